From an optimization exercise on the open Yosys and OpenROAD flow, aimed at small area, a short achievable clock period and few clock cycles; shortcuts taken in it are not production practice. In this exercise RTL edits were held to simulation tests only and were not proved equivalent to the original. Order is by start time. A run may have started before the one above it ended, and the first run may already hold edits. The series may have gaps, and a smaller design here may also do less where the tests do not look.

===== flow/run.sh =====
#!/bin/bash
# synth_recipe.tcl (not shown) runs the flow's synth.tcl, then flattens the netlist and writes it again
# the make line also repeats each setting of config.mk as NAME=value (left out here)
make -C /OpenROAD-flow-scripts/flow DESIGN_CONFIG=/design/flow/config.mk WORK_HOME=/design/flow/orfs CLKGATE_MAP_FILE= SYNTH_SCRIPT=/design/flow/synth_recipe.tcl finish

===== flow/config.mk =====
export PLATFORM = sky130hd
export DESIGN_NAME = autd3_cpu
export DESIGN_NICKNAME = autd3_cpu
export VERILOG_FILES = /design/flow/design.v
export SDC_FILE = /design/flow/constraint.sdc
export NUM_CORES = 4
export LEC_CHECK = 0
export CAP_MARGIN = 20
export CORE_MARGIN = 2
export CORE_UTILIZATION = 40
export PLACE_DENSITY = 0.6
export SLEW_MARGIN = 20

===== flow/constraint.sdc =====
create_clock -name core_clock -period 9.0 [get_ports {clk}]
set_input_delay 1.8000 -clock core_clock [delete_from_list [all_inputs] [get_ports {clk}]]
set_output_delay 1.8000 -clock core_clock [all_outputs]
set_load 0.01 [all_outputs]

===== flow/design.v =====
module autd3_cpu (
    input  wire        clk,
    input  wire        rst,
    input  wire        frame_valid,
    input  wire        tick_valid,
    output wire        evt_ready,
    output reg  [6:0]  hdr_addr,
    input  wire [7:0]  hdr_data,
    output reg  [7:0]  bulk_addr,
    input  wire [15:0] bulk_data,
    output reg         bus_valid,
    output reg         bus_we,
    output reg  [2:0]  bus_bank,
    output reg  [13:0] bus_addr,
    output reg  [15:0] bus_wdata,
    input  wire        bus_ready,
    input  wire [15:0] bus_rdata,
    input  wire [63:0] dc_now,
    input  wire [63:0] dc_next_start,
    input  wire [63:0] dc_period,
    output wire [15:0] tx_ack
);
    localparam [7:0]  N_TR_LAST      = 8'd248;       
    localparam [6:0]  MOD_CHUNK_MAX  = 7'd123;
    localparam [6:0]  POINT_MAX      = 7'd61;
    localparam [15:0] CPU_VERSION    = 16'h0107;
    localparam [64:0] SYNC_GUARD     = 65'd200000;
    localparam [2:0] BANK_CONFIG = 3'd0;
    localparam [2:0] BANK_MOD    = 3'd1;
    localparam [2:0] BANK_DRIVE  = 3'd2;
    localparam [2:0] BANK_SEQ    = 3'd3;
    localparam [2:0] BANK_DELAY  = 3'd4;
    localparam [13:0] CTRL_FLAG       = 14'h00;
    localparam [13:0] FPGA_INFO       = 14'h01;
    localparam [13:0] FPGA_VERSION    = 14'h02;
    localparam [13:0] MOD_BANK_OFFSET = 14'h03;
    localparam [13:0] MOD_CYCLE       = 14'h04;
    localparam [13:0] SEQ_BANK_OFFSET = 14'h05;
    localparam [13:0] SEQ_CYCLE       = 14'h06;
    localparam [13:0] SEQ_DIV         = 14'h07;
    localparam [13:0] MOD_SYNC_TIME   = 14'h08;
    localparam [13:0] SEQ_SYNC_TIME   = 14'h0C;
    localparam [7:0] CMD_CLEAR     = 8'h00;
    localparam [7:0] CMD_RD_CPU_L  = 8'h01;
    localparam [7:0] CMD_RD_CPU_M  = 8'h02;
    localparam [7:0] CMD_RD_FPGA_L = 8'h03;
    localparam [7:0] CMD_RD_FPGA_M = 8'h04;
    localparam [7:0] CMD_OPERATE   = 8'h05;
    localparam [7:0] CMD_SEQ_POINT = 8'h06;
    localparam [7:0] CMD_SEQ_GAIN  = 8'h07;
    localparam [7:0] CMD_SET_DELAY = 8'h08;
    localparam [1:0] MODE_FULL       = 2'd0;
    localparam [1:0] MODE_PHASE_FULL = 2'd1;
    localparam [1:0] MODE_PHASE_HALF = 2'd2;
    localparam [5:0]
        S_CLR_DRV  = 6'd0,    
        S_CLR_REG  = 6'd1,    
        S_IDLE     = 6'd2,
        S_H0       = 6'd3,    
        S_H1       = 6'd4,
        S_H2       = 6'd5,
        S_H3       = 6'd6,
        S_INFO     = 6'd7,    
        S_DISP     = 6'd8,
        S_VER      = 6'd9,    
        S_DRV      = 6'd10,   
        S_MSTART   = 6'd11,
        S_MB       = 6'd12,   
        S_MLEN     = 6'd13,
        S_MBYTE    = 6'd14,
        S_MSEG     = 6'd15,
        S_MEND     = 6'd16,
        S_MCARRY   = 6'd17,
        S_MCYC     = 6'd18,
        S_FLAGS    = 6'd19,
        S_SB_OFF   = 6'd20,   
        S_SB_DIV   = 6'd21,
        S_GMODE    = 6'd22,
        S_PLEN     = 6'd23,
        S_PW       = 6'd24,
        S_PSEG     = 6'd25,
        S_GW       = 6'd26,
        S_GSEG     = 6'd27,
        S_SENDCHK  = 6'd28,
        S_SEND     = 6'd29,
        S_DLY      = 6'd30,
        S_DONE     = 6'd31,
        S_T0       = 6'd32,   
        S_T1       = 6'd33,
        S_RDN      = 6'd34,
        S_POLL     = 6'd35,
        S_CMP      = 6'd36,
        S_WT       = 6'd37,
        S_INIT     = 6'd38,
        S_AWAIT    = 6'd39,
        S_FIN      = 6'd40,
        S_FINFO    = 6'd41,
        S_TEND     = 6'd42;
    reg [5:0]  state;
    reg        from_reset;      
    reg [7:0]  idx;
    reg [5:0]  rec;
    reg [1:0]  kw;
    reg [1:0]  jc;
    reg [2:0]  creg;
    reg [6:0]  nlen;
    reg [7:0]  msg_id;
    reg [7:0]  fpga_in;
    reg [7:0]  cpu_in;
    reg [7:0]  cmd;
    reg [7:0]  last_msg_id;
    reg [15:0] ack_w;           
    reg [15:0] ack;             
    reg        ack_info_req;
    reg [15:0] tx_ack_r;
    reg [7:0]  fpga_flags;
    reg [31:0] mod_cursor;
    reg [31:0] mod_cycle;
    reg [7:0]  mod_carry;
    reg        mod_carry_valid;
    reg        mod_pending;
    reg [31:0] seq_cursor;
    reg [31:0] seq_cycle;
    reg [1:0]  seq_data_mode;
    reg        seq_pending;
    reg        which;           
    reg [63:0] sync_n;
    reg [63:0] sync_now;
    reg [63:0] target;
    assign evt_ready = (state == S_IDLE);
    assign tx_ack    = tx_ack_r;
    wire [31:0] mod_cursor_inc = mod_cursor + 32'd1;
    wire [31:0] mod_cursor_dec = mod_cursor - 32'd1;
    wire [31:0] seq_cursor_inc = seq_cursor + 32'd1;
    wire [6:0]  hdr_len   = (hdr_data > {1'b0, MOD_CHUNK_MAX}) ? MOD_CHUNK_MAX : hdr_data[6:0];
    wire [6:0]  point_len = (bulk_data > {9'd0, POINT_MAX}) ? POINT_MAX : bulk_data[6:0];
    wire [1:0]  gain_last = (seq_data_mode == MODE_PHASE_FULL) ? 2'd1 :
                            (seq_data_mode == MODE_PHASE_HALF) ? 2'd3 : 2'd0;
    reg  [15:0] gain_word;
    reg  [3:0]  nib;
    always @* begin
        nib = bulk_data[3:0];
        case (jc)
            2'd0: nib = bulk_data[3:0];
            2'd1: nib = bulk_data[7:4];
            2'd2: nib = bulk_data[11:8];
            2'd3: nib = bulk_data[15:12];
        endcase
        case (seq_data_mode)
            MODE_PHASE_FULL: gain_word = {8'hFF, jc[0] ? bulk_data[15:8] : bulk_data[7:0]};
            MODE_PHASE_HALF: gain_word = {8'hFF, nib, nib};
            default:         gain_word = bulk_data;
        endcase
    end
    reg [13:0] clr_off;
    reg [15:0] clr_val;
    always @* begin
        case (creg)
            3'd0:    begin clr_off = MOD_BANK_OFFSET; clr_val = 16'h0000; end
            3'd1:    begin clr_off = MOD_CYCLE;       clr_val = 16'h0000; end
            3'd2:    begin clr_off = SEQ_BANK_OFFSET; clr_val = 16'h0000; end
            3'd3:    begin clr_off = SEQ_CYCLE;       clr_val = 16'h0000; end
            3'd4:    begin clr_off = SEQ_DIV;         clr_val = 16'h0000; end
            default: begin clr_off = CTRL_FLAG;       clr_val = 16'h0004; end
        endcase
    end
    wire [64:0] guard_limit  = {1'b0, sync_n} + SYNC_GUARD;
    wire [64:0] period_limit = {1'b0, sync_n} + {1'b0, dc_period};
    wire        before_guard = {1'b0, sync_now} < guard_limit;
    wire        overshoot    = {1'b0, sync_now} >= period_limit;
    reg [15:0] target_word;
    always @* begin
        case (kw)
            2'd0: target_word = target[15:0];
            2'd1: target_word = target[31:16];
            2'd2: target_word = target[47:32];
            default: target_word = target[63:48];
        endcase
    end
    always @* begin
        bus_valid = 1'b0;
        bus_we    = 1'b1;
        bus_bank  = BANK_CONFIG;
        bus_addr  = 14'd0;
        bus_wdata = 16'd0;
        hdr_addr  = 7'd0;
        bulk_addr = 8'd0;
        case (state)
            S_CLR_DRV: begin
                bus_valid = 1'b1; bus_bank = BANK_DRIVE; bus_addr = {6'd0, idx};
                bus_wdata = 16'h0000;
            end
            S_CLR_REG: begin
                bus_valid = 1'b1; bus_addr = clr_off; bus_wdata = clr_val;
            end
            S_H0: hdr_addr = 7'd0;
            S_H1: hdr_addr = 7'd1;
            S_H2: hdr_addr = 7'd2;
            S_H3: hdr_addr = 7'd3;
            S_INFO, S_FINFO: begin
                bus_valid = 1'b1; bus_we = 1'b0; bus_addr = FPGA_INFO;
            end
            S_VER: begin
                bus_valid = 1'b1; bus_we = 1'b0; bus_addr = FPGA_VERSION;
            end
            S_DRV: begin
                bulk_addr = idx;
                bus_valid = 1'b1; bus_bank = BANK_DRIVE; bus_addr = {6'd0, idx};
                bus_wdata = bulk_data;
            end
            S_DLY: begin
                bulk_addr = idx;
                bus_valid = 1'b1; bus_bank = BANK_DELAY; bus_addr = {6'd0, idx};
                bus_wdata = bulk_data;
            end
            S_MB: begin
                bus_valid = 1'b1; bus_addr = MOD_BANK_OFFSET; bus_wdata = 16'h0000;
            end
            S_MLEN: hdr_addr = 7'd4;
            S_MBYTE: begin
                hdr_addr = 7'd4 + idx[6:0];
                if (mod_carry_valid) begin
                    bus_valid = 1'b1; bus_bank = BANK_MOD;
                    bus_addr  = mod_cursor_dec[14:1];
                    bus_wdata = {hdr_data, mod_carry};
                end
            end
            S_MSEG: begin
                bus_valid = 1'b1; bus_addr = MOD_BANK_OFFSET; bus_wdata = mod_cursor[30:15];
            end
            S_MCARRY: begin
                bus_valid = 1'b1; bus_bank = BANK_MOD;
                bus_addr  = mod_cursor_dec[14:1];
                bus_wdata = {8'h00, mod_carry};
            end
            S_MCYC: begin
                bus_valid = 1'b1; bus_addr = MOD_CYCLE; bus_wdata = mod_cycle[15:0];
            end
            S_FLAGS: begin
                bus_valid = 1'b1; bus_addr = CTRL_FLAG; bus_wdata = {8'h00, fpga_in};
            end
            S_SB_OFF: begin
                bus_valid = 1'b1; bus_addr = SEQ_BANK_OFFSET; bus_wdata = 16'h0000;
            end
            S_SB_DIV: begin
                bulk_addr = 8'd1;
                bus_valid = 1'b1; bus_addr = SEQ_DIV; bus_wdata = bulk_data;
            end
            S_GMODE, S_PLEN: bulk_addr = 8'd0;
            S_PW: begin
                bulk_addr = 8'd4 + {rec, kw};
                bus_valid = 1'b1; bus_bank = BANK_SEQ;
                bus_addr  = {1'b0, seq_cursor[10:0], kw};
                bus_wdata = bulk_data;
            end
            S_PSEG: begin
                bus_valid = 1'b1; bus_addr = SEQ_BANK_OFFSET; bus_wdata = seq_cursor[26:11];
            end
            S_GW: begin
                bulk_addr = idx;
                bus_valid = 1'b1; bus_bank = BANK_SEQ;
                bus_addr  = {seq_cursor[5:0], idx};
                bus_wdata = gain_word;
            end
            S_GSEG: begin
                bus_valid = 1'b1; bus_addr = SEQ_BANK_OFFSET; bus_wdata = seq_cursor[21:6];
            end
            S_SEND: begin
                bus_valid = 1'b1; bus_addr = SEQ_CYCLE; bus_wdata = seq_cycle[15:0];
            end
            S_WT: begin
                bus_valid = 1'b1;
                bus_addr  = (which ? SEQ_SYNC_TIME : MOD_SYNC_TIME) + {12'd0, kw};
                bus_wdata = target_word;
            end
            S_INIT: begin
                bus_valid = 1'b1; bus_addr = CTRL_FLAG;
                bus_wdata = {6'd0, which, ~which, fpga_flags};
            end
            S_AWAIT: begin
                bus_valid = 1'b1; bus_we = 1'b0; bus_addr = CTRL_FLAG;
            end
            default: ;
        endcase
    end
    wire done_acc = bus_valid & bus_ready;    
    always @(posedge clk) begin
        if (rst) begin
            state           <= S_CLR_DRV;
            from_reset      <= 1'b1;
            idx             <= 8'd0;
            rec             <= 6'd0;
            kw              <= 2'd0;
            jc              <= 2'd0;
            creg            <= 3'd0;
            nlen            <= 7'd0;
            msg_id          <= 8'd0;
            fpga_in         <= 8'd0;
            cpu_in          <= 8'd0;
            cmd             <= 8'd0;
            last_msg_id     <= 8'd0;
            ack_w           <= 16'd0;
            ack             <= 16'd0;
            ack_info_req    <= 1'b0;
            tx_ack_r        <= 16'd0;
            fpga_flags      <= 8'h04;
            mod_cursor      <= 32'd0;
            mod_cycle       <= 32'd0;
            mod_carry       <= 8'd0;
            mod_carry_valid <= 1'b0;
            mod_pending     <= 1'b0;
            seq_cursor      <= 32'd0;
            seq_cycle       <= 32'd0;
            seq_data_mode   <= MODE_FULL;
            seq_pending     <= 1'b0;
            which           <= 1'b0;
            sync_n          <= 64'd0;
            sync_now        <= 64'd0;
            target          <= 64'd0;
        end else begin
            case (state)
                S_CLR_DRV: if (done_acc) begin
                    if (idx == N_TR_LAST) begin
                        idx  <= 8'd0;
                        creg <= 3'd0;
                        state <= S_CLR_REG;
                    end else begin
                        idx <= idx + 8'd1;
                    end
                end
                S_CLR_REG: if (done_acc) begin
                    if (creg == 3'd5) begin
                        mod_cursor      <= 32'd0;
                        mod_cycle       <= 32'd0;
                        mod_carry       <= 8'd0;
                        mod_carry_valid <= 1'b0;
                        seq_cursor      <= 32'd0;
                        seq_cycle       <= 32'd0;
                        seq_data_mode   <= MODE_FULL;
                        fpga_flags      <= 8'h04;
                        mod_pending     <= 1'b0;
                        seq_pending     <= 1'b0;
                        state <= from_reset ? S_IDLE : S_DONE;
                    end else begin
                        creg <= creg + 3'd1;
                    end
                end
                S_IDLE: begin
                    if (frame_valid)     state <= S_H0;
                    else if (tick_valid) state <= S_T0;
                end
                S_H0: begin
                    msg_id <= hdr_data;
                    state  <= (hdr_data == last_msg_id) ? S_IDLE : S_H1;
                end
                S_H1: begin
                    fpga_in <= hdr_data;
                    state   <= S_H2;
                end
                S_H2: begin
                    cpu_in <= hdr_data;
                    state  <= S_H3;
                end
                S_H3: begin
                    cmd          <= hdr_data;
                    ack_w        <= {msg_id, 8'h00};
                    ack_info_req <= cpu_in[5];
                    state        <= cpu_in[5] ? S_INFO : S_DISP;
                end
                S_INFO: if (done_acc) begin
                    ack_w[7:0] <= bus_rdata[7:0];
                    state      <= S_DISP;
                end
                S_DISP: begin
                    idx <= 8'd0;
                    case (cmd)
                        CMD_CLEAR: begin
                            from_reset <= 1'b0;
                            state      <= S_CLR_DRV;
                        end
                        CMD_RD_CPU_L: begin
                            ack_w[7:0] <= CPU_VERSION[7:0];
                            state      <= S_DONE;
                        end
                        CMD_RD_CPU_M: begin
                            ack_w[7:0] <= CPU_VERSION[15:8];
                            state      <= S_DONE;
                        end
                        CMD_RD_FPGA_L, CMD_RD_FPGA_M: state <= S_VER;
                        CMD_OPERATE:   state <= fpga_in[4] ? S_MSTART : S_DRV;
                        CMD_SEQ_POINT: state <= cpu_in[2] ? S_SB_OFF : S_PLEN;
                        CMD_SEQ_GAIN: begin
                            jc    <= 2'd0;
                            state <= cpu_in[2] ? S_SB_OFF : S_GW;
                        end
                        CMD_SET_DELAY: state <= S_DLY;
                        default:       state <= S_DONE;
                    endcase
                end
                S_VER: if (done_acc) begin
                    ack_w[7:0] <= (cmd == CMD_RD_FPGA_L) ? bus_rdata[7:0] : bus_rdata[15:8];
                    state      <= S_DONE;
                end
                S_DRV: if (done_acc) begin
                    if (idx == N_TR_LAST) state <= S_MSTART;
                    else                  idx   <= idx + 8'd1;
                end
                S_MSTART: state <= cpu_in[0] ? S_MB : S_MLEN;
                S_MB: if (done_acc) begin
                    mod_cursor      <= 32'd0;
                    mod_cycle       <= 32'd0;
                    mod_carry       <= 8'd0;
                    mod_carry_valid <= 1'b0;
                    state           <= S_MLEN;
                end
                S_MLEN: begin
                    nlen  <= hdr_len;
                    idx   <= 8'd1;
                    state <= (hdr_len == 7'd0) ? S_MEND : S_MBYTE;
                end
                S_MBYTE: begin
                    if (!mod_carry_valid || bus_ready) begin
                        if (mod_carry_valid) begin
                            mod_carry_valid <= 1'b0;
                        end else begin
                            mod_carry       <= hdr_data;
                            mod_carry_valid <= 1'b1;
                        end
                        mod_cursor <= mod_cursor_inc;
                        mod_cycle  <= mod_cycle + 32'd1;
                        if (mod_cursor_inc[14:0] == 15'd0)  state <= S_MSEG;
                        else if (idx[6:0] == nlen)          state <= S_MEND;
                        else                                idx   <= idx + 8'd1;
                    end
                end
                S_MSEG: if (done_acc) begin
                    if (idx[6:0] == nlen) begin
                        state <= S_MEND;
                    end else begin
                        idx   <= idx + 8'd1;
                        state <= S_MBYTE;
                    end
                end
                S_MEND: begin
                    if (!cpu_in[1])          state <= S_FLAGS;
                    else if (mod_carry_valid) state <= S_MCARRY;
                    else                      state <= S_MCYC;
                end
                S_MCARRY: if (done_acc) state <= S_MCYC;
                S_MCYC: if (done_acc) begin
                    mod_pending <= 1'b1;
                    state       <= S_FLAGS;
                end
                S_FLAGS: if (done_acc) begin
                    fpga_flags <= fpga_in;
                    state      <= S_DONE;
                end
                S_SB_OFF: if (done_acc) begin
                    seq_cursor <= 32'd0;
                    seq_cycle  <= 32'd0;
                    state      <= S_SB_DIV;
                end
                S_SB_DIV: if (done_acc) begin
                    state <= (cmd == CMD_SEQ_GAIN) ? S_GMODE : S_PLEN;
                end
                S_GMODE: begin
                    if (bulk_data == 16'd1)      seq_data_mode <= MODE_PHASE_FULL;
                    else if (bulk_data == 16'd2) seq_data_mode <= MODE_PHASE_HALF;
                    else                         seq_data_mode <= MODE_FULL;
                    state <= S_SENDCHK;
                end
                S_PLEN: begin
                    nlen  <= point_len;
                    rec   <= 6'd0;
                    kw    <= 2'd0;
                    state <= (point_len == 7'd0) ? S_SENDCHK : S_PW;
                end
                S_PW: if (done_acc) begin
                    kw <= kw + 2'd1;
                    if (kw == 2'd3) begin
                        seq_cursor <= seq_cursor_inc;
                        seq_cycle  <= seq_cycle + 32'd1;
                        if (seq_cursor_inc[10:0] == 11'd0)      state <= S_PSEG;
                        else if ({1'b0, rec} == nlen - 7'd1)     state <= S_SENDCHK;
                        else                                     rec   <= rec + 6'd1;
                    end
                end
                S_PSEG: if (done_acc) begin
                    if ({1'b0, rec} == nlen - 7'd1) begin
                        state <= S_SENDCHK;
                    end else begin
                        rec   <= rec + 6'd1;
                        state <= S_PW;
                    end
                end
                S_GW: if (done_acc) begin
                    if (idx == N_TR_LAST) begin
                        idx        <= 8'd0;
                        seq_cursor <= seq_cursor_inc;
                        seq_cycle  <= seq_cycle + 32'd1;
                        if (seq_cursor_inc[5:0] == 6'd0) state <= S_GSEG;
                        else if (jc == gain_last)        state <= S_SENDCHK;
                        else                             jc    <= jc + 2'd1;
                    end else begin
                        idx <= idx + 8'd1;
                    end
                end
                S_GSEG: if (done_acc) begin
                    if (jc == gain_last) begin
                        state <= S_SENDCHK;
                    end else begin
                        jc    <= jc + 2'd1;
                        state <= S_GW;
                    end
                end
                S_SENDCHK: state <= cpu_in[3] ? S_SEND : S_DONE;
                S_SEND: if (done_acc) begin
                    seq_pending <= 1'b1;
                    state       <= S_DONE;
                end
                S_DLY: if (done_acc) begin
                    if (idx == N_TR_LAST) state <= S_DONE;
                    else                  idx   <= idx + 8'd1;
                end
                S_DONE: begin
                    ack         <= ack_w;
                    last_msg_id <= msg_id;
                    state       <= S_IDLE;
                end
                S_T0: begin
                    if (mod_pending) begin
                        which <= 1'b0;
                        state <= S_RDN;
                    end else begin
                        state <= S_T1;
                    end
                end
                S_T1: begin
                    if (seq_pending) begin
                        which <= 1'b1;
                        state <= S_RDN;
                    end else begin
                        state <= S_TEND;
                    end
                end
                S_RDN: begin
                    sync_n <= dc_next_start;
                    state  <= S_POLL;
                end
                S_POLL: begin
                    sync_now <= dc_now;
                    state    <= S_CMP;
                end
                S_CMP: begin
                    if (before_guard) begin
                        state <= S_POLL;
                    end else if (overshoot) begin
                        state <= S_RDN;
                    end else begin
                        target <= period_limit[63:0];
                        kw     <= 2'd0;
                        state  <= S_WT;
                    end
                end
                S_WT: if (done_acc) begin
                    kw <= kw + 2'd1;
                    if (kw == 2'd3) state <= S_INIT;
                end
                S_INIT: if (done_acc) state <= S_AWAIT;
                S_AWAIT: if (done_acc) begin
                    if (!bus_rdata[{3'b100, which}]) state <= S_FIN;
                end
                S_FIN: begin
                    if (which) seq_pending <= 1'b0;
                    else       mod_pending <= 1'b0;
                    if (ack_info_req) state <= S_FINFO;
                    else              state <= which ? S_TEND : S_T1;
                end
                S_FINFO: if (done_acc) begin
                    ack[7:0] <= bus_rdata[7:0];
                    state    <= which ? S_TEND : S_T1;
                end
                S_TEND: begin
                    tx_ack_r <= ack;
                    state    <= S_IDLE;
                end
                default: state <= S_IDLE;
            endcase
        end
    end
endmodule

==> reports/qor.txt, run 1 <==
Run status - no timing/DRC/antenna violations
Most used DFF post-synth - dfxtp_1
H-tree depth - 2
Gr busiest metal - met2
Worst hold path depth - 2
Max Cap Viol - 0
Main combinational cell family by area after synthesis - simple AND/OR/NAND/NOR gates
Routability cong. - 1.00
Clock slew at reported path FFs - 0.06 ns
Final hold viol count - 0
Hold-fix buffers, CTS - 0
Setup TNS - 0 ns
CTS Buf Count - 49
Tot GR Track Use - 0.273
Clock Skews - 0.0140 ns
Clk Latency, worst-skew pair - 0.61 ns
Crit path launch type - input port
Worst slack, placed - 0.743 ns
Final count of negative-setup-slack endpoints - 0
Yosys Warn Count - 1
Period utilization - 0.850
Worst Setup End Kind - flip-flop
Slew Limit Fails - 0
Hold Path Class - flip-flop to flip-flop
Synth area leaders - dfxtp_1 (30%), ha_1 (9.5%), nand2_1 (8.8%)
Vias in the first global route - 27100
Post-CTS Resized - 0
Buffers added on ports - 303
Met1 Usage GRT - 0.356
Commonest cells after routing, fill and taps aside - nand2_1 (675), a21oi_1 (425), dfxtp_1 (425)
Drt pass-1 iters - 9
Initial antenna violation count - 2
Fin worst setup slack - 1.35 ns
Dpl hpwl - 79300 um
RSZ-0062 raised after global routing - no
Synth area leader - dfxtp_1
Root buf cell - clkbuf_16
Post-Syn Area - 28700 um2
R2R depth - 22
Max Buffers Root-to-Sink - 3
Period minus WS final - 7.65 ns
Post-Syn Nets - 4303
Io pins - 304
Grt ovf - 0
Simple-Gate Fraction of Synth Area - 0.256
Syn_area_per_cell - 7.47 um2
Nets - 4473
Slew headroom - 0.236
M3 GR Usage - 0.0465
Finished Layout Cells - 5006
Fmax - 131 MHz
Crit-path max FO - 56
Unique masters post-synth - 87
Post-synthesis sequential area ratio - 0.296
Post-synthesis xor/xnor area fraction - 0.0686
Initial drt markers - 2972
WP data required - 9.49 ns
Async SR Flop Fraction - 0
Die Width - 272 um
Rows - 98
Core Region - 71400 um2
Initial Util - 0.403
Vias - 29100
CTS tree - built
Most common cell after layout, fill and taps aside - nand2_1
Post-synthesis compound-gate area fraction - 0.230
Setup Buffers After CTS - 0
Largest net degree at the start of global routing - 85
Die ar. - 74000 um2
Yosys reg bits - 425
Die Y - 272 um
Antenna Cells - 0
Slew @ Worst Pin - 1.14 ns
Adder-cell share of the synthesized area - 0.0956
First-pass GRT wire length - 160000 um
Drt drc - 0
Avg WL per Cell - 21.0 um
Mapped Cells - 3847
Cells after DPL - 4916
Worst Setup Path Type - input port to flip-flop
Met2 GRT Util - 0.457
Multiplexer area fraction after synthesis - 0.0121
Post-Route WL - 105000 um
CP Data Arrival Time - 8.14 ns
DR vias/cell - 5.81
Final ANT Viol Nets - 0
Post-synth EDFFs - 0
Clk sink count - 425
Post-synth top area share - 0.296
Area delta synth->final - 18.8%
Share of cells above drive strength 1 - 0.0498
[state kept, by name (all words and copies together), names as in the netlist, 27 cells and up]
signal      cells
mod_cursor     31
target         64
seq_cursor     27
sync_n         64
sync_now       64
[cell type report]
type                            count  area [um2]
Multi-Input combinational cell   3113       19100
Tap cell                          950        1190
Timing Repair Buffer              358        3450
Fill cell                        7292       37200
Clock inverter                     20         200
Sequential cell                   425        8510
Inverter                           70         263
Clock buffer                       70        1440
[synthesized netlist by cell type (all sizes together) (6+ instances only)]
master	n
nand2	677
a21oi	426
dfxtp	425
nor2	326
ha	218
clkbuf	199
o21ai	190
nand3	118
xnor2	115
xor2	110
nand4	88
inv	70
nor3	65
a21o	53
and3	53
nand2b	52
a211oi	51
buf	40
a22oi	39
a222oi	38
and2	35
nor2b	35
nor4	35
mux2i	28
or3	28
a31oi	27
a221oi	22
o211ai	20
o22ai	20
o31ai	20
o21a	19
and4	18
or2	18
o21bai	17
a22o	12
o2111ai	12
nor3b	11
or4	11
a2111oi	10
a221o	8
a311oi	7
a31o	7
a21boi	6
a32oi	6
mux2	6
[metal layers]
layer / vias up / wire length, um
met5: - / 0
met4: 0 / 3880
met3: 213 / 7730
met2: 1098 / 48500
met1: 13700 / 45000
li1: 14100 / -
[worst max-delay path: stages]
cell and delay, ns:
clkdlybuf4s50_1 0.43, ha_1 0.44, nand3_1 0.19, nor4_1 0.39, o2111ai_1 0.16, o211a_1 0.25
a21oi_1 0.57, a2111oi_0 0.27, o21a_1 0.30, nor2_1 0.19, nor2_1 0.08, xor2_1 0.15
ha_1 0.30, nand4_1 0.12, nor3_1 0.22, nand4_1 0.12, o21a_1 0.20, a221oi_1 0.28
o31ai_1 0.16, a31oi_4 0.48, or3_4 0.61, nor4_1 0.11, a311o_1 0.29
[cells by family (layout without fill, tap and decap cells)]
| group | Yosys count | after routing |
|---|---|---|
| AOI/OAI and AO/OA | 1047 | 1047 |
| DFF | 425 | 425 |
| adders and majority gates | 219 | 219 |
| muxes | 34 | 34 |
| xor gates and xnor gates | 225 | 225 |
| buffers and inverters | 309 | 518 |
| and+or+nand+nor | 1588 | 1588 |
[metrics by stage]
| step | hold slack, ns | area (um2) | utilization |
|---|---|---|---|
| floorplan | 0.431 | 28700 | - |
| global route | 0.471 | 34100 | 0.479 |
| global placement | 0.439 | 32500 | 0.455 |
| CTS | 0.456 | 34100 | 0.478 |
| detailed placement | 0.444 | 32500 | 0.455 |
| finish | 0.453 | 34100 | 0.479 |
[final timing paths]
| path | from | end | slack [ns] |
|---|---|---|---|
| max reg2reg | sync_n[29]$_SDFFE_PP0P_ | target[57]$_SDFFE_PP0P_ | 2.05 |
| min reg2reg | ack[15]$_SDFFE_PP0P_ | tx_ack_r[15]$_SDFFE_PP0N_ | 0.45 |
| min | ack[15]$_SDFFE_PP0P_ | tx_ack_r[15]$_SDFFE_PP0N_ | 0.45 |
| max | dc_period[16] | target[57]$_SDFFE_PP0P_ | 1.35 |
Testbench counts, summed over its fixed seeds: cycles 65,778.
Power of run 1 is not shown: the default activity estimate is doubtful for this run.
==> inputs of run 2 (changes only) <==
==> flow/design.v (replaced) <==
module autd3_cpu (
    input  wire        clk,
    input  wire        rst,
    input  wire        frame_valid,
    input  wire        tick_valid,
    output reg         evt_ready,
    output reg  [6:0]  hdr_addr,
    input  wire [7:0]  hdr_data,
    output reg  [7:0]  bulk_addr,
    input  wire [15:0] bulk_data,
    output reg         bus_valid,
    output reg         bus_we,
    output reg  [2:0]  bus_bank,
    output reg  [13:0] bus_addr,
    output reg  [15:0] bus_wdata,
    input  wire        bus_ready,
    input  wire [15:0] bus_rdata,
    input  wire [63:0] dc_now,
    input  wire [63:0] dc_next_start,
    input  wire [63:0] dc_period,
    output reg  [15:0] tx_ack
);
    localparam [7:0]  N_TR_LAST   = 8'd248;
    localparam [63:0] SYNC_GUARD  = 64'd200000;
    localparam [2:0] BANK_CONFIG = 3'd0;
    localparam [2:0] BANK_MOD    = 3'd1;
    localparam [2:0] BANK_DRIVE  = 3'd2;
    localparam [2:0] BANK_SEQ    = 3'd3;
    localparam [2:0] BANK_DELAY  = 3'd4;
    localparam [13:0] CTRL_FLAG       = 14'h00;
    localparam [13:0] FPGA_INFO       = 14'h01;
    localparam [13:0] FPGA_VERSION    = 14'h02;
    localparam [13:0] MOD_BANK_OFFSET = 14'h03;
    localparam [13:0] MOD_CYCLE       = 14'h04;
    localparam [13:0] SEQ_BANK_OFFSET = 14'h05;
    localparam [13:0] SEQ_CYCLE       = 14'h06;
    localparam [13:0] SEQ_DIV         = 14'h07;
    localparam [1:0] MODE_FULL       = 2'd0;
    localparam [1:0] MODE_PHASE_FULL = 2'd1;
    localparam [1:0] MODE_PHASE_HALF = 2'd2;
    localparam [2:0] C_NONE  = 3'd0,
                     C_CLEAR = 3'd1,
                     C_OPER  = 3'd2,
                     C_POINT = 3'd3,
                     C_GAIN  = 3'd4,
                     C_DELAY = 3'd5,
                     C_VLO   = 3'd6,
                     C_VHI   = 3'd7;
    localparam [4:0]
        S_IDLE  = 5'd0,
        S_H0    = 5'd1,    
        S_H1    = 5'd2,    
        S_H2    = 5'd3,    
        S_H3    = 5'd4,    
        S_CDRV  = 5'd5,    
        S_CREG  = 5'd6,    
        S_DRV   = 5'd7,    
        S_MHEAD = 5'd8,    
        S_MBYTE = 5'd9,
        S_MSEG  = 5'd10,
        S_MEND  = 5'd11,
        S_MCYC  = 5'd12,
        S_MFLG  = 5'd13,
        S_SBOFF = 5'd14,   
        S_SBDIV = 5'd15,
        S_PPRE  = 5'd16,
        S_PW    = 5'd17,
        S_PSEG  = 5'd18,
        S_GW    = 5'd19,
        S_GSEG  = 5'd20,
        S_SSEND = 5'd21,
        S_DLY   = 5'd22,
        S_END   = 5'd23,   
        S_TRD   = 5'd24,   
        S_TW1   = 5'd25,
        S_TCMP  = 5'd26,
        S_TWT   = 5'd27,
        S_TINIT = 5'd28,
        S_TINF  = 5'd29,
        S_TAW   = 5'd30;
    reg [4:0]  st;
    reg [2:0]  cc;              
    reg        f_mb, f_me, f_sb, f_se;
    reg        info_req;
    reg [15:0] ack;             
    reg [7:0]  fpga_flags;
    reg [6:0]  nlen;            
    reg [1:0]  jc;
    reg [30:0] mod_cur;         
    reg [7:0]  mod_carry;
    reg        mod_pending;
    reg [26:0] seq_cur;         
    reg [1:0]  seq_mode;
    reg        seq_pending;
    reg        which;
    reg [63:0] sync_n;
    reg [63:0] now_s;
    reg        v_ok, v_ovs;
    reg [1:0]  kw;
    reg        tcar;
    wire slot_free = ~bus_valid | bus_ready;
    wire rd_done   = bus_valid & ~bus_we & bus_ready;
    wire [1:0] gain_last = (seq_mode == MODE_PHASE_FULL) ? 2'd1 :
                           (seq_mode == MODE_PHASE_HALF) ? 2'd3 : 2'd0;
    reg  [3:0]  nib;
    reg  [15:0] gain_word;
    always @* begin
        case (jc)
            2'd0: nib = bulk_data[3:0];
            2'd1: nib = bulk_data[7:4];
            2'd2: nib = bulk_data[11:8];
            default: nib = bulk_data[15:12];
        endcase
        case (seq_mode)
            MODE_PHASE_FULL: gain_word = {8'hFF, jc[0] ? bulk_data[15:8] : bulk_data[7:0]};
            MODE_PHASE_HALF: gain_word = {8'hFF, nib, nib};
            default:         gain_word = bulk_data;
        endcase
    end
    wire [6:0] mlen_end  = (hdr_data > 8'd123) ? 7'd127 : (hdr_data[6:0] + 7'd4);
    wire [6:0] point_len = (bulk_data > 16'd61) ? 7'd61 : bulk_data[6:0];
    reg [13:0] clr_off;
    always @* begin
        case (bulk_addr[2:0])
            3'd0:    clr_off = MOD_BANK_OFFSET;
            3'd1:    clr_off = MOD_CYCLE;
            3'd2:    clr_off = SEQ_BANK_OFFSET;
            3'd3:    clr_off = SEQ_CYCLE;
            3'd4:    clr_off = SEQ_DIV;
            default: clr_off = CTRL_FLAG;
        endcase
    end
    wire [64:0] dnow  = {1'b0, now_s} - {1'b0, sync_n};
    wire        ge_g  = ~dnow[64] & (dnow[63:0] >= SYNC_GUARD);
    wire        ge_p  = ~dnow[64] & (dnow[63:0] >= dc_period);
    reg [15:0] per_w;
    always @* begin
        case (kw)
            2'd0: per_w = dc_period[15:0];
            2'd1: per_w = dc_period[31:16];
            2'd2: per_w = dc_period[47:32];
            default: per_w = dc_period[63:48];
        endcase
    end
    wire [16:0] tsum = {1'b0, sync_n[15:0]} + {1'b0, per_w} + {16'd0, tcar};
    reg [4:0] disp;
    always @* begin
        case (cc)
            C_CLEAR: disp = S_CDRV;
            C_OPER:  disp = hdr_data[4] ? S_MHEAD : S_DRV;
            C_POINT: disp = f_sb ? S_SBOFF :
                            (bulk_data == 16'd0) ? (f_se ? S_SSEND : S_END) : S_PPRE;
            C_GAIN:  disp = f_sb ? S_SBOFF : S_GW;
            C_DELAY: disp = S_DLY;
            default: disp = S_IDLE;
        endcase
    end
    wire [4:0] est = (st == S_H3) ? disp : st;
    wire [4:0] seq_tail = f_se ? S_SSEND : S_END;
    always @(posedge clk) begin
        now_s <= dc_now;
        v_ok  <= ge_g;
        v_ovs <= ge_p;
        if (rst) begin
            st          <= S_CDRV;
            evt_ready   <= 1'b0;
            bus_valid   <= 1'b0;
            hdr_addr    <= 7'd0;
            bulk_addr   <= 8'd0;
            ack         <= 16'd0;
            tx_ack      <= 16'd0;
            info_req    <= 1'b0;
            fpga_flags  <= 8'h04;
            mod_cur     <= 31'd0;
            mod_pending <= 1'b0;
            seq_cur     <= 27'd0;
            seq_mode    <= MODE_FULL;
            seq_pending <= 1'b0;
            jc          <= 2'd0;
        end else begin
            if (slot_free) bus_valid <= 1'b0;
            if (rd_done) begin
                if (bus_addr[1:0] == 2'd1)
                    ack[7:0] <= bus_rdata[7:0];
                else if (bus_addr[1:0] == 2'd2)
                    ack[7:0] <= (cc == C_VHI) ? bus_rdata[15:8] : bus_rdata[7:0];
            end
            if (st == S_H3 && slot_free) begin
                st <= disp;
                if (cc == C_POINT) nlen <= point_len;
                if (cc == C_GAIN && f_sb) begin
                    if (bulk_data == 16'd1)      seq_mode <= MODE_PHASE_FULL;
                    else if (bulk_data == 16'd2) seq_mode <= MODE_PHASE_HALF;
                    else                         seq_mode <= MODE_FULL;
                end
                if ((cc == C_POINT || cc == C_GAIN) && f_sb) seq_cur <= 27'd0;
                if (cc == C_OPER && f_mb) mod_cur <= 31'd0;
                if (cc == C_CLEAR) begin
                    mod_cur     <= 31'd0;
                    seq_cur     <= 27'd0;
                    seq_mode    <= MODE_FULL;
                    fpga_flags  <= 8'h04;
                    mod_pending <= 1'b0;
                    seq_pending <= 1'b0;
                end
            end
            if (st == S_H3 && !slot_free) begin
            end else if (st == S_H3 && disp == S_IDLE) begin
                hdr_addr  <= 7'd0;
                evt_ready <= 1'b1;
                st        <= S_IDLE;
            end else begin
                case (est)
                    S_IDLE: begin
                        if (frame_valid) begin
                            evt_ready <= 1'b0;
                            st        <= S_H0;
                        end else if (tick_valid) begin
                            if (mod_pending | seq_pending) begin
                                evt_ready <= 1'b0;
                                which     <= ~mod_pending;
                                st        <= S_TRD;
                            end else begin
                                tx_ack <= ack;
                            end
                        end
                    end
                    S_H0: begin
                        if (hdr_data == ack[15:8]) begin
                            evt_ready <= 1'b1;
                            st        <= S_IDLE;
                        end else begin
                            ack      <= {hdr_data, 8'h00};
                            hdr_addr <= 7'd2;
                            st       <= S_H1;
                        end
                    end
                    S_H1: begin
                        f_mb     <= hdr_data[0];
                        f_me     <= hdr_data[1];
                        f_sb     <= hdr_data[2];
                        f_se     <= hdr_data[3];
                        info_req <= hdr_data[5];
                        hdr_addr <= 7'd3;
                        st       <= S_H2;
                    end
                    S_H2: begin
                        case (hdr_data)
                            8'h00: cc <= C_CLEAR;
                            8'h03: cc <= C_VLO;
                            8'h04: cc <= C_VHI;
                            8'h05: cc <= C_OPER;
                            8'h06: cc <= C_POINT;
                            8'h07: cc <= C_GAIN;
                            8'h08: cc <= C_DELAY;
                            default: cc <= C_NONE;
                        endcase
                        if (hdr_data == 8'h01) ack[7:0] <= 8'h07;
                        if (hdr_data == 8'h02) ack[7:0] <= 8'h01;
                        if (hdr_data == 8'h03 || hdr_data == 8'h04) begin
                            bus_valid <= 1'b1; bus_we <= 1'b0;
                            bus_bank  <= BANK_CONFIG; bus_addr <= FPGA_VERSION;
                        end else if (info_req && !(hdr_data == 8'h01 || hdr_data == 8'h02)) begin
                            bus_valid <= 1'b1; bus_we <= 1'b0;
                            bus_bank  <= BANK_CONFIG; bus_addr <= FPGA_INFO;
                        end
                        hdr_addr <= 7'd1;
                        st       <= S_H3;
                    end
                    S_CDRV: if (slot_free) begin
                        bus_valid <= 1'b1; bus_we <= 1'b1; bus_bank <= BANK_DRIVE;
                        bus_addr  <= {6'd0, bulk_addr}; bus_wdata <= 16'h0000;
                        if (bulk_addr == N_TR_LAST) begin
                            bulk_addr <= 8'd0;
                            st        <= S_CREG;
                        end else begin
                            bulk_addr <= bulk_addr + 8'd1;
                        end
                    end
                    S_CREG: if (slot_free) begin
                        bus_valid <= 1'b1; bus_we <= 1'b1; bus_bank <= BANK_CONFIG;
                        bus_addr  <= clr_off;
                        bus_wdata <= (bulk_addr[2:0] == 3'd5) ? 16'h0004 : 16'h0000;
                        if (bulk_addr[2:0] == 3'd5) begin
                            bulk_addr <= 8'd0;
                            st        <= S_END;
                        end else begin
                            bulk_addr <= bulk_addr + 8'd1;
                        end
                    end
                    S_DRV: begin
                        if (hdr_addr == 7'd4) begin
                            nlen     <= mlen_end;
                            hdr_addr <= 7'd5;
                        end else if (hdr_addr != 7'd5) begin
                            hdr_addr <= 7'd4;
                        end
                        if (slot_free) begin
                            bus_valid <= 1'b1; bus_we <= 1'b1; bus_bank <= BANK_DRIVE;
                            bus_addr  <= {6'd0, bulk_addr}; bus_wdata <= bulk_data;
                            if (bulk_addr == N_TR_LAST) begin
                                bulk_addr <= 8'd0;
                                if (f_mb) begin
                                    st <= S_MHEAD;
                                end else if (nlen == 7'd4) begin
                                    hdr_addr <= 7'd1;
                                    st       <= S_MEND;
                                end else begin
                                    st <= S_MBYTE;
                                end
                            end else begin
                                bulk_addr <= bulk_addr + 8'd1;
                            end
                        end
                    end
                    S_MHEAD: begin
                        if (f_mb && slot_free) begin
                            bus_valid <= 1'b1; bus_we <= 1'b1; bus_bank <= BANK_CONFIG;
                            bus_addr  <= MOD_BANK_OFFSET; bus_wdata <= 16'h0000;
                            f_mb      <= 1'b0;
                        end
                        if (hdr_addr == 7'd4) begin
                            nlen     <= mlen_end;
                            hdr_addr <= 7'd5;
                        end else if (hdr_addr != 7'd5) begin
                            hdr_addr <= 7'd4;
                        end
                        if ((!f_mb || slot_free) && hdr_addr[2]) begin
                            if ((hdr_addr == 7'd4) ? (hdr_data == 8'd0) : (nlen == 7'd4)) begin
                                hdr_addr <= 7'd1;
                                st       <= S_MEND;
                            end else begin
                                st <= S_MBYTE;
                            end
                        end
                    end
                    S_MBYTE: if (!mod_cur[0] || slot_free) begin
                        if (mod_cur[0]) begin
                            bus_valid <= 1'b1; bus_we <= 1'b1; bus_bank <= BANK_MOD;
                            bus_addr  <= mod_cur[14:1]; bus_wdata <= {hdr_data, mod_carry};
                        end else begin
                            mod_carry <= hdr_data;
                        end
                        mod_cur <= mod_cur + 31'd1;
                        if (mod_cur[14:0] == 15'h7FFF) begin
                            st <= S_MSEG;
                        end else if (hdr_addr == nlen) begin
                            hdr_addr <= 7'd1;
                            st       <= S_MEND;
                        end else begin
                            hdr_addr <= hdr_addr + 7'd1;
                        end
                    end
                    S_MSEG: if (slot_free) begin
                        bus_valid <= 1'b1; bus_we <= 1'b1; bus_bank <= BANK_CONFIG;
                        bus_addr  <= MOD_BANK_OFFSET; bus_wdata <= mod_cur[30:15];
                        if (hdr_addr == nlen) begin
                            hdr_addr <= 7'd1;
                            st       <= S_MEND;
                        end else begin
                            hdr_addr <= hdr_addr + 7'd1;
                            st       <= S_MBYTE;
                        end
                    end
                    S_MEND: if (slot_free) begin
                        bus_valid <= 1'b1; bus_we <= 1'b1;
                        if (f_me && mod_cur[0]) begin
                            bus_bank  <= BANK_MOD; bus_addr <= mod_cur[14:1];
                            bus_wdata <= {8'h00, mod_carry};
                            st        <= S_MCYC;
                        end else if (f_me) begin
                            bus_bank    <= BANK_CONFIG; bus_addr <= MOD_CYCLE;
                            bus_wdata   <= mod_cur[15:0];
                            mod_pending <= 1'b1;
                            st          <= S_MFLG;
                        end else begin
                            bus_bank   <= BANK_CONFIG; bus_addr <= CTRL_FLAG;
                            bus_wdata  <= {8'h00, hdr_data};
                            fpga_flags <= hdr_data;
                            st         <= S_END;
                        end
                    end
                    S_MCYC: if (slot_free) begin
                        bus_valid   <= 1'b1; bus_we <= 1'b1; bus_bank <= BANK_CONFIG;
                        bus_addr    <= MOD_CYCLE; bus_wdata <= mod_cur[15:0];
                        mod_pending <= 1'b1;
                        st          <= S_MFLG;
                    end
                    S_MFLG: if (slot_free) begin
                        bus_valid  <= 1'b1; bus_we <= 1'b1; bus_bank <= BANK_CONFIG;
                        bus_addr   <= CTRL_FLAG; bus_wdata <= {8'h00, hdr_data};
                        fpga_flags <= hdr_data;
                        st         <= S_END;
                    end
                    S_SBOFF: if (slot_free) begin
                        bus_valid <= 1'b1; bus_we <= 1'b1; bus_bank <= BANK_CONFIG;
                        bus_addr  <= SEQ_BANK_OFFSET; bus_wdata <= 16'h0000;
                        bulk_addr <= 8'd1;
                        st        <= S_SBDIV;
                    end
                    S_SBDIV: if (slot_free) begin
                        bus_valid <= 1'b1; bus_we <= 1'b1; bus_bank <= BANK_CONFIG;
                        bus_addr  <= SEQ_DIV; bus_wdata <= bulk_data;
                        if (cc == C_POINT && nlen != 7'd0) begin
                            bulk_addr <= 8'd4;
                            st        <= S_PW;
                        end else begin
                            bulk_addr <= 8'd0;
                            st        <= seq_tail;
                        end
                    end
                    S_PPRE: begin
                        bulk_addr <= 8'd4;
                        st        <= S_PW;
                    end
                    S_PW: if (slot_free) begin
                        bus_valid <= 1'b1; bus_we <= 1'b1; bus_bank <= BANK_SEQ;
                        bus_addr  <= {1'b0, seq_cur[10:0], bulk_addr[1:0]};
                        bus_wdata <= bulk_data;
                        if (bulk_addr[1:0] == 2'd3) begin
                            seq_cur <= seq_cur + 27'd1;
                            if (seq_cur[10:0] == 11'h7FF) begin
                                st <= S_PSEG;
                            end else if (bulk_addr[7:2] == nlen[5:0]) begin
                                bulk_addr <= 8'd0;
                                st        <= seq_tail;
                            end else begin
                                bulk_addr <= bulk_addr + 8'd1;
                            end
                        end else begin
                            bulk_addr <= bulk_addr + 8'd1;
                        end
                    end
                    S_PSEG: if (slot_free) begin
                        bus_valid <= 1'b1; bus_we <= 1'b1; bus_bank <= BANK_CONFIG;
                        bus_addr  <= SEQ_BANK_OFFSET; bus_wdata <= seq_cur[26:11];
                        if (bulk_addr[7:2] == nlen[5:0]) begin
                            bulk_addr <= 8'd0;
                            st        <= seq_tail;
                        end else begin
                            bulk_addr <= bulk_addr + 8'd1;
                            st        <= S_PW;
                        end
                    end
                    S_GW: if (slot_free) begin
                        bus_valid <= 1'b1; bus_we <= 1'b1; bus_bank <= BANK_SEQ;
                        bus_addr  <= {seq_cur[5:0], bulk_addr};
                        bus_wdata <= gain_word;
                        if (bulk_addr == N_TR_LAST) begin
                            bulk_addr <= 8'd0;
                            seq_cur   <= seq_cur + 27'd1;
                            if (seq_cur[5:0] == 6'h3F) st <= S_GSEG;
                            else if (jc == gain_last) begin
                                jc <= 2'd0;
                                st <= seq_tail;
                            end
                            else                       jc <= jc + 2'd1;
                        end else begin
                            bulk_addr <= bulk_addr + 8'd1;
                        end
                    end
                    S_GSEG: if (slot_free) begin
                        bus_valid <= 1'b1; bus_we <= 1'b1; bus_bank <= BANK_CONFIG;
                        bus_addr  <= SEQ_BANK_OFFSET; bus_wdata <= seq_cur[21:6];
                        if (jc == gain_last) begin
                            jc <= 2'd0;
                            st <= seq_tail;
                        end else begin
                            jc <= jc + 2'd1;
                            st <= S_GW;
                        end
                    end
                    S_SSEND: if (slot_free) begin
                        bus_valid   <= 1'b1; bus_we <= 1'b1; bus_bank <= BANK_CONFIG;
                        bus_addr    <= SEQ_CYCLE; bus_wdata <= seq_cur[15:0];
                        seq_pending <= 1'b1;
                        bulk_addr   <= 8'd0;
                        st          <= S_END;
                    end
                    S_DLY: if (slot_free) begin
                        bus_valid <= 1'b1; bus_we <= 1'b1; bus_bank <= BANK_DELAY;
                        bus_addr  <= {6'd0, bulk_addr}; bus_wdata <= bulk_data;
                        if (bulk_addr == N_TR_LAST) begin
                            bulk_addr <= 8'd0;
                            st        <= S_END;
                        end else begin
                            bulk_addr <= bulk_addr + 8'd1;
                        end
                    end
                    S_END: if (slot_free) begin
                        hdr_addr  <= 7'd0;
                        bulk_addr <= 8'd0;
                        evt_ready <= 1'b1;
                        st        <= S_IDLE;
                    end
                    S_TRD: begin
                        sync_n <= dc_next_start;
                        st     <= S_TW1;
                    end
                    S_TW1: st <= S_TCMP;
                    S_TCMP: begin
                        if (!v_ok) begin
                            st <= S_TCMP;
                        end else if (v_ovs) begin
                            sync_n <= dc_next_start;
                            st     <= S_TW1;
                        end else begin
                            kw   <= 2'd0;
                            tcar <= 1'b0;
                            st   <= S_TWT;
                        end
                    end
                    S_TWT: if (slot_free) begin
                        bus_valid <= 1'b1; bus_we <= 1'b1; bus_bank <= BANK_CONFIG;
                        bus_addr  <= {10'd0, 1'b1, which, kw};
                        bus_wdata <= tsum[15:0];
                        tcar      <= tsum[16];
                        sync_n    <= {sync_n[15:0], sync_n[63:16]};
                        kw        <= kw + 2'd1;
                        if (kw == 2'd3) st <= S_TINIT;
                    end
                    S_TINIT: if (slot_free) begin
                        bus_valid <= 1'b1; bus_we <= 1'b1; bus_bank <= BANK_CONFIG;
                        bus_addr  <= CTRL_FLAG;
                        bus_wdata <= {6'd0, which, ~which, fpga_flags};
                        st        <= info_req ? S_TINF : S_TAW;
                    end
                    S_TINF: if (slot_free) begin
                        bus_valid <= 1'b1; bus_we <= 1'b0; bus_bank <= BANK_CONFIG;
                        bus_addr  <= FPGA_INFO;
                        st        <= S_TAW;
                    end
                    S_TAW: if (slot_free) begin
                        if (rd_done && bus_addr[1:0] == 2'd0 && !bus_rdata[{3'b100, which}]) begin
                            if (which) seq_pending <= 1'b0;
                            else       mod_pending <= 1'b0;
                            if (!which && seq_pending) begin
                                which <= 1'b1;
                                st    <= S_TRD;
                            end else begin
                                tx_ack    <= ack;
                                evt_ready <= 1'b1;
                                st        <= S_IDLE;
                            end
                        end else begin
                            bus_valid <= 1'b1; bus_we <= 1'b0; bus_bank <= BANK_CONFIG;
                            bus_addr  <= CTRL_FLAG;
                        end
                    end
                    default: st <= S_IDLE;
                endcase
            end
        end
    end
endmodule
==> run 2 against run 1 <==
Against the previous run: still clean; global-route usage rose by 8.7 points; core utilization rose by 1.3 points; synthesized cell count fell by 22%.
==> reports/qor.txt, run 2 <==
Max Cap Viol - 0
DR vias/cell - 6.37
Worst path top cell family by delay - simple AND/OR/NAND/NOR gates
Die Width - 248 um
Core Region - 58900 um2
Most numerous cell in the Yosys netlist - nand2_1
Max Buffers Root-to-Sink - 3
Syn_area_per_cell - 7.90 um2
Dpl hpwl - 90300 um
CP Buf/Inv Count - 3
Post-Syn Area - 23800 um2
Period utilization - 0.705
Post-Route WL - 114000 um
Vias - 25800
Tot GR Track Use - 0.360
Nets - 3655
Yosys Warn Count - 1
CTS Buf Count - 39
Main combinational cell family by area after synthesis - compound AO/OA/AOI/OAI gates
RSZ-0062 raised after global routing - no
Slew Limit Fails - 0
Most common cell after layout, fill and taps aside - nand2_1
Initial Util - 0.404
Multiplexer area fraction after synthesis - 0.0251
Crit-path max FO - 24
Hold Path Class - flip-flop to flip-flop
Grt ovf - 0
H-tree depth - 2
Slew @ Worst Pin - 1.12 ns
Post-synthesis xor/xnor area fraction - 0.0324
CTS tree - built
Mapped Cells - 3017
Die ar. - 61500 um2
Simple-Gate Fraction of Synth Area - 0.210
Crit path launch type - input port
Initial antenna violation count - 4
Area delta synth->final - 21.6%
Post-synth top area share - 0.162
Fmax - 158 MHz
Post-synthesis compound-gate area fraction - 0.265
Commonest cells after routing, fill and taps aside - nand2_1 (315), clkdlybuf4s50_1 (302), nor2_1 (264)
Clk sink count - 317
Setup TNS - 0 ns
Largest net degree at the start of global routing - 114
Post-CTS Resized - 0
Commonest cells post-synth - nand2_1 (316), nor2_1 (267), a21oi_1 (258)
Worst Setup End Kind - flip-flop
Worst reg2reg setup slack - 3.22 ns
Hold-fix buffers, CTS - 0
Clock Skews - 0.0325 ns
Root buf cell - clkbuf_16
Async SR Flop Fraction - 0
Buffers added on ports - 303
Biggest registers after layout - now_s (64), sync_n (64), mod_cur (31)
Initial drt markers - 3167
Drt drc - 0
Yosys reg bits - 317
Most used DFF post-synth - dfxtp_1
Post-synthesis sequential area ratio - 0.319
Final ANT Viol Nets - 0
Clk Latency, worst-skew pair - 0.60 ns
Post-Syn Nets - 3425
Run status - no timing/DRC/antenna violations
Share of cells above drive strength 1 - 0.0531
WP data required - 9.46 ns
Post-synth EDFFs - 124
Final count of negative-setup-slack endpoints - 0
Rows - 89
Clock slew at reported path FFs - 0.07 ns
Util after Layout - 0.492
Critical path cell sequence - clkdlybuf4s50_1 > nor4_2 > and4_1 > nand4_1 > o211ai_2 > buf_4 > nand3_1 > nor3_1 > nand2_1 > o21ai_0 > buf_4 > nand2_1 > nand3_1 > a221o_1
Vias in the first global route - 24400
Finished Layout Cells - 4050
Period minus WS final - 6.35 ns
Design Area, Final - 29000 um2
Die Y - 248 um
Routability cong. - 1.04
Unique masters post-synth - 91
Worst path slowest cell - nor3_1
Slew headroom - 0.251
Final hold viol count - 0
Io pins - 304
Drt pass-1 iters - 10
Synth area leaders - dfxtp_1 (16%), edfxtp_1 (16%), ha_1 (8.8%)
Worst Setup Path Type - input port to flip-flop
Adder-cell share of the synthesized area - 0.0908
Setup Buffers After CTS - 0
Cells after DPL - 3979
First-pass GRT wire length - 162000 um
CP Data Arrival Time - 6.80 ns
CP peak stage delay - 0.90 ns
Synth area leader - dfxtp_1
Avg WL per Cell - 28.2 um
Dpl cell area - 27600 um2
-- run 2: final timing paths --
path                                 start                       end  cells past startpoint
setup / recovery              bulk_data[8]   bus_wdata[11]$_DFFE_PP_                     14
hold / removal    fpga_flags[0]$_SDFF_PP0_  fpga_flags[0]$_SDFF_PP0_                      2
setup reg to reg      sync_n[15]$_DFFE_PP_             v_ovs$_DFF_P_                     22
hold reg to reg   fpga_flags[0]$_SDFF_PP0_  fpga_flags[0]$_SDFF_PP0_                      2
-- run 2: cell type report --
| cell class | instances | area [um2] |
|---|---|---|
| fillers | 5706 | 29900 |
| multi-input cells | 2338 | 15000 |
| well taps | 773 | 967 |
| repair buffers | 350 | 3380 |
| inverters | 201 | 754 |
| flip-flops and latches | 317 | 7590 |
| clock buffers | 53 | 1150 |
| diodes | 1 | 2.50 |
| clock inverters | 17 | 168 |
-- run 2: kinds of logic (layout without fill, tap and decap cells) --
logic type | after synthesis | after routing
other | 0 | 1
adders and majority gates | 171 | 171
DFF | 317 | 317
AOI/OAI and AO/OA | 972 | 972
muxes | 59 | 59
xor gates and xnor gates | 88 | 88
buffers and inverters | 362 | 621
and+or+nand+nor | 1048 | 1048
-- run 2: routing by layer --
metal / vias to the layer above / wire (um) / track usage / share of wire
li1: 11600 / - / - / -
met1: 12300 / 45100 / 0.456 / 0.39
met5: - / 23 / 0 / 0.00020
met4: 4 / 7690 / 0.204 / 0.067
met2: 1515 / 51400 / 0.578 / 0.45
met3: 321 / 9960 / 0.0632 / 0.087
-- run 2: tightest hold or removal path: stages, from the launching register on --
cell     delay, ns
dfxtp_1       0.31
nand3_1       0.06
a21oi_1       0.05
-- run 2: per-stage QoR --
stage	hold slack, ns	worst slack [ns]
floorplan	0.448	2.14
global placement	0.460	2.20
detailed placement	0.465	2.29
CTS	0.473	2.90
global route	0.501	2.54
finish	0.476	2.65
Testbench counts for the RTL of run 2, summed over its fixed seeds: cycles 63,716.
Power of run 2 is not shown: the default activity estimate is doubtful for this run.
==> inputs of run 3 (changes only) <==
--- a/flow/design.v
+++ b/flow/design.v
@@ -63,7 +63,6 @@
         S_MFLG  = 5'd13,
         S_SBOFF = 5'd14,   
         S_SBDIV = 5'd15,
-        S_PPRE  = 5'd16,
         S_PW    = 5'd17,
         S_PSEG  = 5'd18,
         S_GW    = 5'd19,
@@ -72,7 +71,6 @@
         S_DLY   = 5'd22,
         S_END   = 5'd23,   
         S_TRD   = 5'd24,   
-        S_TW1   = 5'd25,
         S_TCMP  = 5'd26,
         S_TWT   = 5'd27,
         S_TINIT = 5'd28,
@@ -95,7 +93,7 @@
     reg        which;
     reg [63:0] sync_n;
     reg [63:0] now_s;
-    reg        v_ok, v_ovs;
+    reg        c_sub, c_geg, c_gep;
     reg [1:0]  kw;
     reg        tcar;
     wire slot_free = ~bus_valid | bus_ready;
@@ -130,9 +128,15 @@
             default: clr_off = CTRL_FLAG;
         endcase
     end
-    wire [64:0] dnow  = {1'b0, now_s} - {1'b0, sync_n};
-    wire        ge_g  = ~dnow[64] & (dnow[63:0] >= SYNC_GUARD);
-    wire        ge_p  = ~dnow[64] & (dnow[63:0] >= dc_period);
+    reg [15:0] guard_w;
+    always @* begin
+        case (kw)
+            2'd0: guard_w = SYNC_GUARD[15:0];
+            2'd1: guard_w = SYNC_GUARD[31:16];
+            2'd2: guard_w = SYNC_GUARD[47:32];
+            default: guard_w = SYNC_GUARD[63:48];
+        endcase
+    end
     reg [15:0] per_w;
     always @* begin
         case (kw)
@@ -143,24 +147,11 @@
         endcase
     end
     wire [16:0] tsum = {1'b0, sync_n[15:0]} + {1'b0, per_w} + {16'd0, tcar};
-    reg [4:0] disp;
-    always @* begin
-        case (cc)
-            C_CLEAR: disp = S_CDRV;
-            C_OPER:  disp = hdr_data[4] ? S_MHEAD : S_DRV;
-            C_POINT: disp = f_sb ? S_SBOFF :
-                            (bulk_data == 16'd0) ? (f_se ? S_SSEND : S_END) : S_PPRE;
-            C_GAIN:  disp = f_sb ? S_SBOFF : S_GW;
-            C_DELAY: disp = S_DLY;
-            default: disp = S_IDLE;
-        endcase
-    end
-    wire [4:0] est = (st == S_H3) ? disp : st;
+    wire [16:0] dsub = {1'b0, now_s[15:0]} + {1'b0, ~sync_n[15:0]} + {16'd0, c_sub};
+    wire [16:0] dgeg = {1'b0, dsub[15:0]} + {1'b0, ~guard_w} + {16'd0, c_geg};
+    wire [16:0] dgep = {1'b0, dsub[15:0]} + {1'b0, ~per_w} + {16'd0, c_gep};
     wire [4:0] seq_tail = f_se ? S_SSEND : S_END;
     always @(posedge clk) begin
-        now_s <= dc_now;
-        v_ok  <= ge_g;
-        v_ovs <= ge_p;
         if (rst) begin
             st          <= S_CDRV;
             evt_ready   <= 1'b0;
@@ -185,32 +176,77 @@
                 else if (bus_addr[1:0] == 2'd2)
                     ack[7:0] <= (cc == C_VHI) ? bus_rdata[15:8] : bus_rdata[7:0];
             end
-            if (st == S_H3 && slot_free) begin
-                st <= disp;
-                if (cc == C_POINT) nlen <= point_len;
-                if (cc == C_GAIN && f_sb) begin
-                    if (bulk_data == 16'd1)      seq_mode <= MODE_PHASE_FULL;
-                    else if (bulk_data == 16'd2) seq_mode <= MODE_PHASE_HALF;
-                    else                         seq_mode <= MODE_FULL;
-                end
-                if ((cc == C_POINT || cc == C_GAIN) && f_sb) seq_cur <= 27'd0;
-                if (cc == C_OPER && f_mb) mod_cur <= 31'd0;
-                if (cc == C_CLEAR) begin
-                    mod_cur     <= 31'd0;
-                    seq_cur     <= 27'd0;
-                    seq_mode    <= MODE_FULL;
-                    fpga_flags  <= 8'h04;
-                    mod_pending <= 1'b0;
-                    seq_pending <= 1'b0;
+            if (st == S_H3) begin
+                if (slot_free) begin
+                    case (cc)
+                        C_CLEAR: begin
+                            mod_cur     <= 31'd0;
+                            seq_cur     <= 27'd0;
+                            seq_mode    <= MODE_FULL;
+                            fpga_flags  <= 8'h04;
+                            mod_pending <= 1'b0;
+                            seq_pending <= 1'b0;
+                            bus_valid <= 1'b1; bus_we <= 1'b1; bus_bank <= BANK_DRIVE;
+                            bus_addr  <= 14'd0; bus_wdata <= 16'h0000;
+                            bulk_addr <= 8'd1;
+                            st        <= S_CDRV;
+                        end
+                        C_OPER: begin
+                            if (f_mb) mod_cur <= 31'd0;
+                            hdr_addr <= 7'd4;
+                            if (!hdr_data[4]) begin
+                                bus_valid <= 1'b1; bus_we <= 1'b1; bus_bank <= BANK_DRIVE;
+                                bus_addr  <= 14'd0; bus_wdata <= bulk_data;
+                                bulk_addr <= 8'd1;
+                                st        <= S_DRV;
+                            end else begin
+                                if (f_mb) begin
+                                    bus_valid <= 1'b1; bus_we <= 1'b1; bus_bank <= BANK_CONFIG;
+                                    bus_addr  <= MOD_BANK_OFFSET; bus_wdata <= 16'h0000;
+                                end
+                                f_mb <= 1'b0;
+                                st   <= S_MHEAD;
+                            end
+                        end
+                        C_POINT, C_GAIN: begin
+                            if (f_sb) begin
+                                seq_cur   <= 27'd0;
+                                bus_valid <= 1'b1; bus_we <= 1'b1; bus_bank <= BANK_CONFIG;
+                                bus_addr  <= SEQ_BANK_OFFSET; bus_wdata <= 16'h0000;
+                                bulk_addr <= 8'd1;
+                                st        <= S_SBDIV;
+                                if (cc == C_GAIN) begin
+                                    if (bulk_data == 16'd1)      seq_mode <= MODE_PHASE_FULL;
+                                    else if (bulk_data == 16'd2) seq_mode <= MODE_PHASE_HALF;
+                                    else                         seq_mode <= MODE_FULL;
+                                end
+                            end else if (cc == C_GAIN) begin
+                                bus_valid <= 1'b1; bus_we <= 1'b1; bus_bank <= BANK_SEQ;
+                                bus_addr  <= {seq_cur[5:0], 8'd0}; bus_wdata <= gain_word;
+                                bulk_addr <= 8'd1;
+                                st        <= S_GW;
+                            end else if (nlen == 7'd0) begin
+                                st <= seq_tail;
+                            end else begin
+                                bulk_addr <= 8'd4;
+                                st        <= S_PW;
+                            end
+                        end
+                        C_DELAY: begin
+                            bus_valid <= 1'b1; bus_we <= 1'b1; bus_bank <= BANK_DELAY;
+                            bus_addr  <= 14'd0; bus_wdata <= bulk_data;
+                            bulk_addr <= 8'd1;
+                            st        <= S_DLY;
+                        end
+                        default: begin
+                            hdr_addr  <= 7'd0;
+                            evt_ready <= 1'b1;
+                            st        <= S_IDLE;
+                        end
+                    endcase
                 end
-            end
-            if (st == S_H3 && !slot_free) begin
-            end else if (st == S_H3 && disp == S_IDLE) begin
-                hdr_addr  <= 7'd0;
-                evt_ready <= 1'b1;
-                st        <= S_IDLE;
             end else begin
-                case (est)
+                case (st)
                     S_IDLE: begin
                         if (frame_valid) begin
                             evt_ready <= 1'b0;
@@ -264,6 +300,7 @@
                             bus_valid <= 1'b1; bus_we <= 1'b0;
                             bus_bank  <= BANK_CONFIG; bus_addr <= FPGA_INFO;
                         end
+                        nlen     <= point_len;
                         hdr_addr <= 7'd1;
                         st       <= S_H3;
                     end
@@ -409,10 +446,6 @@
                             st        <= seq_tail;
                         end
                     end
-                    S_PPRE: begin
-                        bulk_addr <= 8'd4;
-                        st        <= S_PW;
-                    end
                     S_PW: if (slot_free) begin
                         bus_valid <= 1'b1; bus_we <= 1'b1; bus_bank <= BANK_SEQ;
                         bus_addr  <= {1'b0, seq_cur[10:0], bulk_addr[1:0]};
@@ -495,19 +528,33 @@
                     end
                     S_TRD: begin
                         sync_n <= dc_next_start;
-                        st     <= S_TW1;
+                        now_s  <= dc_now;
+                        kw     <= 2'd0;
+                        c_sub  <= 1'b1;
+                        c_geg  <= 1'b1;
+                        c_gep  <= 1'b1;
+                        st     <= S_TCMP;
                     end
-                    S_TW1: st <= S_TCMP;
                     S_TCMP: begin
-                        if (!v_ok) begin
-                            st <= S_TCMP;
-                        end else if (v_ovs) begin
-                            sync_n <= dc_next_start;
-                            st     <= S_TW1;
-                        end else begin
-                            kw   <= 2'd0;
-                            tcar <= 1'b0;
-                            st   <= S_TWT;
+                        now_s  <= {16'd0, now_s[63:16]};
+                        sync_n <= {sync_n[15:0], sync_n[63:16]};
+                        kw     <= kw + 2'd1;
+                        c_sub  <= dsub[16];
+                        c_geg  <= dgeg[16];
+                        c_gep  <= dgep[16];
+                        if (kw == 2'd3) begin
+                            c_sub <= 1'b1;
+                            c_geg <= 1'b1;
+                            c_gep <= 1'b1;
+                            if (!(dsub[16] && dgeg[16])) begin
+                                now_s <= dc_now;              
+                            end else if (dgep[16]) begin
+                                sync_n <= dc_next_start;      
+                                now_s  <= dc_now;
+                            end else begin
+                                tcar <= 1'b0;
+                                st   <= S_TWT;
+                            end
                         end
                     end
                     S_TWT: if (slot_free) begin
--- a/flow/config.mk
+++ b/flow/config.mk
@@ -7,6 +7,6 @@
 export LEC_CHECK = 0
 export CAP_MARGIN = 20
 export CORE_MARGIN = 2
-export CORE_UTILIZATION = 40
-export PLACE_DENSITY = 0.6
+export CORE_UTILIZATION = 65
+export PLACE_DENSITY = 0.75
 export SLEW_MARGIN = 20
==> run 3 against run 2 <==
Against the previous run: still clean on timing, DRC and antenna; register-to-register slack got worse by 1.2 ns; flip-flop and latch count rose by 1; first-iteration DRC count is 15% higher.
==> reports/qor.txt, run 3 <==
Hold Startpoint - fpga_flags[7]$_SDFFE_PP0P_
Syn_area_per_cell - 9.25 um2
Initial Util - 0.658
Mapped Cells - 2171
First-pass GRT wire length - 118000 um
FF-to-FF End - now_s[45]$_DFFE_PP_
Setup TNS - 0 ns
Clock Skews - 0.0189 ns
Commonest cells post-synth - nor2_1 (226), nand2_1 (193), edfxtp_1 (191)
DR vias/cell - 7.18
Fmax - 143 MHz
Post-Route WL - 79200 um
Highest Signal Layer - met4
Final ANT Viol Nets - 0
WP data required - 9.27 ns
Dpl cell area - 23400 um2
RR Startpoint - sync_n[0]$_DFFE_PP_
Die Width - 180 um
Most used DFF post-synth - edfxtp_1
Post-Syn Area - 20100 um2
Worst Setup Path Type - flip-flop to flip-flop
Post-CTS Resized - 0
Slew headroom - 0.238
Buffers added on ports - 303
Die ar. - 32300 um2
Worst Setup End Kind - flip-flop
Worst reg2reg setup slack - 1.99 ns
Biggest registers after layout - now_s (64), sync_n (64), mod_cur (31)
Commonest cells after routing, fill and taps aside - clkdlybuf4s50_1 (302), nor2_1 (225), nand2_1 (193)
Avg WL per Cell - 27.8 um
Period minus WS final - 7.01 ns
Die Y - 180 um
Run status - no timing/DRC/antenna violations
Initial antenna violation count - 4
Async SR Flop Fraction - 0
Crit-path max FO - 33
Yosys Warn Count - 1
Tot GR Track Use - 0.471
Worst hold path depth - 2
Hold-fix buffers, CTS - 0
Clock slew at reported path FFs - 0.07 ns
Area delta synth->final - 22.5%
Hold Path End - fpga_flags[7]$_SDFFE_PP0P_
CP Data Arrival Time - 7.28 ns
WL met3 - 10500 um
Final hold viol count - 0
Grt ovf - 0
Max Buffers Root-to-Sink - 3
Initial drt markers - 3647
Max Cap Viol - 0
Clk sink count - 318
R2R depth - 20
Routability cong. - 1.07
Io pins - 304
Vias - 20500
Dpl hpwl - 56000 um
CTS Buf Count - 35
Critical path cell sequence - fa_1 > inv_1 > fa_1 > a21o_1 > a31oi_1 > o21bai_1 > a21o_1 > a211oi_1 > nor2_1 > ha_1 > or4_1 > a211oi_1 > or3b_1 > o221a_2 > a2111oi_2 > nor4b_2 > nor2_1 > a31oi_4 > buf_4 > mux2_2
Post-Syn Nets - 2490
Synth area leaders - edfxtp_1 (29%), dfxtp_1 (13%), ha_1 (4.9%)
Final count of negative-setup-slack endpoints - 0
Share of cells above drive strength 1 - 0.0792
Drt pass-1 iters - 9
Vias in the first global route - 19800
Drt drc - 0
Slew @ Worst Pin - 1.14 ns
Yosys reg bits - 318
Post-synth EDFFs - 191
Post-synthesis sequential area ratio - 0.412
CP peak stage delay - 0.90 ns
H-tree depth - 2
Largest net degree at the start of global routing - 68
Period utilization - 0.779
Crit path launch type - flip-flop
Synth area leader - edfxtp_1
Metal2 WL - 35700 um
Core Region - 30500 um2
Setup Buffers After CTS - 0
Design Area, Final - 24600 um2
Most numerous cell in the Yosys netlist - nor2_1
Clk Latency, worst-skew pair - 0.54 ns
Met1 wire length - 26600 um
Nets - 2741
Hold WS - 0.458 ns
RSZ-0062 raised after global routing - no
Most common cell after layout, fill and taps aside - clkdlybuf4s50_1
Rows - 64
Hold Path Class - flip-flop to flip-flop
Util after Layout - 0.806
Root buf cell - clkbuf_16
Slew Limit Fails - 0
CTS tree - built
Unique masters post-synth - 84
Worst path slowest cell - a31oi_4
Post-synth top area share - 0.286
[run 3: cell count changes in the layout (fill, tap and decap cells not counted), sizes merged, moves of 66 or more]
cell,previous run,this run
a21oi,258,161
dfxtp,193,127
edfxtp,124,191
ha,168,78
inv,203,93
mux2,6,128
nand2,317,193
o21ai,253,100
[run 3: worst max-delay path, delay by kind of cell (launching register included)]
family                   cells  cell delay [ns]
multiplexers                 1             0.39
AO/OA/AOI/OAI                9             2.93
adder cells (fa/ha/maj)      3             0.93
flip-flops                   1             0.47
AND/OR/NAND/NOR              5             1.45
buffers and inverters        2             0.52
[run 3: kinds of logic after synthesis]
| kind of cell | count (synthesis) | share of synthesized area |
|---|---|---|
| buffers and inverters | 219 | 0.0439 |
| and+or+nand+nor | 733 | 0.173 |
| xor gates and xnor gates | 96 | 0.0419 |
| AOI/OAI and AO/OA | 556 | 0.185 |
| DFF | 318 | 0.412 |
| adders and majority gates | 82 | 0.0526 |
| muxes | 167 | 0.0912 |
[run 3: how the worst max path moves through the flow]
stage / from / endpoint / slack, ns
CTS: now_s[0]$_DFFE_PP_ / now_s[14]$_DFFE_PP_ / 2.26
global route: sync_n[0]$_DFFE_PP_ / now_s[14]$_DFFE_PP_ / 1.72
detailed placement: sync_n[0]$_DFFE_PP_ / now_s[14]$_DFFE_PP_ / 2.30
finish: sync_n[0]$_DFFE_PP_ / now_s[45]$_DFFE_PP_ / 1.99
floorplan: bus_ready / kw[0]$_SDFFCE_PP0P_ / 1.59
global placement: sync_n[4]$_DFFE_PP_ / now_s[47]$_DFFE_PP_ / 2.53
[run 3: routing by layer]
metal,GRT usage,vias to the layer above
met5,0,-
met4,0.307,0
met3,0.132,500
met2,0.755,1899
met1,0.556,9500
li1,-,8561
[run 3: area by class of cell]
type,instances,area [um2]
clock inverters,14,165
fillers,1788,5910
well taps,396,495
repair buffers,342,3330
clock buffers,50,1000
flip-flops and latches,318,8280
multi-input cells,1634,11000
inverters,91,342
diodes,4,10.0
[run 3: per-stage QoR]
| stage | cells | worst slack (ns) |
|---|---|---|
| after floorplan | 2171 | 1.59 |
| after global placement | 2780 | 2.53 |
| after detailed placement | 2780 | 2.30 |
| after CTS | 2844 | 2.26 |
| after global routing | 2847 | 1.72 |
| final | 2849 | 1.99 |
Testbench counts for the RTL of run 3, summed over its fixed seeds: cycles 63,898.
Power of run 3 is not shown: the default activity estimate is doubtful for this run.
==> inputs of run 4 (changes only) <==
--- a/flow/config.mk
+++ b/flow/config.mk
@@ -7,6 +7,6 @@
 export LEC_CHECK = 0
 export CAP_MARGIN = 20
 export CORE_MARGIN = 2
-export CORE_UTILIZATION = 65
-export PLACE_DENSITY = 0.75
+export CORE_UTILIZATION = 40
+export PLACE_DENSITY = 0.6
 export SLEW_MARGIN = 20
==> run 4 against run 3 <==
Against the previous run: design area rose by 1.8%; worst hold slack better by 0.0015 ns; highest routed layer is now met5; cell count grew 10%; die area up 61%; global-route usage shrank 18 points; register-to-register slack better by 0.29 ns; clock skew increased by 0.0072 ns; via count fell by 8.8%; core utilization down 30 points; routed wire length shrank 2.0%; critical path type unchanged; synthesized cell count did not move; flip-flop and latch count is the same.
==> reports/qor.txt, run 4 <==
Die Width - 228 um
Initial Util - 0.403
Hold-fix buffers, CTS - 0
Die Y - 228 um
Biggest registers after layout - now_s (64), sync_n (64), mod_cur (31)
CTS Buf Count - 39
Final ANT Viol Nets - 0
Share of cells above drive strength 1 - 0.0836
H-tree depth - 2
Largest net degree at the start of global routing - 68
Worst reg2reg setup slack - 2.28 ns
Clk sink count - 318
Yosys reg bits - 318
CP peak stage delay - 0.60 ns
Grt ovf - 0
WP data required - 9.30 ns
Drt pass-1 iters - 6
Post-Route WL - 77600 um
WP depth - 18
Max Cap Viol - 0
Post-synth EDFFs - 191
Post-synthesis sequential area ratio - 0.412
Synth area leaders - edfxtp_1 (29%), dfxtp_1 (13%), ha_1 (4.9%)
Most numerous cell in the Yosys netlist - nor2_1
Slew @ Worst Pin - 1.17 ns
Post-Syn Area - 20100 um2
Clock slew at reported path FFs - 0.06 ns
Slew Limit Fails - 0
Yosys Warn Count - 1
CP Data Arrival Time - 7.01 ns
Post-CTS Resized - 0
Post-Syn Nets - 2490
RSZ-0062 raised after global routing - no
Critical path cell sequence - inv_1 > ha_1 > a2111o_1 > a31oi_1 > o21bai_1 > a21o_1 > a211oi_1 > nor2_1 > ha_1 > or4_1 > a211oi_1 > or3b_1 > o221a_2 > a2111oi_2 > or4b_4 > a21oi_4 > buf_4 > mux2_2
R2R depth - 18
Buffers added on ports - 303
Nets - 2754
Final count of negative-setup-slack endpoints - 0
Unique masters post-synth - 84
Register Area - 8280 um2
Crit-path max FO - 29
Core Region - 49900 um2
Hold Startpoint - fpga_flags[0]$_SDFFE_PP0P_
Post-synth top area share - 0.286
Io pins - 304
Worst path slowest cell - a21oi_4
Initial antenna violation count - 3
CP startpoint - sync_n[4]$_DFFE_PP_
Slew headroom - 0.201
RR Startpoint - sync_n[4]$_DFFE_PP_
Critical Path Sink - sync_n[60]$_DFFE_PP_
Async SR Flop Fraction - 0
Synth area leader - edfxtp_1
Mapped Cells - 2171
Area delta synth->final - 24.6%
Rows - 82
Drt drc - 0
Clock Skews - 0.0262 ns
Die ar. - 52000 um2
Worst Setup End Kind - flip-flop
Vias in the first global route - 18200
FF-to-FF End - sync_n[60]$_DFFE_PP_
Worst Setup Path Type - flip-flop to flip-flop
Vias - 18700
Hold Path Class - flip-flop to flip-flop
Clk Latency, worst-skew pair - 0.57 ns
Crit path launch type - flip-flop
Commonest cells post-synth - nor2_1 (226), nand2_1 (193), edfxtp_1 (191)
Max Buffers Root-to-Sink - 3
Period utilization - 0.746
CP Buf/Inv Count - 2
Initial drt markers - 2195
Multi-input gate area in the final layout - 11000 um2
Worst path top cell family by delay - compound AO/OA/AOI/OAI gates
Most common cell after layout, fill and taps aside - clkdlybuf4s50_1
Avg WL per Cell - 24.8 um
First-pass GRT wire length - 115000 um
Dpl hpwl - 58300 um
Period minus WS final - 6.72 ns
Setup Buffers After CTS - 0
Routability cong. - 1.01
Fmax - 149 MHz
Most used DFF post-synth - edfxtp_1
Root buf cell - clkbuf_16
Setup TNS - 0 ns
Tot GR Track Use - 0.290
DR vias/cell - 5.95
Final hold viol count - 0
Commonest cells after routing, fill and taps aside - clkdlybuf4s50_1 (302), nor2_1 (225), nand2_1 (192)
CTS tree - built
Run status - no timing/DRC/antenna violations
Filler cells - 4714
Syn_area_per_cell - 9.25 um2
==> run 4: cell counts after synthesis <==
No cell type changed its count.
==> run 4: routing by layer <==
layer  share of wire  wire length (um)  GRT usage  vias up
li1                -                 -          -     8581
met1            0.41             32200      0.381     9007
met2            0.46             35700      0.471      927
met3           0.087              6750     0.0576      152
met4           0.039              3030      0.113        2
met5         0.00017                13          0        -
==> run 4: worst min-delay path by stage <==
stage | cells past startpoint | to | slack (ns)
finish | 2 | fpga_flags[0]$_SDFFE_PP0P_ | 0.46
global route | 2 | fpga_flags[4]$_SDFFE_PP0P_ | 0.48
CTS | 2 | fpga_flags[0]$_SDFFE_PP0P_ | 0.46
detailed placement | 2 | fpga_flags[0]$_SDFFE_PP0P_ | 0.45
global placement | 2 | fpga_flags[1]$_SDFFE_PP0P_ | 0.44
floorplan | 2 | fpga_flags[3]$_SDFFE_PP0P_ | 0.43
==> run 4: layout make-up <==
class	instances	area share
Inverter	91	0.0136
Timing Repair Buffer	351	0.136
Clock inverter	14	0.00415
Tap cell	672	0.0336
Clock buffer	56	0.0444
Multi-Input combinational cell	1634	0.438
Antenna cell	1	0.000100
Sequential cell	318	0.331
==> run 4: cell families (layout without fill, tap and decap cells) <==
family	after synthesis	in the layout	share of synthesized area
buffers and inverters	219	512	0.0439
XOR/XNOR	96	96	0.0419
AND/OR/NAND/NOR	733	733	0.173
other	0	1	0
multiplexers	167	167	0.0912
adder cells (fa/ha/maj)	82	82	0.0526
AO/OA/AOI/OAI	556	556	0.185
flip-flops	318	318	0.412
==> run 4: metrics by stage <==
stage	cell area, um2	cells	worst slack (ns)	util	hold slack [ns]
global placement	23800	3065	2.54	0.477	0.440
CTS	25000	3135	2.32	0.502	0.457
detailed placement	23800	3065	2.36	0.477	0.449
finish	25000	3137	2.28	0.502	0.460
global route	25000	3136	1.98	0.502	0.484
floorplan	20100	2171	1.59	-	0.431
==> run 4: worst register-to-register path: cells and delay by family (launching register included) <==
| kind | cells | cell delay, ns |
|---|---|---|
| AOI/OAI and AO/OA | 9 | 2.89 |
| and+or+nand+nor | 4 | 1.56 |
| adders and majority gates | 2 | 0.64 |
| buffers and inverters | 2 | 0.55 |
| DFF | 1 | 0.43 |
| muxes | 1 | 0.39 |
Power of run 4 is not shown: the default activity estimate is doubtful for this run.
==> inputs of run 5 (changes only) <==
--- a/flow/config.mk
+++ b/flow/config.mk
@@ -9,4 +9,5 @@
 export CORE_MARGIN = 2
 export CORE_UTILIZATION = 40
 export PLACE_DENSITY = 0.6
+export SETUP_SLACK_MARGIN = 5
 export SLEW_MARGIN = 20
==> run 5 against run 4 <==
Against the previous run: still clean on timing, DRC and antenna; die area is the same; worst hold slack improved by 0.0010 ns; first-iteration DRC count down 18%; count of clock-buffer cells in the layout fell by 5; flip-flop and latch count did not move; non-clock buffer count rose by 63; global-route usage grew 1.4 points; design area rose by 7.6%; core utilization increased by 3.8 points; worst setup slack better by 1.2 ns; largest cell class unchanged.
==> reports/qor.txt, run 5 <==
Crit path launch type - flip-flop
Post-Syn Area - 20100 um2
Mapped Cells - 2171
Die ar. - 52000 um2
Initial Util - 0.403
Most numerous cell in the Yosys netlist - nor2_1
Worst hold path depth - 2
Syn_area_per_cell - 9.25 um2
CTS Buf Count - 39
Hold-fix buffers, CTS - 0
First-pass GRT wire length - 120000 um
Post-synth EDFFs - 191
FF-to-FF End - sync_n[62]$_DFFE_PP_
Worst path top cell family by delay - compound AO/OA/AOI/OAI gates
Slew @ Worst Pin - 1.10 ns
Slew Limit Fails - 0
Initial antenna violation count - 2
Worst slack, placed - 2.44 ns
Final ANT Viol Nets - 0
Area delta synth->final - 34.1%
Root buf cell - clkbuf_16
Clock slew at reported path FFs - 0.06 ns
R2R depth - 21
WP data required - 9.32 ns
Io pins - 304
Post-Route WL - 81800 um
Initial drt markers - 1798
Drt pass-1 iters - 9
RR Startpoint - now_s[0]$_DFFE_PP_
Period minus WS final - 5.52 ns
Most used DFF post-synth - edfxtp_1
CP peak stage delay - 0.54 ns
Nets - 2818
Hold WS - 0.461 ns
Buffers added on ports - 303
CP Data Arrival Time - 5.84 ns
Largest net degree at the start of global routing - 68
Share of cells above drive strength 1 - 0.170
Unique masters post-synth - 84
Core Region - 49900 um2
Run status - no timing/DRC/antenna violations
Setup TNS - 0 ns
DR vias/cell - 5.97
Most common cell after layout, fill and taps aside - clkdlybuf4s50_1
Commonest cells post-synth - nor2_1 (226), nand2_1 (193), edfxtp_1 (191)
Slew headroom - 0.269
CP startpoint - now_s[0]$_DFFE_PP_
Util after Layout - 0.540
Hold Path End - fpga_flags[0]$_SDFFE_PP0P_
WP depth - 21
Period utilization - 0.613
Worst Setup End Kind - flip-flop
Worst path slowest cell - or4b_4
H-tree depth - 2
Commonest cells after routing, fill and taps aside - clkdlybuf4s50_1 (289), nor2_1 (218), edfxtp_1 (191)
Grt ovf - 0
CTS tree - built
Avg WL per Cell - 25.5 um
Max Buffers Root-to-Sink - 3
Synth area leader - edfxtp_1
Drt drc - 0
Routability cong. - 0.994
Final hold viol count - 0
Vias in the first global route - 18800
Hold Path Class - flip-flop to flip-flop
Tot GR Track Use - 0.304
Biggest registers after layout - now_s (64), sync_n (64), mod_cur (31)
CP Buf/Inv Count - 6
Post-Syn Nets - 2490
Clk Latency, worst-skew pair - 0.57 ns
Post-synthesis sequential area ratio - 0.412
Worst reg2reg setup slack - 3.48 ns
Fmax - 181 MHz
Crit-path max FO - 7
Max Cap Viol - 0
Rows - 82
Hold Startpoint - fpga_flags[0]$_SDFFE_PP0P_
Die Width - 228 um
Synth area leaders - edfxtp_1 (29%), dfxtp_1 (13%), ha_1 (4.9%)
Final count of negative-setup-slack endpoints - 0
Vias - 19100
Dpl hpwl - 59600 um
Yosys Warn Count - 1
Post-synth top area share - 0.286
RSZ-0062 raised after global routing - yes
Async SR Flop Fraction - 0
Worst Setup Path Type - flip-flop to flip-flop
Fin worst setup slack - 3.48 ns
Critical path cell sequence - inv_2 > fa_2 > inv_2 > fa_2 > a21o_1 > buf_4 > a31o_2 > a21oi_1 > xnor2_1 > ha_1 > or4_4 > a211oi_2 > or3b_1 > o221a_2 > a2111oi_4 > or4b_4 > a21oi_4 > buf_12 > buf_4 > buf_16 > mux2_2
Die Y - 228 um
Clock Skews - 0.0239 ns
Yosys reg bits - 318
Clk sink count - 318
run 5: cell count changes in the layout (fill, tap and decap cells not counted), sizes merged, moves of 3 or more:
cell / previous run / this run
buf: 49 / 116
clkdlybuf4s50: 302 / 289
dlygate4sd2: 0 / 5
inv: 92 / 97
clkbuf: 56 / 53
run 5: worst max-delay path by stage:
stage | endpoint | slack [ns]
final | sync_n[62]$_DFFE_PP_ | 3.48
after global routing | sync_n[29]$_DFFE_PP_ | 3.31
after CTS | sync_n[29]$_DFFE_PP_ | 3.55
after detailed placement | sync_n[29]$_DFFE_PP_ | 2.44
after global placement | sync_n[30]$_DFFE_PP_ | 2.56
after floorplan | sync_n[13]$_DFFE_PP_ | 3.81
run 5: logic make-up (layout without fill, tap and decap cells):
kind of cell | count (synthesis) | count (layout) | synth area share
xor gates and xnor gates | 96 | 96 | 0.0419
muxes | 167 | 167 | 0.0912
AOI/OAI and AO/OA | 556 | 557 | 0.185
and+or+nand+nor | 733 | 733 | 0.173
adders and majority gates | 82 | 82 | 0.0526
other | 0 | 3 | 0
DFF | 318 | 318 | 0.412
buffers and inverters | 219 | 575 | 0.0439
run 5: timing repair:
item,4_1_cts,5_1_grt
cloned,9,2
hold endpoints to repair,0,0
pin swaps,36,12
setup buffers,45,12
endpoints found under the setup margin,200,202
gates resized for setup,127,52
run 5: layout make-up:
type	instances	area (um2)
antenna	3	7.51
clock buffer	51	1090
clock inverter	19	144
fill	4582	22900
inverter	91	342
multi-input combinational	1635	11900
sequential	318	8280
tap	672	841
timing repair buffer	414	4300
run 5: through the flow:
stage,cell area [um2],std cells
6_report,26900,3203
2_1_floorplan,20600,2171
5_1_grt,26900,3200
3_3_place_gp,24200,3062
4_1_cts,26600,3186
3_5_place_dp,24200,3062
run 5: routing by layer:
layer	track usage	part of all wire	vias to the layer above
met5	0	0	-
met4	0.148	0.051	0
met3	0.0589	0.075	200
met2	0.485	0.46	922
met1	0.396	0.42	9275
li1	-	-	8727
run 5: worst register-to-register path, stage by stage (launching register included):
cell       delay [ns]
edfxtp_1         0.40
inv_2            0.08
fa_2             0.22
inv_2            0.04
fa_2             0.36
a21o_1           0.23
buf_4            0.15
a31o_2           0.23
a21oi_1          0.16
xnor2_1          0.17
ha_1             0.27
or4_4            0.43
a211oi_2         0.14
or3b_1           0.36
o221a_2          0.31
a2111oi_4        0.25
or4b_4           0.54
a21oi_4          0.17
buf_12           0.16
buf_4            0.14
buf_16           0.11
mux2_2           0.33
Power of run 5 is not shown: the default activity estimate is doubtful for this run.
==> inputs of run 6 (changes only) <==
--- a/flow/design.v
+++ b/flow/design.v
@@ -72,6 +72,7 @@
         S_END   = 5'd23,   
         S_TRD   = 5'd24,   
         S_TCMP  = 5'd26,
+        S_TDEC  = 5'd25,
         S_TWT   = 5'd27,
         S_TINIT = 5'd28,
         S_TINF  = 5'd29,
@@ -93,7 +94,8 @@
     reg        which;
     reg [63:0] sync_n;
     reg [63:0] now_s;
-    reg        c_sub, c_geg, c_gep;
+    reg [1:0]  c_g, c_p;
+    reg [15:0] per_r;
     reg [1:0]  kw;
     reg        tcar;
     wire slot_free = ~bus_valid | bus_ready;
@@ -128,28 +130,36 @@
             default: clr_off = CTRL_FLAG;
         endcase
     end
+    reg [15:0] n_w;
     reg [15:0] guard_w;
     always @* begin
         case (kw)
-            2'd0: guard_w = SYNC_GUARD[15:0];
-            2'd1: guard_w = SYNC_GUARD[31:16];
-            2'd2: guard_w = SYNC_GUARD[47:32];
-            default: guard_w = SYNC_GUARD[63:48];
+            2'd0: begin n_w = sync_n[15:0];  guard_w = SYNC_GUARD[15:0];  end
+            2'd1: begin n_w = sync_n[31:16]; guard_w = SYNC_GUARD[31:16]; end
+            2'd2: begin n_w = sync_n[47:32]; guard_w = SYNC_GUARD[47:32]; end
+            default: begin n_w = sync_n[63:48]; guard_w = SYNC_GUARD[63:48]; end
         endcase
     end
-    reg [15:0] per_w;
+    reg [15:0] per_nx;          
     always @* begin
         case (kw)
-            2'd0: per_w = dc_period[15:0];
-            2'd1: per_w = dc_period[31:16];
-            2'd2: per_w = dc_period[47:32];
-            default: per_w = dc_period[63:48];
+            2'd0: per_nx = dc_period[31:16];
+            2'd1: per_nx = dc_period[47:32];
+            2'd2: per_nx = dc_period[63:48];
+            default: per_nx = dc_period[15:0];
         endcase
     end
-    wire [16:0] tsum = {1'b0, sync_n[15:0]} + {1'b0, per_w} + {16'd0, tcar};
-    wire [16:0] dsub = {1'b0, now_s[15:0]} + {1'b0, ~sync_n[15:0]} + {16'd0, c_sub};
-    wire [16:0] dgeg = {1'b0, dsub[15:0]} + {1'b0, ~guard_w} + {16'd0, c_geg};
-    wire [16:0] dgep = {1'b0, dsub[15:0]} + {1'b0, ~per_w} + {16'd0, c_gep};
+    wire [15:0] s_w   = now_s[15:0];
+    wire [15:0] nn_w  = ~n_w;
+    wire [15:0] ng_w  = ~guard_w;
+    wire [15:0] np_w  = ~per_r;
+    wire [15:0] g_s   = s_w ^ nn_w ^ ng_w;
+    wire [15:0] g_c   = (s_w & nn_w) | (s_w & ng_w) | (nn_w & ng_w);
+    wire [15:0] p_s   = s_w ^ nn_w ^ np_w;
+    wire [15:0] p_c   = (s_w & nn_w) | (s_w & np_w) | (nn_w & np_w);
+    wire [17:0] g_sum = {2'b00, g_s} + {1'b0, g_c, 1'b0} + {16'd0, c_g};
+    wire [17:0] p_sum = {2'b00, p_s} + {1'b0, p_c, 1'b0} + {16'd0, c_p};
+    wire [16:0] tsum  = {1'b0, n_w} + {1'b0, per_r} + {16'd0, tcar};
     wire [4:0] seq_tail = f_se ? S_SSEND : S_END;
     always @(posedge clk) begin
         if (rst) begin
@@ -529,40 +539,40 @@
                     S_TRD: begin
                         sync_n <= dc_next_start;
                         now_s  <= dc_now;
+                        per_r  <= dc_period[15:0];
                         kw     <= 2'd0;
-                        c_sub  <= 1'b1;
-                        c_geg  <= 1'b1;
-                        c_gep  <= 1'b1;
+                        c_g    <= 2'd2;
+                        c_p    <= 2'd2;
+                        tcar   <= 1'b0;
                         st     <= S_TCMP;
                     end
                     S_TCMP: begin
-                        now_s  <= {16'd0, now_s[63:16]};
-                        sync_n <= {sync_n[15:0], sync_n[63:16]};
-                        kw     <= kw + 2'd1;
-                        c_sub  <= dsub[16];
-                        c_geg  <= dgeg[16];
-                        c_gep  <= dgep[16];
-                        if (kw == 2'd3) begin
-                            c_sub <= 1'b1;
-                            c_geg <= 1'b1;
-                            c_gep <= 1'b1;
-                            if (!(dsub[16] && dgeg[16])) begin
-                                now_s <= dc_now;              
-                            end else if (dgep[16]) begin
-                                sync_n <= dc_next_start;      
-                                now_s  <= dc_now;
-                            end else begin
-                                tcar <= 1'b0;
-                                st   <= S_TWT;
-                            end
+                        now_s <= {tsum[15:0], now_s[63:16]};
+                        per_r <= per_nx;
+                        tcar  <= tsum[16];
+                        c_g   <= g_sum[17:16];
+                        c_p   <= p_sum[17:16];
+                        kw    <= kw + 2'd1;
+                        if (kw == 2'd3) st <= S_TDEC;
+                    end
+                    S_TDEC: begin
+                        if (c_g != 2'd2 || c_p == 2'd2) begin
+                            if (c_g == 2'd2) sync_n <= dc_next_start;
+                            now_s <= dc_now;
+                            per_r <= dc_period[15:0];
+                            c_g   <= 2'd2;
+                            c_p   <= 2'd2;
+                            tcar  <= 1'b0;
+                            st    <= S_TCMP;
+                        end else begin
+                            st <= S_TWT;
                         end
                     end
                     S_TWT: if (slot_free) begin
                         bus_valid <= 1'b1; bus_we <= 1'b1; bus_bank <= BANK_CONFIG;
                         bus_addr  <= {10'd0, 1'b1, which, kw};
-                        bus_wdata <= tsum[15:0];
-                        tcar      <= tsum[16];
-                        sync_n    <= {sync_n[15:0], sync_n[63:16]};
+                        bus_wdata <= now_s[15:0];
+                        now_s     <= {16'd0, now_s[63:16]};
                         kw        <= kw + 2'd1;
                         if (kw == 2'd3) st <= S_TINIT;
                     end
--- a/flow/config.mk
+++ b/flow/config.mk
@@ -9,5 +9,4 @@
 export CORE_MARGIN = 2
 export CORE_UTILIZATION = 40
 export PLACE_DENSITY = 0.6
-export SETUP_SLACK_MARGIN = 5
 export SLEW_MARGIN = 20
==> run 6 against run 5 <==
Against the previous run: still clean; worst hold slack got worse by 0.0021 ns; global-route usage shrank 0.87 points; flip-flop and latch count increased by 17; routed wire length is 1.9% lower; register-to-register slack better by 0.80 ns; critical path type unchanged.
==> reports/qor.txt, run 6 <==
Run status - no timing/DRC/antenna violations
Area delta synth->final - 23.9%
Rows - 83
Setup TNS - 0 ns
CTS tree - built
Finished Layout Cells - 3159
Critical path cell sequence - inv_1 > ha_1 > buf_4 > a222oi_1 > nand2_1 > o21ai_0 > fa_1 > fa_1 > nor2b_1 > o31a_1 > o31a_1 > o41ai_1 > o21ai_0 > xnor2_1 > o21ai_0
WP data required - 9.27 ns
R2R depth - 15
Period utilization - 0.524
Syn_area_per_cell - 9.52 um2
Clock slew at reported path FFs - 0.06 ns
Yosys reg bits - 335
Share of cells above drive strength 1 - 0.0819
Initial antenna violation count - 1
Filler cells - 4826
Yosys Warn Count - 1
Drt pass-1 iters - 11
Initial drt markers - 2094
Io pins - 304
CP peak stage delay - 0.57 ns
Most numerous cell in the Yosys netlist - nor2_1
Post-Route WL - 80200 um
Final ANT Viol Nets - 0
Grt ovf - 0
Post-synth top area share - 0.299
Tot GR Track Use - 0.295
Slew @ Worst Pin - 1.07 ns
Util after Layout - 0.503
Clk Latency, worst-skew pair - 0.58 ns
Drt drc - 0
CP dominant cell by count - o21ai_0
Post-synth EDFFs - 208
Avg WL per Cell - 25.4 um
Mapped Cells - 2196
Cells after DPL - 3090
DR vias/cell - 5.98
Nets - 2838
Die Width - 233 um
Worst Setup End Kind - flip-flop
Hold Path Class - flip-flop to flip-flop
First-pass GRT wire length - 120000 um
Worst path top cell family by delay - compound AO/OA/AOI/OAI gates
Die Y - 233 um
RSZ-0062 raised after global routing - no
Largest net degree at the start of global routing - 67
Final count of negative-setup-slack endpoints - 0
CP Data Arrival Time - 4.99 ns
Crit-path max FO - 32
Post-Syn Area - 20900 um2
Most common cell after layout, fill and taps aside - clkdlybuf4s50_1
WP depth - 15
Clock Skews - 0.0113 ns
Synth area leaders - edfxtp_1 (30%), dfxtp_1 (12%), ha_1 (7.5%)
CTS Buf Count - 39
Clk sink count - 335
Root buf cell - clkbuf_16
Hold WS - 0.459 ns
Max Cap Viol - 0
Biggest registers after layout - now_s (64), sync_n (64), mod_cur (31)
Setup Buffers After CTS - 0
Async SR Flop Fraction - 0
Unique masters post-synth - 82
Worst Setup Path Type - flip-flop to flip-flop
Post-synthesis sequential area ratio - 0.421
Synth area leader - edfxtp_1
Worst path slowest cell - o41ai_1
Routability cong. - 1.00
Vias in the first global route - 18800
Slew headroom - 0.283
Most used DFF post-synth - edfxtp_1
Buffers added on ports - 303
Vias - 18900
Commonest cells post-synth - nor2_1 (227), edfxtp_1 (208), nand2_1 (185)
Core Region - 51500 um2
Max Buffers Root-to-Sink - 3
Initial Util - 0.406
Dpl hpwl - 60500 um
Post-Syn Nets - 2583
Period minus WS final - 4.72 ns
Final hold viol count - 0
Worst hold path depth - 2
Die ar. - 54100 um2
Hold-fix buffers, CTS - 0
Antenna Cells - 0
Crit path launch type - flip-flop
Commonest cells after routing, fill and taps aside - clkdlybuf4s50_1 (302), nor2_1 (225), edfxtp_1 (208)
Fmax - 212 MHz
CP Buf/Inv Count - 2
Slew Limit Fails - 0
Post-CTS Resized - 0
H-tree depth - 2
-- run 6: cell types whose count changed in the layout (fill, tap and decap cells not counted), sizes merged, moves of 25 or more --
cell	before	now
inv	97	122
mux2	128	64
ha	78	125
buf	116	41
-- run 6: worst paths after layout --
kind / from / endpoint / slack, ns
worst max register to register: kw[0]$_SDFFCE_PP0P_ / now_s[62]$_DFFE_PP_ / 4.28
worst min-delay path: fpga_flags[6]$_SDFFE_PP0P_ / fpga_flags[6]$_SDFFE_PP0P_ / 0.46
worst min register to register: fpga_flags[6]$_SDFFE_PP0P_ / fpga_flags[6]$_SDFFE_PP0P_ / 0.46
worst max-delay path: kw[0]$_SDFFCE_PP0P_ / now_s[62]$_DFFE_PP_ / 4.28
-- run 6: per-layer routing --
metal,track usage,share of wire,vias to the layer above
met3,0.0623,0.085,199
met5,0,0.00016,-
met4,0.140,0.052,2
met2,0.484,0.47,912
met1,0.371,0.40,9135
li1,-,-,8643
-- run 6: cells by family after synthesis --
family	synth area share
AO/OA/AOI/OAI	0.175
XOR/XNOR	0.0415
adder cells (fa/ha/maj)	0.0988
buffers and inverters	0.0459
flip-flops	0.421
multiplexers	0.0484
AND/OR/NAND/NOR	0.170
-- run 6: tightest hold or removal path, cell delays in order, from the launching register on --
cell     delay [ns]
dfxtp_1        0.31
nand2_1        0.05
a21oi_1        0.05
-- run 6: stage by stage --
step                area (um2)  setup WS (ns)
global route             25900           4.08
detailed placement       24600           4.16
floorplan                20900           1.18
finish                   25900           4.28
CTS                      25900           4.33
global placement         24600           4.20
-- run 6: final cells by class --
cell class / instances / area (um2) / share of cell area
Sequential cell: 335 / 8790 / 0.339
Multi-Input combinational cell: 1610 / 11200 / 0.433
Clock buffer: 56 / 1080 / 0.0417
Inverter: 122 / 458 / 0.0177
Timing Repair Buffer: 343 / 3330 / 0.129
Tap cell: 680 / 851 / 0.0329
Clock inverter: 13 / 163 / 0.00628
Testbench counts for the RTL of run 6, summed over its fixed seeds: cycles 63,979.
Power of run 6 is not shown: the default activity estimate is doubtful for this run.
==> inputs of run 7 (changes only) <==
--- a/flow/config.mk
+++ b/flow/config.mk
@@ -9,4 +9,5 @@
 export CORE_MARGIN = 2
 export CORE_UTILIZATION = 40
 export PLACE_DENSITY = 0.6
+export SETUP_SLACK_MARGIN = 5
 export SLEW_MARGIN = 20
==> run 7 against run 6 <==
Against the previous run: still clean; critical path depth increased by 2; first-iteration DRC count decreased by 10%; fmax increased by 21%; worst hold slack improved by 0.0039 ns; design area increased by 1.9%; worst setup slack improved by 0.81 ns; register-to-register slack improved by 0.81 ns; global-route usage decreased by 0.19 points; core utilization increased by 0.95 points.
==> reports/qor.txt, run 7 <==
Run status - no timing/DRC/antenna violations
Final ANT Viol Nets - 0
Post-Syn Area - 20900 um2
Clk Latency, worst-skew pair - 0.58 ns
Post-synthesis sequential area ratio - 0.421
Nets - 2858
Crit-path max FO - 32
CP Buf/Inv Count - 3
Initial antenna violation count - 0
Rows - 83
Worst hold path depth - 2
Cells after DPL - 3092
Period utilization - 0.434
Commonest cells after routing, fill and taps aside - clkdlybuf4s50_1 (296), nor2_1 (223), edfxtp_1 (208)
Commonest cells post-synth - nor2_1 (227), edfxtp_1 (208), nand2_1 (185)
Filler cells - 4837
Most used DFF post-synth - edfxtp_1
Synth area leader - edfxtp_1
Antenna Cells - 0
Share of cells above drive strength 1 - 0.102
WP data required - 9.32 ns
Post-Syn Nets - 2583
Avg WL per Cell - 25.2 um
Worst Setup Path Type - flip-flop to flip-flop
RR Startpoint - kw[1]$_SDFFCE_PP0P_
Clk sink count - 335
Finished Layout Cells - 3183
Die Width - 233 um
Multi-input gate area in the final layout - 11400 um2
Syn_area_per_cell - 9.52 um2
Die ar. - 54100 um2
Synth area leaders - edfxtp_1 (30%), dfxtp_1 (12%), ha_1 (7.5%)
Core Region - 51500 um2
Routability cong. - 0.970
Async SR Flop Fraction - 0
Dpl hpwl - 60400 um
Area delta synth->final - 26.3%
Worst Setup End Kind - flip-flop
Io pins - 304
Hold Path Class - flip-flop to flip-flop
Clock Skews - 0.0206 ns
Worst path top cell family by delay - adder cells
Mapped Cells - 2196
Vias in the first global route - 18700
Post-Route WL - 80100 um
FF-to-FF End - c_p[0]$_SDFFCE_PN0P_
Max Buffers Root-to-Sink - 3
Unique masters post-synth - 82
CTS tree - built
Crit path launch type - flip-flop
Initial drt markers - 1879
Tot GR Track Use - 0.293
Drt pass-1 iters - 10
Vias - 19000
Setup TNS - 0 ns
Worst path slowest cell - edfxtp_1
First-pass GRT wire length - 119000 um
Biggest registers after layout - now_s (64), sync_n (64), mod_cur (31)
Util after Layout - 0.512
Initial Util - 0.406
Max Cap Viol - 0
Final hold viol count - 0
Yosys Warn Count - 1
Drt drc - 0
CP Data Arrival Time - 4.23 ns
RSZ-0062 raised after global routing - yes
Die Y - 233 um
Root buf cell - clkbuf_16
Grt ovf - 0
Final count of negative-setup-slack endpoints - 0
Critical Path Sink - c_p[0]$_SDFFCE_PN0P_
CTS Buf Count - 42
WP depth - 17
Fmax - 256 MHz
Slew headroom - 0.198
CP peak stage delay - 0.42 ns
Post-synth EDFFs - 208
Slew @ Worst Pin - 1.19 ns
Slew Limit Fails - 0
R2R depth - 17
Largest net degree at the start of global routing - 67
Yosys reg bits - 335
CP startpoint - kw[1]$_SDFFCE_PP0P_
Clock slew at reported path FFs - 0.06 ns
Post-synth top area share - 0.299
DR vias/cell - 5.96
Most numerous cell in the Yosys netlist - nor2_1
H-tree depth - 2
Critical path cell sequence - inv_2 > ha_2 > buf_12 > a22oi_1 > nand2_1 > mux2_2 > inv_2 > fa_1 > ha_1 > ha_1 > a21oi_2 > nand2b_1 > o211ai_1 > a21oi_1 > o221ai_2 > xnor2_1 > nor2_1
Worst reg2reg setup slack - 5.09 ns
Period minus WS final - 3.91 ns
Buffers added on ports - 303
Most common cell after layout, fill and taps aside - clkdlybuf4s50_1
Register Area - 8790 um2
-- run 7: cell type report --
class,instances,share of cell area
Timing Repair Buffer,360,0.133
Tap cell,680,0.0322
Sequential cell,335,0.333
Multi-Input combinational cell,1610,0.432
Inverter,122,0.0175
Clock buffer,56,0.0450
Clock inverter,20,0.00678
-- run 7: kinds of logic (layout without fill, tap and decap cells) --
kind of cell	after synthesis	count (layout)	share of synthesized area
DFF	335	335	0.421
muxes	93	93	0.0484
adders and majority gates	150	150	0.0988
AOI/OAI and AO/OA	540	540	0.175
and+or+nand+nor	728	728	0.170
xor gates and xnor gates	99	99	0.0415
buffers and inverters	251	558	0.0459
-- run 7: worst min-delay path, stage by stage (launching register included) --
cell and delay, ns:
dfxtp_1 0.31, nand2_1 0.05, a21oi_1 0.05
-- run 7: metrics by stage --
step	instance area, um2	setup slack [ns]	hold slack (ns)
6_report	26400	5.09	0.463
5_1_grt	26400	4.92	0.495
4_1_cts	26200	5.00	0.461
3_5_place_dp	24700	4.01	0.445
3_3_place_gp	24700	4.14	0.442
2_1_floorplan	21000	4.59	0.431
-- run 7: metal layers --
| metal | vias up | track usage | part of all wire |
|---|---|---|---|
| met5 | - | 0 | 0 |
| met4 | 0 | 0.144 | 0.052 |
| met3 | 201 | 0.0506 | 0.076 |
| met2 | 918 | 0.486 | 0.47 |
| met1 | 9166 | 0.370 | 0.40 |
| li1 | 8678 | - | - |
-- run 7: how the worst min path moves through the flow --
stage / start / to / slack, ns
after CTS: fpga_flags[1]$_SDFFE_PP0P_ / fpga_flags[1]$_SDFFE_PP0P_ / 0.46
final: fpga_flags[1]$_SDFFE_PP0P_ / fpga_flags[1]$_SDFFE_PP0P_ / 0.46
after detailed placement: fpga_flags[1]$_SDFFE_PP0P_ / fpga_flags[1]$_SDFFE_PP0P_ / 0.44
after global routing: fpga_flags[4]$_SDFFE_PP0P_ / fpga_flags[4]$_SDFFE_PP0P_ / 0.50
after global placement: fpga_flags[3]$_SDFFE_PP0P_ / fpga_flags[3]$_SDFFE_PP0P_ / 0.44
after floorplan: fpga_flags[5]$_SDFFE_PP0P_ / fpga_flags[5]$_SDFFE_PP0P_ / 0.43
-- run 7: timing repair --
action                                  4_1_cts  5_1_grt
hold buffers                                  0        0
setup buffers                                 4       10
endpoints found under the setup margin       67       40
gates resized for setup                      36       24
cloned                                        1        0
pin swaps                                     5       11
hold endpoints to repair                      0        0
Power of run 7 is not shown: the default activity estimate is doubtful for this run.
==> inputs of run 8 (changes only) <==
--- a/flow/design.v
+++ b/flow/design.v
@@ -130,36 +130,59 @@
             default: clr_off = CTRL_FLAG;
         endcase
     end
-    reg [15:0] n_w;
+    function [16:0] cla16;
+        input [15:0] a;
+        input [15:0] b;
+        input        cin;
+        reg   [15:0] g, p, c;
+        reg   [3:0]  gg, gp;
+        reg   [4:0]  gc;
+        integer j;
+        begin
+            g = a & b;
+            p = a ^ b;
+            for (j = 0; j < 4; j = j + 1) begin
+                gg[j] = g[4*j+3] | (p[4*j+3] & g[4*j+2]) | (p[4*j+3] & p[4*j+2] & g[4*j+1]) |
+                        (p[4*j+3] & p[4*j+2] & p[4*j+1] & g[4*j]);
+                gp[j] = p[4*j+3] & p[4*j+2] & p[4*j+1] & p[4*j];
+            end
+            gc[0] = cin;
+            gc[1] = gg[0] | (gp[0] & cin);
+            gc[2] = gg[1] | (gp[1] & gg[0]) | (gp[1] & gp[0] & cin);
+            gc[3] = gg[2] | (gp[2] & gg[1]) | (gp[2] & gp[1] & gg[0]) | (gp[2] & gp[1] & gp[0] & cin);
+            gc[4] = gg[3] | (gp[3] & gg[2]) | (gp[3] & gp[2] & gg[1]) | (gp[3] & gp[2] & gp[1] & gg[0]) |
+                    (gp[3] & gp[2] & gp[1] & gp[0] & cin);
+            for (j = 0; j < 4; j = j + 1) begin
+                c[4*j]   = gc[j];
+                c[4*j+1] = g[4*j] | (p[4*j] & gc[j]);
+                c[4*j+2] = g[4*j+1] | (p[4*j+1] & g[4*j]) | (p[4*j+1] & p[4*j] & gc[j]);
+                c[4*j+3] = g[4*j+2] | (p[4*j+2] & g[4*j+1]) | (p[4*j+2] & p[4*j+1] & g[4*j]) |
+                           (p[4*j+2] & p[4*j+1] & p[4*j] & gc[j]);
+            end
+            cla16 = {gc[4], p ^ c};
+        end
+    endfunction
     reg [15:0] guard_w;
-    always @* begin
-        case (kw)
-            2'd0: begin n_w = sync_n[15:0];  guard_w = SYNC_GUARD[15:0];  end
-            2'd1: begin n_w = sync_n[31:16]; guard_w = SYNC_GUARD[31:16]; end
-            2'd2: begin n_w = sync_n[47:32]; guard_w = SYNC_GUARD[47:32]; end
-            default: begin n_w = sync_n[63:48]; guard_w = SYNC_GUARD[63:48]; end
-        endcase
-    end
     reg [15:0] per_nx;          
     always @* begin
         case (kw)
-            2'd0: per_nx = dc_period[31:16];
-            2'd1: per_nx = dc_period[47:32];
-            2'd2: per_nx = dc_period[63:48];
-            default: per_nx = dc_period[15:0];
+            2'd0: begin guard_w = SYNC_GUARD[15:0];  per_nx = dc_period[31:16]; end
+            2'd1: begin guard_w = SYNC_GUARD[31:16]; per_nx = dc_period[47:32]; end
+            2'd2: begin guard_w = SYNC_GUARD[47:32]; per_nx = dc_period[63:48]; end
+            default: begin guard_w = SYNC_GUARD[63:48]; per_nx = dc_period[15:0]; end
         endcase
     end
     wire [15:0] s_w   = now_s[15:0];
-    wire [15:0] nn_w  = ~n_w;
+    wire [15:0] nn_w  = ~sync_n[15:0];
     wire [15:0] ng_w  = ~guard_w;
     wire [15:0] np_w  = ~per_r;
     wire [15:0] g_s   = s_w ^ nn_w ^ ng_w;
     wire [15:0] g_c   = (s_w & nn_w) | (s_w & ng_w) | (nn_w & ng_w);
     wire [15:0] p_s   = s_w ^ nn_w ^ np_w;
     wire [15:0] p_c   = (s_w & nn_w) | (s_w & np_w) | (nn_w & np_w);
-    wire [17:0] g_sum = {2'b00, g_s} + {1'b0, g_c, 1'b0} + {16'd0, c_g};
-    wire [17:0] p_sum = {2'b00, p_s} + {1'b0, p_c, 1'b0} + {16'd0, c_p};
-    wire [16:0] tsum  = {1'b0, n_w} + {1'b0, per_r} + {16'd0, tcar};
+    wire [16:0] g_sum = cla16(g_s, {g_c[14:0], c_g[0]}, c_g[1]);
+    wire [16:0] p_sum = cla16(p_s, {p_c[14:0], c_p[0]}, c_p[1]);
+    wire [16:0] tsum  = cla16(sync_n[15:0], per_r, tcar);
     wire [4:0] seq_tail = f_se ? S_SSEND : S_END;
     always @(posedge clk) begin
         if (rst) begin
@@ -272,16 +295,17 @@
                         end
                     end
                     S_H0: begin
+                        ack[15:8] <= hdr_data;    
                         if (hdr_data == ack[15:8]) begin
                             evt_ready <= 1'b1;
                             st        <= S_IDLE;
                         end else begin
-                            ack      <= {hdr_data, 8'h00};
                             hdr_addr <= 7'd2;
                             st       <= S_H1;
                         end
                     end
                     S_H1: begin
+                        ack[7:0] <= 8'h00;
                         f_mb     <= hdr_data[0];
                         f_me     <= hdr_data[1];
                         f_sb     <= hdr_data[2];
@@ -541,27 +565,28 @@
                         now_s  <= dc_now;
                         per_r  <= dc_period[15:0];
                         kw     <= 2'd0;
-                        c_g    <= 2'd2;
-                        c_p    <= 2'd2;
+                        c_g    <= 2'd3;
+                        c_p    <= 2'd3;
                         tcar   <= 1'b0;
                         st     <= S_TCMP;
                     end
                     S_TCMP: begin
-                        now_s <= {tsum[15:0], now_s[63:16]};
-                        per_r <= per_nx;
-                        tcar  <= tsum[16];
-                        c_g   <= g_sum[17:16];
-                        c_p   <= p_sum[17:16];
-                        kw    <= kw + 2'd1;
+                        now_s  <= {tsum[15:0], now_s[63:16]};
+                        sync_n <= {sync_n[15:0], sync_n[63:16]};
+                        per_r  <= per_nx;
+                        tcar   <= tsum[16];
+                        c_g    <= {g_c[15], g_sum[16]};
+                        c_p    <= {p_c[15], p_sum[16]};
+                        kw     <= kw + 2'd1;
                         if (kw == 2'd3) st <= S_TDEC;
                     end
                     S_TDEC: begin
-                        if (c_g != 2'd2 || c_p == 2'd2) begin
-                            if (c_g == 2'd2) sync_n <= dc_next_start;
+                        if (c_g != 2'd3 || c_p == 2'd3) begin
+                            if (c_g == 2'd3) sync_n <= dc_next_start;
                             now_s <= dc_now;
                             per_r <= dc_period[15:0];
-                            c_g   <= 2'd2;
-                            c_p   <= 2'd2;
+                            c_g   <= 2'd3;
+                            c_p   <= 2'd3;
                             tcar  <= 1'b0;
                             st    <= S_TCMP;
                         end else begin
@@ -572,7 +597,7 @@
                         bus_valid <= 1'b1; bus_we <= 1'b1; bus_bank <= BANK_CONFIG;
                         bus_addr  <= {10'd0, 1'b1, which, kw};
                         bus_wdata <= now_s[15:0];
-                        now_s     <= {16'd0, now_s[63:16]};
+                        now_s     <= {tsum[15:0], now_s[63:16]};
                         kw        <= kw + 2'd1;
                         if (kw == 2'd3) st <= S_TINIT;
                     end
==> run 8 against run 7 <==
Against the previous run: routed wire length grew 1.1%; core utilization shrank 1.2 points; sequential share of layout area grew 0.081 points; first-iteration DRC count grew 17%; clock skew grew 0.0071 ns; non-clock buffer count shrank 32; synthesized area grew 1.8%; critical endpoint is now bus_addr[5]$_SDFFCE_PP0P_; highest routed layer is now met5.
==> reports/qor.txt, run 8 <==
Critical path cell sequence - clkdlybuf4s50_1 > or4_1 > a21o_1 > and2_1 > a31oi_4 > o211a_4
Synth area leader - edfxtp_1
Simple-Gate Fraction of Synth Area - 0.157
Post-synth EDFFs - 208
Setup TNS - 0 ns
Fmax - 257 MHz
Tot GR Track Use - 0.284
Worst path slowest cell - or4_1
Drt pass-1 iters - 8
CTS tree - built
Avg WL per Cell - 25.9 um
Final hold viol count - 0
Clock Skews - 0.0277 ns
Rows - 84
Largest net degree at the start of global routing - 85
Multiplexer area fraction after synthesis - 0.0797
Crit-path max FO - 10
Register Area - 8790 um2
Most common cell after layout, fill and taps aside - clkdlybuf4s50_1
Period minus WS final - 3.89 ns
Commonest cells post-synth - edfxtp_1 (208), nor2_1 (195), a21oi_1 (148), nand2_1 (148), dfxtp_1 (127)
WP data required - 9.27 ns
Worst Setup Path Type - input port to flip-flop
CTS Buf Count - 40
Final ANT Viol Nets - 0
Yosys Warn Count - 1
Adder-cell share of the synthesized area - 0.0880
Die Y - 235 um
Grt ovf - 0
Clock slew at reported path FFs - 0.06 ns
Die ar. - 55000 um2
H-tree depth - 2
CP peak stage delay - 0.68 ns
Final count of negative-setup-slack endpoints - 0
Multi-input gate area in the final layout - 11600 um2
Synth area leaders - edfxtp_1 (29%), dfxtp_1 (12%), mux2_2 (6.6%)
Routability cong. - 0.973
Worst Setup End Kind - flip-flop
First-pass GRT wire length - 119000 um
Max Cap Viol - 0
Post-synthesis compound-gate area fraction - 0.175
Slew @ Worst Pin - 1.13 ns
Max Buffers Root-to-Sink - 3
Yosys reg bits - 335
Unique masters post-synth - 96
Root buf cell - clkbuf_16
Post-synthesis xor/xnor area fraction - 0.0387
Util after Layout - 0.501
Main combinational cell family by area after synthesis - compound AO/OA/AOI/OAI gates
Clk Latency, worst-skew pair - 0.59 ns
Clk sink count - 335
Biggest registers after layout - now_s (64), sync_n (64), mod_cur (31)
Slew Limit Fails - 0
Die Width - 235 um
Mapped Cells - 2177
Post-synth top area share - 0.294
Initial Util - 0.405
Drt drc - 0
Most used DFF post-synth - edfxtp_1
Post-Syn Nets - 2548
Vias in the first global route - 18400
DR vias/cell - 6.03
Dpl hpwl - 60200 um
Syn_area_per_cell - 9.77 um2
Commonest cells after routing, fill and taps aside - clkdlybuf4s50_1 (295), edfxtp_1 (208), nor2_1 (194)
Most numerous cell in the Yosys netlist - edfxtp_1
Initial drt markers - 2190
Nets - 2781
Post-synthesis sequential area ratio - 0.413
Area delta synth->final - 23.7%
Buffers added on ports - 303
Post-Route WL - 81000 um
CP Data Arrival Time - 4.16 ns
Period utilization - 0.432
Vias - 18900
Slew headroom - 0.242
Filler cells - 4887
Share of cells above drive strength 1 - 0.110
Crit path launch type - input port
Core Region - 52600 um2
Run status - no timing/DRC/antenna violations
Io pins - 304
Post-Syn Area - 21300 um2
Async SR Flop Fraction - 0
Hold Path Class - flip-flop to flip-flop
Initial antenna violation count - 5
RSZ-0062 raised after global routing - no
-- run 8: cell count changes in the layout (fill, tap and decap cells not counted), sizes merged, moves of 16 or more --
cell,before,now
mux2,64,124
nor3,54,38
buf,57,26
nand2,185,149
nor2,229,196
xor2,56,72
a22oi,59,42
ha,125,108
xnor2,43,22
-- run 8: layout make-up --
type	count	area share
diodes	2	0.000190
clock buffers	58	0.0444
clock inverters	15	0.00661
inverters	118	0.0168
multi-input cells	1587	0.442
flip-flops and latches	335	0.334
well taps	688	0.0327
repair buffers	328	0.123
-- run 8: worst max-delay path, delay by kind of cell --
| family | cells | cell delay (ns) |
|---|---|---|
| AO/OA/AOI/OAI | 3 | 0.85 |
| AND/OR/NAND/NOR | 2 | 0.87 |
| buffers and inverters | 1 | 0.63 |
-- run 8: kinds of logic after synthesis --
family	count (synthesis)
AO/OA/AOI/OAI	544
XOR/XNOR	94
adder cells (fa/ha/maj)	134
buffers and inverters	256
flip-flops	335
multiplexers	154
AND/OR/NAND/NOR	660
-- run 8: metrics by stage --
step	hold WS (ns)	setup slack, ns	std cells	cell area, um2
2_1_floorplan	0.432	4.76	2177	21300
3_3_place_gp	0.440	3.83	3052	24800
3_5_place_dp	0.444	3.73	3052	24800
4_1_cts	0.453	5.00	3126	26200
5_1_grt	0.477	5.01	3131	26300
6_report	0.458	5.11	3131	26300
-- run 8: routing by layer --
layer | vias to the layer above | global-route usage | routed length [um]
met5 | - | 0 | 37
met4 | 6 | 0.117 | 3660
met3 | 184 | 0.0600 | 7020
met2 | 932 | 0.467 | 38100
met1 | 9203 | 0.363 | 32200
li1 | 8562 | - | -
-- run 8: path summary, 6_finish.rpt --
check,end,depth (start not counted),slack (ns),startpoint
max,bus_addr[5]$_SDFFCE_PP0P_,6,5.11,hdr_data[7]
min,fpga_flags[3]$_SDFFE_PP0P_,2,0.46,fpga_flags[3]$_SDFFE_PP0P_
max reg2reg,c_g[0]$_SDFFCE_PN1P_,12,5.19,kw[1]$_SDFFCE_PP0P_
min reg2reg,fpga_flags[3]$_SDFFE_PP0P_,2,0.46,fpga_flags[3]$_SDFFE_PP0P_
-- run 8: repair_timing --
action / CTS / global route
pin swaps: 0 / 2
setup endpoints to repair: 83 / 118
hold buffers: 0 / 0
gates cloned: 0 / 1
setup buffers: 1 / 2
hold endpoints to repair: 0 / 0
gates resized for setup: 12 / 13
Testbench counts for the RTL of run 8, summed over its fixed seeds: cycles 63,979.
Power of run 8 is not shown: the default activity estimate is doubtful for this run.
==> inputs of run 9 (changes only) <==
--- a/flow/design.v
+++ b/flow/design.v
@@ -95,8 +95,8 @@
     reg [63:0] sync_n;
     reg [63:0] now_s;
     reg [1:0]  c_g, c_p;
-    reg [15:0] per_r;
-    reg [1:0]  kw;
+    reg [7:0]  per_r;
+    reg [2:0]  kc;
     reg        tcar;
     wire slot_free = ~bus_valid | bus_ready;
     wire rd_done   = bus_valid & ~bus_we & bus_ready;
@@ -130,59 +130,24 @@
             default: clr_off = CTRL_FLAG;
         endcase
     end
-    function [16:0] cla16;
-        input [15:0] a;
-        input [15:0] b;
-        input        cin;
-        reg   [15:0] g, p, c;
-        reg   [3:0]  gg, gp;
-        reg   [4:0]  gc;
-        integer j;
-        begin
-            g = a & b;
-            p = a ^ b;
-            for (j = 0; j < 4; j = j + 1) begin
-                gg[j] = g[4*j+3] | (p[4*j+3] & g[4*j+2]) | (p[4*j+3] & p[4*j+2] & g[4*j+1]) |
-                        (p[4*j+3] & p[4*j+2] & p[4*j+1] & g[4*j]);
-                gp[j] = p[4*j+3] & p[4*j+2] & p[4*j+1] & p[4*j];
-            end
-            gc[0] = cin;
-            gc[1] = gg[0] | (gp[0] & cin);
-            gc[2] = gg[1] | (gp[1] & gg[0]) | (gp[1] & gp[0] & cin);
-            gc[3] = gg[2] | (gp[2] & gg[1]) | (gp[2] & gp[1] & gg[0]) | (gp[2] & gp[1] & gp[0] & cin);
-            gc[4] = gg[3] | (gp[3] & gg[2]) | (gp[3] & gp[2] & gg[1]) | (gp[3] & gp[2] & gp[1] & gg[0]) |
-                    (gp[3] & gp[2] & gp[1] & gp[0] & cin);
-            for (j = 0; j < 4; j = j + 1) begin
-                c[4*j]   = gc[j];
-                c[4*j+1] = g[4*j] | (p[4*j] & gc[j]);
-                c[4*j+2] = g[4*j+1] | (p[4*j+1] & g[4*j]) | (p[4*j+1] & p[4*j] & gc[j]);
-                c[4*j+3] = g[4*j+2] | (p[4*j+2] & g[4*j+1]) | (p[4*j+2] & p[4*j+1] & g[4*j]) |
-                           (p[4*j+2] & p[4*j+1] & p[4*j] & gc[j]);
-            end
-            cla16 = {gc[4], p ^ c};
-        end
-    endfunction
-    reg [15:0] guard_w;
-    reg [15:0] per_nx;          
+    reg [7:0] guard_b;
+    reg [7:0] per_nx;           
     always @* begin
-        case (kw)
-            2'd0: begin guard_w = SYNC_GUARD[15:0];  per_nx = dc_period[31:16]; end
-            2'd1: begin guard_w = SYNC_GUARD[31:16]; per_nx = dc_period[47:32]; end
-            2'd2: begin guard_w = SYNC_GUARD[47:32]; per_nx = dc_period[63:48]; end
-            default: begin guard_w = SYNC_GUARD[63:48]; per_nx = dc_period[15:0]; end
+        case (kc)
+            3'd0: begin guard_b = SYNC_GUARD[7:0];   per_nx = dc_period[15:8];  end
+            3'd1: begin guard_b = SYNC_GUARD[15:8];  per_nx = dc_period[23:16]; end
+            3'd2: begin guard_b = SYNC_GUARD[23:16]; per_nx = dc_period[31:24]; end
+            3'd3: begin guard_b = SYNC_GUARD[31:24]; per_nx = dc_period[39:32]; end
+            3'd4: begin guard_b = SYNC_GUARD[39:32]; per_nx = dc_period[47:40]; end
+            3'd5: begin guard_b = SYNC_GUARD[47:40]; per_nx = dc_period[55:48]; end
+            3'd6: begin guard_b = SYNC_GUARD[55:48]; per_nx = dc_period[63:56]; end
+            default: begin guard_b = SYNC_GUARD[63:56]; per_nx = dc_period[7:0]; end
         endcase
     end
-    wire [15:0] s_w   = now_s[15:0];
-    wire [15:0] nn_w  = ~sync_n[15:0];
-    wire [15:0] ng_w  = ~guard_w;
-    wire [15:0] np_w  = ~per_r;
-    wire [15:0] g_s   = s_w ^ nn_w ^ ng_w;
-    wire [15:0] g_c   = (s_w & nn_w) | (s_w & ng_w) | (nn_w & ng_w);
-    wire [15:0] p_s   = s_w ^ nn_w ^ np_w;
-    wire [15:0] p_c   = (s_w & nn_w) | (s_w & np_w) | (nn_w & np_w);
-    wire [16:0] g_sum = cla16(g_s, {g_c[14:0], c_g[0]}, c_g[1]);
-    wire [16:0] p_sum = cla16(p_s, {p_c[14:0], c_p[0]}, c_p[1]);
-    wire [16:0] tsum  = cla16(sync_n[15:0], per_r, tcar);
+    wire [9:0] g_sum = {2'b00, now_s[7:0]} + {2'b00, ~sync_n[7:0]} + {2'b00, ~guard_b} + {8'd0, c_g};
+    wire [9:0] p_sum = {2'b00, now_s[7:0]} + {2'b00, ~sync_n[7:0]} + {2'b00, ~per_r} + {8'd0, c_p};
+    wire [8:0] tsum  = {1'b0, sync_n[7:0]} + {1'b0, per_r} + {8'd0, tcar};
+    wire [1:0] kw    = kc[1:0];
     wire [4:0] seq_tail = f_se ? S_SSEND : S_END;
     always @(posedge clk) begin
         if (rst) begin
@@ -295,17 +260,16 @@
                         end
                     end
                     S_H0: begin
-                        ack[15:8] <= hdr_data;    
                         if (hdr_data == ack[15:8]) begin
                             evt_ready <= 1'b1;
                             st        <= S_IDLE;
                         end else begin
+                            ack      <= {hdr_data, 8'h00};
                             hdr_addr <= 7'd2;
                             st       <= S_H1;
                         end
                     end
                     S_H1: begin
-                        ack[7:0] <= 8'h00;
                         f_mb     <= hdr_data[0];
                         f_me     <= hdr_data[1];
                         f_sb     <= hdr_data[2];
@@ -563,30 +527,30 @@
                     S_TRD: begin
                         sync_n <= dc_next_start;
                         now_s  <= dc_now;
-                        per_r  <= dc_period[15:0];
-                        kw     <= 2'd0;
-                        c_g    <= 2'd3;
-                        c_p    <= 2'd3;
+                        per_r  <= dc_period[7:0];
+                        kc     <= 3'd0;
+                        c_g    <= 2'd2;
+                        c_p    <= 2'd2;
                         tcar   <= 1'b0;
                         st     <= S_TCMP;
                     end
                     S_TCMP: begin
-                        now_s  <= {tsum[15:0], now_s[63:16]};
-                        sync_n <= {sync_n[15:0], sync_n[63:16]};
+                        now_s  <= {tsum[7:0], now_s[63:8]};
+                        sync_n <= {sync_n[7:0], sync_n[63:8]};
                         per_r  <= per_nx;
-                        tcar   <= tsum[16];
-                        c_g    <= {g_c[15], g_sum[16]};
-                        c_p    <= {p_c[15], p_sum[16]};
-                        kw     <= kw + 2'd1;
-                        if (kw == 2'd3) st <= S_TDEC;
+                        tcar   <= tsum[8];
+                        c_g    <= g_sum[9:8];
+                        c_p    <= p_sum[9:8];
+                        kc     <= kc + 3'd1;
+                        if (kc == 3'd7) st <= S_TDEC;
                     end
                     S_TDEC: begin
-                        if (c_g != 2'd3 || c_p == 2'd3) begin
-                            if (c_g == 2'd3) sync_n <= dc_next_start;
+                        if (c_g != 2'd2 || c_p == 2'd2) begin
+                            if (c_g == 2'd2) sync_n <= dc_next_start;
                             now_s <= dc_now;
-                            per_r <= dc_period[15:0];
-                            c_g   <= 2'd3;
-                            c_p   <= 2'd3;
+                            per_r <= dc_period[7:0];
+                            c_g   <= 2'd2;
+                            c_p   <= 2'd2;
                             tcar  <= 1'b0;
                             st    <= S_TCMP;
                         end else begin
@@ -597,9 +561,12 @@
                         bus_valid <= 1'b1; bus_we <= 1'b1; bus_bank <= BANK_CONFIG;
                         bus_addr  <= {10'd0, 1'b1, which, kw};
                         bus_wdata <= now_s[15:0];
-                        now_s     <= {tsum[15:0], now_s[63:16]};
-                        kw        <= kw + 2'd1;
-                        if (kw == 2'd3) st <= S_TINIT;
+                        now_s     <= {16'd0, now_s[63:16]};
+                        kc        <= kc + 3'd1;
+                        if (kw == 2'd3) begin
+                            kc <= 3'd0;
+                            st <= S_TINIT;
+                        end
                     end
                     S_TINIT: if (slot_free) begin
                         bus_valid <= 1'b1; bus_we <= 1'b1; bus_bank <= BANK_CONFIG;
==> run 9 against run 8 <==
Against the previous run: still clean on timing, DRC and antenna; cell count increased by 1.8%; die area decreased by 6.0%; critical path depth increased by 2; synthesized cell count increased by 4.0%; global-route usage increased by 1.6 points; routed wire length decreased by 2.4%; synthesized area decreased by 6.1%; count of clock-buffer cells in the layout decreased by 5.
==> reports/qor.txt, run 9 <==
Run status - no timing/DRC/antenna violations
Crit path launch type - flip-flop
Final hold viol count - 0
Multiplexer area fraction after synthesis - 0.0252
Most common cell after layout, fill and taps aside - nand2_1
Grt ovf - 0
Post-Syn Nets - 2572
Post-synth EDFFs - 201
Rows - 81
Worst path slowest cell - nand3b_1
CP Data Arrival Time - 4.42 ns
Buffers added on ports - 303
CP Buf/Inv Count - 2
Drt drc - 0
Tot GR Track Use - 0.300
Post-synth top area share - 0.302
Dpl hpwl - 57500 um
Vias in the first global route - 18600
Worst path top cell family by delay - simple AND/OR/NAND/NOR gates
Post-Syn Area - 20000 um2
Yosys reg bits - 328
Commonest cells after routing, fill and taps aside - nand2_1 (334), clkdlybuf4s50_1 (296), edfxtp_1 (201)
Dpl cell area - 23500 um2
Initial Util - 0.407
Clk Latency, worst-skew pair - 0.58 ns
Drt pass-1 iters - 13
Syn_area_per_cell - 8.83 um2
Clock Skews - 0.0243 ns
Root buf cell - clkbuf_16
First-pass GRT wire length - 116000 um
Most used DFF post-synth - edfxtp_1
Slew Limit Fails - 0
Clock slew at reported path FFs - 0.07 ns
Post-Route WL - 79100 um
Biggest registers after layout - now_s (64), sync_n (64), mod_cur (31)
Register Area - 8580 um2
Io pins - 304
Crit-path max FO - 52
Die Y - 228 um
Hold-fix buffers, CTS - 0
Hold WS - 0.450 ns
Die ar. - 51800 um2
Unique masters post-synth - 75
Fmax - 253 MHz
Max Buffers Root-to-Sink - 3
Main combinational cell family by area after synthesis - compound AO/OA/AOI/OAI gates
Die Width - 228 um
Period utilization - 0.440
Post-synthesis compound-gate area fraction - 0.210
Synth area leaders - edfxtp_1 (30%), dfxtp_1 (13%), nand2_1 (6.3%)
Hold Path Class - flip-flop to flip-flop
Design Area, Final - 25000 um2
WP data required - 9.46 ns
Area delta synth->final - 24.8%
Setup Buffers After CTS - 0
Post-synthesis sequential area ratio - 0.429
Most numerous cell in the Yosys netlist - nand2_1
Slew headroom - 0.265
Worst Setup End Kind - flip-flop
H-tree depth - 2
Worst Setup Path Type - flip-flop to flip-flop
Multi-input gate area in the final layout - 10500 um2
Commonest cells post-synth - nand2_1 (334), nor2_1 (205), edfxtp_1 (201)
Max Cap Viol - 0
Period minus WS final - 3.96 ns
Critical path cell sequence - buf_4 > nand3b_1 > nor2_4 > buf_4 > a21oi_1 > o2111a_1 > and4_2 > a221o_1
Mapped Cells - 2263
CTS tree - built
Final count of negative-setup-slack endpoints - 0
RSZ-0062 raised after global routing - no
Final ANT Viol Nets - 0
Clk sink count - 328
CP peak stage delay - 0.66 ns
Largest net degree at the start of global routing - 115
CP dominant cell by count - buf_4
Initial drt markers - 2640
Core Region - 49200 um2
Setup TNS - 0 ns
Vias - 19400
Avg WL per Cell - 24.8 um
Nets - 2795
Post-synthesis xor/xnor area fraction - 0.0368
Initial antenna violation count - 5
Routability cong. - 1.02
Filler cells - 4692
Adder-cell share of the synthesized area - 0.0470
Share of cells above drive strength 1 - 0.0620
Synth area leader - edfxtp_1
CTS Buf Count - 41
Slew @ Worst Pin - 1.10 ns
DR vias/cell - 6.10
Simple-Gate Fraction of Synth Area - 0.197
Async SR Flop Fraction - 0
Yosys Warn Count - 1
[run 9: changes by cell type in the layout (fill, tap and decap cells not counted), moves of 13 or more]
| cell | before | now |
|---|---|---|
| xor2_1 | 72 | 55 |
| nand2_1 | 148 | 334 |
| ha_1 | 106 | 67 |
| o21ai_0 | 86 | 111 |
| fa_1 | 26 | 5 |
| a211oi_1 | 23 | 8 |
| mux2_2 | 124 | 19 |
| a221oi_1 | 14 | 27 |
| a222oi_1 | 32 | 71 |
[run 9: layout make-up]
| cell class | instances | share of cell area |
|---|---|---|
| multi-input combinational | 1657 | 0.419 |
| tap | 664 | 0.0333 |
| timing repair buffer | 334 | 0.131 |
| antenna | 4 | 0.000401 |
| sequential | 328 | 0.344 |
| inverter | 124 | 0.0188 |
| clock buffer | 53 | 0.0446 |
| clock inverter | 22 | 0.00893 |
[run 9: cell families (layout without fill, tap and decap cells)]
kind of cell               Yosys count  after routing
buffers and inverters              280            533
muxes                               48             48
xor gates and xnor gates            84             84
DFF                                328            328
other                                0              4
AOI/OAI and AO/OA                  599            599
and+or+nand+nor                    852            854
adders and majority gates           72             72
[run 9: final timing paths]
path,from,slack (ns),cells past startpoint,end
max,st[3]$_SDFFE_PP0P_,5.04,8,st[0]$_SDFFE_PP1P_
min,fpga_flags[5]$_SDFFE_PP0P_,0.45,2,fpga_flags[5]$_SDFFE_PP0P_
max reg2reg,st[3]$_SDFFE_PP0P_,5.04,8,st[0]$_SDFFE_PP1P_
min reg2reg,fpga_flags[5]$_SDFFE_PP0P_,0.45,2,fpga_flags[5]$_SDFFE_PP0P_
[run 9: tightest hold or removal path: cells and delay by family (launching register included)]
family           cells  cell delay [ns]
AND/OR/NAND/NOR      1             0.05
flip-flops           1             0.31
AO/OA/AOI/OAI        1             0.05
[run 9: timing repair]
item	CTS	global route
cloned	1	1
endpoints found under the setup margin	24	43
pin swaps	1	2
gates resized for setup	6	7
[run 9: per-stage QoR]
stage,utilization,setup WS [ns],instances
3_3_place_gp,0.479,4.33,3105
2_1_floorplan,-,4.40,2263
5_1_grt,0.508,5.01,3185
3_5_place_dp,0.479,4.28,3105
4_1_cts,0.507,5.02,3181
6_report,0.508,5.04,3186
[run 9: per-layer routing]
| metal | part of all wire | global-route usage | vias up |
|---|---|---|---|
| met5 | 0.00010 | 0 | - |
| met4 | 0.047 | 0.136 | 2 |
| met3 | 0.094 | 0.0629 | 223 |
| met2 | 0.44 | 0.462 | 1048 |
| met1 | 0.42 | 0.405 | 9357 |
| li1 | - | - | 8802 |
Testbench counts for the RTL of run 9, summed over its fixed seeds: cycles 64,321.
Power of run 9 is not shown: the default activity estimate is doubtful for this run.
==> inputs of run 10 (changes only) <==
==> flow/flow/run.sh (new file) <==
#!/bin/bash
# Standard layout, with the port buffers made from sky130_fd_sc_hd__buf_1
# instead of the delay cell buffer_ports picks by default.
set -euo pipefail
bash standard.sh "BUFFER_PORTS_ARGS=-buffer_cell sky130_fd_sc_hd__buf_1" finish > standard_flow.log 2>&1
==> flow/standard.sh (new file) <==
#!/bin/bash
# synth_recipe.tcl (not shown) runs the flow's synth.tcl, then flattens the netlist and writes it again
# the make line also repeats each setting of config.mk as NAME=value (left out here)
make -C /OpenROAD-flow-scripts/flow DESIGN_CONFIG=/design/flow/config.mk WORK_HOME=/design/flow/orfs CLKGATE_MAP_FILE= SYNTH_SCRIPT=/design/flow/synth_recipe.tcl "${@:-finish}"
removed: flow/run.sh
==> run 10 against run 9 <==
Against the previous run: cell count is essentially flat; clock skew shrank 0.00067 ns; synthesized area is the same; sequential share of layout area grew 3.0 points; die area is the same; register-to-register slack is essentially flat; critical path depth grew 1; first-iteration DRC count grew 10%; global-route usage shrank 0.79 points; count of clock-buffer cells in the layout shrank 6; via count grew 0.34%.
==> reports/qor.txt, run 10 <==
CP dominant cell by count - buf_4
First-pass GRT wire length - 114000 um
Drt pass-1 iters - 13
Io pins - 304
WP data required - 9.49 ns
Worst reg2reg setup slack - 5.05 ns
RR Startpoint - st[0]$_SDFFE_PP1P_
Clk sink count - 328
Core Region - 49200 um2
Nets - 2798
Post-Route WL - 76400 um
Util after Layout - 0.468
Grt ovf - 0
Post-Syn Area - 20000 um2
Dpl hpwl - 56200 um
RSZ-0062 raised after global routing - no
Biggest registers after layout - now_s (64), sync_n (64), mod_cur (31)
Max Buffers Root-to-Sink - 3
CP peak stage delay - 0.56 ns
Crit-path max FO - 56
Final ANT Viol Nets - 0
Vias - 19500
Most numerous cell in the Yosys netlist - nand2_1
Filler cells - 4840
H-tree depth - 2
Slew headroom - 0.221
Setup Buffers After CTS - 0
Synth area leader - edfxtp_1
Setup TNS - 0 ns
Post-synth EDFFs - 201
CTS Buf Count - 39
Avg WL per Cell - 24.0 um
Design Area, Final - 23000 um2
Die ar. - 51800 um2
Rows - 81
Die Width - 228 um
Hold Path Class - flip-flop to flip-flop
Worst Setup Path Type - flip-flop to flip-flop
Max Cap Viol - 0
Most common cell after layout, fill and taps aside - nand2_1
Run status - no timing/DRC/antenna violations
Hold Startpoint - fpga_flags[1]$_SDFFE_PP0P_
Worst path slowest cell - a311oi_1
Post-synthesis sequential area ratio - 0.429
Clock Skews - 0.0236 ns
FF-to-FF End - seq_cur[15]$_SDFFE_PP0P_
Share of cells above drive strength 1 - 0.0619
Drt drc - 0
Period minus WS final - 3.95 ns
Post-synth top area share - 0.302
Tot GR Track Use - 0.292
Commonest cells after routing, fill and taps aside - nand2_1 (334), buf_1 (301), edfxtp_1 (201)
Final hold viol count - 0
Routability cong. - 0.996
Most used DFF post-synth - edfxtp_1
Vias in the first global route - 18500
Finished Layout Cells - 3187
Syn_area_per_cell - 8.83 um2
Period utilization - 0.439
Initial drt markers - 2909
Yosys Warn Count - 1
Largest net degree at the start of global routing - 86
Fmax - 253 MHz
Clock slew at reported path FFs - 0.07 ns
CP Data Arrival Time - 4.44 ns
Crit path launch type - flip-flop
R2R depth - 9
Commonest cells post-synth - nand2_1 (334), nor2_1 (205), edfxtp_1 (201)
Final count of negative-setup-slack endpoints - 0
Worst hold path depth - 2
DR vias/cell - 6.12
Worst Setup End Kind - flip-flop
Hold Path End - fpga_flags[1]$_SDFFE_PP0P_
Clk Latency, worst-skew pair - 0.57 ns
Die Y - 228 um
Post-Syn Nets - 2572
Dpl cell area - 21700 um2
CTS tree - built
Slew Limit Fails - 0
Slew @ Worst Pin - 1.16 ns
Async SR Flop Fraction - 0
Area delta synth->final - 15.0%
Initial Util - 0.407
Cells after DPL - 3112
Critical path cell sequence - buf_4 > or2_2 > nor2_1 > buf_4 > a311oi_1 > and2_1 > nand2_1 > or3_1 > a21oi_1
Unique masters post-synth - 75
Yosys reg bits - 328
Initial antenna violation count - 7
Root buf cell - clkbuf_16
Mapped Cells - 2263
Synth area leaders - edfxtp_1 (30%), dfxtp_1 (13%), nand2_1 (6.3%)
Buffers added on ports - 303
==> run 10: cell counts after synthesis <==
No cell type changed its count.
==> run 10: worst max path at each step <==
stage,depth (start not counted),slack [ns],from,to
2_1_floorplan,5,4.40,rst,sync_n[0]$_DFFE_PP_
3_3_place_gp,7,4.72,bus_ready,mod_cur[25]$_SDFFE_PP0P_
3_5_place_dp,7,4.64,hdr_data[0],st[1]$_SDFFE_PP0P_
4_1_cts,5,5.20,st[4]$_SDFFE_PP0P_,per_r[3]$_DFFE_PP_
5_1_grt,9,5.03,st[0]$_SDFFE_PP1P_,seq_cur[15]$_SDFFE_PP0P_
6_report,9,5.05,st[0]$_SDFFE_PP1P_,seq_cur[15]$_SDFFE_PP0P_
==> run 10: area by class of cell <==
type                            instances  area, um2  area share
Antenna cell                            4       10.0    0.000436
Inverter                              124        465      0.0203
Multi-Input combinational cell       1655      10400       0.453
Clock buffer                           47       1050      0.0456
Clock inverter                         24        196     0.00855
Sequential cell                       328       8580       0.373
Timing Repair Buffer                  341       1430      0.0622
Tap cell                              664        831      0.0362
==> run 10: critical path: cells and delay by family, from the launching register on <==
| kind | cells | cell delay, ns |
|---|---|---|
| compound gates | 2 | 0.73 |
| buf+inv | 2 | 0.79 |
| flops | 1 | 0.31 |
| simple gates | 5 | 1.97 |
==> run 10: logic make-up (layout without fill, tap and decap cells) <==
logic type                 count (synthesis)  after routing  synth area share
AOI/OAI and AO/OA                        599            599             0.210
xor gates and xnor gates                  84             84            0.0368
adders and majority gates                 72             72            0.0470
buffers and inverters                    280            536            0.0542
DFF                                      328            328             0.429
muxes                                     48             48            0.0252
other                                      0              4                 0
and+or+nand+nor                          852            852             0.197
==> run 10: per-layer routing <==
layer,track usage,up-vias,part of all wire
li1,-,8798,-
met1,0.405,9332,0.42
met2,0.434,1147,0.43
met3,0.0643,220,0.10
met4,0.131,2,0.047
met5,0,-,0.00016
==> run 10: timing repair <==
| action | CTS | global route |
|---|---|---|
| hold buffers | 0 | 0 |
| setup endpoints to repair | 0 | 7 |
| gates resized for setup | 0 | 5 |
| endpoints found under the hold margin | 0 | 0 |
==> run 10: per-stage QoR <==
stage          setup slack, ns  hold slack [ns]
6_report                  5.05            0.460
5_1_grt                   5.03            0.480
4_1_cts                   5.20            0.457
3_5_place_dp              4.64            0.449
3_3_place_gp              4.72            0.438
2_1_floorplan             4.40            0.432
Power of run 10 is not shown: the default activity estimate is doubtful for this run.
==> inputs of run 11 (changes only) <==
==> flow/flow/run.sh (replaced) <==
#!/bin/bash
# Standard layout, with the port buffers made from sky130_fd_sc_hd__buf_1
# instead of the delay cell buffer_ports picks by default, and timing repair
# aiming at a setup slack of 5.6 ns.
set -euo pipefail
bash standard.sh "BUFFER_PORTS_ARGS=-buffer_cell sky130_fd_sc_hd__buf_1" SETUP_SLACK_MARGIN=5.6 finish > standard_flow.log 2>&1
==> run 11 against run 10 <==
Against the previous run: worst setup slack better by 0.58 ns; synthesized cell count unchanged; synthesized area unchanged; non-clock buffer count up 18; largest cell class unchanged; critical path depth down 1; worst hold slack worse by 0.0016 ns; still clean; clock skew up 0.012 ns.
==> reports/qor.txt, run 11 <==
Tot GR Track Use - 0.293
R2R depth - 13
Setup TNS - 0 ns
Buffers added on ports - 303
First-pass GRT wire length - 114000 um
Worst reg2reg setup slack - 5.68 ns
CP Data Arrival Time - 3.83 ns
Initial drt markers - 2795
Post-Syn Nets - 2572
Post-synth top area share - 0.302
RR Startpoint - now_s[0]$_DFFE_PP_
Clk sink count - 328
Most used DFF post-synth - edfxtp_1
Post-Syn Area - 20000 um2
Unique masters post-synth - 75
Post-synthesis sequential area ratio - 0.429
Hold Startpoint - fpga_flags[5]$_SDFFE_PP0P_
Run status - no timing/DRC/antenna violations
Vias in the first global route - 18500
Rows - 81
Slew Limit Fails - 0
Worst Setup Path Type - input port to flip-flop
Area delta synth->final - 17.8%
Hold-fix buffers, CTS - 0
Yosys Warn Count - 1
Worst hold path depth - 2
Io pins - 304
Biggest registers after layout - now_s (64), sync_n (64), mod_cur (31)
CP peak stage delay - 0.36 ns
CTS Buf Count - 39
Nets - 2817
Critical path cell sequence - buf_1 > nand3b_1 > nor4_4 > nor2_2 > a211oi_4 > and4_4 > o211ai_1 > a221o_1
Final ANT Viol Nets - 0
Vias - 19600
Worst Setup End Kind - flip-flop
Die Width - 228 um
Max Cap Viol - 0
H-tree depth - 2
Drt pass-1 iters - 10
CP startpoint - bus_ready
Commonest cells post-synth - nand2_1 (334), nor2_1 (205), edfxtp_1 (201)
Clock slew at reported path FFs - 0.06 ns
Period minus WS final - 3.37 ns
Grt ovf - 0
Final hold viol count - 0
Final count of negative-setup-slack endpoints - 0
Share of cells above drive strength 1 - 0.0906
FF-to-FF End - c_p[1]$_SDFFCE_PN1P_
Synth area leaders - edfxtp_1 (30%), dfxtp_1 (13%), nand2_1 (6.3%)
Syn_area_per_cell - 8.83 um2
Avg WL per Cell - 24.2 um
Synth area leader - edfxtp_1
Largest net degree at the start of global routing - 113
RSZ-0062 raised after global routing - no
Clk Latency, worst-skew pair - 0.59 ns
Die Y - 228 um
Crit-path max FO - 9
Routability cong. - 1.01
Hold Path End - fpga_flags[5]$_SDFFE_PP0P_
WP data required - 9.46 ns
Post-synth EDFFs - 201
Slew @ Worst Pin - 1.09 ns
Async SR Flop Fraction - 0
Clock Skews - 0.0361 ns
Worst path slowest cell - and4_4
Root buf cell - clkbuf_16
DR vias/cell - 6.10
Slew headroom - 0.261
Drt drc - 0
CTS tree - built
Dpl hpwl - 55700 um
Commonest cells after routing, fill and taps aside - nand2_1 (333), buf_1 (297), edfxtp_1 (201)
Yosys reg bits - 328
Most numerous cell in the Yosys netlist - nand2_1
Initial Util - 0.407
Most common cell after layout, fill and taps aside - nand2_1
Crit path launch type - input port
Core Region - 49200 um2
Worst path top cell family by delay - simple AND/OR/NAND/NOR gates
Period utilization - 0.374
Max Buffers Root-to-Sink - 3
Mapped Cells - 2263
Initial antenna violation count - 3
WP depth - 8
Hold Path Class - flip-flop to flip-flop
Fmax - 297 MHz
Die ar. - 51800 um2
Post-Route WL - 77400 um
CP Buf/Inv Count - 1
run 11: changes by cell type in the layout (fill, tap and decap cells not counted), sizes merged:
cell and delta:
buf +17, clkbuf +10, clkinv -4, clkinvlp -3, bufinv -2, nand3 +1
run 11: area by class of cell:
| class | instances | area (um2) |
|---|---|---|
| inverter | 124 | 468 |
| fill | 4756 | 25600 |
| tap | 664 | 831 |
| multi-input combinational | 1656 | 10800 |
| antenna | 4 | 10.0 |
| clock inverter | 15 | 124 |
| sequential | 328 | 8580 |
| timing repair buffer | 359 | 1640 |
| clock buffer | 56 | 1100 |
run 11: worst max-delay path by stage:
stage                         endpoint  slack [ns]
2_1_floorplan       now_s[0]$_DFFE_PP_        5.25
3_3_place_gp   bus_wdata[12]$_DFFE_PP_        4.68
3_5_place_dp     bus_addr[8]$_DFFE_PP_        4.56
4_1_cts           c_p[1]$_SDFFCE_PN1P_        5.61
5_1_grt           c_p[1]$_SDFFCE_PN1P_        5.54
6_report            st[0]$_SDFFE_PP1P_        5.63
run 11: cell families after synthesis:
| kind of cell | synth area share |
|---|---|
| AO/OA/AOI/OAI | 0.210 |
| XOR/XNOR | 0.0368 |
| adder cells (fa/ha/maj) | 0.0470 |
| buffers and inverters | 0.0542 |
| flip-flops | 0.429 |
| multiplexers | 0.0252 |
| AND/OR/NAND/NOR | 0.197 |
run 11: metrics by stage:
step	util	cells	instance area, um2	hold WS, ns	setup slack (ns)
floorplan	-	2263	20200	0.432	5.25
global placement	0.443	3110	21800	0.438	4.68
global route	0.479	3205	23500	0.481	5.54
finish	0.479	3206	23500	0.458	5.63
CTS	0.472	3193	23200	0.457	5.61
detailed placement	0.443	3110	21800	0.448	4.56
run 11: tightest hold or removal path: stages, from the launching register on:
cell and delay (ns):
dfxtp_1 0.31, nand2_1 0.05, a21oi_1 0.05
run 11: layer usage:
layer	track usage	vias up	wire length, um
met5	0	-	0
met4	0.125	0	3150
met3	0.0605	166	7190
met2	0.458	1059	35000
met1	0.394	9473	32100
li1	-	8865	-
run 11: what timing repair did:
action                     CTS  global route
pin swaps                   14            18
setup buffers               11             9
gates resized for setup     34            49
cloned                       1             0
setup endpoints to repair  259           195
Power of run 11 is not shown: the default activity estimate is doubtful for this run.
==> inputs of run 12 (changes only) <==
==> flow/flow/run.sh (replaced) <==
#!/bin/bash
# Standard layout, with the port buffers made from sky130_fd_sc_hd__buf_1
# instead of the delay cell buffer_ports picks by default, and timing repair
# aiming at a setup slack of 6.2 ns.
set -euo pipefail
bash standard.sh "BUFFER_PORTS_ARGS=-buffer_cell sky130_fd_sc_hd__buf_1" SETUP_SLACK_MARGIN=6.2 finish > standard_flow.log 2>&1
==> run 12 against run 11 <==
Against the previous run: still clean on timing, DRC and antenna; core utilization is 6.1 points higher; die area unchanged; first-iteration DRC count rose by 14%; critical endpoint is now c_p[1]$_SDFFCE_PN1P_; largest cell class unchanged; highest routed layer unchanged.
==> reports/qor.txt, run 12 <==
Yosys reg bits - 328
Max Cap Viol - 0
Post-Syn Nets - 2572
Clk Latency, worst-skew pair - 0.58 ns
Post-Syn Area - 20000 um2
Vias in the first global route - 19100
Commonest cells after routing, fill and taps aside - nand2_1 (326), buf_1 (216), edfxtp_1 (201)
Async SR Flop Fraction - 0
Clk sink count - 328
Hold Startpoint - fpga_flags[0]$_SDFFE_PP0P_
Routability cong. - 0.946
First-pass GRT wire length - 120000 um
Die Width - 228 um
Slew Limit Fails - 0
Hold Path Class - flip-flop to flip-flop
Syn_area_per_cell - 8.83 um2
Clock slew at reported path FFs - 0.06 ns
Slew @ Worst Pin - 1.17 ns
Die Y - 228 um
Worst hold path depth - 2
Crit path launch type - flip-flop
Fmax - 302 MHz
Root buf cell - clkbuf_16
Die ar. - 51800 um2
DR vias/cell - 6.16
Multiplexer area fraction after synthesis - 0.0252
Most numerous cell in the Yosys netlist - nand2_1
Mapped Cells - 2263
Drt pass-1 iters - 12
Hold-fix buffers, CTS - 0
Most used DFF post-synth - edfxtp_1
Final hold viol count - 0
FF-to-FF End - c_p[1]$_SDFFCE_PN1P_
H-tree depth - 2
Final count of negative-setup-slack endpoints - 0
Post-synth EDFFs - 201
Filler cells - 4459
CTS Buf Count - 39
Post-Route WL - 83300 um
Nets - 2954
Period utilization - 0.368
Post-synthesis sequential area ratio - 0.429
Hold Path End - fpga_flags[0]$_SDFFE_PP0P_
Initial drt markers - 3183
Core Region - 49200 um2
RR Startpoint - now_s[1]$_DFFE_PP_
Post-synthesis compound-gate area fraction - 0.210
Vias - 20600
Dpl hpwl - 55300 um
Biggest registers after layout - now_s (64), sync_n (64), mod_cur (31)
Crit-path max FO - 2
Initial Util - 0.407
Worst Setup End Kind - flip-flop
Worst Setup Path Type - flip-flop to flip-flop
Main combinational cell family by area after synthesis - compound AO/OA/AOI/OAI gates
R2R depth - 13
Unique masters post-synth - 75
Simple-Gate Fraction of Synth Area - 0.197
Most common cell after layout, fill and taps aside - nand2_1
Worst reg2reg setup slack - 5.69 ns
CP Data Arrival Time - 3.64 ns
Grt ovf - 0
CTS tree - built
Design Area, Final - 26600 um2
Initial antenna violation count - 5
Run status - no timing/DRC/antenna violations
Tot GR Track Use - 0.308
Avg WL per Cell - 24.9 um
Buffers added on ports - 303
Post-synth top area share - 0.302
Slew headroom - 0.221
Max Buffers Root-to-Sink - 3
Adder-cell share of the synthesized area - 0.0470
Yosys Warn Count - 1
Clock Skews - 0.0214 ns
Period minus WS final - 3.31 ns
Synth area leaders - edfxtp_1 (30%), dfxtp_1 (13%), nand2_1 (6.3%)
RSZ-0062 raised after global routing - yes
Drt drc - 0
Area delta synth->final - 32.8%
Largest net degree at the start of global routing - 69
Setup TNS - 0 ns
Dpl cell area - 22100 um2
Commonest cells post-synth - nand2_1 (334), nor2_1 (205), edfxtp_1 (201)
WP data required - 9.33 ns
Final ANT Viol Nets - 0
Synth area leader - edfxtp_1
Io pins - 304
Share of cells above drive strength 1 - 0.230
Post-synthesis xor/xnor area fraction - 0.0368
Rows - 81
==> run 12: critical path, cell delays in order (launching register included) <==
cell	delay (ns)
edfxtp_1	0.46
buf_4	0.20
fa_2	0.40
a21o_1	0.20
a21oi_4	0.16
o21bai_1	0.10
a21oi_2	0.21
xnor2_2	0.18
ha_1	0.28
ha_1	0.29
nor3_1	0.13
nor2_1	0.06
o41a_1	0.13
a211o_1	0.27
==> run 12: logic make-up after synthesis <==
group | after synthesis
AO/OA/AOI/OAI | 599
XOR/XNOR | 84
adder cells (fa/ha/maj) | 72
buffers and inverters | 280
flip-flops | 328
multiplexers | 48
AND/OR/NAND/NOR | 852
==> run 12: area by class of cell <==
type / instances / area (um2) / share of cell area
sequential: 328 / 8680 / 0.327
clock buffer: 52 / 1110 / 0.0418
timing repair buffer: 492 / 3540 / 0.133
clock inverter: 20 / 220 / 0.00829
inverter: 124 / 473 / 0.0178
multi-input combinational: 1660 / 11700 / 0.440
antenna: 5 / 12.5 / 0.000471
tap: 664 / 831 / 0.0313
==> run 12: per-stage QoR <==
stage                     setup WS (ns)  hold WS (ns)  utilization  std cells
after floorplan                    5.25         0.430            -       2263
after global placement             4.58         0.438        0.449       3106
after detailed placement           4.38         0.444        0.449       3106
after CTS                          5.71         0.452        0.514       3273
after global routing               5.54         0.471        0.540       3344
final                              5.69         0.455        0.540       3345
==> run 12: layer usage <==
layer / vias to the layer above / track usage / wire length, um
met3: 260 / 0.0671 / 8590
met1: 9900 / 0.412 / 33600
met4: 0 / 0.146 / 3860
met5: - / 0 / 0
li1: 9137 / - / -
met2: 1322 / 0.476 / 37200
==> run 12: timing repair <==
action | in CTS | in global routing
pin swaps | 40 | 69
setup endpoints to repair | 550 | 252
gates resized for setup | 291 | 186
cloned | 11 | 5
setup buffers | 84 | 62
==> run 12: worst max path at each step <==
stage / start / endpoint / depth (start not counted)
global placement: hdr_data[3] / bus_addr[11]$_DFFE_PP_ / 7
detailed placement: hdr_data[3] / bus_addr[8]$_DFFE_PP_ / 7
finish: now_s[1]$_DFFE_PP_ / c_p[1]$_SDFFCE_PN1P_ / 13
global route: now_s[0]$_DFFE_PP_ / c_p[1]$_SDFFCE_PN1P_ / 14
floorplan: rst / now_s[0]$_DFFE_PP_ / 5
CTS: now_s[0]$_DFFE_PP_ / c_p[1]$_SDFFCE_PN1P_ / 14
Power of run 12 is not shown: the default activity estimate is doubtful for this run.
==> inputs of run 13 (changes only) <==
==> flow/flow/run.sh (replaced) <==
#!/bin/bash
# Standard layout, with the port buffers made from sky130_fd_sc_hd__buf_1
# instead of the delay cell buffer_ports picks by default, and timing repair
# aiming at a setup slack of 5.75 ns.
set -euo pipefail
bash standard.sh "BUFFER_PORTS_ARGS=-buffer_cell sky130_fd_sc_hd__buf_1" SETUP_SLACK_MARGIN=5.75 finish > standard_flow.log 2>&1
==> run 13 against run 12 <==
Against the previous run: synthesized area unchanged; synthesized cell count unchanged; cell count down 3.9%.
==> reports/qor.txt, run 13 <==
Run status - no timing/DRC/antenna violations
Routability cong. - 0.983
Drt drc - 0
Most common cell after layout, fill and taps aside - nand2_1
Synth area leader - edfxtp_1
Core Region - 49200 um2
Hold Path Class - flip-flop to flip-flop
Vias - 19700
Most used DFF post-synth - edfxtp_1
Die ar. - 51800 um2
Clock slew at reported path FFs - 0.07 ns
RR Startpoint - now_s[1]$_DFFE_PP_
Post-Syn Area - 20000 um2
Worst path top cell family by delay - compound AO/OA/AOI/OAI gates
Final hold viol count - 0
WP depth - 12
Period minus WS final - 3.37 ns
Finished Layout Cells - 3216
Yosys reg bits - 328
Buffers added on ports - 303
Mapped Cells - 2263
R2R depth - 12
Largest net degree at the start of global routing - 78
Slew @ Worst Pin - 1.03 ns
Crit path launch type - flip-flop
Commonest cells after routing, fill and taps aside - nand2_1 (332), buf_1 (297), edfxtp_1 (201)
H-tree depth - 2
Worst Setup Path Type - flip-flop to flip-flop
Clk Latency, worst-skew pair - 0.58 ns
Worst path slowest cell - edfxtp_1
Most numerous cell in the Yosys netlist - nand2_1
Initial Util - 0.407
Root buf cell - clkbuf_16
Initial drt markers - 2708
CP Data Arrival Time - 3.70 ns
Post-Route WL - 77600 um
Die Width - 228 um
WP data required - 9.33 ns
Synth area leaders - edfxtp_1 (30%), dfxtp_1 (13%), nand2_1 (6.3%)
Post-synthesis sequential area ratio - 0.429
Drt pass-1 iters - 14
Async SR Flop Fraction - 0
Tot GR Track Use - 0.293
Final ANT Viol Nets - 0
Rows - 81
Worst Setup End Kind - flip-flop
Util after Layout - 0.486
Die Y - 228 um
Post-synth EDFFs - 201
Critical Path Sink - c_p[1]$_SDFFCE_PN1P_
Dpl hpwl - 55000 um
CTS Buf Count - 39
CP peak stage delay - 0.45 ns
Slew Limit Fails - 0
Unique masters post-synth - 75
Crit-path max FO - 2
Post-Syn Nets - 2572
Clock Skews - 0.0197 ns
CP startpoint - now_s[1]$_DFFE_PP_
Io pins - 304
RSZ-0062 raised after global routing - yes
Max Cap Viol - 0
DR vias/cell - 6.13
FF-to-FF End - c_p[1]$_SDFFCE_PN1P_
Setup TNS - 0 ns
Worst reg2reg setup slack - 5.63 ns
Grt ovf - 0
Max Buffers Root-to-Sink - 3
Yosys Warn Count - 1
Commonest cells post-synth - nand2_1 (334), nor2_1 (205), edfxtp_1 (201)
Critical path cell sequence - ha_1 > a21o_1 > a21oi_2 > o21bai_1 > a21oi_2 > xnor2_2 > ha_1 > ha_1 > o21ai_2 > a21oi_2 > o41a_1 > a211o_1
CTS tree - built
Slew headroom - 0.308
Period utilization - 0.374
Final count of negative-setup-slack endpoints - 0
Share of cells above drive strength 1 - 0.102
Nets - 2827
CP Buf/Inv Count - 0
Cells after DPL - 3106
Post-synth top area share - 0.302
Area delta synth->final - 19.4%
Avg WL per Cell - 24.1 um
Syn_area_per_cell - 8.83 um2
Biggest registers after layout - now_s (64), sync_n (64), mod_cur (31)
Vias in the first global route - 18400
Filler cells - 4732
First-pass GRT wire length - 114000 um
Clk sink count - 328
Fmax - 297 MHz
Initial antenna violation count - 5
## run 13: metal layers
metal | vias up | wire length (um) | track usage
met5 | - | 13 | 0
met4 | 2 | 3370 | 0.118
met3 | 205 | 7180 | 0.0550
met2 | 1107 | 35100 | 0.462
met1 | 9535 | 31900 | 0.397
li1 | 8858 | - | -
## run 13: cell families (layout without fill, tap and decap cells)
| logic type | count (synthesis) | count (layout) | share of synthesized area |
|---|---|---|---|
| flip-flops | 328 | 328 | 0.429 |
| adder cells (fa/ha/maj) | 72 | 72 | 0.0470 |
| AND/OR/NAND/NOR | 852 | 857 | 0.197 |
| multiplexers | 48 | 48 | 0.0252 |
| AO/OA/AOI/OAI | 599 | 599 | 0.210 |
| XOR/XNOR | 84 | 84 | 0.0368 |
| buffers and inverters | 280 | 560 | 0.0542 |
| other | 0 | 4 | 0 |
## run 13: final cells by class
class / count / area, um2 / area share
inverter: 124 / 465 / 0.0195
multi-input combinational: 1660 / 10900 / 0.457
antenna: 4 / 10.0 / 0.000419
sequential: 328 / 8590 / 0.360
tap: 664 / 831 / 0.0348
clock inverter: 26 / 359 / 0.0150
timing repair buffer: 365 / 1690 / 0.0708
clock buffer: 45 / 1020 / 0.0427
## run 13: timing repair
item                                    CTS  global route
setup buffers                             9            20
hold buffers                              0             0
resized for setup                        36            58
pin swaps                                22            27
cloned                                    4             1
endpoints found under the setup margin  393           247
## run 13: tightest hold or removal path, cell delays in order (launching register included)
cell and delay [ns]:
dfxtp_1 0.31, nand2_1 0.05, a21oi_1 0.05
## run 13: worst min path at each step
stage / depth (start not counted) / from / endpoint / slack [ns]
2_1_floorplan: 2 / fpga_flags[3]$_SDFFE_PP0P_ / fpga_flags[3]$_SDFFE_PP0P_ / 0.43
3_3_place_gp: 2 / fpga_flags[5]$_SDFFE_PP0P_ / fpga_flags[5]$_SDFFE_PP0P_ / 0.44
3_5_place_dp: 2 / fpga_flags[7]$_SDFFE_PP0P_ / fpga_flags[7]$_SDFFE_PP0P_ / 0.44
4_1_cts: 2 / fpga_flags[5]$_SDFFE_PP0P_ / fpga_flags[5]$_SDFFE_PP0P_ / 0.45
5_1_grt: 2 / fpga_flags[1]$_SDFFE_PP0P_ / fpga_flags[1]$_SDFFE_PP0P_ / 0.47
6_report: 2 / fpga_flags[5]$_SDFFE_PP0P_ / fpga_flags[5]$_SDFFE_PP0P_ / 0.45
## run 13: through the flow
step           setup slack, ns  hold WS (ns)  instance area [um2]
2_1_floorplan             5.25         0.432                20300
3_3_place_gp              4.66         0.441                21800
3_5_place_dp              4.57         0.445                21800
4_1_cts                   5.64         0.451                23400
5_1_grt                   5.53         0.469                23900
6_report                  5.63         0.454                23900
Power of run 13 is not shown: the default activity estimate is doubtful for this run.
==> inputs of run 14 (changes only) <==
==> flow/design.v (replaced) <==
module autd3_cpu (
    input  wire        clk,
    input  wire        rst,
    input  wire        frame_valid,
    input  wire        tick_valid,
    output wire        evt_ready,
    output reg  [6:0]  hdr_addr,
    input  wire [7:0]  hdr_data,
    output reg  [7:0]  bulk_addr,
    input  wire [15:0] bulk_data,
    output reg         bus_valid,
    output reg         bus_we,
    output reg  [2:0]  bus_bank,
    output reg  [13:0] bus_addr,
    output reg  [15:0] bus_wdata,
    input  wire        bus_ready,
    input  wire [15:0] bus_rdata,
    input  wire [63:0] dc_now,
    input  wire [63:0] dc_next_start,
    input  wire [63:0] dc_period,
    output reg  [15:0] tx_ack
);
    localparam [63:0] SYNC_GUARD = 64'd200000;
    localparam [1:0] MODE_FULL       = 2'd0;
    localparam [1:0] MODE_PHASE_FULL = 2'd1;
    localparam [1:0] MODE_PHASE_HALF = 2'd2;
    reg s_idle;                 
    reg s_h0, s_h1, s_h2, s_h3;                       
    reg s_cdrv, s_creg;                               
    reg s_drv, s_mhead, s_mbyte, s_mseg, s_mend, s_mcyc, s_mflg;    
    reg s_sbdiv, s_pw, s_pseg, s_gw, s_gseg, s_ssend;               
    reg s_dly;                                        
    reg s_end;                                        
    reg s_trd, s_tcmp, s_tdec, s_twt, s_tinit, s_tinf, s_taw;       
    assign evt_ready = s_idle;
    reg c_clear, c_oper, c_point, c_gain, c_delay, c_vhi;
    reg        f_mb, f_me, f_sb, f_se;
    reg        info_req;
    reg [15:0] ack;             
    reg [7:0]  fpga_flags;
    reg [6:0]  nlen;            
    reg [1:0]  jc;
    reg [30:0] mod_cur;         
    reg [7:0]  mod_carry;
    reg        mod_pending;
    reg [26:0] seq_cur;         
    reg [1:0]  seq_mode;
    reg        seq_pending;
    reg        which;
    reg [63:0] sync_n;
    reg [63:0] now_s;
    reg [1:0]  c_g, c_p;
    reg [7:0]  per_r;
    reg [2:0]  kc;
    reg        tcar;
    wire sf      = ~bus_valid | bus_ready;           
    wire rd_done = bus_valid & ~bus_we & bus_ready;
    wire [6:0] ha_inc = hdr_addr + 7'd1;
    wire [7:0] ba_inc = bulk_addr + 8'd1;
    wire       t_last = (bulk_addr == 8'd248);
    wire [1:0] gain_last = (seq_mode == MODE_PHASE_FULL) ? 2'd1 :
                           (seq_mode == MODE_PHASE_HALF) ? 2'd3 : 2'd0;
    wire       g_last    = (jc == gain_last);
    reg  [3:0]  nib;
    reg  [15:0] gain_word;
    always @* begin
        case (jc)
            2'd0: nib = bulk_data[3:0];
            2'd1: nib = bulk_data[7:4];
            2'd2: nib = bulk_data[11:8];
            default: nib = bulk_data[15:12];
        endcase
        case (seq_mode)
            MODE_PHASE_FULL: gain_word = {8'hFF, jc[0] ? bulk_data[15:8] : bulk_data[7:0]};
            MODE_PHASE_HALF: gain_word = {8'hFF, nib, nib};
            default:         gain_word = bulk_data;
        endcase
    end
    wire [6:0] mlen_end  = (hdr_data > 8'd123) ? 7'd127 : (hdr_data[6:0] + 7'd4);
    wire [6:0] point_len = (bulk_data > 16'd61) ? 7'd61 : bulk_data[6:0];
    wire [30:0] mod_inc = mod_cur + 31'd1;
    wire [26:0] seq_inc = seq_cur + 27'd1;
    wire        m_wrap  = (mod_cur[14:0] == 15'h7FFF);
    wire        m_last  = (hdr_addr == nlen);
    wire        p_k3    = (bulk_addr[1:0] == 2'd3);
    wire        p_wrap  = (seq_cur[10:0] == 11'h7FF);
    wire        p_last  = (bulk_addr[7:2] == nlen[5:0]);
    wire        g_wrap  = (seq_cur[5:0] == 6'h3F);
    wire        n_zero  = (nlen == 7'd0);
    wire        cr_last = (bulk_addr[2:0] == 3'd5);
    reg [7:0] guard_b;
    reg [7:0] per_nx;           
    always @* begin
        case (kc)
            3'd0: begin guard_b = SYNC_GUARD[7:0];   per_nx = dc_period[15:8];  end
            3'd1: begin guard_b = SYNC_GUARD[15:8];  per_nx = dc_period[23:16]; end
            3'd2: begin guard_b = SYNC_GUARD[23:16]; per_nx = dc_period[31:24]; end
            3'd3: begin guard_b = SYNC_GUARD[31:24]; per_nx = dc_period[39:32]; end
            3'd4: begin guard_b = SYNC_GUARD[39:32]; per_nx = dc_period[47:40]; end
            3'd5: begin guard_b = SYNC_GUARD[47:40]; per_nx = dc_period[55:48]; end
            3'd6: begin guard_b = SYNC_GUARD[55:48]; per_nx = dc_period[63:56]; end
            default: begin guard_b = SYNC_GUARD[63:56]; per_nx = dc_period[7:0]; end
        endcase
    end
    wire [9:0] g_sum = {2'b00, now_s[7:0]} + {2'b00, ~sync_n[7:0]} + {2'b00, ~guard_b} + {8'd0, c_g};
    wire [9:0] p_sum = {2'b00, now_s[7:0]} + {2'b00, ~sync_n[7:0]} + {2'b00, ~per_r} + {8'd0, c_p};
    wire [8:0] tsum  = {1'b0, sync_n[7:0]} + {1'b0, per_r} + {8'd0, tcar};
    wire [1:0] kw    = kc[1:0];
    wire rep      = (hdr_data == ack[15:8]);
    wire tick_go  = ~frame_valid & tick_valid;
    wire pend     = mod_pending | seq_pending;
    wire cmd_clear = (hdr_data == 8'h00);
    wire cmd_12    = (hdr_data == 8'h01) | (hdr_data == 8'h02);
    wire cmd_34    = (hdr_data == 8'h03) | (hdr_data == 8'h04);
    wire cmd_oper  = (hdr_data == 8'h05);
    wire cmd_point = (hdr_data == 8'h06);
    wire cmd_gain  = (hdr_data == 8'h07);
    wire cmd_delay = (hdr_data == 8'h08);
    wire h2_rd     = s_h2 & (cmd_34 | (info_req & ~cmd_12));
    wire g3       = s_h3 & sf;
    wire c_none   = ~(c_clear | c_oper | c_point | c_gain | c_delay);
    wire d_clr    = g3 & c_clear;
    wire d_drv    = g3 & c_oper & ~hdr_data[4];
    wire d_mh     = g3 & c_oper & hdr_data[4];
    wire d_sbo    = g3 & (c_point | c_gain) & f_sb;
    wire d_gw     = g3 & c_gain & ~f_sb;
    wire d_pw     = g3 & c_point & ~f_sb & ~n_zero;
    wire d_ptail  = g3 & c_point & ~f_sb & n_zero;
    wire d_dly    = g3 & c_delay;
    wire d_idle   = g3 & c_none;
    wire cd_go    = s_cdrv & sf;
    wire cd_done  = cd_go & t_last;
    wire cr_go    = s_creg & sf;
    wire cr_done  = cr_go & cr_last;
    wire dr_go    = s_drv & sf;
    wire dr_done  = dr_go & t_last;
    wire mh_exit  = s_mhead & (~f_mb | sf);
    wire mh_empty = (hdr_addr == 7'd4) ? (hdr_data == 8'd0) : (nlen == 7'd4);
    wire mb_adv   = s_mbyte & (~mod_cur[0] | sf);
    wire ms_go    = s_mseg & sf;
    wire me_go    = s_mend & sf;
    wire me_car   = me_go & f_me & mod_cur[0];
    wire me_cyc   = me_go & f_me & ~mod_cur[0];
    wire me_flg   = me_go & ~f_me;
    wire mc_go    = s_mcyc & sf;
    wire mf_go    = s_mflg & sf;
    wire sd_go    = s_sbdiv & sf;
    wire sd_pw    = sd_go & c_point & ~n_zero;
    wire pw_go    = s_pw & sf;
    wire pw_rec   = pw_go & p_k3;
    wire ps_go    = s_pseg & sf;
    wire gw_go    = s_gw & sf;
    wire gw_slot  = gw_go & t_last;
    wire gs_go    = s_gseg & sf;
    wire ss_go    = s_ssend & sf;
    wire dl_go    = s_dly & sf;
    wire dl_done  = dl_go & t_last;
    wire en_go    = s_end & sf;
    wire tail_go  = d_ptail | (sd_go & ~sd_pw) | (pw_rec & ~p_wrap & p_last) | (ps_go & p_last) |
                    (gw_slot & ~g_wrap & g_last) | (gs_go & g_last);
    wire redo     = (c_g != 2'd2) | (c_p == 2'd2);
    wire tw_go    = s_twt & sf;
    wire tw_done  = tw_go & (kw == 2'd3);
    wire ti_go    = s_tinit & sf;
    wire tf_go    = s_tinf & sf;
    wire aw_done  = s_taw & rd_done & (bus_addr[1:0] == 2'd0) & ~bus_rdata[{3'b100, which}];
    wire aw_rd    = s_taw & sf & ~aw_done;
    wire aw_next  = aw_done & ~which & seq_pending;
    wire w_drive  = d_clr | d_drv | cd_go | dr_go;            
    wire w_delay  = d_dly | dl_go;                            
    wire w_mod    = (mb_adv & mod_cur[0]) | me_car;           
    wire w_gain   = d_gw | gw_go;                             
    wire w_point  = pw_go;                                    
    wire w_moff   = (d_mh & f_mb) | (s_mhead & f_mb & sf) | ms_go;    
    wire w_mcyc   = me_cyc | mc_go;                           
    wire w_ctrl   = me_flg | mf_go | ti_go | aw_rd;           
    wire w_soff   = d_sbo | ps_go | gs_go;                    
    wire w_sdiv   = sd_go;
    wire w_scyc   = ss_go;
    wire w_sync   = tw_go;
    wire w_creg   = cr_go;
    wire r_info   = (h2_rd & ~cmd_34) | tf_go;
    wire r_ver    = h2_rd & cmd_34;
    wire issue    = w_drive | w_delay | w_mod | w_gain | w_point | w_moff | w_mcyc | w_ctrl |
                    w_soff | w_sdiv | w_scyc | w_sync | w_creg | r_info | r_ver;
    wire is_rd    = r_info | r_ver | aw_rd;
    reg [2:0] clr_off;
    always @* begin
        case (bulk_addr[2:0])
            3'd0:    clr_off = 3'd3;    
            3'd1:    clr_off = 3'd4;    
            3'd2:    clr_off = 3'd5;    
            3'd3:    clr_off = 3'd6;    
            3'd4:    clr_off = 3'd7;    
            default: clr_off = 3'd0;    
        endcase
    end
    wire [2:0] nx_bank = {w_delay, w_drive | w_gain | w_point, w_mod | w_gain | w_point};
    wire [13:0] nx_addr =
        ({14{w_drive | w_delay}} & {6'd0, bulk_addr}) |
        ({14{w_mod}}             & mod_cur[14:1]) |
        ({14{w_gain}}            & {seq_cur[5:0], bulk_addr}) |
        ({14{w_point}}           & {1'b0, seq_cur[10:0], bulk_addr[1:0]}) |
        ({14{w_moff}}            & 14'h0003) |
        ({14{w_mcyc}}            & 14'h0004) |
        ({14{w_soff}}            & 14'h0005) |
        ({14{w_scyc}}            & 14'h0006) |
        ({14{w_sdiv}}            & 14'h0007) |
        ({14{w_sync}}            & {10'd0, 1'b1, which, kw}) |
        ({14{w_creg}}            & {11'd0, clr_off}) |
        ({14{r_info}}            & 14'h0001) |
        ({14{r_ver}}             & 14'h0002);
    wire [15:0] nx_wdata =
        ({16{d_drv | dr_go | w_delay | sd_go | pw_go}} & bulk_data) |
        ({16{w_gain}}                & gain_word) |
        ({16{mb_adv}}                & {hdr_data, mod_carry}) |
        ({16{me_car}}                & {8'h00, mod_carry}) |
        ({16{ms_go}}                 & {1'b0, mod_cur[30:15]}) |
        ({16{w_mcyc}}                & mod_cur[15:0]) |
        ({16{me_flg | mf_go}}        & {8'h00, hdr_data}) |
        ({16{ps_go}}                 & seq_cur[26:11]) |
        ({16{gs_go}}                 & seq_cur[21:6]) |
        ({16{ss_go}}                 & seq_cur[15:0]) |
        ({16{tw_go}}                 & now_s[15:0]) |
        ({16{ti_go}}                 & {6'd0, which, ~which, fpga_flags}) |
        ({16{cr_go & cr_last}}       & 16'h0004);
    wire ha_set2 = s_h0 & ~rep;
    wire ha_set3 = s_h1;
    wire ha_set1 = s_h2 | (mh_exit & mh_empty) | (dr_done & ~f_mb & (nlen == 7'd4)) | (mb_adv & ~m_wrap & m_last) | (ms_go & m_last);
    wire ha_set4 = d_drv | d_mh;
    wire ha_set5 = (s_drv | s_mhead) & (hdr_addr == 7'd4) & ~(mh_exit & mh_empty);
    wire ha_inc1 = (mb_adv & ~m_wrap & ~m_last) | (ms_go & ~m_last);
    wire ha_zero = d_idle | en_go;
    wire ha_ld   = ha_set1 | ha_set2 | ha_set3 | ha_set4 | ha_set5 | ha_inc1 | ha_zero;
    wire [6:0] nx_ha = ({7{ha_set1}} & 7'd1) | ({7{ha_set2}} & 7'd2) | ({7{ha_set3}} & 7'd3) |
                       ({7{ha_set4}} & 7'd4) | ({7{ha_set5}} & 7'd5) | ({7{ha_inc1}} & ha_inc);
    wire ba_set1 = d_clr | d_drv | d_dly | d_sbo | d_gw;
    wire ba_set4 = d_pw | sd_pw;
    wire ba_inc1 = (cd_go & ~t_last) | (cr_go & ~cr_last) | (dr_go & ~t_last) | (dl_go & ~t_last) |
                   (gw_go & ~t_last) | (pw_go & ~(p_k3 & (p_wrap | p_last))) | (ps_go & ~p_last);
    wire ba_zero = cd_done | cr_done | dr_done | dl_done | gw_slot | (sd_go & ~sd_pw) |
                   (pw_rec & ~p_wrap & p_last) | (ps_go & p_last) | ss_go | en_go;
    wire ba_ld   = ba_set1 | ba_set4 | ba_inc1 | ba_zero;
    wire [7:0] nx_ba = ({8{ba_set1}} & 8'd1) | ({8{ba_set4}} & 8'd4) | ({8{ba_inc1}} & ba_inc);
    always @(posedge clk) begin
        if (rst) begin
            s_idle <= 1'b0; s_h0 <= 1'b0; s_h1 <= 1'b0; s_h2 <= 1'b0; s_h3 <= 1'b0;
            s_cdrv <= 1'b1; s_creg <= 1'b0;
            s_drv <= 1'b0; s_mhead <= 1'b0; s_mbyte <= 1'b0; s_mseg <= 1'b0;
            s_mend <= 1'b0; s_mcyc <= 1'b0; s_mflg <= 1'b0;
            s_sbdiv <= 1'b0; s_pw <= 1'b0; s_pseg <= 1'b0; s_gw <= 1'b0; s_gseg <= 1'b0;
            s_ssend <= 1'b0; s_dly <= 1'b0; s_end <= 1'b0;
            s_trd <= 1'b0; s_tcmp <= 1'b0; s_tdec <= 1'b0; s_twt <= 1'b0;
            s_tinit <= 1'b0; s_tinf <= 1'b0; s_taw <= 1'b0;
        end else begin
            s_idle  <= (s_idle & ~frame_valid & ~(tick_go & pend)) | (s_h0 & rep) | d_idle | en_go |
                       (aw_done & ~aw_next);
            s_h0    <= s_idle & frame_valid;
            s_h1    <= s_h0 & ~rep;
            s_h2    <= s_h1;
            s_h3    <= s_h2 | (s_h3 & ~sf);
            s_cdrv  <= d_clr | (s_cdrv & ~cd_done);
            s_creg  <= cd_done | (s_creg & ~cr_done);
            s_drv   <= d_drv | (s_drv & ~dr_done);
            s_mhead <= d_mh | (dr_done & f_mb) | (s_mhead & ~mh_exit);
            s_mbyte <= (dr_done & ~f_mb & (nlen != 7'd4)) | (mh_exit & ~mh_empty) |
                       (s_mbyte & ~(mb_adv & (m_wrap | m_last))) | (ms_go & ~m_last);
            s_mseg  <= (mb_adv & m_wrap) | (s_mseg & ~sf);
            s_mend  <= (dr_done & ~f_mb & (nlen == 7'd4)) | (mh_exit & mh_empty) |
                       (mb_adv & ~m_wrap & m_last) | (ms_go & m_last) | (s_mend & ~sf);
            s_mcyc  <= me_car | (s_mcyc & ~sf);
            s_mflg  <= me_cyc | mc_go | (s_mflg & ~sf);
            s_sbdiv <= d_sbo | (s_sbdiv & ~sf);
            s_pw    <= d_pw | sd_pw | (s_pw & ~(pw_rec & (p_wrap | p_last))) | (ps_go & ~p_last);
            s_pseg  <= (pw_rec & p_wrap) | (s_pseg & ~sf);
            s_gw    <= d_gw | (s_gw & ~(gw_slot & (g_wrap | g_last))) | (gs_go & ~g_last);
            s_gseg  <= (gw_slot & g_wrap) | (s_gseg & ~sf);
            s_ssend <= (tail_go & f_se) | (s_ssend & ~sf);
            s_dly   <= d_dly | (s_dly & ~dl_done);
            s_end   <= (tail_go & ~f_se) | cr_done | me_flg | mf_go | ss_go | dl_done | (s_end & ~sf);
            s_trd   <= (s_idle & ~frame_valid & tick_go & pend) | aw_next;
            s_tcmp  <= s_trd | (s_tcmp & (kc != 3'd7)) | (s_tdec & redo);
            s_tdec  <= s_tcmp & (kc == 3'd7);
            s_twt   <= (s_tdec & ~redo) | (s_twt & ~tw_done);
            s_tinit <= tw_done | (s_tinit & ~sf);
            s_tinf  <= (ti_go & info_req) | (s_tinf & ~sf);
            s_taw   <= (ti_go & ~info_req) | tf_go | (s_taw & ~aw_done);
        end
    end
    always @(posedge clk) begin
        if (rst) begin
            bus_valid <= 1'b0;
        end else begin
            bus_valid <= issue | (bus_valid & ~bus_ready);
        end
        if (issue) begin
            bus_we    <= ~is_rd;
            bus_bank  <= nx_bank;
            bus_addr  <= nx_addr;
            bus_wdata <= nx_wdata;
        end
    end
    always @(posedge clk) begin
        if (rst) begin
            hdr_addr  <= 7'd0;
            bulk_addr <= 8'd0;
        end else begin
            if (ha_ld | ha_zero) hdr_addr  <= nx_ha;
            if (ba_ld)           bulk_addr <= nx_ba;
        end
    end
    always @(posedge clk) begin
        if (s_h1) begin
            f_mb <= hdr_data[0];
            f_me <= hdr_data[1];
            f_sb <= hdr_data[2];
            f_se <= hdr_data[3];
        end else if (d_mh | (s_mhead & sf)) begin
            f_mb <= 1'b0;
        end
        if (s_h2) begin
            c_clear <= cmd_clear;
            c_oper  <= cmd_oper;
            c_point <= cmd_point;
            c_gain  <= cmd_gain;
            c_delay <= cmd_delay;
            c_vhi   <= (hdr_data == 8'h04);
        end
        if (s_h2 | ((s_drv | s_mhead) & (hdr_addr == 7'd4)))
            nlen <= s_h2 ? point_len : mlen_end;
        if (mb_adv & ~mod_cur[0])
            mod_carry <= hdr_data;
        if (s_idle & ~frame_valid & tick_go) which <= ~mod_pending;
        else if (aw_next)                    which <= 1'b1;
        if (rst) begin
            ack         <= 16'd0;
            tx_ack      <= 16'd0;
            info_req    <= 1'b0;
            fpga_flags  <= 8'h04;
            mod_cur     <= 31'd0;
            mod_pending <= 1'b0;
            seq_cur     <= 27'd0;
            seq_mode    <= MODE_FULL;
            seq_pending <= 1'b0;
            jc          <= 2'd0;
        end else begin
            if (s_h0) ack[15:8] <= hdr_data;      
            if (s_h1)
                ack[7:0] <= 8'h00;
            else if (s_h2 & cmd_12)
                ack[7:0] <= hdr_data[0] ? 8'h07 : 8'h01;
            else if (rd_done & (bus_addr[1:0] == 2'd1))
                ack[7:0] <= bus_rdata[7:0];
            else if (rd_done & (bus_addr[1:0] == 2'd2))
                ack[7:0] <= c_vhi ? bus_rdata[15:8] : bus_rdata[7:0];
            if (s_h1) info_req <= hdr_data[5];
            if ((s_idle & ~frame_valid & tick_go & ~pend) | (aw_done & ~aw_next))
                tx_ack <= ack;
            if (d_clr) begin
                fpga_flags  <= 8'h04;
                seq_mode    <= MODE_FULL;
            end else begin
                if (me_flg | mf_go) fpga_flags <= hdr_data;
                if (g3 & c_gain & f_sb) begin
                    if (bulk_data == 16'd1)      seq_mode <= MODE_PHASE_FULL;
                    else if (bulk_data == 16'd2) seq_mode <= MODE_PHASE_HALF;
                    else                         seq_mode <= MODE_FULL;
                end
            end
            if (d_clr | (d_mh & f_mb) | (d_drv & f_mb)) mod_cur <= 31'd0;
            else if (mb_adv)                            mod_cur <= mod_inc;
            if (d_clr | d_sbo)                          seq_cur <= 27'd0;
            else if (pw_rec | gw_slot)                  seq_cur <= seq_inc;
            if (d_clr)                                  mod_pending <= 1'b0;
            else if (w_mcyc)                            mod_pending <= 1'b1;
            else if (aw_done & ~which)                  mod_pending <= 1'b0;
            if (d_clr)                                  seq_pending <= 1'b0;
            else if (ss_go)                             seq_pending <= 1'b1;
            else if (aw_done & which)                   seq_pending <= 1'b0;
            if ((gw_slot & ~g_wrap & g_last) | (gs_go & g_last)) jc <= 2'd0;
            else if ((gw_slot & ~g_wrap) | gs_go)                jc <= jc + 2'd1;
        end
    end
    always @(posedge clk) begin
        if (s_trd | (s_tdec & redo)) begin
            if (s_trd | (c_g == 2'd2)) sync_n <= dc_next_start;
            now_s <= dc_now;
            per_r <= dc_period[7:0];
            c_g   <= 2'd2;
            c_p   <= 2'd2;
            tcar  <= 1'b0;
            kc    <= 3'd0;
        end else if (s_tcmp) begin
            now_s  <= {tsum[7:0], now_s[63:8]};
            sync_n <= {sync_n[7:0], sync_n[63:8]};
            per_r  <= per_nx;
            tcar   <= tsum[8];
            c_g    <= g_sum[9:8];
            c_p    <= p_sum[9:8];
            kc     <= kc + 3'd1;
        end else if (tw_go) begin
            now_s  <= {16'd0, now_s[63:16]};
            kc     <= (kw == 2'd3) ? 3'd0 : kc + 3'd1;
        end
    end
endmodule
==> flow/flow/run.sh (replaced) <==
#!/bin/bash
# Standard layout, with the port buffers made from sky130_fd_sc_hd__buf_1
# instead of the delay cell buffer_ports picks by default, and timing repair
# aiming at a setup slack of 5.6 ns.
set -euo pipefail
bash standard.sh "BUFFER_PORTS_ARGS=-buffer_cell sky130_fd_sc_hd__buf_1" SETUP_SLACK_MARGIN=5.6 finish > standard_flow.log 2>&1
==> run 14 against run 13 <==
Against the previous run: still clean; routed wire length shrank 22%; die area shrank 5.8%; flip-flop and latch count grew 26; synthesized area shrank 5.9%; non-clock buffer count shrank 27; sequential share of layout area grew 4.5 points; clock skew grew 0.0050 ns; synthesized cell count shrank 10%; count of clock-buffer cells in the layout grew 6; register-to-register slack gained 0.17 ns; highest routed layer unchanged.
==> reports/qor.txt, run 14 <==
Run status - no timing/DRC/antenna violations
Tot GR Track Use - 0.239
Clock Skews - 0.0247 ns
Post-synth top area share - 0.313
Io pins - 304
Initial Util - 0.405
First-pass GRT wire length - 92500 um
Clk Latency, worst-skew pair - 0.57 ns
Adder-cell share of the synthesized area - 0.0492
Setup TNS - 0 ns
Grt ovf - 0
Filler cells - 4456
Yosys Warn Count - 1
RSZ-0062 raised after global routing - yes
CTS Buf Count - 42
Post-synth EDFFs - 196
Mapped Cells - 2034
Syn_area_per_cell - 9.25 um2
Synth area leader - edfxtp_1
Crit-path max FO - 20
Fmax - 295 MHz
Share of cells above drive strength 1 - 0.0767
Root buf cell - clkbuf_16
Dpl hpwl - 44200 um
Post-synthesis xor/xnor area fraction - 0.0424
Clk sink count - 354
Post-Syn Nets - 2342
Period minus WS final - 3.39 ns
Post-synthesis sequential area ratio - 0.481
Commonest cells post-synth - nand2_1 (399), edfxtp_1 (196), nor2_1 (184)
Area delta synth->final - 18.9%
Vias in the first global route - 16000
Async SR Flop Fraction - 0
Drt drc - 0
Largest net degree at the start of global routing - 109
CP Data Arrival Time - 3.67 ns
Post-synthesis compound-gate area fraction - 0.150
Max Cap Viol - 0
Rows - 79
Core Region - 46500 um2
H-tree depth - 2
WP data required - 9.28 ns
Synth area leaders - edfxtp_1 (31%), dfxtp_1 (17%), nand2_1 (8.0%)
Yosys reg bits - 354
Buffers added on ports - 303
Die Y - 221 um
Final ANT Viol Nets - 0
Hold-fix buffers, CTS - 0
Register Area - 9050 um2
Final count of negative-setup-slack endpoints - 0
Critical path cell sequence - clkbuf_2 > nand2b_4 > and2_4 > a222oi_1 > nand3_1 > a221o_1 > a21oi_1 > o21ai_0
Post-Route WL - 60400 um
Vias - 16500
Initial drt markers - 1917
Biggest registers after layout - now_s (64), sync_n (64), mod_cur (31)
Multi-input gate area in the final layout - 9340 um2
Most numerous cell in the Yosys netlist - nand2_1
Commonest cells after routing, fill and taps aside - nand2_1 (395), buf_1 (300), edfxtp_1 (196)
Post-Syn Area - 18800 um2
Multiplexer area fraction after synthesis - 0.0475
Slew Limit Fails - 0
DR vias/cell - 5.61
CTS tree - built
Most used DFF post-synth - edfxtp_1
Initial antenna violation count - 3
Max Buffers Root-to-Sink - 3
Simple-Gate Fraction of Synth Area - 0.190
Hold Path Class - flip-flop to flip-flop
Period utilization - 0.376
Unique masters post-synth - 77
Die Width - 221 um
Crit path launch type - input port
Drt pass-1 iters - 9
Most common cell after layout, fill and taps aside - nand2_1
Worst Setup Path Type - input port to flip-flop
Main combinational cell family by area after synthesis - simple AND/OR/NAND/NOR gates
Slew @ Worst Pin - 1.02 ns
Final hold viol count - 0
Die ar. - 48800 um2
Worst path slowest cell - a222oi_1
Routability cong. - 0.943
Slew headroom - 0.314
CP peak stage delay - 0.39 ns
Clock slew at reported path FFs - 0.06 ns
Nets - 2613
Avg WL per Cell - 20.5 um
Worst Setup End Kind - flip-flop
## run 14: cell types whose count changed after synthesis, sizes merged, moves of 17 or more
cell | previous run | this run
nand2 | 334 | 400
mux2i | 29 | 87
inv | 124 | 83
a21oi | 154 | 114
dfxtp | 127 | 158
clkbuf | 115 | 85
a22oi | 50 | 21
nor3 | 46 | 18
a221oi | 27 | 4
a222oi | 71 | 49
nor2 | 205 | 184
mux2 | 19 | 2
## run 14: layout make-up
type	instances	area share
timing repair buffer	338	0.0655
sequential	354	0.405
inverter	84	0.0142
multi-input combinational	1485	0.418
antenna	1	0.000112
clock inverter	23	0.0110
clock buffer	51	0.0527
tap	607	0.0340
## run 14: cell families (layout without fill, tap and decap cells)
family	Yosys count	in the layout
xor+xnor	91	91
mux	89	89
flops	354	354
compound gates	429	429
fa+ha+maj	71	71
other cells	0	1
buf+inv	196	496
simple gates	804	805
## run 14: timing repair
action	4_1_cts	5_1_grt
gates resized for setup	30	32
cloned	0	2
setup buffers	4	10
endpoints found under the setup margin	160	253
pin swaps	2	9
## run 14: path summary, 6_finish.rpt
check                             start                         end  slack, ns  cells past startpoint
max reg2reg          kc[0]$_SDFFE_PN0P_         c_g[1]$_SDFFE_PN1P_       5.80                     11
min reg2reg  fpga_flags[4]$_SDFFE_PP0N_  fpga_flags[4]$_SDFFE_PP0N_       0.47                      2
max                           bus_ready      bus_wdata[1]$_DFFE_PP_       5.61                      8
min          fpga_flags[4]$_SDFFE_PP0N_  fpga_flags[4]$_SDFFE_PP0N_       0.47                      2
## run 14: per-layer routing
| layer | global-route usage | wire length, um | up-vias |
|---|---|---|---|
| met5 | 0 | 27 | - |
| met4 | 0.0896 | 2100 | 4 |
| met3 | 0.0436 | 4770 | 126 |
| met2 | 0.384 | 27800 | 715 |
| met1 | 0.322 | 25600 | 7809 |
| li1 | - | - | 7862 |
## run 14: per-stage QoR
stage	std cells	setup WS, ns	hold WS (ns)	cell area, um2	util
6_report	2943	5.61	0.469	22400	0.481
3_5_place_dp	2852	3.80	0.463	20600	0.442
5_1_grt	2942	5.54	0.492	22400	0.481
2_1_floorplan	2034	5.46	0.436	19000	-
3_3_place_gp	2852	3.89	0.444	20600	0.442
4_1_cts	2930	5.51	0.471	22100	0.476
## run 14: critical path: cells and delay by family
| family | cells | cell delay (ns) |
|---|---|---|
| AO/OA/AOI/OAI | 4 | 0.93 |
| buffers and inverters | 1 | 0.16 |
| AND/OR/NAND/NOR | 3 | 0.75 |
Testbench counts for the RTL of run 14, summed over its fixed seeds: cycles 64,321.
Power of run 14 is not shown: the default activity estimate is doubtful for this run.
==> inputs of run 15 (changes only) <==
==> flow/flow/run.sh (replaced) <==
#!/bin/bash
# Standard layout, with the port buffers made from sky130_fd_sc_hd__buf_1
# instead of the delay cell buffer_ports picks by default, and timing repair
# aiming at a setup slack of 6.0 ns.
set -euo pipefail
bash standard.sh "BUFFER_PORTS_ARGS=-buffer_cell sky130_fd_sc_hd__buf_1" SETUP_SLACK_MARGIN=6.0 finish > standard_flow.log 2>&1
==> run 15 against run 14 <==
Against the previous run: synthesized cell count unchanged; routed wire length grew 6.5%; flip-flop and latch count is the same; global-route usage grew 1.5 points.
==> reports/qor.txt, run 15 <==
Run status - no timing/DRC/antenna violations
Grt ovf - 0
Syn_area_per_cell - 9.25 um2
Post-synth EDFFs - 196
Die ar. - 48800 um2
Post-Route WL - 64300 um
Vias - 17400
Slew Limit Fails - 0
Mapped Cells - 2034
Setup TNS - 0 ns
Vias in the first global route - 16700
Synth area leaders - edfxtp_1 (31%), dfxtp_1 (17%), nand2_1 (8.0%)
Period utilization - 0.358
Max Cap Viol - 0
Post-synth top area share - 0.313
Area delta synth->final - 27.2%
Max Buffers Root-to-Sink - 3
Commonest cells post-synth - nand2_1 (399), edfxtp_1 (196), nor2_1 (184)
Initial Util - 0.405
Final hold viol count - 0
Nets - 2703
Unique masters post-synth - 77
Drt pass-1 iters - 11
Root buf cell - clkbuf_16
Most numerous cell in the Yosys netlist - nand2_1
Clk sink count - 354
Synth area leader - edfxtp_1
Dpl hpwl - 43800 um
Rows - 79
Buffers added on ports - 303
Most used DFF post-synth - edfxtp_1
Avg WL per Cell - 21.2 um
Tot GR Track Use - 0.254
Crit path launch type - input port
Initial antenna violation count - 3
First-pass GRT wire length - 97800 um
Period minus WS final - 3.22 ns
Largest net degree at the start of global routing - 115
Clock Skews - 0.0362 ns
WP data required - 9.27 ns
DR vias/cell - 5.71
CP dominant cell by count - buf_6
Routability cong. - 0.913
Clk Latency, worst-skew pair - 0.59 ns
Share of cells above drive strength 1 - 0.154
Initial drt markers - 2008
Biggest registers after layout - now_s (64), sync_n (64), mod_cur (31)
H-tree depth - 2
Final count of negative-setup-slack endpoints - 0
Post-Syn Nets - 2342
Die Width - 221 um
Clock slew at reported path FFs - 0.05 ns
Crit-path max FO - 8
CTS tree - built
Critical path cell sequence - buf_1 > buf_6 > buf_6 > nor4_4 > buf_4 > buf_6 > nand3_4 > o21ai_2 > nand2b_4 > a21oi_4 > buf_12 > nand2_8
Async SR Flop Fraction - 0
Most common cell after layout, fill and taps aside - nand2_1
Fmax - 310 MHz
Drt drc - 0
Slew headroom - 0.321
Yosys Warn Count - 1
Die Y - 221 um
Worst Setup Path Type - input port to flip-flop
Hold Path Class - flip-flop to flip-flop
CP Data Arrival Time - 3.49 ns
CP peak stage delay - 0.33 ns
CTS Buf Count - 42
Post-Syn Area - 18800 um2
Worst path slowest cell - nor4_4
Core Region - 46500 um2
Commonest cells after routing, fill and taps aside - nand2_1 (391), buf_1 (292), edfxtp_1 (196)
RSZ-0062 raised after global routing - yes
Slew @ Worst Pin - 1.02 ns
Hold WS - 0.477 ns
Post-synthesis sequential area ratio - 0.481
Final ANT Viol Nets - 0
Worst Setup End Kind - flip-flop
Yosys reg bits - 354
Io pins - 304
[run 15: cell counts after synthesis]
No cell type changed its count.
[run 15: kinds of logic after synthesis]
| group | Yosys count | synth area share |
|---|---|---|
| fa+ha+maj | 71 | 0.0492 |
| mux | 89 | 0.0475 |
| compound gates | 429 | 0.150 |
| simple gates | 804 | 0.190 |
| xor+xnor | 91 | 0.0424 |
| buf+inv | 196 | 0.0400 |
| flops | 354 | 0.481 |
[run 15: what timing repair did]
item	CTS	global route
gates cloned	10	2
setup endpoints to repair	281	233
pin swaps	66	65
setup buffers	52	46
gates resized for setup	130	92
hold buffers	0	0
[run 15: area by class of cell]
cell class / instances / area, um2
Sequential cell: 354 / 9090
Tap cell: 607 / 759
Fill cell: 4265 / 22500
Multi-Input combinational cell: 1493 / 10000
Clock inverter: 18 / 156
Timing Repair Buffer: 420 / 2280
Antenna cell: 4 / 10.0
Inverter: 84 / 323
Clock buffer: 60 / 1290
[run 15: path summary, 6_finish.rpt]
path              slack, ns                endpoint  cells after the start                 from
setup / recovery       5.78  bus_wdata[7]$_DFFE_PP_                     12          hdr_data[4]
hold / removal         0.48     c_g[0]$_SDFFE_PN0P_                      2  c_g[0]$_SDFFE_PN0P_
setup reg to reg       5.91     c_p[1]$_SDFFE_PN1P_                     15   now_s[1]$_DFFE_PP_
hold reg to reg        0.48     c_g[0]$_SDFFE_PN0P_                      2  c_g[0]$_SDFFE_PN0P_
[run 15: metal layers]
metal  global-route usage  vias up  routed length [um]
met2                0.399      861               29000
li1                     -     8067                   -
met3               0.0481      187                5350
met1                0.345     8258               27100
met5                    0        -                   0
met4                0.107        0                2850
[run 15: metrics by stage]
step	area (um2)	utilization	std cells	worst slack, ns
4_1_cts	23200	0.499	2988	5.89
3_3_place_gp	20700	0.446	2848	4.18
2_1_floorplan	19300	-	2034	5.45
3_5_place_dp	20700	0.446	2848	4.14
6_report	23900	0.515	3040	5.78
5_1_grt	23900	0.515	3037	5.69
[run 15: critical path: cells and delay by family]
| family | cells | cell delay, ns |
|---|---|---|
| buffers and inverters | 6 | 0.84 |
| AND/OR/NAND/NOR | 4 | 0.70 |
| AO/OA/AOI/OAI | 2 | 0.15 |
Power of run 15 is not shown: the default activity estimate is doubtful for this run.
==> inputs of run 16 (changes only) <==
==> flow/flow/run.sh (replaced) <==
#!/bin/bash
# Standard layout, with the port buffers made from sky130_fd_sc_hd__buf_1
# instead of the delay cell buffer_ports picks by default, and timing repair
# aiming at a setup slack of 5.6 ns.
set -euo pipefail
bash standard.sh "BUFFER_PORTS_ARGS=-buffer_cell sky130_fd_sc_hd__buf_1" SETUP_SLACK_MARGIN=5.6 finish > standard_flow.log 2>&1
--- a/flow/config.mk
+++ b/flow/config.mk
@@ -7,7 +7,7 @@
 export LEC_CHECK = 0
 export CAP_MARGIN = 20
 export CORE_MARGIN = 2
-export CORE_UTILIZATION = 40
-export PLACE_DENSITY = 0.6
+export CORE_UTILIZATION = 55
+export PLACE_DENSITY = 0.7
 export SETUP_SLACK_MARGIN = 5
 export SLEW_MARGIN = 20
==> run 16 against run 15 <==
Against the previous run: still clean; cell count decreased by 8.1%; non-clock buffer count decreased by 76; synthesized area unchanged; design area decreased by 7.1%.
==> reports/qor.txt, run 16 <==
Io pins - 304
Run status - no timing/DRC/antenna violations
Post-synth EDFFs - 196
CP Data Arrival Time - 3.65 ns
Commonest cells post-synth - nand2_1 (399), edfxtp_1 (196), nor2_1 (184)
Post-synthesis sequential area ratio - 0.481
Drt pass-1 iters - 6
Slew @ Worst Pin - 1.01 ns
Die ar. - 35700 um2
Most used DFF post-synth - edfxtp_1
CTS Buf Count - 40
Crit-path max FO - 6
Worst Setup Path Type - input port to flip-flop
Most common cell after layout, fill and taps aside - nand2_1
Grt ovf - 0
Crit path launch type - input port
Clock slew at reported path FFs - 0.06 ns
Period utilization - 0.372
Fin worst setup slack - 5.65 ns
Buffers added on ports - 303
Final ANT Viol Nets - 0
Syn_area_per_cell - 9.25 um2
Slew Limit Fails - 0
Vias - 16800
Root buf cell - clkbuf_16
Unique masters post-synth - 77
Post-Route WL - 57700 um
Final hold viol count - 0
Setup TNS - 0 ns
Nets - 2619
Initial Util - 0.560
Max Cap Viol - 0
Post-Syn Nets - 2342
Worst path top cell family by delay - simple AND/OR/NAND/NOR gates
Biggest registers after layout - now_s (64), sync_n (64), mod_cur (31)
Yosys reg bits - 354
Largest net degree at the start of global routing - 116
Drt drc - 0
Hold WS - 0.464 ns
Hold Path Class - flip-flop to flip-flop
Hold-fix buffers, CTS - 0
First-pass GRT wire length - 86900 um
Post-Syn Area - 18800 um2
Worst path slowest cell - nor4_2
Clk sink count - 354
Routability cong. - 0.958
Yosys Warn Count - 1
Core Region - 33600 um2
Final count of negative-setup-slack endpoints - 0
Cells after DPL - 2694
Most numerous cell in the Yosys netlist - nand2_1
Initial antenna violation count - 4
Share of cells above drive strength 1 - 0.0790
DR vias/cell - 6.02
Die Y - 189 um
Dpl hpwl - 40600 um
Initial drt markers - 1838
CP peak stage delay - 0.56 ns
CTS tree - built
Post-synth top area share - 0.313
WP data required - 9.30 ns
Async SR Flop Fraction - 0
Tot GR Track Use - 0.310
Commonest cells after routing, fill and taps aside - nand2_1 (394), buf_1 (300), edfxtp_1 (196)
Die Width - 189 um
Critical path cell sequence - buf_1 > or4_1 > nor4_2 > o211ai_1 > o22a_1
Period minus WS final - 3.35 ns
Slew headroom - 0.327
Worst slack, placed - 3.79 ns
Vias in the first global route - 15900
Mapped Cells - 2034
CP Buf/Inv Count - 1
Max Buffers Root-to-Sink - 3
Synth area leaders - edfxtp_1 (31%), dfxtp_1 (17%), nand2_1 (8.0%)
Clk Latency, worst-skew pair - 0.55 ns
Synth area leader - edfxtp_1
Worst Setup End Kind - flip-flop
Rows - 67
Avg WL per Cell - 20.7 um
Finished Layout Cells - 2793
Fmax - 299 MHz
H-tree depth - 2
Clock Skews - 0.0183 ns
Area delta synth->final - 18.1%
RSZ-0062 raised after global routing - no
run 16: cell counts after synthesis:
No cell type changed its count.
run 16: cell type report:
type / instances / area, um2
clock inverters: 18 / 153
flip-flops and latches: 354 / 9050
inverters: 84 / 318
diodes: 2 / 5.00
fillers: 2847 / 11400
repair buffers: 344 / 1530
clock buffers: 56 / 1200
multi-input cells: 1487 / 9410
well taps: 448 / 561
run 16: worst paths after layout:
path	from	endpoint	slack (ns)	cells past startpoint
max	bulk_data[10]	nlen[3]$_DFFE_PP_	5.65	5
min reg2reg	f_se$_DFFE_PP_	s_end$_SDFF_PP0_	0.46	1
min	f_se$_DFFE_PP_	s_end$_SDFF_PP0_	0.46	1
max reg2reg	sync_n[2]$_DFFE_PP_	c_p[1]$_SDFFE_PN1P_	5.81	15
run 16: cells by family (layout without fill, tap and decap cells):
family	count (synthesis)	after routing	synth area share
buffers and inverters	196	502	0.0400
muxes	89	89	0.0475
DFF	354	354	0.481
AOI/OAI and AO/OA	429	429	0.150
xor gates and xnor gates	91	91	0.0424
and+or+nand+nor	804	807	0.190
other	0	2	0
adders and majority gates	71	71	0.0492
run 16: worst reg2reg max path, delay by kind of cell, from the launching register on:
family	cells	cell delay, ns
adders and majority gates	3	0.87
DFF	1	0.40
xor gates and xnor gates	1	0.19
and+or+nand+nor	3	0.37
buffers and inverters	1	0.15
AOI/OAI and AO/OA	7	1.07
run 16: repair_timing:
action,in CTS,in global routing
resized for setup,35,32
pin swaps,2,10
setup buffers,4,14
setup endpoints to repair,163,255
cloned,1,4
hold endpoints to repair,0,0
run 16: metrics by stage:
step / util / area [um2]
3_3_place_gp: 0.605 / 20400
2_1_floorplan: - / 19000
3_5_place_dp: 0.606 / 20400
5_1_grt: 0.661 / 22200
4_1_cts: 0.651 / 21900
6_report: 0.661 / 22200
run 16: per-layer routing:
layer	GRT usage	routed length [um]	up-vias
met5	0	13	-
met4	0.128	2490	2
met3	0.0458	4890	142
met2	0.520	27200	899
met1	0.403	23100	7886
li1	-	-	7886
Power of run 16 is not shown: the default activity estimate is doubtful for this run.
==> inputs of run 17 (changes only) <==
--- a/flow/design.v
+++ b/flow/design.v
@@ -166,24 +166,29 @@
     wire aw_done  = s_taw & rd_done & (bus_addr[1:0] == 2'd0) & ~bus_rdata[{3'b100, which}];
     wire aw_rd    = s_taw & sf & ~aw_done;
     wire aw_next  = aw_done & ~which & seq_pending;
-    wire w_drive  = d_clr | d_drv | cd_go | dr_go;            
-    wire w_delay  = d_dly | dl_go;                            
-    wire w_mod    = (mb_adv & mod_cur[0]) | me_car;           
-    wire w_gain   = d_gw | gw_go;                             
-    wire w_point  = pw_go;                                    
-    wire w_moff   = (d_mh & f_mb) | (s_mhead & f_mb & sf) | ms_go;    
-    wire w_mcyc   = me_cyc | mc_go;                           
-    wire w_ctrl   = me_flg | mf_go | ti_go | aw_rd;           
-    wire w_soff   = d_sbo | ps_go | gs_go;                    
-    wire w_sdiv   = sd_go;
-    wire w_scyc   = ss_go;
-    wire w_sync   = tw_go;
-    wire w_creg   = cr_go;
-    wire r_info   = (h2_rd & ~cmd_34) | tf_go;
+    wire h3_clr   = s_h3 & c_clear;
+    wire h3_drv   = s_h3 & c_oper & ~hdr_data[4];
+    wire h3_mb    = s_h3 & c_oper & hdr_data[4] & f_mb;
+    wire h3_sbo   = s_h3 & (c_point | c_gain) & f_sb;
+    wire h3_gw    = s_h3 & c_gain & ~f_sb;
+    wire h3_dly   = s_h3 & c_delay;
+    wire w_drive  = h3_clr | h3_drv | s_cdrv | s_drv;              
+    wire w_delay  = h3_dly | s_dly;                                
+    wire w_mcar   = s_mend & f_me & mod_cur[0];
+    wire w_mod    = (s_mbyte & mod_cur[0]) | w_mcar;               
+    wire w_gain   = h3_gw | s_gw;                                  
+    wire w_point  = s_pw;                                          
+    wire w_moff   = h3_mb | (s_mhead & f_mb) | s_mseg;             
+    wire w_mcyc   = (s_mend & f_me & ~mod_cur[0]) | s_mcyc;        
+    wire w_flags  = (s_mend & ~f_me) | s_mflg;                     
+    wire w_soff   = h3_sbo | s_pseg | s_gseg;                      
+    wire r_info   = (h2_rd & ~cmd_34) | s_tinf;
     wire r_ver    = h2_rd & cmd_34;
-    wire issue    = w_drive | w_delay | w_mod | w_gain | w_point | w_moff | w_mcyc | w_ctrl |
-                    w_soff | w_sdiv | w_scyc | w_sync | w_creg | r_info | r_ver;
-    wire is_rd    = r_info | r_ver | aw_rd;
+    wire r_ctrl   = s_taw & ~aw_done;
+    wire slot_req = w_drive | w_delay | w_mod | w_gain | w_point | w_moff | w_mcyc | w_flags |
+                    w_soff | s_sbdiv | s_ssend | s_twt | s_creg | s_tinit | s_tinf | r_ctrl;
+    wire issue    = (sf & slot_req) | h2_rd;
+    wire is_rd    = r_info | r_ver | r_ctrl;
     reg [2:0] clr_off;
     always @* begin
         case (bulk_addr[2:0])
@@ -204,44 +209,48 @@
         ({14{w_moff}}            & 14'h0003) |
         ({14{w_mcyc}}            & 14'h0004) |
         ({14{w_soff}}            & 14'h0005) |
-        ({14{w_scyc}}            & 14'h0006) |
-        ({14{w_sdiv}}            & 14'h0007) |
-        ({14{w_sync}}            & {10'd0, 1'b1, which, kw}) |
-        ({14{w_creg}}            & {11'd0, clr_off}) |
+        ({14{s_ssend}}           & 14'h0006) |
+        ({14{s_sbdiv}}           & 14'h0007) |
+        ({14{s_twt}}             & {10'd0, 1'b1, which, kw}) |
+        ({14{s_creg}}            & {11'd0, clr_off}) |
         ({14{r_info}}            & 14'h0001) |
         ({14{r_ver}}             & 14'h0002);
     wire [15:0] nx_wdata =
-        ({16{d_drv | dr_go | w_delay | sd_go | pw_go}} & bulk_data) |
+        ({16{h3_drv | s_drv | w_delay | s_sbdiv | s_pw}} & bulk_data) |
         ({16{w_gain}}                & gain_word) |
-        ({16{mb_adv}}                & {hdr_data, mod_carry}) |
-        ({16{me_car}}                & {8'h00, mod_carry}) |
-        ({16{ms_go}}                 & {1'b0, mod_cur[30:15]}) |
+        ({16{s_mbyte}}               & {hdr_data, mod_carry}) |
+        ({16{w_mcar}}                & {8'h00, mod_carry}) |
+        ({16{s_mseg}}                & {1'b0, mod_cur[30:15]}) |
         ({16{w_mcyc}}                & mod_cur[15:0]) |
-        ({16{me_flg | mf_go}}        & {8'h00, hdr_data}) |
-        ({16{ps_go}}                 & seq_cur[26:11]) |
-        ({16{gs_go}}                 & seq_cur[21:6]) |
-        ({16{ss_go}}                 & seq_cur[15:0]) |
-        ({16{tw_go}}                 & now_s[15:0]) |
-        ({16{ti_go}}                 & {6'd0, which, ~which, fpga_flags}) |
-        ({16{cr_go & cr_last}}       & 16'h0004);
-    wire ha_set2 = s_h0 & ~rep;
-    wire ha_set3 = s_h1;
-    wire ha_set1 = s_h2 | (mh_exit & mh_empty) | (dr_done & ~f_mb & (nlen == 7'd4)) | (mb_adv & ~m_wrap & m_last) | (ms_go & m_last);
-    wire ha_set4 = d_drv | d_mh;
-    wire ha_set5 = (s_drv | s_mhead) & (hdr_addr == 7'd4) & ~(mh_exit & mh_empty);
-    wire ha_inc1 = (mb_adv & ~m_wrap & ~m_last) | (ms_go & ~m_last);
-    wire ha_zero = d_idle | en_go;
-    wire ha_ld   = ha_set1 | ha_set2 | ha_set3 | ha_set4 | ha_set5 | ha_inc1 | ha_zero;
-    wire [6:0] nx_ha = ({7{ha_set1}} & 7'd1) | ({7{ha_set2}} & 7'd2) | ({7{ha_set3}} & 7'd3) |
-                       ({7{ha_set4}} & 7'd4) | ({7{ha_set5}} & 7'd5) | ({7{ha_inc1}} & ha_inc);
-    wire ba_set1 = d_clr | d_drv | d_dly | d_sbo | d_gw;
-    wire ba_set4 = d_pw | sd_pw;
-    wire ba_inc1 = (cd_go & ~t_last) | (cr_go & ~cr_last) | (dr_go & ~t_last) | (dl_go & ~t_last) |
-                   (gw_go & ~t_last) | (pw_go & ~(p_k3 & (p_wrap | p_last))) | (ps_go & ~p_last);
-    wire ba_zero = cd_done | cr_done | dr_done | dl_done | gw_slot | (sd_go & ~sd_pw) |
-                   (pw_rec & ~p_wrap & p_last) | (ps_go & p_last) | ss_go | en_go;
-    wire ba_ld   = ba_set1 | ba_set4 | ba_inc1 | ba_zero;
-    wire [7:0] nx_ba = ({8{ba_set1}} & 8'd1) | ({8{ba_set4}} & 8'd4) | ({8{ba_inc1}} & ba_inc);
+        ({16{w_flags}}               & {8'h00, hdr_data}) |
+        ({16{s_pseg}}                & seq_cur[26:11]) |
+        ({16{s_gseg}}                & seq_cur[21:6]) |
+        ({16{s_ssend}}               & seq_cur[15:0]) |
+        ({16{s_twt}}                 & now_s[15:0]) |
+        ({16{s_tinit}}               & {6'd0, which, ~which, fpga_flags}) |
+        ({16{s_creg & cr_last}}      & 16'h0004);
+    wire ha_en   = (s_h0 & ~rep) | s_h1 | s_h2 | (g3 & (c_oper | c_none)) |
+                   ((s_drv | s_mhead) & (hdr_addr == 7'd4)) |
+                   (dr_done & ~f_mb & (nlen == 7'd4)) | (mh_exit & mh_empty) |
+                   (mb_adv & ~m_wrap) | ms_go | en_go;
+    wire ha_one  = s_h2 | (s_drv & t_last) | (mh_exit & mh_empty) | ((s_mbyte | s_mseg) & m_last);
+    wire [6:0] nx_ha =
+        ({7{ha_one}}                       & 7'd1) |
+        ({7{s_h0}}                         & 7'd2) |
+        ({7{s_h1}}                         & 7'd3) |
+        ({7{s_h3 & c_oper}}                & 7'd4) |
+        ({7{(s_drv | s_mhead) & ~ha_one}}  & 7'd5) |
+        ({7{(s_mbyte | s_mseg) & ~m_last}} & ha_inc);
+    wire ba_en   = (g3 & ~(c_oper & hdr_data[4]) & ~(c_point & ~f_sb & n_zero)) |
+                   (sf & (s_cdrv | s_creg | s_drv | s_dly | s_gw | s_sbdiv | s_pseg | s_ssend | s_end |
+                          (s_pw & ~(p_k3 & p_wrap))));
+    wire ba_four = (s_h3 & c_point & ~f_sb) | (s_sbdiv & c_point & ~n_zero);
+    wire ba_incs = ((s_cdrv | s_drv | s_dly | s_gw) & ~t_last) | (s_creg & ~cr_last) |
+                   (s_pw & ~(p_k3 & p_last)) | (s_pseg & ~p_last);
+    wire [7:0] nx_ba =
+        ({8{s_h3 & ~c_none & ~ba_four}} & 8'd1) |
+        ({8{ba_four}}                   & 8'd4) |
+        ({8{ba_incs}}                   & ba_inc);
     always @(posedge clk) begin
         if (rst) begin
             s_idle <= 1'b0; s_h0 <= 1'b0; s_h1 <= 1'b0; s_h2 <= 1'b0; s_h3 <= 1'b0;
@@ -293,7 +302,7 @@
         end else begin
             bus_valid <= issue | (bus_valid & ~bus_ready);
         end
-        if (issue) begin
+        if (sf) begin                 
             bus_we    <= ~is_rd;
             bus_bank  <= nx_bank;
             bus_addr  <= nx_addr;
@@ -305,8 +314,8 @@
             hdr_addr  <= 7'd0;
             bulk_addr <= 8'd0;
         end else begin
-            if (ha_ld | ha_zero) hdr_addr  <= nx_ha;
-            if (ba_ld)           bulk_addr <= nx_ba;
+            if (ha_en) hdr_addr  <= nx_ha;
+            if (ba_en) bulk_addr <= nx_ba;
         end
     end
     always @(posedge clk) begin
==> run 17 against run 16 <==
Against the previous run: highest routed layer unchanged; core utilization is 0.23 points lower; global-route usage is 0.60 points higher; worst hold slack worse by 0.0053 ns; fmax is 2.5% lower.
==> reports/qor.txt, run 17 <==
Run status - no timing/DRC/antenna violations
Routability cong. - 0.954
Commonest cells post-synth - nand2_1 (402), edfxtp_1 (196), nor2_1 (188)
CTS Buf Count - 40
Initial antenna violation count - 1
Unique masters post-synth - 72
Die ar. - 35700 um2
Post-synth EDFFs - 196
Post-synthesis compound-gate area fraction - 0.147
Max Buffers Root-to-Sink - 3
Drt drc - 0
Adder-cell share of the synthesized area - 0.0492
Mapped Cells - 2039
Vias - 16700
Clock slew at reported path FFs - 0.06 ns
Yosys Warn Count - 1
Most used DFF post-synth - edfxtp_1
Largest net degree at the start of global routing - 120
Max Cap Viol - 0
DR vias/cell - 5.98
Avg WL per Cell - 20.7 um
Dpl cell area - 20300 um2
Drt pass-1 iters - 8
Root buf cell - clkbuf_16
Syn_area_per_cell - 9.23 um2
Slew @ Worst Pin - 1.04 ns
Period minus WS final - 3.43 ns
Post-Syn Nets - 2347
Antenna Cells - 0
Clk sink count - 354
First-pass GRT wire length - 88500 um
Fmax - 291 MHz
Worst Setup Path Type - input port to flip-flop
Post-Syn Area - 18800 um2
Post-Route WL - 57500 um
Tot GR Track Use - 0.316
Fin worst setup slack - 5.57 ns
Async SR Flop Fraction - 0
Cells after DPL - 2692
Most numerous cell in the Yosys netlist - nand2_1
Most common cell after layout, fill and taps aside - nand2_1
Worst Setup End Kind - flip-flop
Filler cells - 2846
Dpl hpwl - 41500 um
Buffers added on ports - 303
Slew headroom - 0.307
Clk Latency, worst-skew pair - 0.54 ns
Core Region - 33600 um2
H-tree depth - 2
Clock Skews - 0.0239 ns
Io pins - 304
Post-synth top area share - 0.313
Main combinational cell family by area after synthesis - simple AND/OR/NAND/NOR gates
Rows - 67
WP data required - 9.48 ns
Vias in the first global route - 16100
Yosys reg bits - 354
Slew Limit Fails - 0
Final ANT Viol Nets - 0
Multiplexer area fraction after synthesis - 0.0497
Synth area leaders - edfxtp_1 (31%), dfxtp_1 (17%), nand2_1 (8.0%)
Share of cells above drive strength 1 - 0.0702
Synth area leader - edfxtp_1
Post-synthesis sequential area ratio - 0.481
Simple-Gate Fraction of Synth Area - 0.191
Post-synthesis xor/xnor area fraction - 0.0433
Final hold viol count - 0
Initial Util - 0.560
Design Area, Final - 22100 um2
Hold Path Class - flip-flop to flip-flop
CTS tree - built
Crit-path max FO - 10
CP Data Arrival Time - 3.91 ns
Worst slack, placed - 4.27 ns
Grt ovf - 0
Biggest registers after layout - now_s (64), sync_n (64), mod_cur (31)
Final count of negative-setup-slack endpoints - 0
Crit path launch type - input port
Setup TNS - 0 ns
RSZ-0062 raised after global routing - yes
Nets - 2615
Area delta synth->final - 17.7%
Finished Layout Cells - 2785
Die Width - 189 um
Die Y - 189 um
Initial drt markers - 1788
Period utilization - 0.382
Commonest cells after routing, fill and taps aside - nand2_1 (397), buf_1 (294), edfxtp_1 (196)
==> run 17: cell count changes after synthesis, moves of 8 or more <==
| cell | change |
|---|---|
| a221oi_1 | +15 |
| a22oi_1 | +16 |
| nand4_1 | +10 |
| clkbuf_1 | +14 |
| a21oi_1 | -22 |
| a222oi_1 | -17 |
| and3_1 | +8 |
==> run 17: critical path: stages <==
cell and delay, ns:
clkbuf_4 0.20, xor2_1 0.20, nor4_2 0.29, nand2_2 0.16, a2111oi_4 0.37, and4b_2 0.40
buf_12 0.14, buf_8 0.09, o21bai_1 0.10, a32o_1 0.14
==> run 17: area by class of cell <==
class | count | area, um2 | area share
clock inverter | 16 | 198 | 0.00893
timing repair inverter | 1 | 8.76 | 0.000396
sequential | 354 | 9050 | 0.409
timing repair buffer | 340 | 1520 | 0.0685
tap | 448 | 561 | 0.0253
inverter | 78 | 309 | 0.0140
clock buffer | 56 | 1160 | 0.0526
multi-input combinational | 1492 | 9330 | 0.421
==> run 17: final timing paths <==
check / endpoint / start / cells past startpoint / slack [ns]
worst max-delay path: hdr_addr[4]$_SDFFE_PP0P_ / hdr_data[6] / 10 / 5.57
worst max register to register: c_p[1]$_SDFFE_PN1P_ / sync_n[0]$_DFFE_PP_ / 17 / 5.74
worst min-delay path: fpga_flags[1]$_SDFFE_PP0P_ / fpga_flags[1]$_SDFFE_PP0P_ / 2 / 0.46
worst min register to register: fpga_flags[1]$_SDFFE_PP0P_ / fpga_flags[1]$_SDFFE_PP0P_ / 2 / 0.46
==> run 17: routing by layer <==
metal | GRT usage | wire length, um
met5 | 0 | 14
met4 | 0.138 | 2430
met3 | 0.0489 | 4300
met2 | 0.536 | 27700
met1 | 0.402 | 23100
==> run 17: kinds of logic after synthesis <==
| family | Yosys count |
|---|---|
| buffers and inverters | 193 |
| and+or+nand+nor | 814 |
| adders and majority gates | 71 |
| DFF | 354 |
| AOI/OAI and AO/OA | 421 |
| xor gates and xnor gates | 93 |
| muxes | 93 |
==> run 17: repair_timing <==
item / CTS / global route
setup buffers: 7 / 13
setup endpoints to repair: 94 / 85
pin swaps: 4 / 16
cloned: 1 / 0
hold buffers: 0 / 0
resized for setup: 31 / 43
==> run 17: per-stage QoR <==
step | util | hold slack [ns]
6_report | 0.659 | 0.459
5_1_grt | 0.659 | 0.473
4_1_cts | 0.649 | 0.455
3_5_place_dp | 0.605 | 0.447
3_3_place_gp | 0.605 | 0.444
2_1_floorplan | - | 0.436
Testbench counts for the RTL of run 17, summed over its fixed seeds: cycles 64,321.
Power of run 17 is not shown: the default activity estimate is doubtful for this run.
==> inputs of run 18 (changes only) <==
==> flow/design.v: back to that of run 14 <==
--- a/flow/config.mk
+++ b/flow/config.mk
@@ -8,6 +8,8 @@
 export CAP_MARGIN = 20
 export CORE_MARGIN = 2
 export CORE_UTILIZATION = 55
+export CTS_BUF_LIST = sky130_fd_sc_hd__clkbuf_8
+export CTS_CLUSTER_SIZE = 25
 export PLACE_DENSITY = 0.7
 export SETUP_SLACK_MARGIN = 5
 export SLEW_MARGIN = 20
==> run 18 against run 17 <==
Against the previous run: first-iteration DRC count shrank 4.3%; critical path type unchanged; synthesized area barely moved; global-route usage shrank 0.83 points; routed wire length is 1.7% lower; design area is 0.99% lower; flip-flop and latch count stayed put; sequential share of layout area is 0.41 points higher; fmax is 2.6% higher; count of clock-buffer cells in the layout up 18; core utilization is 0.66 points lower; largest cell class unchanged.
==> reports/qor.txt, run 18 <==
Run status - no timing/DRC/antenna violations
Dpl hpwl - 40600 um
Vias in the first global route - 16000
Root buf cell - clkbuf_8
Max Cap Viol - 0
Share of cells above drive strength 1 - 0.0797
Buffers added on ports - 303
Crit-path max FO - 20
Post-synth top area share - 0.313
Rows - 67
Post-synthesis sequential area ratio - 0.481
Mapped Cells - 2034
Multiplexer area fraction after synthesis - 0.0475
Post-synth EDFFs - 196
Util after Layout - 0.652
Commonest cells after routing, fill and taps aside - nand2_1 (395), buf_1 (300), edfxtp_1 (196)
Filler cells - 2894
Initial drt markers - 1711
Met1 Usage GRT - 0.397
Initial antenna violation count - 4
Nets - 2627
Commonest cells post-synth - nand2_1 (399), edfxtp_1 (196), nor2_1 (184)
Worst Setup End Kind - flip-flop
Period utilization - 0.372
Synth area leader - edfxtp_1
Post-Route WL - 56600 um
Drt drc - 0
Hold Path Class - flip-flop to flip-flop
Unique masters post-synth - 77
H-tree depth - 2
Worst slack, placed - 3.79 ns
Yosys reg bits - 354
Clock slew at reported path FFs - 0.07 ns
Async SR Flop Fraction - 0
CTS Buf Count - 59
M3 GR Usage - 0.0525
Main combinational cell family by area after synthesis - simple AND/OR/NAND/NOR gates
Most used DFF post-synth - edfxtp_1
Biggest registers after layout - now_s (64), sync_n (64), mod_cur (31)
Avg WL per Cell - 20.1 um
Period minus WS final - 3.35 ns
Gr busiest metal - met2
Most common cell after layout, fill and taps aside - nand2_1
CP Data Arrival Time - 3.70 ns
Slew @ Worst Pin - 1.05 ns
Fmax - 299 MHz
Final count of negative-setup-slack endpoints - 0
Post-synthesis xor/xnor area fraction - 0.0424
Clk sink count - 354
Adder-cell share of the synthesized area - 0.0492
Post-Syn Nets - 2342
DR vias/cell - 5.94
Area delta synth->final - 16.5%
Initial Util - 0.560
Post-synthesis compound-gate area fraction - 0.150
Met2 GRT Util - 0.515
Vias - 16700
Setup TNS - 0 ns
Post-Syn Area - 18800 um2
Worst Setup Path Type - input port to flip-flop
Slew Limit Fails - 0
Design Area, Final - 21900 um2
Syn_area_per_cell - 9.25 um2
Final ANT Viol Nets - 0
RSZ-0062 raised after global routing - no
Clock Skews - 0.0364 ns
Max Buffers Root-to-Sink - 3
Io pins - 304
Core Region - 33600 um2
Drt pass-1 iters - 11
Final hold viol count - 0
Dpl cell area - 20400 um2
Most numerous cell in the Yosys netlist - nand2_1
Synth area leaders - edfxtp_1 (31%), dfxtp_1 (17%), nand2_1 (8.0%)
Routability cong. - 0.958
First-pass GRT wire length - 86500 um
Slew headroom - 0.299
Simple-Gate Fraction of Synth Area - 0.190
Yosys Warn Count - 1
Die Y - 189 um
Tot GR Track Use - 0.308
Die Width - 189 um
Grt ovf - 0
Clk Latency, worst-skew pair - 0.61 ns
WP data required - 9.36 ns
CTS tree - built
Fin worst setup slack - 5.65 ns
Crit path launch type - input port
Largest net degree at the start of global routing - 116
Die ar. - 35700 um2
run 18: kinds of logic after synthesis:
group                      after synthesis
AOI/OAI and AO/OA                      429
xor gates and xnor gates                91
adders and majority gates               71
buffers and inverters                  196
DFF                                    354
muxes                                   89
and+or+nand+nor                        804
run 18: worst max-delay path, stage by stage:
cell,delay [ns]
clkbuf_2,0.16
nand2b_4,0.31
and2_4,0.31
a222oi_1,0.44
nand3_1,0.13
a221o_1,0.31
a21oi_1,0.13
o21ai_0,0.10
run 18: path summary, 6_finish.rpt:
| check | startpoint | end | slack, ns | cells past startpoint |
|---|---|---|---|---|
| hold reg to reg | f_se$_DFFE_PP_ | s_end$_SDFF_PP0_ | 0.47 | 1 |
| setup / recovery | bus_ready | bus_wdata[1]$_DFFE_PP_ | 5.65 | 8 |
| hold / removal | f_se$_DFFE_PP_ | s_end$_SDFF_PP0_ | 0.47 | 1 |
| setup reg to reg | sync_n[0]$_DFFE_PP_ | c_p[1]$_SDFFE_PN1P_ | 5.80 | 17 |
run 18: stage by stage:
stage	hold WS [ns]	cells
floorplan	0.436	2034
global placement	0.443	2693
detailed placement	0.460	2694
CTS	0.468	2809
global route	0.484	2819
finish	0.469	2820
run 18: final cells by class:
| cell class | instances | area [um2] | share of cell area |
|---|---|---|---|
| tap | 448 | 561 | 0.0256 |
| timing repair buffer | 335 | 1430 | 0.0654 |
| clock inverter | 38 | 213 | 0.00970 |
| antenna | 2 | 5.00 | 0.000228 |
| multi-input combinational | 1485 | 9320 | 0.425 |
| clock buffer | 74 | 1020 | 0.0465 |
| sequential | 354 | 9050 | 0.413 |
| inverter | 84 | 318 | 0.0145 |
run 18: repair_timing:
action / 4_1_cts / 5_1_grt
endpoints found under the setup margin: 152 / 198
cloned: 0 / 2
pin swaps: 2 / 7
setup buffers: 3 / 7
hold buffers: 0 / 0
resized for setup: 24 / 30
run 18: routing by layer:
| metal | share of wire | vias to the layer above |
|---|---|---|
| met5 | 0.00023 | - |
| met4 | 0.041 | 2 |
| met3 | 0.086 | 145 |
| met2 | 0.47 | 872 |
| met1 | 0.40 | 7823 |
| li1 | - | 7905 |
Testbench counts for the RTL of run 18, summed over its fixed seeds: cycles 64,321.
Power of run 18 is not shown: the default activity estimate is doubtful for this run.
==> inputs of run 19 (changes only) <==
--- a/flow/config.mk
+++ b/flow/config.mk
@@ -7,9 +7,7 @@
 export LEC_CHECK = 0
 export CAP_MARGIN = 20
 export CORE_MARGIN = 2
-export CORE_UTILIZATION = 55
-export CTS_BUF_LIST = sky130_fd_sc_hd__clkbuf_8
-export CTS_CLUSTER_SIZE = 25
-export PLACE_DENSITY = 0.7
+export CORE_UTILIZATION = 60
+export PLACE_DENSITY = 0.72
 export SETUP_SLACK_MARGIN = 5
 export SLEW_MARGIN = 20
==> run 19 against run 18 <==
Against the previous run: cell count shrank 3.4%; largest cell class unchanged; flip-flop and latch count stayed put; non-clock buffer count down 3; critical endpoint is now hdr_addr[1]$_SDFFE_PP0P_; critical path type unchanged; count of clock-buffer cells in the layout fell by 23; via count grew 1.5%; core utilization is 6.6 points higher; still clean on timing, DRC and antenna; worst setup slack got worse by 0.022 ns; synthesized area unchanged; synthesized cell count unchanged; global-route usage increased by 3.5 points; die area shrank 8.2%.
==> reports/qor.txt, run 19 <==
Run status - no timing/DRC/antenna violations
Die ar. - 32800 um2
Post-synthesis compound-gate area fraction - 0.150
Root buf cell - clkbuf_16
Io pins - 304
Post-synthesis xor/xnor area fraction - 0.0424
Synth area leaders - edfxtp_1 (31%), dfxtp_1 (17%), nand2_1 (8.0%)
Multi-input gate area in the final layout - 9390 um2
RSZ-0062 raised after global routing - no
Most used DFF post-synth - edfxtp_1
Clk sink count - 354
WP data required - 9.46 ns
R2R depth - 15
Slew Limit Fails - 0
Synth area leader - edfxtp_1
Post-synthesis sequential area ratio - 0.481
Commonest cells after routing, fill and taps aside - nand2_1 (395), buf_1 (298), edfxtp_1 (196)
Critical path cell sequence - clkbuf_2 > nor2b_4 > buf_12 > a21boi_0 > buf_4 > o31a_1 > o21ba_2 > nor4_4 > buf_4 > nand3_1 > a41oi_1
Nets - 2605
Multiplexer area fraction after synthesis - 0.0475
H-tree depth - 2
Tot GR Track Use - 0.343
Dpl hpwl - 41300 um
Cells after DPL - 2638
FF-to-FF End - c_p[1]$_SDFFE_PN1P_
Routability cong. - 0.933
Rows - 64
Initial antenna violation count - 0
DR vias/cell - 6.24
Crit-path max FO - 24
Clock slew at reported path FFs - 0.06 ns
First-pass GRT wire length - 88900 um
Die Y - 181 um
Share of cells above drive strength 1 - 0.0752
Clock Skews - 0.0224 ns
Hold Startpoint - fpga_flags[4]$_SDFFE_PP0N_
Avg WL per Cell - 21.5 um
Biggest registers after layout - now_s (64), sync_n (64), mod_cur (31)
Drt drc - 0
Yosys Warn Count - 1
Vias - 17000
Area delta synth->final - 17.4%
Slew headroom - 0.264
Fmax - 297 MHz
Hold Path End - fpga_flags[4]$_SDFFE_PP0N_
Initial drt markers - 1958
Syn_area_per_cell - 9.25 um2
Post-synth EDFFs - 196
Drt pass-1 iters - 6
Worst reg2reg setup slack - 5.72 ns
Register Area - 9050 um2
Crit path launch type - input port
Main combinational cell family by area after synthesis - simple AND/OR/NAND/NOR gates
Dpl cell area - 20300 um2
Filler cells - 2385
Period utilization - 0.374
Final ANT Viol Nets - 0
Post-synth top area share - 0.313
CP Data Arrival Time - 3.83 ns
Initial Util - 0.612
Slew @ Worst Pin - 1.10 ns
Post-Syn Area - 18800 um2
Die Width - 181 um
Worst hold path depth - 2
Simple-Gate Fraction of Synth Area - 0.190
Async SR Flop Fraction - 0
Max Buffers Root-to-Sink - 3
Period minus WS final - 3.37 ns
Most numerous cell in the Yosys netlist - nand2_1
Yosys reg bits - 354
Buffers added on ports - 303
Grt ovf - 0
CP dominant cell by count - buf_4
Final hold viol count - 0
CP peak stage delay - 0.25 ns
Hold Path Class - flip-flop to flip-flop
Mapped Cells - 2034
Hold-fix buffers, CTS - 0
Post-Syn Nets - 2342
Most common cell after layout, fill and taps aside - nand2_1
Vias in the first global route - 16400
Design Area, Final - 22100 um2
Worst Setup Path Type - input port to flip-flop
Adder-cell share of the synthesized area - 0.0492
Post-Route WL - 58600 um
Worst Setup End Kind - flip-flop
Worst path slowest cell - o21ba_2
Setup TNS - 0 ns
Antenna Cells - 0
Final count of negative-setup-slack endpoints - 0
Commonest cells post-synth - nand2_1 (399), edfxtp_1 (196), nor2_1 (184)
CTS Buf Count - 38
Unique masters post-synth - 77
Util after Layout - 0.718
Finished Layout Cells - 2723
RR Startpoint - now_s[1]$_DFFE_PP_
Max Cap Viol - 0
Core Region - 30700 um2
Largest net degree at the start of global routing - 116
Clk Latency, worst-skew pair - 0.54 ns
CTS tree - built
[run 19: worst max path at each step]
stage / start / to / slack [ns] / cells after the start
6_report: bus_ready / hdr_addr[1]$_SDFFE_PP0P_ / 5.63 / 11
5_1_grt: kc[0]$_SDFFE_PN0P_ / c_g[0]$_SDFFE_PN0P_ / 5.57 / 12
4_1_cts: bus_ready / mod_cur[30]$_SDFFE_PP0N_ / 5.39 / 8
3_5_place_dp: rst / seq_cur[5]$_SDFFE_PP0P_ / 3.78 / 6
3_3_place_gp: rst / seq_cur[2]$_SDFFE_PP0P_ / 3.90 / 6
2_1_floorplan: bus_ready / bus_addr[0]$_DFFE_PP_ / 5.46 / 9
[run 19: through the flow]
step	hold slack [ns]	worst slack, ns
after floorplan	0.436	5.46
after global placement	0.443	3.90
after detailed placement	0.450	3.78
after CTS	0.459	5.39
after global routing	0.487	5.57
final	0.465	5.63
[run 19: area by class of cell]
type | count | share of cell area
clock buffers | 51 | 0.0520
inverters | 84 | 0.0144
multi-input cells | 1487 | 0.425
repair buffers | 332 | 0.0649
well taps | 396 | 0.0224
clock inverters | 19 | 0.0111
flip-flops and latches | 354 | 0.410
[run 19: kinds of logic after synthesis]
logic type	count (synthesis)
and+or+nand+nor	804
muxes	89
buffers and inverters	196
DFF	354
adders and majority gates	71
AOI/OAI and AO/OA	429
xor gates and xnor gates	91
[run 19: timing repair]
action | in CTS | in global routing
cloned | 0 | 4
setup buffers | 4 | 7
pin swaps | 2 | 12
setup endpoints to repair | 167 | 258
resized for setup | 37 | 36
[run 19: routing by layer]
layer | vias to the layer above | wire length [um] | GRT usage
met3 | 157 | 4550 | 0.0508
li1 | 7848 | - | -
met2 | 908 | 29200 | 0.607
met1 | 8085 | 22800 | 0.427
met4 | 0 | 2110 | 0.127
met5 | - | 0 | 0
[run 19: worst max-delay path: cells and delay by family]
family,cells,cell delay (ns)
AOI/OAI and AO/OA,4,0.74
buffers and inverters,4,0.77
and+or+nand+nor,3,0.49
Power of run 19 is not shown: the default activity estimate is doubtful for this run.
==> inputs of run 20 (changes only) <==
--- a/flow/config.mk
+++ b/flow/config.mk
@@ -7,7 +7,9 @@
 export LEC_CHECK = 0
 export CAP_MARGIN = 20
 export CORE_MARGIN = 2
-export CORE_UTILIZATION = 60
-export PLACE_DENSITY = 0.72
+export CORE_UTILIZATION = 55
+export CTS_BUF_LIST = sky130_fd_sc_hd__clkbuf_4 sky130_fd_sc_hd__clkbuf_8
+export CTS_CLUSTER_SIZE = 20
+export PLACE_DENSITY = 0.7
 export SETUP_SLACK_MARGIN = 5
 export SLEW_MARGIN = 20
==> run 20 against run 19 <==
Against the previous run: design area down 0.28%; synthesized cell count unchanged; count of clock-buffer cells in the layout up 49; core utilization down 6.3 points; cell count up 3.6%; critical path depth down 3; register-to-register slack better by 0.08 ns; die area up 8.9%; fmax up 0.92%; routed wire length down 3.2%; first-iteration DRC count down 9.3%; via count down 1.7%; largest cell class unchanged; highest routed layer is now met5.
==> reports/qor.txt, run 20 <==
Yosys reg bits - 354
Design Area, Final - 22000 um2
Initial antenna violation count - 4
H-tree depth - 2
Final count of negative-setup-slack endpoints - 0
Share of cells above drive strength 1 - 0.0907
Rows - 67
Fin worst setup slack - 5.66 ns
Tot GR Track Use - 0.308
Crit-path max FO - 20
Final ANT Viol Nets - 0
Period utilization - 0.371
Clock Skews - 0.0290 ns
Die Y - 189 um
Final hold viol count - 0
CP peak stage delay - 0.43 ns
Unique masters post-synth - 77
WP data required - 9.36 ns
Setup TNS - 0 ns
Die ar. - 35700 um2
Async SR Flop Fraction - 0
CP Buf/Inv Count - 1
Initial Util - 0.560
Vias in the first global route - 16000
Clk Latency, worst-skew pair - 0.61 ns
Critical path cell sequence - clkbuf_2 > nand2b_4 > and2_4 > a222oi_1 > nand3_1 > a221o_1 > a21oi_1 > o21ai_0
Hold Path Class - flip-flop to flip-flop
Post-Syn Area - 18800 um2
DR vias/cell - 5.92
Worst Setup Path Type - input port to flip-flop
Die Width - 189 um
CTS tree - built
Most numerous cell in the Yosys netlist - nand2_1
Post-synth top area share - 0.313
Core Region - 33600 um2
Vias - 16700
Dpl hpwl - 40600 um
Drt pass-1 iters - 10
Dpl cell area - 20400 um2
Util after Layout - 0.655
Post-synth EDFFs - 196
Crit path launch type - input port
Post-Syn Nets - 2342
Period minus WS final - 3.34 ns
Worst path slowest cell - a222oi_1
Most used DFF post-synth - edfxtp_1
Slew headroom - 0.299
Nets - 2627
Area delta synth->final - 17.0%
Commonest cells post-synth - nand2_1 (399), edfxtp_1 (196), nor2_1 (184)
Most common cell after layout, fill and taps aside - nand2_1
Run status - no timing/DRC/antenna violations
Synth area leader - edfxtp_1
Avg WL per Cell - 20.1 um
Yosys Warn Count - 1
Fmax - 299 MHz
Post-synthesis sequential area ratio - 0.481
RSZ-0062 raised after global routing - no
Post-Route WL - 56700 um
Grt ovf - 0
Slew Limit Fails - 0
Drt drc - 0
First-pass GRT wire length - 86700 um
Worst slack, placed - 3.79 ns
Mapped Cells - 2034
Worst path top cell family by delay - compound AO/OA/AOI/OAI gates
Largest net degree at the start of global routing - 116
Root buf cell - clkbuf_8
Buffers added on ports - 303
Routability cong. - 0.958
Synth area leaders - edfxtp_1 (31%), dfxtp_1 (17%), nand2_1 (8.0%)
Biggest registers after layout - now_s (64), sync_n (64), mod_cur (31)
Clock slew at reported path FFs - 0.07 ns
CTS Buf Count - 59
Hold-fix buffers, CTS - 0
Commonest cells after routing, fill and taps aside - nand2_1 (395), buf_1 (300), edfxtp_1 (196)
Clk sink count - 354
Initial drt markers - 1775
Max Buffers Root-to-Sink - 3
Worst Setup End Kind - flip-flop
Syn_area_per_cell - 9.25 um2
Io pins - 304
Max Cap Viol - 0
Slew @ Worst Pin - 1.05 ns
CP Data Arrival Time - 3.70 ns
## run 20: layout make-up
cell class / instances / area, um2
inverter: 84 / 318
tap: 448 / 561
antenna: 2 / 5.00
fill: 2864 / 11600
clock buffer: 100 / 1210
clock inverter: 12 / 115
sequential: 354 / 9050
timing repair buffer: 335 / 1430
multi-input combinational: 1485 / 9320
## run 20: path summary, 6_finish.rpt
kind	from	end	slack [ns]	depth (start not counted)
worst max-delay path	bus_ready	bus_wdata[1]$_DFFE_PP_	5.66	8
worst min-delay path	f_se$_DFFE_PP_	s_end$_SDFF_PP0_	0.47	1
worst max register to register	sync_n[0]$_DFFE_PP_	c_p[1]$_SDFFE_PN1P_	5.80	17
worst min register to register	f_se$_DFFE_PP_	s_end$_SDFF_PP0_	0.47	1
## run 20: through the flow
step	hold WS, ns	std cells
after global routing	0.484	2819
after detailed placement	0.460	2694
after floorplan	0.436	2034
after global placement	0.443	2693
after CTS	0.468	2809
final	0.467	2820
## run 20: kinds of logic after synthesis
| family | Yosys count | share of synthesized area |
|---|---|---|
| flip-flops | 354 | 0.481 |
| AND/OR/NAND/NOR | 804 | 0.190 |
| multiplexers | 89 | 0.0475 |
| XOR/XNOR | 91 | 0.0424 |
| AO/OA/AOI/OAI | 429 | 0.150 |
| adder cells (fa/ha/maj) | 71 | 0.0492 |
| buffers and inverters | 196 | 0.0400 |
## run 20: layer usage
metal,part of all wire,track usage
met1,0.40,0.398
met2,0.47,0.515
met3,0.086,0.0523
met4,0.040,0.127
met5,0.00023,0
## run 20: timing repair
| item | CTS | global route |
|---|---|---|
| pin swaps | 2 | 7 |
| gates cloned | 0 | 2 |
| gates resized for setup | 25 | 29 |
| endpoints found under the setup margin | 152 | 199 |
| setup buffers | 3 | 7 |
Power of run 20 is not shown: the default activity estimate is doubtful for this run.
==> inputs of run 21 (changes only) <==
==> flow/flow/run.sh (replaced) <==
#!/bin/bash
# Standard layout, with the port buffers made from sky130_fd_sc_hd__buf_1
# instead of the delay cell buffer_ports picks by default, and timing repair
# aiming at a setup slack of 5.8 ns.
set -euo pipefail
bash standard.sh "BUFFER_PORTS_ARGS=-buffer_cell sky130_fd_sc_hd__buf_1" SETUP_SLACK_MARGIN=5.8 finish > standard_flow.log 2>&1
--- a/flow/config.mk
+++ b/flow/config.mk
@@ -8,8 +8,8 @@
 export CAP_MARGIN = 20
 export CORE_MARGIN = 2
 export CORE_UTILIZATION = 55
-export CTS_BUF_LIST = sky130_fd_sc_hd__clkbuf_4 sky130_fd_sc_hd__clkbuf_8
-export CTS_CLUSTER_SIZE = 20
+export CTS_BUF_LIST = sky130_fd_sc_hd__clkbuf_8
+export CTS_CLUSTER_SIZE = 25
 export PLACE_DENSITY = 0.7
 export SETUP_SLACK_MARGIN = 5
 export SLEW_MARGIN = 20
==> run 21 against run 20 <==
Against the previous run: still clean; design area rose by 0.25%; synthesized area unchanged; fmax is 3.7% higher; cell count is essentially flat; synthesized cell count is the same; via count rose by 1.4%; worst setup slack improved by 0.12 ns; worst hold slack about the same; flip-flop and latch count is the same; non-clock buffer count rose by 4; clock skew decreased by 0.0060 ns; critical path depth down 7; largest cell class unchanged.
==> reports/qor.txt, run 21 <==
Grt ovf - 0
Post-synth top area share - 0.313
Fmax - 310 MHz
Antenna Cells - 0
Max Cap Viol - 0
Period minus WS final - 3.22 ns
Dpl hpwl - 43000 um
Gr busiest metal - met2
Final hold viol count - 0
Post-synth EDFFs - 196
DR vias/cell - 6.00
Initial drt markers - 1827
Async SR Flop Fraction - 0
Largest net degree at the start of global routing - 117
Clock Skews - 0.0230 ns
Crit path launch type - flip-flop
Post-Syn Nets - 2342
CP peak stage delay - 0.60 ns
Setup TNS - 0 ns
Drt pass-1 iters - 8
Root buf cell - clkbuf_8
Yosys Warn Count - 1
Avg WL per Cell - 21.3 um
Nets - 2633
Met1 Usage GRT - 0.396
Max Buffers Root-to-Sink - 3
Met2 GRT Util - 0.562
Syn_area_per_cell - 9.25 um2
Drt drc - 0
Most used DFF post-synth - edfxtp_1
CP Data Arrival Time - 1.42 ns
Vias in the first global route - 16400
Commonest cells after routing, fill and taps aside - nand2_1 (393), buf_1 (293), edfxtp_1 (196)
Tot GR Track Use - 0.326
Slew @ Worst Pin - 0.989 ns
Clk Latency, worst-skew pair - 0.62 ns
Io pins - 304
Slew headroom - 0.338
Core Region - 33600 um2
M3 GR Usage - 0.0530
Synth area leader - edfxtp_1
Period utilization - 0.358
Post-synthesis sequential area ratio - 0.481
Clock slew at reported path FFs - 0.06 ns
Most common cell after layout, fill and taps aside - nand2_1
Post-Syn Area - 18800 um2
Run status - no timing/DRC/antenna violations
Initial antenna violation count - 2
WP data required - 7.20 ns
RSZ-0062 raised after global routing - yes
CP Buf/Inv Count - 1
Commonest cells post-synth - nand2_1 (399), edfxtp_1 (196), nor2_1 (184)
Yosys reg bits - 354
Vias - 16900
Die Y - 189 um
Area delta synth->final - 17.3%
Slew Limit Fails - 0
H-tree depth - 2
Unique masters post-synth - 77
CTS Buf Count - 59
Share of cells above drive strength 1 - 0.0906
Worst Setup End Kind - primary output
Buffers added on ports - 303
Critical path cell sequence - buf_1
First-pass GRT wire length - 90400 um
CTS tree - built
Die ar. - 35700 um2
Synth area leaders - edfxtp_1 (31%), dfxtp_1 (17%), nand2_1 (8.0%)
Worst Setup Path Type - flip-flop to primary output
Rows - 67
Die Width - 189 um
Mapped Cells - 2034
Hold Path Class - flip-flop to flip-flop
Crit-path max FO - 6
Final count of negative-setup-slack endpoints - 0
Worst path top cell family by delay - flip-flops
Worst path slowest cell - dfxtp_1
Routability cong. - 0.964
Final ANT Viol Nets - 0
Worst reg2reg setup slack - 5.84 ns
Clk sink count - 354
Initial Util - 0.560
Biggest registers after layout - now_s (64), sync_n (64), mod_cur (31)
Most numerous cell in the Yosys netlist - nand2_1
Post-Route WL - 60100 um
## run 21: cell counts after synthesis
No cell type changed its count.
## run 21: through the flow
stage / hold WS, ns / area [um2] / worst slack (ns) / cells / utilization
floorplan: 0.436 / 19100 / 5.46 / 2034 / -
global placement: 0.444 / 20400 / 4.57 / 2685 / 0.607
finish: 0.467 / 22100 / 5.78 / 2821 / 0.657
global route: 0.479 / 22100 / 5.72 / 2821 / 0.657
detailed placement: 0.453 / 20400 / 4.53 / 2685 / 0.607
CTS: 0.462 / 21800 / 5.67 / 2804 / 0.648
## run 21: final cells by class
| type | instances | area, um2 |
|---|---|---|
| fillers | 2838 | 11500 |
| well taps | 448 | 561 |
| inverters | 84 | 315 |
| flip-flops and latches | 354 | 9050 |
| clock buffers | 71 | 977 |
| repair buffers | 339 | 1510 |
| clock inverters | 38 | 153 |
| multi-input cells | 1487 | 9500 |
## run 21: worst paths after layout
check / start / end / depth (start not counted)
worst min register to register: fpga_flags[5]$_SDFFE_PP0N_ / fpga_flags[5]$_SDFFE_PP0N_ / 2
worst max-delay path: bus_valid$_SDFF_PP0_ / bus_valid / 1
worst max register to register: sync_n[0]$_DFFE_PP_ / c_g[0]$_SDFFE_PN0P_ / 17
worst min-delay path: fpga_flags[5]$_SDFFE_PP0N_ / fpga_flags[5]$_SDFFE_PP0N_ / 2
## run 21: cells by family (layout without fill, tap and decap cells)
logic type | after synthesis | after routing | synth area share
fa+ha+maj | 71 | 71 | 0.0492
compound gates | 429 | 429 | 0.150
mux | 89 | 89 | 0.0475
flops | 354 | 354 | 0.481
buf+inv | 196 | 532 | 0.0400
xor+xnor | 91 | 91 | 0.0424
simple gates | 804 | 807 | 0.190
## run 21: routing by layer
layer / vias to the layer above / part of all wire / routed length (um)
met1: 7997 / 0.38 / 23000
li1: 7917 / - / -
met5: - / 0.00022 / 13
met3: 192 / 0.077 / 4620
met4: 2 / 0.053 / 3210
met2: 829 / 0.49 / 29300
## run 21: timing repair
| item | CTS | global route |
|---|---|---|
| resized for setup | 55 | 31 |
| pin swaps | 15 | 23 |
| endpoints found under the setup margin | 273 | 141 |
| hold buffers | 0 | 0 |
| setup buffers | 9 | 13 |
| gates cloned | 1 | 4 |
| endpoints found under the hold margin | 0 | 0 |
Power of run 21 is not shown: the default activity estimate is doubtful for this run.
==> inputs of run 22 (changes only) <==
--- a/flow/design.v
+++ b/flow/design.v
@@ -159,7 +159,8 @@
     wire tail_go  = d_ptail | (sd_go & ~sd_pw) | (pw_rec & ~p_wrap & p_last) | (ps_go & p_last) |
                     (gw_slot & ~g_wrap & g_last) | (gs_go & g_last);
     wire redo     = (c_g != 2'd2) | (c_p == 2'd2);
-    wire tw_go    = s_twt & sf;
+    wire td_go    = s_tdec & ~redo & sf;        
+    wire tw_go    = (s_twt & sf) | td_go;
     wire tw_done  = tw_go & (kw == 2'd3);
     wire ti_go    = s_tinit & sf;
     wire tf_go    = s_tinf & sf;
@@ -177,7 +178,7 @@
     wire w_soff   = d_sbo | ps_go | gs_go;                    
     wire w_sdiv   = sd_go;
     wire w_scyc   = ss_go;
-    wire w_sync   = tw_go;
+    wire w_sync   = tw_go;                      
     wire w_creg   = cr_go;
     wire r_info   = (h2_rd & ~cmd_34) | tf_go;
     wire r_ver    = h2_rd & cmd_34;
@@ -281,7 +282,7 @@
             s_trd   <= (s_idle & ~frame_valid & tick_go & pend) | aw_next;
             s_tcmp  <= s_trd | (s_tcmp & (kc != 3'd7)) | (s_tdec & redo);
             s_tdec  <= s_tcmp & (kc == 3'd7);
-            s_twt   <= (s_tdec & ~redo) | (s_twt & ~tw_done);
+            s_twt   <= (s_tdec & ~redo) | (s_twt & ~tw_done);    
             s_tinit <= tw_done | (s_tinit & ~sf);
             s_tinf  <= (ti_go & info_req) | (s_tinf & ~sf);
             s_taw   <= (ti_go & ~info_req) | tf_go | (s_taw & ~aw_done);
==> flow/flow/run.sh (replaced) <==
#!/bin/bash
# Standard layout, with the port buffers made from sky130_fd_sc_hd__buf_1
# instead of the delay cell buffer_ports picks by default, and timing repair
# aiming at a setup slack of 5.6 ns.
set -euo pipefail
bash standard.sh "BUFFER_PORTS_ARGS=-buffer_cell sky130_fd_sc_hd__buf_1" SETUP_SLACK_MARGIN=5.6 finish > standard_flow.log 2>&1
==> run 22 against run 21 <==
Against the previous run: clock skew up 0.0014 ns; design area down 0.99%; highest routed layer unchanged; still clean; count of clock-buffer cells in the layout rose by 1; critical endpoint is now hdr_addr[5]$_SDFFE_PP0P_; largest cell class unchanged.
==> reports/qor.txt, run 22 <==
Run status - no timing/DRC/antenna violations
RSZ-0062 raised after global routing - yes
Setup TNS - 0 ns
Avg WL per Cell - 21.2 um
Crit path launch type - input port
Commonest cells post-synth - nand2_1 (373), edfxtp_1 (196), nor2_1 (170)
Biggest registers after layout - now_s (64), sync_n (64), mod_cur (31)
Grt ovf - 0
Largest net degree at the start of global routing - 98
Clock Skews - 0.0244 ns
Die Y - 189 um
H-tree depth - 2
Crit-path max FO - 11
Drt drc - 0
Nets - 2613
Final count of negative-setup-slack endpoints - 0
Die ar. - 35800 um2
DR vias/cell - 6.00
Syn_area_per_cell - 9.29 um2
Hold-fix buffers, CTS - 0
Root buf cell - clkbuf_8
Initial drt markers - 1952
Most used DFF post-synth - edfxtp_1
Post-Syn Area - 18800 um2
Clk sink count - 354
Post-synth top area share - 0.312
Most numerous cell in the Yosys netlist - nand2_1
Initial antenna violation count - 7
Clock slew at reported path FFs - 0.06 ns
Dpl hpwl - 43400 um
Period minus WS final - 3.37 ns
Max Cap Viol - 0
Worst Setup End Kind - flip-flop
First-pass GRT wire length - 90000 um
Io pins - 304
Buffers added on ports - 303
Routability cong. - 0.948
Clk Latency, worst-skew pair - 0.63 ns
Max Buffers Root-to-Sink - 3
Yosys reg bits - 354
Synth area leaders - edfxtp_1 (31%), dfxtp_1 (17%), nand2_1 (7.4%)
Period utilization - 0.374
CTS tree - built
Drt pass-1 iters - 12
Vias - 16800
Synth area leader - edfxtp_1
Rows - 67
Most common cell after layout, fill and taps aside - nand2_1
Post-synthesis sequential area ratio - 0.480
WP data required - 9.53 ns
Initial Util - 0.561
Yosys Warn Count - 1
Die Width - 189 um
Mapped Cells - 2028
Slew @ Worst Pin - 1.08 ns
Slew headroom - 0.281
Worst Setup Path Type - input port to flip-flop
Vias in the first global route - 16100
Tot GR Track Use - 0.324
Post-synth EDFFs - 196
Async SR Flop Fraction - 0
Hold Path Class - flip-flop to flip-flop
Post-Syn Nets - 2336
Area delta synth->final - 16.0%
Slew Limit Fails - 0
Post-Route WL - 59500 um
Final ANT Viol Nets - 0
Core Region - 33600 um2
Commonest cells after routing, fill and taps aside - nand2_1 (372), buf_1 (297), edfxtp_1 (196)
Fmax - 297 MHz
CP Data Arrival Time - 3.89 ns
Unique masters post-synth - 71
Final hold viol count - 0
CTS Buf Count - 59
Share of cells above drive strength 1 - 0.0790
run 22: cell types whose count changed after synthesis, sizes merged, moves of 7 or more:
cell    previous run  this run
a221oi             4        18
a222oi            49        35
a22oi             21        44
and3              12        19
buf               27        19
clkbuf            85       103
inv               83        76
nand2            400       374
nand2b            18        25
nor2             184       170
or3               14         6
run 22: cells by family after synthesis:
family,share of synthesized area
and+or+nand+nor,0.189
muxes,0.0468
DFF,0.480
AOI/OAI and AO/OA,0.151
buffers and inverters,0.0404
xor gates and xnor gates,0.0437
adders and majority gates,0.0491
run 22: per-stage QoR:
stage / instance area (um2) / std cells / hold WS, ns / setup WS, ns / utilization
floorplan: 19000 / 2028 / 0.436 / 4.73 / -
global placement: 20300 / 2673 / 0.444 / 4.15 / 0.604
detailed placement: 20300 / 2673 / 0.449 / 4.09 / 0.604
CTS: 21700 / 2795 / 0.458 / 5.62 / 0.645
global route: 21800 / 2804 / 0.485 / 5.53 / 0.650
finish: 21900 / 2807 / 0.457 / 5.63 / 0.650
run 22: worst max-delay path, cell delays in order:
cell and delay [ns]:
buf_1 0.15, nand3b_1 0.23, and2_1 0.33, o21ai_0 0.27
a21boi_2 0.11, buf_4 0.19, nor3_2 0.28, nand3_1 0.22
a311oi_1 0.30
run 22: timing repair:
item,CTS,global route
gates cloned,0,0
gates resized for setup,19,29
endpoints found under the setup margin,121,178
setup buffers,11,8
pin swaps,2,9
run 22: metal layers:
metal | share of wire | GRT usage
met5 | 0.00064 | 0
met4 | 0.038 | 0.127
met1 | 0.38 | 0.403
met3 | 0.086 | 0.0586
met2 | 0.49 | 0.559
run 22: layout make-up:
cell class | count | area [um2]
fill | 2879 | 11800
multi-input combinational | 1475 | 9300
sequential | 354 | 9050
timing repair buffer | 338 | 1440
clock buffer | 72 | 991
tap | 448 | 561
inverter | 77 | 289
clock inverter | 39 | 214
antenna | 4 | 10.0
run 22: worst paths after layout:
kind / slack, ns / cells past startpoint / endpoint / from
max reg2reg: 5.71 / 15 / c_g[1]$_SDFFE_PN1P_ / sync_n[1]$_DFFE_PP_
min reg2reg: 0.46 / 2 / fpga_flags[5]$_SDFFE_PP0N_ / fpga_flags[5]$_SDFFE_PP0N_
min: 0.46 / 2 / fpga_flags[5]$_SDFFE_PP0N_ / fpga_flags[5]$_SDFFE_PP0N_
max: 5.63 / 9 / hdr_addr[5]$_SDFFE_PP0P_ / bus_ready
Testbench counts for the RTL of run 22, summed over its fixed seeds: cycles 64,257.
Power of run 22 is not shown: the default activity estimate is doubtful for this run.
==> inputs of run 23 (changes only) <==
==> flow/flow/run.sh (replaced) <==
#!/bin/bash
# Standard layout, with the port buffers made from sky130_fd_sc_hd__buf_1
# instead of the delay cell buffer_ports picks by default, and timing repair
# aiming at a setup slack of 6.0 ns.
set -euo pipefail
bash standard.sh "BUFFER_PORTS_ARGS=-buffer_cell sky130_fd_sc_hd__buf_1" SETUP_SLACK_MARGIN=6.0 finish > standard_flow.log 2>&1
==> run 23 against run 22 <==
Against the previous run: still clean on timing, DRC and antenna; sequential share of layout area down 1.7 points; non-clock buffer count grew 51; global-route usage up 1.1 points; critical endpoint is now c_g[1]$_SDFFE_PN1P_.
==> reports/qor.txt, run 23 <==
Run status - no timing/DRC/antenna violations
Period minus WS final - 3.31 ns
Yosys Warn Count - 1
Commonest cells after routing, fill and taps aside - nand2_1 (367), buf_1 (249), edfxtp_1 (196)
Slew @ Worst Pin - 1.04 ns
Worst slack, placed - 4.13 ns
Worst Setup Path Type - flip-flop to flip-flop
Post-Syn Nets - 2336
Core Region - 33600 um2
Routability cong. - 0.945
Post-synth EDFFs - 196
Async SR Flop Fraction - 0
Initial antenna violation count - 8
Area delta synth->final - 21.6%
CTS tree - built
Syn_area_per_cell - 9.29 um2
Fin worst setup slack - 5.69 ns
Hold Path Class - flip-flop to flip-flop
FF-to-FF End - c_g[1]$_SDFFE_PN1P_
Commonest cells post-synth - nand2_1 (373), edfxtp_1 (196), nor2_1 (170)
Avg WL per Cell - 21.6 um
Slew Limit Fails - 0
RR Startpoint - now_s[0]$_DFFE_PP_
Fmax - 302 MHz
Root buf cell - clkbuf_8
Io pins - 304
Initial drt markers - 2021
Clk sink count - 354
Share of cells above drive strength 1 - 0.144
Clock Skews - 0.0297 ns
Most used DFF post-synth - edfxtp_1
Most numerous cell in the Yosys netlist - nand2_1
Post-Route WL - 61600 um
Synth area leader - edfxtp_1
Final ANT Viol Nets - 0
Worst hold path depth - 2
DR vias/cell - 6.03
Yosys reg bits - 354
Period utilization - 0.368
CP Data Arrival Time - 3.82 ns
Hold WS - 0.459 ns
Unique masters post-synth - 71
Most common cell after layout, fill and taps aside - nand2_1
H-tree depth - 2
WP data required - 9.51 ns
Hold Path End - fpga_flags[7]$_SDFFE_PP0N_
Worst Setup End Kind - flip-flop
Final hold viol count - 0
Max Cap Viol - 0
Filler cells - 2748
Vias - 17200
Die Y - 189 um
Final count of negative-setup-slack endpoints - 0
Mapped Cells - 2028
Post-synthesis sequential area ratio - 0.480
Initial Util - 0.561
Max Buffers Root-to-Sink - 3
R2R depth - 16
Worst reg2reg setup slack - 5.69 ns
Dpl hpwl - 43500 um
Post-synth top area share - 0.312
Crit path launch type - flip-flop
Biggest registers after layout - now_s (64), sync_n (64), mod_cur (31)
Die ar. - 35800 um2
CTS Buf Count - 59
Drt drc - 0
Rows - 67
Nets - 2666
Clk Latency, worst-skew pair - 0.67 ns
First-pass GRT wire length - 92300 um
Buffers added on ports - 303
RSZ-0062 raised after global routing - yes
Crit-path max FO - 2
Drt pass-1 iters - 8
Post-Syn Area - 18800 um2
Tot GR Track Use - 0.335
Hold-fix buffers, CTS - 0
Grt ovf - 0
Die Width - 189 um
Clock slew at reported path FFs - 0.06 ns
Slew headroom - 0.310
Largest net degree at the start of global routing - 116
Hold Startpoint - fpga_flags[7]$_SDFFE_PP0N_
Vias in the first global route - 16600
Setup TNS - 0 ns
Synth area leaders - edfxtp_1 (31%), dfxtp_1 (17%), nand2_1 (7.4%)
run 23: cell counts after synthesis:
Identical to the previous run, type by type.
run 23: kinds of logic after synthesis:
kind of cell               after synthesis  synth area share
DFF                                    354             0.480
and+or+nand+nor                        787             0.189
muxes                                   88            0.0468
buffers and inverters                  199            0.0404
AOI/OAI and AO/OA                      435             0.151
adders and majority gates               71            0.0491
xor gates and xnor gates                94            0.0437
run 23: per-layer routing:
metal / part of all wire / track usage / up-vias
li1: - / - / 7984
met1: 0.37 / 0.403 / 8124
met2: 0.48 / 0.567 / 900
met3: 0.090 / 0.0680 / 187
met4: 0.050 / 0.176 / 8
met5: 0.00084 / 0 / -
run 23: metrics by stage:
step,cells,cell area (um2),utilization
final,2855,22900,0.682
after CTS,2827,22400,0.667
after floorplan,2028,19400,-
after global routing,2854,22900,0.682
after detailed placement,2669,20500,0.609
after global placement,2669,20500,0.609
run 23: how the worst max path moves through the flow:
stage	startpoint	endpoint	slack (ns)
finish	now_s[0]$_DFFE_PP_	c_g[1]$_SDFFE_PN1P_	5.69
global placement	bus_ready	bus_wdata[11]$_DFFE_PP_	4.22
floorplan	hdr_data[7]	bus_valid$_SDFF_PP0_	4.73
CTS	now_s[0]$_DFFE_PP_	c_p[0]$_SDFFE_PN0P_	5.76
global route	now_s[0]$_DFFE_PP_	c_g[1]$_SDFFE_PN1P_	5.58
detailed placement	bus_ready	bus_wdata[9]$_DFFE_PP_	4.13
run 23: repair_timing:
action | CTS | global route
setup buffers | 46 | 21
pin swaps | 32 | 26
gates cloned | 5 | 4
gates resized for setup | 129 | 76
endpoints found under the setup margin | 337 | 316
run 23: final cells by class:
type	count	area, um2	area share
multi-input cells	1477	9670	0.422
diodes	3	7.51	0.000328
flip-flops and latches	354	9110	0.398
repair buffers	389	2130	0.0930
inverters	77	289	0.0126
clock inverters	43	262	0.0114
clock buffers	64	881	0.0384
well taps	448	561	0.0245
run 23: critical path, stage by stage (launching register included):
cell and delay [ns]:
edfxtp_1 0.50, ha_2 0.26, inv_2 0.04, fa_2 0.34, nor2b_1 0.12, o21ai_1 0.07
nand2_1 0.11, a21o_1 0.15, a21o_1 0.19, xor2_2 0.21, buf_4 0.16, ha_4 0.19
ha_4 0.17, a2111oi_4 0.28, a21oi_2 0.12, a21oi_1 0.16, o21ai_1 0.09
Power of run 23 is not shown: the default activity estimate is doubtful for this run.
==> inputs of run 24 (changes only) <==
--- a/flow/design.v
+++ b/flow/design.v
@@ -159,32 +159,37 @@
     wire tail_go  = d_ptail | (sd_go & ~sd_pw) | (pw_rec & ~p_wrap & p_last) | (ps_go & p_last) |
                     (gw_slot & ~g_wrap & g_last) | (gs_go & g_last);
     wire redo     = (c_g != 2'd2) | (c_p == 2'd2);
-    wire td_go    = s_tdec & ~redo & sf;        
-    wire tw_go    = (s_twt & sf) | td_go;
+    wire td_wt    = s_tdec & ~redo;             
+    wire tw_go    = (s_twt | td_wt) & sf;
     wire tw_done  = tw_go & (kw == 2'd3);
     wire ti_go    = s_tinit & sf;
     wire tf_go    = s_tinf & sf;
     wire aw_done  = s_taw & rd_done & (bus_addr[1:0] == 2'd0) & ~bus_rdata[{3'b100, which}];
     wire aw_rd    = s_taw & sf & ~aw_done;
     wire aw_next  = aw_done & ~which & seq_pending;
-    wire w_drive  = d_clr | d_drv | cd_go | dr_go;            
-    wire w_delay  = d_dly | dl_go;                            
-    wire w_mod    = (mb_adv & mod_cur[0]) | me_car;           
-    wire w_gain   = d_gw | gw_go;                             
-    wire w_point  = pw_go;                                    
-    wire w_moff   = (d_mh & f_mb) | (s_mhead & f_mb & sf) | ms_go;    
-    wire w_mcyc   = me_cyc | mc_go;                           
-    wire w_ctrl   = me_flg | mf_go | ti_go | aw_rd;           
-    wire w_soff   = d_sbo | ps_go | gs_go;                    
-    wire w_sdiv   = sd_go;
-    wire w_scyc   = ss_go;
-    wire w_sync   = tw_go;                      
-    wire w_creg   = cr_go;
-    wire r_info   = (h2_rd & ~cmd_34) | tf_go;
+    wire h3_clr   = s_h3 & c_clear;
+    wire h3_drv   = s_h3 & c_oper & ~hdr_data[4];
+    wire h3_mb    = s_h3 & c_oper & hdr_data[4] & f_mb;
+    wire h3_sbo   = s_h3 & (c_point | c_gain) & f_sb;
+    wire h3_gw    = s_h3 & c_gain & ~f_sb;
+    wire h3_dly   = s_h3 & c_delay;
+    wire w_drive  = h3_clr | h3_drv | s_cdrv | s_drv;              
+    wire w_delay  = h3_dly | s_dly;                                
+    wire w_mcar   = s_mend & f_me & mod_cur[0];
+    wire w_mod    = (s_mbyte & mod_cur[0]) | w_mcar;               
+    wire w_gain   = h3_gw | s_gw;                                  
+    wire w_point  = s_pw;                                          
+    wire w_moff   = h3_mb | (s_mhead & f_mb) | s_mseg;             
+    wire w_mcyc   = (s_mend & f_me & ~mod_cur[0]) | s_mcyc;        
+    wire w_flags  = (s_mend & ~f_me) | s_mflg;                     
+    wire w_soff   = h3_sbo | s_pseg | s_gseg;                      
+    wire r_info   = (h2_rd & ~cmd_34) | s_tinf;
     wire r_ver    = h2_rd & cmd_34;
-    wire issue    = w_drive | w_delay | w_mod | w_gain | w_point | w_moff | w_mcyc | w_ctrl |
-                    w_soff | w_sdiv | w_scyc | w_sync | w_creg | r_info | r_ver;
-    wire is_rd    = r_info | r_ver | aw_rd;
+    wire r_ctrl   = s_taw & ~aw_done;
+    wire slot_req = w_drive | w_delay | w_mod | w_gain | w_point | w_moff | w_mcyc | w_flags |
+                    w_soff | s_sbdiv | s_ssend | s_twt | td_wt | s_creg | s_tinit | s_tinf | r_ctrl;
+    wire issue    = (sf & slot_req) | h2_rd;
+    wire is_rd    = r_info | r_ver | r_ctrl;
     reg [2:0] clr_off;
     always @* begin
         case (bulk_addr[2:0])
@@ -205,44 +210,48 @@
         ({14{w_moff}}            & 14'h0003) |
         ({14{w_mcyc}}            & 14'h0004) |
         ({14{w_soff}}            & 14'h0005) |
-        ({14{w_scyc}}            & 14'h0006) |
-        ({14{w_sdiv}}            & 14'h0007) |
-        ({14{w_sync}}            & {10'd0, 1'b1, which, kw}) |
-        ({14{w_creg}}            & {11'd0, clr_off}) |
+        ({14{s_ssend}}           & 14'h0006) |
+        ({14{s_sbdiv}}           & 14'h0007) |
+        ({14{s_twt | td_wt}}     & {10'd0, 1'b1, which, kw}) |
+        ({14{s_creg}}            & {11'd0, clr_off}) |
         ({14{r_info}}            & 14'h0001) |
         ({14{r_ver}}             & 14'h0002);
     wire [15:0] nx_wdata =
-        ({16{d_drv | dr_go | w_delay | sd_go | pw_go}} & bulk_data) |
+        ({16{h3_drv | s_drv | w_delay | s_sbdiv | s_pw}} & bulk_data) |
         ({16{w_gain}}                & gain_word) |
-        ({16{mb_adv}}                & {hdr_data, mod_carry}) |
-        ({16{me_car}}                & {8'h00, mod_carry}) |
-        ({16{ms_go}}                 & {1'b0, mod_cur[30:15]}) |
+        ({16{s_mbyte}}               & {hdr_data, mod_carry}) |
+        ({16{w_mcar}}                & {8'h00, mod_carry}) |
+        ({16{s_mseg}}                & {1'b0, mod_cur[30:15]}) |
         ({16{w_mcyc}}                & mod_cur[15:0]) |
-        ({16{me_flg | mf_go}}        & {8'h00, hdr_data}) |
-        ({16{ps_go}}                 & seq_cur[26:11]) |
-        ({16{gs_go}}                 & seq_cur[21:6]) |
-        ({16{ss_go}}                 & seq_cur[15:0]) |
-        ({16{tw_go}}                 & now_s[15:0]) |
-        ({16{ti_go}}                 & {6'd0, which, ~which, fpga_flags}) |
-        ({16{cr_go & cr_last}}       & 16'h0004);
-    wire ha_set2 = s_h0 & ~rep;
-    wire ha_set3 = s_h1;
-    wire ha_set1 = s_h2 | (mh_exit & mh_empty) | (dr_done & ~f_mb & (nlen == 7'd4)) | (mb_adv & ~m_wrap & m_last) | (ms_go & m_last);
-    wire ha_set4 = d_drv | d_mh;
-    wire ha_set5 = (s_drv | s_mhead) & (hdr_addr == 7'd4) & ~(mh_exit & mh_empty);
-    wire ha_inc1 = (mb_adv & ~m_wrap & ~m_last) | (ms_go & ~m_last);
-    wire ha_zero = d_idle | en_go;
-    wire ha_ld   = ha_set1 | ha_set2 | ha_set3 | ha_set4 | ha_set5 | ha_inc1 | ha_zero;
-    wire [6:0] nx_ha = ({7{ha_set1}} & 7'd1) | ({7{ha_set2}} & 7'd2) | ({7{ha_set3}} & 7'd3) |
-                       ({7{ha_set4}} & 7'd4) | ({7{ha_set5}} & 7'd5) | ({7{ha_inc1}} & ha_inc);
-    wire ba_set1 = d_clr | d_drv | d_dly | d_sbo | d_gw;
-    wire ba_set4 = d_pw | sd_pw;
-    wire ba_inc1 = (cd_go & ~t_last) | (cr_go & ~cr_last) | (dr_go & ~t_last) | (dl_go & ~t_last) |
-                   (gw_go & ~t_last) | (pw_go & ~(p_k3 & (p_wrap | p_last))) | (ps_go & ~p_last);
-    wire ba_zero = cd_done | cr_done | dr_done | dl_done | gw_slot | (sd_go & ~sd_pw) |
-                   (pw_rec & ~p_wrap & p_last) | (ps_go & p_last) | ss_go | en_go;
-    wire ba_ld   = ba_set1 | ba_set4 | ba_inc1 | ba_zero;
-    wire [7:0] nx_ba = ({8{ba_set1}} & 8'd1) | ({8{ba_set4}} & 8'd4) | ({8{ba_inc1}} & ba_inc);
+        ({16{w_flags}}               & {8'h00, hdr_data}) |
+        ({16{s_pseg}}                & seq_cur[26:11]) |
+        ({16{s_gseg}}                & seq_cur[21:6]) |
+        ({16{s_ssend}}               & seq_cur[15:0]) |
+        ({16{s_twt | td_wt}}         & now_s[15:0]) |
+        ({16{s_tinit}}               & {6'd0, which, ~which, fpga_flags}) |
+        ({16{s_creg & cr_last}}      & 16'h0004);
+    wire ha_en   = (s_h0 & ~rep) | s_h1 | s_h2 | (g3 & (c_oper | c_none)) |
+                   ((s_drv | s_mhead) & (hdr_addr == 7'd4)) |
+                   (dr_done & ~f_mb & (nlen == 7'd4)) | (mh_exit & mh_empty) |
+                   (mb_adv & ~m_wrap) | ms_go | en_go;
+    wire ha_one  = s_h2 | (s_drv & t_last) | (mh_exit & mh_empty) | ((s_mbyte | s_mseg) & m_last);
+    wire [6:0] nx_ha =
+        ({7{ha_one}}                       & 7'd1) |
+        ({7{s_h0}}                         & 7'd2) |
+        ({7{s_h1}}                         & 7'd3) |
+        ({7{s_h3 & c_oper}}                & 7'd4) |
+        ({7{(s_drv | s_mhead) & ~ha_one}}  & 7'd5) |
+        ({7{(s_mbyte | s_mseg) & ~m_last}} & ha_inc);
+    wire ba_en   = (g3 & ~(c_oper & hdr_data[4]) & ~(c_point & ~f_sb & n_zero)) |
+                   (sf & (s_cdrv | s_creg | s_drv | s_dly | s_gw | s_sbdiv | s_pseg | s_ssend | s_end |
+                          (s_pw & ~(p_k3 & p_wrap))));
+    wire ba_four = (s_h3 & c_point & ~f_sb) | (s_sbdiv & c_point & ~n_zero);
+    wire ba_incs = ((s_cdrv | s_drv | s_dly | s_gw) & ~t_last) | (s_creg & ~cr_last) |
+                   (s_pw & ~(p_k3 & p_last)) | (s_pseg & ~p_last);
+    wire [7:0] nx_ba =
+        ({8{s_h3 & ~c_none & ~ba_four}} & 8'd1) |
+        ({8{ba_four}}                   & 8'd4) |
+        ({8{ba_incs}}                   & ba_inc);
     always @(posedge clk) begin
         if (rst) begin
             s_idle <= 1'b0; s_h0 <= 1'b0; s_h1 <= 1'b0; s_h2 <= 1'b0; s_h3 <= 1'b0;
@@ -282,7 +291,7 @@
             s_trd   <= (s_idle & ~frame_valid & tick_go & pend) | aw_next;
             s_tcmp  <= s_trd | (s_tcmp & (kc != 3'd7)) | (s_tdec & redo);
             s_tdec  <= s_tcmp & (kc == 3'd7);
-            s_twt   <= (s_tdec & ~redo) | (s_twt & ~tw_done);    
+            s_twt   <= (s_tdec & ~redo) | (s_twt & ~tw_done);
             s_tinit <= tw_done | (s_tinit & ~sf);
             s_tinf  <= (ti_go & info_req) | (s_tinf & ~sf);
             s_taw   <= (ti_go & ~info_req) | tf_go | (s_taw & ~aw_done);
@@ -294,7 +303,7 @@
         end else begin
             bus_valid <= issue | (bus_valid & ~bus_ready);
         end
-        if (issue) begin
+        if (sf) begin                 
             bus_we    <= ~is_rd;
             bus_bank  <= nx_bank;
             bus_addr  <= nx_addr;
@@ -306,8 +315,8 @@
             hdr_addr  <= 7'd0;
             bulk_addr <= 8'd0;
         end else begin
-            if (ha_ld | ha_zero) hdr_addr  <= nx_ha;
-            if (ba_ld)           bulk_addr <= nx_ba;
+            if (ha_en) hdr_addr  <= nx_ha;
+            if (ba_en) bulk_addr <= nx_ba;
         end
     end
     always @(posedge clk) begin
==> run 24 against run 23 <==
Against the previous run: still clean on timing, DRC and antenna; via count increased by 0.12%; core utilization decreased by 0.67 points; die area increased by 0.54%; first-iteration DRC count increased by 2.7%; clock skew about the same; cell count about the same; count of clock-buffer cells in the layout increased by 1; synthesized cell count increased by 0.74%; sequential share of layout area increased by 0.22 points; synthesized area increased by 0.55%; fmax decreased by 2.2%; critical endpoint is now c_p[0]$_SDFFE_PN0P_.
==> reports/qor.txt, run 24 <==
CP Buf/Inv Count - 1
H-tree depth - 2
Clock Skews - 0.0301 ns
R2R depth - 15
Multi-input gate area in the final layout - 9700 um2
Worst hold path depth - 2
Post-synth EDFFs - 196
Fmax - 296 MHz
Initial drt markers - 2075
Core Region - 33700 um2
Worst reg2reg setup slack - 5.62 ns
Hold Startpoint - fpga_flags[6]$_SDFFE_PP0P_
Slew @ Worst Pin - 1.01 ns
Post-synthesis sequential area ratio - 0.477
Syn_area_per_cell - 9.28 um2
Async SR Flop Fraction - 0
Clk Latency, worst-skew pair - 0.62 ns
CP Data Arrival Time - 3.84 ns
Post-Route WL - 60400 um
Initial antenna violation count - 0
Cells after DPL - 2688
Filler cells - 2782
Die ar. - 36000 um2
Routability cong. - 1.05
Vias in the first global route - 16600
RSZ-0062 raised after global routing - yes
Final ANT Viol Nets - 0
Unique masters post-synth - 83
CTS Buf Count - 58
Crit-path max FO - 3
Setup TNS - 0 ns
Critical path cell sequence - inv_2 > ha_1 > a21o_1 > a21oi_2 > nand2b_4 > a21boi_2 > nor2_2 > xnor2_2 > ha_1 > ha_1 > o21ai_1 > o21ai_1 > o41a_1 > xnor2_1 > o22ai_1
Biggest registers after layout - now_s (64), sync_n (64), mod_cur (31)
Commonest cells post-synth - nand2_1 (376), edfxtp_1 (196), nor2_1 (186)
Slew Limit Fails - 0
Design Area, Final - 22800 um2
Finished Layout Cells - 2854
Antenna Cells - 0
Die Y - 190 um
WP data required - 9.46 ns
DR vias/cell - 6.04
CP peak stage delay - 0.46 ns
Grt ovf - 0
Hold Path End - fpga_flags[6]$_SDFFE_PP0P_
Slew headroom - 0.326
Drt drc - 0
Worst Setup End Kind - flip-flop
Clock slew at reported path FFs - 0.06 ns
Max Buffers Root-to-Sink - 3
First-pass GRT wire length - 91800 um
Post-Syn Nets - 2351
Area delta synth->final - 20.0%
Synth area leader - edfxtp_1
Most numerous cell in the Yosys netlist - nand2_1
Die Width - 190 um
Run status - no timing/DRC/antenna violations
FF-to-FF End - c_p[0]$_SDFFE_PN0P_
Commonest cells after routing, fill and taps aside - nand2_1 (369), buf_1 (268), edfxtp_1 (196)
Hold WS - 0.458 ns
Tot GR Track Use - 0.329
Period minus WS final - 3.38 ns
Final hold viol count - 0
Share of cells above drive strength 1 - 0.127
CTS tree - built
Rows - 67
Dpl cell area - 20500 um2
Yosys reg bits - 354
Period utilization - 0.376
CP dominant cell by count - ha_1
Mapped Cells - 2043
Hold-fix buffers, CTS - 0
Dpl hpwl - 42900 um
Largest net degree at the start of global routing - 104
Synth area leaders - edfxtp_1 (31%), dfxtp_1 (17%), nand2_1 (7.4%)
RR Startpoint - sync_n[1]$_DFFE_PP_
Worst path slowest cell - o41a_1
Crit path launch type - flip-flop
Register Area - 9100 um2
Avg WL per Cell - 21.2 um
Worst path top cell family by delay - compound AO/OA/AOI/OAI gates
Yosys Warn Count - 1
Vias - 17200
Nets - 2667
Initial Util - 0.562
Final count of negative-setup-slack endpoints - 0
Post-synth top area share - 0.311
Most common cell after layout, fill and taps aside - nand2_1
Post-Syn Area - 19000 um2
Drt pass-1 iters - 9
Clk sink count - 354
Worst Setup Path Type - flip-flop to flip-flop
Most used DFF post-synth - edfxtp_1
Hold Path Class - flip-flop to flip-flop
Max Cap Viol - 0
Buffers added on ports - 303
Root buf cell - clkbuf_8
Io pins - 304
==> run 24: cell types whose count changed after synthesis, sizes merged, moves of 7 or more <==
cell    previous run  this run
o21ai            121       133
xor2              55        48
a21oi            112       100
inv               76        83
a31oi             16         6
nor3b              8         1
nand2b            25        11
or3                6        14
nor2             170       186
nand3             62        80
clkbuf           103        96
==> run 24: final cells by class <==
| class | instances | area share |
|---|---|---|
| sequential | 354 | 0.400 |
| tap | 448 | 0.0246 |
| clock inverter | 42 | 0.0109 |
| timing repair buffer | 375 | 0.0843 |
| inverter | 83 | 0.0144 |
| multi-input combinational | 1486 | 0.426 |
| clock buffer | 65 | 0.0393 |
| timing repair inverter | 1 | 0.000385 |
==> run 24: cell families (layout without fill, tap and decap cells) <==
logic type	after synthesis	in the layout	synth area share
simple gates	808	808	0.191
compound gates	429	429	0.153
flops	354	354	0.477
buf+inv	203	566	0.0419
xor+xnor	90	90	0.0416
mux	88	88	0.0465
fa+ha+maj	71	71	0.0489
==> run 24: what timing repair did <==
action	in CTS	in global routing
pin swaps	25	38
gates resized for setup	110	59
endpoints found under the setup margin	269	74
hold endpoints to repair	0	0
gates cloned	4	0
setup buffers	27	28
==> run 24: stage by stage <==
step / utilization / worst slack, ns
after floorplan: - / 5.38
after global placement: 0.609 / 4.74
after detailed placement: 0.609 / 4.69
after CTS: 0.663 / 5.72
after global routing: 0.675 / 5.46
final: 0.675 / 5.62
==> run 24: metal layers <==
layer / wire, um / global-route usage / part of all wire
met1: 22900 / 0.404 / 0.38
met2: 29400 / 0.570 / 0.49
met5: 0 / 0 / 0
met4: 3190 / 0.151 / 0.053
met3: 4940 / 0.0524 / 0.082
==> run 24: worst max path at each step <==
stage,from,to,cells past startpoint
CTS,sync_n[0]$_DFFE_PP_,c_p[0]$_SDFFE_PN0P_,15
global route,sync_n[0]$_DFFE_PP_,c_p[0]$_SDFFE_PN0P_,17
floorplan,hdr_data[5],hdr_addr[1]$_SDFFE_PP0P_,8
detailed placement,bus_ready,seq_cur[21]$_SDFFE_PP0P_,11
global placement,bus_ready,hdr_addr[1]$_SDFFE_PP0P_,11
finish,sync_n[1]$_DFFE_PP_,c_p[0]$_SDFFE_PN0P_,15
==> run 24: worst reg2reg max path, stage by stage (launching register included) <==
cell,delay (ns)
edfxtp_1,0.40
inv_2,0.11
ha_1,0.24
a21o_1,0.21
a21oi_2,0.15
nand2b_4,0.15
a21boi_2,0.07
nor2_2,0.15
xnor2_2,0.16
ha_1,0.28
ha_1,0.32
o21ai_1,0.08
o21ai_1,0.08
o41a_1,0.46
xnor2_1,0.28
o22ai_1,0.11
Testbench counts for the RTL of run 24, summed over its fixed seeds: cycles 64,257.
Power of run 24 is not shown: the default activity estimate is doubtful for this run.
==> inputs of run 25 (changes only) <==
==> flow/design.v: back to that of run 22 <==
==> flow/flow/run.sh (replaced) <==
#!/bin/bash
# Standard layout, with the port buffers made from sky130_fd_sc_hd__buf_1
# instead of the delay cell buffer_ports picks by default, and timing repair
# aiming at a setup slack of 5.8 ns.
set -euo pipefail
bash standard.sh "BUFFER_PORTS_ARGS=-buffer_cell sky130_fd_sc_hd__buf_1" SETUP_SLACK_MARGIN=5.8 finish > standard_flow.log 2>&1
==> run 25 against run 24 <==
Against the previous run: die area down 0.54%; critical path depth down 4; core utilization down 1.1 points; routed wire length down 0.55%; count of clock-buffer cells in the layout up 4; design area down 1.9%; non-clock buffer count down 19; synthesized area down 0.55%; still clean on timing, DRC and antenna; cell count down 0.98%; synthesized cell count down 0.73%.
==> reports/qor.txt, run 25 <==
Run status - no timing/DRC/antenna violations
Worst Setup Path Type - input port to flip-flop
Vias in the first global route - 16300
Period utilization - 0.354
Design Area, Final - 22300 um2
Initial antenna violation count - 9
Worst Setup End Kind - flip-flop
Register Area - 9060 um2
Cells after DPL - 2667
Clock Skews - 0.0383 ns
Hold Startpoint - fpga_flags[7]$_SDFFE_PP0N_
Clock slew at reported path FFs - 0.07 ns
Filler cells - 2859
Mapped Cells - 2028
Initial drt markers - 1985
Post-Route WL - 60100 um
Max Buffers Root-to-Sink - 3
Max Cap Viol - 0
Final ANT Viol Nets - 0
Syn_area_per_cell - 9.29 um2
Io pins - 304
RSZ-0062 raised after global routing - yes
Commonest cells post-synth - nand2_1 (373), edfxtp_1 (196), nor2_1 (170)
Area delta synth->final - 18.4%
WP depth - 11
Grt ovf - 0
Die Width - 189 um
Worst reg2reg setup slack - 5.82 ns
R2R depth - 15
Slew Limit Fails - 0
Crit-path max FO - 10
Die Y - 189 um
Setup TNS - 0 ns
Largest net degree at the start of global routing - 111
Drt pass-1 iters - 7
Period minus WS final - 3.18 ns
Unique masters post-synth - 71
CP peak stage delay - 0.23 ns
Routability cong. - 0.955
Yosys reg bits - 354
Root buf cell - clkbuf_8
Most common cell after layout, fill and taps aside - nand2_1
Initial Util - 0.561
Worst path top cell family by delay - compound AO/OA/AOI/OAI gates
Post-Syn Area - 18800 um2
Share of cells above drive strength 1 - 0.0968
WP data required - 9.53 ns
Nets - 2633
First-pass GRT wire length - 90500 um
Post-synth top area share - 0.312
Fmax - 314 MHz
CTS tree - built
Async SR Flop Fraction - 0
Yosys Warn Count - 1
Final hold viol count - 0
Slew @ Worst Pin - 1.09 ns
Hold Path End - fpga_flags[7]$_SDFFE_PP0N_
Post-synth EDFFs - 196
CTS Buf Count - 60
Critical path cell sequence - clkbuf_4 > inv_1 > ha_1 > nand3_1 > o21ai_1 > o21a_1 > a21oi_2 > nand3b_1 > buf_6 > buf_12 > o21ba_2
Avg WL per Cell - 21.3 um
Buffers added on ports - 303
Clk sink count - 354
Final count of negative-setup-slack endpoints - 0
Worst path slowest cell - o21a_1
Die ar. - 35800 um2
Dpl cell area - 20300 um2
Crit path launch type - input port
Commonest cells after routing, fill and taps aside - nand2_1 (371), buf_1 (294), edfxtp_1 (196)
Worst hold path depth - 2
Synth area leader - edfxtp_1
Hold Path Class - flip-flop to flip-flop
Synth area leaders - edfxtp_1 (31%), dfxtp_1 (17%), nand2_1 (7.4%)
Post-Syn Nets - 2336
FF-to-FF End - c_p[0]$_SDFFE_PN0P_
Hold WS - 0.465 ns
Vias - 17100
CP Data Arrival Time - 3.71 ns
Biggest registers after layout - now_s (64), sync_n (64), mod_cur (31)
Finished Layout Cells - 2826
DR vias/cell - 6.06
Core Region - 33600 um2
Tot GR Track Use - 0.325
Dpl hpwl - 43000 um
Most numerous cell in the Yosys netlist - nand2_1
CP Buf/Inv Count - 4
RR Startpoint - now_s[1]$_DFFE_PP_
Rows - 67
Slew headroom - 0.271
Most used DFF post-synth - edfxtp_1
Clk Latency, worst-skew pair - 0.64 ns
Multi-input gate area in the final layout - 9500 um2
Post-synthesis sequential area ratio - 0.480
H-tree depth - 2
Drt drc - 0
==> run 25: changes by cell type after synthesis, moves of 7 or more <==
cell	before	now
a31oi_1	6	16
a21oi_1	98	112
clkbuf_1	95	103
nand2b_1	10	24
nor2_1	186	170
nand3_1	80	62
buf_2	11	3
o21ai_0	129	115
nor3b_1	1	8
or3_1	14	6
xor2_1	48	55
==> run 25: logic make-up (layout without fill, tap and decap cells) <==
kind of cell	Yosys count	count (layout)	share of synthesized area
mux	88	88	0.0468
xor+xnor	94	94	0.0437
buf+inv	199	545	0.0404
simple gates	787	788	0.189
other cells	0	3	0
compound gates	435	435	0.151
fa+ha+maj	71	71	0.0491
flops	354	354	0.480
==> run 25: cell type report <==
type	count	share of cell area
flip-flops and latches	354	0.406
diodes	3	0.000336
multi-input cells	1476	0.426
well taps	448	0.0251
clock buffers	69	0.0425
clock inverters	43	0.00886
repair buffers	356	0.0789
inverters	77	0.0129
==> run 25: worst max path at each step <==
| stage | from | endpoint |
|---|---|---|
| detailed placement | bus_ready | bus_wdata[13]$_DFFE_PP_ |
| global placement | bus_ready | bus_wdata[10]$_DFFE_PP_ |
| floorplan | hdr_data[7] | bus_valid$_SDFF_PP0_ |
| CTS | hdr_data[4] | bus_addr[4]$_DFFE_PP_ |
| global route | sync_n[1]$_DFFE_PP_ | c_p[0]$_SDFFE_PN0P_ |
| finish | hdr_data[3] | bus_valid$_SDFF_PP0_ |
==> run 25: per-layer routing <==
layer | global-route usage | vias up | share of wire
li1 | - | 7898 | -
met1 | 0.405 | 8109 | 0.38
met2 | 0.556 | 912 | 0.49
met3 | 0.0658 | 185 | 0.095
met4 | 0.129 | 12 | 0.043
met5 | 0 | - | 0.0013
==> run 25: through the flow <==
stage	utilization	setup WS [ns]
6_report	0.664	5.82
5_1_grt	0.664	5.66
4_1_cts	0.651	5.71
3_5_place_dp	0.604	4.62
3_3_place_gp	0.604	4.70
2_1_floorplan	-	4.73
==> run 25: what timing repair did <==
item,4_1_cts,5_1_grt
endpoints found under the setup margin,155,157
pin swaps,9,34
hold buffers,0,0
gates resized for setup,50,60
cloned,4,3
setup buffers,16,20
==> run 25: worst reg2reg max path: stages (launching register included) <==
cell and delay [ns]:
edfxtp_1 0.44, ha_1 0.31, a21o_1 0.13, a21oi_2 0.06
nand2b_4 0.14, a21boi_2 0.23, nor2_2 0.09, xnor2_2 0.29
ha_1 0.31, ha_1 0.34, nand3_1 0.08, nand2_1 0.07
a41oi_2 0.20, a21oi_2 0.11, xnor2_1 0.17, o22ai_1 0.08
Testbench counts for the RTL of run 25, summed over its fixed seeds: cycles 64,257.
Power of run 25 is not shown: the default activity estimate is doubtful for this run.
==> inputs of run 26 (changes only) <==
==> flow/flow/run.sh (replaced) <==
#!/bin/bash
# Standard layout, with the port buffers made from sky130_fd_sc_hd__buf_1
# instead of the delay cell buffer_ports picks by default, and timing repair
# aiming at a setup slack of 5.9 ns.
set -euo pipefail
bash standard.sh "BUFFER_PORTS_ARGS=-buffer_cell sky130_fd_sc_hd__buf_1" SETUP_SLACK_MARGIN=5.9 finish > standard_flow.log 2>&1
==> run 26 against run 25 <==
Against the previous run: sequential share of layout area grew 0.079 points; worst hold slack lost 0.0075 ns; non-clock buffer count grew 1; flip-flop and latch count is the same; die area is the same; via count shrank 0.78%; core utilization is essentially flat; first-iteration DRC count shrank 6.9%; worst setup slack lost 0.044 ns; routed wire length shrank 0.70%; synthesized cell count is the same; largest cell class unchanged.
==> reports/qor.txt, run 26 <==
Fmax - 310 MHz
Hold Startpoint - fpga_flags[7]$_SDFFE_PP0N_
Worst hold path depth - 2
CP startpoint - now_s[1]$_DFFE_PP_
Filler cells - 2777
Clk Latency, worst-skew pair - 0.63 ns
Max Buffers Root-to-Sink - 3
Post-Route WL - 59600 um
WP data required - 9.49 ns
Worst Setup End Kind - flip-flop
Die ar. - 35800 um2
Period utilization - 0.359
Synth area leader - edfxtp_1
Grt ovf - 0
Avg WL per Cell - 21.1 um
Die Width - 189 um
Fin worst setup slack - 5.77 ns
Unique masters post-synth - 71
Routability cong. - 0.950
Vias in the first global route - 16000
Mapped Cells - 2028
CP dominant cell by count - ha_1
Initial antenna violation count - 8
Drt drc - 0
Worst Setup Path Type - flip-flop to flip-flop
H-tree depth - 2
Hold Path End - fpga_flags[7]$_SDFFE_PP0N_
Rows - 67
Finished Layout Cells - 2824
Worst reg2reg setup slack - 5.77 ns
Post-Syn Area - 18800 um2
Root buf cell - clkbuf_8
Clk sink count - 354
Post-synthesis sequential area ratio - 0.480
Clock Skews - 0.0353 ns
FF-to-FF End - c_p[0]$_SDFFE_PN0P_
Final hold viol count - 0
Most used DFF post-synth - edfxtp_1
Clock slew at reported path FFs - 0.07 ns
Die Y - 189 um
Biggest registers after layout - now_s (64), sync_n (64), mod_cur (31)
RSZ-0062 raised after global routing - yes
Nets - 2634
Final ANT Viol Nets - 0
Async SR Flop Fraction - 0
Share of cells above drive strength 1 - 0.105
Design Area, Final - 22300 um2
Buffers added on ports - 303
Tot GR Track Use - 0.321
Commonest cells after routing, fill and taps aside - nand2_1 (369), buf_1 (297), edfxtp_1 (196)
Period minus WS final - 3.23 ns
Cells after DPL - 2670
Worst slack, placed - 4.04 ns
Io pins - 304
Post-synth EDFFs - 196
Slew Limit Fails - 0
Slew @ Worst Pin - 1.08 ns
Dpl hpwl - 42600 um
Critical path cell sequence - ha_1 > a21o_1 > a21oi_2 > nand2b_1 > a21boi_1 > nor2_2 > xnor2_2 > ha_1 > ha_1 > nand3_1 > nand2_1 > a41oi_2 > a21oi_2 > xnor2_1 > o22ai_1
Core Region - 33600 um2
RR Startpoint - now_s[1]$_DFFE_PP_
Worst path slowest cell - edfxtp_1
Vias - 17000
Area delta synth->final - 18.4%
Hold-fix buffers, CTS - 0
Post-Syn Nets - 2336
Syn_area_per_cell - 9.29 um2
Slew headroom - 0.278
Most common cell after layout, fill and taps aside - nand2_1
CP Data Arrival Time - 3.72 ns
Yosys reg bits - 354
Post-synth top area share - 0.312
Synth area leaders - edfxtp_1 (31%), dfxtp_1 (17%), nand2_1 (7.4%)
CP peak stage delay - 0.46 ns
CTS tree - built
Dpl cell area - 20400 um2
Drt pass-1 iters - 9
Most numerous cell in the Yosys netlist - nand2_1
Crit-path max FO - 3
Initial drt markers - 1848
Setup TNS - 0 ns
First-pass GRT wire length - 89300 um
Crit path launch type - flip-flop
CTS Buf Count - 60
DR vias/cell - 6.01
Run status - no timing/DRC/antenna violations
Yosys Warn Count - 1
Initial Util - 0.561
Hold Path Class - flip-flop to flip-flop
R2R depth - 15
Final count of negative-setup-slack endpoints - 0
Max Cap Viol - 0
Largest net degree at the start of global routing - 117
Commonest cells post-synth - nand2_1 (373), edfxtp_1 (196), nor2_1 (170)
-- run 26: cell families (layout without fill, tap and decap cells) --
logic type / Yosys count / after routing / synth area share
other: 0 / 1 / 0
AND/OR/NAND/NOR: 787 / 788 / 0.189
buffers and inverters: 199 / 545 / 0.0404
multiplexers: 88 / 88 / 0.0468
flip-flops: 354 / 354 / 0.480
XOR/XNOR: 94 / 94 / 0.0437
AO/OA/AOI/OAI: 435 / 435 / 0.151
adder cells (fa/ha/maj): 71 / 71 / 0.0491
-- run 26: routing by layer --
layer / vias to the layer above / track usage / part of all wire
met1: 7988 / 0.406 / 0.39
met5: - / 0 / 0.0015
li1: 7902 / - / -
met4: 14 / 0.145 / 0.046
met3: 189 / 0.0625 / 0.086
met2: 890 / 0.535 / 0.47
-- run 26: stage by stage --
step	hold slack, ns	utilization
finish	0.457	0.664
global route	0.482	0.664
CTS	0.459	0.654
detailed placement	0.450	0.607
global placement	0.449	0.607
floorplan	0.436	-
-- run 26: critical path: cells and delay by family, from the launching register on --
kind	cells	cell delay, ns
simple gates	4	0.41
fa+ha+maj	3	0.96
flops	1	0.46
xor+xnor	2	0.42
compound gates	6	0.87
-- run 26: area by class of cell --
type / instances / area, um2 / share of cell area
Antenna cell: 1 / 2.50 / 0.000112
Clock inverter: 47 / 305 / 0.0137
Clock buffer: 64 / 881 / 0.0395
Timing Repair Buffer: 357 / 1700 / 0.0763
Inverter: 77 / 289 / 0.0129
Sequential cell: 354 / 9080 / 0.407
Tap cell: 448 / 561 / 0.0251
Multi-Input combinational cell: 1476 / 9500 / 0.426
-- run 26: how the worst max path moves through the flow --
stage | endpoint | cells after the start
final | c_p[0]$_SDFFE_PN0P_ | 15
after global routing | c_p[0]$_SDFFE_PN0P_ | 16
after CTS | c_p[0]$_SDFFE_PN0P_ | 16
after detailed placement | bus_wdata[3]$_DFFE_PP_ | 7
after global placement | bus_wdata[14]$_DFFE_PP_ | 7
after floorplan | bus_valid$_SDFF_PP0_ | 8
-- run 26: what timing repair did --
action                                  4_1_cts  5_1_grt
setup buffers                                19       16
endpoints found under the setup margin      179      221
resized for setup                            60       37
pin swaps                                    27       29
gates cloned                                  3        3
hold endpoints to repair                      0        0
Power of run 26 is not shown: the default activity estimate is doubtful for this run.
==> inputs of run 27 (changes only) <==
==> flow/design.v: back to that of run 24 <==
==> flow/flow/run.sh (replaced) <==
#!/bin/bash
# Standard layout, with the port buffers made from sky130_fd_sc_hd__buf_1
# instead of the delay cell buffer_ports picks by default, and timing repair
# aiming at a setup slack of 5.8 ns.
set -euo pipefail
bash standard.sh "BUFFER_PORTS_ARGS=-buffer_cell sky130_fd_sc_hd__buf_1" SETUP_SLACK_MARGIN=5.8 finish > standard_flow.log 2>&1
==> run 27 against run 26 <==
Against the previous run: sequential share of layout area is 0.15 points lower; critical path type is now input port to flip-flop; die area is 0.54% higher; synthesized area is 0.55% higher; clock skew is 0.0048 ns lower.
==> reports/qor.txt, run 27 <==
Buffers added on ports - 303
Synth area leaders - edfxtp_1 (31%), dfxtp_1 (17%), nand2_1 (7.4%)
Grt ovf - 0
Post-Route WL - 59800 um
Core Region - 33700 um2
Dpl hpwl - 42700 um
Io pins - 304
Share of cells above drive strength 1 - 0.0983
Biggest registers after layout - now_s (64), sync_n (64), mod_cur (31)
Max Cap Viol - 0
Initial Util - 0.562
DR vias/cell - 6.00
Largest net degree at the start of global routing - 114
Clock Skews - 0.0306 ns
Clk sink count - 354
Post-synthesis compound-gate area fraction - 0.153
Simple-Gate Fraction of Synth Area - 0.191
Gr busiest metal - met2
Slew headroom - 0.308
Crit path launch type - input port
Post-synth EDFFs - 196
Commonest cells post-synth - nand2_1 (376), edfxtp_1 (196), nor2_1 (186)
Most numerous cell in the Yosys netlist - nand2_1
Initial antenna violation count - 2
Filler cells - 2844
Most used DFF post-synth - edfxtp_1
CTS Buf Count - 58
Post-Syn Nets - 2351
Commonest cells after routing, fill and taps aside - nand2_1 (371), buf_1 (294), edfxtp_1 (196)
Most common cell after layout, fill and taps aside - nand2_1
Die ar. - 36000 um2
Drt pass-1 iters - 10
Worst Setup End Kind - flip-flop
Syn_area_per_cell - 9.28 um2
M3 GR Usage - 0.0550
Mapped Cells - 2043
Area delta synth->final - 18.0%
Clock slew at reported path FFs - 0.06 ns
Drt drc - 0
Met1 Usage GRT - 0.405
Fmax - 297 MHz
Worst reg2reg setup slack - 5.73 ns
Nets - 2650
Unique masters post-synth - 83
Avg WL per Cell - 21.1 um
RSZ-0062 raised after global routing - yes
Slew Limit Fails - 0
WP data required - 9.51 ns
Slew @ Worst Pin - 1.04 ns
Met2 GRT Util - 0.556
Die Width - 190 um
Vias in the first global route - 16300
Crit-path max FO - 7
Post-synth top area share - 0.311
Yosys Warn Count - 1
Adder-cell share of the synthesized area - 0.0489
CTS tree - built
Async SR Flop Fraction - 0
Post-Syn Area - 19000 um2
Hold WS - 0.455 ns
Main combinational cell family by area after synthesis - simple AND/OR/NAND/NOR gates
Max Buffers Root-to-Sink - 3
Final count of negative-setup-slack endpoints - 0
Clk Latency, worst-skew pair - 0.62 ns
H-tree depth - 2
Final hold viol count - 0
Multiplexer area fraction after synthesis - 0.0465
CP Data Arrival Time - 3.87 ns
Period minus WS final - 3.36 ns
Root buf cell - clkbuf_8
Tot GR Track Use - 0.327
Setup TNS - 0 ns
Vias - 17100
Yosys reg bits - 354
Period utilization - 0.374
Die Y - 190 um
Post-synthesis xor/xnor area fraction - 0.0416
Synth area leader - edfxtp_1
Initial drt markers - 1824
Final ANT Viol Nets - 0
Post-synthesis sequential area ratio - 0.477
Rows - 67
Routability cong. - 0.934
First-pass GRT wire length - 91000 um
Run status - no timing/DRC/antenna violations
Worst Setup Path Type - input port to flip-flop
Hold Path Class - flip-flop to flip-flop
## run 27: changes by cell type in the layout (fill, tap and decap cells not counted), moves of 7 or more
cell,change
dfxtp_1,+9
nand3_1,+19
buf_4,+14
o21ai_0,+22
a31oi_1,-9
nand2b_1,-13
or3_1,+8
clkinv_2,-7
a21oi_1,-15
nor2_1,+18
and2_1,+7
## run 27: cell type report
type	count	area, um2	area share
diodes	2	5.00	0.000224
clock buffers	65	895	0.0400
clock inverters	43	263	0.0118
inverters	83	324	0.0145
multi-input cells	1486	9520	0.426
flip-flops and latches	354	9060	0.405
well taps	448	561	0.0251
repair buffers	358	1720	0.0771
repair inverters	1	8.76	0.000392
## run 27: what timing repair did
item,in CTS,in global routing
cloned,4,0
endpoints found under the setup margin,230,104
hold buffers,0,0
endpoints found under the hold margin,0,0
setup buffers,24,13
pin swaps,21,30
gates resized for setup,63,32
## run 27: final timing paths
check,start,end,cells after the start
setup / recovery,hdr_data[6],hdr_addr[3]$_SDFFE_PP0P_,11
hold / removal,f_se$_DFFE_PP_,s_end$_SDFF_PP0_,1
setup reg to reg,now_s[1]$_DFFE_PP_,c_p[1]$_SDFFE_PN1P_,14
hold reg to reg,f_se$_DFFE_PP_,s_end$_SDFF_PP0_,1
## run 27: metrics by stage
stage / cells / utilization / setup slack (ns) / instance area (um2)
floorplan: 2043 / - / 5.38 / 19100
CTS: 2825 / 0.655 / 5.65 / 22100
finish: 2840 / 0.663 / 5.64 / 22400
detailed placement: 2689 / 0.606 / 3.87 / 20400
global placement: 2689 / 0.606 / 3.95 / 20400
global route: 2838 / 0.663 / 5.49 / 22400
## run 27: kinds of logic (layout without fill, tap and decap cells)
kind of cell,after synthesis,count (layout)
muxes,88,88
DFF,354,354
adders and majority gates,71,71
other,0,2
and+or+nand+nor,808,808
buffers and inverters,203,550
xor gates and xnor gates,90,90
AOI/OAI and AO/OA,429,429
## run 27: critical path: stages
cell and delay (ns):
buf_6 0.09, buf_6 0.14, nor4_4 0.33, nand2_2 0.09, or4_4 0.54, a21oi_4 0.15, nor4_2 0.06, buf_4 0.20
buf_6 0.12, nand2b_4 0.17, o32ai_4 0.17
## run 27: routing by layer
layer,wire [um],up-vias
met2,29000,806
met4,3090,4
met1,23000,8090
li1,-,7967
met5,27,-
met3,4610,184
Testbench counts for the RTL of run 27, summed over its fixed seeds: cycles 64,257.
Power of run 27 is not shown: the default activity estimate is doubtful for this run.
==> inputs of run 28 (changes only) <==
--- a/flow/design.v
+++ b/flow/design.v
@@ -53,6 +53,7 @@
     reg [7:0]  per_r;
     reg [2:0]  kc;
     reg        tcar;
+    reg [7:0]  t_lo;
     wire sf      = ~bus_valid | bus_ready;           
     wire rd_done = bus_valid & ~bus_we & bus_ready;
     wire [6:0] ha_inc = hdr_addr + 7'd1;
@@ -159,37 +160,32 @@
     wire tail_go  = d_ptail | (sd_go & ~sd_pw) | (pw_rec & ~p_wrap & p_last) | (ps_go & p_last) |
                     (gw_slot & ~g_wrap & g_last) | (gs_go & g_last);
     wire redo     = (c_g != 2'd2) | (c_p == 2'd2);
-    wire td_wt    = s_tdec & ~redo;             
-    wire tw_go    = (s_twt | td_wt) & sf;
-    wire tw_done  = tw_go & (kw == 2'd3);
+    wire tw_lo    = s_twt & ~kc[0];             
+    wire tw_go    = s_twt & kc[0] & sf;         
+    wire tw_done  = tw_go & (kc == 3'd7);
     wire ti_go    = s_tinit & sf;
     wire tf_go    = s_tinf & sf;
     wire aw_done  = s_taw & rd_done & (bus_addr[1:0] == 2'd0) & ~bus_rdata[{3'b100, which}];
     wire aw_rd    = s_taw & sf & ~aw_done;
     wire aw_next  = aw_done & ~which & seq_pending;
-    wire h3_clr   = s_h3 & c_clear;
-    wire h3_drv   = s_h3 & c_oper & ~hdr_data[4];
-    wire h3_mb    = s_h3 & c_oper & hdr_data[4] & f_mb;
-    wire h3_sbo   = s_h3 & (c_point | c_gain) & f_sb;
-    wire h3_gw    = s_h3 & c_gain & ~f_sb;
-    wire h3_dly   = s_h3 & c_delay;
-    wire w_drive  = h3_clr | h3_drv | s_cdrv | s_drv;              
-    wire w_delay  = h3_dly | s_dly;                                
-    wire w_mcar   = s_mend & f_me & mod_cur[0];
-    wire w_mod    = (s_mbyte & mod_cur[0]) | w_mcar;               
-    wire w_gain   = h3_gw | s_gw;                                  
-    wire w_point  = s_pw;                                          
-    wire w_moff   = h3_mb | (s_mhead & f_mb) | s_mseg;             
-    wire w_mcyc   = (s_mend & f_me & ~mod_cur[0]) | s_mcyc;        
-    wire w_flags  = (s_mend & ~f_me) | s_mflg;                     
-    wire w_soff   = h3_sbo | s_pseg | s_gseg;                      
-    wire r_info   = (h2_rd & ~cmd_34) | s_tinf;
+    wire w_drive  = d_clr | d_drv | cd_go | dr_go;            
+    wire w_delay  = d_dly | dl_go;                            
+    wire w_mod    = (mb_adv & mod_cur[0]) | me_car;           
+    wire w_gain   = d_gw | gw_go;                             
+    wire w_point  = pw_go;                                    
+    wire w_moff   = (d_mh & f_mb) | (s_mhead & f_mb & sf) | ms_go;    
+    wire w_mcyc   = me_cyc | mc_go;                           
+    wire w_ctrl   = me_flg | mf_go | ti_go | aw_rd;           
+    wire w_soff   = d_sbo | ps_go | gs_go;                    
+    wire w_sdiv   = sd_go;
+    wire w_scyc   = ss_go;
+    wire w_sync   = tw_go;
+    wire w_creg   = cr_go;
+    wire r_info   = (h2_rd & ~cmd_34) | tf_go;
     wire r_ver    = h2_rd & cmd_34;
-    wire r_ctrl   = s_taw & ~aw_done;
-    wire slot_req = w_drive | w_delay | w_mod | w_gain | w_point | w_moff | w_mcyc | w_flags |
-                    w_soff | s_sbdiv | s_ssend | s_twt | td_wt | s_creg | s_tinit | s_tinf | r_ctrl;
-    wire issue    = (sf & slot_req) | h2_rd;
-    wire is_rd    = r_info | r_ver | r_ctrl;
+    wire issue    = w_drive | w_delay | w_mod | w_gain | w_point | w_moff | w_mcyc | w_ctrl |
+                    w_soff | w_sdiv | w_scyc | w_sync | w_creg | r_info | r_ver;
+    wire is_rd    = r_info | r_ver | aw_rd;
     reg [2:0] clr_off;
     always @* begin
         case (bulk_addr[2:0])
@@ -210,48 +206,44 @@
         ({14{w_moff}}            & 14'h0003) |
         ({14{w_mcyc}}            & 14'h0004) |
         ({14{w_soff}}            & 14'h0005) |
-        ({14{s_ssend}}           & 14'h0006) |
-        ({14{s_sbdiv}}           & 14'h0007) |
-        ({14{s_twt | td_wt}}     & {10'd0, 1'b1, which, kw}) |
-        ({14{s_creg}}            & {11'd0, clr_off}) |
+        ({14{w_scyc}}            & 14'h0006) |
+        ({14{w_sdiv}}            & 14'h0007) |
+        ({14{w_sync}}            & {10'd0, 1'b1, which, kc[2:1]}) |
+        ({14{w_creg}}            & {11'd0, clr_off}) |
         ({14{r_info}}            & 14'h0001) |
         ({14{r_ver}}             & 14'h0002);
     wire [15:0] nx_wdata =
-        ({16{h3_drv | s_drv | w_delay | s_sbdiv | s_pw}} & bulk_data) |
+        ({16{d_drv | dr_go | w_delay | sd_go | pw_go}} & bulk_data) |
         ({16{w_gain}}                & gain_word) |
-        ({16{s_mbyte}}               & {hdr_data, mod_carry}) |
-        ({16{w_mcar}}                & {8'h00, mod_carry}) |
-        ({16{s_mseg}}                & {1'b0, mod_cur[30:15]}) |
+        ({16{mb_adv}}                & {hdr_data, mod_carry}) |
+        ({16{me_car}}                & {8'h00, mod_carry}) |
+        ({16{ms_go}}                 & {1'b0, mod_cur[30:15]}) |
         ({16{w_mcyc}}                & mod_cur[15:0]) |
-        ({16{w_flags}}               & {8'h00, hdr_data}) |
-        ({16{s_pseg}}                & seq_cur[26:11]) |
-        ({16{s_gseg}}                & seq_cur[21:6]) |
-        ({16{s_ssend}}               & seq_cur[15:0]) |
-        ({16{s_twt | td_wt}}         & now_s[15:0]) |
-        ({16{s_tinit}}               & {6'd0, which, ~which, fpga_flags}) |
-        ({16{s_creg & cr_last}}      & 16'h0004);
-    wire ha_en   = (s_h0 & ~rep) | s_h1 | s_h2 | (g3 & (c_oper | c_none)) |
-                   ((s_drv | s_mhead) & (hdr_addr == 7'd4)) |
-                   (dr_done & ~f_mb & (nlen == 7'd4)) | (mh_exit & mh_empty) |
-                   (mb_adv & ~m_wrap) | ms_go | en_go;
-    wire ha_one  = s_h2 | (s_drv & t_last) | (mh_exit & mh_empty) | ((s_mbyte | s_mseg) & m_last);
-    wire [6:0] nx_ha =
-        ({7{ha_one}}                       & 7'd1) |
-        ({7{s_h0}}                         & 7'd2) |
-        ({7{s_h1}}                         & 7'd3) |
-        ({7{s_h3 & c_oper}}                & 7'd4) |
-        ({7{(s_drv | s_mhead) & ~ha_one}}  & 7'd5) |
-        ({7{(s_mbyte | s_mseg) & ~m_last}} & ha_inc);
-    wire ba_en   = (g3 & ~(c_oper & hdr_data[4]) & ~(c_point & ~f_sb & n_zero)) |
-                   (sf & (s_cdrv | s_creg | s_drv | s_dly | s_gw | s_sbdiv | s_pseg | s_ssend | s_end |
-                          (s_pw & ~(p_k3 & p_wrap))));
-    wire ba_four = (s_h3 & c_point & ~f_sb) | (s_sbdiv & c_point & ~n_zero);
-    wire ba_incs = ((s_cdrv | s_drv | s_dly | s_gw) & ~t_last) | (s_creg & ~cr_last) |
-                   (s_pw & ~(p_k3 & p_last)) | (s_pseg & ~p_last);
-    wire [7:0] nx_ba =
-        ({8{s_h3 & ~c_none & ~ba_four}} & 8'd1) |
-        ({8{ba_four}}                   & 8'd4) |
-        ({8{ba_incs}}                   & ba_inc);
+        ({16{me_flg | mf_go}}        & {8'h00, hdr_data}) |
+        ({16{ps_go}}                 & seq_cur[26:11]) |
+        ({16{gs_go}}                 & seq_cur[21:6]) |
+        ({16{ss_go}}                 & seq_cur[15:0]) |
+        ({16{tw_go}}                 & {tsum[7:0], t_lo}) |
+        ({16{ti_go}}                 & {6'd0, which, ~which, fpga_flags}) |
+        ({16{cr_go & cr_last}}       & 16'h0004);
+    wire ha_set2 = s_h0 & ~rep;
+    wire ha_set3 = s_h1;
+    wire ha_set1 = s_h2 | (mh_exit & mh_empty) | (dr_done & ~f_mb & (nlen == 7'd4)) | (mb_adv & ~m_wrap & m_last) | (ms_go & m_last);
+    wire ha_set4 = d_drv | d_mh;
+    wire ha_set5 = (s_drv | s_mhead) & (hdr_addr == 7'd4) & ~(mh_exit & mh_empty);
+    wire ha_inc1 = (mb_adv & ~m_wrap & ~m_last) | (ms_go & ~m_last);
+    wire ha_zero = d_idle | en_go;
+    wire ha_ld   = ha_set1 | ha_set2 | ha_set3 | ha_set4 | ha_set5 | ha_inc1 | ha_zero;
+    wire [6:0] nx_ha = ({7{ha_set1}} & 7'd1) | ({7{ha_set2}} & 7'd2) | ({7{ha_set3}} & 7'd3) |
+                       ({7{ha_set4}} & 7'd4) | ({7{ha_set5}} & 7'd5) | ({7{ha_inc1}} & ha_inc);
+    wire ba_set1 = d_clr | d_drv | d_dly | d_sbo | d_gw;
+    wire ba_set4 = d_pw | sd_pw;
+    wire ba_inc1 = (cd_go & ~t_last) | (cr_go & ~cr_last) | (dr_go & ~t_last) | (dl_go & ~t_last) |
+                   (gw_go & ~t_last) | (pw_go & ~(p_k3 & (p_wrap | p_last))) | (ps_go & ~p_last);
+    wire ba_zero = cd_done | cr_done | dr_done | dl_done | gw_slot | (sd_go & ~sd_pw) |
+                   (pw_rec & ~p_wrap & p_last) | (ps_go & p_last) | ss_go | en_go;
+    wire ba_ld   = ba_set1 | ba_set4 | ba_inc1 | ba_zero;
+    wire [7:0] nx_ba = ({8{ba_set1}} & 8'd1) | ({8{ba_set4}} & 8'd4) | ({8{ba_inc1}} & ba_inc);
     always @(posedge clk) begin
         if (rst) begin
             s_idle <= 1'b0; s_h0 <= 1'b0; s_h1 <= 1'b0; s_h2 <= 1'b0; s_h3 <= 1'b0;
@@ -303,7 +295,7 @@
         end else begin
             bus_valid <= issue | (bus_valid & ~bus_ready);
         end
-        if (sf) begin                 
+        if (issue) begin
             bus_we    <= ~is_rd;
             bus_bank  <= nx_bank;
             bus_addr  <= nx_addr;
@@ -315,8 +307,8 @@
             hdr_addr  <= 7'd0;
             bulk_addr <= 8'd0;
         end else begin
-            if (ha_en) hdr_addr  <= nx_ha;
-            if (ba_en) bulk_addr <= nx_ba;
+            if (ha_ld | ha_zero) hdr_addr  <= nx_ha;
+            if (ba_ld)           bulk_addr <= nx_ba;
         end
     end
     always @(posedge clk) begin
@@ -392,25 +384,25 @@
         end
     end
     always @(posedge clk) begin
+        if (s_trd | (s_tdec & redo)) now_s <= dc_now;
+        else                         now_s <= {8'd0, now_s[63:8]};
         if (s_trd | (s_tdec & redo)) begin
             if (s_trd | (c_g == 2'd2)) sync_n <= dc_next_start;
-            now_s <= dc_now;
             per_r <= dc_period[7:0];
             c_g   <= 2'd2;
             c_p   <= 2'd2;
-            tcar  <= 1'b0;
             kc    <= 3'd0;
-        end else if (s_tcmp) begin
-            now_s  <= {tsum[7:0], now_s[63:8]};
+        end else if (s_tcmp | tw_lo | tw_go) begin
             sync_n <= {sync_n[7:0], sync_n[63:8]};
             per_r  <= per_nx;
-            tcar   <= tsum[8];
-            c_g    <= g_sum[9:8];
-            c_p    <= p_sum[9:8];
             kc     <= kc + 3'd1;
-        end else if (tw_go) begin
-            now_s  <= {16'd0, now_s[63:16]};
-            kc     <= (kw == 2'd3) ? 3'd0 : kc + 3'd1;
         end
+        if (s_tcmp) begin
+            c_g <= g_sum[9:8];
+            c_p <= p_sum[9:8];
+        end
+        if (s_tdec)              tcar <= 1'b0;
+        else if (tw_lo | tw_go)  tcar <= tsum[8];
+        if (tw_lo) t_lo <= tsum[7:0];
     end
 endmodule
==> flow/flow/run.sh (replaced) <==
#!/bin/bash
# Standard layout, with the port buffers made from sky130_fd_sc_hd__buf_1
# instead of the delay cell buffer_ports picks by default, and timing repair
# aiming at a setup slack of 5.7 ns.
set -euo pipefail
bash standard.sh "BUFFER_PORTS_ARGS=-buffer_cell sky130_fd_sc_hd__buf_1" SETUP_SLACK_MARGIN=5.7 finish > standard_flow.log 2>&1
==> run 28 against run 27 <==
Against the previous run: still clean on timing, DRC and antenna; clock skew is 0.0092 ns higher; sequential share of layout area is 0.050 points higher; worst setup slack better by 0.011 ns; largest cell class unchanged; highest routed layer unchanged.
==> reports/qor.txt, run 28 <==
Io pins - 304
Run status - no timing/DRC/antenna violations
Mapped Cells - 2036
Core Region - 32500 um2
Biggest registers after layout - now_s (64), sync_n (64), mod_cur (31)
Worst path slowest cell - fa_2
Slew headroom - 0.341
Crit-path max FO - 2
Nets - 2638
Most common cell after layout, fill and taps aside - nand2_1
Yosys Warn Count - 1
Commonest cells post-synth - nand2_1 (472), dfxtp_1 (218), nor2_1 (158)
Die ar. - 34500 um2
Setup TNS - 0 ns
Drt pass-1 iters - 10
H-tree depth - 2
Max Cap Viol - 0
Routability cong. - 0.977
Period minus WS final - 3.35 ns
Post-Syn Nets - 2343
CTS tree - built
Dpl hpwl - 39000 um
CTS Buf Count - 59
Synth area leader - dfxtp_1
Worst Setup End Kind - flip-flop
Area delta synth->final - 17.9%
Design Area, Final - 21400 um2
Final ANT Viol Nets - 0
Root buf cell - clkbuf_8
Post-synthesis sequential area ratio - 0.478
Crit path launch type - flip-flop
Filler cells - 2800
RSZ-0062 raised after global routing - yes
Buffers added on ports - 303
Rows - 66
Register Area - 8690 um2
Avg WL per Cell - 19.7 um
Max Buffers Root-to-Sink - 3
Initial antenna violation count - 3
CP Data Arrival Time - 3.68 ns
Critical path cell sequence - inv_2 > ha_4 > inv_2 > fa_2 > nor2b_2 > o21ai_2 > a21boi_2 > o21ai_1 > nand2b_1 > xor2_2 > ha_1 > ha_2 > o21ai_1 > nand2b_1 > o41a_1 > nor2_1 > and3b_1
Clk Latency, worst-skew pair - 0.61 ns
Grt ovf - 0
Synth area leaders - dfxtp_1 (24%), edfxtp_1 (24%), nand2_1 (9.7%)
Syn_area_per_cell - 8.93 um2
Async SR Flop Fraction - 0
Yosys reg bits - 362
Post-synth top area share - 0.240
Unique masters post-synth - 72
WP data required - 9.33 ns
DR vias/cell - 5.86
Post-Syn Area - 18200 um2
Vias in the first global route - 15300
Multi-input gate area in the final layout - 9170 um2
Tot GR Track Use - 0.312
Hold Path Class - flip-flop to flip-flop
Dpl cell area - 19600 um2
Vias - 16500
Die Width - 186 um
Die Y - 186 um
Slew @ Worst Pin - 0.987 ns
Final hold viol count - 0
Commonest cells after routing, fill and taps aside - nand2_1 (471), buf_1 (299), dfxtp_1 (217)
Hold-fix buffers, CTS - 0
Slew Limit Fails - 0
Post-synth EDFFs - 144
First-pass GRT wire length - 83000 um
Period utilization - 0.372
Initial drt markers - 1804
Final count of negative-setup-slack endpoints - 0
Drt drc - 0
Fmax - 298 MHz
Largest net degree at the start of global routing - 114
Clock Skews - 0.0398 ns
CP peak stage delay - 0.39 ns
Share of cells above drive strength 1 - 0.0874
Initial Util - 0.559
Clock slew at reported path FFs - 0.06 ns
Worst Setup Path Type - flip-flop to flip-flop
Clk sink count - 362
Post-Route WL - 55800 um
Most used DFF post-synth - dfxtp_1
Most numerous cell in the Yosys netlist - nand2_1
Hold WS - 0.411 ns
-- run 28: changes by cell type after synthesis, moves of 8 or more --
cell,change
nand3_1,-30
nand2_1,+96
o21ai_0,-49
dfxtp_1,+60
a21oi_1,+15
inv_1,-8
edfxtp_1,-52
or3_1,+8
nor2_1,-28
nor2b_1,+11
a22oi_1,-11
mux2i_1,-45
-- run 28: layout make-up --
class                           instances  area share
Inverter                               74      0.0130
Sequential cell                       362       0.406
Timing Repair Buffer                  344      0.0706
Clock buffer                           73      0.0469
Tap cell                              442      0.0258
Multi-Input combinational cell       1490       0.428
Antenna cell                            2    0.000234
Clock inverter                         38     0.00999
-- run 28: worst paths after layout --
| check | endpoint | cells past startpoint | from | slack (ns) |
|---|---|---|---|---|
| hold reg to reg | now_s[37]$_DFF_P_ | 2 | now_s[45]$_DFF_P_ | 0.41 |
| setup reg to reg | c_p[0]$_SDFFCE_PN0P_ | 17 | sync_n[0]$_DFFE_PP_ | 5.65 |
| setup / recovery | c_p[0]$_SDFFCE_PN0P_ | 17 | sync_n[0]$_DFFE_PP_ | 5.65 |
| hold / removal | now_s[37]$_DFF_P_ | 2 | now_s[45]$_DFF_P_ | 0.41 |
-- run 28: kinds of logic (layout without fill, tap and decap cells) --
family | count (synthesis) | after routing | synth area share
multiplexers | 43 | 43 | 0.0237
other | 0 | 2 | 0
AO/OA/AOI/OAI | 401 | 401 | 0.150
AND/OR/NAND/NOR | 885 | 892 | 0.217
flip-flops | 362 | 362 | 0.478
XOR/XNOR | 84 | 84 | 0.0405
adder cells (fa/ha/maj) | 70 | 70 | 0.0502
buffers and inverters | 191 | 529 | 0.0405
-- run 28: timing repair --
action	CTS	global route
endpoints found under the setup margin	213	57
hold endpoints to repair	0	0
setup buffers	16	10
pin swaps	16	23
cloned	7	1
gates resized for setup	40	35
-- run 28: critical path: cells and delay by family, from the launching register on --
family	cells	cell delay, ns
adder cells (fa/ha/maj)	4	1.06
AO/OA/AOI/OAI	5	0.72
AND/OR/NAND/NOR	5	0.65
flip-flops	1	0.37
XOR/XNOR	1	0.17
buffers and inverters	2	0.13
-- run 28: layer usage --
metal  track usage  vias up  wire [um]
met5             0        -         13
met4         0.149        2       2740
met3        0.0650      193       5130
met2         0.517      915      26100
met1         0.389     7622      21800
li1              -     7811          -
-- run 28: per-stage QoR --
step	worst slack, ns	utilization	std cells
4_1_cts	5.65	0.650	2812
3_3_place_gp	4.29	0.602	2678
5_1_grt	5.48	0.658	2823
3_5_place_dp	4.21	0.602	2678
2_1_floorplan	4.47	-	2036
6_report	5.65	0.658	2825
Testbench counts for the RTL of run 28, summed over its fixed seeds: cycles 64,577.
Power of run 28 is not shown: the default activity estimate is doubtful for this run.
==> inputs of run 29 (changes only) <==
==> flow/flow/run.sh (replaced) <==
#!/bin/bash
# Standard layout, with the port buffers made from sky130_fd_sc_hd__buf_1
# instead of the delay cell buffer_ports picks by default, and timing repair
# aiming at a setup slack of 5.8 ns.
set -euo pipefail
bash standard.sh "BUFFER_PORTS_ARGS=-buffer_cell sky130_fd_sc_hd__buf_1" SETUP_SLACK_MARGIN=5.8 finish > standard_flow.log 2>&1
==> run 29 against run 28 <==
Against the previous run: still clean on timing, DRC and antenna; fmax increased by 1.6%; synthesized cell count unchanged; core utilization increased by 0.52 points; die area unchanged; synthesized area unchanged; cell count increased by 0.46%; worst setup slack improved by 0.053 ns; routed wire length increased by 6.2%; register-to-register slack improved by 0.05 ns; via count increased by 1.5%; critical path type unchanged; largest cell class unchanged; highest routed layer unchanged.
==> reports/qor.txt, run 29 <==
Run status - no timing/DRC/antenna violations
Post-Syn Nets - 2343
Die ar. - 34500 um2
Yosys reg bits - 362
M3 GR Usage - 0.0655
Worst Setup End Kind - flip-flop
Tot GR Track Use - 0.337
Dpl hpwl - 42900 um
Post-Route WL - 59200 um
DR vias/cell - 5.92
Post-synth top area share - 0.240
Most common cell after layout, fill and taps aside - nand2_1
Slew headroom - 0.310
Buffers added on ports - 303
Main combinational cell family by area after synthesis - simple AND/OR/NAND/NOR gates
First-pass GRT wire length - 88500 um
Final ANT Viol Nets - 0
RSZ-0062 raised after global routing - yes
Commonest cells after routing, fill and taps aside - nand2_1 (470), buf_1 (299), dfxtp_1 (214)
Worst Setup Path Type - flip-flop to flip-flop
Share of cells above drive strength 1 - 0.0999
Initial drt markers - 1840
Met2 GRT Util - 0.569
Avg WL per Cell - 20.9 um
Vias - 16800
Met1 Usage GRT - 0.417
Grt ovf - 0
Rows - 66
Biggest registers after layout - now_s (64), sync_n (64), mod_cur (31)
Simple-Gate Fraction of Synth Area - 0.217
Crit path launch type - flip-flop
Post-synthesis xor/xnor area fraction - 0.0405
Adder-cell share of the synthesized area - 0.0502
Hold-fix buffers, CTS - 0
Synth area leader - dfxtp_1
Slew Limit Fails - 0
Yosys Warn Count - 1
Syn_area_per_cell - 8.93 um2
Post-synthesis sequential area ratio - 0.478
Max Buffers Root-to-Sink - 3
Drt pass-1 iters - 8
Setup TNS - 0 ns
Area delta synth->final - 18.8%
Slew @ Worst Pin - 1.03 ns
Multi-input gate area in the final layout - 9240 um2
Core Region - 32500 um2
Final count of negative-setup-slack endpoints - 0
Synth area leaders - dfxtp_1 (24%), edfxtp_1 (24%), nand2_1 (9.7%)
Nets - 2656
Post-Syn Area - 18200 um2
Clock slew at reported path FFs - 0.07 ns
Vias in the first global route - 15800
Io pins - 304
Multiplexer area fraction after synthesis - 0.0237
Hold Path Class - flip-flop to flip-flop
Commonest cells post-synth - nand2_1 (472), dfxtp_1 (218), nor2_1 (158)
CTS tree - built
Final hold viol count - 0
H-tree depth - 2
Period minus WS final - 3.30 ns
Max Cap Viol - 0
Clk Latency, worst-skew pair - 0.64 ns
CP Data Arrival Time - 3.69 ns
WP data required - 9.39 ns
Async SR Flop Fraction - 0
Root buf cell - clkbuf_8
Register Area - 8690 um2
Routability cong. - 0.974
Die Width - 186 um
Initial Util - 0.559
Mapped Cells - 2036
Initial antenna violation count - 5
Most numerous cell in the Yosys netlist - nand2_1
Filler cells - 2788
CTS Buf Count - 60
Clock Skews - 0.0214 ns
Drt drc - 0
Largest net degree at the start of global routing - 115
Gr busiest metal - met2
Post-synth EDFFs - 144
Period utilization - 0.367
Clk sink count - 362
Post-synthesis compound-gate area fraction - 0.150
Fmax - 303 MHz
Crit-path max FO - 3
Most used DFF post-synth - dfxtp_1
Die Y - 186 um
Unique masters post-synth - 72
run 29: critical path, stage by stage, from the launching register on:
cell and delay (ns):
edfxtp_1 0.41, inv_2 0.11, ha_4 0.20, a21o_1 0.18, a21oi_2 0.15, nand2b_4 0.16, a21boi_4 0.07, nor2_4 0.13
xnor2_2 0.15, ha_1 0.30, ha_4 0.26, and3_4 0.16, a21oi_2 0.09, o21ai_1 0.08, o41a_1 0.34, nor2_1 0.09
and3b_1 0.17
run 29: per-layer routing:
| layer | vias to the layer above | share of wire |
|---|---|---|
| met3 | 198 | 0.083 |
| met1 | 7892 | 0.38 |
| met4 | 2 | 0.051 |
| met2 | 860 | 0.48 |
| li1 | 7840 | - |
| met5 | - | 0.00019 |
run 29: final cells by class:
class / count / area share
diodes: 4 / 0.000464
multi-input cells: 1488 / 0.428
inverters: 74 / 0.0129
well taps: 442 / 0.0256
clock inverters: 36 / 0.00858
repair buffers: 363 / 0.0778
clock buffers: 69 / 0.0440
flip-flops and latches: 362 / 0.403
run 29: worst paths after layout:
path / start / end / slack, ns / cells after the start
hold reg to reg: now_s[10]$_DFF_P_ / now_s[2]$_DFF_P_ / 0.41 / 2
setup reg to reg: sync_n[1]$_DFFE_PP_ / c_p[0]$_SDFFCE_PN0P_ / 5.70 / 16
hold / removal: now_s[10]$_DFF_P_ / now_s[2]$_DFF_P_ / 0.41 / 2
setup / recovery: sync_n[1]$_DFFE_PP_ / c_p[0]$_SDFFCE_PN0P_ / 5.70 / 16
run 29: cell families after synthesis:
group                    count (synthesis)
AO/OA/AOI/OAI                          401
flip-flops                             362
adder cells (fa/ha/maj)                 70
XOR/XNOR                                84
AND/OR/NAND/NOR                        885
buffers and inverters                  191
multiplexers                            43
run 29: what timing repair did:
action,4_1_cts,5_1_grt
pin swaps,27,39
endpoints found under the setup margin,215,81
resized for setup,47,48
endpoints found under the hold margin,0,0
setup buffers,20,22
cloned,5,2
run 29: through the flow:
step / area (um2) / hold slack (ns) / setup WS (ns) / cells / util
floorplan: 18400 / 0.392 / 4.47 / 2036 / -
global placement: 19700 / 0.394 / 4.41 / 2680 / 0.604
detailed placement: 19700 / 0.399 / 4.25 / 2680 / 0.604
CTS: 21100 / 0.414 / 5.65 / 2810 / 0.650
global route: 21600 / 0.429 / 5.55 / 2835 / 0.663
finish: 21600 / 0.409 / 5.70 / 2838 / 0.664
Power of run 29 is not shown: the default activity estimate is doubtful for this run.
==> inputs of run 30 (changes only) <==
--- a/flow/design.v
+++ b/flow/design.v
@@ -53,7 +53,6 @@
     reg [7:0]  per_r;
     reg [2:0]  kc;
     reg        tcar;
-    reg [7:0]  t_lo;
     wire sf      = ~bus_valid | bus_ready;           
     wire rd_done = bus_valid & ~bus_we & bus_ready;
     wire [6:0] ha_inc = hdr_addr + 7'd1;
@@ -160,7 +159,7 @@
     wire tail_go  = d_ptail | (sd_go & ~sd_pw) | (pw_rec & ~p_wrap & p_last) | (ps_go & p_last) |
                     (gw_slot & ~g_wrap & g_last) | (gs_go & g_last);
     wire redo     = (c_g != 2'd2) | (c_p == 2'd2);
-    wire tw_lo    = s_twt & ~kc[0];             
+    wire tw_lo    = s_twt & ~kc[0] & sf;        
     wire tw_go    = s_twt & kc[0] & sf;         
     wire tw_done  = tw_go & (kc == 3'd7);
     wire ti_go    = s_tinit & sf;
@@ -223,7 +222,8 @@
         ({16{ps_go}}                 & seq_cur[26:11]) |
         ({16{gs_go}}                 & seq_cur[21:6]) |
         ({16{ss_go}}                 & seq_cur[15:0]) |
-        ({16{tw_go}}                 & {tsum[7:0], t_lo}) |
+        ({16{tw_go}}                 & {tsum[7:0], bus_wdata[7:0]}) |
+        ({16{tw_lo}}                 & {8'h00, tsum[7:0]}) |
         ({16{ti_go}}                 & {6'd0, which, ~which, fpga_flags}) |
         ({16{cr_go & cr_last}}       & 16'h0004);
     wire ha_set2 = s_h0 & ~rep;
@@ -295,7 +295,7 @@
         end else begin
             bus_valid <= issue | (bus_valid & ~bus_ready);
         end
-        if (issue) begin
+        if (issue | tw_lo) begin      
             bus_we    <= ~is_rd;
             bus_bank  <= nx_bank;
             bus_addr  <= nx_addr;
@@ -403,6 +403,5 @@
         end
         if (s_tdec)              tcar <= 1'b0;
         else if (tw_lo | tw_go)  tcar <= tsum[8];
-        if (tw_lo) t_lo <= tsum[7:0];
     end
 endmodule
==> run 30 against run 29 <==
Against the previous run: largest cell class unchanged; sequential share of layout area down 0.96 points; non-clock buffer count is 5 higher; clock skew rose by 0.0060 ns; worst setup slack improved by 0.027 ns; synthesized area down 1.1%; critical path depth did not move; highest routed layer is now met4; first-iteration DRC count decreased by 13%; synthesized cell count fell by 1.9%.
==> reports/qor.txt, run 30 <==
Slew Limit Fails - 0
Die Width - 185 um
Die Y - 185 um
Initial drt markers - 1610
Nets - 2628
Setup TNS - 0 ns
Clock Skews - 0.0273 ns
Worst slack, placed - 4.14 ns
Synth area leaders - dfxtp_1 (24%), edfxtp_1 (23%), nand2_1 (9.8%)
Max Buffers Root-to-Sink - 3
Initial Util - 0.555
Clk Latency, worst-skew pair - 0.64 ns
Hold-fix buffers, CTS - 0
Grt ovf - 0
Hold Startpoint - now_s[40]$_DFF_P_
Fin worst setup slack - 5.73 ns
Filler cells - 2755
Cells after DPL - 2645
Final hold viol count - 0
Period minus WS final - 3.27 ns
Slew @ Worst Pin - 1.03 ns
Vias in the first global route - 15400
RSZ-0062 raised after global routing - yes
Finished Layout Cells - 2808
Post-synth EDFFs - 136
Design Area, Final - 21500 um2
Commonest cells after routing, fill and taps aside - nand2_1 (464), buf_1 (298), dfxtp_1 (211)
Die ar. - 34100 um2
Commonest cells post-synth - nand2_1 (470), dfxtp_1 (218), nor2_1 (164)
Root buf cell - clkbuf_8
Slew headroom - 0.308
First-pass GRT wire length - 83100 um
RR Startpoint - sync_n[1]$_DFFE_PP_
Worst Setup Path Type - flip-flop to flip-flop
Share of cells above drive strength 1 - 0.112
Drt pass-1 iters - 9
Io pins - 304
Yosys reg bits - 354
Unique masters post-synth - 96
Syn_area_per_cell - 9.00 um2
Run status - no timing/DRC/antenna violations
Crit-path max FO - 3
Clk sink count - 354
H-tree depth - 2
CTS tree - built
Avg WL per Cell - 19.5 um
Buffers added on ports - 303
Synth area leader - dfxtp_1
Dpl cell area - 19400 um2
Largest net degree at the start of global routing - 96
CTS Buf Count - 59
Post-Syn Nets - 2304
Clock slew at reported path FFs - 0.06 ns
CP startpoint - sync_n[1]$_DFFE_PP_
Core Region - 32400 um2
Async SR Flop Fraction - 0
CP Data Arrival Time - 3.65 ns
DR vias/cell - 5.83
Post-synthesis sequential area ratio - 0.470
Post-Syn Area - 18000 um2
Post-Route WL - 54800 um
Max Cap Viol - 0
Mapped Cells - 1997
Worst Setup End Kind - flip-flop
Yosys Warn Count - 1
Hold Path Class - flip-flop to flip-flop
Biggest registers after layout - now_s (64), sync_n (64), mod_cur (31)
Most used DFF post-synth - dfxtp_1
Initial antenna violation count - 0
Rows - 66
Most numerous cell in the Yosys netlist - nand2_1
Area delta synth->final - 19.8%
WP data required - 9.38 ns
Fmax - 306 MHz
Period utilization - 0.364
Crit path launch type - flip-flop
Routability cong. - 0.949
Final count of negative-setup-slack endpoints - 0
Multi-input gate area in the final layout - 9210 um2
Vias - 16400
Final ANT Viol Nets - 0
Dpl hpwl - 38100 um
Tot GR Track Use - 0.311
Drt drc - 0
Antenna Cells - 0
Post-synth top area share - 0.243
Register Area - 8460 um2
Most common cell after layout, fill and taps aside - nand2_1
-- run 30: final cells by class --
type / count / share of cell area
timing repair inverter: 1 / 0.000233
inverter: 75 / 0.0133
clock inverter: 43 / 0.0147
clock buffer: 63 / 0.0403
tap: 442 / 0.0257
timing repair buffer: 368 / 0.0850
multi-input combinational: 1462 / 0.428
sequential: 354 / 0.393
-- run 30: kinds of logic (layout without fill, tap and decap cells) --
kind of cell | Yosys count | in the layout | synth area share
AND/OR/NAND/NOR | 877 | 879 | 0.220
AO/OA/AOI/OAI | 377 | 378 | 0.144
flip-flops | 354 | 354 | 0.470
buffers and inverters | 184 | 550 | 0.0452
XOR/XNOR | 90 | 90 | 0.0439
adder cells (fa/ha/maj) | 70 | 70 | 0.0508
multiplexers | 45 | 45 | 0.0252
-- run 30: critical path, cell delays in order, from the launching register on --
cell and delay [ns]:
edfxtp_1 0.41, inv_2 0.09, ha_1 0.23, a21o_1 0.17, a21oi_2 0.16, nand2b_1 0.15
a21boi_2 0.08, nor2_2 0.12, xnor2_2 0.13, ha_1 0.28, ha_4 0.23, and3_1 0.15
a21oi_1 0.10, o21ai_1 0.08, o41a_1 0.34, nor2_1 0.10, and3b_1 0.18
-- run 30: timing repair --
action,in CTS,in global routing
gates cloned,5,4
pin swaps,15,25
gates resized for setup,54,42
setup buffers,19,29
endpoints found under the setup margin,161,182
-- run 30: worst paths after layout --
path | endpoint | slack, ns | cells past startpoint
worst max register to register | c_p[0]$_SDFFCE_PN0P_ | 5.73 | 16
worst min-delay path | now_s[32]$_DFF_P_ | 0.41 | 2
worst min register to register | now_s[32]$_DFF_P_ | 0.41 | 2
worst max-delay path | c_p[0]$_SDFFCE_PN0P_ | 5.73 | 16
-- run 30: metrics by stage --
step	utilization	hold WS (ns)
3_5_place_dp	0.600	0.399
4_1_cts	0.650	0.410
6_report	0.665	0.410
3_3_place_gp	0.599	0.395
5_1_grt	0.665	0.419
2_1_floorplan	-	0.392
-- run 30: routing by layer --
layer | vias to the layer above | share of wire | track usage
met1 | 7660 | 0.38 | 0.386
met4 | 0 | 0.046 | 0.147
met2 | 847 | 0.48 | 0.521
met5 | - | 0 | 0
li1 | 7681 | - | -
met3 | 180 | 0.090 | 0.0637
Testbench counts for the RTL of run 30, summed over its fixed seeds: cycles 64,577.
Power of run 30 is not shown: the default activity estimate is doubtful for this run.
==> inputs of run 31 (changes only) <==
==> flow/flow/run.sh (replaced) <==
#!/bin/bash
# Standard layout, with the port buffers made from sky130_fd_sc_hd__buf_1
# instead of the delay cell buffer_ports picks by default, and timing repair
# aiming at a setup slack of 5.9 ns.
set -euo pipefail
bash standard.sh "BUFFER_PORTS_ARGS=-buffer_cell sky130_fd_sc_hd__buf_1" SETUP_SLACK_MARGIN=5.9 finish > standard_flow.log 2>&1
==> run 31 against run 30 <==
Against the previous run: synthesized cell count did not move; flip-flop and latch count did not move; count of clock-buffer cells in the layout rose by 5; clock skew grew 0.0045 ns; critical path type unchanged; critical endpoint unchanged; largest cell class unchanged.
==> reports/qor.txt, run 31 <==
First-pass GRT wire length - 84500 um
Hold WS - 0.410 ns
Worst Setup End Kind - flip-flop
Nets - 2654
Clock slew at reported path FFs - 0.06 ns
Final count of negative-setup-slack endpoints - 0
Run status - no timing/DRC/antenna violations
Setup TNS - 0 ns
Vias - 16700
Rows - 66
Clock Skews - 0.0318 ns
Clk sink count - 354
Core Region - 32400 um2
Simple-Gate Fraction of Synth Area - 0.220
RSZ-0062 raised after global routing - yes
Area delta synth->final - 22.1%
Most numerous cell in the Yosys netlist - nand2_1
Slew @ Worst Pin - 0.980 ns
Post-synthesis sequential area ratio - 0.470
Drt drc - 0
Period minus WS final - 3.29 ns
Slew Limit Fails - 0
Vias in the first global route - 15700
Async SR Flop Fraction - 0
Synth area leaders - dfxtp_1 (24%), edfxtp_1 (23%), nand2_1 (9.8%)
Most common cell after layout, fill and taps aside - nand2_1
Root buf cell - clkbuf_8
Initial Util - 0.555
Final hold viol count - 0
WP data required - 9.38 ns
Final ANT Viol Nets - 0
Grt ovf - 0
Adder-cell share of the synthesized area - 0.0508
Initial drt markers - 2160
Hold Path Class - flip-flop to flip-flop
Io pins - 304
Main combinational cell family by area after synthesis - simple AND/OR/NAND/NOR gates
Routability cong. - 1.02
Tot GR Track Use - 0.318
Synth area leader - dfxtp_1
Dpl hpwl - 38200 um
Worst slack, placed - 4.12 ns
Syn_area_per_cell - 9.00 um2
Slew headroom - 0.347
Die Y - 185 um
Mapped Cells - 1997
CTS tree - built
Multiplexer area fraction after synthesis - 0.0252
Period utilization - 0.365
Post-synthesis compound-gate area fraction - 0.144
Util after Layout - 0.678
Worst Setup Path Type - flip-flop to flip-flop
Die ar. - 34100 um2
Biggest registers after layout - now_s (64), sync_n (64), mod_cur (31)
Crit path launch type - flip-flop
Post-Syn Nets - 2304
Post-synth EDFFs - 136
Initial antenna violation count - 3
Commonest cells after routing, fill and taps aside - nand2_1 (462), buf_1 (297), dfxtp_1 (203)
CTS Buf Count - 59
DR vias/cell - 5.89
Largest net degree at the start of global routing - 112
Avg WL per Cell - 19.7 um
Drt pass-1 iters - 8
Commonest cells post-synth - nand2_1 (470), dfxtp_1 (218), nor2_1 (164)
Fmax - 304 MHz
Post-Syn Area - 18000 um2
Crit-path max FO - 3
Share of cells above drive strength 1 - 0.140
H-tree depth - 2
Max Buffers Root-to-Sink - 3
Hold-fix buffers, CTS - 0
Clk Latency, worst-skew pair - 0.65 ns
Post-synth top area share - 0.243
Fin worst setup slack - 5.71 ns
Max Cap Viol - 0
Unique masters post-synth - 96
Most used DFF post-synth - dfxtp_1
Yosys Warn Count - 1
Post-synthesis xor/xnor area fraction - 0.0439
Post-Route WL - 56000 um
Die Width - 185 um
CP Data Arrival Time - 3.67 ns
Buffers added on ports - 303
Yosys reg bits - 354
Filler cells - 2680
## run 31: path summary, 6_finish.rpt
path	from	endpoint	slack [ns]	cells past startpoint
setup / recovery	sync_n[1]$_DFFE_PP_	c_p[0]$_SDFFCE_PN0P_	5.71	13
setup reg to reg	sync_n[1]$_DFFE_PP_	c_p[0]$_SDFFCE_PN0P_	5.71	13
hold reg to reg	now_s[44]$_DFF_P_	now_s[36]$_DFF_P_	0.41	2
hold / removal	now_s[44]$_DFF_P_	now_s[36]$_DFF_P_	0.41	2
## run 31: worst max-delay path: stages, from the launching register on
cell	delay, ns
edfxtp_1	0.43
inv_2	0.12
ha_4	0.20
a21o_1	0.18
a21oi_2	0.17
nand2b_4	0.16
a21boi_4	0.07
o41ai_2	0.33
xnor2_2	0.19
ha_1	0.28
ha_1	0.22
o41a_1	0.44
nor2_1	0.10
and3b_1	0.17
## run 31: what timing repair did
item / 4_1_cts / 5_1_grt
cloned: 6 / 1
setup buffers: 34 / 41
endpoints found under the setup margin: 246 / 197
resized for setup: 83 / 56
pin swaps: 28 / 29
## run 31: layout make-up
| class | count | area (um2) | share of cell area |
|---|---|---|---|
| multi-input cells | 1462 | 9410 | 0.429 |
| flip-flops and latches | 354 | 8480 | 0.386 |
| repair buffers | 394 | 2040 | 0.0928 |
| clock buffers | 68 | 936 | 0.0427 |
| well taps | 442 | 553 | 0.0252 |
| inverters | 75 | 285 | 0.0130 |
| clock inverters | 42 | 231 | 0.0105 |
| repair inverters | 1 | 5.00 | 0.000228 |
| diodes | 2 | 5.00 | 0.000228 |
## run 31: cell families after synthesis
kind of cell / after synthesis
AOI/OAI and AO/OA: 377
and+or+nand+nor: 877
xor gates and xnor gates: 90
muxes: 45
adders and majority gates: 70
buffers and inverters: 184
DFF: 354
## run 31: per-layer routing
layer | vias to the layer above | wire length [um] | track usage
met2 | 932 | 26400 | 0.523
met3 | 243 | 5510 | 0.0712
met4 | 2 | 3100 | 0.157
li1 | 7753 | - | -
met1 | 7794 | 21000 | 0.394
met5 | - | 57 | 0
## run 31: stage by stage
stage          cell area (um2)  cells
3_3_place_gp             19500   2646
2_1_floorplan            18400   1997
6_report                 21900   2840
4_1_cts                  21400   2796
5_1_grt                  21900   2838
3_5_place_dp             19500   2646
Power of run 31 is not shown: the default activity estimate is doubtful for this run.
==> inputs of run 32 (changes only) <==
--- a/flow/design.v
+++ b/flow/design.v
@@ -159,7 +159,7 @@
     wire tail_go  = d_ptail | (sd_go & ~sd_pw) | (pw_rec & ~p_wrap & p_last) | (ps_go & p_last) |
                     (gw_slot & ~g_wrap & g_last) | (gs_go & g_last);
     wire redo     = (c_g != 2'd2) | (c_p == 2'd2);
-    wire tw_lo    = s_twt & ~kc[0] & sf;        
+    wire tw_lo    = ((s_twt & ~kc[0]) | (s_tdec & ~redo)) & sf;
     wire tw_go    = s_twt & kc[0] & sf;         
     wire tw_done  = tw_go & (kc == 3'd7);
     wire ti_go    = s_tinit & sf;
@@ -401,7 +401,7 @@
             c_g <= g_sum[9:8];
             c_p <= p_sum[9:8];
         end
-        if (s_tdec)              tcar <= 1'b0;
-        else if (tw_lo | tw_go)  tcar <= tsum[8];
+        if (s_trd | (s_tdec & redo)) tcar <= 1'b0;
+        else if (tw_lo | tw_go)      tcar <= tsum[8];
     end
 endmodule
==> flow/flow/run.sh (replaced) <==
#!/bin/bash
# Standard layout, with the port buffers made from sky130_fd_sc_hd__buf_1
# instead of the delay cell buffer_ports picks by default, and timing repair
# aiming at a setup slack of 5.8 ns.
set -euo pipefail
bash standard.sh "BUFFER_PORTS_ARGS=-buffer_cell sky130_fd_sc_hd__buf_1" SETUP_SLACK_MARGIN=5.8 finish > standard_flow.log 2>&1
--- a/flow/config.mk
+++ b/flow/config.mk
@@ -7,9 +7,9 @@
 export LEC_CHECK = 0
 export CAP_MARGIN = 20
 export CORE_MARGIN = 2
-export CORE_UTILIZATION = 55
+export CORE_UTILIZATION = 60
 export CTS_BUF_LIST = sky130_fd_sc_hd__clkbuf_8
 export CTS_CLUSTER_SIZE = 25
-export PLACE_DENSITY = 0.7
+export PLACE_DENSITY = 0.72
 export SETUP_SLACK_MARGIN = 5
 export SLEW_MARGIN = 20
==> run 32 against run 31 <==
Against the previous run: critical path type unchanged; cell count is 2.8% lower; worst setup slack worse by 0.0015 ns; largest cell class unchanged; clock skew is 0.028 ns higher; critical endpoint is now c_g[1]$_SDFFCE_PN1P_; routed wire length is 0.68% higher; worst hold slack worse by 0.038 ns; synthesized cell count is 1.2% higher; flip-flop and latch count stayed put; design area is 2.1% lower.
==> reports/qor.txt, run 32 <==
CP peak stage delay - 0.72 ns
RR Startpoint - kc[0]$_SDFFE_PN0P_
Period utilization - 0.365
Max Buffers Root-to-Sink - 3
Fmax - 304 MHz
CTS Buf Count - 56
Clock Skews - 0.0599 ns
Area delta synth->final - 19.2%
Async SR Flop Fraction - 0
CTS tree - built
Worst path top cell family by delay - adder cells
Fin worst setup slack - 5.71 ns
Post-synthesis sequential area ratio - 0.469
Final count of negative-setup-slack endpoints - 0
Biggest registers after layout - now_s (64), sync_n (64), mod_cur (31)
Crit-path max FO - 16
Post-synth EDFFs - 136
Yosys Warn Count - 1
Post-Syn Area - 18000 um2
Util after Layout - 0.725
Clk sink count - 354
Run status - no timing/DRC/antenna violations
Slew headroom - 0.332
Hold WS - 0.372 ns
Worst Setup End Kind - flip-flop
Tot GR Track Use - 0.351
H-tree depth - 2
Most common cell after layout, fill and taps aside - nand2_1
Rows - 63
Avg WL per Cell - 20.4 um
CP Buf/Inv Count - 2
Initial antenna violation count - 0
Most numerous cell in the Yosys netlist - nand2_1
Post-Syn Nets - 2328
Synth area leaders - dfxtp_1 (24%), edfxtp_1 (23%), nand2_1 (9.2%)
Buffers added on ports - 303
Syn_area_per_cell - 8.92 um2
Slew Limit Fails - 0
Initial drt markers - 2126
Hold Path Class - flip-flop to flip-flop
Vias - 16800
Mapped Cells - 2021
Final ANT Viol Nets - 0
Largest net degree at the start of global routing - 114
Drt pass-1 iters - 12
Clk Latency, worst-skew pair - 0.63 ns
Clock slew at reported path FFs - 0.06 ns
First-pass GRT wire length - 85800 um
Setup TNS - 0 ns
Commonest cells after routing, fill and taps aside - nand2_1 (442), buf_1 (296), dfxtp_1 (214)
Filler cells - 2296
Yosys reg bits - 354
Most used DFF post-synth - dfxtp_1
Core Region - 29600 um2
CP startpoint - kc[0]$_SDFFE_PN0P_
CP Data Arrival Time - 3.64 ns
Critical path cell sequence - inv_1 > ha_1 > nor2b_1 > inv_1 > ha_4 > ha_1 > o41a_1 > a211o_1
Routability cong. - 0.938
Post-Route WL - 56400 um
Die ar. - 31400 um2
Vias in the first global route - 16000
Dpl hpwl - 39700 um
Worst path slowest cell - ha_1
Synth area leader - dfxtp_1
WP data required - 9.35 ns
Root buf cell - clkbuf_8
Period minus WS final - 3.29 ns
Post-synth top area share - 0.242
Hold-fix buffers, CTS - 0
Slew @ Worst Pin - 1.00 ns
Drt drc - 0
Unique masters post-synth - 81
DR vias/cell - 6.07
Hold Startpoint - now_s[16]$_DFF_P_
RSZ-0062 raised after global routing - yes
Initial Util - 0.608
Die Width - 177 um
Io pins - 304
Worst Setup Path Type - flip-flop to flip-flop
Worst slack, placed - 4.40 ns
Grt ovf - 0
Nets - 2633
Commonest cells post-synth - nand2_1 (444), dfxtp_1 (218), nor2_1 (182)
Crit path launch type - flip-flop
Share of cells above drive strength 1 - 0.101
Die Y - 177 um
Final hold viol count - 0
Antenna Cells - 0
Max Cap Viol - 0
run 32: repair_timing:
item / in CTS / in global routing
setup buffers: 28 / 6
pin swaps: 24 / 12
setup endpoints to repair: 209 / 108
gates resized for setup: 57 / 40
gates cloned: 8 / 2
run 32: metal layers:
layer | part of all wire | global-route usage | routed length (um) | vias up
met5 | 0 | 0 | 0 | -
met4 | 0.055 | 0.188 | 3120 | 0
met3 | 0.094 | 0.0769 | 5300 | 205
met2 | 0.47 | 0.583 | 26600 | 953
met1 | 0.38 | 0.425 | 21400 | 7813
li1 | - | - | - | 7802
run 32: through the flow:
stage	instances	cell area (um2)
after CTS	2752	21200
after global placement	2613	19500
final	2761	21500
after global routing	2761	21500
after detailed placement	2613	19500
after floorplan	2021	18200
run 32: final timing paths:
check / endpoint / slack [ns] / depth (start not counted)
min: now_s[8]$_DFF_P_ / 0.37 / 2
min reg2reg: now_s[8]$_DFF_P_ / 0.37 / 2
max: c_g[1]$_SDFFCE_PN1P_ / 5.71 / 8
max reg2reg: c_g[1]$_SDFFCE_PN1P_ / 5.71 / 8
run 32: layout make-up:
class,count,area (um2),share of cell area
Clock buffer,65,895,0.0416
Clock inverter,38,203,0.00943
Inverter,80,300,0.0140
Multi-Input combinational cell,1482,9490,0.442
Sequential cell,354,8450,0.393
Tap cell,390,488,0.0227
Timing Repair Buffer,352,1650,0.0770
run 32: logic make-up after synthesis:
group,Yosys count,synth area share
AO/OA/AOI/OAI,396,0.152
XOR/XNOR,95,0.0462
adder cells (fa/ha/maj),70,0.0507
buffers and inverters,193,0.0415
flip-flops,354,0.469
multiplexers,46,0.0256
AND/OR/NAND/NOR,867,0.215
run 32: worst min-delay path, cell delays in order (launching register included):
cell     delay, ns
dfxtp_1       0.31
nand2_1       0.04
nand2_1       0.04
Testbench counts for the RTL of run 32, summed over its fixed seeds: cycles 64,513.
Power of run 32 is not shown: the default activity estimate is doubtful for this run.
==> inputs of run 33 (changes only) <==
--- a/flow/config.mk
+++ b/flow/config.mk
@@ -7,9 +7,9 @@
 export LEC_CHECK = 0
 export CAP_MARGIN = 20
 export CORE_MARGIN = 2
-export CORE_UTILIZATION = 60
+export CORE_UTILIZATION = 55
 export CTS_BUF_LIST = sky130_fd_sc_hd__clkbuf_8
 export CTS_CLUSTER_SIZE = 25
-export PLACE_DENSITY = 0.72
+export PLACE_DENSITY = 0.7
 export SETUP_SLACK_MARGIN = 5
 export SLEW_MARGIN = 20
==> run 33 against run 32 <==
Against the previous run: still clean on timing, DRC and antenna; synthesized area unchanged; count of clock-buffer cells in the layout increased by 3; clock skew decreased by 0.0040 ns; synthesized cell count unchanged; global-route usage decreased by 3.6 points; sequential share of layout area increased by 0.068 points; flip-flop and latch count unchanged; routed wire length decreased by 2.3%; critical endpoint unchanged.
==> reports/qor.txt, run 33 <==
Run status - no timing/DRC/antenna violations
Multi-input gate area in the final layout - 9420 um2
Die Width - 185 um
Most common cell after layout, fill and taps aside - nand2_1
Biggest registers after layout - now_s (64), sync_n (64), mod_cur (31)
Register Area - 8460 um2
Crit path launch type - flip-flop
Yosys Warn Count - 1
Post-synth top area share - 0.242
Slew Limit Fails - 0
CTS Buf Count - 59
Hold Path Class - flip-flop to flip-flop
Area delta synth->final - 19.1%
Worst slack, placed - 4.31 ns
Die Y - 185 um
Grt ovf - 0
Max Buffers Root-to-Sink - 3
Clock slew at reported path FFs - 0.06 ns
Final hold viol count - 0
CP Data Arrival Time - 3.64 ns
Worst path slowest cell - o41a_1
CP Buf/Inv Count - 3
Async SR Flop Fraction - 0
Initial Util - 0.557
Nets - 2627
Filler cells - 2750
CTS tree - built
Synth area leader - dfxtp_1
Period utilization - 0.363
Commonest cells post-synth - nand2_1 (444), dfxtp_1 (218), nor2_1 (182)
Setup TNS - 0 ns
Buffers added on ports - 303
Final count of negative-setup-slack endpoints - 0
Worst Setup End Kind - flip-flop
Most used DFF post-synth - dfxtp_1
Yosys reg bits - 354
Share of cells above drive strength 1 - 0.101
Worst path top cell family by delay - compound AO/OA/AOI/OAI gates
Initial drt markers - 1677
Slew headroom - 0.280
Tot GR Track Use - 0.315
Clk sink count - 354
Critical path cell sequence - inv_2 > ha_4 > inv_2 > fa_2 > nor2b_2 > o21ai_1 > nand2b_1 > xor2_2 > inv_1 > ha_1 > and3_4 > a21oi_2 > o21ai_1 > o41a_1 > a211o_1
Worst Setup Path Type - flip-flop to flip-flop
Fmax - 307 MHz
Largest net degree at the start of global routing - 118
Drt pass-1 iters - 8
Post-Route WL - 55100 um
Drt drc - 0
Vias - 16600
Root buf cell - clkbuf_8
Initial antenna violation count - 0
Dpl hpwl - 39200 um
CP peak stage delay - 0.43 ns
Post-Syn Area - 18000 um2
WP data required - 9.38 ns
Period minus WS final - 3.26 ns
DR vias/cell - 5.91
Antenna Cells - 0
Slew @ Worst Pin - 1.08 ns
Syn_area_per_cell - 8.92 um2
Most numerous cell in the Yosys netlist - nand2_1
Post-synth EDFFs - 136
Final ANT Viol Nets - 0
Post-Syn Nets - 2328
Clock Skews - 0.0559 ns
Io pins - 304
Synth area leaders - dfxtp_1 (24%), edfxtp_1 (23%), nand2_1 (9.2%)
Mapped Cells - 2021
Clk Latency, worst-skew pair - 0.67 ns
Commonest cells after routing, fill and taps aside - nand2_1 (442), buf_1 (296), dfxtp_1 (211)
Die ar. - 34200 um2
Rows - 66
H-tree depth - 2
Post-synthesis sequential area ratio - 0.469
Vias in the first global route - 15500
Crit-path max FO - 3
First-pass GRT wire length - 83700 um
Core Region - 32400 um2
Fin worst setup slack - 5.74 ns
RSZ-0062 raised after global routing - yes
Routability cong. - 0.950
Max Cap Viol - 0
Unique masters post-synth - 81
Avg WL per Cell - 19.6 um
Hold-fix buffers, CTS - 0
## run 33: cell count changes in the layout (fill, tap and decap cells not counted), moves of 4 or more
cell      change
clkinv_2      +5
nand2_8       -4
nor2b_2       +4
inv_1         -6
## run 33: layout make-up
| cell class | count | share of cell area |
|---|---|---|
| Multi-Input combinational cell | 1481 | 0.439 |
| Clock buffer | 68 | 0.0436 |
| Sequential cell | 354 | 0.394 |
| Timing Repair Buffer | 344 | 0.0705 |
| Inverter | 80 | 0.0140 |
| Tap cell | 442 | 0.0258 |
| Clock inverter | 42 | 0.0132 |
## run 33: final timing paths
path | slack, ns | from | end | cells past startpoint
hold reg to reg | 0.41 | now_s[62]$_SDFF_PP0_ | now_s[54]$_DFF_P_ | 2
setup reg to reg | 5.74 | sync_n[0]$_DFFE_PP_ | c_g[1]$_SDFFCE_PN1P_ | 15
setup / recovery | 5.74 | sync_n[0]$_DFFE_PP_ | c_g[1]$_SDFFCE_PN1P_ | 15
hold / removal | 0.41 | now_s[62]$_SDFF_PP0_ | now_s[54]$_DFF_P_ | 2
## run 33: tightest hold or removal path: stages (launching register included)
cell and delay [ns]:
dfxtp_1 0.30, nand2_1 0.04, nand2_1 0.04
## run 33: per-stage QoR
stage,hold WS [ns],util,std cells,cell area (um2)
floorplan,0.392,-,2021,18200
global placement,0.395,0.604,2665,19500
detailed placement,0.398,0.604,2665,19500
CTS,0.408,0.655,2801,21200
global route,0.435,0.663,2811,21500
finish,0.407,0.663,2811,21500
## run 33: routing by layer
layer / share of wire / GRT usage
met1: 0.39 / 0.389
met3: 0.085 / 0.0606
met2: 0.47 / 0.518
met5: 0 / 0
met4: 0.055 / 0.176
## run 33: cells by family after synthesis
kind of cell,after synthesis,synth area share
mux,46,0.0256
simple gates,867,0.215
compound gates,396,0.152
fa+ha+maj,70,0.0507
xor+xnor,95,0.0462
buf+inv,193,0.0415
flops,354,0.469
## run 33: timing repair
item	CTS	global route
pin swaps	17	18
resized for setup	56	33
cloned	5	3
endpoints found under the setup margin	226	116
setup buffers	21	6
Power of run 33 is not shown: the default activity estimate is doubtful for this run.
==> inputs of run 34 (changes only) <==
--- a/flow/config.mk
+++ b/flow/config.mk
@@ -10,6 +10,6 @@
 export CORE_UTILIZATION = 55
 export CTS_BUF_LIST = sky130_fd_sc_hd__clkbuf_8
 export CTS_CLUSTER_SIZE = 25
-export PLACE_DENSITY = 0.7
+export PLACE_DENSITY = 0.75
 export SETUP_SLACK_MARGIN = 5
 export SLEW_MARGIN = 20
==> run 34 against run 33 <==
Against the previous run: largest cell class unchanged; non-clock buffer count is 1 lower; fmax is 2.4% lower; count of clock-buffer cells in the layout is 2 lower; worst hold slack better by 0.0048 ns; die area stayed put; cell count hardly changed; core utilization is 0.050 points higher; flip-flop and latch count stayed put; critical path type unchanged.
==> reports/qor.txt, run 34 <==
Commonest cells after routing, fill and taps aside - nand2_1 (441), buf_1 (293), dfxtp_1 (211)
Post-synth top area share - 0.242
CP startpoint - sync_n[1]$_DFFE_PP_
CP Data Arrival Time - 3.71 ns
Final count of negative-setup-slack endpoints - 0
Final hold viol count - 0
Unique masters post-synth - 81
Die Y - 185 um
Crit path launch type - flip-flop
Met2 GRT Util - 0.516
Syn_area_per_cell - 8.92 um2
Core Region - 32400 um2
Met1 Usage GRT - 0.391
Worst Setup End Kind - flip-flop
Initial antenna violation count - 1
Hold Path Class - flip-flop to flip-flop
FF-to-FF End - c_g[1]$_SDFFCE_PN1P_
Grt ovf - 0
Commonest cells post-synth - nand2_1 (444), dfxtp_1 (218), nor2_1 (182)
Share of cells above drive strength 1 - 0.104
Avg WL per Cell - 19.7 um
Die Width - 185 um
Max Cap Viol - 0
DR vias/cell - 5.92
Period utilization - 0.372
CP peak stage delay - 0.42 ns
Critical path cell sequence - inv_2 > ha_1 > a21o_1 > a21oi_2 > nor2b_1 > o21a_1 > nor2_4 > xor2_1 > ha_1 > and3_1 > a21oi_2 > o21ai_1 > o41a_1 > a211o_1
Critical Path Sink - c_g[1]$_SDFFCE_PN1P_
RR Startpoint - sync_n[1]$_DFFE_PP_
M3 GR Usage - 0.0731
Fmax - 299 MHz
Clk Latency, worst-skew pair - 0.64 ns
Design Area, Final - 21500 um2
Initial Util - 0.557
Io pins - 304
CTS tree - built
CTS Buf Count - 58
Worst reg2reg setup slack - 5.66 ns
H-tree depth - 2
Post-synth EDFFs - 136
Max Buffers Root-to-Sink - 3
First-pass GRT wire length - 84000 um
Nets - 2625
Synth area leader - dfxtp_1
Dpl hpwl - 39300 um
Util after Layout - 0.663
Drt pass-1 iters - 9
Die ar. - 34200 um2
Run status - no timing/DRC/antenna violations
Buffers added on ports - 303
Most used DFF post-synth - dfxtp_1
Clk sink count - 354
Post-Route WL - 55400 um
Hold WS - 0.412 ns
Clock slew at reported path FFs - 0.07 ns
RSZ-0062 raised after global routing - yes
Initial drt markers - 2083
Largest net degree at the start of global routing - 88
Vias - 16600
Post-Syn Nets - 2328
Most common cell after layout, fill and taps aside - nand2_1
Clock Skews - 0.0516 ns
Rows - 66
Biggest registers after layout - now_s (64), sync_n (64), mod_cur (31)
WP data required - 9.36 ns
Post-synthesis sequential area ratio - 0.469
Routability cong. - 0.978
Slew headroom - 0.225
Worst path slowest cell - o41a_1
Yosys reg bits - 354
Worst Setup Path Type - flip-flop to flip-flop
R2R depth - 14
Slew @ Worst Pin - 1.16 ns
Period minus WS final - 3.34 ns
Slew Limit Fails - 0
Yosys Warn Count - 1
Setup TNS - 0 ns
Vias in the first global route - 15600
Tot GR Track Use - 0.314
Crit-path max FO - 3
Synth area leaders - dfxtp_1 (24%), edfxtp_1 (23%), nand2_1 (9.2%)
Mapped Cells - 2021
Post-Syn Area - 18000 um2
Final ANT Viol Nets - 0
Area delta synth->final - 19.2%
Root buf cell - clkbuf_8
Drt drc - 0
Most numerous cell in the Yosys netlist - nand2_1
Gr busiest metal - met2
Async SR Flop Fraction - 0
Dpl cell area - 19500 um2
## run 34: worst min path at each step
| stage | end | slack [ns] | startpoint | cells past startpoint |
|---|---|---|---|---|
| after global placement | now_s[12]$_DFF_P_ | 0.39 | now_s[20]$_DFF_P_ | 2 |
| after CTS | now_s[22]$_DFF_P_ | 0.42 | now_s[30]$_DFF_P_ | 2 |
| after detailed placement | now_s[22]$_DFF_P_ | 0.40 | now_s[30]$_DFF_P_ | 2 |
| after floorplan | now_s[0]$_DFF_P_ | 0.39 | now_s[8]$_DFF_P_ | 2 |
| final | now_s[30]$_DFF_P_ | 0.41 | now_s[38]$_DFF_P_ | 2 |
| after global routing | now_s[12]$_DFF_P_ | 0.43 | now_s[20]$_DFF_P_ | 2 |
## run 34: what timing repair did
action | 4_1_cts | 5_1_grt
setup buffers | 26 | 6
hold buffers | 0 | 0
hold endpoints to repair | 0 | 0
gates resized for setup | 50 | 42
cloned | 5 | 2
setup endpoints to repair | 215 | 143
pin swaps | 14 | 22
## run 34: final cells by class
cell class                 count  area [um2]
timing repair buffer         343        1510
fill                        2714       10900
tap                          442         553
inverter                      80         300
antenna                        1        2.50
clock buffer                  66         908
sequential                   354        8460
multi-input combinational   1481        9380
clock inverter                42         367
## run 34: per-stage QoR
stage | setup WS (ns) | instances
after global placement | 4.57 | 2661
after global routing | 5.51 | 2808
after floorplan | 5.08 | 2021
after CTS | 5.76 | 2800
final | 5.66 | 2809
after detailed placement | 4.41 | 2661
## run 34: cell families (layout without fill, tap and decap cells)
logic type | Yosys count | count (layout) | synth area share
buffers and inverters | 193 | 531 | 0.0415
DFF | 354 | 354 | 0.469
muxes | 46 | 46 | 0.0256
other | 0 | 1 | 0
adders and majority gates | 70 | 70 | 0.0507
and+or+nand+nor | 867 | 874 | 0.215
AOI/OAI and AO/OA | 396 | 396 | 0.152
xor gates and xnor gates | 95 | 95 | 0.0462
## run 34: worst max-delay path: cells and delay by family (launching register included)
family / cells / cell delay, ns
adder cells (fa/ha/maj): 2 / 0.52
AND/OR/NAND/NOR: 3 / 0.40
flip-flops: 1 / 0.41
XOR/XNOR: 1 / 0.20
AO/OA/AOI/OAI: 7 / 1.48
buffers and inverters: 1 / 0.08
## run 34: per-layer routing
metal  vias up  routed length [um]
met4         2                2760
met1      7761               21100
met2       892               26200
met3       190                5370
li1       7781                   -
met5         -                  13
Power of run 34 is not shown: the default activity estimate is doubtful for this run.
==> inputs of run 35 (changes only) <==
--- a/flow/config.mk
+++ b/flow/config.mk
@@ -10,6 +10,6 @@
 export CORE_UTILIZATION = 55
 export CTS_BUF_LIST = sky130_fd_sc_hd__clkbuf_8
 export CTS_CLUSTER_SIZE = 25
-export PLACE_DENSITY = 0.75
+export PLACE_DENSITY = 0.65
 export SETUP_SLACK_MARGIN = 5
 export SLEW_MARGIN = 20
==> run 35 against run 34 <==
Against the previous run: clock skew is essentially flat; design area up 0.11%; worst hold slack hardly changed; still clean on timing, DRC and antenna; register-to-register slack improved by 0.08 ns; critical endpoint unchanged.
==> reports/qor.txt, run 35 <==
Die Width - 185 um
Fmax - 306 MHz
Final ANT Viol Nets - 0
Crit path launch type - flip-flop
Avg WL per Cell - 20.4 um
Grt ovf - 0
Clk Latency, worst-skew pair - 0.68 ns
Initial antenna violation count - 3
Crit-path max FO - 3
Period minus WS final - 3.27 ns
Vias in the first global route - 15400
Most common cell after layout, fill and taps aside - nand2_1
Hold Path Class - flip-flop to flip-flop
Rows - 66
Period utilization - 0.363
Largest net degree at the start of global routing - 97
Nets - 2631
Setup TNS - 0 ns
Die Y - 185 um
Critical path cell sequence - inv_2 > ha_4 > inv_2 > fa_2 > nor2b_1 > o21ai_1 > nand2b_1 > buf_6 > xor2_4 > inv_2 > ha_4 > and3_4 > a21oi_2 > o21ai_1 > o41a_1 > a211o_1
Drt pass-1 iters - 8
H-tree depth - 2
Slew headroom - 0.280
R2R depth - 16
Post-Route WL - 57400 um
DR vias/cell - 5.89
Yosys Warn Count - 1
Max Buffers Root-to-Sink - 3
Worst Setup Path Type - flip-flop to flip-flop
Root buf cell - clkbuf_8
Commonest cells after routing, fill and taps aside - nand2_1 (442), buf_1 (296), dfxtp_1 (211)
Initial Util - 0.557
Multi-input gate area in the final layout - 9440 um2
Slew @ Worst Pin - 1.07 ns
Mapped Cells - 2021
Filler cells - 2824
Biggest registers after layout - now_s (64), sync_n (64), mod_cur (31)
Register Area - 8460 um2
Post-synth top area share - 0.242
Finished Layout Cells - 2816
Cells after DPL - 2668
Worst hold path depth - 2
Async SR Flop Fraction - 0
Dpl hpwl - 40600 um
Area delta synth->final - 19.3%
Clock slew at reported path FFs - 0.06 ns
Synth area leaders - dfxtp_1 (24%), edfxtp_1 (23%), nand2_1 (9.2%)
Drt drc - 0
CP Data Arrival Time - 3.68 ns
Synth area leader - dfxtp_1
Worst Setup End Kind - flip-flop
Post-Syn Nets - 2328
CTS Buf Count - 58
Post-synth EDFFs - 136
Core Region - 32400 um2
WP data required - 9.41 ns
Routability cong. - 0.961
First-pass GRT wire length - 85500 um
Vias - 16600
CP dominant cell by count - inv_2
Die ar. - 34200 um2
Unique masters post-synth - 81
Clk sink count - 354
Post-Syn Area - 18000 um2
Most used DFF post-synth - dfxtp_1
Post-synthesis sequential area ratio - 0.469
CTS tree - built
CP peak stage delay - 0.43 ns
CP startpoint - sync_n[0]$_DFFE_PP_
Hold Startpoint - now_s[39]$_DFF_P_
Commonest cells post-synth - nand2_1 (444), dfxtp_1 (218), nor2_1 (182)
Yosys reg bits - 354
Run status - no timing/DRC/antenna violations
Io pins - 304
Initial drt markers - 1837
Slew Limit Fails - 0
RR Startpoint - sync_n[0]$_DFFE_PP_
Max Cap Viol - 0
Final hold viol count - 0
Buffers added on ports - 303
Final count of negative-setup-slack endpoints - 0
Clock Skews - 0.0516 ns
Syn_area_per_cell - 8.92 um2
Hold-fix buffers, CTS - 0
Tot GR Track Use - 0.326
Worst path slowest cell - o41a_1
Most numerous cell in the Yosys netlist - nand2_1
RSZ-0062 raised after global routing - yes
Share of cells above drive strength 1 - 0.103
-- run 35: cell types whose count changed in the layout (fill, tap and decap cells not counted), moves of 2 or more --
cell        delta
clkbuf_16      +2
inv_1         +17
and3_4         +2
nor3_2         -2
buf_1          +3
bufinv_16      -6
buf_4          -2
clkbuf_8       +7
clkinv_1       -4
clkinv_2      -11
clkinvlp_4     -3
and3_1         -2
nand2_2        -2
-- run 35: routing by layer --
layer / track usage / share of wire / vias up
li1: - / - / 7796
met4: 0.167 / 0.052 / 4
met5: 0 / 0.00042 / -
met2: 0.529 / 0.46 / 828
met1: 0.417 / 0.40 / 7754
met3: 0.0582 / 0.087 / 201
-- run 35: cells by family (layout without fill, tap and decap cells) --
group,Yosys count,after routing,synth area share
simple gates,867,873,0.215
compound gates,396,397,0.152
flops,354,354,0.469
buf+inv,193,538,0.0415
xor+xnor,95,95,0.0462
fa+ha+maj,70,70,0.0507
mux,46,46,0.0256
other cells,0,1,0
-- run 35: repair_timing --
action,4_1_cts,5_1_grt
endpoints found under the setup margin,201,191
setup buffers,14,15
cloned,3,6
pin swaps,24,24
gates resized for setup,60,32
-- run 35: area by class of cell --
cell class	count	area share
Timing Repair Buffer	349	0.0736
Clock buffer	73	0.0467
Tap cell	442	0.0257
Sequential cell	354	0.393
Inverter	80	0.0140
Clock inverter	36	0.00751
Multi-Input combinational cell	1481	0.439
Antenna cell	1	0.000116
-- run 35: worst paths after layout --
| path | end | slack (ns) |
|---|---|---|
| setup reg to reg | c_g[1]$_SDFFCE_PN1P_ | 5.73 |
| setup / recovery | c_g[1]$_SDFFCE_PN1P_ | 5.73 |
| hold / removal | now_s[31]$_DFF_P_ | 0.41 |
| hold reg to reg | now_s[31]$_DFF_P_ | 0.41 |
-- run 35: worst max-delay path, delay by kind of cell, from the launching register on --
kind	cells	cell delay [ns]
simple gates	3	0.38
compound gates	5	0.97
xor+xnor	1	0.22
fa+ha+maj	3	0.70
flops	1	0.41
buf+inv	4	0.35
-- run 35: stage by stage --
stage,hold WS [ns],util,cell area (um2),setup slack [ns]
2_1_floorplan,0.392,-,18200,5.08
3_3_place_gp,0.394,0.604,19600,4.52
3_5_place_dp,0.397,0.604,19600,4.42
4_1_cts,0.415,0.652,21100,5.73
5_1_grt,0.428,0.664,21500,5.56
6_report,0.412,0.664,21500,5.73
Power of run 35 is not shown: the default activity estimate is doubtful for this run.
==> inputs of run 36 (changes only) <==
--- a/flow/config.mk
+++ b/flow/config.mk
@@ -9,7 +9,7 @@
 export CORE_MARGIN = 2
 export CORE_UTILIZATION = 55
 export CTS_BUF_LIST = sky130_fd_sc_hd__clkbuf_8
-export CTS_CLUSTER_SIZE = 25
-export PLACE_DENSITY = 0.65
+export CTS_CLUSTER_SIZE = 18
+export PLACE_DENSITY = 0.7
 export SETUP_SLACK_MARGIN = 5
 export SLEW_MARGIN = 20
==> run 36 against run 35 <==
Against the previous run: register-to-register slack barely moved; non-clock buffer count fell by 5; die area did not move; critical path depth fell by 1; synthesized cell count did not move; sequential share of layout area rose by 0.074 points; global-route usage fell by 1.1 points; worst hold slack got worse by 0.0052 ns; flip-flop and latch count did not move; cell count fell by 0.18%; still clean on timing, DRC and antenna; largest cell class unchanged; critical path type unchanged; count of clock-buffer cells in the layout fell by 5.
==> reports/qor.txt, run 36 <==
Crit path launch type - flip-flop
Drt pass-1 iters - 8
Util after Layout - 0.663
Synth area leaders - dfxtp_1 (24%), edfxtp_1 (23%), nand2_1 (9.2%)
Initial Util - 0.557
Slew headroom - 0.280
Clk sink count - 354
Worst Setup Path Type - flip-flop to flip-flop
Post-synthesis sequential area ratio - 0.469
Io pins - 304
Drt drc - 0
CP Data Arrival Time - 3.64 ns
Most used DFF post-synth - dfxtp_1
Post-Route WL - 55100 um
DR vias/cell - 5.91
Synth area leader - dfxtp_1
Async SR Flop Fraction - 0
Largest net degree at the start of global routing - 118
WP data required - 9.38 ns
Period utilization - 0.363
First-pass GRT wire length - 83700 um
Fmax - 307 MHz
Grt ovf - 0
Clock Skews - 0.0559 ns
Yosys Warn Count - 1
Biggest registers after layout - now_s (64), sync_n (64), mod_cur (31)
Die Width - 185 um
Max Buffers Root-to-Sink - 3
Rows - 66
Core Region - 32400 um2
Buffers added on ports - 303
Post-Syn Nets - 2328
Vias - 16600
Dpl hpwl - 39200 um
Nets - 2627
Crit-path max FO - 3
Initial antenna violation count - 0
Final ANT Viol Nets - 0
Finished Layout Cells - 2811
Worst Setup End Kind - flip-flop
Clock slew at reported path FFs - 0.06 ns
Slew @ Worst Pin - 1.08 ns
Run status - no timing/DRC/antenna violations
Post-Syn Area - 18000 um2
Die ar. - 34200 um2
Post-synth EDFFs - 136
Avg WL per Cell - 19.6 um
H-tree depth - 2
Commonest cells after routing, fill and taps aside - nand2_1 (442), buf_1 (296), dfxtp_1 (211)
Most numerous cell in the Yosys netlist - nand2_1
Period minus WS final - 3.26 ns
Slew Limit Fails - 0
Hold Path Class - flip-flop to flip-flop
Setup TNS - 0 ns
Root buf cell - clkbuf_8
Clk Latency, worst-skew pair - 0.67 ns
Most common cell after layout, fill and taps aside - nand2_1
Commonest cells post-synth - nand2_1 (444), dfxtp_1 (218), nor2_1 (182)
RSZ-0062 raised after global routing - yes
Unique masters post-synth - 81
Tot GR Track Use - 0.315
Filler cells - 2750
Worst hold path depth - 2
Syn_area_per_cell - 8.92 um2
Final hold viol count - 0
Vias in the first global route - 15500
Max Cap Viol - 0
Antenna Cells - 0
Yosys reg bits - 354
Routability cong. - 0.950
Die Y - 185 um
CTS Buf Count - 59
Cells after DPL - 2665
CTS tree - built
Initial drt markers - 1677
Final count of negative-setup-slack endpoints - 0
Post-synth top area share - 0.242
R2R depth - 15
Mapped Cells - 2021
Share of cells above drive strength 1 - 0.101
Area delta synth->final - 19.1%
## run 36: cell counts after synthesis
Identical to the previous run, type by type.
## run 36: area by class of cell
cell class                 count  area [um2]  share of cell area
multi-input combinational   1481        9420               0.439
sequential                   354        8460               0.394
clock buffer                  68         936              0.0436
tap                          442         553              0.0258
timing repair buffer         344        1510              0.0705
clock inverter                42         283              0.0132
inverter                      80         300              0.0140
## run 36: logic make-up (layout without fill, tap and decap cells)
kind of cell	Yosys count	in the layout	synth area share
xor+xnor	95	95	0.0462
fa+ha+maj	70	70	0.0507
buf+inv	193	534	0.0415
mux	46	46	0.0256
simple gates	867	874	0.215
flops	354	354	0.469
compound gates	396	396	0.152
## run 36: timing repair
| item | in CTS | in global routing |
|---|---|---|
| gates cloned | 5 | 3 |
| setup buffers | 21 | 6 |
| resized for setup | 56 | 33 |
| endpoints found under the setup margin | 226 | 116 |
| pin swaps | 17 | 18 |
| hold buffers | 0 | 0 |
## run 36: through the flow
stage / setup WS, ns / area (um2) / hold slack [ns]
2_1_floorplan: 5.08 / 18200 / 0.392
3_3_place_gp: 4.44 / 19500 / 0.395
3_5_place_dp: 4.31 / 19500 / 0.398
4_1_cts: 5.76 / 21200 / 0.408
5_1_grt: 5.60 / 21500 / 0.435
6_report: 5.74 / 21500 / 0.407
## run 36: worst paths after layout
check	slack, ns	from	endpoint
worst max-delay path	5.74	sync_n[0]$_DFFE_PP_	c_g[1]$_SDFFCE_PN1P_
worst min-delay path	0.41	now_s[62]$_SDFF_PP0_	now_s[54]$_DFF_P_
worst max register to register	5.74	sync_n[0]$_DFFE_PP_	c_g[1]$_SDFFCE_PN1P_
worst min register to register	0.41	now_s[62]$_SDFF_PP0_	now_s[54]$_DFF_P_
## run 36: per-layer routing
metal / share of wire / wire length, um / vias to the layer above / GRT usage
met1: 0.39 / 21200 / 7779 / 0.389
met5: 0 / 0 / - / 0
li1: - / - / 7784 / -
met3: 0.085 / 4700 / 208 / 0.0606
met4: 0.055 / 3050 / 0 / 0.176
met2: 0.47 / 26100 / 854 / 0.518
## run 36: worst max-delay path: stages, from the launching register on
cell and delay (ns):
edfxtp_1 0.40, inv_2 0.10, ha_4 0.14, inv_2 0.03, fa_2 0.34, nor2b_2 0.11, o21ai_1 0.06, nand2b_1 0.13
xor2_2 0.21, inv_1 0.07, ha_1 0.32, and3_4 0.18, a21oi_2 0.09, o21ai_1 0.09, o41a_1 0.43, a211o_1 0.30
Power of run 36 is not shown: the default activity estimate is doubtful for this run.
==> inputs of run 37 (changes only) <==
--- a/flow/config.mk
+++ b/flow/config.mk
@@ -9,7 +9,7 @@
 export CORE_MARGIN = 2
 export CORE_UTILIZATION = 55
 export CTS_BUF_LIST = sky130_fd_sc_hd__clkbuf_8
-export CTS_CLUSTER_SIZE = 18
+export CTS_CLUSTER_SIZE = 32
 export PLACE_DENSITY = 0.7
 export SETUP_SLACK_MARGIN = 5
 export SLEW_MARGIN = 20
==> run 37 against run 36 <==
Against the previous run: largest cell class unchanged; highest routed layer unchanged; cell count is the same; synthesized cell count is the same; flip-flop and latch count is the same; design area is the same; via count is the same; worst hold slack is the same.
==> reports/qor.txt, run 37 <==
Run status - no timing/DRC/antenna violations
Post-synth top area share - 0.242
Biggest registers after layout - now_s (64), sync_n (64), mod_cur (31)
Register Area - 8460 um2
Post-Route WL - 55100 um
Commonest cells after routing, fill and taps aside - nand2_1 (442), buf_1 (296), dfxtp_1 (211)
Slew Limit Fails - 0
CP Buf/Inv Count - 3
Commonest cells post-synth - nand2_1 (444), dfxtp_1 (218), nor2_1 (182)
Syn_area_per_cell - 8.92 um2
Yosys reg bits - 354
Final ANT Viol Nets - 0
Area delta synth->final - 19.1%
Grt ovf - 0
Synth area leader - dfxtp_1
Drt drc - 0
Most common cell after layout, fill and taps aside - nand2_1
Post-synth EDFFs - 136
Slew headroom - 0.280
Avg WL per Cell - 19.6 um
Max Cap Viol - 0
Most used DFF post-synth - dfxtp_1
First-pass GRT wire length - 83700 um
Worst path slowest cell - o41a_1
Die Width - 185 um
Post-Syn Area - 18000 um2
Post-Syn Nets - 2328
Dpl hpwl - 39200 um
H-tree depth - 2
R2R depth - 15
Io pins - 304
Clk Latency, worst-skew pair - 0.67 ns
Vias in the first global route - 15500
Period minus WS final - 3.26 ns
Yosys Warn Count - 1
Fmax - 307 MHz
Drt pass-1 iters - 8
Root buf cell - clkbuf_8
Largest net degree at the start of global routing - 118
Worst hold path depth - 2
Clock slew at reported path FFs - 0.06 ns
Crit path launch type - flip-flop
RSZ-0062 raised after global routing - yes
CTS tree - built
Post-synthesis sequential area ratio - 0.469
Crit-path max FO - 3
Nets - 2627
Multi-input gate area in the final layout - 9420 um2
Final count of negative-setup-slack endpoints - 0
Initial Util - 0.557
Initial drt markers - 1677
Hold Path Class - flip-flop to flip-flop
Clock Skews - 0.0559 ns
Cells after DPL - 2665
Critical path cell sequence - inv_2 > ha_4 > inv_2 > fa_2 > nor2b_2 > o21ai_1 > nand2b_1 > xor2_2 > inv_1 > ha_1 > and3_4 > a21oi_2 > o21ai_1 > o41a_1 > a211o_1
Routability cong. - 0.950
Slew @ Worst Pin - 1.08 ns
Final hold viol count - 0
CP peak stage delay - 0.43 ns
Clk sink count - 354
Buffers added on ports - 303
Synth area leaders - dfxtp_1 (24%), edfxtp_1 (23%), nand2_1 (9.2%)
Async SR Flop Fraction - 0
Worst Setup End Kind - flip-flop
Rows - 66
Most numerous cell in the Yosys netlist - nand2_1
Setup TNS - 0 ns
CP Data Arrival Time - 3.64 ns
Worst Setup Path Type - flip-flop to flip-flop
WP data required - 9.38 ns
Die Y - 185 um
Tot GR Track Use - 0.315
Unique masters post-synth - 81
Max Buffers Root-to-Sink - 3
Worst path top cell family by delay - compound AO/OA/AOI/OAI gates
Antenna Cells - 0
Die ar. - 34200 um2
Initial antenna violation count - 0
Filler cells - 2750
Share of cells above drive strength 1 - 0.101
Core Region - 32400 um2
Mapped Cells - 2021
DR vias/cell - 5.91
Finished Layout Cells - 2811
Vias - 16600
CTS Buf Count - 59
WP depth - 15
Period utilization - 0.363
[run 37: cell counts in the layout (fill, tap and decap cells not counted)]
Identical to the previous run, type by type.
[run 37: stage by stage]
step	hold slack, ns	area [um2]	util	setup WS [ns]
floorplan	0.392	18200	-	5.08
global placement	0.395	19500	0.604	4.44
detailed placement	0.398	19500	0.604	4.31
CTS	0.408	21200	0.655	5.76
global route	0.435	21500	0.663	5.60
finish	0.407	21500	0.663	5.74
[run 37: final timing paths]
check / start / end / slack [ns]
worst max-delay path: sync_n[0]$_DFFE_PP_ / c_g[1]$_SDFFCE_PN1P_ / 5.74
worst max register to register: sync_n[0]$_DFFE_PP_ / c_g[1]$_SDFFCE_PN1P_ / 5.74
worst min register to register: now_s[62]$_SDFF_PP0_ / now_s[54]$_DFF_P_ / 0.41
worst min-delay path: now_s[62]$_SDFF_PP0_ / now_s[54]$_DFF_P_ / 0.41
[run 37: what timing repair did]
action,CTS,global route
pin swaps,17,18
endpoints found under the setup margin,226,116
hold buffers,0,0
gates cloned,5,3
endpoints found under the hold margin,0,0
gates resized for setup,56,33
setup buffers,21,6
[run 37: cells by family after synthesis]
family	after synthesis	synth area share
buffers and inverters	193	0.0415
and+or+nand+nor	867	0.215
adders and majority gates	70	0.0507
muxes	46	0.0256
xor gates and xnor gates	95	0.0462
AOI/OAI and AO/OA	396	0.152
DFF	354	0.469
[run 37: area by class of cell]
class,instances,share of cell area
Timing Repair Buffer,344,0.0705
Tap cell,442,0.0258
Clock buffer,68,0.0436
Inverter,80,0.0140
Sequential cell,354,0.394
Clock inverter,42,0.0132
Multi-Input combinational cell,1481,0.439
[run 37: worst register-to-register path, stage by stage (launching register included)]
cell and delay (ns):
edfxtp_1 0.40, inv_2 0.10, ha_4 0.14, inv_2 0.03
fa_2 0.34, nor2b_2 0.11, o21ai_1 0.06, nand2b_1 0.13
xor2_2 0.21, inv_1 0.07, ha_1 0.32, and3_4 0.18
a21oi_2 0.10, o21ai_1 0.09, o41a_1 0.43, a211o_1 0.31
[run 37: routing by layer]
metal	global-route usage	routed length (um)	up-vias	share of wire
li1	-	-	7784	-
met1	0.389	21200	7779	0.39
met2	0.518	26100	854	0.47
met3	0.0606	4700	208	0.085
met4	0.176	3050	0	0.055
met5	0	0	-	0
Power of run 37 is not shown: the default activity estimate is doubtful for this run.
==> inputs of run 38 (changes only) <==
==> flow/flow/run.sh (replaced) <==
#!/bin/bash
# Standard layout, with the port buffers made from sky130_fd_sc_hd__buf_1
# instead of the delay cell buffer_ports picks by default, and timing repair
# aiming at a setup slack of 5.85 ns.
set -euo pipefail
bash standard.sh "BUFFER_PORTS_ARGS=-buffer_cell sky130_fd_sc_hd__buf_1" SETUP_SLACK_MARGIN=5.85 finish > standard_flow.log 2>&1
--- a/flow/config.mk
+++ b/flow/config.mk
@@ -9,7 +9,7 @@
 export CORE_MARGIN = 2
 export CORE_UTILIZATION = 55
 export CTS_BUF_LIST = sky130_fd_sc_hd__clkbuf_8
-export CTS_CLUSTER_SIZE = 32
+export CTS_CLUSTER_SIZE = 25
 export PLACE_DENSITY = 0.7
 export SETUP_SLACK_MARGIN = 5
 export SLEW_MARGIN = 20
==> run 38 against run 37 <==
Against the previous run: now fails the layout checks on capacitance limit, slew limit; flip-flop and latch count stayed put; synthesized cell count did not move; die area is the same; clock skew is 0.017 ns lower; global-route usage grew 0.28 points; critical endpoint is now bus_wdata[12]$_DFFE_PP_; highest routed layer is now met5.
==> reports/qor.txt, run 38 <==
Share of cells above drive strength 1 - 0.115
Biggest registers after layout - now_s (64), sync_n (64), mod_cur (31)
Initial drt markers - 2098
Commonest cells after routing, fill and taps aside - nand2_1 (442), buf_1 (295), dfxtp_1 (211)
Clk sink count - 354
Hold Path Class - flip-flop to flip-flop
RSZ-0062 raised after global routing - yes
Synth area leader - dfxtp_1
Clock Skews - 0.0388 ns
Worst Setup End Kind - flip-flop
CTS tree - built
Post-synth top area share - 0.242
CP Data Arrival Time - 3.56 ns
Fmax - 306 MHz
Crit path launch type - input port
Worst path slowest cell - nor4_4
Vias - 16800
Filler cells - 2739
Die Width - 185 um
Routability cong. - 0.960
Antenna Cells - 0
Post-Route WL - 56600 um
Main combinational cell family by area after synthesis - simple AND/OR/NAND/NOR gates
Final ANT Viol Nets - 0
Slew Limit Fails - 9
Multiplexer area fraction after synthesis - 0.0256
Post-Syn Nets - 2328
Syn_area_per_cell - 8.92 um2
Adder-cell share of the synthesized area - 0.0507
H-tree depth - 2
DR vias/cell - 5.94
Post-synth EDFFs - 136
Buffers added on ports - 303
Post-synthesis compound-gate area fraction - 0.152
Hold-fix buffers, CTS - 0
Largest net degree at the start of global routing - 95
Slew @ Worst Pin - 1.50 ns
Grt ovf - 0
Register Area - 8460 um2
Clock slew at reported path FFs - 0.06 ns
Crit-path max FO - 7
Clk Latency, worst-skew pair - 0.65 ns
Run status - finished with violations
Initial antenna violation count - 1
Dpl hpwl - 39600 um
Final count of negative-setup-slack endpoints - 0
Post-synthesis sequential area ratio - 0.469
Synth area leaders - dfxtp_1 (24%), edfxtp_1 (23%), nand2_1 (9.2%)
Area delta synth->final - 20.8%
Die Y - 185 um
CP peak stage delay - 0.32 ns
Max Buffers Root-to-Sink - 3
Final hold viol count - 0
Multi-input gate area in the final layout - 9510 um2
Post-synthesis xor/xnor area fraction - 0.0462
Period utilization - 0.364
Tot GR Track Use - 0.318
Mapped Cells - 2021
Post-Syn Area - 18000 um2
Slew headroom - -0.00104
Drt pass-1 iters - 10
Max Cap Viol - 1
Period minus WS final - 3.27 ns
Worst Setup Path Type - input port to flip-flop
Avg WL per Cell - 20.0 um
Most common cell after layout, fill and taps aside - nand2_1
Root buf cell - clkbuf_8
Core Region - 32400 um2
Yosys Warn Count - 1
Simple-Gate Fraction of Synth Area - 0.215
Most used DFF post-synth - dfxtp_1
Async SR Flop Fraction - 0
Commonest cells post-synth - nand2_1 (444), dfxtp_1 (218), nor2_1 (182)
Setup TNS - 0 ns
CTS Buf Count - 59
Critical path cell sequence - buf_6 > buf_8 > nor4_4 > nand3b_1 > a32oi_2 > and3_4 > and4_4 > buf_12 > nand2_8
First-pass GRT wire length - 84800 um
Drt drc - 0
Initial Util - 0.557
Most numerous cell in the Yosys netlist - nand2_1
Io pins - 304
Fail Reasons - capacitance limit, slew limit
Rows - 66
Unique masters post-synth - 81
Nets - 2644
Yosys reg bits - 354
Die ar. - 34200 um2
Vias in the first global route - 15600
WP data required - 9.29 ns
[run 38: logic make-up after synthesis]
| kind of cell | after synthesis |
|---|---|
| and+or+nand+nor | 867 |
| AOI/OAI and AO/OA | 396 |
| DFF | 354 |
| buffers and inverters | 193 |
| xor gates and xnor gates | 95 |
| adders and majority gates | 70 |
| muxes | 46 |
[run 38: cell type report]
| class | count | area share |
|---|---|---|
| inverter | 80 | 0.0138 |
| multi-input combinational | 1482 | 0.437 |
| clock inverter | 37 | 0.0115 |
| timing repair buffer | 360 | 0.0777 |
| sequential | 354 | 0.389 |
| tap | 442 | 0.0254 |
| clock buffer | 73 | 0.0462 |
[run 38: critical path, delay by kind of cell]
kind / cells / cell delay, ns
and+or+nand+nor: 5 / 1.08
AOI/OAI and AO/OA: 1 / 0.30
buffers and inverters: 3 / 0.37
[run 38: through the flow]
stage | cells | area, um2 | util | hold slack (ns) | worst slack [ns]
2_1_floorplan | 2021 | 18300 | - | 0.392 | 5.08
3_3_place_gp | 2664 | 19600 | 0.604 | 0.395 | 4.41
3_5_place_dp | 2664 | 19600 | 0.604 | 0.398 | 4.27
4_1_cts | 2808 | 21300 | 0.659 | 0.413 | 5.79
5_1_grt | 2828 | 21800 | 0.672 | 0.435 | 5.61
6_report | 2828 | 21800 | 0.672 | 0.406 | 5.73
[run 38: per-layer routing]
metal	wire length (um)	global-route usage
met4	2920	0.150
met5	10	0
met1	21800	0.397
met3	5240	0.0696
met2	26600	0.524
[run 38: timing repair]
action                     4_1_cts  5_1_grt
setup buffers                   28       17
gates resized for setup         69       48
gates cloned                     6        3
setup endpoints to repair      237      152
pin swaps                       21       11
[run 38: worst paths after layout]
check / from / to / slack (ns) / cells after the start
hold reg to reg: now_s[48]$_DFF_P_ / now_s[40]$_DFF_P_ / 0.41 / 2
hold / removal: now_s[48]$_DFF_P_ / now_s[40]$_DFF_P_ / 0.41 / 2
setup / recovery: hdr_data[4] / bus_wdata[12]$_DFFE_PP_ / 5.73 / 9
setup reg to reg: sync_n[0]$_DFFE_PP_ / c_p[1]$_SDFFCE_PN1P_ / 5.75 / 15
Power of run 38 is not shown: the default activity estimate is doubtful for this run.
==> inputs of run 39 (changes only) <==
==> flow/flow/run.sh (replaced) <==
#!/bin/bash
# Standard layout, with the port buffers made from sky130_fd_sc_hd__buf_1
# instead of the delay cell buffer_ports picks by default, and timing repair
# aiming at a setup slack of 5.75 ns.
set -euo pipefail
bash standard.sh "BUFFER_PORTS_ARGS=-buffer_cell sky130_fd_sc_hd__buf_1" SETUP_SLACK_MARGIN=5.75 finish > standard_flow.log 2>&1
==> run 39 against run 38 <==
Against the previous run: now clean on timing, DRC and antenna; critical path depth grew 6; via count shrank 1.1%; design area shrank 1.7%; synthesized area is the same; worst hold slack gained 0.0070 ns; count of clock-buffer cells in the layout shrank 8.
==> reports/qor.txt, run 39 <==
Post-Route WL - 55600 um
Yosys reg bits - 354
Tot GR Track Use - 0.314
Setup TNS - 0 ns
Die ar. - 34200 um2
Max Cap Viol - 0
Die Width - 185 um
Util after Layout - 0.661
Most used DFF post-synth - dfxtp_1
Syn_area_per_cell - 8.92 um2
Worst hold path depth - 2
Final count of negative-setup-slack endpoints - 0
Design Area, Final - 21400 um2
RSZ-0062 raised after global routing - yes
Post-synth EDFFs - 136
CP Data Arrival Time - 3.62 ns
Drt pass-1 iters - 8
Max Buffers Root-to-Sink - 3
Clock Skews - 0.0391 ns
R2R depth - 15
Io pins - 304
Unique masters post-synth - 81
Vias in the first global route - 15700
Post-Syn Area - 18000 um2
Hold-fix buffers, CTS - 0
Worst Setup Path Type - flip-flop to flip-flop
Slew @ Worst Pin - 1.02 ns
Largest net degree at the start of global routing - 121
Final hold viol count - 0
Fin worst setup slack - 5.74 ns
Worst Setup End Kind - flip-flop
CTS tree - built
Clk sink count - 354
Biggest registers after layout - now_s (64), sync_n (64), mod_cur (31)
Grt ovf - 0
First-pass GRT wire length - 83900 um
Vias - 16600
Worst reg2reg setup slack - 5.74 ns
Nets - 2632
Initial drt markers - 1643
Hold Path Class - flip-flop to flip-flop
Post-synthesis sequential area ratio - 0.469
Drt drc - 0
Hold Startpoint - now_s[12]$_DFF_P_
Area delta synth->final - 18.7%
Most common cell after layout, fill and taps aside - nand2_1
Clock slew at reported path FFs - 0.06 ns
Async SR Flop Fraction - 0
Fmax - 307 MHz
Root buf cell - clkbuf_8
Worst slack, placed - 4.32 ns
Post-Syn Nets - 2328
Final ANT Viol Nets - 0
Initial Util - 0.557
Commonest cells post-synth - nand2_1 (444), dfxtp_1 (218), nor2_1 (182)
Slew headroom - 0.317
Commonest cells after routing, fill and taps aside - nand2_1 (442), buf_1 (296), dfxtp_1 (218)
Core Region - 32400 um2
Routability cong. - 0.947
Antenna Cells - 0
Register Area - 8450 um2
Yosys Warn Count - 1
Rows - 66
Dpl cell area - 19500 um2
Period minus WS final - 3.26 ns
Avg WL per Cell - 19.7 um
Slew Limit Fails - 0
FF-to-FF End - c_p[1]$_SDFFCE_PN1P_
Most numerous cell in the Yosys netlist - nand2_1
DR vias/cell - 5.89
RR Startpoint - sync_n[0]$_DFFE_PP_
Run status - no timing/DRC/antenna violations
Post-synth top area share - 0.242
Initial antenna violation count - 0
Dpl hpwl - 39400 um
Period utilization - 0.362
WP data required - 9.36 ns
Synth area leader - dfxtp_1
Clk Latency, worst-skew pair - 0.62 ns
Crit-path max FO - 2
Buffers added on ports - 303
H-tree depth - 2
Synth area leaders - dfxtp_1 (24%), edfxtp_1 (23%), nand2_1 (9.2%)
Die Y - 185 um
CTS Buf Count - 59
Multi-input gate area in the final layout - 9300 um2
Mapped Cells - 2021
Crit path launch type - flip-flop
Filler cells - 2771
Share of cells above drive strength 1 - 0.0956
Hold Path End - now_s[4]$_DFF_P_
## run 39: cell counts after synthesis
Identical to the previous run, type by type.
## run 39: worst max path at each step
stage	slack, ns	startpoint	end
2_1_floorplan	5.08	bus_ready	sync_n[0]$_DFFE_PP_
3_3_place_gp	4.46	bus_ready	seq_cur[19]$_SDFFE_PP0P_
3_5_place_dp	4.32	bus_ready	seq_cur[9]$_SDFFE_PP0P_
4_1_cts	5.71	sync_n[0]$_DFFE_PP_	c_p[1]$_SDFFCE_PN1P_
5_1_grt	5.64	sync_n[0]$_DFFE_PP_	c_p[1]$_SDFFCE_PN1P_
6_report	5.74	sync_n[0]$_DFFE_PP_	c_p[1]$_SDFFCE_PN1P_
## run 39: cell families after synthesis
kind of cell,count (synthesis),share of synthesized area
compound gates,396,0.152
xor+xnor,95,0.0462
fa+ha+maj,70,0.0507
buf+inv,193,0.0415
flops,354,0.469
mux,46,0.0256
simple gates,867,0.215
## run 39: stage by stage
stage | cells | hold WS, ns
2_1_floorplan | 2021 | 0.392
5_1_grt | 2817 | 0.432
3_3_place_gp | 2667 | 0.394
4_1_cts | 2803 | 0.417
3_5_place_dp | 2667 | 0.402
6_report | 2817 | 0.413
## run 39: critical path: stages (launching register included)
cell and delay, ns:
edfxtp_1 0.41, inv_2 0.10, ha_4 0.13, inv_2 0.03, fa_2 0.35, nor2b_1 0.12, o21ai_1 0.06, nand2b_1 0.14
a21o_1 0.15, a21oi_2 0.07, xnor2_2 0.15, ha_1 0.34, ha_4 0.24, a2111oi_4 0.32, a21oi_2 0.12, a211o_1 0.26
## run 39: what timing repair did
action                     4_1_cts  5_1_grt
setup endpoints to repair      208      110
setup buffers                   20       12
pin swaps                       24       19
gates resized for setup         47       34
cloned                           5        1
## run 39: per-layer routing
metal / vias to the layer above / GRT usage / wire length (um)
met5: - / 0 / 0
met4: 0 / 0.158 / 2940
met3: 188 / 0.0674 / 4830
met2: 828 / 0.523 / 26200
met1: 7794 / 0.386 / 21600
li1: 7787 / - / -
## run 39: area by class of cell
type,instances,share of cell area
clock buffer,65,0.0418
clock inverter,46,0.0123
inverter,80,0.0140
multi-input combinational,1478,0.434
sequential,354,0.395
tap,442,0.0258
timing repair buffer,352,0.0768
Power of run 39 is not shown: the default activity estimate is doubtful for this run.

separate check: timing with driven ports:
The flow's constraints put no driver on any port. The routed layouts listed below were extracted and timed again, unchanged, in two steps. Step 1 assumes that a clkbuf_16 drives the clock port and a buf_2 every other input. Step 2 moves the port delays by t, midway between the first and last clock arrival at a register: inputs arrive t later, outputs are due t later. That takes back most of the time a late clock gives input paths. Three values: ideal, step 1, step 2; two values: the first two.
run | t (ns) | slack for setup (ns) | worst setup path after step 2 | clock arrival spread, ns
run 1 | 0.665 | 1.352 / 1.394 / 0.729 | input to register | 0.020 / 0.019
run 2 | 0.649 | 2.654 / 2.689 / 2.040 | input to register | 0.037 / 0.036
run 3 | 0.581 | 1.992 / 1.992 / 1.992 | register to register | 0.020 / 0.020
run 4 | 0.616 | 2.284 / 2.284 / 2.284 | register to register | 0.026 / 0.026
run 5 | 0.625 | 3.484 / 3.484 / 3.377 | input to register | 0.033 / 0.034
run 6 | 0.633 | 4.281 / 4.281 / 4.071 | input to register | 0.016 / 0.015
run 7 | 0.627 | 5.094 / 5.094 / 4.511 | input to register | 0.023 / 0.023
run 8 | 0.631 | 5.108 / 5.116 / 4.485 | input to register | 0.035 / 0.035
run 9 | 0.632 | 5.040 / 5.040 / 4.476 | input to register | 0.024 / 0.024
run 10 | 0.623 | 5.051 / 5.051 / 4.540 | input to register | 0.026 / 0.026
run 11 | 0.633 | 5.633 / 5.668 / 5.035 | input to register | 0.036 / 0.036
run 12 | 0.628 | 5.687 / 5.687 / 5.269 | input to register | 0.022 / 0.022
run 13 | 0.632 | 5.630 / 5.630 / 5.201 | input to register | 0.020 / 0.020
run 14 | 0.610 | 5.612 / 5.629 / 5.019 | input to register | 0.026 / 0.026
run 15 | 0.631 | 5.779 / 5.813 / 5.181 | input to register | 0.037 / 0.037
run 16 | 0.593 | 5.651 / 5.684 / 5.091 | input to register | 0.018 / 0.019
run 17 | 0.581 | 5.565 / 5.572 / 4.991 | input to register | 0.027 / 0.027
run 18 | 0.643 | 5.653 / 5.675 / 5.032 | input to register | 0.037 / 0.037
run 19 | 0.576 | 5.630 / 5.656 / 5.080 | input to register | 0.022 / 0.022
run 20 | 0.648 | 5.661 / 5.684 / 5.036 | input to register | 0.030 / 0.030
run 21 | 0.665 | 5.779 / 5.726 / 5.184 | input to register | 0.024 / 0.024
run 22 | 0.669 | 5.635 / 5.664 / 4.996 | input to register | 0.025 / 0.025
run 23 | 0.709 | 5.691 / 5.691 / 5.063 | input to register | 0.029 / 0.030
run 24 | 0.659 | 5.618 / 5.618 / 5.148 | input to register | 0.031 / 0.031
run 25 | 0.673 | 5.817 / 5.782 / 5.127 | input to register | 0.045 / 0.045
run 26 | 0.667 | 5.772 / 5.772 / 5.120 | input to register | 0.036 / 0.036
run 27 | 0.653 | 5.637 / 5.651 / 4.997 | input to register | 0.035 / 0.035
run 28 | 0.642 | 5.648 / 5.648 / 5.103 | input to register | 0.040 / 0.040
run 29 | 0.679 | 5.701 / 5.701 / 5.117 | input to register | 0.022 / 0.022
run 30 | 0.681 | 5.728 / 5.728 / 5.108 | input to register | 0.028 / 0.028
run 31 | 0.684 | 5.713 / 5.713 / 5.153 | input to register | 0.033 / 0.032
run 32 | 0.647 | 5.712 / 5.712 / 5.105 | input to register | 0.060 / 0.060
run 33 | 0.695 | 5.737 / 5.737 / 5.166 | input to register | 0.059 / 0.058
run 34 | 0.670 | 5.656 / 5.656 / 5.100 | input to register | 0.052 / 0.051
run 35 | 0.709 | 5.733 / 5.733 / 5.073 | input to register | 0.052 / 0.052
run 36 | 0.695 | 5.737 / 5.737 / 5.166 | input to register | 0.059 / 0.058
run 37 | 0.695 | 5.737 / 5.737 / 5.166 | input to register | 0.059 / 0.058
run 38 | 0.677 | 5.727 / 5.743 / 5.066 | input to register | 0.040 / 0.040
run 39 | 0.656 | 5.739 / 5.720 / 5.122 | input to register | 0.039 / 0.040
For run 25, which loses most, drivers alone change the setup slack by -0.035 ns; drivers and shift together by -0.690 ns.
